From an optimization exercise on the open Yosys and OpenROAD flow, aimed at small area, a short achievable clock period and few clock cycles per item; shortcuts taken in it are not production practice.
At most, simulation tests tie the RTL to the original design; equivalence was not proved.
The runs stand in the order in which they began. Some may have run side by side, so a run need not build on the results above it, and the first need not be the original design.
Some runs may be left out. An edit can pass the tests and still lose a function that they never use.
No functional check of the RTL was part of runs 1 and 19.
No activity file was given, so power comes from the tool's default toggle rates.

==> design.v <==
module fpalu_add (
    input  wire [31:0] a,
    input  wire [31:0] b,
    output reg  [31:0] y
);
    localparam [31:0] SENT = 32'hFFFFFFFF;
    wire a_special = (a == SENT) || (a[30:0] == 31'h7F800000);
    wire b_special = (b == SENT) || (b[30:0] == 31'h7F800000);
    wire a_zero    = (a[30:0] == 31'd0);
    wire b_zero    = (b[30:0] == 31'd0);
    wire        sa = a[31];
    wire        sb = b[31];
    wire [7:0]  ea = a[30:23];
    wire [7:0]  eb = b[30:23];
    wire [23:0] ma = {1'b1, a[22:0]};
    wire [23:0] mb = {1'b1, b[22:0]};
    wire        swap = (ea < eb);
    wire        s_big   = swap ? sb : sa;
    wire [7:0]  e_big   = swap ? eb : ea;
    wire [23:0] m_big   = swap ? mb : ma;
    wire        s_small = swap ? sa : sb;
    wire [7:0]  e_small = swap ? ea : eb;
    wire [23:0] m_small = swap ? ma : mb;
    wire [7:0]  diff  = e_big - e_small;
    wire [4:0]  shamt = (diff > 8'd31) ? 5'd31 : diff[4:0];
    wire [55:0] shifted = {m_small, 4'b0000, 28'd0} >> shamt;
    wire [27:0] x_big   = {m_big, 4'b0000};
    wire [27:0] x_small = {shifted[55:29], shifted[28] | (|shifted[27:0])};
    reg  [28:0] x_sum;
    reg         s_res;
    always @(*) begin
        if (s_big == s_small) begin
            x_sum = {1'b0, x_big} + {1'b0, x_small};
            s_res = s_big;
        end else if (x_big >= x_small) begin
            x_sum = {1'b0, x_big} - {1'b0, x_small};
            s_res = s_big;
        end else begin
            x_sum = {1'b0, x_small} - {1'b0, x_big};
            s_res = s_small;
        end
    end
    reg [4:0] lz;
    integer i;
    always @(*) begin
        lz = 5'd28;
        for (i = 0; i <= 27; i = i + 1)
            if (x_sum[i])
                lz = 5'd27 - i[4:0];
    end
    reg  [27:0] x_norm;
    reg  signed [9:0] e_norm;
    always @(*) begin
        if (x_sum[28]) begin
            x_norm = {x_sum[28:2], x_sum[1] | x_sum[0]};
            e_norm = $signed({2'b00, e_big}) + 10'sd1;
        end else begin
            x_norm = x_sum[27:0] << lz;
            e_norm = $signed({2'b00, e_big}) - $signed({5'd0, lz});
        end
    end
    wire [23:0] m_trunc  = x_norm[27:4];
    wire [3:0]  tail     = x_norm[3:0];
    wire        round_up = (tail > 4'b1000) || (tail == 4'b1000 && s_res);
    wire [24:0] m_round  = {1'b0, m_trunc} + {24'd0, round_up};
    wire        carry    = m_round[24];
    wire signed [9:0] e_final = e_norm + (carry ? 10'sd1 : 10'sd0);
    wire [22:0] frac_final = carry ? 23'd0 : m_round[22:0];
    wire range_bad = (e_norm < 10'sd1) || (e_norm > 10'sd254) || (e_final > 10'sd254);
    always @(*) begin
        if (a_special || b_special)
            y = SENT;
        else if (a_zero)
            y = b;
        else if (b_zero)
            y = a;
        else if ((a ^ b) == 32'h80000000)
            y = 32'h00000000;
        else if (range_bad)
            y = SENT;
        else
            y = {s_res, e_final[7:0], frac_final};
    end
endmodule
module fpalu_mul (
    input  wire [31:0] a,
    input  wire [31:0] b,
    output reg  [31:0] y
);
    localparam [31:0] SENT = 32'hFFFFFFFF;
    wire a_special = (a == SENT) || (a[30:0] == 31'h7F800000);
    wire b_special = (b == SENT) || (b[30:0] == 31'h7F800000);
    wire a_zero    = (a[30:0] == 31'd0);
    wire b_zero    = (b[30:0] == 31'd0);
    wire        s = a[31] ^ b[31];
    wire [47:0] p = {1'b1, a[22:0]} * {1'b1, b[22:0]};
    wire signed [9:0] e_sum = $signed({2'b00, a[30:23]}) + $signed({2'b00, b[30:23]}) - 10'sd127;
    wire signed [9:0] e     = p[47] ? e_sum + 10'sd1 : e_sum;
    wire [22:0]       frac  = p[47] ? p[46:24] : p[45:23];
    always @(*) begin
        if (a_special || b_special)
            y = SENT;
        else if (a_zero || b_zero)
            y = {s, 31'd0};
        else if (e < 10'sd1 || e > 10'sd254)
            y = SENT;
        else
            y = {s, e[7:0], frac};
    end
endmodule
module fpalu_intround (
    input  wire [31:0] a,
    output reg  [31:0] floor_y,
    output reg  [31:0] ceil_y,
    output reg  [31:0] round_y
);
    wire       s = a[31];
    wire [7:0] e = a[30:23];
    wire is_small = (e < 8'd127);    
    wire is_whole = (e >= 8'd150);   
    wire [4:0]  ip    = e[4:0] - 5'd31;           
    wire [31:0] fmask = {9'd0, 23'h7FFFFF >> ip};
    wire [31:0] trunc    = a & ~fmask;
    wire        has_frac = |(a & fmask);
    wire [31:0] mag_down = is_small ? 32'h00000000 : is_whole ? a : trunc;
    wire [31:0] mag_up   = is_small ? {s, 31'h3F800000} :
                           is_whole ? a :
                           has_frac ? trunc + fmask + 32'd1 : a;
    wire [24:0] sigx = {1'b1, a[22:0], 1'b0};
    wire [7:0]  n    = 8'd150 - e;                
    wire        k1   = sigx[n[4:0]];
    wire        k0   = sigx[n[4:0] - 5'd1];
    wire        near = (e >= 8'd126) && (e <= 8'd149);
    wire        up   = near && ((k1 && k0) || (k1 && !k0 && s));
    always @(*) begin
        floor_y = is_small ? (s ? 32'hBF800000 : 32'h00000000) : mag_down;
        ceil_y  = is_small ? (s ? 32'h00000000 : 32'h3F800000) : mag_up;
        round_y = up ? mag_up : mag_down;
    end
endmodule
module fpalu_less (
    input  wire [31:0] a,
    input  wire [31:0] b,
    output wire        lt
);
    wire mag_lt = (a[30:0] < b[30:0]);
    wire mag_gt = (a[30:0] > b[30:0]);
    assign lt = (a[31] != b[31]) ? a[31] :
                (a[31] == 1'b0)  ? mag_lt : mag_gt;
endmodule
module fpalu (
    input  wire        clk,
    input  wire        rst,           
    input  wire        in_valid,
    output wire        in_ready,
    input  wire [4:0]  in_op,
    input  wire [31:0] in_a,
    input  wire [31:0] in_b,
    output reg         out_valid,
    output reg  [31:0] out_result
);
    localparam OP_MOVE  = 5'd2;
    localparam OP_FADD  = 5'd3;
    localparam OP_FSUB  = 5'd4;
    localparam OP_FNEG  = 5'd5;
    localparam OP_FMUL  = 5'd6;
    localparam OP_FLOOR = 5'd8;
    localparam OP_CEIL  = 5'd9;
    localparam OP_ROUND = 5'd10;
    localparam OP_FABS  = 5'd11;
    localparam OP_FINV  = 5'd12;
    localparam OP_MIN   = 5'd13;
    localparam OP_MAX   = 5'd14;
    localparam [31:0] SENT = 32'hFFFFFFFF;
    assign in_ready = 1'b1;
    wire [31:0] add_res;
    wire [31:0] mul_res;
    wire [31:0] floor_res;
    wire [31:0] ceil_res;
    wire [31:0] round_res;
    wire        a_less_b;
    wire        b_less_a;
    wire [31:0] add_b = (in_op == OP_FSUB) ? (in_b ^ 32'h80000000) : in_b;
    fpalu_add u_add (
        .a (in_a),
        .b (add_b),
        .y (add_res)
    );
    fpalu_mul u_mul (
        .a (in_a),
        .b (in_b),
        .y (mul_res)
    );
    fpalu_intround u_intround (
        .a         (in_a),
        .floor_y   (floor_res),
        .ceil_y    (ceil_res),
        .round_y   (round_res)
    );
    fpalu_less u_less_ab (.a(in_a), .b(in_b), .lt(a_less_b));
    fpalu_less u_less_ba (.a(in_b), .b(in_a), .lt(b_less_a));
    reg [31:0] result;
    always @(*) begin
        case (in_op)
            OP_MOVE:  result = in_a;
            OP_FADD:  result = add_res;
            OP_FSUB:  result = add_res;
            OP_FNEG:  result = in_a ^ 32'h80000000;
            OP_FMUL:  result = mul_res;
            OP_FLOOR: result = floor_res;
            OP_CEIL:  result = ceil_res;
            OP_ROUND: result = round_res;
            OP_FABS:  result = in_a & 32'h7FFFFFFF;
            OP_FINV:  result = in_a ^ 32'h80000000;
            OP_MIN:   result = b_less_a ? in_b : in_a;
            OP_MAX:   result = a_less_b ? in_b : in_a;
            default:  result = 32'h00000000;
        endcase
    end
    always @(posedge clk) begin
        if (rst) begin
            out_valid  <= 1'b0;
            out_result <= 32'h00000000;
        end else begin
            out_valid <= in_valid;
            if (in_valid)
                out_result <= result;
        end
    end
endmodule
==> run.sh <==
#!/bin/bash
# synth_recipe.tcl (not shown) runs the flow's synth.tcl, then flattens the netlist and writes it again
# the make line also repeats each setting of config.mk as NAME=value (left out here)
make -C /OpenROAD-flow-scripts/flow DESIGN_CONFIG=/design/flow/config.mk WORK_HOME=/design/flow/orfs CLKGATE_MAP_FILE= SYNTH_SCRIPT=/design/flow/synth_recipe.tcl finish
==> config.mk <==
export PLATFORM = sky130hd
export DESIGN_NAME = fpalu
export DESIGN_NICKNAME = fpalu
export VERILOG_FILES = /design/flow/design.v
export SDC_FILE = /design/flow/constraint.sdc
export NUM_CORES = 4
export LEC_CHECK = 0
export CAP_MARGIN = 20
export CORE_MARGIN = 2
export CORE_UTILIZATION = 40
export SLEW_MARGIN = 20
==> constraint.sdc <==
create_clock -name core_clock -period 22.0 [get_ports {clk}]
set_input_delay 4.4000 -clock core_clock [delete_from_list [all_inputs] [get_ports {clk}]]
set_output_delay 4.4000 -clock core_clock [all_outputs]
set_load 0.01 [all_outputs]
==> impl_metrics.toml, run 1 <==
[power_and_ir_drop]
max-vdd-ir-drop_uv = 440
power_mw = 6.77
cellPowerDensity_nw_per_um2 = 170
p_leak_nw = 18.3

[global_route]
overflow = 0
track_usage_pct = 35.9
antenna_found_initial = 3
grt_pass1_wl_um = 256000
grt_max_degree = 47
grt_pass1_vias = 38149

[critical_path]
cp.arrival_ps = 21210
critPathMaxStageDelay_ps = 750
crit_family = "compound AO/OA/AOI/OAI gates"
end_kind = "flip-flop"
critPathRequiredTime_ps = 22230
cp.buffers_inverters = 6
crit_start = "in_a[27]"
criticalPathCategory = "primary input to flip-flop"
crit_slowest_cell = "clkdlybuf4s50_1"
cp-start-kind = "primary input"
cp_max_fo = 32
r2r_start = "out_result[11]"

[logic_synthesis]
ys_types = 121
yosysTopAreaCell = "fa_1"
syn-cell-area_um2 = 37300
async_flop_share_pct = 0
yosys_warnings = 4
synth_edf_count = 0
syn_area_per_cell_um2 = 7.40
ys_top_cells_by_area = "fa_1 26%, ha_1 11%, inv_1 7.0%, nand2_1 6.5%, a21oi_1 4.5%"
post-synth-top-count-cell = "inv_1"
syn_nets = 5929
synthFlopType = "dfxtp_1"
ys_seq_elements = 33
synth_common_cells = "698 x inv_1, 644 x nand2_1, 485 x fa_1"
synth_top_area_share_pct = 26.0
syn-instance-count = 5045
ys_seq_area_share_pct = 1.77

[cts]
cts_made_buffers = 5
clockBufferDepth = 2
cts.sinks = 33
clock_latency_ps = 310
clk_pin_slew_worst_paths_ps = 70
cts-root-buf = "clkbuf_16"
cts_hold_buf = 0
cts_tree = "built"
htree_levels = 2

[sta]
rsz0062_at_grt = "false"
timing.hold.ws_ps = 523
maxSlewHeadroom_pct = 18.6
skew_ps = 0
fin_crit_sh_pct = 95.3
finalSetupViolations = 0
finalSetupTns_ps = 0
maxSlewViolCount = 0
fin_crit_ps = 20980
finalWorstSetupSlack_ps = 1020
tightest_slew_ps = 1210
max_freq_ghz = 0.0477
hold_violations = 0

[layout]
nets = 5856
finish.instance_area_um2 = 39800
final_cells = 6228
drive_above_1_share_pct = 6.52
syn_to_final_growth_pct = 6.59
final_util_pct = 42.8
n_fill_cell = 9729
multiInputGateArea_um2 = 32800
ff_latch_area_um2 = 661

[drt]
routed_via_density = 6.26
first_pass_iters = 6
post_drt_wl_per_cell_um = 27.8
drt_iter0_drc = 4607
drc_errors = 0
num_vias = 38969
wirelength_um = 173000
drtAntennaViolNets = 0

[placement]
dpl.cell_count = 6214
dp_hpwl_um = 134000
pre_cts_ws_ps = 1080
gp_congestion = 1.05
placed_area_um2 = 39600
place.port_buffers = 104

[die]
die-area_um2 = 95800
initial_utilization_pct = 40.2
pin_count = 106
die_w_um = 309
die_y_um = 309
coreArea_um2 = 92900
rows = 112

[worst_hold_path]
hold_path_class = "flip-flop to flip-flop"
min_from = "out_result[28]"

[flow_run]
drv_cap = 0

[status]
status = "finished clean"
## worst min-delay path: stages, from the launching register on
cell and delay [ps]:
dfxtp_1 340, nand2_1 70, a211oi_1 60
## registers in the layout (all words and copies together), names as in the netlist
signal      count
out_valid       1
out_result     32
## cell families (layout without fill, tap and decap cells)
kind of cell               count (synthesis)  after routing  synth area share [%]
xor gates and xnor gates                 110            110                  2.60
other                                      1              2                0.0100
buffers and inverters                   1023            951                  10.7
DFF                                       33             33                  1.77
muxes                                    144            144                  4.53
and+or+nand+nor                         1721           1721                  21.9
AOI/OAI and AO/OA                       1201           1201                  21.5
adders and majority gates                812            812                  37.0
## what timing repair did
action	CTS	global route
resized for setup	0	3
setup buffers	0	5
endpoints found under the setup margin	0	5
## worst paths after layout
check                           slack [ps]        endpoint  depth (start not counted)
worst min-delay path                   520  out_result[28]                          2
worst max register to register       20340  out_result[11]                          4
worst min register to register         520  out_result[28]                          2
worst max-delay path                  1020   out_result[3]                         61
## layout make-up
type / instances / area share (%)
multi-input cells: 3989 / 82.4
diodes: 1 / 0.00629
well taps: 1254 / 3.94
inverters: 704 / 6.64
repair buffers: 239 / 4.96
flip-flops and latches: 33 / 1.66
clock buffers: 5 / 0.314
clock inverters: 3 / 0.116
## power breakdown
| part | switching, mW | internal [mW] |
|---|---|---|
| registers | 0.00392 | 0.0619 |
| logic | 4.00 | 2.61 |
| clock network | 0.0392 | 0.0540 |
## layer usage
layer  track usage (%)  routed length [um]
met5                 0                   0
met4              15.2                9020
met3              7.25               18200
met2              55.3               74500
met1              48.9               71400
## cells in the final DEF, fill, tap and decap left out, drive strengths merged, types with 45 or more instances in the layout
cell	Yosys	layout
inv	703	703
nand2	645	645
fa	485	485
nor2	384	384
a21oi	341	341
ha	327	327
o21ai	249	249
and2	196	196
buf	70	153
nor3	96	96
nand3	91	91
clkdlybuf4s50	0	85
mux2i	84	84
xnor2	76	76
a21o	69	69
a31oi	59	59
a211oi	57	57
nand4	51	51
nor4	48	48
mux2	45	45
==> inputs of run 2 (changes only) <==
==> design.v (replaced) <==
module fpalu_add (
    input  wire [31:0] a,
    input  wire [31:0] b,
    input  wire        a_ge,      
    input  wire        mag_eq,    
    output reg  [31:0] y
);
    localparam [31:0] SENT = 32'hFFFFFFFF;
    wire a_special = (a == SENT) || (a[30:0] == 31'h7F800000);
    wire b_special = (b == SENT) || (b[30:0] == 31'h7F800000);
    wire a_zero    = (a[30:0] == 31'd0);
    wire b_zero    = (b[30:0] == 31'd0);
    wire cancel    = mag_eq && (a[31] != b[31]);
    wire [7:0]  ea = a[30:23];
    wire [7:0]  eb = b[30:23];
    wire        s_big = a_ge ? a[31] : b[31];
    wire [7:0]  e_big = a_ge ? ea : eb;
    wire [23:0] m_big = {1'b1, a_ge ? a[22:0] : b[22:0]};
    wire [23:0] m_sml = {1'b1, a_ge ? b[22:0] : a[22:0]};
    wire [7:0]  diff  = a_ge ? (ea - eb) : (eb - ea);
    wire        sub   = a[31] ^ b[31];
    wire [4:0]  shamt = (diff[7:5] != 3'd0) ? 5'd31 : diff[4:0];
    wire [27:0] sh0 = {m_sml, 4'b0000};
    wire [27:0] sh1 = shamt[0] ? {1'b0,  sh0[27:1]}  : sh0;
    wire [27:0] sh2 = shamt[1] ? {2'b0,  sh1[27:2]}  : sh1;
    wire [27:0] sh3 = shamt[2] ? {4'b0,  sh2[27:4]}  : sh2;
    wire [27:0] sh4 = shamt[3] ? {8'b0,  sh3[27:8]}  : sh3;
    wire [27:0] sh5 = shamt[4] ? {16'b0, sh4[27:16]} : sh4;
    wire sticky = (shamt[2] & (|sh2[3:0])) | (shamt[3] & (|sh3[7:0])) |
                  (shamt[4] & (|sh4[15:0]));
    wire [27:0] x_sml = {sh5[27:1], sh5[0] | sticky};
    wire [27:0] x_big = {m_big, 4'b0000};
    wire [28:0] x_sum = {1'b0, x_big} + ({1'b0, x_sml} ^ {29{sub}}) + {28'd0, sub};
    wire [4:0]  lz;
    wire [28:0] z0 = x_sum;
    assign lz[4] = (z0[28:13] == 16'd0);
    wire [28:0] z1 = lz[4] ? {z0[12:0], 16'd0} : z0;
    assign lz[3] = (z1[28:21] == 8'd0);
    wire [28:0] z2 = lz[3] ? {z1[20:0], 8'd0} : z1;
    assign lz[2] = (z2[28:25] == 4'd0);
    wire [28:0] z3 = lz[2] ? {z2[24:0], 4'd0} : z2;
    assign lz[1] = (z3[28:27] == 2'd0);
    wire [28:0] z4 = lz[1] ? {z3[26:0], 2'd0} : z3;
    assign lz[0] = ~z4[28];
    wire [28:0] z  = lz[0] ? {z4[27:0], 1'b0} : z4;
    wire signed [9:0] e_norm = $signed({2'b00, e_big}) + 10'sd1 - $signed({5'd0, lz});
    wire        round_up = z[4] & ((|z[3:0]) | s_big);
    wire [30:0] packed_ef   = {e_norm[7:0], z[27:5]} + {30'd0, round_up};
    wire range_bad = (e_norm < 10'sd1) || (e_norm > 10'sd254) || (packed_ef[30:23] == 8'hFF);
    always @(*) begin
        if (a_special || b_special)
            y = SENT;
        else if (a_zero)
            y = b;
        else if (b_zero)
            y = a;
        else if (cancel)
            y = 32'h00000000;
        else if (range_bad)
            y = SENT;
        else
            y = {s_big, packed_ef};
    end
endmodule
module fpalu_mul (
    input  wire [31:0] a,
    input  wire [31:0] b,
    output reg  [31:0] y
);
    localparam [31:0] SENT = 32'hFFFFFFFF;
    wire a_special = (a == SENT) || (a[30:0] == 31'h7F800000);
    wire b_special = (b == SENT) || (b[30:0] == 31'h7F800000);
    wire a_zero    = (a[30:0] == 31'd0);
    wire b_zero    = (b[30:0] == 31'd0);
    wire        s = a[31] ^ b[31];
    wire [47:0] p = {1'b1, a[22:0]} * {1'b1, b[22:0]};
    wire signed [9:0] e0 = $signed({2'b00, a[30:23]}) + $signed({2'b00, b[30:23]}) - 10'sd127;
    wire signed [9:0] e1 = $signed({2'b00, a[30:23]}) + $signed({2'b00, b[30:23]}) - 10'sd126;
    wire bad0 = (e0 < 10'sd1) || (e0 > 10'sd254);
    wire bad1 = (e1 < 10'sd1) || (e1 > 10'sd254);
    wire        bad  = p[47] ? bad1 : bad0;
    wire [7:0]  e    = p[47] ? e1[7:0] : e0[7:0];
    wire [22:0] frac = p[47] ? p[46:24] : p[45:23];
    always @(*) begin
        if (a_special || b_special)
            y = SENT;
        else if (a_zero || b_zero)
            y = {s, 31'd0};
        else if (bad)
            y = SENT;
        else
            y = {s, e, frac};
    end
endmodule
module fpalu_intround (
    input  wire [31:0] a,
    output reg  [31:0] floor_y,
    output reg  [31:0] ceil_y,
    output reg  [31:0] round_y
);
    wire       s = a[31];
    wire [7:0] e = a[30:23];
    wire is_small = (e < 8'd127);    
    wire is_whole = (e >= 8'd150);   
    wire [4:0]  ip    = e[4:0] - 5'd31;           
    wire [22:0] fmask = 23'h7FFFFF >> ip;
    wire [30:0] trunc    = {a[30:23], a[22:0] & ~fmask};
    wire        has_frac = |(a[22:0] & fmask);
    wire [30:0] inc      = {a[30:23], a[22:0] | fmask} + 31'd1;
    wire [31:0] mag_down = is_small ? 32'h00000000 : is_whole ? a : {s, trunc};
    wire [31:0] mag_up   = is_small ? {s, 31'h3F800000} :
                           (is_whole || !has_frac) ? a : {s, inc};
    wire [22:0] half = fmask ^ {1'b0, fmask[22:1]};    
    wire        k1   = (e == 8'd126) ? 1'b1 : |(a[22:0] & half);
    wire        k0   = (e == 8'd126) ? a[22] : |(a[22:0] & {1'b0, half[22:1]});
    wire        near = (e >= 8'd126) && (e <= 8'd149);
    wire        up   = near && k1 && (k0 || s);
    always @(*) begin
        floor_y = is_small ? (s ? 32'hBF800000 : 32'h00000000) : mag_down;
        ceil_y  = is_small ? (s ? 32'h00000000 : 32'h3F800000) : mag_up;
        round_y = up ? mag_up : mag_down;
    end
endmodule
module fpalu_less (
    input  wire [31:0] a,
    input  wire [31:0] b,
    output wire        a_ge,      
    output wire        mag_eq,    
    output wire        a_lt_b,    
    output wire        b_lt_a     
);
    assign a_ge   = (a[30:0] >= b[30:0]);
    assign mag_eq = (a[30:0] == b[30:0]);
    wire mag_lt = ~a_ge;              
    wire mag_gt = a_ge & ~mag_eq;     
    assign a_lt_b = (a[31] != b[31]) ? a[31] : (a[31] ? mag_gt : mag_lt);
    assign b_lt_a = (a[31] != b[31]) ? b[31] : (b[31] ? mag_lt : mag_gt);
endmodule
module fpalu (
    input  wire        clk,
    input  wire        rst,           
    input  wire        in_valid,
    output wire        in_ready,
    input  wire [4:0]  in_op,
    input  wire [31:0] in_a,
    input  wire [31:0] in_b,
    output reg         out_valid,
    output reg  [31:0] out_result
);
    localparam OP_MOVE  = 5'd2;
    localparam OP_FADD  = 5'd3;
    localparam OP_FSUB  = 5'd4;
    localparam OP_FNEG  = 5'd5;
    localparam OP_FMUL  = 5'd6;
    localparam OP_FLOOR = 5'd8;
    localparam OP_CEIL  = 5'd9;
    localparam OP_ROUND = 5'd10;
    localparam OP_FABS  = 5'd11;
    localparam OP_FINV  = 5'd12;
    localparam OP_MIN   = 5'd13;
    localparam OP_MAX   = 5'd14;
    assign in_ready = 1'b1;
    reg        v0;
    reg [4:0]  op;
    reg [31:0] a, b;
    always @(posedge clk) begin
        if (rst) v0 <= 1'b0;
        else     v0 <= in_valid;
        op <= in_op;
        a  <= in_a;
        b  <= in_b;
    end
    wire [31:0] add_res;
    wire [31:0] mul_res;
    wire [31:0] floor_res;
    wire [31:0] ceil_res;
    wire [31:0] round_res;
    wire        a_ge, mag_eq, a_less_b, b_less_a;
    fpalu_less u_less (
        .a      (a),
        .b      (b),
        .a_ge   (a_ge),
        .mag_eq (mag_eq),
        .a_lt_b (a_less_b),
        .b_lt_a (b_less_a)
    );
    wire [31:0] add_b = {b[31] ^ (op == OP_FSUB), b[30:0]};
    fpalu_add u_add (
        .a      (a),
        .b      (add_b),
        .a_ge   (a_ge),
        .mag_eq (mag_eq),
        .y      (add_res)
    );
    fpalu_mul u_mul (
        .a (a),
        .b (b),
        .y (mul_res)
    );
    fpalu_intround u_intround (
        .a       (a),
        .floor_y (floor_res),
        .ceil_y  (ceil_res),
        .round_y (round_res)
    );
    reg [31:0] result;
    always @(*) begin
        case (op)
            OP_MOVE:  result = a;
            OP_FADD:  result = add_res;
            OP_FSUB:  result = add_res;
            OP_FNEG:  result = a ^ 32'h80000000;
            OP_FMUL:  result = mul_res;
            OP_FLOOR: result = floor_res;
            OP_CEIL:  result = ceil_res;
            OP_ROUND: result = round_res;
            OP_FABS:  result = a & 32'h7FFFFFFF;
            OP_FINV:  result = a ^ 32'h80000000;
            OP_MIN:   result = b_less_a ? b : a;
            OP_MAX:   result = a_less_b ? b : a;
            default:  result = 32'h00000000;
        endcase
    end
    always @(posedge clk) begin
        if (rst) out_valid <= 1'b0;
        else     out_valid <= v0;
        out_result <= result;
    end
endmodule
==> impl_metrics.toml, run 2 <==
[cts]
cts-root-buf = "clkbuf_16"
cts_made_buffers = 9
clockBufferDepth = 2
post_cts_buffers = 0
cts_resized = 0
clock_latency_ps = 440
cts_hold_buf = 0
htree_levels = 3
cts.sinks = 103
clk_pin_slew_worst_paths_ps = 100
cts_tree = "built"

[logic_synthesis]
syn_nets = 5549
post-synth-top-count-cell = "inv_1"
yosysTopAreaCell = "fa_1"
ys_seq_elements = 103
ys_top_cells_by_area = "fa_1 27%, ha_1 9.9%, inv_1 6.4%, nand2_1 6.1%, dfxtp_1 5.7%"
syn-instance-count = 4708
async_flop_share_pct = 0
syn_area_per_cell_um2 = 7.65
synth_edf_count = 0
synthFlopType = "dfxtp_1"
ys_types = 122
yosys_warnings = 4
syn-cell-area_um2 = 36000
synth_top_area_share_pct = 26.9
ys_seq_area_share_pct = 5.73
synth_common_cells = "617 x inv_1, 588 x nand2_1, 484 x fa_1"

[layout]
top_regs = "a (32), b (32), out_result (32)"
drive_above_1_share_pct = 5.23
nets = 5426
final_cells = 5766
final_cell_mix = "617 x inv_1, 588 x nand2_1, 484 x fa_1"
finish.instance_area_um2 = 38300
n_fill_cell = 9202
mostFrequentLayoutCell = "inv_1"
antennaDiodeCount = 0
syn_to_final_growth_pct = 6.33

[drt]
post_drt_wl_per_cell_um = 24.5
drtAntennaViolNets = 0
num_vias = 34800
first_pass_iters = 9
routed_via_density = 6.04
drc_errors = 0
drt_iter0_drc = 3628
wirelength_um = 141000

[critical_path]
critPathMaxStageDelay_ps = 940
cp.arrival_ps = 16710
crit_slowest_cell = "mux2i_2"
crit_family = "simple AND/OR/NAND/NOR gates"
cp.buffers_inverters = 9
cpMostUsedCell = "ha_1"
critPathRequiredTime_ps = 22350
criticalPathCategory = "flip-flop to flip-flop"
end_kind = "flip-flop"
ff2ff_path_depth = 49
cp_max_fo = 68
cp_num_cells = 49
cp-start-kind = "flip-flop"

[worst_hold_path]
hold_path_depth = 1
hold_path_class = "flip-flop to flip-flop"

[power_and_ir_drop]
max-vdd-ir-drop_uv = 303
cellPowerDensity_nw_per_um2 = 180
p_leak_nw = 17.4
power_mw = 6.88

[sta]
finalSetupViolations = 0
maxSlewViolCount = 0
tightest_slew_ps = 1170
max_freq_ghz = 0.0611
rsz0062_at_grt = "false"
skew_ps = 33.1
fin_crit_sh_pct = 74.4
finalSetupTns_ps = 0
hold_violations = 0
maxSlewHeadroom_pct = 21.6
fin_crit_ps = 16370

[flow_run]
drv_cap = 0

[die]
coreArea_um2 = 89600
rows = 110
pin_count = 106
initial_utilization_pct = 40.2
die_y_um = 304
die-area_um2 = 92400
die_w_um = 304

[placement]
dpl.cell_count = 5750
placed_area_um2 = 38000
gp_congestion = 1.00
dp_hpwl_um = 103000
place.port_buffers = 104

[global_route]
antenna_found_initial = 4
grt_pass1_vias = 34609
overflow = 0
grt_pass1_wl_um = 217000
track_usage_pct = 30.4
grt_max_degree = 69

[status]
status = "finished clean"
## run 2: changes by cell type in the layout (fill, tap and decap cells not counted), moves of 35 or more
cell     delta
xnor2_1    +35
ha_1       -42
dfxtp_1    +51
inv_1      -81
nor2_1     -61
a21oi_1    -74
nand2_1    -56
buf_4      -37
## run 2: report_power, final
group	leakage (nW)	total [mW]	internal, mW	switching, mW
registers	0.862	0.247	0.211	0.0354
clock network	0.157	0.200	0.0847	0.115
logic	16.4	6.43	2.67	3.77
total	17.4	6.88	2.96	3.92
## run 2: path summary, 6_finish.rpt
| check | startpoint | to | slack (ps) |
|---|---|---|---|
| min | v0 | out_valid | 450 |
| min reg2reg | v0 | out_valid | 450 |
| max | a[23] | out_result[15] | 5630 |
| max reg2reg | a[23] | out_result[15] | 5630 |
## run 2: cells by family (layout without fill, tap and decap cells)
| group | count (synthesis) | in the layout | synth area share (%) |
|---|---|---|---|
| fa+ha+maj | 769 | 769 | 36.8 |
| xor+xnor | 147 | 147 | 3.62 |
| other cells | 1 | 1 | 0.0104 |
| flops | 103 | 103 | 5.73 |
| buf+inv | 960 | 842 | 10.3 |
| mux | 140 | 140 | 4.10 |
| compound gates | 1016 | 1016 | 18.7 |
| simple gates | 1572 | 1572 | 20.8 |
## run 2: final cells by class
class	instances	area, um^2	share of cell area, %
well taps	1176	1470	3.84
repair buffers	201	1770	4.62
flip-flops and latches	103	2090	5.45
multi-input cells	3645	30300	79.1
clock inverters	7	98.8	0.258
inverters	625	2350	6.13
clock buffers	9	225	0.588
## run 2: metrics by stage
| step | worst slack (ps) | util, % | hold WS [ps] |
|---|---|---|---|
| floorplan | 10020 | - | 414 |
| global placement | 6360 | 42.4 | 420 |
| detailed placement | 6130 | 42.4 | 430 |
| CTS | 6070 | 42.7 | 454 |
| global route | 4620 | 42.7 | 468 |
| finish | 5630 | 42.7 | 448 |
## run 2: routing by layer
metal / GRT usage (%) / routed length, um / up-vias
li1: - / - / 15450
met1: 40.7 / 57800 / 17164
met2: 47.4 / 61900 / 1830
met3: 6.69 / 14400 / 352
met4: 12.4 / 6950 / 4
met5: 0 / 22 / -
Testbench counts for the RTL of run 2, summed over its fixed seeds: cycles 40,016, items 40,000.
==> inputs of run 3 (changes only) <==
==> design.v (replaced) <==
module fpalu_add_align (
    input  wire [31:0] a,
    input  wire [31:0] b,
    input  wire        a_ge,      
    output wire        s_big,
    output wire [7:0]  e_big,
    output wire [22:0] f_big,
    output wire [27:0] x_sml,
    output wire        sub
);
    wire [7:0]  ea = a[30:23];
    wire [7:0]  eb = b[30:23];
    assign s_big = a_ge ? a[31] : b[31];
    assign e_big = a_ge ? ea : eb;
    assign f_big = a_ge ? a[22:0] : b[22:0];
    assign sub   = a[31] ^ b[31];
    wire [23:0] m_sml = {1'b1, a_ge ? b[22:0] : a[22:0]};
    wire [7:0]  diff  = a_ge ? (ea - eb) : (eb - ea);
    wire [4:0]  shamt = (diff[7:5] != 3'd0) ? 5'd31 : diff[4:0];
    wire [27:0] sh0 = {m_sml, 4'b0000};
    wire [27:0] sh1 = shamt[0] ? {1'b0,  sh0[27:1]}  : sh0;
    wire [27:0] sh2 = shamt[1] ? {2'b0,  sh1[27:2]}  : sh1;
    wire [27:0] sh3 = shamt[2] ? {4'b0,  sh2[27:4]}  : sh2;
    wire [27:0] sh4 = shamt[3] ? {8'b0,  sh3[27:8]}  : sh3;
    wire [27:0] sh5 = shamt[4] ? {16'b0, sh4[27:16]} : sh4;
    wire sticky = (shamt[2] & (|sh2[3:0])) | (shamt[3] & (|sh3[7:0])) |
                  (shamt[4] & (|sh4[15:0]));
    assign x_sml = {sh5[27:1], sh5[0] | sticky};
endmodule
module fpalu_add_norm (
    input  wire [22:0] f_big,
    input  wire [27:0] x_sml,
    input  wire        sub,
    output wire [22:0] z_hi,
    output wire        rnd,
    output wire        stk,
    output wire [4:0]  lz
);
    wire [27:0] x_big = {1'b1, f_big, 4'b0000};
    wire [28:0] x_sum = {1'b0, x_big} + ({1'b0, x_sml} ^ {29{sub}}) + {28'd0, sub};
    wire [28:0] z0 = x_sum;
    assign lz[4] = (z0[28:13] == 16'd0);
    wire [28:0] z1 = lz[4] ? {z0[12:0], 16'd0} : z0;
    assign lz[3] = (z1[28:21] == 8'd0);
    wire [28:0] z2 = lz[3] ? {z1[20:0], 8'd0} : z1;
    assign lz[2] = (z2[28:25] == 4'd0);
    wire [28:0] z3 = lz[2] ? {z2[24:0], 4'd0} : z2;
    assign lz[1] = (z3[28:27] == 2'd0);
    wire [28:0] z4 = lz[1] ? {z3[26:0], 2'd0} : z3;
    assign lz[0] = ~z4[28];
    wire [28:0] z  = lz[0] ? {z4[27:0], 1'b0} : z4;
    assign z_hi   = z[27:5];
    assign rnd    = z[4];
    assign stk    = |z[3:0];
endmodule
module fpalu_add_round (
    input  wire        s,
    input  wire [22:0] z_hi,
    input  wire        rnd,
    input  wire        stk,
    input  wire [7:0]  e_big,
    input  wire [4:0]  lz,
    output wire [31:0] y
);
    wire [9:0]  e_norm    = {2'b00, e_big} + 10'd1 - {5'd0, lz};
    wire        round_up  = rnd & (stk | s);
    wire [30:0] packed_ef = {e_norm[7:0], z_hi} + {30'd0, round_up};
    wire e_low  = e_norm[9] || (e_norm == 10'd0);
    wire e_high = (e_norm[9:8] == 2'b01) || (e_norm[7:0] == 8'hFF);
    wire range_bad = e_low || e_high || (packed_ef[30:23] == 8'hFF);
    assign y = range_bad ? 32'hFFFFFFFF : {s, packed_ef};
endmodule
module fpalu_mul_tree (
    input  wire [23:0] ma,
    input  wire [23:0] mb,
    output wire [47:0] r0,
    output wire [47:0] r1
);
    wire [23:0] pp0 = ma & {24{mb[0]}};
    wire [23:0] pp1 = ma & {24{mb[1]}};
    wire [23:0] pp2 = ma & {24{mb[2]}};
    wire [23:0] pp3 = ma & {24{mb[3]}};
    wire [23:0] pp4 = ma & {24{mb[4]}};
    wire [23:0] pp5 = ma & {24{mb[5]}};
    wire [23:0] pp6 = ma & {24{mb[6]}};
    wire [23:0] pp7 = ma & {24{mb[7]}};
    wire [23:0] pp8 = ma & {24{mb[8]}};
    wire [23:0] pp9 = ma & {24{mb[9]}};
    wire [23:0] pp10 = ma & {24{mb[10]}};
    wire [23:0] pp11 = ma & {24{mb[11]}};
    wire [23:0] pp12 = ma & {24{mb[12]}};
    wire [23:0] pp13 = ma & {24{mb[13]}};
    wire [23:0] pp14 = ma & {24{mb[14]}};
    wire [23:0] pp15 = ma & {24{mb[15]}};
    wire [23:0] pp16 = ma & {24{mb[16]}};
    wire [23:0] pp17 = ma & {24{mb[17]}};
    wire [23:0] pp18 = ma & {24{mb[18]}};
    wire [23:0] pp19 = ma & {24{mb[19]}};
    wire [23:0] pp20 = ma & {24{mb[20]}};
    wire [23:0] pp21 = ma & {24{mb[21]}};
    wire [23:0] pp22 = ma & {24{mb[22]}};
    wire [23:0] pp23 = ma & {24{mb[23]}};
    wire t1 = pp0[19] ^ pp1[18];
    wire t2 = pp0[19] & pp1[18];
    wire t3 = pp0[20] ^ pp1[19] ^ pp2[18];
    wire t4 = (pp0[20] & pp1[19]) | (pp0[20] & pp2[18]) | (pp1[19] & pp2[18]);
    wire t5 = pp3[17] ^ pp4[16];
    wire t6 = pp3[17] & pp4[16];
    wire t7 = pp0[21] ^ pp1[20] ^ pp2[19];
    wire t8 = (pp0[21] & pp1[20]) | (pp0[21] & pp2[19]) | (pp1[20] & pp2[19]);
    wire t9 = pp3[18] ^ pp4[17] ^ pp5[16];
    wire t10 = (pp3[18] & pp4[17]) | (pp3[18] & pp5[16]) | (pp4[17] & pp5[16]);
    wire t11 = pp6[15] ^ pp7[14];
    wire t12 = pp6[15] & pp7[14];
    wire t13 = pp0[22] ^ pp1[21] ^ pp2[20];
    wire t14 = (pp0[22] & pp1[21]) | (pp0[22] & pp2[20]) | (pp1[21] & pp2[20]);
    wire t15 = pp3[19] ^ pp4[18] ^ pp5[17];
    wire t16 = (pp3[19] & pp4[18]) | (pp3[19] & pp5[17]) | (pp4[18] & pp5[17]);
    wire t17 = pp6[16] ^ pp7[15] ^ pp8[14];
    wire t18 = (pp6[16] & pp7[15]) | (pp6[16] & pp8[14]) | (pp7[15] & pp8[14]);
    wire t19 = pp9[13] ^ pp10[12];
    wire t20 = pp9[13] & pp10[12];
    wire t21 = pp0[23] ^ pp1[22] ^ pp2[21];
    wire t22 = (pp0[23] & pp1[22]) | (pp0[23] & pp2[21]) | (pp1[22] & pp2[21]);
    wire t23 = pp3[20] ^ pp4[19] ^ pp5[18];
    wire t24 = (pp3[20] & pp4[19]) | (pp3[20] & pp5[18]) | (pp4[19] & pp5[18]);
    wire t25 = pp6[17] ^ pp7[16] ^ pp8[15];
    wire t26 = (pp6[17] & pp7[16]) | (pp6[17] & pp8[15]) | (pp7[16] & pp8[15]);
    wire t27 = pp9[14] ^ pp10[13] ^ pp11[12];
    wire t28 = (pp9[14] & pp10[13]) | (pp9[14] & pp11[12]) | (pp10[13] & pp11[12]);
    wire t29 = pp12[11] ^ pp13[10];
    wire t30 = pp12[11] & pp13[10];
    wire t31 = pp1[23] ^ pp2[22] ^ pp3[21];
    wire t32 = (pp1[23] & pp2[22]) | (pp1[23] & pp3[21]) | (pp2[22] & pp3[21]);
    wire t33 = pp4[20] ^ pp5[19] ^ pp6[18];
    wire t34 = (pp4[20] & pp5[19]) | (pp4[20] & pp6[18]) | (pp5[19] & pp6[18]);
    wire t35 = pp7[17] ^ pp8[16] ^ pp9[15];
    wire t36 = (pp7[17] & pp8[16]) | (pp7[17] & pp9[15]) | (pp8[16] & pp9[15]);
    wire t37 = pp10[14] ^ pp11[13] ^ pp12[12];
    wire t38 = (pp10[14] & pp11[13]) | (pp10[14] & pp12[12]) | (pp11[13] & pp12[12]);
    wire t39 = pp13[11] ^ pp14[10];
    wire t40 = pp13[11] & pp14[10];
    wire t41 = pp2[23] ^ pp3[22] ^ pp4[21];
    wire t42 = (pp2[23] & pp3[22]) | (pp2[23] & pp4[21]) | (pp3[22] & pp4[21]);
    wire t43 = pp5[20] ^ pp6[19] ^ pp7[18];
    wire t44 = (pp5[20] & pp6[19]) | (pp5[20] & pp7[18]) | (pp6[19] & pp7[18]);
    wire t45 = pp8[17] ^ pp9[16] ^ pp10[15];
    wire t46 = (pp8[17] & pp9[16]) | (pp8[17] & pp10[15]) | (pp9[16] & pp10[15]);
    wire t47 = pp11[14] ^ pp12[13] ^ pp13[12];
    wire t48 = (pp11[14] & pp12[13]) | (pp11[14] & pp13[12]) | (pp12[13] & pp13[12]);
    wire t49 = pp3[23] ^ pp4[22] ^ pp5[21];
    wire t50 = (pp3[23] & pp4[22]) | (pp3[23] & pp5[21]) | (pp4[22] & pp5[21]);
    wire t51 = pp6[20] ^ pp7[19] ^ pp8[18];
    wire t52 = (pp6[20] & pp7[19]) | (pp6[20] & pp8[18]) | (pp7[19] & pp8[18]);
    wire t53 = pp9[17] ^ pp10[16] ^ pp11[15];
    wire t54 = (pp9[17] & pp10[16]) | (pp9[17] & pp11[15]) | (pp10[16] & pp11[15]);
    wire t55 = pp4[23] ^ pp5[22] ^ pp6[21];
    wire t56 = (pp4[23] & pp5[22]) | (pp4[23] & pp6[21]) | (pp5[22] & pp6[21]);
    wire t57 = pp7[20] ^ pp8[19] ^ pp9[18];
    wire t58 = (pp7[20] & pp8[19]) | (pp7[20] & pp9[18]) | (pp8[19] & pp9[18]);
    wire t59 = pp5[23] ^ pp6[22] ^ pp7[21];
    wire t60 = (pp5[23] & pp6[22]) | (pp5[23] & pp7[21]) | (pp6[22] & pp7[21]);
    wire t61 = pp0[13] ^ pp1[12];
    wire t62 = pp0[13] & pp1[12];
    wire t63 = pp0[14] ^ pp1[13] ^ pp2[12];
    wire t64 = (pp0[14] & pp1[13]) | (pp0[14] & pp2[12]) | (pp1[13] & pp2[12]);
    wire t65 = pp3[11] ^ pp4[10];
    wire t66 = pp3[11] & pp4[10];
    wire t67 = pp0[15] ^ pp1[14] ^ pp2[13];
    wire t68 = (pp0[15] & pp1[14]) | (pp0[15] & pp2[13]) | (pp1[14] & pp2[13]);
    wire t69 = pp3[12] ^ pp4[11] ^ pp5[10];
    wire t70 = (pp3[12] & pp4[11]) | (pp3[12] & pp5[10]) | (pp4[11] & pp5[10]);
    wire t71 = pp6[9] ^ pp7[8];
    wire t72 = pp6[9] & pp7[8];
    wire t73 = pp0[16] ^ pp1[15] ^ pp2[14];
    wire t74 = (pp0[16] & pp1[15]) | (pp0[16] & pp2[14]) | (pp1[15] & pp2[14]);
    wire t75 = pp3[13] ^ pp4[12] ^ pp5[11];
    wire t76 = (pp3[13] & pp4[12]) | (pp3[13] & pp5[11]) | (pp4[12] & pp5[11]);
    wire t77 = pp6[10] ^ pp7[9] ^ pp8[8];
    wire t78 = (pp6[10] & pp7[9]) | (pp6[10] & pp8[8]) | (pp7[9] & pp8[8]);
    wire t79 = pp9[7] ^ pp10[6];
    wire t80 = pp9[7] & pp10[6];
    wire t81 = pp0[17] ^ pp1[16] ^ pp2[15];
    wire t82 = (pp0[17] & pp1[16]) | (pp0[17] & pp2[15]) | (pp1[16] & pp2[15]);
    wire t83 = pp3[14] ^ pp4[13] ^ pp5[12];
    wire t84 = (pp3[14] & pp4[13]) | (pp3[14] & pp5[12]) | (pp4[13] & pp5[12]);
    wire t85 = pp6[11] ^ pp7[10] ^ pp8[9];
    wire t86 = (pp6[11] & pp7[10]) | (pp6[11] & pp8[9]) | (pp7[10] & pp8[9]);
    wire t87 = pp9[8] ^ pp10[7] ^ pp11[6];
    wire t88 = (pp9[8] & pp10[7]) | (pp9[8] & pp11[6]) | (pp10[7] & pp11[6]);
    wire t89 = pp12[5] ^ pp13[4];
    wire t90 = pp12[5] & pp13[4];
    wire t91 = pp0[18] ^ pp1[17] ^ pp2[16];
    wire t92 = (pp0[18] & pp1[17]) | (pp0[18] & pp2[16]) | (pp1[17] & pp2[16]);
    wire t93 = pp3[15] ^ pp4[14] ^ pp5[13];
    wire t94 = (pp3[15] & pp4[14]) | (pp3[15] & pp5[13]) | (pp4[14] & pp5[13]);
    wire t95 = pp6[12] ^ pp7[11] ^ pp8[10];
    wire t96 = (pp6[12] & pp7[11]) | (pp6[12] & pp8[10]) | (pp7[11] & pp8[10]);
    wire t97 = pp9[9] ^ pp10[8] ^ pp11[7];
    wire t98 = (pp9[9] & pp10[8]) | (pp9[9] & pp11[7]) | (pp10[8] & pp11[7]);
    wire t99 = pp12[6] ^ pp13[5] ^ pp14[4];
    wire t100 = (pp12[6] & pp13[5]) | (pp12[6] & pp14[4]) | (pp13[5] & pp14[4]);
    wire t101 = pp15[3] ^ pp16[2];
    wire t102 = pp15[3] & pp16[2];
    wire t103 = t1 ^ pp2[17] ^ pp3[16];
    wire t104 = (t1 & pp2[17]) | (t1 & pp3[16]) | (pp2[17] & pp3[16]);
    wire t105 = pp4[15] ^ pp5[14] ^ pp6[13];
    wire t106 = (pp4[15] & pp5[14]) | (pp4[15] & pp6[13]) | (pp5[14] & pp6[13]);
    wire t107 = pp7[12] ^ pp8[11] ^ pp9[10];
    wire t108 = (pp7[12] & pp8[11]) | (pp7[12] & pp9[10]) | (pp8[11] & pp9[10]);
    wire t109 = pp10[9] ^ pp11[8] ^ pp12[7];
    wire t110 = (pp10[9] & pp11[8]) | (pp10[9] & pp12[7]) | (pp11[8] & pp12[7]);
    wire t111 = pp13[6] ^ pp14[5] ^ pp15[4];
    wire t112 = (pp13[6] & pp14[5]) | (pp13[6] & pp15[4]) | (pp14[5] & pp15[4]);
    wire t113 = pp16[3] ^ pp17[2] ^ pp18[1];
    wire t114 = (pp16[3] & pp17[2]) | (pp16[3] & pp18[1]) | (pp17[2] & pp18[1]);
    wire t115 = t2 ^ t3 ^ t5;
    wire t116 = (t2 & t3) | (t2 & t5) | (t3 & t5);
    wire t117 = pp5[15] ^ pp6[14] ^ pp7[13];
    wire t118 = (pp5[15] & pp6[14]) | (pp5[15] & pp7[13]) | (pp6[14] & pp7[13]);
    wire t119 = pp8[12] ^ pp9[11] ^ pp10[10];
    wire t120 = (pp8[12] & pp9[11]) | (pp8[12] & pp10[10]) | (pp9[11] & pp10[10]);
    wire t121 = pp11[9] ^ pp12[8] ^ pp13[7];
    wire t122 = (pp11[9] & pp12[8]) | (pp11[9] & pp13[7]) | (pp12[8] & pp13[7]);
    wire t123 = pp14[6] ^ pp15[5] ^ pp16[4];
    wire t124 = (pp14[6] & pp15[5]) | (pp14[6] & pp16[4]) | (pp15[5] & pp16[4]);
    wire t125 = pp17[3] ^ pp18[2] ^ pp19[1];
    wire t126 = (pp17[3] & pp18[2]) | (pp17[3] & pp19[1]) | (pp18[2] & pp19[1]);
    wire t127 = t4 ^ t6 ^ t7;
    wire t128 = (t4 & t6) | (t4 & t7) | (t6 & t7);
    wire t129 = t9 ^ t11 ^ pp8[13];
    wire t130 = (t9 & t11) | (t9 & pp8[13]) | (t11 & pp8[13]);
    wire t131 = pp9[12] ^ pp10[11] ^ pp11[10];
    wire t132 = (pp9[12] & pp10[11]) | (pp9[12] & pp11[10]) | (pp10[11] & pp11[10]);
    wire t133 = pp12[9] ^ pp13[8] ^ pp14[7];
    wire t134 = (pp12[9] & pp13[8]) | (pp12[9] & pp14[7]) | (pp13[8] & pp14[7]);
    wire t135 = pp15[6] ^ pp16[5] ^ pp17[4];
    wire t136 = (pp15[6] & pp16[5]) | (pp15[6] & pp17[4]) | (pp16[5] & pp17[4]);
    wire t137 = pp18[3] ^ pp19[2] ^ pp20[1];
    wire t138 = (pp18[3] & pp19[2]) | (pp18[3] & pp20[1]) | (pp19[2] & pp20[1]);
    wire t139 = t8 ^ t10 ^ t12;
    wire t140 = (t8 & t10) | (t8 & t12) | (t10 & t12);
    wire t141 = t13 ^ t15 ^ t17;
    wire t142 = (t13 & t15) | (t13 & t17) | (t15 & t17);
    wire t143 = t19 ^ pp11[11] ^ pp12[10];
    wire t144 = (t19 & pp11[11]) | (t19 & pp12[10]) | (pp11[11] & pp12[10]);
    wire t145 = pp13[9] ^ pp14[8] ^ pp15[7];
    wire t146 = (pp13[9] & pp14[8]) | (pp13[9] & pp15[7]) | (pp14[8] & pp15[7]);
    wire t147 = pp16[6] ^ pp17[5] ^ pp18[4];
    wire t148 = (pp16[6] & pp17[5]) | (pp16[6] & pp18[4]) | (pp17[5] & pp18[4]);
    wire t149 = pp19[3] ^ pp20[2] ^ pp21[1];
    wire t150 = (pp19[3] & pp20[2]) | (pp19[3] & pp21[1]) | (pp20[2] & pp21[1]);
    wire t151 = t14 ^ t16 ^ t18;
    wire t152 = (t14 & t16) | (t14 & t18) | (t16 & t18);
    wire t153 = t20 ^ t21 ^ t23;
    wire t154 = (t20 & t21) | (t20 & t23) | (t21 & t23);
    wire t155 = t25 ^ t27 ^ t29;
    wire t156 = (t25 & t27) | (t25 & t29) | (t27 & t29);
    wire t157 = pp14[9] ^ pp15[8] ^ pp16[7];
    wire t158 = (pp14[9] & pp15[8]) | (pp14[9] & pp16[7]) | (pp15[8] & pp16[7]);
    wire t159 = pp17[6] ^ pp18[5] ^ pp19[4];
    wire t160 = (pp17[6] & pp18[5]) | (pp17[6] & pp19[4]) | (pp18[5] & pp19[4]);
    wire t161 = pp20[3] ^ pp21[2] ^ pp22[1];
    wire t162 = (pp20[3] & pp21[2]) | (pp20[3] & pp22[1]) | (pp21[2] & pp22[1]);
    wire t163 = t22 ^ t24 ^ t26;
    wire t164 = (t22 & t24) | (t22 & t26) | (t24 & t26);
    wire t165 = t28 ^ t30 ^ t31;
    wire t166 = (t28 & t30) | (t28 & t31) | (t30 & t31);
    wire t167 = t33 ^ t35 ^ t37;
    wire t168 = (t33 & t35) | (t33 & t37) | (t35 & t37);
    wire t169 = t39 ^ pp15[9] ^ pp16[8];
    wire t170 = (t39 & pp15[9]) | (t39 & pp16[8]) | (pp15[9] & pp16[8]);
    wire t171 = pp17[7] ^ pp18[6] ^ pp19[5];
    wire t172 = (pp17[7] & pp18[6]) | (pp17[7] & pp19[5]) | (pp18[6] & pp19[5]);
    wire t173 = pp20[4] ^ pp21[3] ^ pp22[2];
    wire t174 = (pp20[4] & pp21[3]) | (pp20[4] & pp22[2]) | (pp21[3] & pp22[2]);
    wire t175 = t32 ^ t34 ^ t36;
    wire t176 = (t32 & t34) | (t32 & t36) | (t34 & t36);
    wire t177 = t38 ^ t40 ^ t41;
    wire t178 = (t38 & t40) | (t38 & t41) | (t40 & t41);
    wire t179 = t43 ^ t45 ^ t47;
    wire t180 = (t43 & t45) | (t43 & t47) | (t45 & t47);
    wire t181 = pp14[11] ^ pp15[10] ^ pp16[9];
    wire t182 = (pp14[11] & pp15[10]) | (pp14[11] & pp16[9]) | (pp15[10] & pp16[9]);
    wire t183 = pp17[8] ^ pp18[7] ^ pp19[6];
    wire t184 = (pp17[8] & pp18[7]) | (pp17[8] & pp19[6]) | (pp18[7] & pp19[6]);
    wire t185 = pp20[5] ^ pp21[4] ^ pp22[3];
    wire t186 = (pp20[5] & pp21[4]) | (pp20[5] & pp22[3]) | (pp21[4] & pp22[3]);
    wire t187 = t42 ^ t44 ^ t46;
    wire t188 = (t42 & t44) | (t42 & t46) | (t44 & t46);
    wire t189 = t48 ^ t49 ^ t51;
    wire t190 = (t48 & t49) | (t48 & t51) | (t49 & t51);
    wire t191 = t53 ^ pp12[14] ^ pp13[13];
    wire t192 = (t53 & pp12[14]) | (t53 & pp13[13]) | (pp12[14] & pp13[13]);
    wire t193 = pp14[12] ^ pp15[11] ^ pp16[10];
    wire t194 = (pp14[12] & pp15[11]) | (pp14[12] & pp16[10]) | (pp15[11] & pp16[10]);
    wire t195 = pp17[9] ^ pp18[8] ^ pp19[7];
    wire t196 = (pp17[9] & pp18[8]) | (pp17[9] & pp19[7]) | (pp18[8] & pp19[7]);
    wire t197 = pp20[6] ^ pp21[5] ^ pp22[4];
    wire t198 = (pp20[6] & pp21[5]) | (pp20[6] & pp22[4]) | (pp21[5] & pp22[4]);
    wire t199 = t50 ^ t52 ^ t54;
    wire t200 = (t50 & t52) | (t50 & t54) | (t52 & t54);
    wire t201 = t55 ^ t57 ^ pp10[17];
    wire t202 = (t55 & t57) | (t55 & pp10[17]) | (t57 & pp10[17]);
    wire t203 = pp11[16] ^ pp12[15] ^ pp13[14];
    wire t204 = (pp11[16] & pp12[15]) | (pp11[16] & pp13[14]) | (pp12[15] & pp13[14]);
    wire t205 = pp14[13] ^ pp15[12] ^ pp16[11];
    wire t206 = (pp14[13] & pp15[12]) | (pp14[13] & pp16[11]) | (pp15[12] & pp16[11]);
    wire t207 = pp17[10] ^ pp18[9] ^ pp19[8];
    wire t208 = (pp17[10] & pp18[9]) | (pp17[10] & pp19[8]) | (pp18[9] & pp19[8]);
    wire t209 = pp20[7] ^ pp21[6] ^ pp22[5];
    wire t210 = (pp20[7] & pp21[6]) | (pp20[7] & pp22[5]) | (pp21[6] & pp22[5]);
    wire t211 = t56 ^ t58 ^ t59;
    wire t212 = (t56 & t58) | (t56 & t59) | (t58 & t59);
    wire t213 = pp8[20] ^ pp9[19] ^ pp10[18];
    wire t214 = (pp8[20] & pp9[19]) | (pp8[20] & pp10[18]) | (pp9[19] & pp10[18]);
    wire t215 = pp11[17] ^ pp12[16] ^ pp13[15];
    wire t216 = (pp11[17] & pp12[16]) | (pp11[17] & pp13[15]) | (pp12[16] & pp13[15]);
    wire t217 = pp14[14] ^ pp15[13] ^ pp16[12];
    wire t218 = (pp14[14] & pp15[13]) | (pp14[14] & pp16[12]) | (pp15[13] & pp16[12]);
    wire t219 = pp17[11] ^ pp18[10] ^ pp19[9];
    wire t220 = (pp17[11] & pp18[10]) | (pp17[11] & pp19[9]) | (pp18[10] & pp19[9]);
    wire t221 = pp20[8] ^ pp21[7] ^ pp22[6];
    wire t222 = (pp20[8] & pp21[7]) | (pp20[8] & pp22[6]) | (pp21[7] & pp22[6]);
    wire t223 = t60 ^ pp6[23] ^ pp7[22];
    wire t224 = (t60 & pp6[23]) | (t60 & pp7[22]) | (pp6[23] & pp7[22]);
    wire t225 = pp8[21] ^ pp9[20] ^ pp10[19];
    wire t226 = (pp8[21] & pp9[20]) | (pp8[21] & pp10[19]) | (pp9[20] & pp10[19]);
    wire t227 = pp11[18] ^ pp12[17] ^ pp13[16];
    wire t228 = (pp11[18] & pp12[17]) | (pp11[18] & pp13[16]) | (pp12[17] & pp13[16]);
    wire t229 = pp14[15] ^ pp15[14] ^ pp16[13];
    wire t230 = (pp14[15] & pp15[14]) | (pp14[15] & pp16[13]) | (pp15[14] & pp16[13]);
    wire t231 = pp17[12] ^ pp18[11] ^ pp19[10];
    wire t232 = (pp17[12] & pp18[11]) | (pp17[12] & pp19[10]) | (pp18[11] & pp19[10]);
    wire t233 = pp20[9] ^ pp21[8] ^ pp22[7];
    wire t234 = (pp20[9] & pp21[8]) | (pp20[9] & pp22[7]) | (pp21[8] & pp22[7]);
    wire t235 = pp7[23] ^ pp8[22] ^ pp9[21];
    wire t236 = (pp7[23] & pp8[22]) | (pp7[23] & pp9[21]) | (pp8[22] & pp9[21]);
    wire t237 = pp10[20] ^ pp11[19] ^ pp12[18];
    wire t238 = (pp10[20] & pp11[19]) | (pp10[20] & pp12[18]) | (pp11[19] & pp12[18]);
    wire t239 = pp13[17] ^ pp14[16] ^ pp15[15];
    wire t240 = (pp13[17] & pp14[16]) | (pp13[17] & pp15[15]) | (pp14[16] & pp15[15]);
    wire t241 = pp16[14] ^ pp17[13] ^ pp18[12];
    wire t242 = (pp16[14] & pp17[13]) | (pp16[14] & pp18[12]) | (pp17[13] & pp18[12]);
    wire t243 = pp19[11] ^ pp20[10] ^ pp21[9];
    wire t244 = (pp19[11] & pp20[10]) | (pp19[11] & pp21[9]) | (pp20[10] & pp21[9]);
    wire t245 = pp8[23] ^ pp9[22] ^ pp10[21];
    wire t246 = (pp8[23] & pp9[22]) | (pp8[23] & pp10[21]) | (pp9[22] & pp10[21]);
    wire t247 = pp11[20] ^ pp12[19] ^ pp13[18];
    wire t248 = (pp11[20] & pp12[19]) | (pp11[20] & pp13[18]) | (pp12[19] & pp13[18]);
    wire t249 = pp14[17] ^ pp15[16] ^ pp16[15];
    wire t250 = (pp14[17] & pp15[16]) | (pp14[17] & pp16[15]) | (pp15[16] & pp16[15]);
    wire t251 = pp17[14] ^ pp18[13] ^ pp19[12];
    wire t252 = (pp17[14] & pp18[13]) | (pp17[14] & pp19[12]) | (pp18[13] & pp19[12]);
    wire t253 = pp9[23] ^ pp10[22] ^ pp11[21];
    wire t254 = (pp9[23] & pp10[22]) | (pp9[23] & pp11[21]) | (pp10[22] & pp11[21]);
    wire t255 = pp12[20] ^ pp13[19] ^ pp14[18];
    wire t256 = (pp12[20] & pp13[19]) | (pp12[20] & pp14[18]) | (pp13[19] & pp14[18]);
    wire t257 = pp15[17] ^ pp16[16] ^ pp17[15];
    wire t258 = (pp15[17] & pp16[16]) | (pp15[17] & pp17[15]) | (pp16[16] & pp17[15]);
    wire t259 = pp10[23] ^ pp11[22] ^ pp12[21];
    wire t260 = (pp10[23] & pp11[22]) | (pp10[23] & pp12[21]) | (pp11[22] & pp12[21]);
    wire t261 = pp13[20] ^ pp14[19] ^ pp15[18];
    wire t262 = (pp13[20] & pp14[19]) | (pp13[20] & pp15[18]) | (pp14[19] & pp15[18]);
    wire t263 = pp11[23] ^ pp12[22] ^ pp13[21];
    wire t264 = (pp11[23] & pp12[22]) | (pp11[23] & pp13[21]) | (pp12[22] & pp13[21]);
    wire t265 = pp0[9] ^ pp1[8];
    wire t266 = pp0[9] & pp1[8];
    wire t267 = pp0[10] ^ pp1[9] ^ pp2[8];
    wire t268 = (pp0[10] & pp1[9]) | (pp0[10] & pp2[8]) | (pp1[9] & pp2[8]);
    wire t269 = pp3[7] ^ pp4[6];
    wire t270 = pp3[7] & pp4[6];
    wire t271 = pp0[11] ^ pp1[10] ^ pp2[9];
    wire t272 = (pp0[11] & pp1[10]) | (pp0[11] & pp2[9]) | (pp1[10] & pp2[9]);
    wire t273 = pp3[8] ^ pp4[7] ^ pp5[6];
    wire t274 = (pp3[8] & pp4[7]) | (pp3[8] & pp5[6]) | (pp4[7] & pp5[6]);
    wire t275 = pp6[5] ^ pp7[4];
    wire t276 = pp6[5] & pp7[4];
    wire t277 = pp0[12] ^ pp1[11] ^ pp2[10];
    wire t278 = (pp0[12] & pp1[11]) | (pp0[12] & pp2[10]) | (pp1[11] & pp2[10]);
    wire t279 = pp3[9] ^ pp4[8] ^ pp5[7];
    wire t280 = (pp3[9] & pp4[8]) | (pp3[9] & pp5[7]) | (pp4[8] & pp5[7]);
    wire t281 = pp6[6] ^ pp7[5] ^ pp8[4];
    wire t282 = (pp6[6] & pp7[5]) | (pp6[6] & pp8[4]) | (pp7[5] & pp8[4]);
    wire t283 = pp9[3] ^ pp10[2];
    wire t284 = pp9[3] & pp10[2];
    wire t285 = t61 ^ pp2[11] ^ pp3[10];
    wire t286 = (t61 & pp2[11]) | (t61 & pp3[10]) | (pp2[11] & pp3[10]);
    wire t287 = pp4[9] ^ pp5[8] ^ pp6[7];
    wire t288 = (pp4[9] & pp5[8]) | (pp4[9] & pp6[7]) | (pp5[8] & pp6[7]);
    wire t289 = pp7[6] ^ pp8[5] ^ pp9[4];
    wire t290 = (pp7[6] & pp8[5]) | (pp7[6] & pp9[4]) | (pp8[5] & pp9[4]);
    wire t291 = pp10[3] ^ pp11[2] ^ pp12[1];
    wire t292 = (pp10[3] & pp11[2]) | (pp10[3] & pp12[1]) | (pp11[2] & pp12[1]);
    wire t293 = t62 ^ t63 ^ t65;
    wire t294 = (t62 & t63) | (t62 & t65) | (t63 & t65);
    wire t295 = pp5[9] ^ pp6[8] ^ pp7[7];
    wire t296 = (pp5[9] & pp6[8]) | (pp5[9] & pp7[7]) | (pp6[8] & pp7[7]);
    wire t297 = pp8[6] ^ pp9[5] ^ pp10[4];
    wire t298 = (pp8[6] & pp9[5]) | (pp8[6] & pp10[4]) | (pp9[5] & pp10[4]);
    wire t299 = pp11[3] ^ pp12[2] ^ pp13[1];
    wire t300 = (pp11[3] & pp12[2]) | (pp11[3] & pp13[1]) | (pp12[2] & pp13[1]);
    wire t301 = t64 ^ t66 ^ t67;
    wire t302 = (t64 & t66) | (t64 & t67) | (t66 & t67);
    wire t303 = t69 ^ t71 ^ pp8[7];
    wire t304 = (t69 & t71) | (t69 & pp8[7]) | (t71 & pp8[7]);
    wire t305 = pp9[6] ^ pp10[5] ^ pp11[4];
    wire t306 = (pp9[6] & pp10[5]) | (pp9[6] & pp11[4]) | (pp10[5] & pp11[4]);
    wire t307 = pp12[3] ^ pp13[2] ^ pp14[1];
    wire t308 = (pp12[3] & pp13[2]) | (pp12[3] & pp14[1]) | (pp13[2] & pp14[1]);
    wire t309 = t68 ^ t70 ^ t72;
    wire t310 = (t68 & t70) | (t68 & t72) | (t70 & t72);
    wire t311 = t73 ^ t75 ^ t77;
    wire t312 = (t73 & t75) | (t73 & t77) | (t75 & t77);
    wire t313 = t79 ^ pp11[5] ^ pp12[4];
    wire t314 = (t79 & pp11[5]) | (t79 & pp12[4]) | (pp11[5] & pp12[4]);
    wire t315 = pp13[3] ^ pp14[2] ^ pp15[1];
    wire t316 = (pp13[3] & pp14[2]) | (pp13[3] & pp15[1]) | (pp14[2] & pp15[1]);
    wire t317 = t74 ^ t76 ^ t78;
    wire t318 = (t74 & t76) | (t74 & t78) | (t76 & t78);
    wire t319 = t80 ^ t81 ^ t83;
    wire t320 = (t80 & t81) | (t80 & t83) | (t81 & t83);
    wire t321 = t85 ^ t87 ^ t89;
    wire t322 = (t85 & t87) | (t85 & t89) | (t87 & t89);
    wire t323 = pp14[3] ^ pp15[2] ^ pp16[1];
    wire t324 = (pp14[3] & pp15[2]) | (pp14[3] & pp16[1]) | (pp15[2] & pp16[1]);
    wire t325 = t82 ^ t84 ^ t86;
    wire t326 = (t82 & t84) | (t82 & t86) | (t84 & t86);
    wire t327 = t88 ^ t90 ^ t91;
    wire t328 = (t88 & t90) | (t88 & t91) | (t90 & t91);
    wire t329 = t93 ^ t95 ^ t97;
    wire t330 = (t93 & t95) | (t93 & t97) | (t95 & t97);
    wire t331 = t99 ^ t101 ^ pp17[1];
    wire t332 = (t99 & t101) | (t99 & pp17[1]) | (t101 & pp17[1]);
    wire t333 = t92 ^ t94 ^ t96;
    wire t334 = (t92 & t94) | (t92 & t96) | (t94 & t96);
    wire t335 = t98 ^ t100 ^ t102;
    wire t336 = (t98 & t100) | (t98 & t102) | (t100 & t102);
    wire t337 = t103 ^ t105 ^ t107;
    wire t338 = (t103 & t105) | (t103 & t107) | (t105 & t107);
    wire t339 = t109 ^ t111 ^ t113;
    wire t340 = (t109 & t111) | (t109 & t113) | (t111 & t113);
    wire t341 = t104 ^ t106 ^ t108;
    wire t342 = (t104 & t106) | (t104 & t108) | (t106 & t108);
    wire t343 = t110 ^ t112 ^ t114;
    wire t344 = (t110 & t112) | (t110 & t114) | (t112 & t114);
    wire t345 = t115 ^ t117 ^ t119;
    wire t346 = (t115 & t117) | (t115 & t119) | (t117 & t119);
    wire t347 = t121 ^ t123 ^ t125;
    wire t348 = (t121 & t123) | (t121 & t125) | (t123 & t125);
    wire t349 = t116 ^ t118 ^ t120;
    wire t350 = (t116 & t118) | (t116 & t120) | (t118 & t120);
    wire t351 = t122 ^ t124 ^ t126;
    wire t352 = (t122 & t124) | (t122 & t126) | (t124 & t126);
    wire t353 = t127 ^ t129 ^ t131;
    wire t354 = (t127 & t129) | (t127 & t131) | (t129 & t131);
    wire t355 = t133 ^ t135 ^ t137;
    wire t356 = (t133 & t135) | (t133 & t137) | (t135 & t137);
    wire t357 = t128 ^ t130 ^ t132;
    wire t358 = (t128 & t130) | (t128 & t132) | (t130 & t132);
    wire t359 = t134 ^ t136 ^ t138;
    wire t360 = (t134 & t136) | (t134 & t138) | (t136 & t138);
    wire t361 = t139 ^ t141 ^ t143;
    wire t362 = (t139 & t141) | (t139 & t143) | (t141 & t143);
    wire t363 = t145 ^ t147 ^ t149;
    wire t364 = (t145 & t147) | (t145 & t149) | (t147 & t149);
    wire t365 = t140 ^ t142 ^ t144;
    wire t366 = (t140 & t142) | (t140 & t144) | (t142 & t144);
    wire t367 = t146 ^ t148 ^ t150;
    wire t368 = (t146 & t148) | (t146 & t150) | (t148 & t150);
    wire t369 = t151 ^ t153 ^ t155;
    wire t370 = (t151 & t153) | (t151 & t155) | (t153 & t155);
    wire t371 = t157 ^ t159 ^ t161;
    wire t372 = (t157 & t159) | (t157 & t161) | (t159 & t161);
    wire t373 = t152 ^ t154 ^ t156;
    wire t374 = (t152 & t154) | (t152 & t156) | (t154 & t156);
    wire t375 = t158 ^ t160 ^ t162;
    wire t376 = (t158 & t160) | (t158 & t162) | (t160 & t162);
    wire t377 = t163 ^ t165 ^ t167;
    wire t378 = (t163 & t165) | (t163 & t167) | (t165 & t167);
    wire t379 = t169 ^ t171 ^ t173;
    wire t380 = (t169 & t171) | (t169 & t173) | (t171 & t173);
    wire t381 = t164 ^ t166 ^ t168;
    wire t382 = (t164 & t166) | (t164 & t168) | (t166 & t168);
    wire t383 = t170 ^ t172 ^ t174;
    wire t384 = (t170 & t172) | (t170 & t174) | (t172 & t174);
    wire t385 = t175 ^ t177 ^ t179;
    wire t386 = (t175 & t177) | (t175 & t179) | (t177 & t179);
    wire t387 = t181 ^ t183 ^ t185;
    wire t388 = (t181 & t183) | (t181 & t185) | (t183 & t185);
    wire t389 = t176 ^ t178 ^ t180;
    wire t390 = (t176 & t178) | (t176 & t180) | (t178 & t180);
    wire t391 = t182 ^ t184 ^ t186;
    wire t392 = (t182 & t184) | (t182 & t186) | (t184 & t186);
    wire t393 = t187 ^ t189 ^ t191;
    wire t394 = (t187 & t189) | (t187 & t191) | (t189 & t191);
    wire t395 = t193 ^ t195 ^ t197;
    wire t396 = (t193 & t195) | (t193 & t197) | (t195 & t197);
    wire t397 = t188 ^ t190 ^ t192;
    wire t398 = (t188 & t190) | (t188 & t192) | (t190 & t192);
    wire t399 = t194 ^ t196 ^ t198;
    wire t400 = (t194 & t196) | (t194 & t198) | (t196 & t198);
    wire t401 = t199 ^ t201 ^ t203;
    wire t402 = (t199 & t201) | (t199 & t203) | (t201 & t203);
    wire t403 = t205 ^ t207 ^ t209;
    wire t404 = (t205 & t207) | (t205 & t209) | (t207 & t209);
    wire t405 = t200 ^ t202 ^ t204;
    wire t406 = (t200 & t202) | (t200 & t204) | (t202 & t204);
    wire t407 = t206 ^ t208 ^ t210;
    wire t408 = (t206 & t208) | (t206 & t210) | (t208 & t210);
    wire t409 = t211 ^ t213 ^ t215;
    wire t410 = (t211 & t213) | (t211 & t215) | (t213 & t215);
    wire t411 = t217 ^ t219 ^ t221;
    wire t412 = (t217 & t219) | (t217 & t221) | (t219 & t221);
    wire t413 = t212 ^ t214 ^ t216;
    wire t414 = (t212 & t214) | (t212 & t216) | (t214 & t216);
    wire t415 = t218 ^ t220 ^ t222;
    wire t416 = (t218 & t220) | (t218 & t222) | (t220 & t222);
    wire t417 = t223 ^ t225 ^ t227;
    wire t418 = (t223 & t225) | (t223 & t227) | (t225 & t227);
    wire t419 = t229 ^ t231 ^ t233;
    wire t420 = (t229 & t231) | (t229 & t233) | (t231 & t233);
    wire t421 = t224 ^ t226 ^ t228;
    wire t422 = (t224 & t226) | (t224 & t228) | (t226 & t228);
    wire t423 = t230 ^ t232 ^ t234;
    wire t424 = (t230 & t232) | (t230 & t234) | (t232 & t234);
    wire t425 = t235 ^ t237 ^ t239;
    wire t426 = (t235 & t237) | (t235 & t239) | (t237 & t239);
    wire t427 = t241 ^ t243 ^ pp22[8];
    wire t428 = (t241 & t243) | (t241 & pp22[8]) | (t243 & pp22[8]);
    wire t429 = t236 ^ t238 ^ t240;
    wire t430 = (t236 & t238) | (t236 & t240) | (t238 & t240);
    wire t431 = t242 ^ t244 ^ t245;
    wire t432 = (t242 & t244) | (t242 & t245) | (t244 & t245);
    wire t433 = t247 ^ t249 ^ t251;
    wire t434 = (t247 & t249) | (t247 & t251) | (t249 & t251);
    wire t435 = pp20[11] ^ pp21[10] ^ pp22[9];
    wire t436 = (pp20[11] & pp21[10]) | (pp20[11] & pp22[9]) | (pp21[10] & pp22[9]);
    wire t437 = t246 ^ t248 ^ t250;
    wire t438 = (t246 & t248) | (t246 & t250) | (t248 & t250);
    wire t439 = t252 ^ t253 ^ t255;
    wire t440 = (t252 & t253) | (t252 & t255) | (t253 & t255);
    wire t441 = t257 ^ pp18[14] ^ pp19[13];
    wire t442 = (t257 & pp18[14]) | (t257 & pp19[13]) | (pp18[14] & pp19[13]);
    wire t443 = pp20[12] ^ pp21[11] ^ pp22[10];
    wire t444 = (pp20[12] & pp21[11]) | (pp20[12] & pp22[10]) | (pp21[11] & pp22[10]);
    wire t445 = t254 ^ t256 ^ t258;
    wire t446 = (t254 & t256) | (t254 & t258) | (t256 & t258);
    wire t447 = t259 ^ t261 ^ pp16[17];
    wire t448 = (t259 & t261) | (t259 & pp16[17]) | (t261 & pp16[17]);
    wire t449 = pp17[16] ^ pp18[15] ^ pp19[14];
    wire t450 = (pp17[16] & pp18[15]) | (pp17[16] & pp19[14]) | (pp18[15] & pp19[14]);
    wire t451 = pp20[13] ^ pp21[12] ^ pp22[11];
    wire t452 = (pp20[13] & pp21[12]) | (pp20[13] & pp22[11]) | (pp21[12] & pp22[11]);
    wire t453 = t260 ^ t262 ^ t263;
    wire t454 = (t260 & t262) | (t260 & t263) | (t262 & t263);
    wire t455 = pp14[20] ^ pp15[19] ^ pp16[18];
    wire t456 = (pp14[20] & pp15[19]) | (pp14[20] & pp16[18]) | (pp15[19] & pp16[18]);
    wire t457 = pp17[17] ^ pp18[16] ^ pp19[15];
    wire t458 = (pp17[17] & pp18[16]) | (pp17[17] & pp19[15]) | (pp18[16] & pp19[15]);
    wire t459 = pp20[14] ^ pp21[13] ^ pp22[12];
    wire t460 = (pp20[14] & pp21[13]) | (pp20[14] & pp22[12]) | (pp21[13] & pp22[12]);
    wire t461 = t264 ^ pp12[23] ^ pp13[22];
    wire t462 = (t264 & pp12[23]) | (t264 & pp13[22]) | (pp12[23] & pp13[22]);
    wire t463 = pp14[21] ^ pp15[20] ^ pp16[19];
    wire t464 = (pp14[21] & pp15[20]) | (pp14[21] & pp16[19]) | (pp15[20] & pp16[19]);
    wire t465 = pp17[18] ^ pp18[17] ^ pp19[16];
    wire t466 = (pp17[18] & pp18[17]) | (pp17[18] & pp19[16]) | (pp18[17] & pp19[16]);
    wire t467 = pp20[15] ^ pp21[14] ^ pp22[13];
    wire t468 = (pp20[15] & pp21[14]) | (pp20[15] & pp22[13]) | (pp21[14] & pp22[13]);
    wire t469 = pp13[23] ^ pp14[22] ^ pp15[21];
    wire t470 = (pp13[23] & pp14[22]) | (pp13[23] & pp15[21]) | (pp14[22] & pp15[21]);
    wire t471 = pp16[20] ^ pp17[19] ^ pp18[18];
    wire t472 = (pp16[20] & pp17[19]) | (pp16[20] & pp18[18]) | (pp17[19] & pp18[18]);
    wire t473 = pp19[17] ^ pp20[16] ^ pp21[15];
    wire t474 = (pp19[17] & pp20[16]) | (pp19[17] & pp21[15]) | (pp20[16] & pp21[15]);
    wire t475 = pp14[23] ^ pp15[22] ^ pp16[21];
    wire t476 = (pp14[23] & pp15[22]) | (pp14[23] & pp16[21]) | (pp15[22] & pp16[21]);
    wire t477 = pp17[20] ^ pp18[19] ^ pp19[18];
    wire t478 = (pp17[20] & pp18[19]) | (pp17[20] & pp19[18]) | (pp18[19] & pp19[18]);
    wire t479 = pp15[23] ^ pp16[22] ^ pp17[21];
    wire t480 = (pp15[23] & pp16[22]) | (pp15[23] & pp17[21]) | (pp16[22] & pp17[21]);
    wire t481 = pp0[6] ^ pp1[5];
    wire t482 = pp0[6] & pp1[5];
    wire t483 = pp0[7] ^ pp1[6] ^ pp2[5];
    wire t484 = (pp0[7] & pp1[6]) | (pp0[7] & pp2[5]) | (pp1[6] & pp2[5]);
    wire t485 = pp3[4] ^ pp4[3];
    wire t486 = pp3[4] & pp4[3];
    wire t487 = pp0[8] ^ pp1[7] ^ pp2[6];
    wire t488 = (pp0[8] & pp1[7]) | (pp0[8] & pp2[6]) | (pp1[7] & pp2[6]);
    wire t489 = pp3[5] ^ pp4[4] ^ pp5[3];
    wire t490 = (pp3[5] & pp4[4]) | (pp3[5] & pp5[3]) | (pp4[4] & pp5[3]);
    wire t491 = pp6[2] ^ pp7[1];
    wire t492 = pp6[2] & pp7[1];
    wire t493 = t265 ^ pp2[7] ^ pp3[6];
    wire t494 = (t265 & pp2[7]) | (t265 & pp3[6]) | (pp2[7] & pp3[6]);
    wire t495 = pp4[5] ^ pp5[4] ^ pp6[3];
    wire t496 = (pp4[5] & pp5[4]) | (pp4[5] & pp6[3]) | (pp5[4] & pp6[3]);
    wire t497 = pp7[2] ^ pp8[1] ^ pp9[0];
    wire t498 = (pp7[2] & pp8[1]) | (pp7[2] & pp9[0]) | (pp8[1] & pp9[0]);
    wire t499 = t266 ^ t267 ^ t269;
    wire t500 = (t266 & t267) | (t266 & t269) | (t267 & t269);
    wire t501 = pp5[5] ^ pp6[4] ^ pp7[3];
    wire t502 = (pp5[5] & pp6[4]) | (pp5[5] & pp7[3]) | (pp6[4] & pp7[3]);
    wire t503 = pp8[2] ^ pp9[1] ^ pp10[0];
    wire t504 = (pp8[2] & pp9[1]) | (pp8[2] & pp10[0]) | (pp9[1] & pp10[0]);
    wire t505 = t268 ^ t270 ^ t271;
    wire t506 = (t268 & t270) | (t268 & t271) | (t270 & t271);
    wire t507 = t273 ^ t275 ^ pp8[3];
    wire t508 = (t273 & t275) | (t273 & pp8[3]) | (t275 & pp8[3]);
    wire t509 = pp9[2] ^ pp10[1] ^ pp11[0];
    wire t510 = (pp9[2] & pp10[1]) | (pp9[2] & pp11[0]) | (pp10[1] & pp11[0]);
    wire t511 = t272 ^ t274 ^ t276;
    wire t512 = (t272 & t274) | (t272 & t276) | (t274 & t276);
    wire t513 = t277 ^ t279 ^ t281;
    wire t514 = (t277 & t279) | (t277 & t281) | (t279 & t281);
    wire t515 = t283 ^ pp11[1] ^ pp12[0];
    wire t516 = (t283 & pp11[1]) | (t283 & pp12[0]) | (pp11[1] & pp12[0]);
    wire t517 = t278 ^ t280 ^ t282;
    wire t518 = (t278 & t280) | (t278 & t282) | (t280 & t282);
    wire t519 = t284 ^ t285 ^ t287;
    wire t520 = (t284 & t285) | (t284 & t287) | (t285 & t287);
    wire t521 = t289 ^ t291 ^ pp13[0];
    wire t522 = (t289 & t291) | (t289 & pp13[0]) | (t291 & pp13[0]);
    wire t523 = t286 ^ t288 ^ t290;
    wire t524 = (t286 & t288) | (t286 & t290) | (t288 & t290);
    wire t525 = t292 ^ t293 ^ t295;
    wire t526 = (t292 & t293) | (t292 & t295) | (t293 & t295);
    wire t527 = t297 ^ t299 ^ pp14[0];
    wire t528 = (t297 & t299) | (t297 & pp14[0]) | (t299 & pp14[0]);
    wire t529 = t294 ^ t296 ^ t298;
    wire t530 = (t294 & t296) | (t294 & t298) | (t296 & t298);
    wire t531 = t300 ^ t301 ^ t303;
    wire t532 = (t300 & t301) | (t300 & t303) | (t301 & t303);
    wire t533 = t305 ^ t307 ^ pp15[0];
    wire t534 = (t305 & t307) | (t305 & pp15[0]) | (t307 & pp15[0]);
    wire t535 = t302 ^ t304 ^ t306;
    wire t536 = (t302 & t304) | (t302 & t306) | (t304 & t306);
    wire t537 = t308 ^ t309 ^ t311;
    wire t538 = (t308 & t309) | (t308 & t311) | (t309 & t311);
    wire t539 = t313 ^ t315 ^ pp16[0];
    wire t540 = (t313 & t315) | (t313 & pp16[0]) | (t315 & pp16[0]);
    wire t541 = t310 ^ t312 ^ t314;
    wire t542 = (t310 & t312) | (t310 & t314) | (t312 & t314);
    wire t543 = t316 ^ t317 ^ t319;
    wire t544 = (t316 & t317) | (t316 & t319) | (t317 & t319);
    wire t545 = t321 ^ t323 ^ pp17[0];
    wire t546 = (t321 & t323) | (t321 & pp17[0]) | (t323 & pp17[0]);
    wire t547 = t318 ^ t320 ^ t322;
    wire t548 = (t318 & t320) | (t318 & t322) | (t320 & t322);
    wire t549 = t324 ^ t325 ^ t327;
    wire t550 = (t324 & t325) | (t324 & t327) | (t325 & t327);
    wire t551 = t329 ^ t331 ^ pp18[0];
    wire t552 = (t329 & t331) | (t329 & pp18[0]) | (t331 & pp18[0]);
    wire t553 = t326 ^ t328 ^ t330;
    wire t554 = (t326 & t328) | (t326 & t330) | (t328 & t330);
    wire t555 = t332 ^ t333 ^ t335;
    wire t556 = (t332 & t333) | (t332 & t335) | (t333 & t335);
    wire t557 = t337 ^ t339 ^ pp19[0];
    wire t558 = (t337 & t339) | (t337 & pp19[0]) | (t339 & pp19[0]);
    wire t559 = t334 ^ t336 ^ t338;
    wire t560 = (t334 & t336) | (t334 & t338) | (t336 & t338);
    wire t561 = t340 ^ t341 ^ t343;
    wire t562 = (t340 & t341) | (t340 & t343) | (t341 & t343);
    wire t563 = t345 ^ t347 ^ pp20[0];
    wire t564 = (t345 & t347) | (t345 & pp20[0]) | (t347 & pp20[0]);
    wire t565 = t342 ^ t344 ^ t346;
    wire t566 = (t342 & t344) | (t342 & t346) | (t344 & t346);
    wire t567 = t348 ^ t349 ^ t351;
    wire t568 = (t348 & t349) | (t348 & t351) | (t349 & t351);
    wire t569 = t353 ^ t355 ^ pp21[0];
    wire t570 = (t353 & t355) | (t353 & pp21[0]) | (t355 & pp21[0]);
    wire t571 = t350 ^ t352 ^ t354;
    wire t572 = (t350 & t352) | (t350 & t354) | (t352 & t354);
    wire t573 = t356 ^ t357 ^ t359;
    wire t574 = (t356 & t357) | (t356 & t359) | (t357 & t359);
    wire t575 = t361 ^ t363 ^ pp22[0];
    wire t576 = (t361 & t363) | (t361 & pp22[0]) | (t363 & pp22[0]);
    wire t577 = t358 ^ t360 ^ t362;
    wire t578 = (t358 & t360) | (t358 & t362) | (t360 & t362);
    wire t579 = t364 ^ t365 ^ t367;
    wire t580 = (t364 & t365) | (t364 & t367) | (t365 & t367);
    wire t581 = t369 ^ t371 ^ pp23[0];
    wire t582 = (t369 & t371) | (t369 & pp23[0]) | (t371 & pp23[0]);
    wire t583 = t366 ^ t368 ^ t370;
    wire t584 = (t366 & t368) | (t366 & t370) | (t368 & t370);
    wire t585 = t372 ^ t373 ^ t375;
    wire t586 = (t372 & t373) | (t372 & t375) | (t373 & t375);
    wire t587 = t377 ^ t379 ^ pp23[1];
    wire t588 = (t377 & t379) | (t377 & pp23[1]) | (t379 & pp23[1]);
    wire t589 = t374 ^ t376 ^ t378;
    wire t590 = (t374 & t376) | (t374 & t378) | (t376 & t378);
    wire t591 = t380 ^ t381 ^ t383;
    wire t592 = (t380 & t381) | (t380 & t383) | (t381 & t383);
    wire t593 = t385 ^ t387 ^ pp23[2];
    wire t594 = (t385 & t387) | (t385 & pp23[2]) | (t387 & pp23[2]);
    wire t595 = t382 ^ t384 ^ t386;
    wire t596 = (t382 & t384) | (t382 & t386) | (t384 & t386);
    wire t597 = t388 ^ t389 ^ t391;
    wire t598 = (t388 & t389) | (t388 & t391) | (t389 & t391);
    wire t599 = t393 ^ t395 ^ pp23[3];
    wire t600 = (t393 & t395) | (t393 & pp23[3]) | (t395 & pp23[3]);
    wire t601 = t390 ^ t392 ^ t394;
    wire t602 = (t390 & t392) | (t390 & t394) | (t392 & t394);
    wire t603 = t396 ^ t397 ^ t399;
    wire t604 = (t396 & t397) | (t396 & t399) | (t397 & t399);
    wire t605 = t401 ^ t403 ^ pp23[4];
    wire t606 = (t401 & t403) | (t401 & pp23[4]) | (t403 & pp23[4]);
    wire t607 = t398 ^ t400 ^ t402;
    wire t608 = (t398 & t400) | (t398 & t402) | (t400 & t402);
    wire t609 = t404 ^ t405 ^ t407;
    wire t610 = (t404 & t405) | (t404 & t407) | (t405 & t407);
    wire t611 = t409 ^ t411 ^ pp23[5];
    wire t612 = (t409 & t411) | (t409 & pp23[5]) | (t411 & pp23[5]);
    wire t613 = t406 ^ t408 ^ t410;
    wire t614 = (t406 & t408) | (t406 & t410) | (t408 & t410);
    wire t615 = t412 ^ t413 ^ t415;
    wire t616 = (t412 & t413) | (t412 & t415) | (t413 & t415);
    wire t617 = t417 ^ t419 ^ pp23[6];
    wire t618 = (t417 & t419) | (t417 & pp23[6]) | (t419 & pp23[6]);
    wire t619 = t414 ^ t416 ^ t418;
    wire t620 = (t414 & t416) | (t414 & t418) | (t416 & t418);
    wire t621 = t420 ^ t421 ^ t423;
    wire t622 = (t420 & t421) | (t420 & t423) | (t421 & t423);
    wire t623 = t425 ^ t427 ^ pp23[7];
    wire t624 = (t425 & t427) | (t425 & pp23[7]) | (t427 & pp23[7]);
    wire t625 = t422 ^ t424 ^ t426;
    wire t626 = (t422 & t424) | (t422 & t426) | (t424 & t426);
    wire t627 = t428 ^ t429 ^ t431;
    wire t628 = (t428 & t429) | (t428 & t431) | (t429 & t431);
    wire t629 = t433 ^ t435 ^ pp23[8];
    wire t630 = (t433 & t435) | (t433 & pp23[8]) | (t435 & pp23[8]);
    wire t631 = t430 ^ t432 ^ t434;
    wire t632 = (t430 & t432) | (t430 & t434) | (t432 & t434);
    wire t633 = t436 ^ t437 ^ t439;
    wire t634 = (t436 & t437) | (t436 & t439) | (t437 & t439);
    wire t635 = t441 ^ t443 ^ pp23[9];
    wire t636 = (t441 & t443) | (t441 & pp23[9]) | (t443 & pp23[9]);
    wire t637 = t438 ^ t440 ^ t442;
    wire t638 = (t438 & t440) | (t438 & t442) | (t440 & t442);
    wire t639 = t444 ^ t445 ^ t447;
    wire t640 = (t444 & t445) | (t444 & t447) | (t445 & t447);
    wire t641 = t449 ^ t451 ^ pp23[10];
    wire t642 = (t449 & t451) | (t449 & pp23[10]) | (t451 & pp23[10]);
    wire t643 = t446 ^ t448 ^ t450;
    wire t644 = (t446 & t448) | (t446 & t450) | (t448 & t450);
    wire t645 = t452 ^ t453 ^ t455;
    wire t646 = (t452 & t453) | (t452 & t455) | (t453 & t455);
    wire t647 = t457 ^ t459 ^ pp23[11];
    wire t648 = (t457 & t459) | (t457 & pp23[11]) | (t459 & pp23[11]);
    wire t649 = t454 ^ t456 ^ t458;
    wire t650 = (t454 & t456) | (t454 & t458) | (t456 & t458);
    wire t651 = t460 ^ t461 ^ t463;
    wire t652 = (t460 & t461) | (t460 & t463) | (t461 & t463);
    wire t653 = t465 ^ t467 ^ pp23[12];
    wire t654 = (t465 & t467) | (t465 & pp23[12]) | (t467 & pp23[12]);
    wire t655 = t462 ^ t464 ^ t466;
    wire t656 = (t462 & t464) | (t462 & t466) | (t464 & t466);
    wire t657 = t468 ^ t469 ^ t471;
    wire t658 = (t468 & t469) | (t468 & t471) | (t469 & t471);
    wire t659 = t473 ^ pp22[14] ^ pp23[13];
    wire t660 = (t473 & pp22[14]) | (t473 & pp23[13]) | (pp22[14] & pp23[13]);
    wire t661 = t470 ^ t472 ^ t474;
    wire t662 = (t470 & t472) | (t470 & t474) | (t472 & t474);
    wire t663 = t475 ^ t477 ^ pp20[17];
    wire t664 = (t475 & t477) | (t475 & pp20[17]) | (t477 & pp20[17]);
    wire t665 = pp21[16] ^ pp22[15] ^ pp23[14];
    wire t666 = (pp21[16] & pp22[15]) | (pp21[16] & pp23[14]) | (pp22[15] & pp23[14]);
    wire t667 = t476 ^ t478 ^ t479;
    wire t668 = (t476 & t478) | (t476 & t479) | (t478 & t479);
    wire t669 = pp18[20] ^ pp19[19] ^ pp20[18];
    wire t670 = (pp18[20] & pp19[19]) | (pp18[20] & pp20[18]) | (pp19[19] & pp20[18]);
    wire t671 = pp21[17] ^ pp22[16] ^ pp23[15];
    wire t672 = (pp21[17] & pp22[16]) | (pp21[17] & pp23[15]) | (pp22[16] & pp23[15]);
    wire t673 = t480 ^ pp16[23] ^ pp17[22];
    wire t674 = (t480 & pp16[23]) | (t480 & pp17[22]) | (pp16[23] & pp17[22]);
    wire t675 = pp18[21] ^ pp19[20] ^ pp20[19];
    wire t676 = (pp18[21] & pp19[20]) | (pp18[21] & pp20[19]) | (pp19[20] & pp20[19]);
    wire t677 = pp21[18] ^ pp22[17] ^ pp23[16];
    wire t678 = (pp21[18] & pp22[17]) | (pp21[18] & pp23[16]) | (pp22[17] & pp23[16]);
    wire t679 = pp17[23] ^ pp18[22] ^ pp19[21];
    wire t680 = (pp17[23] & pp18[22]) | (pp17[23] & pp19[21]) | (pp18[22] & pp19[21]);
    wire t681 = pp20[20] ^ pp21[19] ^ pp22[18];
    wire t682 = (pp20[20] & pp21[19]) | (pp20[20] & pp22[18]) | (pp21[19] & pp22[18]);
    wire t683 = pp18[23] ^ pp19[22] ^ pp20[21];
    wire t684 = (pp18[23] & pp19[22]) | (pp18[23] & pp20[21]) | (pp19[22] & pp20[21]);
    wire t685 = pp0[4] ^ pp1[3];
    wire t686 = pp0[4] & pp1[3];
    wire t687 = pp0[5] ^ pp1[4] ^ pp2[3];
    wire t688 = (pp0[5] & pp1[4]) | (pp0[5] & pp2[3]) | (pp1[4] & pp2[3]);
    wire t689 = pp3[2] ^ pp4[1];
    wire t690 = pp3[2] & pp4[1];
    wire t691 = t481 ^ pp2[4] ^ pp3[3];
    wire t692 = (t481 & pp2[4]) | (t481 & pp3[3]) | (pp2[4] & pp3[3]);
    wire t693 = pp4[2] ^ pp5[1] ^ pp6[0];
    wire t694 = (pp4[2] & pp5[1]) | (pp4[2] & pp6[0]) | (pp5[1] & pp6[0]);
    wire t695 = t482 ^ t483 ^ t485;
    wire t696 = (t482 & t483) | (t482 & t485) | (t483 & t485);
    wire t697 = pp5[2] ^ pp6[1] ^ pp7[0];
    wire t698 = (pp5[2] & pp6[1]) | (pp5[2] & pp7[0]) | (pp6[1] & pp7[0]);
    wire t699 = t484 ^ t486 ^ t487;
    wire t700 = (t484 & t486) | (t484 & t487) | (t486 & t487);
    wire t701 = t489 ^ t491 ^ pp8[0];
    wire t702 = (t489 & t491) | (t489 & pp8[0]) | (t491 & pp8[0]);
    wire t703 = t488 ^ t490 ^ t492;
    wire t704 = (t488 & t490) | (t488 & t492) | (t490 & t492);
    wire t705 = t493 ^ t495 ^ t497;
    wire t706 = (t493 & t495) | (t493 & t497) | (t495 & t497);
    wire t707 = t494 ^ t496 ^ t498;
    wire t708 = (t494 & t496) | (t494 & t498) | (t496 & t498);
    wire t709 = t499 ^ t501 ^ t503;
    wire t710 = (t499 & t501) | (t499 & t503) | (t501 & t503);
    wire t711 = t500 ^ t502 ^ t504;
    wire t712 = (t500 & t502) | (t500 & t504) | (t502 & t504);
    wire t713 = t505 ^ t507 ^ t509;
    wire t714 = (t505 & t507) | (t505 & t509) | (t507 & t509);
    wire t715 = t506 ^ t508 ^ t510;
    wire t716 = (t506 & t508) | (t506 & t510) | (t508 & t510);
    wire t717 = t511 ^ t513 ^ t515;
    wire t718 = (t511 & t513) | (t511 & t515) | (t513 & t515);
    wire t719 = t512 ^ t514 ^ t516;
    wire t720 = (t512 & t514) | (t512 & t516) | (t514 & t516);
    wire t721 = t517 ^ t519 ^ t521;
    wire t722 = (t517 & t519) | (t517 & t521) | (t519 & t521);
    wire t723 = t518 ^ t520 ^ t522;
    wire t724 = (t518 & t520) | (t518 & t522) | (t520 & t522);
    wire t725 = t523 ^ t525 ^ t527;
    wire t726 = (t523 & t525) | (t523 & t527) | (t525 & t527);
    wire t727 = t524 ^ t526 ^ t528;
    wire t728 = (t524 & t526) | (t524 & t528) | (t526 & t528);
    wire t729 = t529 ^ t531 ^ t533;
    wire t730 = (t529 & t531) | (t529 & t533) | (t531 & t533);
    wire t731 = t530 ^ t532 ^ t534;
    wire t732 = (t530 & t532) | (t530 & t534) | (t532 & t534);
    wire t733 = t535 ^ t537 ^ t539;
    wire t734 = (t535 & t537) | (t535 & t539) | (t537 & t539);
    wire t735 = t536 ^ t538 ^ t540;
    wire t736 = (t536 & t538) | (t536 & t540) | (t538 & t540);
    wire t737 = t541 ^ t543 ^ t545;
    wire t738 = (t541 & t543) | (t541 & t545) | (t543 & t545);
    wire t739 = t542 ^ t544 ^ t546;
    wire t740 = (t542 & t544) | (t542 & t546) | (t544 & t546);
    wire t741 = t547 ^ t549 ^ t551;
    wire t742 = (t547 & t549) | (t547 & t551) | (t549 & t551);
    wire t743 = t548 ^ t550 ^ t552;
    wire t744 = (t548 & t550) | (t548 & t552) | (t550 & t552);
    wire t745 = t553 ^ t555 ^ t557;
    wire t746 = (t553 & t555) | (t553 & t557) | (t555 & t557);
    wire t747 = t554 ^ t556 ^ t558;
    wire t748 = (t554 & t556) | (t554 & t558) | (t556 & t558);
    wire t749 = t559 ^ t561 ^ t563;
    wire t750 = (t559 & t561) | (t559 & t563) | (t561 & t563);
    wire t751 = t560 ^ t562 ^ t564;
    wire t752 = (t560 & t562) | (t560 & t564) | (t562 & t564);
    wire t753 = t565 ^ t567 ^ t569;
    wire t754 = (t565 & t567) | (t565 & t569) | (t567 & t569);
    wire t755 = t566 ^ t568 ^ t570;
    wire t756 = (t566 & t568) | (t566 & t570) | (t568 & t570);
    wire t757 = t571 ^ t573 ^ t575;
    wire t758 = (t571 & t573) | (t571 & t575) | (t573 & t575);
    wire t759 = t572 ^ t574 ^ t576;
    wire t760 = (t572 & t574) | (t572 & t576) | (t574 & t576);
    wire t761 = t577 ^ t579 ^ t581;
    wire t762 = (t577 & t579) | (t577 & t581) | (t579 & t581);
    wire t763 = t578 ^ t580 ^ t582;
    wire t764 = (t578 & t580) | (t578 & t582) | (t580 & t582);
    wire t765 = t583 ^ t585 ^ t587;
    wire t766 = (t583 & t585) | (t583 & t587) | (t585 & t587);
    wire t767 = t584 ^ t586 ^ t588;
    wire t768 = (t584 & t586) | (t584 & t588) | (t586 & t588);
    wire t769 = t589 ^ t591 ^ t593;
    wire t770 = (t589 & t591) | (t589 & t593) | (t591 & t593);
    wire t771 = t590 ^ t592 ^ t594;
    wire t772 = (t590 & t592) | (t590 & t594) | (t592 & t594);
    wire t773 = t595 ^ t597 ^ t599;
    wire t774 = (t595 & t597) | (t595 & t599) | (t597 & t599);
    wire t775 = t596 ^ t598 ^ t600;
    wire t776 = (t596 & t598) | (t596 & t600) | (t598 & t600);
    wire t777 = t601 ^ t603 ^ t605;
    wire t778 = (t601 & t603) | (t601 & t605) | (t603 & t605);
    wire t779 = t602 ^ t604 ^ t606;
    wire t780 = (t602 & t604) | (t602 & t606) | (t604 & t606);
    wire t781 = t607 ^ t609 ^ t611;
    wire t782 = (t607 & t609) | (t607 & t611) | (t609 & t611);
    wire t783 = t608 ^ t610 ^ t612;
    wire t784 = (t608 & t610) | (t608 & t612) | (t610 & t612);
    wire t785 = t613 ^ t615 ^ t617;
    wire t786 = (t613 & t615) | (t613 & t617) | (t615 & t617);
    wire t787 = t614 ^ t616 ^ t618;
    wire t788 = (t614 & t616) | (t614 & t618) | (t616 & t618);
    wire t789 = t619 ^ t621 ^ t623;
    wire t790 = (t619 & t621) | (t619 & t623) | (t621 & t623);
    wire t791 = t620 ^ t622 ^ t624;
    wire t792 = (t620 & t622) | (t620 & t624) | (t622 & t624);
    wire t793 = t625 ^ t627 ^ t629;
    wire t794 = (t625 & t627) | (t625 & t629) | (t627 & t629);
    wire t795 = t626 ^ t628 ^ t630;
    wire t796 = (t626 & t628) | (t626 & t630) | (t628 & t630);
    wire t797 = t631 ^ t633 ^ t635;
    wire t798 = (t631 & t633) | (t631 & t635) | (t633 & t635);
    wire t799 = t632 ^ t634 ^ t636;
    wire t800 = (t632 & t634) | (t632 & t636) | (t634 & t636);
    wire t801 = t637 ^ t639 ^ t641;
    wire t802 = (t637 & t639) | (t637 & t641) | (t639 & t641);
    wire t803 = t638 ^ t640 ^ t642;
    wire t804 = (t638 & t640) | (t638 & t642) | (t640 & t642);
    wire t805 = t643 ^ t645 ^ t647;
    wire t806 = (t643 & t645) | (t643 & t647) | (t645 & t647);
    wire t807 = t644 ^ t646 ^ t648;
    wire t808 = (t644 & t646) | (t644 & t648) | (t646 & t648);
    wire t809 = t649 ^ t651 ^ t653;
    wire t810 = (t649 & t651) | (t649 & t653) | (t651 & t653);
    wire t811 = t650 ^ t652 ^ t654;
    wire t812 = (t650 & t652) | (t650 & t654) | (t652 & t654);
    wire t813 = t655 ^ t657 ^ t659;
    wire t814 = (t655 & t657) | (t655 & t659) | (t657 & t659);
    wire t815 = t656 ^ t658 ^ t660;
    wire t816 = (t656 & t658) | (t656 & t660) | (t658 & t660);
    wire t817 = t661 ^ t663 ^ t665;
    wire t818 = (t661 & t663) | (t661 & t665) | (t663 & t665);
    wire t819 = t662 ^ t664 ^ t666;
    wire t820 = (t662 & t664) | (t662 & t666) | (t664 & t666);
    wire t821 = t667 ^ t669 ^ t671;
    wire t822 = (t667 & t669) | (t667 & t671) | (t669 & t671);
    wire t823 = t668 ^ t670 ^ t672;
    wire t824 = (t668 & t670) | (t668 & t672) | (t670 & t672);
    wire t825 = t673 ^ t675 ^ t677;
    wire t826 = (t673 & t675) | (t673 & t677) | (t675 & t677);
    wire t827 = t674 ^ t676 ^ t678;
    wire t828 = (t674 & t676) | (t674 & t678) | (t676 & t678);
    wire t829 = t679 ^ t681 ^ pp23[17];
    wire t830 = (t679 & t681) | (t679 & pp23[17]) | (t681 & pp23[17]);
    wire t831 = t680 ^ t682 ^ t683;
    wire t832 = (t680 & t682) | (t680 & t683) | (t682 & t683);
    wire t833 = pp21[20] ^ pp22[19] ^ pp23[18];
    wire t834 = (pp21[20] & pp22[19]) | (pp21[20] & pp23[18]) | (pp22[19] & pp23[18]);
    wire t835 = t684 ^ pp19[23] ^ pp20[22];
    wire t836 = (t684 & pp19[23]) | (t684 & pp20[22]) | (pp19[23] & pp20[22]);
    wire t837 = pp21[21] ^ pp22[20] ^ pp23[19];
    wire t838 = (pp21[21] & pp22[20]) | (pp21[21] & pp23[19]) | (pp22[20] & pp23[19]);
    wire t839 = pp20[23] ^ pp21[22] ^ pp22[21];
    wire t840 = (pp20[23] & pp21[22]) | (pp20[23] & pp22[21]) | (pp21[22] & pp22[21]);
    wire t841 = pp0[3] ^ pp1[2];
    wire t842 = pp0[3] & pp1[2];
    wire t843 = t685 ^ pp2[2] ^ pp3[1];
    wire t844 = (t685 & pp2[2]) | (t685 & pp3[1]) | (pp2[2] & pp3[1]);
    wire t845 = t686 ^ t687 ^ t689;
    wire t846 = (t686 & t687) | (t686 & t689) | (t687 & t689);
    wire t847 = t688 ^ t690 ^ t691;
    wire t848 = (t688 & t690) | (t688 & t691) | (t690 & t691);
    wire t849 = t692 ^ t694 ^ t695;
    wire t850 = (t692 & t694) | (t692 & t695) | (t694 & t695);
    wire t851 = t696 ^ t698 ^ t699;
    wire t852 = (t696 & t698) | (t696 & t699) | (t698 & t699);
    wire t853 = t700 ^ t702 ^ t703;
    wire t854 = (t700 & t702) | (t700 & t703) | (t702 & t703);
    wire t855 = t704 ^ t706 ^ t707;
    wire t856 = (t704 & t706) | (t704 & t707) | (t706 & t707);
    wire t857 = t708 ^ t710 ^ t711;
    wire t858 = (t708 & t710) | (t708 & t711) | (t710 & t711);
    wire t859 = t712 ^ t714 ^ t715;
    wire t860 = (t712 & t714) | (t712 & t715) | (t714 & t715);
    wire t861 = t716 ^ t718 ^ t719;
    wire t862 = (t716 & t718) | (t716 & t719) | (t718 & t719);
    wire t863 = t720 ^ t722 ^ t723;
    wire t864 = (t720 & t722) | (t720 & t723) | (t722 & t723);
    wire t865 = t724 ^ t726 ^ t727;
    wire t866 = (t724 & t726) | (t724 & t727) | (t726 & t727);
    wire t867 = t728 ^ t730 ^ t731;
    wire t868 = (t728 & t730) | (t728 & t731) | (t730 & t731);
    wire t869 = t732 ^ t734 ^ t735;
    wire t870 = (t732 & t734) | (t732 & t735) | (t734 & t735);
    wire t871 = t736 ^ t738 ^ t739;
    wire t872 = (t736 & t738) | (t736 & t739) | (t738 & t739);
    wire t873 = t740 ^ t742 ^ t743;
    wire t874 = (t740 & t742) | (t740 & t743) | (t742 & t743);
    wire t875 = t744 ^ t746 ^ t747;
    wire t876 = (t744 & t746) | (t744 & t747) | (t746 & t747);
    wire t877 = t748 ^ t750 ^ t751;
    wire t878 = (t748 & t750) | (t748 & t751) | (t750 & t751);
    wire t879 = t752 ^ t754 ^ t755;
    wire t880 = (t752 & t754) | (t752 & t755) | (t754 & t755);
    wire t881 = t756 ^ t758 ^ t759;
    wire t882 = (t756 & t758) | (t756 & t759) | (t758 & t759);
    wire t883 = t760 ^ t762 ^ t763;
    wire t884 = (t760 & t762) | (t760 & t763) | (t762 & t763);
    wire t885 = t764 ^ t766 ^ t767;
    wire t886 = (t764 & t766) | (t764 & t767) | (t766 & t767);
    wire t887 = t768 ^ t770 ^ t771;
    wire t888 = (t768 & t770) | (t768 & t771) | (t770 & t771);
    wire t889 = t772 ^ t774 ^ t775;
    wire t890 = (t772 & t774) | (t772 & t775) | (t774 & t775);
    wire t891 = t776 ^ t778 ^ t779;
    wire t892 = (t776 & t778) | (t776 & t779) | (t778 & t779);
    wire t893 = t780 ^ t782 ^ t783;
    wire t894 = (t780 & t782) | (t780 & t783) | (t782 & t783);
    wire t895 = t784 ^ t786 ^ t787;
    wire t896 = (t784 & t786) | (t784 & t787) | (t786 & t787);
    wire t897 = t788 ^ t790 ^ t791;
    wire t898 = (t788 & t790) | (t788 & t791) | (t790 & t791);
    wire t899 = t792 ^ t794 ^ t795;
    wire t900 = (t792 & t794) | (t792 & t795) | (t794 & t795);
    wire t901 = t796 ^ t798 ^ t799;
    wire t902 = (t796 & t798) | (t796 & t799) | (t798 & t799);
    wire t903 = t800 ^ t802 ^ t803;
    wire t904 = (t800 & t802) | (t800 & t803) | (t802 & t803);
    wire t905 = t804 ^ t806 ^ t807;
    wire t906 = (t804 & t806) | (t804 & t807) | (t806 & t807);
    wire t907 = t808 ^ t810 ^ t811;
    wire t908 = (t808 & t810) | (t808 & t811) | (t810 & t811);
    wire t909 = t812 ^ t814 ^ t815;
    wire t910 = (t812 & t814) | (t812 & t815) | (t814 & t815);
    wire t911 = t816 ^ t818 ^ t819;
    wire t912 = (t816 & t818) | (t816 & t819) | (t818 & t819);
    wire t913 = t820 ^ t822 ^ t823;
    wire t914 = (t820 & t822) | (t820 & t823) | (t822 & t823);
    wire t915 = t824 ^ t826 ^ t827;
    wire t916 = (t824 & t826) | (t824 & t827) | (t826 & t827);
    wire t917 = t828 ^ t830 ^ t831;
    wire t918 = (t828 & t830) | (t828 & t831) | (t830 & t831);
    wire t919 = t832 ^ t834 ^ t835;
    wire t920 = (t832 & t834) | (t832 & t835) | (t834 & t835);
    wire t921 = t836 ^ t838 ^ t839;
    wire t922 = (t836 & t838) | (t836 & t839) | (t838 & t839);
    wire t923 = t840 ^ pp21[23] ^ pp22[22];
    wire t924 = (t840 & pp21[23]) | (t840 & pp22[22]) | (pp21[23] & pp22[22]);
    wire t925 = pp0[2] ^ pp1[1];
    wire t926 = pp0[2] & pp1[1];
    wire t927 = t841 ^ pp2[1] ^ pp3[0];
    wire t928 = (t841 & pp2[1]) | (t841 & pp3[0]) | (pp2[1] & pp3[0]);
    wire t929 = t842 ^ t843 ^ pp4[0];
    wire t930 = (t842 & t843) | (t842 & pp4[0]) | (t843 & pp4[0]);
    wire t931 = t844 ^ t845 ^ pp5[0];
    wire t932 = (t844 & t845) | (t844 & pp5[0]) | (t845 & pp5[0]);
    wire t933 = t846 ^ t847 ^ t693;
    wire t934 = (t846 & t847) | (t846 & t693) | (t847 & t693);
    wire t935 = t848 ^ t849 ^ t697;
    wire t936 = (t848 & t849) | (t848 & t697) | (t849 & t697);
    wire t937 = t850 ^ t851 ^ t701;
    wire t938 = (t850 & t851) | (t850 & t701) | (t851 & t701);
    wire t939 = t852 ^ t853 ^ t705;
    wire t940 = (t852 & t853) | (t852 & t705) | (t853 & t705);
    wire t941 = t854 ^ t855 ^ t709;
    wire t942 = (t854 & t855) | (t854 & t709) | (t855 & t709);
    wire t943 = t856 ^ t857 ^ t713;
    wire t944 = (t856 & t857) | (t856 & t713) | (t857 & t713);
    wire t945 = t858 ^ t859 ^ t717;
    wire t946 = (t858 & t859) | (t858 & t717) | (t859 & t717);
    wire t947 = t860 ^ t861 ^ t721;
    wire t948 = (t860 & t861) | (t860 & t721) | (t861 & t721);
    wire t949 = t862 ^ t863 ^ t725;
    wire t950 = (t862 & t863) | (t862 & t725) | (t863 & t725);
    wire t951 = t864 ^ t865 ^ t729;
    wire t952 = (t864 & t865) | (t864 & t729) | (t865 & t729);
    wire t953 = t866 ^ t867 ^ t733;
    wire t954 = (t866 & t867) | (t866 & t733) | (t867 & t733);
    wire t955 = t868 ^ t869 ^ t737;
    wire t956 = (t868 & t869) | (t868 & t737) | (t869 & t737);
    wire t957 = t870 ^ t871 ^ t741;
    wire t958 = (t870 & t871) | (t870 & t741) | (t871 & t741);
    wire t959 = t872 ^ t873 ^ t745;
    wire t960 = (t872 & t873) | (t872 & t745) | (t873 & t745);
    wire t961 = t874 ^ t875 ^ t749;
    wire t962 = (t874 & t875) | (t874 & t749) | (t875 & t749);
    wire t963 = t876 ^ t877 ^ t753;
    wire t964 = (t876 & t877) | (t876 & t753) | (t877 & t753);
    wire t965 = t878 ^ t879 ^ t757;
    wire t966 = (t878 & t879) | (t878 & t757) | (t879 & t757);
    wire t967 = t880 ^ t881 ^ t761;
    wire t968 = (t880 & t881) | (t880 & t761) | (t881 & t761);
    wire t969 = t882 ^ t883 ^ t765;
    wire t970 = (t882 & t883) | (t882 & t765) | (t883 & t765);
    wire t971 = t884 ^ t885 ^ t769;
    wire t972 = (t884 & t885) | (t884 & t769) | (t885 & t769);
    wire t973 = t886 ^ t887 ^ t773;
    wire t974 = (t886 & t887) | (t886 & t773) | (t887 & t773);
    wire t975 = t888 ^ t889 ^ t777;
    wire t976 = (t888 & t889) | (t888 & t777) | (t889 & t777);
    wire t977 = t890 ^ t891 ^ t781;
    wire t978 = (t890 & t891) | (t890 & t781) | (t891 & t781);
    wire t979 = t892 ^ t893 ^ t785;
    wire t980 = (t892 & t893) | (t892 & t785) | (t893 & t785);
    wire t981 = t894 ^ t895 ^ t789;
    wire t982 = (t894 & t895) | (t894 & t789) | (t895 & t789);
    wire t983 = t896 ^ t897 ^ t793;
    wire t984 = (t896 & t897) | (t896 & t793) | (t897 & t793);
    wire t985 = t898 ^ t899 ^ t797;
    wire t986 = (t898 & t899) | (t898 & t797) | (t899 & t797);
    wire t987 = t900 ^ t901 ^ t801;
    wire t988 = (t900 & t901) | (t900 & t801) | (t901 & t801);
    wire t989 = t902 ^ t903 ^ t805;
    wire t990 = (t902 & t903) | (t902 & t805) | (t903 & t805);
    wire t991 = t904 ^ t905 ^ t809;
    wire t992 = (t904 & t905) | (t904 & t809) | (t905 & t809);
    wire t993 = t906 ^ t907 ^ t813;
    wire t994 = (t906 & t907) | (t906 & t813) | (t907 & t813);
    wire t995 = t908 ^ t909 ^ t817;
    wire t996 = (t908 & t909) | (t908 & t817) | (t909 & t817);
    wire t997 = t910 ^ t911 ^ t821;
    wire t998 = (t910 & t911) | (t910 & t821) | (t911 & t821);
    wire t999 = t912 ^ t913 ^ t825;
    wire t1000 = (t912 & t913) | (t912 & t825) | (t913 & t825);
    wire t1001 = t914 ^ t915 ^ t829;
    wire t1002 = (t914 & t915) | (t914 & t829) | (t915 & t829);
    wire t1003 = t916 ^ t917 ^ t833;
    wire t1004 = (t916 & t917) | (t916 & t833) | (t917 & t833);
    wire t1005 = t918 ^ t919 ^ t837;
    wire t1006 = (t918 & t919) | (t918 & t837) | (t919 & t837);
    wire t1007 = t920 ^ t921 ^ pp23[20];
    wire t1008 = (t920 & t921) | (t920 & pp23[20]) | (t921 & pp23[20]);
    wire t1009 = t922 ^ t923 ^ pp23[21];
    wire t1010 = (t922 & t923) | (t922 & pp23[21]) | (t923 & pp23[21]);
    wire t1011 = t924 ^ pp22[23] ^ pp23[22];
    wire t1012 = (t924 & pp22[23]) | (t924 & pp23[22]) | (pp22[23] & pp23[22]);
    assign r0 = {1'b0, t1012, t1010, t1008, t1006, t1004, t1002, t1000, t998, t996, t994, t992, t990, t988, t986, t984, t982, t980, t978, t976, t974, t972, t970, t968, t966, t964, t962, t960, t958, t956, t954, t952, t950, t948, t946, t944, t942, t940, t938, t936, t934, t932, t930, t928, t926, t925, pp0[1], pp0[0]};
    assign r1 = {1'b0, pp23[23], t1011, t1009, t1007, t1005, t1003, t1001, t999, t997, t995, t993, t991, t989, t987, t985, t983, t981, t979, t977, t975, t973, t971, t969, t967, t965, t963, t961, t959, t957, t955, t953, t951, t949, t947, t945, t943, t941, t939, t937, t935, t933, t931, t929, t927, pp2[0], pp1[0], 1'b0};
endmodule
module fpalu_intround (
    input  wire [31:0] a,
    output reg  [31:0] floor_y,
    output reg  [31:0] ceil_y,
    output reg  [31:0] round_y
);
    wire       s = a[31];
    wire [7:0] e = a[30:23];
    wire is_small = (e < 8'd127);    
    wire is_whole = (e >= 8'd150);   
    wire [4:0]  ip    = e[4:0] - 5'd31;           
    wire [22:0] fmask = 23'h7FFFFF >> ip;
    wire [30:0] trunc    = {a[30:23], a[22:0] & ~fmask};
    wire        has_frac = |(a[22:0] & fmask);
    wire [30:0] inc      = {a[30:23], a[22:0] | fmask} + 31'd1;
    wire [31:0] mag_down = is_small ? 32'h00000000 : is_whole ? a : {s, trunc};
    wire [31:0] mag_up   = is_small ? {s, 31'h3F800000} :
                           (is_whole || !has_frac) ? a : {s, inc};
    wire [22:0] half = fmask ^ {1'b0, fmask[22:1]};    
    wire        k1   = (e == 8'd126) ? 1'b1 : |(a[22:0] & half);
    wire        k0   = (e == 8'd126) ? a[22] : |(a[22:0] & {1'b0, half[22:1]});
    wire        near = (e >= 8'd126) && (e <= 8'd149);
    wire        up   = near && k1 && (k0 || s);
    always @(*) begin
        floor_y = is_small ? (s ? 32'hBF800000 : 32'h00000000) : mag_down;
        ceil_y  = is_small ? (s ? 32'h00000000 : 32'h3F800000) : mag_up;
        round_y = up ? mag_up : mag_down;
    end
endmodule
module fpalu_less (
    input  wire [31:0] a,
    input  wire [31:0] b,
    output wire        a_ge,      
    output wire        mag_eq,    
    output wire        a_lt_b,    
    output wire        b_lt_a     
);
    assign a_ge   = (a[30:0] >= b[30:0]);
    assign mag_eq = (a[30:0] == b[30:0]);
    wire mag_lt = ~a_ge;              
    wire mag_gt = a_ge & ~mag_eq;     
    assign a_lt_b = (a[31] != b[31]) ? a[31] : (a[31] ? mag_gt : mag_lt);
    assign b_lt_a = (a[31] != b[31]) ? b[31] : (b[31] ? mag_lt : mag_gt);
endmodule
module fpalu (
    input  wire        clk,
    input  wire        rst,           
    input  wire        in_valid,
    output wire        in_ready,
    input  wire [4:0]  in_op,
    input  wire [31:0] in_a,
    input  wire [31:0] in_b,
    output reg         out_valid,
    output reg  [31:0] out_result
);
    localparam OP_MOVE  = 5'd2;
    localparam OP_FADD  = 5'd3;
    localparam OP_FSUB  = 5'd4;
    localparam OP_FNEG  = 5'd5;
    localparam OP_FMUL  = 5'd6;
    localparam OP_FLOOR = 5'd8;
    localparam OP_CEIL  = 5'd9;
    localparam OP_ROUND = 5'd10;
    localparam OP_FABS  = 5'd11;
    localparam OP_FINV  = 5'd12;
    localparam OP_MIN   = 5'd13;
    localparam OP_MAX   = 5'd14;
    localparam [31:0] SENT = 32'hFFFFFFFF;
    assign in_ready = 1'b1;
    reg        v0;
    reg [4:0]  op;
    reg [31:0] a, b;
    always @(posedge clk) begin
        if (rst) v0 <= 1'b0;
        else     v0 <= in_valid;
        op <= in_op;
        a  <= in_a;
        b  <= in_b;
    end
    wire is_add = (op == OP_FADD) || (op == OP_FSUB);
    wire is_mul = (op == OP_FMUL);
    wire a_ge, mag_eq, a_less_b, b_less_a;
    fpalu_less u_less (
        .a      (a),
        .b      (b),
        .a_ge   (a_ge),
        .mag_eq (mag_eq),
        .a_lt_b (a_less_b),
        .b_lt_a (b_less_a)
    );
    wire a_special = (a == SENT) || (a[30:0] == 31'h7F800000);
    wire b_special = (b == SENT) || (b[30:0] == 31'h7F800000);
    wire a_zero    = (a[30:0] == 31'd0);
    wire b_zero    = (b[30:0] == 31'd0);
    wire [31:0] bb = {b[31] ^ (op == OP_FSUB), b[30:0]};
    wire bb_special = (bb == SENT) || (b[30:0] == 31'h7F800000);
    wire [31:0] floor_res, ceil_res, round_res;
    fpalu_intround u_intround (
        .a       (a),
        .floor_y (floor_res),
        .ceil_y  (ceil_res),
        .round_y (round_res)
    );
    reg [31:0] byp;
    reg        done;
    always @(*) begin
        done = 1'b1;
        case (op)
            OP_MOVE:  byp = a;
            OP_FADD, OP_FSUB: begin
                if (a_special || bb_special) byp = SENT;
                else if (a_zero)             byp = bb;
                else if (b_zero)            byp = a;
                else                        byp = 32'h00000000;   
                done = a_special || bb_special || a_zero || b_zero ||
                       (mag_eq && (a[31] != bb[31]));
            end
            OP_FNEG:  byp = a ^ 32'h80000000;
            OP_FMUL: begin
                if (a_special || b_special) byp = SENT;
                else                        byp = {a[31] ^ b[31], 31'd0};
                done = a_special || b_special || a_zero || b_zero;
            end
            OP_FLOOR: byp = floor_res;
            OP_CEIL:  byp = ceil_res;
            OP_ROUND: byp = round_res;
            OP_FABS:  byp = a & 32'h7FFFFFFF;
            OP_FINV:  byp = a ^ 32'h80000000;
            OP_MIN:   byp = b_less_a ? b : a;
            OP_MAX:   byp = a_less_b ? b : a;
            default:  byp = 32'h00000000;
        endcase
    end
    wire        al_s, al_sub;
    wire [7:0]  al_e;
    wire [22:0] al_f;
    wire [27:0] al_x;
    fpalu_add_align u_align (
        .a     (a),
        .b     (bb),
        .a_ge  (a_ge),
        .s_big (al_s),
        .e_big (al_e),
        .f_big (al_f),
        .x_sml (al_x),
        .sub   (al_sub)
    );
    wire [47:0] t0, t1;
    fpalu_mul_tree u_tree (
        .ma ({1'b1, a[22:0]}),
        .mb ({1'b1, b[22:0]}),
        .r0 (t0),
        .r1 (t1)
    );
    wire [15:0] t_lo = {1'b0, t0[14:0]} + {1'b0, t1[14:0]};
    wire [9:0] e0   = {2'b00, a[30:23]} + {2'b00, b[30:23]} - 10'd127;
    wire       bad0 = e0[9] || (e0 == 10'd0) || (e0 > 10'd254);
    wire       bad1 = e0[9] || (e0 > 10'd253);
    reg        v1;
    reg        add1, mul1;
    reg [31:0] byp1;
    reg        s1, sub1;
    reg [7:0]  e1;
    reg [22:0] f1;
    reg [27:0] x1;
    reg [32:0] p0, p1;
    reg        pc1;
    reg        bad0_1, bad1_1;
    always @(posedge clk) begin
        if (rst) v1 <= 1'b0;
        else     v1 <= v0;
        add1 <= is_add && !done;
        mul1 <= is_mul && !done;
        byp1 <= byp;
        s1   <= is_mul ? (a[31] ^ b[31]) : al_s;
        e1   <= is_mul ? e0[7:0] : al_e;
        sub1 <= al_sub;
        f1   <= al_f;
        x1   <= al_x;
        p0   <= t0[47:15];
        p1   <= t1[47:15];
        pc1  <= t_lo[15];
        bad0_1 <= bad0;
        bad1_1 <= bad1;
    end
    wire [22:0] nz_hi;
    wire        n_rnd, n_stk;
    wire [4:0]  n_lz;
    fpalu_add_norm u_norm (
        .f_big  (f1),
        .x_sml  (x1),
        .sub    (sub1),
        .z_hi   (nz_hi),
        .rnd    (n_rnd),
        .stk    (n_stk),
        .lz     (n_lz)
    );
    wire [32:0] pq    = p0 + p1 + {32'd0, pc1};
    wire [24:0] ph    = pq[32:8];
    wire [7:0]  me    = ph[24] ? e1 + 8'd1 : e1;
    wire [22:0] mfrac = ph[24] ? ph[23:1] : ph[22:0];
    wire        mbad  = ph[24] ? bad1_1 : bad0_1;
    wire [31:0] mul_res = mbad ? SENT : {s1, me, mfrac};
    reg        v2;
    reg        add2;
    reg [31:0] byp2;
    reg        s2;
    reg [22:0] z2;
    reg        rnd2, stk2;
    reg [7:0]  e2;
    reg [4:0]  lz2;
    always @(posedge clk) begin
        if (rst) v2 <= 1'b0;
        else     v2 <= v1;
        add2 <= add1;
        byp2 <= mul1 ? mul_res : byp1;
        s2   <= s1;
        z2   <= nz_hi;
        rnd2 <= n_rnd;
        stk2 <= n_stk;
        e2   <= e1;
        lz2  <= n_lz;
    end
    wire [31:0] add_res;
    fpalu_add_round u_round (
        .s      (s2),
        .z_hi   (z2),
        .rnd    (rnd2),
        .stk    (stk2),
        .e_big  (e2),
        .lz     (lz2),
        .y      (add_res)
    );
    always @(posedge clk) begin
        if (rst) out_valid <= 1'b0;
        else     out_valid <= v2;
        out_result <= add2 ? add_res : byp2;
    end
endmodule
==> impl_metrics.toml, run 3 <==
[logic_synthesis]
syn-cell-area_um2 = 36900
synth_top_area_share_pct = 26.4
async_flop_share_pct = 0
post-synth-top-count-cell = "inv_1"
synth_common_cells = "706 x inv_1, 487 x fa_1, 407 x nor2_1"
yosysTopAreaCell = "fa_1"
ys_seq_area_share_pct = 18.3
synth_edf_count = 0
ys_top_cells_by_area = "fa_1 26%, dfxtp_1 18%, inv_1 7.2%, ha_1 6.3%, nor2_1 4.1%"
ys_types = 96
syn-instance-count = 4480
syn_area_per_cell_um2 = 8.25
yosys_warnings = 2
syn_nets = 5226
ys_seq_elements = 338
synthFlopType = "dfxtp_1"

[worst_hold_path]
hold_path_class = "flip-flop to flip-flop"
hold_path_depth = 0

[sta]
rsz0062_at_grt = "false"
max_freq_ghz = 0.144
finalSetupViolations = 0
timing.hold.ws_ps = 327
tightest_slew_ps = 1070
maxSlewViolCount = 0
maxSlewHeadroom_pct = 28.0
fin_crit_sh_pct = 31.6
fin_crit_ps = 6960
finalSetupTns_ps = 0
hold_violations = 0
skew_ps = 34.0

[power_and_ir_drop]
p_leak_nw = 18.8
cellPowerDensity_nw_per_um2 = 99.7
pwr-share-comb_pct = 60.2
share_seq_of_total_power_pct = 21.2
max-vdd-ir-drop_uv = 66.7
power.internal_mw = 2.18
power_mw = 4.04
switching_share_pct = 46.0
p_clk_share_pct = 18.6
p_switching_mw = 1.86

[drt]
wirelength_um = 130000
drtAntennaViolNets = 0
first_pass_iters = 6
routed_via_density = 5.59
drc_errors = 0
drt_iter0_drc = 3345
num_vias = 31713
post_drt_wl_per_cell_um = 22.9

[die]
die_y_um = 308
pin_count = 106
die_w_um = 308
coreArea_um2 = 91700
initial_utilization_pct = 40.3
rows = 111
die-area_um2 = 94800

[critical_path]
cp_max_fo = 27
cp.arrival_ps = 7470
criticalPathCategory = "flip-flop to flip-flop"
cp-start-kind = "flip-flop"
ff2ff_path_depth = 17
critPathRequiredTime_ps = 22510
end_kind = "flip-flop"

[cts]
clk_pin_slew_worst_paths_ps = 60
cts.sinks = 338
cts_made_buffers = 42
clock_latency_ps = 630
cts-root-buf = "clkbuf_16"
post_cts_buffers = 0
cts_tree = "built"
clockBufferDepth = 3
htree_levels = 2
cts_resized = 0
cts_hold_buf = 0

[layout]
drive_above_1_share_pct = 4.86
syn_to_final_growth_pct = 9.81
nets = 5198
mostFrequentLayoutCell = "inv_1"
antennaDiodeCount = 0
final_cell_mix = "706 x inv_1, 487 x fa_1, 406 x nor2_1"
n_fill_cell = 9179
final_cells = 5670

[global_route]
overflow = 0
grt_pass1_vias = 31400
antenna_found_initial = 11
grt_max_degree = 55
grt_pass1_wl_um = 197000
track_usage_pct = 27.5

[flow_run]
drv_cap = 0

[placement]
dp_hpwl_um = 98100
dpl.cell_count = 5594
place.port_buffers = 104
gp_congestion = 0.959

[status]
status = "finished clean"
## run 3: cell types whose count changed after synthesis, sizes merged, moves of 50 or more
cell,delta
clkbuf,-50
dfxtp,+235
ha,-98
inv,+89
nand2,-203
nor2,+85
xnor2,-51
## run 3: per-stage QoR
step / area, um^2 / setup slack [ps] / utilization, %
floorplan: 36900 / 16350 / -
global placement: 39100 / 15350 / 42.6
detailed placement: 39100 / 15190 / 42.6
CTS: 40600 / 15180 / 44.2
global route: 40600 / 14560 / 44.3
finish: 40600 / 15040 / 44.3
## run 3: worst paths after layout
| check | start | endpoint | slack [ps] |
|---|---|---|---|
| setup reg to reg | b[3] | x1[0] | 15040 |
| setup / recovery | b[3] | x1[0] | 15040 |
| hold reg to reg | add1 | add2 | 330 |
| hold / removal | add1 | add2 | 330 |
## run 3: final cells by class
type | instances | area, um^2 | share of cell area, %
Clock inverter | 23 | 332 | 0.817
Inverter | 724 | 2720 | 6.71
Timing Repair Buffer | 182 | 1630 | 4.01
Multi-Input combinational cell | 3164 | 26500 | 65.3
Sequential cell | 338 | 6770 | 16.7
Clock buffer | 53 | 1150 | 2.84
Tap cell | 1186 | 1480 | 3.66
## run 3: worst max-delay path, stage by stage (launching register included)
cell and delay [ps]:
dfxtp_1 850, clkinv_1 570, ha_1 350, a211oi_1 210, o211ai_1 130, o221a_2 290
o311ai_1 690, nand2_2 430, a21oi_1 300, o21ba_2 450, nand3_1 760, o21ai_0 300
nand2_1 130, mux2_2 280, mux2_2 290, nor4b_1 300, nand4_1 130, a221o_1 360
## run 3: kinds of logic (layout without fill, tap and decap cells)
kind of cell | Yosys count | in the layout | synth area share (%)
adders and majority gates | 675 | 675 | 32.8
DFF | 338 | 338 | 18.3
and+or+nand+nor | 1406 | 1406 | 18.3
buffers and inverters | 978 | 982 | 10.1
xor gates and xnor gates | 131 | 131 | 3.11
AOI/OAI and AO/OA | 847 | 847 | 14.6
muxes | 104 | 104 | 2.89
other | 1 | 1 | 0.0102
## run 3: power groups by stage
stage / clock network (mW) / logic [mW] / registers, mW
after CTS: 0.772 / 2.45 / 0.856
final: 0.752 / 2.44 / 0.855
after detailed placement: 0 / 2.43 / 0.869
after global routing: 0.794 / 2.80 / 0.868
after global placement: 0 / 2.39 / 0.868
after floorplan: 0 / 1.74 / 0.840
## run 3: routing by layer
layer / vias to the layer above / track usage (%) / part of all wire (%)
met5: - / 0 / 0.038
met4: 8 / 11.3 / 4.7
met3: 326 / 8.33 / 11
met2: 1575 / 41.4 / 43
met1: 15393 / 36.7 / 42
li1: 14411 / - / -
Testbench counts for the RTL of run 3, summed over its fixed seeds: cycles 40,032, items 40,000.
==> inputs of run 4 (changes only) <==
--- a/design.v
+++ b/design.v
@@ -1,2 +1,2 @@
-module fpalu_add_align (
+module fpalu_add_order (
     input  wire [31:0] a,
@@ -7,7 +7,8 @@
     output wire [22:0] f_big,
-    output wire [27:0] x_sml,
+    output wire [22:0] f_sml,
+    output wire [4:0]  shamt,
     output wire        sub
 );
-    wire [7:0]  ea = a[30:23];
-    wire [7:0]  eb = b[30:23];
+    wire [7:0] ea = a[30:23];
+    wire [7:0] eb = b[30:23];
     assign s_big = a_ge ? a[31] : b[31];
@@ -15,7 +16,17 @@
     assign f_big = a_ge ? a[22:0] : b[22:0];
+    assign f_sml = a_ge ? b[22:0] : a[22:0];
     assign sub   = a[31] ^ b[31];
-    wire [23:0] m_sml = {1'b1, a_ge ? b[22:0] : a[22:0]};
-    wire [7:0]  diff  = a_ge ? (ea - eb) : (eb - ea);
-    wire [4:0]  shamt = (diff[7:5] != 3'd0) ? 5'd31 : diff[4:0];
-    wire [27:0] sh0 = {m_sml, 4'b0000};
+    wire [7:0] dab = ea - eb;
+    wire [7:0] dba = eb - ea;
+    wire [7:0] diff = a_ge ? dab : dba;
+    assign shamt = (diff[7:5] != 3'd0) ? 5'd31 : diff[4:0];
+endmodule
+module fpalu_add_sum (
+    input  wire [22:0] f_big,
+    input  wire [22:0] f_sml,
+    input  wire [4:0]  shamt,
+    input  wire        sub,
+    output wire [28:0] x_sum
+);
+    wire [27:0] sh0 = {1'b1, f_sml, 4'b0000};
     wire [27:0] sh1 = shamt[0] ? {1'b0,  sh0[27:1]}  : sh0;
@@ -27,8 +38,8 @@
                   (shamt[4] & (|sh4[15:0]));
-    assign x_sml = {sh5[27:1], sh5[0] | sticky};
+    wire [27:0] x_sml = {sh5[27:1], sh5[0] | sticky};
+    wire [27:0] x_big = {1'b1, f_big, 4'b0000};
+    assign x_sum = {1'b0, x_big} + ({1'b0, x_sml} ^ {29{sub}}) + {28'd0, sub};
 endmodule
 module fpalu_add_norm (
-    input  wire [22:0] f_big,
-    input  wire [27:0] x_sml,
-    input  wire        sub,
+    input  wire [28:0] x_sum,
     output wire [22:0] z_hi,
@@ -38,4 +49,2 @@
 );
-    wire [27:0] x_big = {1'b1, f_big, 4'b0000};
-    wire [28:0] x_sum = {1'b0, x_big} + ({1'b0, x_sml} ^ {29{sub}}) + {28'd0, sub};
     wire [28:0] z0 = x_sum;
@@ -51,22 +60,5 @@
     wire [28:0] z  = lz[0] ? {z4[27:0], 1'b0} : z4;
-    assign z_hi   = z[27:5];
-    assign rnd    = z[4];
-    assign stk    = |z[3:0];
-endmodule
-module fpalu_add_round (
-    input  wire        s,
-    input  wire [22:0] z_hi,
-    input  wire        rnd,
-    input  wire        stk,
-    input  wire [7:0]  e_big,
-    input  wire [4:0]  lz,
-    output wire [31:0] y
-);
-    wire [9:0]  e_norm    = {2'b00, e_big} + 10'd1 - {5'd0, lz};
-    wire        round_up  = rnd & (stk | s);
-    wire [30:0] packed_ef = {e_norm[7:0], z_hi} + {30'd0, round_up};
-    wire e_low  = e_norm[9] || (e_norm == 10'd0);
-    wire e_high = (e_norm[9:8] == 2'b01) || (e_norm[7:0] == 8'hFF);
-    wire range_bad = e_low || e_high || (packed_ef[30:23] == 8'hFF);
-    assign y = range_bad ? 32'hFFFFFFFF : {s, packed_ef};
+    assign z_hi = z[27:5];
+    assign rnd  = z[4];
+    assign stk  = |z[3:0];
 endmodule
@@ -1119,5 +1111,6 @@
     input  wire [31:0] a,
-    output reg  [31:0] floor_y,
-    output reg  [31:0] ceil_y,
-    output reg  [31:0] round_y
+    input  wire        is_floor,
+    input  wire        is_ceil,    
+    output wire [31:0] y,
+    output wire        inc
 );
@@ -1126,21 +1119,14 @@
     wire is_small = (e < 8'd127);    
-    wire is_whole = (e >= 8'd150);   
-    wire [4:0]  ip    = e[4:0] - 5'd31;           
-    wire [22:0] fmask = 23'h7FFFFF >> ip;
-    wire [30:0] trunc    = {a[30:23], a[22:0] & ~fmask};
-    wire        has_frac = |(a[22:0] & fmask);
-    wire [30:0] inc      = {a[30:23], a[22:0] | fmask} + 31'd1;
-    wire [31:0] mag_down = is_small ? 32'h00000000 : is_whole ? a : {s, trunc};
-    wire [31:0] mag_up   = is_small ? {s, 31'h3F800000} :
-                           (is_whole || !has_frac) ? a : {s, inc};
-    wire [22:0] half = fmask ^ {1'b0, fmask[22:1]};    
-    wire        k1   = (e == 8'd126) ? 1'b1 : |(a[22:0] & half);
-    wire        k0   = (e == 8'd126) ? a[22] : |(a[22:0] & {1'b0, half[22:1]});
-    wire        near = (e >= 8'd126) && (e <= 8'd149);
-    wire        up   = near && k1 && (k0 || s);
-    always @(*) begin
-        floor_y = is_small ? (s ? 32'hBF800000 : 32'h00000000) : mag_down;
-        ceil_y  = is_small ? (s ? 32'h00000000 : 32'h3F800000) : mag_up;
-        round_y = up ? mag_up : mag_down;
-    end
+    wire [7:0]  ip    = e - 8'd127;
+    wire [22:0] fmask = (ip[7:5] != 3'd0) ? 23'd0 : (23'h7FFFFF >> ip[4:0]);
+    wire has_frac = |(a[22:0] & fmask);
+    wire [22:0] half = fmask ^ {1'b0, fmask[22:1]};
+    wire        k1   = |(a[22:0] & half);
+    wire        k0   = |(a[22:0] & {1'b0, half[22:1]});
+    wire up = is_floor ? 1'b0 : is_ceil ? has_frac : (k1 & (k0 | s));
+    wire one = is_floor ? s : is_ceil ? ~s : ((e == 8'd126) & (a[22] | s));
+    assign y   = is_small ? (one ? {s, 31'h3F800000} : 32'h00000000) :
+                 up       ? {s, a[30:23], a[22:0] | fmask} :
+                            {s, a[30:23], a[22:0] & ~fmask};
+    assign inc = ~is_small & up;
 endmodule
@@ -1213,8 +1199,10 @@
     wire bb_special = (bb == SENT) || (b[30:0] == 31'h7F800000);
-    wire [31:0] floor_res, ceil_res, round_res;
+    wire [31:0] ir_y;
+    wire        ir_inc;
     fpalu_intround u_intround (
-        .a       (a),
-        .floor_y (floor_res),
-        .ceil_y  (ceil_res),
-        .round_y (round_res)
+        .a        (a),
+        .is_floor (op == OP_FLOOR),
+        .is_ceil  (op == OP_CEIL),
+        .y        (ir_y),
+        .inc      (ir_inc)
     );
@@ -1229,4 +1217,4 @@
                 else if (a_zero)             byp = bb;
-                else if (b_zero)            byp = a;
-                else                        byp = 32'h00000000;   
+                else if (b_zero)             byp = a;
+                else                         byp = 32'h00000000;   
                 done = a_special || bb_special || a_zero || b_zero ||
@@ -1240,5 +1228,3 @@
             end
-            OP_FLOOR: byp = floor_res;
-            OP_CEIL:  byp = ceil_res;
-            OP_ROUND: byp = round_res;
+            OP_FLOOR, OP_CEIL, OP_ROUND: byp = ir_y;
             OP_FABS:  byp = a & 32'h7FFFFFFF;
@@ -1250,7 +1236,8 @@
     end
-    wire        al_s, al_sub;
-    wire [7:0]  al_e;
-    wire [22:0] al_f;
-    wire [27:0] al_x;
-    fpalu_add_align u_align (
+    wire byp_inc = ((op == OP_FLOOR) || (op == OP_CEIL) || (op == OP_ROUND)) && ir_inc;
+    wire        od_s, od_sub;
+    wire [7:0]  od_e;
+    wire [22:0] od_fb, od_fs;
+    wire [4:0]  od_sh;
+    fpalu_add_order u_order (
         .a     (a),
@@ -1258,7 +1245,8 @@
         .a_ge  (a_ge),
-        .s_big (al_s),
-        .e_big (al_e),
-        .f_big (al_f),
-        .x_sml (al_x),
-        .sub   (al_sub)
+        .s_big (od_s),
+        .e_big (od_e),
+        .f_big (od_fb),
+        .f_sml (od_fs),
+        .shamt (od_sh),
+        .sub   (od_sub)
     );
@@ -1278,6 +1266,7 @@
     reg [31:0] byp1;
+    reg        inc1;
     reg        s1, sub1;
     reg [7:0]  e1;
-    reg [22:0] f1;
-    reg [27:0] x1;
+    reg [22:0] fb1, fs1;
+    reg [4:0]  sh1;
     reg [32:0] p0, p1;
@@ -1288,13 +1277,15 @@
         else     v1 <= v0;
-        add1 <= is_add && !done;
-        mul1 <= is_mul && !done;
-        byp1 <= byp;
-        s1   <= is_mul ? (a[31] ^ b[31]) : al_s;
-        e1   <= is_mul ? e0[7:0] : al_e;
-        sub1 <= al_sub;
-        f1   <= al_f;
-        x1   <= al_x;
-        p0   <= t0[47:15];
-        p1   <= t1[47:15];
-        pc1  <= t_lo[15];
+        add1   <= is_add && !done;
+        mul1   <= is_mul && !done;
+        byp1   <= byp;
+        inc1   <= byp_inc;
+        s1     <= is_mul ? (a[31] ^ b[31]) : od_s;
+        e1     <= is_mul ? e0[7:0] : od_e;
+        sub1   <= od_sub;
+        fb1    <= od_fb;
+        fs1    <= od_fs;
+        sh1    <= od_sh;
+        p0     <= t0[47:15];
+        p1     <= t1[47:15];
+        pc1    <= t_lo[15];
         bad0_1 <= bad0;
@@ -1302,13 +1293,9 @@
     end
-    wire [22:0] nz_hi;
-    wire        n_rnd, n_stk;
-    wire [4:0]  n_lz;
-    fpalu_add_norm u_norm (
-        .f_big  (f1),
-        .x_sml  (x1),
-        .sub    (sub1),
-        .z_hi   (nz_hi),
-        .rnd    (n_rnd),
-        .stk    (n_stk),
-        .lz     (n_lz)
+    wire [28:0] x_sum;
+    fpalu_add_sum u_sum (
+        .f_big (fb1),
+        .f_sml (fs1),
+        .shamt (sh1),
+        .sub   (sub1),
+        .x_sum (x_sum)
     );
@@ -1320,10 +1307,8 @@
     wire [31:0] mul_res = mbad ? SENT : {s1, me, mfrac};
+    wire [31:0] word = mul1 ? mul_res : byp1;
     reg        v2;
-    reg        add2;
-    reg [31:0] byp2;
+    reg        pass2, inc2;
     reg        s2;
-    reg [22:0] z2;
-    reg        rnd2, stk2;
     reg [7:0]  e2;
-    reg [4:0]  lz2;
+    reg [28:0] x2;
     always @(posedge clk) begin
@@ -1331,25 +1316,42 @@
         else     v2 <= v1;
-        add2 <= add1;
-        byp2 <= mul1 ? mul_res : byp1;
-        s2   <= s1;
-        z2   <= nz_hi;
-        rnd2 <= n_rnd;
-        stk2 <= n_stk;
-        e2   <= e1;
-        lz2  <= n_lz;
+        pass2 <= !add1;
+        inc2  <= inc1 && !mul1;
+        s2    <= add1 ? s1 : word[31];
+        e2    <= add1 ? e1 : word[30:23];
+        x2    <= add1 ? x_sum : {1'b1, word[22:0], 5'b00000};
     end
-    wire [31:0] add_res;
-    fpalu_add_round u_round (
-        .s      (s2),
-        .z_hi   (z2),
-        .rnd    (rnd2),
-        .stk    (stk2),
-        .e_big  (e2),
-        .lz     (lz2),
-        .y      (add_res)
+    wire [22:0] nz;
+    wire        n_rnd, n_stk;
+    wire [4:0]  n_lz;
+    fpalu_add_norm u_norm (
+        .x_sum (x2),
+        .z_hi  (nz),
+        .rnd   (n_rnd),
+        .stk   (n_stk),
+        .lz    (n_lz)
     );
+    wire [9:0] e_norm = {2'b00, e2} + 10'd1 - {5'd0, n_lz};
+    wire e_low  = e_norm[9] || (e_norm == 10'd0);
+    wire e_high = (e_norm[9:8] == 2'b01) || (e_norm[7:0] == 8'hFF);
+    reg        v3;
+    reg        chk3, bad3, up3;
+    reg        s3;
+    reg [7:0]  e3;
+    reg [22:0] z3;
+    always @(posedge clk) begin
+        if (rst) v3 <= 1'b0;
+        else     v3 <= v2;
+        chk3 <= !pass2;
+        bad3 <= !pass2 && (e_low || e_high);
+        up3  <= pass2 ? inc2 : (n_rnd && (n_stk || s2));
+        s3   <= s2;
+        e3   <= pass2 ? e2 : e_norm[7:0];
+        z3   <= nz;
+    end
+    wire [30:0] sum = {e3, z3} + {30'd0, up3};
+    wire        bad = bad3 || (chk3 && (sum[30:23] == 8'hFF));
     always @(posedge clk) begin
         if (rst) out_valid <= 1'b0;
-        else     out_valid <= v2;
-        out_result <= add2 ? add_res : byp2;
+        else     out_valid <= v3;
+        out_result <= bad ? SENT : {s3, sum};
     end
==> impl_metrics.toml, run 4 <==
[status]
status = "finished clean"

[global_route]
antenna_found_initial = 5
grt_max_degree = 81
track_usage_pct = 26.4
grt_pass1_wl_um = 189000
grt_pass1_vias = 31208
overflow = 0

[critical_path]
end_kind = "flip-flop"
cp_max_fo = 18
cp.arrival_ps = 6640
r2r_end = "p1[7]"
criticalPathCategory = "flip-flop to flip-flop"
cp-start-kind = "flip-flop"
critPathRequiredTime_ps = 22520
r2r_slack_ps = 15880
ff2ff_path_depth = 13
r2r_start = "a[16]"

[logic_synthesis]
synth_top_area_share_pct = 26.7
async_flop_share_pct = 0
yosysTopAreaCell = "fa_1"
synth_common_cells = "703 x inv_1, 487 x fa_1, 385 x nand2_1"
ys_types = 115
post-synth-top-count-cell = "inv_1"
ys_seq_elements = 343
syn-cell-area_um2 = 36500
yosys_warnings = 1
syn_nets = 5014
ys_top_cells_by_area = "fa_1 27%, dfxtp_1 19%, inv_1 7.2%, ha_1 6.5%, and2_1 4.6%"
syn-instance-count = 4266
ys_seq_area_share_pct = 18.8
synthFlopType = "dfxtp_1"
syn_area_per_cell_um2 = 8.57
synth_edf_count = 0

[sta]
finalWorstSetupSlack_ps = 15880
tightest_slew_ps = 1190
rsz0062_at_grt = "false"
maxSlewViolCount = 0
hold_violations = 0
skew_ps = 27.2
fin_crit_sh_pct = 27.8
finalSetupViolations = 0
finalSetupTns_ps = 0
fin_crit_ps = 6120
maxSlewHeadroom_pct = 20.5
max_freq_ghz = 0.163

[drt]
drt_iter0_drc = 3191
wirelength_um = 123000
drtAntennaViolNets = 0
post_drt_wl_per_cell_um = 22.6
routed_via_density = 5.60
num_vias = 30623
first_pass_iters = 6
drc_errors = 0

[cts]
cts_tree = "built"
cts.sinks = 343
cts-root-buf = "clkbuf_16"
clk_pin_slew_worst_paths_ps = 70
cts_resized = 0
cts_made_buffers = 44
cts_hold_buf = 0
post_cts_buffers = 0
clock_latency_ps = 650
clockBufferDepth = 3
htree_levels = 2

[power_and_ir_drop]
cellPowerDensity_nw_per_um2 = 98.6
p_leak_nw = 18.5
max-vdd-ir-drop_uv = 83.3

[worst_hold_path]
hold_path_class = "flip-flop to flip-flop"
whs_endpoint = "s3"
hold_path_depth = 0
min_from = "s2"

[die]
initial_utilization_pct = 40.5
die_y_um = 306
pin_count = 106
die_w_um = 306
coreArea_um2 = 90300
rows = 110
die-area_um2 = 93800

[layout]
n_fill_cell = 8868
nets = 5003
mostFrequentLayoutCell = "inv_1"
final_cell_mix = "703 x inv_1, 487 x fa_1, 385 x nand2_1"
syn_to_final_growth_pct = 9.83
drive_above_1_share_pct = 5.76

[placement]
dp_hpwl_um = 88500
gp_congestion = 0.971
pre_cts_ws_ps = 16020
place.port_buffers = 104

[flow_run]
drv_cap = 0
-- run 4: changes by cell type after synthesis, moves of 14 or more --
cell      delta
nor2_1     -109
o21ai_0     -45
a21oi_1     -42
clkbuf_1    -36
a221oi_1    -29
and2_1      +28
a211oi_1    -21
o21ai_1     +14
xor2_1      -14
-- run 4: layout make-up --
type	instances	area [um^2]	area share [%]
diodes	2	5.00	0.0125
clock buffers	51	1170	2.91
clock inverters	30	427	1.06
inverters	725	2720	6.79
multi-input cells	2965	25900	64.5
flip-flops and latches	343	6870	17.1
well taps	1176	1470	3.67
repair buffers	176	1580	3.94
-- run 4: report_power, final --
part           switching (mW)  internal [mW]
Combinational            1.42          0.887
Sequential             0.0793          0.770
Clock                   0.329          0.470
-- run 4: worst max-delay path by stage --
stage | start | to | slack, ps | cells past startpoint
2_1_floorplan | a[16] | p1[7] | 17060 | 15
3_3_place_gp | a[16] | p1[7] | 16150 | 13
3_5_place_dp | a[16] | p1[7] | 16020 | 13
4_1_cts | a[16] | p1[10] | 16020 | 13
5_1_grt | a[16] | p1[10] | 15780 | 13
6_report | a[16] | p1[7] | 15880 | 13
-- run 4: layer usage --
layer	up-vias	track usage [%]	share of wire (%)
met5	-	0	0.036
met4	6	12.3	5.3
met3	435	5.50	9.3
met2	1579	41.9	45
met1	14877	34.5	41
li1	13726	-	-
-- run 4: cell families after synthesis --
family / synth area share [%]
adders and majority gates: 33.2
buffers and inverters: 10.4
AOI/OAI and AO/OA: 13.0
other: 0.0103
DFF: 18.8
muxes: 3.96
and+or+nand+nor: 17.9
xor gates and xnor gates: 2.78
-- run 4: through the flow --
stage | instance area [um^2] | hold WS (ps) | utilization, % | cells | power (mW)
finish | 40100 | 407 | 44.5 | 5468 | 3.96
global route | 40100 | 406 | 44.4 | 5467 | 4.29
CTS | 40100 | 413 | 44.4 | 5466 | 3.94
detailed placement | 38500 | 403 | 42.7 | 5385 | 3.13
global placement | 38500 | 400 | 42.7 | 5385 | 3.05
floorplan | 36500 | 331 | - | 4266 | 2.40
-- run 4: worst max-delay path: stages (launching register included) --
cell and delay [ps]:
dfxtp_1 1000, clkinv_1 1020, nor2_1 350, fa_1 480, fa_1 540, inv_1 50, fa_1 510, inv_1 60
fa_1 530, inv_1 50, fa_1 390, fa_1 520, inv_1 50, fa_1 440
Testbench counts for the RTL of run 4, summed over its fixed seeds: cycles 40,040, items 40,000.
==> inputs of run 5 (changes only) <==
==> flow/run.sh (new file) <==
#!/bin/bash
# Standard layout, with the timing repair aiming for 16.5 ns of setup slack
# (a ~5.5 ns clock) instead of 0: the design's clock and constraints
# are unchanged, only the repair works harder on the longest paths.
set -euo pipefail
export SETUP_SLACK_MARGIN=16.5
bash standard.sh > standard_flow.log 2>&1
==> standard.sh (new file) <==
#!/bin/bash
# synth_recipe.tcl (not shown) runs the flow's synth.tcl, then flattens the netlist and writes it again
# the make line also repeats each setting of config.mk as NAME=value (left out here)
make -C /OpenROAD-flow-scripts/flow DESIGN_CONFIG=/design/flow/config.mk WORK_HOME=/design/flow/orfs CLKGATE_MAP_FILE= SYNTH_SCRIPT=/design/flow/synth_recipe.tcl "${@:-finish}"
removed: run.sh
==> impl_metrics.toml, run 5 <==
[logic_synthesis]
ys_types = 115
synth-xor-area-share_pct = 2.78
synth_comb_area_leader = "adder cells"
yosysTopAreaCell = "fa_1"
ys_top_cells_by_area = "fa_1 27%, dfxtp_1 19%, inv_1 7.2%, ha_1 6.5%, and2_1 4.6%"
synth_mux_area_share_pct = 3.96
ys_seq_area_share_pct = 18.8
async_flop_share_pct = 0
post-synth-top-count-cell = "inv_1"
syn_area_per_cell_um2 = 8.57
syn-cell-area_um2 = 36500
synth_adder_area_share_pct = 33.2
synth_top_area_share_pct = 26.7
synthSimpleGateAreaFrac_pct = 17.9
syn-instance-count = 4266
synth_edf_count = 0
yosys_warnings = 1
synth_common_cells = "703 x inv_1, 487 x fa_1, 385 x nand2_1"
synthFlopType = "dfxtp_1"
synth_compound_area_share_pct = 13.0
ys_seq_elements = 343
syn_nets = 5014

[global_route]
grt_pass1_vias = 31230
track_usage_pct = 26.4
grt_max_degree = 81
antenna_found_initial = 5
grt_pass1_wl_um = 189000
overflow = 0

[drt]
drt_iter0_drc = 3318
wirelength_um = 124000
first_pass_iters = 6
post_drt_wl_per_cell_um = 22.6
drc_errors = 0
drtAntennaViolNets = 0
num_vias = 30696
routed_via_density = 5.60

[power_and_ir_drop]
power_mw = 3.96
cellPowerDensity_nw_per_um2 = 98.3
p_leak_nw = 18.6
max-vdd-ir-drop_uv = 83.2

[layout]
final_cell_mix = "703 x inv_1, 487 x fa_1, 385 x nand2_1"
final_util_pct = 44.6
nets = 5017
drive_above_1_share_pct = 7.32
mostFrequentLayoutCell = "inv_1"
syn_to_final_growth_pct = 10.1
final_cells = 5482

[die]
coreArea_um2 = 90300
rows = 110
pin_count = 106
die_w_um = 306
initial_utilization_pct = 40.5
die-area_um2 = 93800
die_y_um = 306

[sta]
maxSlewHeadroom_pct = 20.8
maxSlewViolCount = 0
finalSetupTns_ps = 0
tightest_slew_ps = 1190
rsz0062_at_grt = "true"
skew_ps = 20.7
hold_violations = 0
max_freq_ghz = 0.183
fin_crit_sh_pct = 24.8
finalSetupViolations = 0
fin_crit_ps = 5460

[critical_path]
crit_chain = "buf_2"
crit_family = "flip-flops"
cp.arrival_ps = 1060
cp_max_fo = 1
critPathRequiredTime_ps = 17600
cp.buffers_inverters = 1
cp-start-kind = "flip-flop"
criticalPathCategory = "flip-flop to output pin"
critPathMaxStageDelay_ps = 310
crit_slowest_cell = "dfxtp_1"
ff2ff_path_depth = 13
cp_num_cells = 1
end_kind = "output pin"

[cts]
cts-root-buf = "clkbuf_16"
clk_pin_slew_worst_paths_ps = 60
clockBufferDepth = 3
cts_tree = "built"
cts.sinks = 343
cts_made_buffers = 44
htree_levels = 2
clock_latency_ps = 640

[status]
status = "finished clean"

[flow_run]
drv_cap = 0

[worst_hold_path]
hold_path_class = "flip-flop to flip-flop"
hold_path_depth = 0

[placement]
gp_congestion = 0.971
dpl.cell_count = 5385
dp_hpwl_um = 88500
place.port_buffers = 104
-- run 5: cell count changes in the layout (fill, tap and decap cells not counted), moves of 3 or more --
cell | previous run | this run
buf_2 | 0 | 23
buf_4 | 72 | 82
buf_6 | 0 | 9
clkdlybuf4s50_1 | 104 | 71
clkinv_1 | 16 | 13
dfxtp_1 | 342 | 330
dfxtp_2 | 1 | 12
-- run 5: cell families (layout without fill, tap and decap cells) --
| logic type | Yosys count | after routing |
|---|---|---|
| AO/OA/AOI/OAI | 738 | 739 |
| XOR/XNOR | 116 | 116 |
| adder cells (fa/ha/maj) | 676 | 676 |
| buffers and inverters | 958 | 994 |
| flip-flops | 343 | 343 |
| multiplexers | 117 | 117 |
| other | 1 | 3 |
| AND/OR/NAND/NOR | 1317 | 1318 |
-- run 5: timing repair --
| item | in CTS | in global routing |
|---|---|---|
| setup endpoints to repair | 60 | 41 |
| pin swaps | 1 | 5 |
| gates cloned | 1 | 2 |
| setup buffers | 0 | 11 |
| hold buffers | 0 | 0 |
| resized for setup | 148 | 29 |
| hold endpoints to repair | 0 | 0 |
-- run 5: final cells by class --
class	instances	area, um^2
Fill cell	8874	50000
Tap cell	1176	1470
Multi-Input combinational cell	2967	25900
Clock buffer	51	1170
Clock inverter	30	427
Antenna cell	2	5.00
Timing Repair Buffer	188	1610
Sequential cell	343	6890
Inverter	725	2740
-- run 5: per-layer routing --
| layer | GRT usage [%] | wire length [um] | vias up |
|---|---|---|---|
| li1 | - | - | 13756 |
| met1 | 34.6 | 50100 | 14928 |
| met2 | 42.0 | 55700 | 1605 |
| met3 | 5.50 | 11700 | 401 |
| met4 | 12.3 | 6480 | 6 |
| met5 | 0 | 36 | - |
-- run 5: worst paths after layout --
check	startpoint	endpoint	slack (ps)
setup / recovery	out_result[19]	out_result[19]	16540
hold / removal	s2	s3	410
setup reg to reg	b[5]	p1[7]	16740
hold reg to reg	s2	s3	410
-- run 5: metrics by stage --
step                worst slack (ps)  cell area, um^2  hold slack, ps
floorplan                      17060            36500             331
global placement               16150            38500             400
detailed placement             16020            38500             403
CTS                            16490            40000             413
global route                   16490            40200             406
finish                         16540            40200             407
-- run 5: power by group --
group	switching [mW]	internal [mW]
sequential	0.0800	0.771
combinational	1.42	0.883
clock	0.329	0.470
==> inputs of run 6 (changes only) <==
==> flow/run.sh (replaced) <==
#!/bin/bash
# Standard layout, with the timing repair aiming for 16 ns of setup slack
# (a ~6 ns clock) instead of 0: the design's clock and constraints
# are unchanged, only the repair works harder on the longest paths.
set -euo pipefail
export SETUP_SLACK_MARGIN=16
bash standard.sh > standard_flow.log 2>&1
==> impl_metrics.toml, run 6 <==
[placement]
placed_area_um2 = 38500
place.port_buffers = 104
gp_congestion = 0.971
dpl.cell_count = 5385
dp_hpwl_um = 88500

[critical_path]
cp.arrival_ps = 6500
crit_slowest_cell = "dfxtp_1"
end_kind = "flip-flop"
cp-start-kind = "flip-flop"
crit_chain = "clkinvlp_4, nor2_1, fa_1, fa_1, inv_1, fa_1, inv_1, fa_1, inv_1, fa_1, fa_1, inv_1, fa_1"
criticalPathCategory = "flip-flop to flip-flop"
r2r_start = "a[16]"
cpMostUsedCell = "fa_1"
critPathRequiredTime_ps = 22520
cp.buffers_inverters = 5
crit_family = "adder cells"
cp_max_fo = 18
r2r_end = "p1[7]"
ff2ff_path_depth = 13
critPathMaxStageDelay_ps = 1080
r2r_slack_ps = 16020

[logic_synthesis]
async_flop_share_pct = 0
synth_top_area_share_pct = 26.7
syn-instance-count = 4266
ys_seq_elements = 343
yosys_warnings = 1
syn-cell-area_um2 = 36500
synthFlopType = "dfxtp_1"
syn_area_per_cell_um2 = 8.57
post-synth-top-count-cell = "inv_1"
syn_nets = 5014
ys_top_cells_by_area = "fa_1 27%, dfxtp_1 19%, inv_1 7.2%, ha_1 6.5%, and2_1 4.6%"
synth_common_cells = "703 x inv_1, 487 x fa_1, 385 x nand2_1"
synth_edf_count = 0
ys_types = 115
ys_seq_area_share_pct = 18.8
yosysTopAreaCell = "fa_1"

[drt]
drt_iter0_drc = 3321
post_drt_wl_per_cell_um = 22.5
drtAntennaViolNets = 0
wirelength_um = 123000
routed_via_density = 5.58
drc_errors = 0
first_pass_iters = 8
num_vias = 30528

[worst_hold_path]
hold_path_class = "flip-flop to flip-flop"
hold_path_depth = 0
min_from = "s2"
whs_endpoint = "s3"

[cts]
cts.sinks = 343
clock_latency_ps = 640
cts_tree = "built"
htree_levels = 2
cts_made_buffers = 44
cts-root-buf = "clkbuf_16"
clk_pin_slew_worst_paths_ps = 70
clockBufferDepth = 3

[sta]
skew_ps = 23.0
rsz0062_at_grt = "true"
tightest_slew_ps = 1170
finalSetupTns_ps = 0
finalSetupViolations = 0
timing.hold.ws_ps = 407
fin_crit_sh_pct = 27.2
maxSlewViolCount = 0
max_freq_ghz = 0.167
maxSlewHeadroom_pct = 21.7
fin_crit_ps = 5980
hold_violations = 0

[die]
die_y_um = 306
rows = 110
coreArea_um2 = 90300
pin_count = 106
initial_utilization_pct = 40.5
die-area_um2 = 93800
die_w_um = 306

[layout]
syn_to_final_growth_pct = 9.89
nets = 5004
mostFrequentLayoutCell = "inv_1"
finish.instance_area_um2 = 40200
final_cell_mix = "703 x inv_1, 487 x fa_1, 385 x nand2_1"
final_cells = 5468
drive_above_1_share_pct = 5.83

[power_and_ir_drop]
p_leak_nw = 18.5
cellPowerDensity_nw_per_um2 = 98.5
max-vdd-ir-drop_uv = 83.3

[global_route]
overflow = 0
antenna_found_initial = 5
grt_pass1_wl_um = 189000
grt_pass1_vias = 31208
track_usage_pct = 26.4
use_met2_pct = 41.9
top_usage_layer = "met2"
grt_max_degree = 81
grt.met1_usage_pct = 34.5
use_met3_pct = 5.50

[status]
status = "finished clean"

[flow_run]
drv_cap = 0
-- run 6: cell types whose count changed in the layout (fill, tap and decap cells not counted), sizes merged --
cell and delta:
clkdlybuf4s50 +33, diode -1, clkinv +1, clkbuf -1
nand4b -1, clkinvlp -1, buf -44
-- run 6: cells by family after synthesis --
logic type                 count (synthesis)  share of synthesized area, %
xor gates and xnor gates                 116                          2.78
muxes                                    117                          3.96
buffers and inverters                    958                          10.4
adders and majority gates                676                          33.2
DFF                                      343                          18.8
other                                      1                        0.0103
and+or+nand+nor                         1317                          17.9
AOI/OAI and AO/OA                        738                          13.0
-- run 6: area by class of cell --
| class | count | area (um^2) |
|---|---|---|
| fill | 8866 | 50100 |
| timing repair buffer | 176 | 1590 |
| multi-input combinational | 2966 | 25900 |
| tap | 1176 | 1470 |
| antenna | 1 | 2.50 |
| clock inverter | 30 | 427 |
| sequential | 343 | 6870 |
| inverter | 725 | 2730 |
| clock buffer | 51 | 1170 |
-- run 6: how the worst max path moves through the flow --
stage          startpoint  endpoint  slack, ps  depth (start not counted)
6_report            a[16]     p1[7]      16020                         13
5_1_grt             a[16]    p1[10]      16000                         13
2_1_floorplan       a[16]     p1[7]      17060                         15
3_5_place_dp        a[16]     p1[7]      16020                         13
3_3_place_gp        a[16]     p1[7]      16150                         13
4_1_cts             a[16]    p1[10]      16020                         13
-- run 6: what timing repair did --
action	4_1_cts	5_1_grt
hold buffers	0	0
endpoints found under the hold margin	0	0
setup buffers	0	0
setup endpoints to repair	0	17
gates resized for setup	0	5
-- run 6: power by group --
group	switching, mW	internal, mW	total [mW]
Clock	0.328	0.470	0.799
Sequential	0.0793	0.770	0.850
Combinational	1.42	0.887	2.31
Total	1.83	2.13	3.95
-- run 6: metal layers --
metal,vias up,wire length (um)
met5,-,43
met2,1548,55300
met4,6,6300
met1,14855,50000
met3,399,11500
li1,13720,-
-- run 6: metrics by stage --
step                      power (mW)  setup slack (ps)  utilization [%]
final                           3.95             16020             44.5
after global routing            4.29             16000             44.5
after CTS                       3.94             16020             44.4
after detailed placement        3.13             16020             42.7
after global placement          3.05             16150             42.7
after floorplan                 2.40             17060                -
==> inputs of run 7 (changes only) <==
==> design.v (replaced) <==
module fpalu_add_order (
    input  wire [31:0] a,
    input  wire [31:0] b,
    input  wire        a_ge,      
    output wire        s_big,
    output wire [7:0]  e_big,
    output wire [22:0] f_big,
    output wire [22:0] f_sml,
    output wire [4:0]  shamt,
    output wire        sub
);
    wire [7:0] ea = a[30:23];
    wire [7:0] eb = b[30:23];
    assign s_big = a_ge ? a[31] : b[31];
    assign e_big = a_ge ? ea : eb;
    assign f_big = a_ge ? a[22:0] : b[22:0];
    assign f_sml = a_ge ? b[22:0] : a[22:0];
    assign sub   = a[31] ^ b[31];
    wire [7:0] dab = ea - eb;
    wire [7:0] dba = eb - ea;
    wire [7:0] diff = a_ge ? dab : dba;
    assign shamt = (diff[7:5] != 3'd0) ? 5'd31 : diff[4:0];
endmodule
module fpalu_add_sum (
    input  wire [22:0] f_big,
    input  wire [22:0] f_sml,
    input  wire [4:0]  shamt,
    input  wire        sub,
    output wire [28:0] x_sum
);
    wire [27:0] sh0 = {1'b1, f_sml, 4'b0000};
    wire [27:0] sh1 = shamt[0] ? {1'b0,  sh0[27:1]}  : sh0;
    wire [27:0] sh2 = shamt[1] ? {2'b0,  sh1[27:2]}  : sh1;
    wire [27:0] sh3 = shamt[2] ? {4'b0,  sh2[27:4]}  : sh2;
    wire [27:0] sh4 = shamt[3] ? {8'b0,  sh3[27:8]}  : sh3;
    wire [27:0] sh5 = shamt[4] ? {16'b0, sh4[27:16]} : sh4;
    wire sticky = (shamt[2] & (|sh2[3:0])) | (shamt[3] & (|sh3[7:0])) |
                  (shamt[4] & (|sh4[15:0]));
    wire [27:0] x_sml = {sh5[27:1], sh5[0] | sticky};
    wire [27:0] x_big = {1'b1, f_big, 4'b0000};
    assign x_sum = {1'b0, x_big} + ({1'b0, x_sml} ^ {29{sub}}) + {28'd0, sub};
endmodule
module fpalu_add_norm (
    input  wire [28:0] x_sum,
    output wire [22:0] z_hi,
    output wire        rnd,
    output wire        stk,
    output wire [4:0]  lz
);
    wire [28:0] z0 = x_sum;
    assign lz[4] = (z0[28:13] == 16'd0);
    wire [28:0] z1 = lz[4] ? {z0[12:0], 16'd0} : z0;
    assign lz[3] = (z1[28:21] == 8'd0);
    wire [28:0] z2 = lz[3] ? {z1[20:0], 8'd0} : z1;
    assign lz[2] = (z2[28:25] == 4'd0);
    wire [28:0] z3 = lz[2] ? {z2[24:0], 4'd0} : z2;
    assign lz[1] = (z3[28:27] == 2'd0);
    wire [28:0] z4 = lz[1] ? {z3[26:0], 2'd0} : z3;
    assign lz[0] = ~z4[28];
    wire [28:0] z  = lz[0] ? {z4[27:0], 1'b0} : z4;
    assign z_hi = z[27:5];
    assign rnd  = z[4];
    assign stk  = |z[3:0];
endmodule
module fpalu_mul_tree (
    input  wire [23:0] ma,
    input  wire [23:0] mb,
    output wire [47:0] r0,
    output wire [47:0] r1
);
    wire [23:0] pp0 = ma & {24{mb[0]}};
    wire [23:0] pp1 = ma & {24{mb[1]}};
    wire [23:0] pp2 = ma & {24{mb[2]}};
    wire [23:0] pp3 = ma & {24{mb[3]}};
    wire [23:0] pp4 = ma & {24{mb[4]}};
    wire [23:0] pp5 = ma & {24{mb[5]}};
    wire [23:0] pp6 = ma & {24{mb[6]}};
    wire [23:0] pp7 = ma & {24{mb[7]}};
    wire [23:0] pp8 = ma & {24{mb[8]}};
    wire [23:0] pp9 = ma & {24{mb[9]}};
    wire [23:0] pp10 = ma & {24{mb[10]}};
    wire [23:0] pp11 = ma & {24{mb[11]}};
    wire [23:0] pp12 = ma & {24{mb[12]}};
    wire [23:0] pp13 = ma & {24{mb[13]}};
    wire [23:0] pp14 = ma & {24{mb[14]}};
    wire [23:0] pp15 = ma & {24{mb[15]}};
    wire [23:0] pp16 = ma & {24{mb[16]}};
    wire [23:0] pp17 = ma & {24{mb[17]}};
    wire [23:0] pp18 = ma & {24{mb[18]}};
    wire [23:0] pp19 = ma & {24{mb[19]}};
    wire [23:0] pp20 = ma & {24{mb[20]}};
    wire [23:0] pp21 = ma & {24{mb[21]}};
    wire [23:0] pp22 = ma & {24{mb[22]}};
    wire [23:0] pp23 = ma & {24{mb[23]}};
    wire t1, t2;
    assign {t2, t1} = {1'b0, pp0[19]} + {1'b0, pp1[18]};
    wire t3, t4;
    assign {t4, t3} = {1'b0, pp0[20]} + {1'b0, pp1[19]} + {1'b0, pp2[18]};
    wire t5, t6;
    assign {t6, t5} = {1'b0, pp3[17]} + {1'b0, pp4[16]};
    wire t7, t8;
    assign {t8, t7} = {1'b0, pp0[21]} + {1'b0, pp1[20]} + {1'b0, pp2[19]};
    wire t9, t10;
    assign {t10, t9} = {1'b0, pp3[18]} + {1'b0, pp4[17]} + {1'b0, pp5[16]};
    wire t11, t12;
    assign {t12, t11} = {1'b0, pp6[15]} + {1'b0, pp7[14]};
    wire t13, t14;
    assign {t14, t13} = {1'b0, pp0[22]} + {1'b0, pp1[21]} + {1'b0, pp2[20]};
    wire t15, t16;
    assign {t16, t15} = {1'b0, pp3[19]} + {1'b0, pp4[18]} + {1'b0, pp5[17]};
    wire t17, t18;
    assign {t18, t17} = {1'b0, pp6[16]} + {1'b0, pp7[15]} + {1'b0, pp8[14]};
    wire t19, t20;
    assign {t20, t19} = {1'b0, pp9[13]} + {1'b0, pp10[12]};
    wire t21, t22;
    assign {t22, t21} = {1'b0, pp0[23]} + {1'b0, pp1[22]} + {1'b0, pp2[21]};
    wire t23, t24;
    assign {t24, t23} = {1'b0, pp3[20]} + {1'b0, pp4[19]} + {1'b0, pp5[18]};
    wire t25, t26;
    assign {t26, t25} = {1'b0, pp6[17]} + {1'b0, pp7[16]} + {1'b0, pp8[15]};
    wire t27, t28;
    assign {t28, t27} = {1'b0, pp9[14]} + {1'b0, pp10[13]} + {1'b0, pp11[12]};
    wire t29, t30;
    assign {t30, t29} = {1'b0, pp12[11]} + {1'b0, pp13[10]};
    wire t31, t32;
    assign {t32, t31} = {1'b0, pp1[23]} + {1'b0, pp2[22]} + {1'b0, pp3[21]};
    wire t33, t34;
    assign {t34, t33} = {1'b0, pp4[20]} + {1'b0, pp5[19]} + {1'b0, pp6[18]};
    wire t35, t36;
    assign {t36, t35} = {1'b0, pp7[17]} + {1'b0, pp8[16]} + {1'b0, pp9[15]};
    wire t37, t38;
    assign {t38, t37} = {1'b0, pp10[14]} + {1'b0, pp11[13]} + {1'b0, pp12[12]};
    wire t39, t40;
    assign {t40, t39} = {1'b0, pp13[11]} + {1'b0, pp14[10]};
    wire t41, t42;
    assign {t42, t41} = {1'b0, pp2[23]} + {1'b0, pp3[22]} + {1'b0, pp4[21]};
    wire t43, t44;
    assign {t44, t43} = {1'b0, pp5[20]} + {1'b0, pp6[19]} + {1'b0, pp7[18]};
    wire t45, t46;
    assign {t46, t45} = {1'b0, pp8[17]} + {1'b0, pp9[16]} + {1'b0, pp10[15]};
    wire t47, t48;
    assign {t48, t47} = {1'b0, pp11[14]} + {1'b0, pp12[13]} + {1'b0, pp13[12]};
    wire t49, t50;
    assign {t50, t49} = {1'b0, pp3[23]} + {1'b0, pp4[22]} + {1'b0, pp5[21]};
    wire t51, t52;
    assign {t52, t51} = {1'b0, pp6[20]} + {1'b0, pp7[19]} + {1'b0, pp8[18]};
    wire t53, t54;
    assign {t54, t53} = {1'b0, pp9[17]} + {1'b0, pp10[16]} + {1'b0, pp11[15]};
    wire t55, t56;
    assign {t56, t55} = {1'b0, pp4[23]} + {1'b0, pp5[22]} + {1'b0, pp6[21]};
    wire t57, t58;
    assign {t58, t57} = {1'b0, pp7[20]} + {1'b0, pp8[19]} + {1'b0, pp9[18]};
    wire t59, t60;
    assign {t60, t59} = {1'b0, pp5[23]} + {1'b0, pp6[22]} + {1'b0, pp7[21]};
    wire t61, t62;
    assign {t62, t61} = {1'b0, pp0[13]} + {1'b0, pp1[12]};
    wire t63, t64;
    assign {t64, t63} = {1'b0, pp0[14]} + {1'b0, pp1[13]} + {1'b0, pp2[12]};
    wire t65, t66;
    assign {t66, t65} = {1'b0, pp3[11]} + {1'b0, pp4[10]};
    wire t67, t68;
    assign {t68, t67} = {1'b0, pp0[15]} + {1'b0, pp1[14]} + {1'b0, pp2[13]};
    wire t69, t70;
    assign {t70, t69} = {1'b0, pp3[12]} + {1'b0, pp4[11]} + {1'b0, pp5[10]};
    wire t71, t72;
    assign {t72, t71} = {1'b0, pp6[9]} + {1'b0, pp7[8]};
    wire t73, t74;
    assign {t74, t73} = {1'b0, pp0[16]} + {1'b0, pp1[15]} + {1'b0, pp2[14]};
    wire t75, t76;
    assign {t76, t75} = {1'b0, pp3[13]} + {1'b0, pp4[12]} + {1'b0, pp5[11]};
    wire t77, t78;
    assign {t78, t77} = {1'b0, pp6[10]} + {1'b0, pp7[9]} + {1'b0, pp8[8]};
    wire t79, t80;
    assign {t80, t79} = {1'b0, pp9[7]} + {1'b0, pp10[6]};
    wire t81, t82;
    assign {t82, t81} = {1'b0, pp0[17]} + {1'b0, pp1[16]} + {1'b0, pp2[15]};
    wire t83, t84;
    assign {t84, t83} = {1'b0, pp3[14]} + {1'b0, pp4[13]} + {1'b0, pp5[12]};
    wire t85, t86;
    assign {t86, t85} = {1'b0, pp6[11]} + {1'b0, pp7[10]} + {1'b0, pp8[9]};
    wire t87, t88;
    assign {t88, t87} = {1'b0, pp9[8]} + {1'b0, pp10[7]} + {1'b0, pp11[6]};
    wire t89, t90;
    assign {t90, t89} = {1'b0, pp12[5]} + {1'b0, pp13[4]};
    wire t91, t92;
    assign {t92, t91} = {1'b0, pp0[18]} + {1'b0, pp1[17]} + {1'b0, pp2[16]};
    wire t93, t94;
    assign {t94, t93} = {1'b0, pp3[15]} + {1'b0, pp4[14]} + {1'b0, pp5[13]};
    wire t95, t96;
    assign {t96, t95} = {1'b0, pp6[12]} + {1'b0, pp7[11]} + {1'b0, pp8[10]};
    wire t97, t98;
    assign {t98, t97} = {1'b0, pp9[9]} + {1'b0, pp10[8]} + {1'b0, pp11[7]};
    wire t99, t100;
    assign {t100, t99} = {1'b0, pp12[6]} + {1'b0, pp13[5]} + {1'b0, pp14[4]};
    wire t101, t102;
    assign {t102, t101} = {1'b0, pp15[3]} + {1'b0, pp16[2]};
    wire t103, t104;
    assign {t104, t103} = {1'b0, t1} + {1'b0, pp2[17]} + {1'b0, pp3[16]};
    wire t105, t106;
    assign {t106, t105} = {1'b0, pp4[15]} + {1'b0, pp5[14]} + {1'b0, pp6[13]};
    wire t107, t108;
    assign {t108, t107} = {1'b0, pp7[12]} + {1'b0, pp8[11]} + {1'b0, pp9[10]};
    wire t109, t110;
    assign {t110, t109} = {1'b0, pp10[9]} + {1'b0, pp11[8]} + {1'b0, pp12[7]};
    wire t111, t112;
    assign {t112, t111} = {1'b0, pp13[6]} + {1'b0, pp14[5]} + {1'b0, pp15[4]};
    wire t113, t114;
    assign {t114, t113} = {1'b0, pp16[3]} + {1'b0, pp17[2]} + {1'b0, pp18[1]};
    wire t115, t116;
    assign {t116, t115} = {1'b0, t2} + {1'b0, t3} + {1'b0, t5};
    wire t117, t118;
    assign {t118, t117} = {1'b0, pp5[15]} + {1'b0, pp6[14]} + {1'b0, pp7[13]};
    wire t119, t120;
    assign {t120, t119} = {1'b0, pp8[12]} + {1'b0, pp9[11]} + {1'b0, pp10[10]};
    wire t121, t122;
    assign {t122, t121} = {1'b0, pp11[9]} + {1'b0, pp12[8]} + {1'b0, pp13[7]};
    wire t123, t124;
    assign {t124, t123} = {1'b0, pp14[6]} + {1'b0, pp15[5]} + {1'b0, pp16[4]};
    wire t125, t126;
    assign {t126, t125} = {1'b0, pp17[3]} + {1'b0, pp18[2]} + {1'b0, pp19[1]};
    wire t127, t128;
    assign {t128, t127} = {1'b0, t4} + {1'b0, t6} + {1'b0, t7};
    wire t129, t130;
    assign {t130, t129} = {1'b0, t9} + {1'b0, t11} + {1'b0, pp8[13]};
    wire t131, t132;
    assign {t132, t131} = {1'b0, pp9[12]} + {1'b0, pp10[11]} + {1'b0, pp11[10]};
    wire t133, t134;
    assign {t134, t133} = {1'b0, pp12[9]} + {1'b0, pp13[8]} + {1'b0, pp14[7]};
    wire t135, t136;
    assign {t136, t135} = {1'b0, pp15[6]} + {1'b0, pp16[5]} + {1'b0, pp17[4]};
    wire t137, t138;
    assign {t138, t137} = {1'b0, pp18[3]} + {1'b0, pp19[2]} + {1'b0, pp20[1]};
    wire t139, t140;
    assign {t140, t139} = {1'b0, t8} + {1'b0, t10} + {1'b0, t12};
    wire t141, t142;
    assign {t142, t141} = {1'b0, t13} + {1'b0, t15} + {1'b0, t17};
    wire t143, t144;
    assign {t144, t143} = {1'b0, t19} + {1'b0, pp11[11]} + {1'b0, pp12[10]};
    wire t145, t146;
    assign {t146, t145} = {1'b0, pp13[9]} + {1'b0, pp14[8]} + {1'b0, pp15[7]};
    wire t147, t148;
    assign {t148, t147} = {1'b0, pp16[6]} + {1'b0, pp17[5]} + {1'b0, pp18[4]};
    wire t149, t150;
    assign {t150, t149} = {1'b0, pp19[3]} + {1'b0, pp20[2]} + {1'b0, pp21[1]};
    wire t151, t152;
    assign {t152, t151} = {1'b0, t14} + {1'b0, t16} + {1'b0, t18};
    wire t153, t154;
    assign {t154, t153} = {1'b0, t20} + {1'b0, t21} + {1'b0, t23};
    wire t155, t156;
    assign {t156, t155} = {1'b0, t25} + {1'b0, t27} + {1'b0, t29};
    wire t157, t158;
    assign {t158, t157} = {1'b0, pp14[9]} + {1'b0, pp15[8]} + {1'b0, pp16[7]};
    wire t159, t160;
    assign {t160, t159} = {1'b0, pp17[6]} + {1'b0, pp18[5]} + {1'b0, pp19[4]};
    wire t161, t162;
    assign {t162, t161} = {1'b0, pp20[3]} + {1'b0, pp21[2]} + {1'b0, pp22[1]};
    wire t163, t164;
    assign {t164, t163} = {1'b0, t22} + {1'b0, t24} + {1'b0, t26};
    wire t165, t166;
    assign {t166, t165} = {1'b0, t28} + {1'b0, t30} + {1'b0, t31};
    wire t167, t168;
    assign {t168, t167} = {1'b0, t33} + {1'b0, t35} + {1'b0, t37};
    wire t169, t170;
    assign {t170, t169} = {1'b0, t39} + {1'b0, pp15[9]} + {1'b0, pp16[8]};
    wire t171, t172;
    assign {t172, t171} = {1'b0, pp17[7]} + {1'b0, pp18[6]} + {1'b0, pp19[5]};
    wire t173, t174;
    assign {t174, t173} = {1'b0, pp20[4]} + {1'b0, pp21[3]} + {1'b0, pp22[2]};
    wire t175, t176;
    assign {t176, t175} = {1'b0, t32} + {1'b0, t34} + {1'b0, t36};
    wire t177, t178;
    assign {t178, t177} = {1'b0, t38} + {1'b0, t40} + {1'b0, t41};
    wire t179, t180;
    assign {t180, t179} = {1'b0, t43} + {1'b0, t45} + {1'b0, t47};
    wire t181, t182;
    assign {t182, t181} = {1'b0, pp14[11]} + {1'b0, pp15[10]} + {1'b0, pp16[9]};
    wire t183, t184;
    assign {t184, t183} = {1'b0, pp17[8]} + {1'b0, pp18[7]} + {1'b0, pp19[6]};
    wire t185, t186;
    assign {t186, t185} = {1'b0, pp20[5]} + {1'b0, pp21[4]} + {1'b0, pp22[3]};
    wire t187, t188;
    assign {t188, t187} = {1'b0, t42} + {1'b0, t44} + {1'b0, t46};
    wire t189, t190;
    assign {t190, t189} = {1'b0, t48} + {1'b0, t49} + {1'b0, t51};
    wire t191, t192;
    assign {t192, t191} = {1'b0, t53} + {1'b0, pp12[14]} + {1'b0, pp13[13]};
    wire t193, t194;
    assign {t194, t193} = {1'b0, pp14[12]} + {1'b0, pp15[11]} + {1'b0, pp16[10]};
    wire t195, t196;
    assign {t196, t195} = {1'b0, pp17[9]} + {1'b0, pp18[8]} + {1'b0, pp19[7]};
    wire t197, t198;
    assign {t198, t197} = {1'b0, pp20[6]} + {1'b0, pp21[5]} + {1'b0, pp22[4]};
    wire t199, t200;
    assign {t200, t199} = {1'b0, t50} + {1'b0, t52} + {1'b0, t54};
    wire t201, t202;
    assign {t202, t201} = {1'b0, t55} + {1'b0, t57} + {1'b0, pp10[17]};
    wire t203, t204;
    assign {t204, t203} = {1'b0, pp11[16]} + {1'b0, pp12[15]} + {1'b0, pp13[14]};
    wire t205, t206;
    assign {t206, t205} = {1'b0, pp14[13]} + {1'b0, pp15[12]} + {1'b0, pp16[11]};
    wire t207, t208;
    assign {t208, t207} = {1'b0, pp17[10]} + {1'b0, pp18[9]} + {1'b0, pp19[8]};
    wire t209, t210;
    assign {t210, t209} = {1'b0, pp20[7]} + {1'b0, pp21[6]} + {1'b0, pp22[5]};
    wire t211, t212;
    assign {t212, t211} = {1'b0, t56} + {1'b0, t58} + {1'b0, t59};
    wire t213, t214;
    assign {t214, t213} = {1'b0, pp8[20]} + {1'b0, pp9[19]} + {1'b0, pp10[18]};
    wire t215, t216;
    assign {t216, t215} = {1'b0, pp11[17]} + {1'b0, pp12[16]} + {1'b0, pp13[15]};
    wire t217, t218;
    assign {t218, t217} = {1'b0, pp14[14]} + {1'b0, pp15[13]} + {1'b0, pp16[12]};
    wire t219, t220;
    assign {t220, t219} = {1'b0, pp17[11]} + {1'b0, pp18[10]} + {1'b0, pp19[9]};
    wire t221, t222;
    assign {t222, t221} = {1'b0, pp20[8]} + {1'b0, pp21[7]} + {1'b0, pp22[6]};
    wire t223, t224;
    assign {t224, t223} = {1'b0, t60} + {1'b0, pp6[23]} + {1'b0, pp7[22]};
    wire t225, t226;
    assign {t226, t225} = {1'b0, pp8[21]} + {1'b0, pp9[20]} + {1'b0, pp10[19]};
    wire t227, t228;
    assign {t228, t227} = {1'b0, pp11[18]} + {1'b0, pp12[17]} + {1'b0, pp13[16]};
    wire t229, t230;
    assign {t230, t229} = {1'b0, pp14[15]} + {1'b0, pp15[14]} + {1'b0, pp16[13]};
    wire t231, t232;
    assign {t232, t231} = {1'b0, pp17[12]} + {1'b0, pp18[11]} + {1'b0, pp19[10]};
    wire t233, t234;
    assign {t234, t233} = {1'b0, pp20[9]} + {1'b0, pp21[8]} + {1'b0, pp22[7]};
    wire t235, t236;
    assign {t236, t235} = {1'b0, pp7[23]} + {1'b0, pp8[22]} + {1'b0, pp9[21]};
    wire t237, t238;
    assign {t238, t237} = {1'b0, pp10[20]} + {1'b0, pp11[19]} + {1'b0, pp12[18]};
    wire t239, t240;
    assign {t240, t239} = {1'b0, pp13[17]} + {1'b0, pp14[16]} + {1'b0, pp15[15]};
    wire t241, t242;
    assign {t242, t241} = {1'b0, pp16[14]} + {1'b0, pp17[13]} + {1'b0, pp18[12]};
    wire t243, t244;
    assign {t244, t243} = {1'b0, pp19[11]} + {1'b0, pp20[10]} + {1'b0, pp21[9]};
    wire t245, t246;
    assign {t246, t245} = {1'b0, pp8[23]} + {1'b0, pp9[22]} + {1'b0, pp10[21]};
    wire t247, t248;
    assign {t248, t247} = {1'b0, pp11[20]} + {1'b0, pp12[19]} + {1'b0, pp13[18]};
    wire t249, t250;
    assign {t250, t249} = {1'b0, pp14[17]} + {1'b0, pp15[16]} + {1'b0, pp16[15]};
    wire t251, t252;
    assign {t252, t251} = {1'b0, pp17[14]} + {1'b0, pp18[13]} + {1'b0, pp19[12]};
    wire t253, t254;
    assign {t254, t253} = {1'b0, pp9[23]} + {1'b0, pp10[22]} + {1'b0, pp11[21]};
    wire t255, t256;
    assign {t256, t255} = {1'b0, pp12[20]} + {1'b0, pp13[19]} + {1'b0, pp14[18]};
    wire t257, t258;
    assign {t258, t257} = {1'b0, pp15[17]} + {1'b0, pp16[16]} + {1'b0, pp17[15]};
    wire t259, t260;
    assign {t260, t259} = {1'b0, pp10[23]} + {1'b0, pp11[22]} + {1'b0, pp12[21]};
    wire t261, t262;
    assign {t262, t261} = {1'b0, pp13[20]} + {1'b0, pp14[19]} + {1'b0, pp15[18]};
    wire t263, t264;
    assign {t264, t263} = {1'b0, pp11[23]} + {1'b0, pp12[22]} + {1'b0, pp13[21]};
    wire t265, t266;
    assign {t266, t265} = {1'b0, pp0[9]} + {1'b0, pp1[8]};
    wire t267, t268;
    assign {t268, t267} = {1'b0, pp0[10]} + {1'b0, pp1[9]} + {1'b0, pp2[8]};
    wire t269, t270;
    assign {t270, t269} = {1'b0, pp3[7]} + {1'b0, pp4[6]};
    wire t271, t272;
    assign {t272, t271} = {1'b0, pp0[11]} + {1'b0, pp1[10]} + {1'b0, pp2[9]};
    wire t273, t274;
    assign {t274, t273} = {1'b0, pp3[8]} + {1'b0, pp4[7]} + {1'b0, pp5[6]};
    wire t275, t276;
    assign {t276, t275} = {1'b0, pp6[5]} + {1'b0, pp7[4]};
    wire t277, t278;
    assign {t278, t277} = {1'b0, pp0[12]} + {1'b0, pp1[11]} + {1'b0, pp2[10]};
    wire t279, t280;
    assign {t280, t279} = {1'b0, pp3[9]} + {1'b0, pp4[8]} + {1'b0, pp5[7]};
    wire t281, t282;
    assign {t282, t281} = {1'b0, pp6[6]} + {1'b0, pp7[5]} + {1'b0, pp8[4]};
    wire t283, t284;
    assign {t284, t283} = {1'b0, pp9[3]} + {1'b0, pp10[2]};
    wire t285, t286;
    assign {t286, t285} = {1'b0, t61} + {1'b0, pp2[11]} + {1'b0, pp3[10]};
    wire t287, t288;
    assign {t288, t287} = {1'b0, pp4[9]} + {1'b0, pp5[8]} + {1'b0, pp6[7]};
    wire t289, t290;
    assign {t290, t289} = {1'b0, pp7[6]} + {1'b0, pp8[5]} + {1'b0, pp9[4]};
    wire t291, t292;
    assign {t292, t291} = {1'b0, pp10[3]} + {1'b0, pp11[2]} + {1'b0, pp12[1]};
    wire t293, t294;
    assign {t294, t293} = {1'b0, t62} + {1'b0, t63} + {1'b0, t65};
    wire t295, t296;
    assign {t296, t295} = {1'b0, pp5[9]} + {1'b0, pp6[8]} + {1'b0, pp7[7]};
    wire t297, t298;
    assign {t298, t297} = {1'b0, pp8[6]} + {1'b0, pp9[5]} + {1'b0, pp10[4]};
    wire t299, t300;
    assign {t300, t299} = {1'b0, pp11[3]} + {1'b0, pp12[2]} + {1'b0, pp13[1]};
    wire t301, t302;
    assign {t302, t301} = {1'b0, t64} + {1'b0, t66} + {1'b0, t67};
    wire t303, t304;
    assign {t304, t303} = {1'b0, t69} + {1'b0, t71} + {1'b0, pp8[7]};
    wire t305, t306;
    assign {t306, t305} = {1'b0, pp9[6]} + {1'b0, pp10[5]} + {1'b0, pp11[4]};
    wire t307, t308;
    assign {t308, t307} = {1'b0, pp12[3]} + {1'b0, pp13[2]} + {1'b0, pp14[1]};
    wire t309, t310;
    assign {t310, t309} = {1'b0, t68} + {1'b0, t70} + {1'b0, t72};
    wire t311, t312;
    assign {t312, t311} = {1'b0, t73} + {1'b0, t75} + {1'b0, t77};
    wire t313, t314;
    assign {t314, t313} = {1'b0, t79} + {1'b0, pp11[5]} + {1'b0, pp12[4]};
    wire t315, t316;
    assign {t316, t315} = {1'b0, pp13[3]} + {1'b0, pp14[2]} + {1'b0, pp15[1]};
    wire t317, t318;
    assign {t318, t317} = {1'b0, t74} + {1'b0, t76} + {1'b0, t78};
    wire t319, t320;
    assign {t320, t319} = {1'b0, t80} + {1'b0, t81} + {1'b0, t83};
    wire t321, t322;
    assign {t322, t321} = {1'b0, t85} + {1'b0, t87} + {1'b0, t89};
    wire t323, t324;
    assign {t324, t323} = {1'b0, pp14[3]} + {1'b0, pp15[2]} + {1'b0, pp16[1]};
    wire t325, t326;
    assign {t326, t325} = {1'b0, t82} + {1'b0, t84} + {1'b0, t86};
    wire t327, t328;
    assign {t328, t327} = {1'b0, t88} + {1'b0, t90} + {1'b0, t91};
    wire t329, t330;
    assign {t330, t329} = {1'b0, t93} + {1'b0, t95} + {1'b0, t97};
    wire t331, t332;
    assign {t332, t331} = {1'b0, t99} + {1'b0, t101} + {1'b0, pp17[1]};
    wire t333, t334;
    assign {t334, t333} = {1'b0, t92} + {1'b0, t94} + {1'b0, t96};
    wire t335, t336;
    assign {t336, t335} = {1'b0, t98} + {1'b0, t100} + {1'b0, t102};
    wire t337, t338;
    assign {t338, t337} = {1'b0, t103} + {1'b0, t105} + {1'b0, t107};
    wire t339, t340;
    assign {t340, t339} = {1'b0, t109} + {1'b0, t111} + {1'b0, t113};
    wire t341, t342;
    assign {t342, t341} = {1'b0, t104} + {1'b0, t106} + {1'b0, t108};
    wire t343, t344;
    assign {t344, t343} = {1'b0, t110} + {1'b0, t112} + {1'b0, t114};
    wire t345, t346;
    assign {t346, t345} = {1'b0, t115} + {1'b0, t117} + {1'b0, t119};
    wire t347, t348;
    assign {t348, t347} = {1'b0, t121} + {1'b0, t123} + {1'b0, t125};
    wire t349, t350;
    assign {t350, t349} = {1'b0, t116} + {1'b0, t118} + {1'b0, t120};
    wire t351, t352;
    assign {t352, t351} = {1'b0, t122} + {1'b0, t124} + {1'b0, t126};
    wire t353, t354;
    assign {t354, t353} = {1'b0, t127} + {1'b0, t129} + {1'b0, t131};
    wire t355, t356;
    assign {t356, t355} = {1'b0, t133} + {1'b0, t135} + {1'b0, t137};
    wire t357, t358;
    assign {t358, t357} = {1'b0, t128} + {1'b0, t130} + {1'b0, t132};
    wire t359, t360;
    assign {t360, t359} = {1'b0, t134} + {1'b0, t136} + {1'b0, t138};
    wire t361, t362;
    assign {t362, t361} = {1'b0, t139} + {1'b0, t141} + {1'b0, t143};
    wire t363, t364;
    assign {t364, t363} = {1'b0, t145} + {1'b0, t147} + {1'b0, t149};
    wire t365, t366;
    assign {t366, t365} = {1'b0, t140} + {1'b0, t142} + {1'b0, t144};
    wire t367, t368;
    assign {t368, t367} = {1'b0, t146} + {1'b0, t148} + {1'b0, t150};
    wire t369, t370;
    assign {t370, t369} = {1'b0, t151} + {1'b0, t153} + {1'b0, t155};
    wire t371, t372;
    assign {t372, t371} = {1'b0, t157} + {1'b0, t159} + {1'b0, t161};
    wire t373, t374;
    assign {t374, t373} = {1'b0, t152} + {1'b0, t154} + {1'b0, t156};
    wire t375, t376;
    assign {t376, t375} = {1'b0, t158} + {1'b0, t160} + {1'b0, t162};
    wire t377, t378;
    assign {t378, t377} = {1'b0, t163} + {1'b0, t165} + {1'b0, t167};
    wire t379, t380;
    assign {t380, t379} = {1'b0, t169} + {1'b0, t171} + {1'b0, t173};
    wire t381, t382;
    assign {t382, t381} = {1'b0, t164} + {1'b0, t166} + {1'b0, t168};
    wire t383, t384;
    assign {t384, t383} = {1'b0, t170} + {1'b0, t172} + {1'b0, t174};
    wire t385, t386;
    assign {t386, t385} = {1'b0, t175} + {1'b0, t177} + {1'b0, t179};
    wire t387, t388;
    assign {t388, t387} = {1'b0, t181} + {1'b0, t183} + {1'b0, t185};
    wire t389, t390;
    assign {t390, t389} = {1'b0, t176} + {1'b0, t178} + {1'b0, t180};
    wire t391, t392;
    assign {t392, t391} = {1'b0, t182} + {1'b0, t184} + {1'b0, t186};
    wire t393, t394;
    assign {t394, t393} = {1'b0, t187} + {1'b0, t189} + {1'b0, t191};
    wire t395, t396;
    assign {t396, t395} = {1'b0, t193} + {1'b0, t195} + {1'b0, t197};
    wire t397, t398;
    assign {t398, t397} = {1'b0, t188} + {1'b0, t190} + {1'b0, t192};
    wire t399, t400;
    assign {t400, t399} = {1'b0, t194} + {1'b0, t196} + {1'b0, t198};
    wire t401, t402;
    assign {t402, t401} = {1'b0, t199} + {1'b0, t201} + {1'b0, t203};
    wire t403, t404;
    assign {t404, t403} = {1'b0, t205} + {1'b0, t207} + {1'b0, t209};
    wire t405, t406;
    assign {t406, t405} = {1'b0, t200} + {1'b0, t202} + {1'b0, t204};
    wire t407, t408;
    assign {t408, t407} = {1'b0, t206} + {1'b0, t208} + {1'b0, t210};
    wire t409, t410;
    assign {t410, t409} = {1'b0, t211} + {1'b0, t213} + {1'b0, t215};
    wire t411, t412;
    assign {t412, t411} = {1'b0, t217} + {1'b0, t219} + {1'b0, t221};
    wire t413, t414;
    assign {t414, t413} = {1'b0, t212} + {1'b0, t214} + {1'b0, t216};
    wire t415, t416;
    assign {t416, t415} = {1'b0, t218} + {1'b0, t220} + {1'b0, t222};
    wire t417, t418;
    assign {t418, t417} = {1'b0, t223} + {1'b0, t225} + {1'b0, t227};
    wire t419, t420;
    assign {t420, t419} = {1'b0, t229} + {1'b0, t231} + {1'b0, t233};
    wire t421, t422;
    assign {t422, t421} = {1'b0, t224} + {1'b0, t226} + {1'b0, t228};
    wire t423, t424;
    assign {t424, t423} = {1'b0, t230} + {1'b0, t232} + {1'b0, t234};
    wire t425, t426;
    assign {t426, t425} = {1'b0, t235} + {1'b0, t237} + {1'b0, t239};
    wire t427, t428;
    assign {t428, t427} = {1'b0, t241} + {1'b0, t243} + {1'b0, pp22[8]};
    wire t429, t430;
    assign {t430, t429} = {1'b0, t236} + {1'b0, t238} + {1'b0, t240};
    wire t431, t432;
    assign {t432, t431} = {1'b0, t242} + {1'b0, t244} + {1'b0, t245};
    wire t433, t434;
    assign {t434, t433} = {1'b0, t247} + {1'b0, t249} + {1'b0, t251};
    wire t435, t436;
    assign {t436, t435} = {1'b0, pp20[11]} + {1'b0, pp21[10]} + {1'b0, pp22[9]};
    wire t437, t438;
    assign {t438, t437} = {1'b0, t246} + {1'b0, t248} + {1'b0, t250};
    wire t439, t440;
    assign {t440, t439} = {1'b0, t252} + {1'b0, t253} + {1'b0, t255};
    wire t441, t442;
    assign {t442, t441} = {1'b0, t257} + {1'b0, pp18[14]} + {1'b0, pp19[13]};
    wire t443, t444;
    assign {t444, t443} = {1'b0, pp20[12]} + {1'b0, pp21[11]} + {1'b0, pp22[10]};
    wire t445, t446;
    assign {t446, t445} = {1'b0, t254} + {1'b0, t256} + {1'b0, t258};
    wire t447, t448;
    assign {t448, t447} = {1'b0, t259} + {1'b0, t261} + {1'b0, pp16[17]};
    wire t449, t450;
    assign {t450, t449} = {1'b0, pp17[16]} + {1'b0, pp18[15]} + {1'b0, pp19[14]};
    wire t451, t452;
    assign {t452, t451} = {1'b0, pp20[13]} + {1'b0, pp21[12]} + {1'b0, pp22[11]};
    wire t453, t454;
    assign {t454, t453} = {1'b0, t260} + {1'b0, t262} + {1'b0, t263};
    wire t455, t456;
    assign {t456, t455} = {1'b0, pp14[20]} + {1'b0, pp15[19]} + {1'b0, pp16[18]};
    wire t457, t458;
    assign {t458, t457} = {1'b0, pp17[17]} + {1'b0, pp18[16]} + {1'b0, pp19[15]};
    wire t459, t460;
    assign {t460, t459} = {1'b0, pp20[14]} + {1'b0, pp21[13]} + {1'b0, pp22[12]};
    wire t461, t462;
    assign {t462, t461} = {1'b0, t264} + {1'b0, pp12[23]} + {1'b0, pp13[22]};
    wire t463, t464;
    assign {t464, t463} = {1'b0, pp14[21]} + {1'b0, pp15[20]} + {1'b0, pp16[19]};
    wire t465, t466;
    assign {t466, t465} = {1'b0, pp17[18]} + {1'b0, pp18[17]} + {1'b0, pp19[16]};
    wire t467, t468;
    assign {t468, t467} = {1'b0, pp20[15]} + {1'b0, pp21[14]} + {1'b0, pp22[13]};
    wire t469, t470;
    assign {t470, t469} = {1'b0, pp13[23]} + {1'b0, pp14[22]} + {1'b0, pp15[21]};
    wire t471, t472;
    assign {t472, t471} = {1'b0, pp16[20]} + {1'b0, pp17[19]} + {1'b0, pp18[18]};
    wire t473, t474;
    assign {t474, t473} = {1'b0, pp19[17]} + {1'b0, pp20[16]} + {1'b0, pp21[15]};
    wire t475, t476;
    assign {t476, t475} = {1'b0, pp14[23]} + {1'b0, pp15[22]} + {1'b0, pp16[21]};
    wire t477, t478;
    assign {t478, t477} = {1'b0, pp17[20]} + {1'b0, pp18[19]} + {1'b0, pp19[18]};
    wire t479, t480;
    assign {t480, t479} = {1'b0, pp15[23]} + {1'b0, pp16[22]} + {1'b0, pp17[21]};
    wire t481, t482;
    assign {t482, t481} = {1'b0, pp0[6]} + {1'b0, pp1[5]};
    wire t483, t484;
    assign {t484, t483} = {1'b0, pp0[7]} + {1'b0, pp1[6]} + {1'b0, pp2[5]};
    wire t485, t486;
    assign {t486, t485} = {1'b0, pp3[4]} + {1'b0, pp4[3]};
    wire t487, t488;
    assign {t488, t487} = {1'b0, pp0[8]} + {1'b0, pp1[7]} + {1'b0, pp2[6]};
    wire t489, t490;
    assign {t490, t489} = {1'b0, pp3[5]} + {1'b0, pp4[4]} + {1'b0, pp5[3]};
    wire t491, t492;
    assign {t492, t491} = {1'b0, pp6[2]} + {1'b0, pp7[1]};
    wire t493, t494;
    assign {t494, t493} = {1'b0, t265} + {1'b0, pp2[7]} + {1'b0, pp3[6]};
    wire t495, t496;
    assign {t496, t495} = {1'b0, pp4[5]} + {1'b0, pp5[4]} + {1'b0, pp6[3]};
    wire t497, t498;
    assign {t498, t497} = {1'b0, pp7[2]} + {1'b0, pp8[1]} + {1'b0, pp9[0]};
    wire t499, t500;
    assign {t500, t499} = {1'b0, t266} + {1'b0, t267} + {1'b0, t269};
    wire t501, t502;
    assign {t502, t501} = {1'b0, pp5[5]} + {1'b0, pp6[4]} + {1'b0, pp7[3]};
    wire t503, t504;
    assign {t504, t503} = {1'b0, pp8[2]} + {1'b0, pp9[1]} + {1'b0, pp10[0]};
    wire t505, t506;
    assign {t506, t505} = {1'b0, t268} + {1'b0, t270} + {1'b0, t271};
    wire t507, t508;
    assign {t508, t507} = {1'b0, t273} + {1'b0, t275} + {1'b0, pp8[3]};
    wire t509, t510;
    assign {t510, t509} = {1'b0, pp9[2]} + {1'b0, pp10[1]} + {1'b0, pp11[0]};
    wire t511, t512;
    assign {t512, t511} = {1'b0, t272} + {1'b0, t274} + {1'b0, t276};
    wire t513, t514;
    assign {t514, t513} = {1'b0, t277} + {1'b0, t279} + {1'b0, t281};
    wire t515, t516;
    assign {t516, t515} = {1'b0, t283} + {1'b0, pp11[1]} + {1'b0, pp12[0]};
    wire t517, t518;
    assign {t518, t517} = {1'b0, t278} + {1'b0, t280} + {1'b0, t282};
    wire t519, t520;
    assign {t520, t519} = {1'b0, t284} + {1'b0, t285} + {1'b0, t287};
    wire t521, t522;
    assign {t522, t521} = {1'b0, t289} + {1'b0, t291} + {1'b0, pp13[0]};
    wire t523, t524;
    assign {t524, t523} = {1'b0, t286} + {1'b0, t288} + {1'b0, t290};
    wire t525, t526;
    assign {t526, t525} = {1'b0, t292} + {1'b0, t293} + {1'b0, t295};
    wire t527, t528;
    assign {t528, t527} = {1'b0, t297} + {1'b0, t299} + {1'b0, pp14[0]};
    wire t529, t530;
    assign {t530, t529} = {1'b0, t294} + {1'b0, t296} + {1'b0, t298};
    wire t531, t532;
    assign {t532, t531} = {1'b0, t300} + {1'b0, t301} + {1'b0, t303};
    wire t533, t534;
    assign {t534, t533} = {1'b0, t305} + {1'b0, t307} + {1'b0, pp15[0]};
    wire t535, t536;
    assign {t536, t535} = {1'b0, t302} + {1'b0, t304} + {1'b0, t306};
    wire t537, t538;
    assign {t538, t537} = {1'b0, t308} + {1'b0, t309} + {1'b0, t311};
    wire t539, t540;
    assign {t540, t539} = {1'b0, t313} + {1'b0, t315} + {1'b0, pp16[0]};
    wire t541, t542;
    assign {t542, t541} = {1'b0, t310} + {1'b0, t312} + {1'b0, t314};
    wire t543, t544;
    assign {t544, t543} = {1'b0, t316} + {1'b0, t317} + {1'b0, t319};
    wire t545, t546;
    assign {t546, t545} = {1'b0, t321} + {1'b0, t323} + {1'b0, pp17[0]};
    wire t547, t548;
    assign {t548, t547} = {1'b0, t318} + {1'b0, t320} + {1'b0, t322};
    wire t549, t550;
    assign {t550, t549} = {1'b0, t324} + {1'b0, t325} + {1'b0, t327};
    wire t551, t552;
    assign {t552, t551} = {1'b0, t329} + {1'b0, t331} + {1'b0, pp18[0]};
    wire t553, t554;
    assign {t554, t553} = {1'b0, t326} + {1'b0, t328} + {1'b0, t330};
    wire t555, t556;
    assign {t556, t555} = {1'b0, t332} + {1'b0, t333} + {1'b0, t335};
    wire t557, t558;
    assign {t558, t557} = {1'b0, t337} + {1'b0, t339} + {1'b0, pp19[0]};
    wire t559, t560;
    assign {t560, t559} = {1'b0, t334} + {1'b0, t336} + {1'b0, t338};
    wire t561, t562;
    assign {t562, t561} = {1'b0, t340} + {1'b0, t341} + {1'b0, t343};
    wire t563, t564;
    assign {t564, t563} = {1'b0, t345} + {1'b0, t347} + {1'b0, pp20[0]};
    wire t565, t566;
    assign {t566, t565} = {1'b0, t342} + {1'b0, t344} + {1'b0, t346};
    wire t567, t568;
    assign {t568, t567} = {1'b0, t348} + {1'b0, t349} + {1'b0, t351};
    wire t569, t570;
    assign {t570, t569} = {1'b0, t353} + {1'b0, t355} + {1'b0, pp21[0]};
    wire t571, t572;
    assign {t572, t571} = {1'b0, t350} + {1'b0, t352} + {1'b0, t354};
    wire t573, t574;
    assign {t574, t573} = {1'b0, t356} + {1'b0, t357} + {1'b0, t359};
    wire t575, t576;
    assign {t576, t575} = {1'b0, t361} + {1'b0, t363} + {1'b0, pp22[0]};
    wire t577, t578;
    assign {t578, t577} = {1'b0, t358} + {1'b0, t360} + {1'b0, t362};
    wire t579, t580;
    assign {t580, t579} = {1'b0, t364} + {1'b0, t365} + {1'b0, t367};
    wire t581, t582;
    assign {t582, t581} = {1'b0, t369} + {1'b0, t371} + {1'b0, pp23[0]};
    wire t583, t584;
    assign {t584, t583} = {1'b0, t366} + {1'b0, t368} + {1'b0, t370};
    wire t585, t586;
    assign {t586, t585} = {1'b0, t372} + {1'b0, t373} + {1'b0, t375};
    wire t587, t588;
    assign {t588, t587} = {1'b0, t377} + {1'b0, t379} + {1'b0, pp23[1]};
    wire t589, t590;
    assign {t590, t589} = {1'b0, t374} + {1'b0, t376} + {1'b0, t378};
    wire t591, t592;
    assign {t592, t591} = {1'b0, t380} + {1'b0, t381} + {1'b0, t383};
    wire t593, t594;
    assign {t594, t593} = {1'b0, t385} + {1'b0, t387} + {1'b0, pp23[2]};
    wire t595, t596;
    assign {t596, t595} = {1'b0, t382} + {1'b0, t384} + {1'b0, t386};
    wire t597, t598;
    assign {t598, t597} = {1'b0, t388} + {1'b0, t389} + {1'b0, t391};
    wire t599, t600;
    assign {t600, t599} = {1'b0, t393} + {1'b0, t395} + {1'b0, pp23[3]};
    wire t601, t602;
    assign {t602, t601} = {1'b0, t390} + {1'b0, t392} + {1'b0, t394};
    wire t603, t604;
    assign {t604, t603} = {1'b0, t396} + {1'b0, t397} + {1'b0, t399};
    wire t605, t606;
    assign {t606, t605} = {1'b0, t401} + {1'b0, t403} + {1'b0, pp23[4]};
    wire t607, t608;
    assign {t608, t607} = {1'b0, t398} + {1'b0, t400} + {1'b0, t402};
    wire t609, t610;
    assign {t610, t609} = {1'b0, t404} + {1'b0, t405} + {1'b0, t407};
    wire t611, t612;
    assign {t612, t611} = {1'b0, t409} + {1'b0, t411} + {1'b0, pp23[5]};
    wire t613, t614;
    assign {t614, t613} = {1'b0, t406} + {1'b0, t408} + {1'b0, t410};
    wire t615, t616;
    assign {t616, t615} = {1'b0, t412} + {1'b0, t413} + {1'b0, t415};
    wire t617, t618;
    assign {t618, t617} = {1'b0, t417} + {1'b0, t419} + {1'b0, pp23[6]};
    wire t619, t620;
    assign {t620, t619} = {1'b0, t414} + {1'b0, t416} + {1'b0, t418};
    wire t621, t622;
    assign {t622, t621} = {1'b0, t420} + {1'b0, t421} + {1'b0, t423};
    wire t623, t624;
    assign {t624, t623} = {1'b0, t425} + {1'b0, t427} + {1'b0, pp23[7]};
    wire t625, t626;
    assign {t626, t625} = {1'b0, t422} + {1'b0, t424} + {1'b0, t426};
    wire t627, t628;
    assign {t628, t627} = {1'b0, t428} + {1'b0, t429} + {1'b0, t431};
    wire t629, t630;
    assign {t630, t629} = {1'b0, t433} + {1'b0, t435} + {1'b0, pp23[8]};
    wire t631, t632;
    assign {t632, t631} = {1'b0, t430} + {1'b0, t432} + {1'b0, t434};
    wire t633, t634;
    assign {t634, t633} = {1'b0, t436} + {1'b0, t437} + {1'b0, t439};
    wire t635, t636;
    assign {t636, t635} = {1'b0, t441} + {1'b0, t443} + {1'b0, pp23[9]};
    wire t637, t638;
    assign {t638, t637} = {1'b0, t438} + {1'b0, t440} + {1'b0, t442};
    wire t639, t640;
    assign {t640, t639} = {1'b0, t444} + {1'b0, t445} + {1'b0, t447};
    wire t641, t642;
    assign {t642, t641} = {1'b0, t449} + {1'b0, t451} + {1'b0, pp23[10]};
    wire t643, t644;
    assign {t644, t643} = {1'b0, t446} + {1'b0, t448} + {1'b0, t450};
    wire t645, t646;
    assign {t646, t645} = {1'b0, t452} + {1'b0, t453} + {1'b0, t455};
    wire t647, t648;
    assign {t648, t647} = {1'b0, t457} + {1'b0, t459} + {1'b0, pp23[11]};
    wire t649, t650;
    assign {t650, t649} = {1'b0, t454} + {1'b0, t456} + {1'b0, t458};
    wire t651, t652;
    assign {t652, t651} = {1'b0, t460} + {1'b0, t461} + {1'b0, t463};
    wire t653, t654;
    assign {t654, t653} = {1'b0, t465} + {1'b0, t467} + {1'b0, pp23[12]};
    wire t655, t656;
    assign {t656, t655} = {1'b0, t462} + {1'b0, t464} + {1'b0, t466};
    wire t657, t658;
    assign {t658, t657} = {1'b0, t468} + {1'b0, t469} + {1'b0, t471};
    wire t659, t660;
    assign {t660, t659} = {1'b0, t473} + {1'b0, pp22[14]} + {1'b0, pp23[13]};
    wire t661, t662;
    assign {t662, t661} = {1'b0, t470} + {1'b0, t472} + {1'b0, t474};
    wire t663, t664;
    assign {t664, t663} = {1'b0, t475} + {1'b0, t477} + {1'b0, pp20[17]};
    wire t665, t666;
    assign {t666, t665} = {1'b0, pp21[16]} + {1'b0, pp22[15]} + {1'b0, pp23[14]};
    wire t667, t668;
    assign {t668, t667} = {1'b0, t476} + {1'b0, t478} + {1'b0, t479};
    wire t669, t670;
    assign {t670, t669} = {1'b0, pp18[20]} + {1'b0, pp19[19]} + {1'b0, pp20[18]};
    wire t671, t672;
    assign {t672, t671} = {1'b0, pp21[17]} + {1'b0, pp22[16]} + {1'b0, pp23[15]};
    wire t673, t674;
    assign {t674, t673} = {1'b0, t480} + {1'b0, pp16[23]} + {1'b0, pp17[22]};
    wire t675, t676;
    assign {t676, t675} = {1'b0, pp18[21]} + {1'b0, pp19[20]} + {1'b0, pp20[19]};
    wire t677, t678;
    assign {t678, t677} = {1'b0, pp21[18]} + {1'b0, pp22[17]} + {1'b0, pp23[16]};
    wire t679, t680;
    assign {t680, t679} = {1'b0, pp17[23]} + {1'b0, pp18[22]} + {1'b0, pp19[21]};
    wire t681, t682;
    assign {t682, t681} = {1'b0, pp20[20]} + {1'b0, pp21[19]} + {1'b0, pp22[18]};
    wire t683, t684;
    assign {t684, t683} = {1'b0, pp18[23]} + {1'b0, pp19[22]} + {1'b0, pp20[21]};
    wire t685, t686;
    assign {t686, t685} = {1'b0, pp0[4]} + {1'b0, pp1[3]};
    wire t687, t688;
    assign {t688, t687} = {1'b0, pp0[5]} + {1'b0, pp1[4]} + {1'b0, pp2[3]};
    wire t689, t690;
    assign {t690, t689} = {1'b0, pp3[2]} + {1'b0, pp4[1]};
    wire t691, t692;
    assign {t692, t691} = {1'b0, t481} + {1'b0, pp2[4]} + {1'b0, pp3[3]};
    wire t693, t694;
    assign {t694, t693} = {1'b0, pp4[2]} + {1'b0, pp5[1]} + {1'b0, pp6[0]};
    wire t695, t696;
    assign {t696, t695} = {1'b0, t482} + {1'b0, t483} + {1'b0, t485};
    wire t697, t698;
    assign {t698, t697} = {1'b0, pp5[2]} + {1'b0, pp6[1]} + {1'b0, pp7[0]};
    wire t699, t700;
    assign {t700, t699} = {1'b0, t484} + {1'b0, t486} + {1'b0, t487};
    wire t701, t702;
    assign {t702, t701} = {1'b0, t489} + {1'b0, t491} + {1'b0, pp8[0]};
    wire t703, t704;
    assign {t704, t703} = {1'b0, t488} + {1'b0, t490} + {1'b0, t492};
    wire t705, t706;
    assign {t706, t705} = {1'b0, t493} + {1'b0, t495} + {1'b0, t497};
    wire t707, t708;
    assign {t708, t707} = {1'b0, t494} + {1'b0, t496} + {1'b0, t498};
    wire t709, t710;
    assign {t710, t709} = {1'b0, t499} + {1'b0, t501} + {1'b0, t503};
    wire t711, t712;
    assign {t712, t711} = {1'b0, t500} + {1'b0, t502} + {1'b0, t504};
    wire t713, t714;
    assign {t714, t713} = {1'b0, t505} + {1'b0, t507} + {1'b0, t509};
    wire t715, t716;
    assign {t716, t715} = {1'b0, t506} + {1'b0, t508} + {1'b0, t510};
    wire t717, t718;
    assign {t718, t717} = {1'b0, t511} + {1'b0, t513} + {1'b0, t515};
    wire t719, t720;
    assign {t720, t719} = {1'b0, t512} + {1'b0, t514} + {1'b0, t516};
    wire t721, t722;
    assign {t722, t721} = {1'b0, t517} + {1'b0, t519} + {1'b0, t521};
    wire t723, t724;
    assign {t724, t723} = {1'b0, t518} + {1'b0, t520} + {1'b0, t522};
    wire t725, t726;
    assign {t726, t725} = {1'b0, t523} + {1'b0, t525} + {1'b0, t527};
    wire t727, t728;
    assign {t728, t727} = {1'b0, t524} + {1'b0, t526} + {1'b0, t528};
    wire t729, t730;
    assign {t730, t729} = {1'b0, t529} + {1'b0, t531} + {1'b0, t533};
    wire t731, t732;
    assign {t732, t731} = {1'b0, t530} + {1'b0, t532} + {1'b0, t534};
    wire t733, t734;
    assign {t734, t733} = {1'b0, t535} + {1'b0, t537} + {1'b0, t539};
    wire t735, t736;
    assign {t736, t735} = {1'b0, t536} + {1'b0, t538} + {1'b0, t540};
    wire t737, t738;
    assign {t738, t737} = {1'b0, t541} + {1'b0, t543} + {1'b0, t545};
    wire t739, t740;
    assign {t740, t739} = {1'b0, t542} + {1'b0, t544} + {1'b0, t546};
    wire t741, t742;
    assign {t742, t741} = {1'b0, t547} + {1'b0, t549} + {1'b0, t551};
    wire t743, t744;
    assign {t744, t743} = {1'b0, t548} + {1'b0, t550} + {1'b0, t552};
    wire t745, t746;
    assign {t746, t745} = {1'b0, t553} + {1'b0, t555} + {1'b0, t557};
    wire t747, t748;
    assign {t748, t747} = {1'b0, t554} + {1'b0, t556} + {1'b0, t558};
    wire t749, t750;
    assign {t750, t749} = {1'b0, t559} + {1'b0, t561} + {1'b0, t563};
    wire t751, t752;
    assign {t752, t751} = {1'b0, t560} + {1'b0, t562} + {1'b0, t564};
    wire t753, t754;
    assign {t754, t753} = {1'b0, t565} + {1'b0, t567} + {1'b0, t569};
    wire t755, t756;
    assign {t756, t755} = {1'b0, t566} + {1'b0, t568} + {1'b0, t570};
    wire t757, t758;
    assign {t758, t757} = {1'b0, t571} + {1'b0, t573} + {1'b0, t575};
    wire t759, t760;
    assign {t760, t759} = {1'b0, t572} + {1'b0, t574} + {1'b0, t576};
    wire t761, t762;
    assign {t762, t761} = {1'b0, t577} + {1'b0, t579} + {1'b0, t581};
    wire t763, t764;
    assign {t764, t763} = {1'b0, t578} + {1'b0, t580} + {1'b0, t582};
    wire t765, t766;
    assign {t766, t765} = {1'b0, t583} + {1'b0, t585} + {1'b0, t587};
    wire t767, t768;
    assign {t768, t767} = {1'b0, t584} + {1'b0, t586} + {1'b0, t588};
    wire t769, t770;
    assign {t770, t769} = {1'b0, t589} + {1'b0, t591} + {1'b0, t593};
    wire t771, t772;
    assign {t772, t771} = {1'b0, t590} + {1'b0, t592} + {1'b0, t594};
    wire t773, t774;
    assign {t774, t773} = {1'b0, t595} + {1'b0, t597} + {1'b0, t599};
    wire t775, t776;
    assign {t776, t775} = {1'b0, t596} + {1'b0, t598} + {1'b0, t600};
    wire t777, t778;
    assign {t778, t777} = {1'b0, t601} + {1'b0, t603} + {1'b0, t605};
    wire t779, t780;
    assign {t780, t779} = {1'b0, t602} + {1'b0, t604} + {1'b0, t606};
    wire t781, t782;
    assign {t782, t781} = {1'b0, t607} + {1'b0, t609} + {1'b0, t611};
    wire t783, t784;
    assign {t784, t783} = {1'b0, t608} + {1'b0, t610} + {1'b0, t612};
    wire t785, t786;
    assign {t786, t785} = {1'b0, t613} + {1'b0, t615} + {1'b0, t617};
    wire t787, t788;
    assign {t788, t787} = {1'b0, t614} + {1'b0, t616} + {1'b0, t618};
    wire t789, t790;
    assign {t790, t789} = {1'b0, t619} + {1'b0, t621} + {1'b0, t623};
    wire t791, t792;
    assign {t792, t791} = {1'b0, t620} + {1'b0, t622} + {1'b0, t624};
    wire t793, t794;
    assign {t794, t793} = {1'b0, t625} + {1'b0, t627} + {1'b0, t629};
    wire t795, t796;
    assign {t796, t795} = {1'b0, t626} + {1'b0, t628} + {1'b0, t630};
    wire t797, t798;
    assign {t798, t797} = {1'b0, t631} + {1'b0, t633} + {1'b0, t635};
    wire t799, t800;
    assign {t800, t799} = {1'b0, t632} + {1'b0, t634} + {1'b0, t636};
    wire t801, t802;
    assign {t802, t801} = {1'b0, t637} + {1'b0, t639} + {1'b0, t641};
    wire t803, t804;
    assign {t804, t803} = {1'b0, t638} + {1'b0, t640} + {1'b0, t642};
    wire t805, t806;
    assign {t806, t805} = {1'b0, t643} + {1'b0, t645} + {1'b0, t647};
    wire t807, t808;
    assign {t808, t807} = {1'b0, t644} + {1'b0, t646} + {1'b0, t648};
    wire t809, t810;
    assign {t810, t809} = {1'b0, t649} + {1'b0, t651} + {1'b0, t653};
    wire t811, t812;
    assign {t812, t811} = {1'b0, t650} + {1'b0, t652} + {1'b0, t654};
    wire t813, t814;
    assign {t814, t813} = {1'b0, t655} + {1'b0, t657} + {1'b0, t659};
    wire t815, t816;
    assign {t816, t815} = {1'b0, t656} + {1'b0, t658} + {1'b0, t660};
    wire t817, t818;
    assign {t818, t817} = {1'b0, t661} + {1'b0, t663} + {1'b0, t665};
    wire t819, t820;
    assign {t820, t819} = {1'b0, t662} + {1'b0, t664} + {1'b0, t666};
    wire t821, t822;
    assign {t822, t821} = {1'b0, t667} + {1'b0, t669} + {1'b0, t671};
    wire t823, t824;
    assign {t824, t823} = {1'b0, t668} + {1'b0, t670} + {1'b0, t672};
    wire t825, t826;
    assign {t826, t825} = {1'b0, t673} + {1'b0, t675} + {1'b0, t677};
    wire t827, t828;
    assign {t828, t827} = {1'b0, t674} + {1'b0, t676} + {1'b0, t678};
    wire t829, t830;
    assign {t830, t829} = {1'b0, t679} + {1'b0, t681} + {1'b0, pp23[17]};
    wire t831, t832;
    assign {t832, t831} = {1'b0, t680} + {1'b0, t682} + {1'b0, t683};
    wire t833, t834;
    assign {t834, t833} = {1'b0, pp21[20]} + {1'b0, pp22[19]} + {1'b0, pp23[18]};
    wire t835, t836;
    assign {t836, t835} = {1'b0, t684} + {1'b0, pp19[23]} + {1'b0, pp20[22]};
    wire t837, t838;
    assign {t838, t837} = {1'b0, pp21[21]} + {1'b0, pp22[20]} + {1'b0, pp23[19]};
    wire t839, t840;
    assign {t840, t839} = {1'b0, pp20[23]} + {1'b0, pp21[22]} + {1'b0, pp22[21]};
    wire t841, t842;
    assign {t842, t841} = {1'b0, pp0[3]} + {1'b0, pp1[2]};
    wire t843, t844;
    assign {t844, t843} = {1'b0, t685} + {1'b0, pp2[2]} + {1'b0, pp3[1]};
    wire t845, t846;
    assign {t846, t845} = {1'b0, t686} + {1'b0, t687} + {1'b0, t689};
    wire t847, t848;
    assign {t848, t847} = {1'b0, t688} + {1'b0, t690} + {1'b0, t691};
    wire t849, t850;
    assign {t850, t849} = {1'b0, t692} + {1'b0, t694} + {1'b0, t695};
    wire t851, t852;
    assign {t852, t851} = {1'b0, t696} + {1'b0, t698} + {1'b0, t699};
    wire t853, t854;
    assign {t854, t853} = {1'b0, t700} + {1'b0, t702} + {1'b0, t703};
    wire t855, t856;
    assign {t856, t855} = {1'b0, t704} + {1'b0, t706} + {1'b0, t707};
    wire t857, t858;
    assign {t858, t857} = {1'b0, t708} + {1'b0, t710} + {1'b0, t711};
    wire t859, t860;
    assign {t860, t859} = {1'b0, t712} + {1'b0, t714} + {1'b0, t715};
    wire t861, t862;
    assign {t862, t861} = {1'b0, t716} + {1'b0, t718} + {1'b0, t719};
    wire t863, t864;
    assign {t864, t863} = {1'b0, t720} + {1'b0, t722} + {1'b0, t723};
    wire t865, t866;
    assign {t866, t865} = {1'b0, t724} + {1'b0, t726} + {1'b0, t727};
    wire t867, t868;
    assign {t868, t867} = {1'b0, t728} + {1'b0, t730} + {1'b0, t731};
    wire t869, t870;
    assign {t870, t869} = {1'b0, t732} + {1'b0, t734} + {1'b0, t735};
    wire t871, t872;
    assign {t872, t871} = {1'b0, t736} + {1'b0, t738} + {1'b0, t739};
    wire t873, t874;
    assign {t874, t873} = {1'b0, t740} + {1'b0, t742} + {1'b0, t743};
    wire t875, t876;
    assign {t876, t875} = {1'b0, t744} + {1'b0, t746} + {1'b0, t747};
    wire t877, t878;
    assign {t878, t877} = {1'b0, t748} + {1'b0, t750} + {1'b0, t751};
    wire t879, t880;
    assign {t880, t879} = {1'b0, t752} + {1'b0, t754} + {1'b0, t755};
    wire t881, t882;
    assign {t882, t881} = {1'b0, t756} + {1'b0, t758} + {1'b0, t759};
    wire t883, t884;
    assign {t884, t883} = {1'b0, t760} + {1'b0, t762} + {1'b0, t763};
    wire t885, t886;
    assign {t886, t885} = {1'b0, t764} + {1'b0, t766} + {1'b0, t767};
    wire t887, t888;
    assign {t888, t887} = {1'b0, t768} + {1'b0, t770} + {1'b0, t771};
    wire t889, t890;
    assign {t890, t889} = {1'b0, t772} + {1'b0, t774} + {1'b0, t775};
    wire t891, t892;
    assign {t892, t891} = {1'b0, t776} + {1'b0, t778} + {1'b0, t779};
    wire t893, t894;
    assign {t894, t893} = {1'b0, t780} + {1'b0, t782} + {1'b0, t783};
    wire t895, t896;
    assign {t896, t895} = {1'b0, t784} + {1'b0, t786} + {1'b0, t787};
    wire t897, t898;
    assign {t898, t897} = {1'b0, t788} + {1'b0, t790} + {1'b0, t791};
    wire t899, t900;
    assign {t900, t899} = {1'b0, t792} + {1'b0, t794} + {1'b0, t795};
    wire t901, t902;
    assign {t902, t901} = {1'b0, t796} + {1'b0, t798} + {1'b0, t799};
    wire t903, t904;
    assign {t904, t903} = {1'b0, t800} + {1'b0, t802} + {1'b0, t803};
    wire t905, t906;
    assign {t906, t905} = {1'b0, t804} + {1'b0, t806} + {1'b0, t807};
    wire t907, t908;
    assign {t908, t907} = {1'b0, t808} + {1'b0, t810} + {1'b0, t811};
    wire t909, t910;
    assign {t910, t909} = {1'b0, t812} + {1'b0, t814} + {1'b0, t815};
    wire t911, t912;
    assign {t912, t911} = {1'b0, t816} + {1'b0, t818} + {1'b0, t819};
    wire t913, t914;
    assign {t914, t913} = {1'b0, t820} + {1'b0, t822} + {1'b0, t823};
    wire t915, t916;
    assign {t916, t915} = {1'b0, t824} + {1'b0, t826} + {1'b0, t827};
    wire t917, t918;
    assign {t918, t917} = {1'b0, t828} + {1'b0, t830} + {1'b0, t831};
    wire t919, t920;
    assign {t920, t919} = {1'b0, t832} + {1'b0, t834} + {1'b0, t835};
    wire t921, t922;
    assign {t922, t921} = {1'b0, t836} + {1'b0, t838} + {1'b0, t839};
    wire t923, t924;
    assign {t924, t923} = {1'b0, t840} + {1'b0, pp21[23]} + {1'b0, pp22[22]};
    wire t925, t926;
    assign {t926, t925} = {1'b0, pp0[2]} + {1'b0, pp1[1]};
    wire t927, t928;
    assign {t928, t927} = {1'b0, t841} + {1'b0, pp2[1]} + {1'b0, pp3[0]};
    wire t929, t930;
    assign {t930, t929} = {1'b0, t842} + {1'b0, t843} + {1'b0, pp4[0]};
    wire t931, t932;
    assign {t932, t931} = {1'b0, t844} + {1'b0, t845} + {1'b0, pp5[0]};
    wire t933, t934;
    assign {t934, t933} = {1'b0, t846} + {1'b0, t847} + {1'b0, t693};
    wire t935, t936;
    assign {t936, t935} = {1'b0, t848} + {1'b0, t849} + {1'b0, t697};
    wire t937, t938;
    assign {t938, t937} = {1'b0, t850} + {1'b0, t851} + {1'b0, t701};
    wire t939, t940;
    assign {t940, t939} = {1'b0, t852} + {1'b0, t853} + {1'b0, t705};
    wire t941, t942;
    assign {t942, t941} = {1'b0, t854} + {1'b0, t855} + {1'b0, t709};
    wire t943, t944;
    assign {t944, t943} = {1'b0, t856} + {1'b0, t857} + {1'b0, t713};
    wire t945, t946;
    assign {t946, t945} = {1'b0, t858} + {1'b0, t859} + {1'b0, t717};
    wire t947, t948;
    assign {t948, t947} = {1'b0, t860} + {1'b0, t861} + {1'b0, t721};
    wire t949, t950;
    assign {t950, t949} = {1'b0, t862} + {1'b0, t863} + {1'b0, t725};
    wire t951, t952;
    assign {t952, t951} = {1'b0, t864} + {1'b0, t865} + {1'b0, t729};
    wire t953, t954;
    assign {t954, t953} = {1'b0, t866} + {1'b0, t867} + {1'b0, t733};
    wire t955, t956;
    assign {t956, t955} = {1'b0, t868} + {1'b0, t869} + {1'b0, t737};
    wire t957, t958;
    assign {t958, t957} = {1'b0, t870} + {1'b0, t871} + {1'b0, t741};
    wire t959, t960;
    assign {t960, t959} = {1'b0, t872} + {1'b0, t873} + {1'b0, t745};
    wire t961, t962;
    assign {t962, t961} = {1'b0, t874} + {1'b0, t875} + {1'b0, t749};
    wire t963, t964;
    assign {t964, t963} = {1'b0, t876} + {1'b0, t877} + {1'b0, t753};
    wire t965, t966;
    assign {t966, t965} = {1'b0, t878} + {1'b0, t879} + {1'b0, t757};
    wire t967, t968;
    assign {t968, t967} = {1'b0, t880} + {1'b0, t881} + {1'b0, t761};
    wire t969, t970;
    assign {t970, t969} = {1'b0, t882} + {1'b0, t883} + {1'b0, t765};
    wire t971, t972;
    assign {t972, t971} = {1'b0, t884} + {1'b0, t885} + {1'b0, t769};
    wire t973, t974;
    assign {t974, t973} = {1'b0, t886} + {1'b0, t887} + {1'b0, t773};
    wire t975, t976;
    assign {t976, t975} = {1'b0, t888} + {1'b0, t889} + {1'b0, t777};
    wire t977, t978;
    assign {t978, t977} = {1'b0, t890} + {1'b0, t891} + {1'b0, t781};
    wire t979, t980;
    assign {t980, t979} = {1'b0, t892} + {1'b0, t893} + {1'b0, t785};
    wire t981, t982;
    assign {t982, t981} = {1'b0, t894} + {1'b0, t895} + {1'b0, t789};
    wire t983, t984;
    assign {t984, t983} = {1'b0, t896} + {1'b0, t897} + {1'b0, t793};
    wire t985, t986;
    assign {t986, t985} = {1'b0, t898} + {1'b0, t899} + {1'b0, t797};
    wire t987, t988;
    assign {t988, t987} = {1'b0, t900} + {1'b0, t901} + {1'b0, t801};
    wire t989, t990;
    assign {t990, t989} = {1'b0, t902} + {1'b0, t903} + {1'b0, t805};
    wire t991, t992;
    assign {t992, t991} = {1'b0, t904} + {1'b0, t905} + {1'b0, t809};
    wire t993, t994;
    assign {t994, t993} = {1'b0, t906} + {1'b0, t907} + {1'b0, t813};
    wire t995, t996;
    assign {t996, t995} = {1'b0, t908} + {1'b0, t909} + {1'b0, t817};
    wire t997, t998;
    assign {t998, t997} = {1'b0, t910} + {1'b0, t911} + {1'b0, t821};
    wire t999, t1000;
    assign {t1000, t999} = {1'b0, t912} + {1'b0, t913} + {1'b0, t825};
    wire t1001, t1002;
    assign {t1002, t1001} = {1'b0, t914} + {1'b0, t915} + {1'b0, t829};
    wire t1003, t1004;
    assign {t1004, t1003} = {1'b0, t916} + {1'b0, t917} + {1'b0, t833};
    wire t1005, t1006;
    assign {t1006, t1005} = {1'b0, t918} + {1'b0, t919} + {1'b0, t837};
    wire t1007, t1008;
    assign {t1008, t1007} = {1'b0, t920} + {1'b0, t921} + {1'b0, pp23[20]};
    wire t1009, t1010;
    assign {t1010, t1009} = {1'b0, t922} + {1'b0, t923} + {1'b0, pp23[21]};
    wire t1011, t1012;
    assign {t1012, t1011} = {1'b0, t924} + {1'b0, pp22[23]} + {1'b0, pp23[22]};
    assign r0 = {1'b0, t1012, t1010, t1008, t1006, t1004, t1002, t1000, t998, t996, t994, t992, t990, t988, t986, t984, t982, t980, t978, t976, t974, t972, t970, t968, t966, t964, t962, t960, t958, t956, t954, t952, t950, t948, t946, t944, t942, t940, t938, t936, t934, t932, t930, t928, t926, t925, pp0[1], pp0[0]};
    assign r1 = {1'b0, pp23[23], t1011, t1009, t1007, t1005, t1003, t1001, t999, t997, t995, t993, t991, t989, t987, t985, t983, t981, t979, t977, t975, t973, t971, t969, t967, t965, t963, t961, t959, t957, t955, t953, t951, t949, t947, t945, t943, t941, t939, t937, t935, t933, t931, t929, t927, pp2[0], pp1[0], 1'b0};
endmodule
module fpalu_intround (
    input  wire [31:0] a,
    input  wire        is_floor,
    input  wire        is_ceil,    
    output wire [31:0] y,
    output wire        inc
);
    wire       s = a[31];
    wire [7:0] e = a[30:23];
    wire is_small = (e < 8'd127);    
    wire [7:0]  ip    = e - 8'd127;
    wire [22:0] fmask = (ip[7:5] != 3'd0) ? 23'd0 : (23'h7FFFFF >> ip[4:0]);
    wire has_frac = |(a[22:0] & fmask);
    wire [22:0] half = fmask ^ {1'b0, fmask[22:1]};
    wire        k1   = |(a[22:0] & half);
    wire        k0   = |(a[22:0] & {1'b0, half[22:1]});
    wire up = is_floor ? 1'b0 : is_ceil ? has_frac : (k1 & (k0 | s));
    wire one = is_floor ? s : is_ceil ? ~s : ((e == 8'd126) & (a[22] | s));
    assign y   = is_small ? (one ? {s, 31'h3F800000} : 32'h00000000) :
                 up       ? {s, a[30:23], a[22:0] | fmask} :
                            {s, a[30:23], a[22:0] & ~fmask};
    assign inc = ~is_small & up;
endmodule
module fpalu_less (
    input  wire [31:0] a,
    input  wire [31:0] b,
    output wire        a_ge,      
    output wire        mag_eq,    
    output wire        a_lt_b,    
    output wire        b_lt_a     
);
    assign a_ge   = (a[30:0] >= b[30:0]);
    assign mag_eq = (a[30:0] == b[30:0]);
    wire mag_lt = ~a_ge;              
    wire mag_gt = a_ge & ~mag_eq;     
    assign a_lt_b = (a[31] != b[31]) ? a[31] : (a[31] ? mag_gt : mag_lt);
    assign b_lt_a = (a[31] != b[31]) ? b[31] : (b[31] ? mag_lt : mag_gt);
endmodule
module fpalu (
    input  wire        clk,
    input  wire        rst,           
    input  wire        in_valid,
    output wire        in_ready,
    input  wire [4:0]  in_op,
    input  wire [31:0] in_a,
    input  wire [31:0] in_b,
    output reg         out_valid,
    output reg  [31:0] out_result
);
    localparam OP_MOVE  = 5'd2;
    localparam OP_FADD  = 5'd3;
    localparam OP_FSUB  = 5'd4;
    localparam OP_FNEG  = 5'd5;
    localparam OP_FMUL  = 5'd6;
    localparam OP_FLOOR = 5'd8;
    localparam OP_CEIL  = 5'd9;
    localparam OP_ROUND = 5'd10;
    localparam OP_FABS  = 5'd11;
    localparam OP_FINV  = 5'd12;
    localparam OP_MIN   = 5'd13;
    localparam OP_MAX   = 5'd14;
    localparam [31:0] SENT = 32'hFFFFFFFF;
    assign in_ready = 1'b1;
    reg        v0;
    reg [4:0]  op;
    reg [31:0] a, b;
    always @(posedge clk) begin
        if (rst) v0 <= 1'b0;
        else     v0 <= in_valid;
        op <= in_op;
        a  <= in_a;
        b  <= in_b;
    end
    wire is_add = (op == OP_FADD) || (op == OP_FSUB);
    wire is_mul = (op == OP_FMUL);
    wire a_ge, mag_eq, a_less_b, b_less_a;
    fpalu_less u_less (
        .a      (a),
        .b      (b),
        .a_ge   (a_ge),
        .mag_eq (mag_eq),
        .a_lt_b (a_less_b),
        .b_lt_a (b_less_a)
    );
    wire a_special = (a == SENT) || (a[30:0] == 31'h7F800000);
    wire b_special = (b == SENT) || (b[30:0] == 31'h7F800000);
    wire a_zero    = (a[30:0] == 31'd0);
    wire b_zero    = (b[30:0] == 31'd0);
    wire [31:0] bb = {b[31] ^ (op == OP_FSUB), b[30:0]};
    wire bb_special = (bb == SENT) || (b[30:0] == 31'h7F800000);
    wire [31:0] ir_y;
    wire        ir_inc;
    fpalu_intround u_intround (
        .a        (a),
        .is_floor (op == OP_FLOOR),
        .is_ceil  (op == OP_CEIL),
        .y        (ir_y),
        .inc      (ir_inc)
    );
    reg [31:0] byp;
    reg        done;
    always @(*) begin
        done = 1'b1;
        case (op)
            OP_MOVE:  byp = a;
            OP_FADD, OP_FSUB: begin
                if (a_special || bb_special) byp = SENT;
                else if (a_zero)             byp = bb;
                else if (b_zero)             byp = a;
                else                         byp = 32'h00000000;   
                done = a_special || bb_special || a_zero || b_zero ||
                       (mag_eq && (a[31] != bb[31]));
            end
            OP_FNEG:  byp = a ^ 32'h80000000;
            OP_FMUL: begin
                if (a_special || b_special) byp = SENT;
                else                        byp = {a[31] ^ b[31], 31'd0};
                done = a_special || b_special || a_zero || b_zero;
            end
            OP_FLOOR, OP_CEIL, OP_ROUND: byp = ir_y;
            OP_FABS:  byp = a & 32'h7FFFFFFF;
            OP_FINV:  byp = a ^ 32'h80000000;
            OP_MIN:   byp = b_less_a ? b : a;
            OP_MAX:   byp = a_less_b ? b : a;
            default:  byp = 32'h00000000;
        endcase
    end
    wire byp_inc = ((op == OP_FLOOR) || (op == OP_CEIL) || (op == OP_ROUND)) && ir_inc;
    wire        od_s, od_sub;
    wire [7:0]  od_e;
    wire [22:0] od_fb, od_fs;
    wire [4:0]  od_sh;
    fpalu_add_order u_order (
        .a     (a),
        .b     (bb),
        .a_ge  (a_ge),
        .s_big (od_s),
        .e_big (od_e),
        .f_big (od_fb),
        .f_sml (od_fs),
        .shamt (od_sh),
        .sub   (od_sub)
    );
    wire [47:0] t0, t1;
    fpalu_mul_tree u_tree (
        .ma ({1'b1, a[22:0]}),
        .mb ({1'b1, b[22:0]}),
        .r0 (t0),
        .r1 (t1)
    );
    wire [15:0] t_lo = {1'b0, t0[14:0]} + {1'b0, t1[14:0]};
    wire [9:0] e0   = {2'b00, a[30:23]} + {2'b00, b[30:23]} - 10'd127;
    wire       bad0 = e0[9] || (e0 == 10'd0) || (e0 > 10'd254);
    wire       bad1 = e0[9] || (e0 > 10'd253);
    reg        v1;
    reg        add1, mul1;
    reg        inc1;
    reg        s1, sub1;
    reg [7:0]  e1;
    reg [22:0] fb1, fs1;
    reg [4:0]  sh1;
    reg [32:0] p0, p1;
    reg        pc1;
    reg        bad0_1, bad1_1;
    always @(posedge clk) begin
        if (rst) v1 <= 1'b0;
        else     v1 <= v0;
        add1   <= is_add && !done;
        mul1   <= is_mul && !done;
        inc1   <= byp_inc;
        s1     <= is_mul ? (a[31] ^ b[31]) : od_s;
        e1     <= is_mul ? e0[7:0] : od_e;
        sub1   <= od_sub;
        fb1    <= done ? byp[22:0] : od_fb;
        fs1    <= done ? {14'd0, byp[31:23]} : od_fs;
        sh1    <= od_sh;
        p0     <= t0[47:15];
        p1     <= t1[47:15];
        pc1    <= t_lo[15];
        bad0_1 <= bad0;
        bad1_1 <= bad1;
    end
    wire [28:0] x_sum;
    fpalu_add_sum u_sum (
        .f_big (fb1),
        .f_sml (fs1),
        .shamt (sh1),
        .sub   (sub1),
        .x_sum (x_sum)
    );
    wire [32:0] pq    = p0 + p1 + {32'd0, pc1};
    wire [24:0] ph    = pq[32:8];
    wire [7:0]  me    = ph[24] ? e1 + 8'd1 : e1;
    wire [22:0] mfrac = ph[24] ? ph[23:1] : ph[22:0];
    wire        mbad  = ph[24] ? bad1_1 : bad0_1;
    wire [31:0] mul_res = mbad ? SENT : {s1, me, mfrac};
    wire [31:0] word = mul1 ? mul_res : {fs1[8:0], fb1};
    reg        v2;
    reg        pass2, inc2;
    reg        s2;
    reg [7:0]  e2;
    reg [28:0] x2;
    always @(posedge clk) begin
        if (rst) v2 <= 1'b0;
        else     v2 <= v1;
        pass2 <= !add1;
        inc2  <= inc1 && !mul1;
        s2    <= add1 ? s1 : word[31];
        e2    <= add1 ? e1 : word[30:23];
        x2    <= add1 ? x_sum : {1'b1, word[22:0], 5'b00000};
    end
    wire [22:0] nz;
    wire        n_rnd, n_stk;
    wire [4:0]  n_lz;
    fpalu_add_norm u_norm (
        .x_sum (x2),
        .z_hi  (nz),
        .rnd   (n_rnd),
        .stk   (n_stk),
        .lz    (n_lz)
    );
    wire [9:0] e_norm = {2'b00, e2} + 10'd1 - {5'd0, n_lz};
    wire e_low  = e_norm[9] || (e_norm == 10'd0);
    wire e_high = (e_norm[9:8] == 2'b01) || (e_norm[7:0] == 8'hFF);
    reg        v3;
    reg        chk3, bad3, up3;
    reg        s3;
    reg [7:0]  e3;
    reg [22:0] z3;
    always @(posedge clk) begin
        if (rst) v3 <= 1'b0;
        else     v3 <= v2;
        chk3 <= !pass2;
        bad3 <= !pass2 && (e_low || e_high);
        up3  <= pass2 ? inc2 : (n_rnd && (n_stk || s2));
        s3   <= s2;
        e3   <= pass2 ? e2 : e_norm[7:0];
        z3   <= nz;
    end
    wire [30:0] sum = {e3, z3} + {30'd0, up3};
    wire        bad = bad3 || (chk3 && (sum[30:23] == 8'hFF));
    always @(posedge clk) begin
        if (rst) out_valid <= 1'b0;
        else     out_valid <= v3;
        out_result <= bad ? SENT : {s3, sum};
    end
endmodule
==> flow/run.sh (replaced) <==
#!/bin/bash
# The standard layout (bash standard.sh: the standard flow's synthesis and ORFS flow), with
# two changes to how the layout is optimised; the clock, its period and the
# constraints are the design's own:
#  - the timing repair after placement, CTS and global routing aims for
#    16.5 ns of setup slack instead of 0, so it sizes the longest paths for
#    a clock of about 5.5 ns;
#  - every input and output port still gets its own buffer, but a buf_2
#    instead of the delay cell buffer_ports picks by default.
# The make output goes to standard_flow.log, each tool's own log to
# orfs/logs/.
set -euo pipefail
export SETUP_SLACK_MARGIN=16.5
export BUFFER_PORTS_ARGS="-buffer_cell sky130_fd_sc_hd__buf_2"
bash standard.sh > standard_flow.log 2>&1
==> impl_metrics.toml, run 7 <==
[critical_path]
criticalPathCategory = "flip-flop to output pin"
r2r_end = "sh1[3]"
cp_num_cells = 1
crit_slowest_cell = "dfxtp_2"
cp-start-kind = "flip-flop"
critPathMaxStageDelay_ps = 310
cp.arrival_ps = 1050
cp.buffers_inverters = 1
crit_start = "out_result[27]"
crit_chain = "buf_6"
ff2ff_path_depth = 15
end_kind = "output pin"
cp_max_fo = 1
cp-endpoint = "out_result[27]"
crit_family = "flip-flops"
r2r_start = "b[8]"
r2r_slack_ps = 16610
critPathRequiredTime_ps = 17600

[placement]
pre_cts_ws_ps = 16130
dp_hpwl_um = 80200
place.port_buffers = 104
gp_congestion = 0.941
placed_area_um2 = 37100

[power_and_ir_drop]
switching_share_pct = 45.9
p_leak_nw = 17.8
p_switching_mw = 1.64
share_seq_of_total_power_pct = 21.3
cellPowerDensity_nw_per_um2 = 92.3
max-vdd-ir-drop_uv = 71.9
power.internal_mw = 1.93
p_clk_share_pct = 19.5
pwr-share-comb_pct = 59.1

[die]
die_w_um = 302
die_y_um = 302
initial_utilization_pct = 40.3
die-area_um2 = 91200
coreArea_um2 = 88200
rows = 109
pin_count = 106

[global_route]
grt_max_degree = 51
overflow = 0
antenna_found_initial = 1
grt_pass1_vias = 29354
track_usage_pct = 25.3
grt_pass1_wl_um = 176000

[sta]
finalSetupViolations = 0
hold_violations = 0
maxSlewViolCount = 0
timing.hold.ws_ps = 430
max_freq_ghz = 0.184
rsz0062_at_grt = "true"
finalSetupTns_ps = 0
maxSlewHeadroom_pct = 29.2
fin_crit_sh_pct = 24.8
finalWorstSetupSlack_ps = 16550
fin_crit_ps = 5450
skew_ps = 29.4
tightest_slew_ps = 1060

[logic_synthesis]
syn-cell-area_um2 = 35500
ys_types = 100
ys_top_cells_by_area = "fa_1 27%, dfxtp_1 18%, and2_1 6.8%, ha_1 6.7%, inv_1 6.6%"
yosysTopAreaCell = "fa_1"
syn-instance-count = 4138
ys_seq_elements = 311
synth_edf_count = 0
async_flop_share_pct = 0
synthFlopType = "dfxtp_1"
syn_area_per_cell_um2 = 8.59
synth_common_cells = "623 x inv_1, 487 x fa_1, 389 x and2_1"
syn_nets = 4886
yosys_warnings = 1
post-synth-top-count-cell = "inv_1"
synth_top_area_share_pct = 27.4
ys_seq_area_share_pct = 17.5

[drt]
drtAntennaViolNets = 0
first_pass_iters = 10
post_drt_wl_per_cell_um = 21.7
drt_iter0_drc = 2815
drc_errors = 0
num_vias = 29505
wirelength_um = 115000
routed_via_density = 5.56

[layout]
nets = 4859
syn_to_final_growth_pct = 8.82
finish.instance_area_um2 = 38700
final_cell_mix = "622 x inv_1, 487 x fa_1, 389 x and2_1"
drive_above_1_share_pct = 8.55
mostFrequentLayoutCell = "inv_1"

[cts]
cts.sinks = 311
clock_latency_ps = 620
cts_tree = "built"
cts_made_buffers = 40
clk_pin_slew_worst_paths_ps = 60
cts-root-buf = "clkbuf_16"
htree_levels = 2
clockBufferDepth = 3

[worst_hold_path]
hold_path_class = "flip-flop to flip-flop"

[status]
status = "finished clean"

[flow_run]
drv_cap = 0
==> run 7: cell count changes in the layout (fill, tap and decap cells not counted), sizes merged, moves of 17 or more <==
cell           before  now
dfxtp             343  311
nand2             385  282
nand3              79   62
inv               714  629
and2              271  390
buf                72  181
clkdlybuf4s50     104    0
o21ai             208  178
a21o               37   64
==> run 7: kinds of logic (layout without fill, tap and decap cells) <==
family	count (synthesis)	count (layout)	share of synthesized area, %
AO/OA/AOI/OAI	738	738	13.3
XOR/XNOR	121	121	2.98
adder cells (fa/ha/maj)	676	676	34.1
buffers and inverters	880	883	9.44
flip-flops	311	311	17.5
multiplexers	122	122	4.09
other	1	3	0.0106
AND/OR/NAND/NOR	1289	1290	18.6
==> run 7: power by group through the flow <==
stage	Clock [mW]	Sequential, mW	Combinational, mW
global placement	0	0.771	2.03
CTS	0.717	0.760	2.08
finish	0.697	0.762	2.11
global route	0.737	0.771	2.40
floorplan	0	0.747	1.47
detailed placement	0	0.772	2.07
==> run 7: what timing repair did <==
item	CTS	global route
resized for setup	3	18
cloned	0	1
setup buffers	0	5
pin swaps	0	2
setup endpoints to repair	4	56
hold buffers	0	0
==> run 7: cell type report <==
cell class              instances  area [um^2]
diodes                          2         5.00
clock buffers                  49         1070
clock inverters                24          309
fillers                      8672        49600
inverters                     629         2370
multi-input cells            2948        26100
flip-flops and latches        311         6250
well taps                    1165         1460
repair buffers                181         1140
==> run 7: worst min path at each step <==
stage / startpoint / endpoint / slack (ps) / cells past startpoint
2_1_floorplan: s2 / s3 / 350 / 0
3_3_place_gp: v1 / v2 / 420 / 1
5_1_grt: v2 / v3 / 450 / 1
4_1_cts: s3 / out_result[31] / 430 / 1
3_5_place_dp: s3 / out_result[31] / 410 / 1
6_report: s3 / out_result[31] / 430 / 1
==> run 7: metrics by stage <==
stage / instances / utilization [%] / power [mW]
floorplan: 4138 / - / 2.22
global placement: 5228 / 42.1 / 2.80
detailed placement: 5228 / 42.1 / 2.85
CTS: 5301 / 43.6 / 3.56
global route: 5307 / 43.8 / 3.91
finish: 5309 / 43.8 / 3.57
==> run 7: routing by layer <==
layer  track usage, %  vias up  share of wire, %  routed length (um)
met5                0        -            0.0087                  10
li1                 -    13358                 -                   -
met4             11.1        2               4.7                5390
met3             5.54      304               9.0               10400
met2             40.1     1343                45               51700
met1             33.3    14498                41               47500
Testbench counts for the RTL of run 7, summed over its fixed seeds: cycles 40,040, items 40,000.
==> inputs of run 8 (changes only) <==
--- a/config.mk
+++ b/config.mk
@@ -10,2 +10,4 @@
 export CORE_UTILIZATION = 40
+export CTS_CLUSTER_DIAMETER = 80
+export CTS_CLUSTER_SIZE = 30
 export SLEW_MARGIN = 20
==> impl_metrics.toml, run 8 <==
[sta]
hold_violations = 0
tightest_slew_ps = 1010
maxSlewViolCount = 0
maxSlewHeadroom_pct = 32.2
finalSetupTns_ps = 0
finalSetupViolations = 0
fin_crit_ps = 5530
rsz0062_at_grt = "true"
fin_crit_sh_pct = 25.1
timing.hold.ws_ps = 423
skew_ps = 69.8
max_freq_ghz = 0.181

[drt]
routed_via_density = 5.58
wirelength_um = 114000
dr_wl_met2_um = 51400
route.met3.wl_um = 9960
topRoutingLayerUsed = "met5"
num_vias = 29530
first_pass_iters = 7
wl_met1_um = 47800
drc_errors = 0
drt_iter0_drc = 2752
drtAntennaViolNets = 0
post_drt_wl_per_cell_um = 21.6

[worst_hold_path]
hold_path_class = "flip-flop to flip-flop"

[cts]
clock_latency_ps = 700
cts_hold_buf = 0
htree_levels = 1
cts_tree = "built"
cts-root-buf = "clkbuf_16"
clk_pin_slew_worst_paths_ps = 90
clockBufferDepth = 3
cts.sinks = 311
cts_made_buffers = 30

[logic_synthesis]
synthFlopType = "dfxtp_1"
syn_nets = 4886
synth_edf_count = 0
post-synth-top-count-cell = "inv_1"
ys_top_cells_by_area = "fa_1 27%, dfxtp_1 18%, and2_1 6.8%, ha_1 6.7%, inv_1 6.6%"
synth_top_area_share_pct = 27.4
syn_area_per_cell_um2 = 8.59
yosys_warnings = 1
yosysTopAreaCell = "fa_1"
ys_types = 100
ys_seq_elements = 311
synth_common_cells = "623 x inv_1, 487 x fa_1, 389 x and2_1"
syn-instance-count = 4138
syn-cell-area_um2 = 35500
async_flop_share_pct = 0
ys_seq_area_share_pct = 17.5

[power_and_ir_drop]
p_switching_mw = 1.68
max-vdd-ir-drop_uv = 84.7
pwr-share-comb_pct = 60.2
p_leak_nw = 17.7
p_clk_share_pct = 18.1
share_seq_of_total_power_pct = 21.7
power.internal_mw = 1.82
cellPowerDensity_nw_per_um2 = 90.7
switching_share_pct = 47.9

[layout]
mostFrequentLayoutCell = "inv_1"
final_cell_mix = "621 x inv_1, 487 x fa_1, 389 x and2_1"
nets = 4853
drive_above_1_share_pct = 8.50
n_fill_cell = 8673
syn_to_final_growth_pct = 8.75

[die]
initial_utilization_pct = 40.3
die_y_um = 302
pin_count = 106
die-area_um2 = 91200
die_w_um = 302
rows = 109
coreArea_um2 = 88200

[status]
status = "finished clean"

[global_route]
overflow = 0
grt_max_degree = 51
track_usage_pct = 25.1
grt_pass1_wl_um = 176000
antenna_found_initial = 3
grt_pass1_vias = 29222

[critical_path]
critPathMaxStageDelay_ps = 310
crit_slowest_cell = "dfxtp_1"
cp.buffers_inverters = 1
cp-start-kind = "flip-flop"
criticalPathCategory = "flip-flop to output pin"
cp_max_fo = 1
crit_chain = "buf_2"
critPathRequiredTime_ps = 17600
cp.arrival_ps = 1130
end_kind = "output pin"
r2r_slack_ps = 16610
crit_family = "flip-flops"

[placement]
gp_congestion = 0.941
dp_hpwl_um = 80200
place.port_buffers = 104

[flow_run]
drv_cap = 0
==> run 8: path summary, 6_finish.rpt <==
check	start	end	cells after the start
worst min-delay path	v2	v3	1
worst min register to register	v2	v3	1
worst max register to register	x2[19]	bad3	20
worst max-delay path	out_result[23]	out_result[23]	1
==> run 8: final cells by class <==
type                    instances  area, um^2  area share, %
diodes                          2        5.00         0.0130
inverters                     629        2370           6.14
flip-flops and latches        311        6250           16.2
clock buffers                  30         751           1.94
repair buffers                185        1220           3.16
well taps                    1165        1460           3.77
clock inverters                26         526           1.36
multi-input cells            2948       26100           67.4
==> run 8: power by group through the flow <==
stage	registers [mW]	logic [mW]	clock network (mW)
floorplan	0.747	1.47	0
global placement	0.771	2.03	0
detailed placement	0.772	2.07	0
CTS	0.759	2.08	0.650
global route	0.771	2.40	0.676
finish	0.761	2.11	0.634
==> run 8: repair_timing <==
item                                    4_1_cts  5_1_grt
setup buffers                                 0        9
gates cloned                                  0        1
resized for setup                             3       29
endpoints found under the setup margin       37       88
pin swaps                                     0        2
==> run 8: logic make-up after synthesis <==
logic type                 count (synthesis)  share of synthesized area [%]
AOI/OAI and AO/OA                        738                           13.3
xor gates and xnor gates                 121                           2.98
adders and majority gates                676                           34.1
buffers and inverters                    880                           9.44
DFF                                      311                           17.5
muxes                                    122                           4.09
other                                      1                         0.0106
and+or+nand+nor                         1289                           18.6
==> run 8: routing by layer <==
metal,global-route usage (%),vias to the layer above
met3,5.00,304
met1,33.6,14557
met2,40.0,1320
li1,-,13347
met5,0,-
met4,9.70,2
==> run 8: stage by stage <==
step | power (mW) | setup slack [ps] | instance area (um^2) | utilization (%) | std cells
2_1_floorplan | 2.22 | 16710 | 35500 | - | 4138
3_3_place_gp | 2.80 | 16140 | 37100 | 42.1 | 5228
3_5_place_dp | 2.85 | 16130 | 37100 | 42.1 | 5228
4_1_cts | 3.49 | 16450 | 38400 | 43.5 | 5284
5_1_grt | 3.85 | 16260 | 38600 | 43.8 | 5295
6_report | 3.50 | 16470 | 38600 | 43.8 | 5296
==> inputs of run 9 (changes only) <==
--- a/config.mk
+++ b/config.mk
@@ -9,5 +9,3 @@
 export CORE_MARGIN = 2
-export CORE_UTILIZATION = 40
-export CTS_CLUSTER_DIAMETER = 80
-export CTS_CLUSTER_SIZE = 30
+export CORE_UTILIZATION = 55
 export SLEW_MARGIN = 20
==> impl_metrics.toml, run 9 <==
[status]
status = "finished clean"

[logic_synthesis]
yosysTopAreaCell = "fa_1"
async_flop_share_pct = 0
syn_nets = 4886
synth_common_cells = "623 x inv_1, 487 x fa_1, 389 x and2_1"
synth_edf_count = 0
ys_seq_elements = 311
post-synth-top-count-cell = "inv_1"
synthFlopType = "dfxtp_1"
synth_top_area_share_pct = 27.4
ys_seq_area_share_pct = 17.5
syn-instance-count = 4138
ys_types = 100
syn-cell-area_um2 = 35500
syn_area_per_cell_um2 = 8.59
yosys_warnings = 1
ys_top_cells_by_area = "fa_1 27%, dfxtp_1 18%, and2_1 6.8%, ha_1 6.7%, inv_1 6.6%"

[critical_path]
cp.buffers_inverters = 1
crit_start = "out_result[1]"
criticalPathCategory = "flip-flop to output pin"
ff2ff_path_depth = 15
r2r_end = "sh1[0]"
critPathRequiredTime_ps = 17600
cp-endpoint = "out_result[1]"
crit_chain = "buf_2"
cp.arrival_ps = 1030
crit_family = "flip-flops"
cp_num_cells = 1
cp-start-kind = "flip-flop"
cp_max_fo = 1
r2r_slack_ps = 16650
end_kind = "output pin"
critPathMaxStageDelay_ps = 320
crit_slowest_cell = "dfxtp_1"
r2r_start = "b[5]"

[drt]
wirelength_um = 116000
drc_errors = 0
drtAntennaViolNets = 0
num_vias = 29492
routed_via_density = 5.89
post_drt_wl_per_cell_um = 23.1
drt_iter0_drc = 2851
first_pass_iters = 6

[die]
initial_utilization_pct = 55.4
pin_count = 106
die_y_um = 258
coreArea_um2 = 64100
rows = 93
die_w_um = 258
die-area_um2 = 66600

[sta]
fin_crit_ps = 5430
finalWorstSetupSlack_ps = 16570
rsz0062_at_grt = "true"
maxSlewHeadroom_pct = 28.7
skew_ps = 32.8
hold_violations = 0
fin_crit_sh_pct = 24.7
maxSlewViolCount = 0
finalSetupViolations = 0
max_freq_ghz = 0.184
tightest_slew_ps = 1070
finalSetupTns_ps = 0

[global_route]
overflow = 0
grt_max_degree = 51
antenna_found_initial = 10
track_usage_pct = 35.2
grt_pass1_vias = 29334
grt_pass1_wl_um = 178000

[power_and_ir_drop]
max-vdd-ir-drop_uv = 65.7
p_leak_nw = 17.8
power_mw = 3.53
cellPowerDensity_nw_per_um2 = 92.4

[cts]
htree_levels = 2
cts_made_buffers = 40
cts.sinks = 311
clockBufferDepth = 3
clock_latency_ps = 600
cts_tree = "built"
cts_hold_buf = 0
cts-root-buf = "clkbuf_16"
clk_pin_slew_worst_paths_ps = 60

[layout]
drive_above_1_share_pct = 8.30
n_fill_cell = 5879
final_cells = 5005
syn_to_final_growth_pct = 7.46
mostFrequentLayoutCell = "inv_1"
nets = 4863
ff_latch_area_um2 = 6230
multiInputGateArea_um2 = 26000
final_cell_mix = "622 x inv_1, 487 x fa_1, 389 x and2_1"

[placement]
dp_hpwl_um = 81700
gp_congestion = 0.962
pre_cts_ws_ps = 16120
place.port_buffers = 104
dpl.cell_count = 4922

[worst_hold_path]
hold_path_class = "flip-flop to flip-flop"

[flow_run]
drv_cap = 0
## run 9: cell count changes in the layout (fill, tap and decap cells not counted), sizes merged
cell,previous run,this run
clkinvlp,3,9
bufinv,0,2
inv,639,627
buf,185,186
diode,2,3
clkbuf,30,47
clkinv,13,18
and4,12,11
## run 9: final cells by class
| cell class | count | share of cell area (%) |
|---|---|---|
| well taps | 855 | 2.80 |
| multi-input cells | 2947 | 68.1 |
| inverters | 629 | 6.20 |
| diodes | 3 | 0.0197 |
| clock inverters | 27 | 0.685 |
| clock buffers | 47 | 2.80 |
| flip-flops and latches | 311 | 16.3 |
| repair buffers | 186 | 3.02 |
## run 9: logic make-up after synthesis
family / Yosys count / share of synthesized area (%)
buffers and inverters: 880 / 9.44
AO/OA/AOI/OAI: 738 / 13.3
multiplexers: 122 / 4.09
XOR/XNOR: 121 / 2.98
adder cells (fa/ha/maj): 676 / 34.1
other: 1 / 0.0106
AND/OR/NAND/NOR: 1289 / 18.6
flip-flops: 311 / 17.5
## run 9: repair_timing
item	in CTS	in global routing
setup buffers	0	6
resized for setup	3	6
pin swaps	0	1
endpoints found under the setup margin	3	41
## run 9: per-layer routing
layer,GRT usage (%),wire [um]
met1,48.7,48900
met2,52.1,49000
met3,9.82,12500
met4,14.0,5150
met5,0,28
## run 9: where the power goes
group	switching, mW	internal (mW)	total, mW
Sequential	0.0650	0.694	0.759
Clock	0.285	0.377	0.663
Combinational	1.27	0.840	2.11
## run 9: per-stage QoR
step | util (%) | hold WS (ps) | cell area, um^2
final | 59.5 | 389 | 38200
after global routing | 59.5 | 401 | 38200
after CTS | 59.4 | 388 | 38100
after detailed placement | 57.3 | 384 | 36700
after global placement | 57.3 | 380 | 36700
after floorplan | - | 352 | 35500
## run 9: how the worst min path moves through the flow
stage,startpoint,end,slack [ps],cells past startpoint
global placement,s2,s3,380,0
global route,s2,s3,400,0
CTS,s2,s3,390,0
floorplan,s2,s3,350,0
detailed placement,s2,s3,380,0
finish,s2,s3,390,0
==> inputs of run 10 (changes only) <==
--- a/config.mk
+++ b/config.mk
@@ -9,3 +9,6 @@
 export CORE_MARGIN = 2
-export CORE_UTILIZATION = 55
+export CORE_UTILIZATION = 40
+export CTS_BUF_LIST = sky130_fd_sc_hd__clkbuf_16
+export CTS_CLUSTER_DIAMETER = 60
+export CTS_CLUSTER_SIZE = 16
 export SLEW_MARGIN = 20
==> impl_metrics.toml, run 10 <==
[worst_hold_path]
min_from = "s3"
whs_endpoint = "out_result[31]"
hold_path_class = "flip-flop to flip-flop"
hold_path_depth = 1

[cts]
cts-root-buf = "clkbuf_16"
cts_made_buffers = 43
cts.sinks = 311
clockBufferDepth = 3
cts_tree = "built"
clock_latency_ps = 640
clk_pin_slew_worst_paths_ps = 70
htree_levels = 2

[global_route]
overflow = 0
track_usage_pct = 25.3
antenna_found_initial = 1
grt_max_degree = 51
grt_pass1_vias = 29364
grt_pass1_wl_um = 176000

[layout]
nets = 4862
drive_above_1_share_pct = 8.77
final_cell_mix = "628 x inv_1, 487 x fa_1, 389 x and2_1"
syn_to_final_growth_pct = 9.41
final_cells = 5316
n_fill_cell = 8651
mostFrequentLayoutCell = "inv_1"

[logic_synthesis]
post-synth-top-count-cell = "inv_1"
async_flop_share_pct = 0
syn-instance-count = 4138
synth_top_area_share_pct = 27.4
synth_edf_count = 0
syn-cell-area_um2 = 35500
synthFlopType = "dfxtp_1"
ys_top_cells_by_area = "fa_1 27%, dfxtp_1 18%, and2_1 6.8%, ha_1 6.7%, inv_1 6.6%"
ys_seq_elements = 311
ys_types = 100
syn_nets = 4886
ys_seq_area_share_pct = 17.5
synth_common_cells = "623 x inv_1, 487 x fa_1, 389 x and2_1"
yosys_warnings = 1
syn_area_per_cell_um2 = 8.59
yosysTopAreaCell = "fa_1"

[drt]
first_pass_iters = 6
drc_errors = 0
num_vias = 29580
routed_via_density = 5.56
wirelength_um = 115000
drtAntennaViolNets = 0
post_drt_wl_per_cell_um = 21.6
drt_iter0_drc = 2579

[power_and_ir_drop]
power_mw = 3.63
switching_share_pct = 46.1
share_seq_of_total_power_pct = 21.0
pwr-share-comb_pct = 58.2
cellPowerDensity_nw_per_um2 = 93.4
p_leak_nw = 17.9
p_switching_mw = 1.67
p_clk_share_pct = 20.8
power.internal_mw = 1.96
max-vdd-ir-drop_uv = 74.2

[critical_path]
criticalPathCategory = "flip-flop to output pin"
ff2ff_path_depth = 20
critPathMaxStageDelay_ps = 320
cp.buffers_inverters = 1
critPathRequiredTime_ps = 17600
r2r_end = "bad3"
cp-start-kind = "flip-flop"
cp_max_fo = 1
crit_family = "flip-flops"
crit_chain = "buf_6"
r2r_slack_ps = 16610
crit_slowest_cell = "dfxtp_2"
r2r_start = "x2[19]"
cp_num_cells = 1
end_kind = "output pin"
cp.arrival_ps = 1050

[die]
die_w_um = 302
rows = 109
coreArea_um2 = 88200
die_y_um = 302
pin_count = 106
die-area_um2 = 91200
initial_utilization_pct = 40.3

[sta]
hold_violations = 0
finalSetupViolations = 0
rsz0062_at_grt = "true"
fin_crit_ps = 5450
fin_crit_sh_pct = 24.8
max_freq_ghz = 0.183
finalSetupTns_ps = 0
timing.hold.ws_ps = 432
maxSlewViolCount = 0
maxSlewHeadroom_pct = 29.8
skew_ps = 38.5
tightest_slew_ps = 1050

[status]
status = "finished clean"

[flow_run]
drv_cap = 0

[placement]
gp_congestion = 0.941
dpl.cell_count = 5228
dp_hpwl_um = 80200
place.port_buffers = 104
run 10: cell counts after synthesis:
Identical to the previous run, type by type.
run 10: area by class of cell:
| class | instances | area [um^2] | share of cell area (%) |
|---|---|---|---|
| clock inverter | 37 | 490 | 1.26 |
| multi-input combinational | 2948 | 26100 | 67.0 |
| inverter | 629 | 2370 | 6.10 |
| timing repair buffer | 181 | 1160 | 2.98 |
| antenna | 2 | 5.00 | 0.0129 |
| clock buffer | 43 | 1080 | 2.77 |
| sequential | 311 | 6250 | 16.1 |
| tap | 1165 | 1460 | 3.75 |
run 10: cells by family after synthesis:
family | synth area share, %
AOI/OAI and AO/OA | 13.3
and+or+nand+nor | 18.6
adders and majority gates | 34.1
buffers and inverters | 9.44
muxes | 4.09
other | 0.0106
DFF | 17.5
xor gates and xnor gates | 2.98
run 10: timing repair:
| item | 4_1_cts | 5_1_grt |
|---|---|---|
| setup endpoints to repair | 14 | 68 |
| hold buffers | 0 | 0 |
| gates resized for setup | 3 | 26 |
| gates cloned | 0 | 1 |
| hold endpoints to repair | 0 | 0 |
| pin swaps | 0 | 2 |
| setup buffers | 0 | 5 |
run 10: how the worst max path moves through the flow:
stage,start,endpoint,slack (ps)
floorplan,sh1[0],x2[26],16710
global placement,x2[25],bad3,16140
detailed placement,x2[25],bad3,16130
CTS,x2[25],bad3,16490
global route,x2[16],bad3,16280
finish,out_result[25],out_result[25],16550
run 10: metal layers:
layer	track usage, %	part of all wire [%]	up-vias
li1	-	-	13373
met1	33.4	41	14574
met2	40.0	45	1331
met3	5.72	9.2	300
met4	10.9	4.7	2
met5	0	0.010	-
run 10: metrics by stage:
step / util [%] / setup slack [ps] / cell area (um^2)
3_5_place_dp: 42.1 / 16130 / 37100
2_1_floorplan: - / 16710 / 35500
6_report: 44.1 / 16550 / 38900
5_1_grt: 44.0 / 16280 / 38900
4_1_cts: 43.8 / 16490 / 38700
3_3_place_gp: 42.1 / 16140 / 37100
run 10: worst reg2reg max path, stage by stage, from the launching register on:
cell and delay (ps):
dfxtp_1 340, nor4_2 500, and4_4 420, inv_2 110, o21ai_1 230, nor3_1 70
buf_4 210, inv_1 350, o21ai_1 200, or3b_2 730, xnor2_1 220, ha_1 240
fa_1 400, a21o_1 190, a21oi_1 220, o21bai_1 90, a21oi_1 220, xnor2_1 190
nor4_1 80, a31oi_1 160, a31oi_1 100
run 10: power by group through the flow:
stage / sequential (mW) / clock (mW) / combinational, mW
after floorplan: 0.747 / 0 / 1.47
after global placement: 0.771 / 0 / 2.03
after CTS: 0.760 / 0.774 / 2.08
after detailed placement: 0.772 / 0 / 2.07
final: 0.762 / 0.753 / 2.11
after global routing: 0.771 / 0.797 / 2.40
==> inputs of run 11 (changes only) <==
--- a/design.v
+++ b/design.v
@@ -40,3 +40,8 @@
     wire [27:0] x_big = {1'b1, f_big, 4'b0000};
-    assign x_sum = {1'b0, x_big} + ({1'b0, x_sml} ^ {29{sub}}) + {28'd0, sub};
+    fpalu_adder #(.W(29)) u_add (
+        .a  ({1'b0, x_big}),
+        .b  ({1'b0, x_sml} ^ {29{sub}}),
+        .ci (sub),
+        .s  (x_sum)
+    );
 endmodule
@@ -64,2 +69,32 @@
 endmodule
+module fpalu_adder #(
+    parameter W = 32
+) (
+    input  wire [W-1:0] a,
+    input  wire [W-1:0] b,
+    input  wire         ci,
+    output wire [W-1:0] s
+);
+    localparam L = (W < 8) ? 3 : (W < 16) ? 4 : (W < 32) ? 5 : 6;
+    wire [W:0] g [0:L];
+    wire [W:0] p [0:L];
+    assign g[0] = {a & b, ci};
+    assign p[0] = {a ^ b, 1'b0};
+    genvar k, i;
+    generate
+        for (k = 0; k < L; k = k + 1) begin : lv
+            for (i = 0; i <= W; i = i + 1) begin : bt
+                if ((i >> k) & 1) begin : m
+                    localparam integer J = ((i >> k) << k) - 1;
+                    assign g[k+1][i] = g[k][i] | (p[k][i] & g[k][J]);
+                    assign p[k+1][i] = p[k][i] & p[k][J];
+                end else begin : c
+                    assign g[k+1][i] = g[k][i];
+                    assign p[k+1][i] = p[k][i];
+                end
+            end
+        end
+    endgenerate
+    assign s = (a ^ b) ^ g[L][W-1:0];
+endmodule
 module fpalu_mul_tree (
@@ -1259,3 +1294,3 @@
     );
-    wire [15:0] t_lo = {1'b0, t0[14:0]} + {1'b0, t1[14:0]};
+    wire [19:0] t_lo = {1'b0, t0[18:0]} + {1'b0, t1[18:0]};
     wire [9:0] e0   = {2'b00, a[30:23]} + {2'b00, b[30:23]} - 10'd127;
@@ -1270,3 +1305,3 @@
     reg [4:0]  sh1;
-    reg [32:0] p0, p1;
+    reg [28:0] p0, p1;
     reg        pc1;
@@ -1285,5 +1320,5 @@
         sh1    <= od_sh;
-        p0     <= t0[47:15];
-        p1     <= t1[47:15];
-        pc1    <= t_lo[15];
+        p0     <= t0[47:19];
+        p1     <= t1[47:19];
+        pc1    <= t_lo[19];
         bad0_1 <= bad0;
@@ -1299,4 +1334,10 @@
     );
-    wire [32:0] pq    = p0 + p1 + {32'd0, pc1};
-    wire [24:0] ph    = pq[32:8];
+    wire [28:0] pq;
+    fpalu_adder #(.W(29)) u_padd (
+        .a  (p0),
+        .b  (p1),
+        .ci (pc1),
+        .s  (pq)
+    );
+    wire [24:0] ph    = pq[28:4];
     wire [7:0]  me    = ph[24] ? e1 + 8'd1 : e1;
--- a/config.mk
+++ b/config.mk
@@ -9,6 +9,3 @@
 export CORE_MARGIN = 2
-export CORE_UTILIZATION = 40
-export CTS_BUF_LIST = sky130_fd_sc_hd__clkbuf_16
-export CTS_CLUSTER_DIAMETER = 60
-export CTS_CLUSTER_SIZE = 16
+export CORE_UTILIZATION = 55
 export SLEW_MARGIN = 20
==> impl_metrics.toml, run 11 <==
[status]
status = "finished clean"

[cts]
htree_levels = 2
cts-root-buf = "clkbuf_16"
cts_made_buffers = 38
cts.sinks = 303
clock_latency_ps = 610
clk_pin_slew_worst_paths_ps = 70
cts_hold_buf = 0
cts_tree = "built"
clockBufferDepth = 3

[critical_path]
end_kind = "flip-flop"
critPathRequiredTime_ps = 22490
r2r_slack_ps = 16550
cp-start-kind = "flip-flop"
criticalPathCategory = "flip-flop to flip-flop"
cp_max_fo = 22
ff2ff_path_depth = 17
r2r_start = "a[11]"
r2r_end = "pc1"
cp.arrival_ps = 5940

[die]
initial_utilization_pct = 55.4
rows = 92
die_y_um = 255
die_w_um = 255
pin_count = 106
die-area_um2 = 65200
coreArea_um2 = 62700

[worst_hold_path]
hold_path_class = "flip-flop to flip-flop"
whs_endpoint = "s3"
hold_path_depth = 0
min_from = "s2"

[logic_synthesis]
syn_area_per_cell_um2 = 8.69
synth_top_area_share_pct = 28.3
ys_seq_elements = 303
ys_types = 100
synth_edf_count = 0
post-synth-top-count-cell = "inv_1"
yosysTopAreaCell = "fa_1"
async_flop_share_pct = 0
syn_nets = 4752
yosys_warnings = 2
synth_common_cells = "624 x inv_1, 491 x fa_1, 371 x and2_1"
synthFlopType = "dfxtp_1"
ys_top_cells_by_area = "fa_1 28%, dfxtp_1 17%, ha_1 6.8%, inv_1 6.7%, and2_1 6.7%"
syn-cell-area_um2 = 34700
ys_seq_area_share_pct = 17.5
syn-instance-count = 3999

[sta]
hold_violations = 0
maxSlewViolCount = 0
max_freq_ghz = 0.183
fin_crit_sh_pct = 24.8
timing.hold.ws_ps = 410
finalSetupTns_ps = 0
maxSlewHeadroom_pct = 29.9
finalSetupViolations = 0
skew_ps = 39.6
tightest_slew_ps = 1040
rsz0062_at_grt = "true"
fin_crit_ps = 5450

[placement]
gp_congestion = 0.974
dp_hpwl_um = 86700
place.port_buffers = 104
placed_area_um2 = 36000

[power_and_ir_drop]
max-vdd-ir-drop_uv = 79.3
p_leak_nw = 17.1
power_mw = 3.71
cellPowerDensity_nw_per_um2 = 98.9

[drt]
first_pass_iters = 9
drtAntennaViolNets = 0
routed_via_density = 6.02
wirelength_um = 117000
drc_errors = 0
post_drt_wl_per_cell_um = 24.0
drt_iter0_drc = 3123
num_vias = 29344

[layout]
drive_above_1_share_pct = 8.63
mostFrequentLayoutCell = "inv_1"
final_cell_mix = "621 x inv_1, 491 x fa_1, 371 x and2_1"
final_util_pct = 59.8
syn_to_final_growth_pct = 7.99
finish.instance_area_um2 = 37500
nets = 4755
n_fill_cell = 5588
top_regs = "a (32), b (32), out_result (32)"

[flow_run]
drv_cap = 0

[global_route]
grt_max_degree = 42
track_usage_pct = 36.1
grt_pass1_wl_um = 181000
grt_pass1_vias = 30399
overflow = 0
antenna_found_initial = 1
## run 11: changes by cell type in the layout (fill, tap and decap cells not counted), moves of 13 or more
| cell | delta |
|---|---|
| a21oi_1 | -42 |
| a21o_1 | -38 |
| and2_1 | -18 |
| o21ai_0 | -17 |
| and3_1 | -15 |
| a22oi_1 | -14 |
| o2111ai_1 | +14 |
| mux2i_1 | +13 |
## run 11: kinds of logic (layout without fill, tap and decap cells)
| logic type | Yosys count | in the layout | share of synthesized area (%) |
|---|---|---|---|
| xor+xnor | 115 | 115 | 2.90 |
| flops | 303 | 303 | 17.5 |
| compound gates | 647 | 647 | 12.1 |
| other cells | 1 | 2 | 0.0108 |
| simple gates | 1263 | 1263 | 18.5 |
| fa+ha+maj | 681 | 681 | 35.1 |
| mux | 138 | 138 | 4.54 |
| buf+inv | 851 | 883 | 9.34 |
## run 11: area by class of cell
type,instances,area [um^2],area share [%]
multi-input combinational,2845,25500,68.0
sequential,303,6080,16.2
inverter,628,2370,6.33
timing repair buffer,184,1170,3.11
clock buffer,49,1070,2.86
tap,846,1060,2.82
clock inverter,20,253,0.674
timing repair inverter,2,10.0,0.0267
antenna,1,2.50,0.00667
## run 11: worst max-delay path by stage
stage / to / from / slack, ps
after floorplan: pc1 / a[13] / 16740
after global placement: pc1 / a[13] / 16080
after detailed placement: pc1 / a[13] / 16090
after CTS: pc1 / a[13] / 16310
after global routing: pc1 / b[3] / 16320
final: pc1 / a[11] / 16550
## run 11: report_power, final
part / internal [mW] / switching, mW
registers: 0.691 / 0.0946
logic: 0.905 / 1.35
clock network: 0.397 / 0.272
## run 11: what timing repair did
action,in CTS,in global routing
gates resized for setup,8,19
setup endpoints to repair,9,44
pin swaps,0,2
setup buffers,2,9
cloned,1,1
hold endpoints to repair,0,0
## run 11: metrics by stage
step	setup slack [ps]	instances
floorplan	16740	3999
global placement	16080	4795
detailed placement	16090	4795
CTS	16310	4867
global route	16320	4877
finish	16550	4878
## run 11: worst max-delay path: stages (launching register included)
cell and delay, ps:
dfxtp_2 500, buf_4 400, and2_1 210, fa_1 390
inv_1 80, fa_1 450, fa_1 440, fa_1 500
inv_1 60, fa_1 540, inv_1 50, fa_1 480
inv_1 40, ha_1 300, a211o_1 310, or3_1 330
nor3_1 140, a211oi_1 90
## run 11: routing by layer
layer  share of wire, %  GRT usage, %  vias to the layer above
li1                   -             -                    12922
met1                 41          48.9                    14441
met2                 44          55.3                     1645
met3                 11          9.41                      336
met4                4.4          13.8                        0
met5                  0             0                        -
Testbench counts for the RTL of run 11, summed over its fixed seeds: cycles 40,040, items 40,000.
==> inputs of run 12 (changes only) <==
--- a/design.v
+++ b/design.v
@@ -1171,3 +1171,2 @@
     output wire        a_ge,      
-    output wire        mag_eq,    
     output wire        a_lt_b,    
@@ -1175,8 +1174,5 @@
 );
-    assign a_ge   = (a[30:0] >= b[30:0]);
-    assign mag_eq = (a[30:0] == b[30:0]);
-    wire mag_lt = ~a_ge;              
-    wire mag_gt = a_ge & ~mag_eq;     
-    assign a_lt_b = (a[31] != b[31]) ? a[31] : (a[31] ? mag_gt : mag_lt);
-    assign b_lt_a = (a[31] != b[31]) ? b[31] : (b[31] ? mag_lt : mag_gt);
+    assign a_ge = (a[30:0] >= b[30:0]);
+    assign a_lt_b = (a[31] != b[31]) ? a[31] : (a[31] ? a_ge : ~a_ge);
+    assign b_lt_a = (a[31] != b[31]) ? b[31] : (b[31] ? ~a_ge : a_ge);
 endmodule
@@ -1219,3 +1215,3 @@
     wire is_mul = (op == OP_FMUL);
-    wire a_ge, mag_eq, a_less_b, b_less_a;
+    wire a_ge, a_less_b, b_less_a;
     fpalu_less u_less (
@@ -1224,3 +1220,2 @@
         .a_ge   (a_ge),
-        .mag_eq (mag_eq),
         .a_lt_b (a_less_b),
@@ -1252,6 +1247,4 @@
                 else if (a_zero)             byp = bb;
-                else if (b_zero)             byp = a;
-                else                         byp = 32'h00000000;   
-                done = a_special || bb_special || a_zero || b_zero ||
-                       (mag_eq && (a[31] != bb[31]));
+                else                         byp = a;
+                done = a_special || bb_special || a_zero || b_zero;
             end
@@ -1294,3 +1287,3 @@
     );
-    wire [19:0] t_lo = {1'b0, t0[18:0]} + {1'b0, t1[18:0]};
+    wire [15:0] t_lo = {1'b0, t0[14:0]} + {1'b0, t1[14:0]};
     wire [9:0] e0   = {2'b00, a[30:23]} + {2'b00, b[30:23]} - 10'd127;
@@ -1305,3 +1298,3 @@
     reg [4:0]  sh1;
-    reg [28:0] p0, p1;
+    reg [32:0] p0, p1;
     reg        pc1;
@@ -1320,5 +1313,5 @@
         sh1    <= od_sh;
-        p0     <= t0[47:19];
-        p1     <= t1[47:19];
-        pc1    <= t_lo[19];
+        p0     <= t0[47:15];
+        p1     <= t1[47:15];
+        pc1    <= t_lo[15];
         bad0_1 <= bad0;
@@ -1334,4 +1327,4 @@
     );
-    wire [28:0] pq;
-    fpalu_adder #(.W(29)) u_padd (
+    wire [32:0] pq;
+    fpalu_adder #(.W(33)) u_padd (
         .a  (p0),
@@ -1341,3 +1334,3 @@
     );
-    wire [24:0] ph    = pq[28:4];
+    wire [24:0] ph    = pq[32:8];
     wire [7:0]  me    = ph[24] ? e1 + 8'd1 : e1;
@@ -1371,2 +1364,3 @@
     );
+    wire zero2 = !pass2 && (x2 == 29'd0);
     wire [9:0] e_norm = {2'b00, e2} + 10'd1 - {5'd0, n_lz};
@@ -1382,7 +1376,7 @@
         else     v3 <= v2;
-        chk3 <= !pass2;
-        bad3 <= !pass2 && (e_low || e_high);
+        chk3 <= !pass2 && !zero2;
+        bad3 <= !pass2 && !zero2 && (e_low || e_high);
         up3  <= pass2 ? inc2 : (n_rnd && (n_stk || s2));
-        s3   <= s2;
-        e3   <= pass2 ? e2 : e_norm[7:0];
+        s3   <= s2 && !zero2;
+        e3   <= pass2 ? e2 : zero2 ? 8'd0 : e_norm[7:0];
         z3   <= nz;
==> impl_metrics.toml, run 12 <==
[drt]
drtAntennaViolNets = 0
dr_wl_met2_um = 54800
drt_iter0_drc = 3104
routed_via_density = 6.13
first_pass_iters = 6
wl_met1_um = 48400
wirelength_um = 124000
route.met3.wl_um = 14800
topRoutingLayerUsed = "met5"
post_drt_wl_per_cell_um = 25.3
num_vias = 30164
drc_errors = 0

[die]
initial_utilization_pct = 55.5
coreArea_um2 = 63000
pin_count = 106
die_w_um = 256
die_y_um = 256
rows = 92
die-area_um2 = 65600

[critical_path]
critPathRequiredTime_ps = 17600
critPathMaxStageDelay_ps = 350
end_kind = "output pin"
cp_max_fo = 1
cp.buffers_inverters = 1
crit_family = "flip-flops"
crit_slowest_cell = "dfxtp_1"
cp-start-kind = "flip-flop"
crit_chain = "buf_2"
criticalPathCategory = "flip-flop to output pin"
cp.arrival_ps = 1060

[cts]
cts_hold_buf = 0
clk_pin_slew_worst_paths_ps = 60
cts_made_buffers = 38
clockBufferDepth = 3
cts-root-buf = "clkbuf_16"
cts_tree = "built"
htree_levels = 2
clock_latency_ps = 600
cts.sinks = 311

[power_and_ir_drop]
cellPowerDensity_nw_per_um2 = 94.6
p_clk_share_pct = 18.1
p_switching_mw = 1.66
p_leak_nw = 17.1
share_seq_of_total_power_pct = 21.6
max-vdd-ir-drop_uv = 117
switching_share_pct = 46.6
power.internal_mw = 1.90
pwr-share-comb_pct = 60.3

[placement]
dpl.cell_count = 4848
dp_hpwl_um = 88800
place.port_buffers = 104
gp_congestion = 0.967

[sta]
fin_crit_sh_pct = 24.8
finalSetupViolations = 0
skew_ps = 26.9
rsz0062_at_grt = "true"
maxSlewViolCount = 0
fin_crit_ps = 5460
max_freq_ghz = 0.183
tightest_slew_ps = 1070
timing.hold.ws_ps = 426
finalSetupTns_ps = 0
maxSlewHeadroom_pct = 28.9
hold_violations = 0

[logic_synthesis]
syn-cell-area_um2 = 34900
yosysTopAreaCell = "fa_1"
syn_nets = 4811
post-synth-top-count-cell = "inv_1"
synthFlopType = "dfxtp_1"
ys_seq_elements = 311
ys_types = 101
ys_seq_area_share_pct = 17.8
syn-instance-count = 4058
ys_top_cells_by_area = "fa_1 28%, dfxtp_1 18%, ha_1 6.8%, inv_1 6.7%, and2_1 6.3%"
async_flop_share_pct = 0
synth_edf_count = 0
synth_common_cells = "628 x inv_1, 490 x fa_1, 353 x and2_1"
synth_top_area_share_pct = 28.1
yosys_warnings = 3
syn_area_per_cell_um2 = 8.61

[global_route]
track_usage_pct = 38.0
grt_max_degree = 44
overflow = 0
grt_pass1_vias = 30813
grt_pass1_wl_um = 188000
antenna_found_initial = 7

[layout]
mostFrequentLayoutCell = "inv_1"
final_cells = 4917
syn_to_final_growth_pct = 7.46
nets = 4795
drive_above_1_share_pct = 8.51
final_cell_mix = "628 x inv_1, 490 x fa_1, 353 x and2_1"
n_fill_cell = 5705

[flow_run]
drv_cap = 0

[worst_hold_path]
hold_path_class = "flip-flop to flip-flop"

[status]
status = "finished clean"
run 12: cell count changes after synthesis, moves of 11 or more:
cell       delta
nor2_1       +47
a21oi_1      -21
a22oi_1      +21
mux2i_1      -26
a31o_2       +14
o31ai_1      -14
nand2_1      +11
o21ai_0      +22
clkinv_1     +13
o2111ai_1    -19
and2_1       -18
a221oi_1     +20
run 12: per-layer routing:
metal	track usage [%]	up-vias
li1	-	13055
met1	49.9	14889
met2	58.8	1820
met3	10.6	394
met4	16.2	6
met5	0	-
run 12: worst register-to-register path: stages, from the launching register on:
cell and delay, ps:
dfxtp_1 320, buf_4 350, clkinvlp_4 590, nor2_1 280, fa_1 470, fa_1 550
inv_1 50, fa_1 490, inv_1 60, fa_1 500, inv_1 60, fa_1 420
inv_1 80, fa_1 440, fa_1 550
run 12: cell families (layout without fill, tap and decap cells):
logic type               count (synthesis)  after routing  share of synthesized area, %
adder cells (fa/ha/maj)                681            681                          34.9
AND/OR/NAND/NOR                       1289           1289                          18.4
buffers and inverters                  874            883                          9.57
XOR/XNOR                               119            119                          2.98
AO/OA/AOI/OAI                          681            681                          12.9
other                                    1              5                        0.0107
flip-flops                             311            311                          17.8
multiplexers                           102            102                          3.42
run 12: timing repair:
action,in CTS,in global routing
setup buffers,0,0
setup endpoints to repair,13,45
pin swaps,0,0
hold endpoints to repair,0,0
resized for setup,4,21
run 12: worst paths after layout:
check | startpoint | to | slack (ps) | cells after the start
setup reg to reg | b[5] | p1[13] | 16630 | 14
hold reg to reg | s3 | out_result[31] | 430 | 1
hold / removal | s3 | out_result[31] | 430 | 1
setup / recovery | out_result[23] | out_result[23] | 16540 | 1
run 12: final cells by class:
cell class                 count  area, um^2  area share (%)
multi-input combinational   2873       25500            67.8
antenna                        4        10.0          0.0267
clock inverter                18         239           0.636
tap                          846        1060            2.82
clock buffer                  47        1050            2.81
sequential                   311        6240            16.6
inverter                     645        2430            6.48
timing repair buffer         173        1040            2.78
run 12: power by group through the flow:
stage                     Clock, mW  Sequential (mW)  Combinational [mW]
after floorplan                   0            0.743                1.38
after global placement            0            0.775                2.00
after detailed placement          0            0.777                2.07
after CTS                     0.656            0.765                2.08
after global routing          0.678            0.775                2.39
final                         0.644            0.768                2.14
run 12: metrics by stage:
stage	power, mW	setup slack [ps]	utilization, %	instance area [um^2]
2_1_floorplan	2.12	17020	-	34900
3_3_place_gp	2.78	16180	57.4	36100
3_5_place_dp	2.84	16100	57.4	36100
4_1_cts	3.50	16410	59.5	37400
5_1_grt	3.84	16410	59.6	37500
6_report	3.55	16540	59.6	37600
Testbench counts for the RTL of run 12, summed over its fixed seeds: cycles 40,040, items 40,000.
==> inputs of run 13 (changes only) <==
--- a/config.mk
+++ b/config.mk
@@ -9,3 +9,3 @@
 export CORE_MARGIN = 2
-export CORE_UTILIZATION = 55
+export CORE_UTILIZATION = 70
 export SLEW_MARGIN = 20
==> impl_metrics.toml, run 13 <==
[layout]
ff_latch_area_um2 = 6230
n_fill_cell = 3300
final_cell_mix = "627 x inv_1, 490 x fa_1, 353 x and2_1"
syn_to_final_growth_pct = 6.83
final_cells = 4751
multiInputGateArea_um2 = 25500
mostFrequentLayoutCell = "inv_1"
drive_above_1_share_pct = 8.59
nets = 4801

[power_and_ir_drop]
power.internal_mw = 1.93
pwr-share-comb_pct = 62.1
cellPowerDensity_nw_per_um2 = 98.0
share_seq_of_total_power_pct = 20.8
power_mw = 3.66
p_leak_nw = 17.1
switching_share_pct = 47.4
p_switching_mw = 1.73
p_clk_share_pct = 17.1
max-vdd-ir-drop_uv = 137

[drt]
drt_iter0_drc = 4333
drc_errors = 0
wirelength_um = 120000
drtAntennaViolNets = 0
num_vias = 31330
routed_via_density = 6.59
post_drt_wl_per_cell_um = 25.2
first_pass_iters = 11

[worst_hold_path]
hold_path_class = "flip-flop to flip-flop"

[sta]
rsz0062_at_grt = "true"
hold_violations = 0
fin_crit_sh_pct = 25.1
finalWorstSetupSlack_ps = 16480
finalSetupViolations = 0
fin_crit_ps = 5520
maxSlewHeadroom_pct = 25.5
tightest_slew_ps = 1120
maxSlewViolCount = 0
finalSetupTns_ps = 0
skew_ps = 24.8
max_freq_ghz = 0.181

[flow_run]
drv_cap = 0

[status]
status = "finished clean"

[die]
pin_count = 106
coreArea_um2 = 49200
die-area_um2 = 51700
initial_utilization_pct = 71.1
die_y_um = 227
die_w_um = 227
rows = 81

[placement]
pre_cts_ws_ps = 15810
dp_hpwl_um = 85000
gp_congestion = 1.05
place.port_buffers = 104
dpl.cell_count = 4665

[cts]
clk_pin_slew_worst_paths_ps = 60
cts_made_buffers = 36
cts-root-buf = "clkbuf_16"
cts_hold_buf = 0
cts.sinks = 311
clockBufferDepth = 3
cts_tree = "built"
clock_latency_ps = 570
htree_levels = 2

[critical_path]
cp.arrival_ps = 5950
cp_max_fo = 22
end_kind = "flip-flop"
critPathRequiredTime_ps = 22430
criticalPathCategory = "flip-flop to flip-flop"
cp-start-kind = "flip-flop"

[global_route]
grt_pass1_wl_um = 182000
antenna_found_initial = 14
grt_pass1_vias = 32135
track_usage_pct = 47.1
overflow = 0
grt_max_degree = 44

[logic_synthesis]
syn-cell-area_um2 = 34900
synth_adder_area_share_pct = 34.9
ys_types = 101
ys_top_cells_by_area = "fa_1 28%, dfxtp_1 18%, ha_1 6.8%, inv_1 6.7%, and2_1 6.3%"
synthSimpleGateAreaFrac_pct = 18.4
synth_comb_area_leader = "adder cells"
ys_seq_elements = 311
async_flop_share_pct = 0
syn-instance-count = 4058
yosysTopAreaCell = "fa_1"
synth_top_area_share_pct = 28.1
ys_seq_area_share_pct = 17.8
synth_common_cells = "628 x inv_1, 490 x fa_1, 353 x and2_1"
syn_area_per_cell_um2 = 8.61
syn_nets = 4811
yosys_warnings = 3
synthFlopType = "dfxtp_1"
synth-xor-area-share_pct = 2.98
synth_edf_count = 0
synth_compound_area_share_pct = 12.9
post-synth-top-count-cell = "inv_1"
synth_mux_area_share_pct = 3.42
-- run 13: cell count changes in the layout (fill, tap and decap cells not counted), sizes merged --
cell      delta
diode        +9
buf          +8
clkinv       -3
clkbuf       +2
clkinvlp     -2
inv          +2
-- run 13: final timing paths --
path              depth (start not counted)  from  slack, ps              to
setup / recovery                         14  b[5]      16480          p1[11]
hold / removal                            1    s3        420  out_result[31]
setup reg to reg                         14  b[5]      16480          p1[11]
hold reg to reg                           1    s3        420  out_result[31]
-- run 13: kinds of logic after synthesis --
logic type | Yosys count
and+or+nand+nor | 1289
AOI/OAI and AO/OA | 681
adders and majority gates | 681
xor gates and xnor gates | 119
DFF | 311
other | 1
buffers and inverters | 874
muxes | 102
-- run 13: routing by layer --
layer | vias up | track usage [%] | share of wire (%) | wire (um)
met5 | - | 0 | 0.25 | 303
met4 | 16 | 29.7 | 8.0 | 9640
met3 | 826 | 18.5 | 15 | 18300
met2 | 2652 | 70.0 | 42 | 50400
met1 | 14739 | 57.5 | 34 | 41200
li1 | 13097 | - | - | -
-- run 13: power groups by stage --
stage | registers (mW) | logic [mW] | clock network (mW)
2_1_floorplan | 0.743 | 1.38 | 0
3_3_place_gp | 0.765 | 2.04 | 0
3_5_place_dp | 0.769 | 2.13 | 0
4_1_cts | 0.758 | 2.16 | 0.625
5_1_grt | 0.770 | 2.48 | 0.647
6_report | 0.762 | 2.27 | 0.625
-- run 13: through the flow --
| stage | cell area (um^2) | hold WS [ps] | util [%] |
|---|---|---|---|
| 5_1_grt | 37300 | 438 | 75.9 |
| 2_1_floorplan | 34900 | 386 | - |
| 3_3_place_gp | 35900 | 400 | 73.1 |
| 3_5_place_dp | 35900 | 406 | 73.1 |
| 4_1_cts | 37100 | 420 | 75.6 |
| 6_report | 37300 | 422 | 76.0 |
-- run 13: repair_timing --
action                                  CTS  global route
setup buffers                             0             9
endpoints found under the setup margin   13            47
resized for setup                         5            24
-- run 13: layout make-up --
cell class              instances  share of cell area [%]
repair buffers                181                    2.95
well taps                     664                    2.23
flip-flops and latches        311                    16.7
clock inverters                15                   0.456
diodes                         13                  0.0871
inverters                     645                    6.53
clock buffers                  49                    2.79
multi-input cells            2873                    68.3
-- run 13: critical path, cell delays in order, from the launching register on --
cell      delay (ps)
dfxtp_1          310
buf_4            360
clkinv_1         650
nor2_1           360
fa_1             450
inv_1             90
fa_1             470
fa_1             560
inv_1             60
fa_1             520
inv_1             70
fa_1             440
inv_1             90
fa_1             470
fa_1             470
==> inputs of run 14 (changes only) <==
--- a/config.mk
+++ b/config.mk
@@ -9,3 +9,4 @@
 export CORE_MARGIN = 2
-export CORE_UTILIZATION = 70
+export CORE_UTILIZATION = 55
+export CTS_BUF_LIST = sky130_fd_sc_hd__clkbuf_8
 export SLEW_MARGIN = 20
==> impl_metrics.toml, run 14 <==
[worst_hold_path]
min_from = "s3"
whs_endpoint = "out_result[31]"
hold_path_class = "flip-flop to flip-flop"
hold_path_depth = 1

[logic_synthesis]
syn_area_per_cell_um2 = 8.61
ys_types = 101
synthFlopType = "dfxtp_1"
yosys_warnings = 3
syn-instance-count = 4058
ys_top_cells_by_area = "fa_1 28%, dfxtp_1 18%, ha_1 6.8%, inv_1 6.7%, and2_1 6.3%"
syn-cell-area_um2 = 34900
yosysTopAreaCell = "fa_1"
ys_seq_elements = 311
syn_nets = 4811
synth_edf_count = 0
synth_top_area_share_pct = 28.1
ys_seq_area_share_pct = 17.8
post-synth-top-count-cell = "inv_1"
synth_common_cells = "628 x inv_1, 490 x fa_1, 353 x and2_1"
async_flop_share_pct = 0

[critical_path]
ff2ff_path_depth = 14
crit_chain = "buf_6"
cp.arrival_ps = 1110
criticalPathCategory = "flip-flop to output pin"
r2r_slack_ps = 16620
crit_slowest_cell = "dfxtp_2"
cp_max_fo = 1
cp.buffers_inverters = 1
cp-start-kind = "flip-flop"
critPathRequiredTime_ps = 17600
end_kind = "output pin"
r2r_start = "b[5]"
r2r_end = "p1[13]"
crit_family = "flip-flops"
critPathMaxStageDelay_ps = 330

[sta]
skew_ps = 65.4
hold_violations = 0
maxSlewViolCount = 0
rsz0062_at_grt = "true"
fin_crit_ps = 5510
finalSetupTns_ps = 0
fin_crit_sh_pct = 25.1
maxSlewHeadroom_pct = 28.6
finalSetupViolations = 0
max_freq_ghz = 0.181
tightest_slew_ps = 1070

[die]
die_y_um = 256
die-area_um2 = 65600
die_w_um = 256
coreArea_um2 = 63000
rows = 92
pin_count = 106
initial_utilization_pct = 55.5

[layout]
final_cell_mix = "644 x inv_1, 490 x fa_1, 353 x and2_1"
final_util_pct = 59.6
n_fill_cell = 5726
mostFrequentLayoutCell = "inv_1"
nets = 4812
drive_above_1_share_pct = 9.25
syn_to_final_growth_pct = 7.31

[global_route]
antenna_found_initial = 7
overflow = 0
grt_max_degree = 44
grt_pass1_vias = 30955
grt_pass1_wl_um = 188000
track_usage_pct = 37.9

[cts]
clock_latency_ps = 720
htree_levels = 2
cts_tree = "built"
cts-root-buf = "clkbuf_8"
cts.sinks = 311
clk_pin_slew_worst_paths_ps = 60
cts_hold_buf = 0
cts_made_buffers = 55
clockBufferDepth = 3

[power_and_ir_drop]
p_leak_nw = 17.2
cellPowerDensity_nw_per_um2 = 92.5
max-vdd-ir-drop_uv = 113

[placement]
dp_hpwl_um = 88800
place.port_buffers = 104
gp_congestion = 0.967

[flow_run]
drv_cap = 0

[drt]
first_pass_iters = 6
drt_iter0_drc = 3219
drc_errors = 0
post_drt_wl_per_cell_um = 25.1
num_vias = 30193
routed_via_density = 6.10
drtAntennaViolNets = 0
wirelength_um = 124000

[status]
status = "finished clean"
[run 14: routing by layer]
| layer | routed length (um) | global-route usage (%) | vias to the layer above |
|---|---|---|---|
| met5 | 43 | 0 | - |
| li1 | - | - | 13099 |
| met3 | 14400 | 10.4 | 398 |
| met2 | 54700 | 58.4 | 1822 |
| met1 | 48600 | 49.9 | 14868 |
| met4 | 6370 | 16.6 | 6 |
[run 14: per-stage QoR]
stage	instance area, um^2	power (mW)	hold WS [ps]	setup WS (ps)	cells
3_5_place_dp	36100	2.84	419	16100	4848
3_3_place_gp	36100	2.78	401	16180	4848
2_1_floorplan	34900	2.12	386	17020	4058
4_1_cts	37300	3.42	443	16420	4945
5_1_grt	37500	3.77	463	16440	4946
6_report	37500	3.47	431	16490	4948
[run 14: how the worst max path moves through the flow]
stage,to,startpoint,cells past startpoint
after floorplan,x2[26],sh1[1],21
after global placement,x2[26],sh1[0],17
after detailed placement,x2[26],sh1[0],17
after CTS,out_result[23],out_result[23],1
after global routing,out_result[23],out_result[23],1
final,out_result[23],out_result[23],1
[run 14: repair_timing]
item                       in CTS  in global routing
resized for setup              21                 35
setup endpoints to repair      46                 73
setup buffers                   0                  0
pin swaps                       0                  0
gates cloned                    0                  0
[run 14: logic make-up (layout without fill, tap and decap cells)]
group                      count (synthesis)  count (layout)  share of synthesized area, %
muxes                                    102             102                          3.42
DFF                                      311             311                          17.8
and+or+nand+nor                         1289            1289                          18.4
buffers and inverters                    874             915                          9.57
adders and majority gates                681             681                          34.9
other                                      1               4                        0.0107
xor gates and xnor gates                 119             119                          2.98
AOI/OAI and AO/OA                        681             681                          12.9
[run 14: final cells by class]
type                       count  area, um^2  area share, %
clock inverter                36         295          0.787
multi-input combinational   2873       25500           67.9
sequential                   311        6250           16.7
antenna                        3        7.51         0.0200
timing repair buffer         173        1130           3.01
tap                          846        1060           2.82
inverter                     645        2440           6.50
clock buffer                  61         840           2.24
[run 14: power by group]
part           total, mW  switching (mW)  internal [mW]
Clock              0.562           0.259          0.304
Sequential         0.769          0.0781          0.691
Combinational       2.14            1.30          0.839
Total               3.47            1.64           1.83
==> inputs of run 15 (changes only) <==
--- a/flow/run.sh
+++ b/flow/run.sh
@@ -5,4 +5,4 @@
 #  - the timing repair after placement, CTS and global routing aims for
-#    16.5 ns of setup slack instead of 0, so it sizes the longest paths for
-#    a clock of about 5.5 ns;
+#    16.65 ns of setup slack instead of 0, so it sizes the longest paths for
+#    a clock of about 5.35 ns;
 #  - every input and output port still gets its own buffer, but a buf_2
@@ -12,3 +12,3 @@
 set -euo pipefail
-export SETUP_SLACK_MARGIN=16.5
+export SETUP_SLACK_MARGIN=16.65
 export BUFFER_PORTS_ARGS="-buffer_cell sky130_fd_sc_hd__buf_2"
--- a/config.mk
+++ b/config.mk
@@ -10,3 +10,2 @@
 export CORE_UTILIZATION = 55
-export CTS_BUF_LIST = sky130_fd_sc_hd__clkbuf_8
 export SLEW_MARGIN = 20
==> impl_metrics.toml, run 15 <==
[status]
status = "finished clean"

[cts]
clk_pin_slew_worst_paths_ps = 60
cts.sinks = 311
cts_hold_buf = 0
clock_latency_ps = 610
htree_levels = 2
cts-root-buf = "clkbuf_16"
clockBufferDepth = 3
cts_made_buffers = 38
cts_tree = "built"

[power_and_ir_drop]
max-vdd-ir-drop_uv = 118
share_seq_of_total_power_pct = 21.6
pwr-share-comb_pct = 60.4
power_mw = 3.57
p_switching_mw = 1.66
p_leak_nw = 17.2
cellPowerDensity_nw_per_um2 = 94.5
p_clk_share_pct = 18.1
power.internal_mw = 1.91
switching_share_pct = 46.5

[drt]
routed_via_density = 6.14
drt_iter0_drc = 3240
wirelength_um = 125000
num_vias = 30216
drc_errors = 0
first_pass_iters = 8
drtAntennaViolNets = 0
post_drt_wl_per_cell_um = 25.3

[global_route]
grt_pass1_wl_um = 188000
overflow = 0
grt_pass1_vias = 30813
track_usage_pct = 38.0
antenna_found_initial = 7
grt_max_degree = 44

[die]
rows = 92
die_y_um = 256
pin_count = 106
initial_utilization_pct = 55.5
die_w_um = 256
coreArea_um2 = 63000
die-area_um2 = 65600

[logic_synthesis]
syn_nets = 4811
yosysTopAreaCell = "fa_1"
ys_seq_area_share_pct = 17.8
yosys_warnings = 3
post-synth-top-count-cell = "inv_1"
synth_edf_count = 0
syn-cell-area_um2 = 34900
async_flop_share_pct = 0
ys_types = 101
syn-instance-count = 4058
syn_area_per_cell_um2 = 8.61
ys_top_cells_by_area = "fa_1 28%, dfxtp_1 18%, ha_1 6.8%, inv_1 6.7%, and2_1 6.3%"
synthFlopType = "dfxtp_1"
ys_seq_elements = 311
synth_common_cells = "628 x inv_1, 490 x fa_1, 353 x and2_1"
synth_top_area_share_pct = 28.1

[critical_path]
crit_start = "out_result[23]"
r2r_start = "a[22]"
cp-start-kind = "flip-flop"
cp.arrival_ps = 1020
critPathRequiredTime_ps = 17600
ff2ff_path_depth = 14
critPathMaxStageDelay_ps = 330
crit_chain = "buf_6"
cp-endpoint = "out_result[23]"
r2r_end = "p1[13]"
r2r_slack_ps = 16700
crit_slowest_cell = "dfxtp_2"
crit_family = "flip-flops"
cp_max_fo = 1
criticalPathCategory = "flip-flop to output pin"
cp_num_cells = 1
end_kind = "output pin"
cp.buffers_inverters = 1

[layout]
finish.instance_area_um2 = 37700
final_cell_mix = "628 x inv_1, 490 x fa_1, 353 x and2_1"
n_fill_cell = 5698
nets = 4800
syn_to_final_growth_pct = 7.97
drive_above_1_share_pct = 9.14
mostFrequentLayoutCell = "inv_1"
final_util_pct = 59.9
final_cells = 4925

[placement]
gp_congestion = 0.967
dp_hpwl_um = 88800
place.port_buffers = 104
placed_area_um2 = 36100
dpl.cell_count = 4848

[sta]
maxSlewHeadroom_pct = 29.6
finalSetupTns_ps = 0
tightest_slew_ps = 1060
rsz0062_at_grt = "true"
fin_crit_sh_pct = 24.7
fin_crit_ps = 5420
hold_violations = 0
max_freq_ghz = 0.184
finalSetupViolations = 0
maxSlewViolCount = 0
skew_ps = 33.2

[worst_hold_path]
hold_path_class = "flip-flop to flip-flop"

[flow_run]
drv_cap = 0
run 15: cell counts after synthesis:
Identical to the previous run, type by type.
run 15: how the worst min path moves through the flow:
stage | from | slack (ps) | end | cells after the start
2_1_floorplan | s3 | 390 | out_result[31] | 1
3_3_place_gp | s3 | 400 | out_result[31] | 1
3_5_place_dp | s3 | 420 | out_result[31] | 1
4_1_cts | s3 | 430 | out_result[31] | 1
5_1_grt | s3 | 460 | out_result[31] | 1
6_report | s3 | 430 | out_result[31] | 1
run 15: cells by family after synthesis:
group	synth area share, %
and+or+nand+nor	18.4
buffers and inverters	9.57
adders and majority gates	34.9
other	0.0107
AOI/OAI and AO/OA	12.9
muxes	3.42
xor gates and xnor gates	2.98
DFF	17.8
run 15: power by group through the flow:
| stage | Combinational, mW | Clock [mW] | Sequential, mW |
|---|---|---|---|
| 6_report | 2.15 | 0.645 | 0.769 |
| 5_1_grt | 2.40 | 0.678 | 0.777 |
| 4_1_cts | 2.08 | 0.656 | 0.766 |
| 3_5_place_dp | 2.07 | 0 | 0.777 |
| 3_3_place_gp | 2.00 | 0 | 0.775 |
| 2_1_floorplan | 1.38 | 0 | 0.743 |
run 15: routing by layer:
layer / part of all wire, % / global-route usage [%] / up-vias
met5: 0.028 / 0 / -
met4: 5.1 / 16.1 / 6
met3: 12 / 10.6 / 384
met2: 44 / 58.8 / 1904
met1: 39 / 49.9 / 14852
li1: - / - / 13070
run 15: stage by stage:
step           setup slack (ps)  hold slack (ps)
2_1_floorplan             17020              386
3_3_place_gp              16180              401
3_5_place_dp              16100              419
4_1_cts                   16540              434
5_1_grt                   16560              462
6_report                  16580              427
run 15: area by class of cell:
type,instances,area (um^2),area share (%)
Antenna cell,7,17.5,0.0464
Timing Repair Buffer,178,1170,3.10
Clock inverter,18,239,0.633
Tap cell,846,1060,2.81
Clock buffer,47,1050,2.80
Sequential cell,311,6250,16.6
Inverter,645,2450,6.50
Multi-Input combinational cell,2873,25500,67.5
run 15: what timing repair did:
item / CTS / global route
cloned: 0 / 0
endpoints found under the setup margin: 64 / 74
hold endpoints to repair: 0 / 0
pin swaps: 0 / 1
gates resized for setup: 26 / 40
setup buffers: 0 / 5
run 15: worst register-to-register path, delay by kind of cell, from the launching register on:
kind	cells	cell delay, ps
fa+ha+maj	7	3440
buf+inv	6	1080
flops	1	300
simple gates	1	300
==> inputs of run 16 (changes only) <==
--- a/config.mk
+++ b/config.mk
@@ -10,2 +10,4 @@
 export CORE_UTILIZATION = 55
+export CTS_CLUSTER_DIAMETER = 200
+export CTS_CLUSTER_SIZE = 25
 export SLEW_MARGIN = 20
==> impl_metrics.toml, run 16 <==
[critical_path]
cp-start-kind = "flip-flop"
cp.buffers_inverters = 1
crit_chain = "buf_6"
critPathMaxStageDelay_ps = 350
crit_slowest_cell = "dfxtp_2"
crit_start = "out_result[23]"
r2r_start = "a[24]"
critPathRequiredTime_ps = 17600
criticalPathCategory = "flip-flop to output pin"
cp_max_fo = 1
cp.arrival_ps = 1000
end_kind = "output pin"
crit_family = "flip-flops"

[sta]
maxSlewHeadroom_pct = 28.3
tightest_slew_ps = 1080
maxSlewViolCount = 0
max_freq_ghz = 0.185
fin_crit_ps = 5400
skew_ps = 41.7
fin_crit_sh_pct = 24.6
hold_violations = 0
timing.hold.ws_ps = 451
finalSetupViolations = 0
rsz0062_at_grt = "true"
finalSetupTns_ps = 0

[status]
status = "finished clean"

[cts]
clk_pin_slew_worst_paths_ps = 110
htree_levels = 1
cts-root-buf = "clkbuf_16"
cts_tree = "built"
cts_made_buffers = 16
cts.sinks = 311
clockBufferDepth = 3
cts_hold_buf = 0
clock_latency_ps = 560

[logic_synthesis]
async_flop_share_pct = 0
ys_seq_elements = 311
syn_nets = 4811
synth_edf_count = 0
ys_types = 101
syn_area_per_cell_um2 = 8.61
synth_top_area_share_pct = 28.1
syn-cell-area_um2 = 34900
synth_common_cells = "628 x inv_1, 490 x fa_1, 353 x and2_1"
ys_top_cells_by_area = "fa_1 28%, dfxtp_1 18%, ha_1 6.8%, inv_1 6.7%, and2_1 6.3%"
ys_seq_area_share_pct = 17.8
synthFlopType = "dfxtp_1"
yosys_warnings = 3
post-synth-top-count-cell = "inv_1"
yosysTopAreaCell = "fa_1"
syn-instance-count = 4058

[layout]
drive_above_1_share_pct = 8.13
mostFrequentLayoutCell = "inv_1"
multiInputGateArea_um2 = 25500
syn_to_final_growth_pct = 5.45
n_fill_cell = 5786
nets = 4774
ff_latch_area_um2 = 6250
final_cell_mix = "628 x inv_1, 490 x fa_1, 353 x and2_1"

[placement]
dp_hpwl_um = 88800
place.port_buffers = 104
gp_congestion = 0.967

[die]
die_y_um = 256
rows = 92
pin_count = 106
die-area_um2 = 65600
initial_utilization_pct = 55.5
coreArea_um2 = 63000
die_w_um = 256

[drt]
drc_errors = 0
topRoutingLayerUsed = "met5"
first_pass_iters = 8
drtAntennaViolNets = 0
routed_via_density = 6.17
wirelength_um = 124000
num_vias = 30046
route.met3.wl_um = 14200
dr_wl_met2_um = 54800
drt_iter0_drc = 3249
wl_met1_um = 49000
post_drt_wl_per_cell_um = 25.4

[power_and_ir_drop]
cellPowerDensity_nw_per_um2 = 88.0
p_leak_nw = 16.7
max-vdd-ir-drop_uv = 116

[global_route]
overflow = 0
grt_pass1_vias = 30491
grt_max_degree = 44
track_usage_pct = 37.6
grt_pass1_wl_um = 187000
antenna_found_initial = 4

[worst_hold_path]
hold_path_class = "flip-flop to flip-flop"
min_from = "s3"

[flow_run]
drv_cap = 0
==> run 16: cell counts after synthesis <==
Identical to the previous run, type by type.
==> run 16: layout make-up <==
cell class,instances,area share (%)
Timing Repair Buffer,174,3.10
Antenna cell,2,0.0136
Inverter,645,6.65
Sequential cell,311,17.0
Tap cell,846,2.87
Multi-Input combinational cell,2873,69.2
Clock buffer,17,1.15
Clock inverter,3,0.0509
==> run 16: through the flow <==
step	std cells	worst slack (ps)	util (%)	area [um^2]	total power [mW]
5_1_grt	4869	16530	58.5	36800	3.53
2_1_floorplan	4058	17020	-	34900	2.12
3_5_place_dp	4848	16100	57.4	36100	2.84
3_3_place_gp	4848	16180	57.4	36100	2.78
6_report	4871	16600	58.5	36900	3.24
4_1_cts	4868	16550	58.2	36700	3.19
==> run 16: cell families (layout without fill, tap and decap cells) <==
logic type / Yosys count / count (layout) / synth area share (%)
and+or+nand+nor: 1289 / 1289 / 18.4
buffers and inverters: 874 / 839 / 9.57
adders and majority gates: 681 / 681 / 34.9
AOI/OAI and AO/OA: 681 / 681 / 12.9
DFF: 311 / 311 / 17.8
xor gates and xnor gates: 119 / 119 / 2.98
muxes: 102 / 102 / 3.42
other: 1 / 3 / 0.0107
==> run 16: worst paths after layout <==
kind / endpoint / slack, ps / cells past startpoint
max: out_result[23] / 16600 / 1
min: out_result[31] / 450 / 1
max reg2reg: fb1[9] / 16730 / 13
min reg2reg: out_result[31] / 450 / 1
==> run 16: layer usage <==
metal | vias to the layer above | track usage, %
met5 | - | 0
met4 | 4 | 14.3
met3 | 351 | 9.00
met2 | 1827 | 58.7
met1 | 14881 | 50.6
li1 | 12983 | -
==> run 16: where the power goes <==
group	leakage, nW	internal, mW	switching, mW
clock	0.222	0.140	0.192
sequential	2.59	0.690	0.0773
combinational	13.9	0.841	1.30
total	16.7	1.67	1.57
==> run 16: what timing repair did <==
action                                  in CTS  in global routing
resized for setup                           26                 42
hold endpoints to repair                     0                  0
pin swaps                                    0                  1
endpoints found under the setup margin      61                 74
setup buffers                                0                  1
==> run 16: worst register-to-register path: cells and delay by family (launching register included) <==
family | cells | cell delay [ps]
XOR/XNOR | 1 | 420
AO/OA/AOI/OAI | 6 | 1730
flip-flops | 1 | 710
adder cells (fa/ha/maj) | 2 | 1310
buffers and inverters | 1 | 90
AND/OR/NAND/NOR | 3 | 860
==> inputs of run 17 (changes only) <==
--- a/design.v
+++ b/design.v
@@ -1154,8 +1154,14 @@
     wire is_small = (e < 8'd127);    
-    wire [7:0]  ip    = e - 8'd127;
-    wire [22:0] fmask = (ip[7:5] != 3'd0) ? 23'd0 : (23'h7FFFFF >> ip[4:0]);
+    reg [22:0] fmask, half, below;
+    integer j;
+    always @(*) begin
+        for (j = 0; j < 23; j = j + 1) begin
+            fmask[j] = (e < 8'd150 - j);
+            half[j]  = (e == 8'd149 - j);
+            below[j] = (e == 8'd148 - j);
+        end
+    end
     wire has_frac = |(a[22:0] & fmask);
-    wire [22:0] half = fmask ^ {1'b0, fmask[22:1]};
-    wire        k1   = |(a[22:0] & half);
-    wire        k0   = |(a[22:0] & {1'b0, half[22:1]});
+    wire k1 = |(a[22:0] & half);
+    wire k0 = |(a[22:0] & below);
     wire up = is_floor ? 1'b0 : is_ceil ? has_frac : (k1 & (k0 | s));
==> impl_metrics.toml, run 17 <==
[drt]
drt_iter0_drc = 3313
wirelength_um = 117000
num_vias = 29274
drtAntennaViolNets = 0
drc_errors = 0
routed_via_density = 6.02
post_drt_wl_per_cell_um = 24.1
first_pass_iters = 6

[cts]
cts_tree = "built"
clockBufferDepth = 3
clk_pin_slew_worst_paths_ps = 90
clock_latency_ps = 560
cts.sinks = 311
cts_hold_buf = 0
cts-root-buf = "clkbuf_16"
cts_made_buffers = 16
htree_levels = 1

[sta]
tightest_slew_ps = 1170
max_freq_ghz = 0.186
finalWorstSetupSlack_ps = 16630
fin_crit_sh_pct = 24.4
maxSlewViolCount = 0
hold_violations = 0
finalSetupViolations = 0
finalSetupTns_ps = 0
rsz0062_at_grt = "true"
skew_ps = 26.3
fin_crit_ps = 5370
timing.hold.ws_ps = 415
maxSlewHeadroom_pct = 22.0

[logic_synthesis]
syn-cell-area_um2 = 35000
ys_types = 79
syn-instance-count = 4057
ys_seq_elements = 311
post-synth-top-count-cell = "inv_1"
syn_nets = 4805
ys_top_cells_by_area = "fa_1 28%, dfxtp_1 18%, and2_1 8.0%, inv_1 6.7%, ha_1 6.7%"
ys_seq_area_share_pct = 17.8
synth_top_area_share_pct = 28.0
yosysTopAreaCell = "fa_1"
yosys_warnings = 4
async_flop_share_pct = 0
synthFlopType = "dfxtp_1"
syn_area_per_cell_um2 = 8.62
synth_edf_count = 0
synth_common_cells = "627 x inv_1, 490 x fa_1, 448 x and2_1"

[layout]
drive_above_1_share_pct = 7.88
final_cells = 4860
mostFrequentLayoutCell = "inv_1"
syn_to_final_growth_pct = 5.44
nets = 4759
final_cell_mix = "624 x inv_1, 490 x fa_1, 446 x and2_1"

[critical_path]
criticalPathCategory = "flip-flop to output pin"
r2r_slack_ps = 16760
r2r_start = "b[10]"
end_kind = "output pin"
r2r_end = "p1[9]"
crit_family = "flip-flops"
cp_num_cells = 1
critPathMaxStageDelay_ps = 330
critPathRequiredTime_ps = 17600
ff2ff_path_depth = 14
crit_slowest_cell = "dfxtp_2"
cp-start-kind = "flip-flop"
crit_start = "out_result[23]"
cp.buffers_inverters = 1
cp_max_fo = 1
cp.arrival_ps = 970
cp-endpoint = "out_result[23]"
crit_chain = "buf_6"

[status]
status = "finished clean"

[power_and_ir_drop]
p_leak_nw = 16.9
cellPowerDensity_nw_per_um2 = 86.6
power_mw = 3.20
max-vdd-ir-drop_uv = 84.1

[die]
die_y_um = 256
coreArea_um2 = 63000
rows = 92
die-area_um2 = 65600
die_w_um = 256
initial_utilization_pct = 55.6
pin_count = 106

[placement]
place.port_buffers = 104
dpl.cell_count = 4824
dp_hpwl_um = 83700
gp_congestion = 0.993
pre_cts_ws_ps = 16150

[global_route]
overflow = 0
antenna_found_initial = 7
grt_pass1_wl_um = 181000
grt_max_degree = 45
grt_pass1_vias = 30552
track_usage_pct = 35.9

[worst_hold_path]
hold_path_class = "flip-flop to flip-flop"

[flow_run]
drv_cap = 0
[run 17: cell families after synthesis]
kind of cell	share of synthesized area (%)
mux	3.92
fa+ha+maj	34.7
simple gates	18.5
xor+xnor	2.73
other cells	0.0107
flops	17.8
compound gates	12.6
buf+inv	9.74
[run 17: what timing repair did]
action                     CTS  global route
resized for setup            7            41
setup endpoints to repair   49            78
setup buffers                0            14
gates cloned                 0             1
pin swaps                    0             3
[run 17: worst min path at each step]
stage          slack, ps              to  startpoint  cells after the start
5_1_grt              430  out_result[31]          s3                      1
3_3_place_gp         390  out_result[31]          s3                      1
4_1_cts              420  out_result[31]          s3                      1
6_report             410  out_result[31]          s3                      1
2_1_floorplan        390  out_result[31]          s3                      1
3_5_place_dp         400  out_result[31]          s3                      1
[run 17: layout make-up]
cell class	instances	area [um^2]
Antenna cell	3	7.51
Clock buffer	17	425
Clock inverter	1	16.3
Fill cell	5680	26100
Inverter	638	2410
Multi-Input combinational cell	2852	25500
Sequential cell	311	6250
Tap cell	846	1060
Timing Repair Buffer	191	1230
Timing Repair inverter	1	5.00
[run 17: metal layers]
layer	vias to the layer above	GRT usage, %	share of wire, %
li1	12855	-	-
met1	14310	48.0	40
met2	1665	56.4	44
met3	442	7.17	10
met4	2	16.4	6.0
met5	-	0	0.010
[run 17: report_power, final]
group / internal (mW) / switching (mW)
clock: 0.141 / 0.195
combinational: 0.829 / 1.28
sequential: 0.688 / 0.0629
total: 1.66 / 1.54
[run 17: metrics by stage]
step	utilization, %	instance area (um^2)
6_report	58.6	36900
5_1_grt	58.6	36900
4_1_cts	58.2	36600
3_5_place_dp	57.4	36200
3_3_place_gp	57.4	36200
2_1_floorplan	-	35000
Testbench counts for the RTL of run 17, summed over its fixed seeds: cycles 40,040, items 40,000.
==> inputs of run 18 (changes only) <==
--- a/config.mk
+++ b/config.mk
@@ -10,4 +10,4 @@
 export CORE_UTILIZATION = 55
-export CTS_CLUSTER_DIAMETER = 200
-export CTS_CLUSTER_SIZE = 25
+export CTS_CLUSTER_DIAMETER = 150
+export CTS_CLUSTER_SIZE = 20
 export SLEW_MARGIN = 20
==> impl_metrics.toml, run 18 <==
[critical_path]
cp-start-kind = "flip-flop"
critPathMaxStageDelay_ps = 330
criticalPathCategory = "flip-flop to output pin"
cp.buffers_inverters = 1
critPathRequiredTime_ps = 17600
crit_chain = "buf_6"
r2r_slack_ps = 16790
cp.arrival_ps = 980
cp_max_fo = 1
cp_num_cells = 1
crit_start = "out_result[23]"
crit_family = "flip-flops"
r2r_end = "p1[9]"
ff2ff_path_depth = 14
r2r_start = "b[10]"
crit_slowest_cell = "dfxtp_2"
end_kind = "output pin"

[drt]
drc_errors = 0
drt_iter0_drc = 3407
first_pass_iters = 8
post_drt_wl_per_cell_um = 24.1
routed_via_density = 6.05
drtAntennaViolNets = 0
num_vias = 29451
wirelength_um = 117000

[layout]
mostFrequentLayoutCell = "inv_1"
syn_to_final_growth_pct = 5.62
final_cell_mix = "624 x inv_1, 490 x fa_1, 446 x and2_1"
final_util_pct = 58.7
nets = 4762
drive_above_1_share_pct = 7.95

[logic_synthesis]
synth-xor-area-share_pct = 2.73
ys_seq_area_share_pct = 17.8
yosys_warnings = 4
synthFlopType = "dfxtp_1"
ys_seq_elements = 311
syn-instance-count = 4057
synth_top_area_share_pct = 28.0
async_flop_share_pct = 0
synth_common_cells = "627 x inv_1, 490 x fa_1, 448 x and2_1"
yosysTopAreaCell = "fa_1"
synthSimpleGateAreaFrac_pct = 18.5
synth_compound_area_share_pct = 12.6
syn_area_per_cell_um2 = 8.62
syn-cell-area_um2 = 35000
syn_nets = 4805
synth_adder_area_share_pct = 34.7
ys_types = 79
ys_top_cells_by_area = "fa_1 28%, dfxtp_1 18%, and2_1 8.0%, inv_1 6.7%, ha_1 6.7%"
synth_edf_count = 0
post-synth-top-count-cell = "inv_1"
synth_mux_area_share_pct = 3.92
synth_comb_area_leader = "adder cells"

[global_route]
grt_pass1_vias = 30569
track_usage_pct = 35.9
grt_max_degree = 45
grt_pass1_wl_um = 181000
overflow = 0
antenna_found_initial = 8

[sta]
fin_crit_ps = 5380
fin_crit_sh_pct = 24.5
max_freq_ghz = 0.186
skew_ps = 31.6
maxSlewViolCount = 0
tightest_slew_ps = 1160
hold_violations = 0
finalSetupViolations = 0
timing.hold.ws_ps = 423
finalSetupTns_ps = 0
maxSlewHeadroom_pct = 22.5
rsz0062_at_grt = "true"

[die]
initial_utilization_pct = 55.6
rows = 92
coreArea_um2 = 63000
die-area_um2 = 65600
pin_count = 106
die_w_um = 256
die_y_um = 256

[cts]
clockBufferDepth = 3
htree_levels = 1
cts_tree = "built"
cts.sinks = 311
clock_latency_ps = 560
clk_pin_slew_worst_paths_ps = 90
cts_made_buffers = 19
cts_hold_buf = 0
cts-root-buf = "clkbuf_16"

[worst_hold_path]
hold_path_depth = 1
min_from = "s3"
hold_path_class = "flip-flop to flip-flop"
whs_endpoint = "out_result[31]"

[placement]
dp_hpwl_um = 83700
place.port_buffers = 104
gp_congestion = 0.993

[power_and_ir_drop]
power_mw = 3.21
max-vdd-ir-drop_uv = 72.7
cellPowerDensity_nw_per_um2 = 86.8
p_leak_nw = 17.0

[flow_run]
drv_cap = 0

[status]
status = "finished clean"
-- run 18: cell counts after synthesis --
No cell type changed its count.
-- run 18: how the worst max path moves through the flow --
stage,to,slack [ps]
after floorplan,x2[13],17200
after global placement,x2[13],16200
after detailed placement,x2[13],16150
after CTS,out_result[9],16590
after global routing,bad3,16560
final,out_result[23],16620
-- run 18: kinds of logic (layout without fill, tap and decap cells) --
family,after synthesis,in the layout
muxes,109,109
other,1,7
adders and majority gates,676,676
buffers and inverters,894,852
xor gates and xnor gates,109,109
and+or+nand+nor,1250,1250
DFF,311,311
AOI/OAI and AO/OA,707,707
-- run 18: area by class of cell --
cell class                 instances  area, um^2
fill                            5684       26000
multi-input combinational       2852       25500
sequential                       311        6250
inverter                         638        2410
timing repair buffer             191        1230
tap                              846        1060
clock buffer                      19         475
clock inverter                     3        22.5
antenna                            6        15.0
timing repair inverter             1        5.00
-- run 18: per-stage QoR --
stage	cells	area [um^2]	worst slack [ps]
floorplan	4057	35000	17200
global placement	4824	36200	16200
detailed placement	4824	36200	16150
CTS	4846	36700	16590
global route	4862	36900	16560
finish	4867	36900	16620
-- run 18: where the power goes --
part	internal (mW)	total, mW	switching [mW]
clock network	0.156	0.355	0.199
registers	0.688	0.750	0.0627
logic	0.826	2.10	1.27
total	1.67	3.21	1.54
-- run 18: routing by layer --
layer / GRT usage, % / part of all wire, %
met2: 56.2 / 44
met4: 16.8 / 5.7
met5: 0 / 0
met1: 48.0 / 40
met3: 7.13 / 10
-- run 18: timing repair --
item / in CTS / in global routing
cloned: 0 / 1
resized for setup: 7 / 40
endpoints found under the setup margin: 49 / 74
setup buffers: 0 / 14
pin swaps: 0 / 3
==> inputs of run 19 (changes only) <==
--- a/design.v
+++ b/design.v
@@ -1293,3 +1293,3 @@
     );
-    wire [15:0] t_lo = {1'b0, t0[14:0]} + {1'b0, t1[14:0]};
+    wire [18:0] t_lo = {1'b0, t0[17:0]} + {1'b0, t1[17:0]};
     wire [9:0] e0   = {2'b00, a[30:23]} + {2'b00, b[30:23]} - 10'd127;
@@ -1304,3 +1304,3 @@
     reg [4:0]  sh1;
-    reg [32:0] p0, p1;
+    reg [29:0] p0, p1;
     reg        pc1;
@@ -1319,5 +1319,5 @@
         sh1    <= od_sh;
-        p0     <= t0[47:15];
-        p1     <= t1[47:15];
-        pc1    <= t_lo[15];
+        p0     <= t0[47:18];
+        p1     <= t1[47:18];
+        pc1    <= t_lo[18];
         bad0_1 <= bad0;
@@ -1333,4 +1333,4 @@
     );
-    wire [32:0] pq;
-    fpalu_adder #(.W(33)) u_padd (
+    wire [29:0] pq;
+    fpalu_adder #(.W(30)) u_padd (
         .a  (p0),
@@ -1340,3 +1340,3 @@
     );
-    wire [24:0] ph    = pq[32:8];
+    wire [24:0] ph    = pq[29:5];
     wire [7:0]  me    = ph[24] ? e1 + 8'd1 : e1;
==> impl_metrics.toml, run 19 <==
[status]
status = "finished clean"

[drt]
post_drt_wl_per_cell_um = 25.3
first_pass_iters = 6
drc_errors = 0
routed_via_density = 6.16
wirelength_um = 121000
drt_iter0_drc = 2989
num_vias = 29611
drtAntennaViolNets = 0

[sta]
maxSlewViolCount = 0
finalWorstSetupSlack_ps = 16580
fin_crit_ps = 5420
max_freq_ghz = 0.185
fin_crit_sh_pct = 24.6
rsz0062_at_grt = "true"
skew_ps = 26.0
finalSetupViolations = 0
tightest_slew_ps = 1170
finalSetupTns_ps = 0
hold_violations = 0
maxSlewHeadroom_pct = 22.3

[cts]
clk_pin_slew_worst_paths_ps = 90
cts_tree = "built"
clock_latency_ps = 580
htree_levels = 1
cts_made_buffers = 19
cts-root-buf = "clkbuf_16"
clockBufferDepth = 3
cts.sinks = 305
cts_hold_buf = 0

[global_route]
track_usage_pct = 36.8
grt_pass1_wl_um = 184000
antenna_found_initial = 3
grt_pass1_vias = 30826
grt_max_degree = 52
overflow = 0

[logic_synthesis]
syn_nets = 4746
synthFlopType = "dfxtp_1"
syn_area_per_cell_um2 = 8.76
ys_seq_area_share_pct = 17.4
syn-cell-area_um2 = 35000
ys_top_cells_by_area = "fa_1 28%, dfxtp_1 17%, and2_1 7.3%, inv_1 6.7%, ha_1 6.6%"
synth_common_cells = "628 x inv_1, 491 x fa_1, 410 x and2_1"
ys_types = 89
ys_seq_elements = 305
yosysTopAreaCell = "fa_1"
async_flop_share_pct = 0
synth_edf_count = 0
synth_top_area_share_pct = 28.1
yosys_warnings = 4
post-synth-top-count-cell = "inv_1"
syn-instance-count = 3998

[layout]
final_cell_mix = "625 x inv_1, 491 x fa_1, 410 x and2_1"
n_fill_cell = 5660
drive_above_1_share_pct = 8.23
top_regs = "a (32), b (32), out_result (32)"
syn_to_final_growth_pct = 5.71
final_cells = 4808
mostFrequentLayoutCell = "inv_1"
nets = 4707

[power_and_ir_drop]
p_leak_nw = 16.7
switching_share_pct = 47.8
cellPowerDensity_nw_per_um2 = 86.2
p_switching_mw = 1.52
share_seq_of_total_power_pct = 23.7
max-vdd-ir-drop_uv = 107
pwr-share-comb_pct = 64.9
power.internal_mw = 1.67
p_clk_share_pct = 11.4

[critical_path]
cp-start-kind = "flip-flop"
critPathMaxStageDelay_ps = 330
crit_family = "flip-flops"
r2r_start = "b[14]"
criticalPathCategory = "flip-flop to output pin"
crit_chain = "buf_6"
end_kind = "output pin"
crit_slowest_cell = "dfxtp_2"
cp.buffers_inverters = 1
critPathRequiredTime_ps = 17600
crit_start = "out_valid"
cp.arrival_ps = 1020
cp_max_fo = 1

[die]
coreArea_um2 = 63000
die_w_um = 256
pin_count = 106
initial_utilization_pct = 55.6
rows = 92
die_y_um = 256
die-area_um2 = 65700

[flow_run]
drv_cap = 0

[placement]
pre_cts_ws_ps = 16410
dpl.cell_count = 4769
place.port_buffers = 104
dp_hpwl_um = 87000
gp_congestion = 1.03

[worst_hold_path]
min_from = "s3"
hold_path_class = "flip-flop to flip-flop"
-- run 19: layout make-up --
cell class                 count  area, um^2  share of cell area [%]
timing repair inverter         2        10.0                  0.0270
antenna                        1        2.50                 0.00676
inverter                     635        2400                    6.48
timing repair buffer         180        1200                    3.23
clock inverter                 4        30.0                  0.0811
clock buffer                  19         475                    1.28
tap                          846        1060                    2.86
sequential                   305        6150                    16.6
multi-input combinational   2816       25700                    69.4
-- run 19: layer usage --
layer | share of wire (%) | global-route usage, % | vias up
met5 | 0.021 | 0 | -
met1 | 38 | 47.6 | 14659
met3 | 11 | 9.34 | 395
met4 | 5.4 | 17.3 | 4
li1 | - | - | 12865
met2 | 45 | 58.0 | 1688
-- run 19: power by group through the flow --
stage | clock network, mW | registers, mW | logic, mW
after CTS | 0.370 | 0.753 | 2.05
after floorplan | 0 | 0.725 | 1.43
after detailed placement | 0 | 0.764 | 2.03
after global placement | 0 | 0.763 | 1.97
after global routing | 0.390 | 0.764 | 2.33
final | 0.364 | 0.757 | 2.07
-- run 19: cell families (layout without fill, tap and decap cells) --
| group | after synthesis | after routing | share of synthesized area [%] |
|---|---|---|---|
| muxes | 130 | 130 | 4.53 |
| DFF | 305 | 305 | 17.4 |
| buffers and inverters | 877 | 840 | 9.46 |
| adders and majority gates | 676 | 676 | 34.7 |
| AOI/OAI and AO/OA | 734 | 734 | 13.7 |
| xor gates and xnor gates | 103 | 103 | 2.58 |
| other | 1 | 2 | 0.0107 |
| and+or+nand+nor | 1172 | 1172 | 17.6 |
-- run 19: timing repair --
action,CTS,global route
setup buffers,2,11
gates resized for setup,15,40
cloned,1,1
endpoints found under the setup margin,35,75
pin swaps,1,1
-- run 19: per-stage QoR --
step	hold WS [ps]	total power [mW]	utilization [%]	cell area [um^2]
finish	431	3.19	58.8	37000
global route	466	3.49	58.8	37000
CTS	439	3.18	58.4	36800
detailed placement	414	2.80	57.5	36200
global placement	407	2.73	57.5	36200
floorplan	386	2.16	-	35000
-- run 19: final timing paths --
kind                    endpoint  slack (ps)  depth (start not counted)
hold / removal    out_result[31]         430                          1
setup / recovery       out_valid       16580                          1
hold reg to reg   out_result[31]         430                          1
setup reg to reg          sh1[1]       16760                         13

## what the ideal ports hide
No port has a modelled driver above. Below, the same layouts with a new extraction and two added sets of constraints. Step 1 sets driving cells, clkbuf_16 on the clock port and buf_2 on the other inputs (assumed; they add their load-dependent delay and slew). Step 2 adds t to the input delays and takes it off the output delays; t is the mean of the earliest and latest rising clock arrival at the registers after step 1. Input paths then give back, and output paths get back, about the clock's delay inside the block. Slacks: ideal ports / drivers / drivers and shift; pairs: ideal ports / drivers.
run | shift t [ns] | setup WS [ns] | worst setup path at the end | cell pins on the clock port's net
run 1 | 0.359 | 1.024 / 1.053 / 0.693 | input to register | 1
run 2 | 0.500 | 5.634 / 5.634 / 5.634 | register to register | 1
run 3 | 0.674 | 15.040 / 15.040 / 15.040 | register to register | 1
run 4 | 0.706 | 15.882 / 15.882 / 15.882 | register to register | 1
run 5 | 0.704 | 16.539 / 16.467 / 16.739 | register to register | 1
run 6 | 0.704 | 16.017 / 16.017 / 16.017 | register to register | 1
run 7 | 0.672 | 16.555 / 16.490 / 16.607 | register to register | 1
run 8 | 0.738 | 16.472 / 16.399 / 16.609 | register to register | 1
run 9 | 0.647 | 16.574 / 16.508 / 16.647 | register to register | 1
run 10 | 0.680 | 16.550 / 16.485 / 16.610 | register to register | 1
run 11 | 0.657 | 16.550 / 16.499 / 16.550 | register to register | 1
run 12 | 0.658 | 16.537 / 16.469 / 16.632 | register to register | 1
run 13 | 0.619 | 16.478 / 16.478 / 16.478 | register to register | 1
run 14 | 0.754 | 16.487 / 16.419 / 16.622 | register to register | 1
run 15 | 0.662 | 16.576 / 16.508 / 16.697 | register to register | 1
run 16 | 0.609 | 16.598 / 16.531 / 16.728 | register to register | 1
run 17 | 0.603 | 16.626 / 16.563 / 16.757 | register to register | 1
run 18 | 0.607 | 16.621 / 16.558 / 16.791 | register to register | 1
run 19 | 0.637 | 16.583 / 16.515 / 16.762 | register to register | 1
After both steps setup and hold are still met in every run listed. For run 1, which loses most, drivers alone change the setup slack by +0.029 ns; drivers and shift together by -0.331 ns.
